This design comes from an exercise in tuning for small area, a short achievable clock period and few clock cycles per item on the open sky130 flow, not from production work.
Where RTL was checked, it was by simulation tests only, not by an equivalence proof against the original.
The runs stand in the order in which they began. Some may have run side by side, so a run need not build on the results above it, and the first need not be the original design.
Not every run is shown, and edits may drop behaviour that the tests do not exercise.
Only the layout flow was run in runs 5 to 11, 13 to 18, 20, 23, 28 and 29; the RTL was not checked for function there.
Power is estimated from default activity; no workload was simulated.

==> design/flow/design.v <==
module ams_frame_encoder (
    input  wire        clk,
    input  wire        rst,
    input  wire        in_valid,
    output wire        in_ready,
    input  wire        in_clear,
    input  wire        in_stream,      
    input  wire [15:0] in_year,
    input  wire [7:0]  in_month,
    input  wire [7:0]  in_day,
    input  wire [7:0]  in_wday,
    input  wire [7:0]  in_hour,
    input  wire [7:0]  in_minute,
    input  wire [7:0]  in_second,
    input  wire [31:0] in_p,
    input  wire [31:0] in_po,
    input  wire [31:0] in_q,
    input  wire [31:0] in_qo,
    input  wire [31:0] in_i1,
    input  wire [31:0] in_i2,
    input  wire [31:0] in_i3,
    input  wire [15:0] in_u1,
    input  wire [15:0] in_u2,
    input  wire [15:0] in_u3,
    input  wire [31:0] in_tpi,
    input  wire [31:0] in_tpo,
    input  wire [31:0] in_tqi,
    input  wire [31:0] in_tqo,
    output wire        out_valid,
    input  wire        out_ready,
    output wire [7:0]  out_data,
    output wire        out_last
);
    localparam [15:0] ADDR        = 16'h2B21;    
    localparam [7:0]  HDLC_FLAG   = 8'h7E;
    localparam [7:0]  CONTROL     = 8'h13;
    localparam [31:0] PROTO_MARK  = 32'hE6E7000F;
    localparam [31:0] DT_SUFFIX   = 32'hFF800000;
    localparam [7:0]  DT_COUNT    = 8'h0C;
    localparam [7:0]  STRUCT_TAG  = 8'h02;
    localparam [7:0]  TAG_U32     = 8'h06;
    localparam [7:0]  TAG_U16     = 8'h12;
    localparam [7:0]  TAG_ASCII   = 8'h0A;
    localparam [7:0]  TAG_OCTET   = 8'h09;
    localparam [8*10-1:0] LIST_LABEL = "TEST_V0001";
    localparam [8*16-1:0] METER_ID   = "1234567890123456";
    localparam [8*11-1:0] METER_TYPE = "TESTMETER01";
    localparam [15:0] LEN_POWER  = 16'd217;
    localparam [15:0] LEN_ENERGY = 16'd291;
    localparam [7:0] ST_OK         = 8'h00;
    localparam [7:0] ST_SUPPRESSED = 8'h01;
    function [15:0] crc16_byte;
        input [15:0] c_in;
        input [7:0]  d;
        integer k;
        reg [15:0] c;
        begin
            c = c_in ^ {8'h00, d};
            for (k = 0; k < 8; k = k + 1) begin
                if (c[0]) c = (c >> 1) ^ 16'h8408;
                else      c = c >> 1;
            end
            crc16_byte = c;
        end
    endfunction
    wire [7:0]  pk_minute = in_stream ? 8'd0  : in_minute;
    wire [7:0]  pk_second = in_stream ? 8'd55 : (in_second - (in_second % 8'd10));
    wire [95:0] pk_dt = {in_year, in_month, in_day, in_wday, in_hour,
                         pk_minute, pk_second, DT_SUFFIX};
    reg        busy;           
    reg [15:0] idx;            
    reg [15:0] rsp_len;        
    reg [7:0]  status;
    reg        r_stream;
    reg [95:0] r_dt;
    reg [31:0] r_p, r_po, r_q, r_qo, r_i1, r_i2, r_i3;
    reg [15:0] r_u1, r_u2, r_u3;
    reg [31:0] r_tpi, r_tpo, r_tqi, r_tqo;
    reg [15:0] crc;
    reg [7:0]  hcs_hi;
    reg        ls_valid [0:1];
    reg [95:0] ls_value [0:1];
    wire dup = ls_valid[in_stream] && (ls_value[in_stream] == pk_dt);
    assign in_ready = !busy;
    wire accept = in_valid && in_ready;
    wire [15:0] frame_len = r_stream ? LEN_ENERGY : LEN_POWER;
    wire [15:0] len_field = 16'hA000 + frame_len - 16'd2;
    wire [8*31-1:0] header = {
        HDLC_FLAG, len_field, ADDR, CONTROL, 16'h0000,
        PROTO_MARK, 32'h00000000,
        DT_COUNT, r_dt,
        STRUCT_TAG, (r_stream ? 8'd35 : 8'd25)
    };
    wire [8*183-1:0] power_entries = {
        TAG_ASCII, 8'd10, LIST_LABEL,
        TAG_OCTET, 8'd6, 48'h0101000005FF,
        TAG_ASCII, 8'd16, METER_ID,
        TAG_OCTET, 8'd6, 48'h0101600101FF,
        TAG_ASCII, 8'd11, METER_TYPE,
        TAG_OCTET, 8'd6, 48'h0101010700FF, TAG_U32, r_p,
        TAG_OCTET, 8'd6, 48'h0101020700FF, TAG_U32, r_po,
        TAG_OCTET, 8'd6, 48'h0101030700FF, TAG_U32, r_q,
        TAG_OCTET, 8'd6, 48'h0101040700FF, TAG_U32, r_qo,
        TAG_OCTET, 8'd6, 48'h01011F0700FF, TAG_U32, r_i1,
        TAG_OCTET, 8'd6, 48'h0101330700FF, TAG_U32, r_i2,
        TAG_OCTET, 8'd6, 48'h0101470700FF, TAG_U32, r_i3,
        TAG_OCTET, 8'd6, 48'h0101200700FF, TAG_U16, r_u1,
        TAG_OCTET, 8'd6, 48'h0101340700FF, TAG_U16, r_u2,
        TAG_OCTET, 8'd6, 48'h0101480700FF, TAG_U16, r_u3
    };
    wire [8*74-1:0] energy_tail = {
        TAG_OCTET, 8'd6, 48'h0001010000FF,
        TAG_OCTET, 8'd12, r_dt,
        TAG_OCTET, 8'd6, 48'h0101010800FF, TAG_U32, r_tpi,
        TAG_OCTET, 8'd6, 48'h0101020800FF, TAG_U32, r_tpo,
        TAG_OCTET, 8'd6, 48'h0101030800FF, TAG_U32, r_tqi,
        TAG_OCTET, 8'd6, 48'h0101040800FF, TAG_U32, r_tqo
    };
    wire [8*217-1:0] power_frame  = {header, power_entries, 16'h0000, HDLC_FLAG};
    wire [8*291-1:0] energy_frame = {header, power_entries, energy_tail, 16'h0000, HDLC_FLAG};
    wire [15:0] f = idx - 16'd3;
    wire [7:0] tmpl_byte = r_stream ? energy_frame[8*(290 - f) +: 8]
                                    : power_frame[8*(216 - f) +: 8];
    reg [7:0] frame_byte;
    always @* begin
        if (f == 16'd6)
            frame_byte = ~crc[7:0];
        else if (f == 16'd7)
            frame_byte = hcs_hi;
        else if (f == frame_len - 16'd3)
            frame_byte = ~crc[7:0];
        else if (f == frame_len - 16'd2)
            frame_byte = ~crc[15:8];
        else
            frame_byte = tmpl_byte;
    end
    reg [7:0] rsp_byte;
    always @* begin
        if (idx == 16'd0)
            rsp_byte = status;
        else if (idx == 16'd1)
            rsp_byte = frame_len[15:8];
        else if (idx == 16'd2)
            rsp_byte = frame_len[7:0];
        else
            rsp_byte = frame_byte;
    end
    assign out_valid = busy;
    assign out_data  = rsp_byte;
    assign out_last  = busy && (idx == rsp_len - 16'd1);
    wire send = out_valid && out_ready;
    always @(posedge clk) begin
        if (rst) begin
            busy        <= 1'b0;
            idx         <= 16'd0;
            ls_valid[0] <= 1'b0;
            ls_valid[1] <= 1'b0;
        end else if (accept) begin
            busy     <= 1'b1;
            idx      <= 16'd0;
            r_stream <= in_stream;
            r_dt     <= pk_dt;
            r_p   <= in_p;   r_po  <= in_po;  r_q   <= in_q;   r_qo  <= in_qo;
            r_i1  <= in_i1;  r_i2  <= in_i2;  r_i3  <= in_i3;
            r_u1  <= in_u1;  r_u2  <= in_u2;  r_u3  <= in_u3;
            r_tpi <= in_tpi; r_tpo <= in_tpo; r_tqi <= in_tqi; r_tqo <= in_tqo;
            if (in_clear) begin
                status      <= ST_OK;
                rsp_len     <= 16'd1;
                ls_valid[0] <= 1'b0;
                ls_valid[1] <= 1'b0;
            end else if (dup) begin
                status  <= ST_SUPPRESSED;
                rsp_len <= 16'd1;
            end else begin
                status  <= ST_OK;
                rsp_len <= (in_stream ? LEN_ENERGY : LEN_POWER) + 16'd3;
                ls_valid[in_stream] <= 1'b1;
                ls_value[in_stream] <= pk_dt;
            end
        end else if (send) begin
            if (out_last) begin
                busy <= 1'b0;
            end
            idx <= idx + 16'd1;
            if (idx == 16'd3)
                crc <= 16'hFFFF;
            else if (idx >= 16'd4 && f < frame_len - 16'd3)
                crc <= crc16_byte(crc, frame_byte);
            if (f == 16'd6)
                hcs_hi <= ~crc[15:8];
        end
    end
endmodule
==> design/flow/run.sh <==
#!/bin/bash
# synth_recipe.tcl (not shown) runs the flow's synth.tcl, then flattens the netlist and writes it again
# the make line also repeats each setting of config.mk as NAME=value (left out here)
make -C /OpenROAD-flow-scripts/flow DESIGN_CONFIG=/design/flow/config.mk WORK_HOME=/design/flow/orfs CLKGATE_MAP_FILE= SYNTH_SCRIPT=/design/flow/synth_recipe.tcl finish
==> design/flow/config.mk <==
export PLATFORM = sky130hd
export DESIGN_NAME = ams_frame_encoder
export DESIGN_NICKNAME = ams_frame_encoder
export VERILOG_FILES = /design/flow/design.v
export SDC_FILE = /design/flow/constraint.sdc
export NUM_CORES = 4
export LEC_CHECK = 0
export CAP_MARGIN = 20
export CORE_MARGIN = 2
export CORE_UTILIZATION = 40
export SLEW_MARGIN = 20
==> design/flow/constraint.sdc <==
create_clock -name core_clock -period 10.0 [get_ports {clk}]
set_input_delay 2.0000 -clock core_clock [delete_from_list [all_inputs] [get_ports {clk}]]
set_output_delay 2.0000 -clock core_clock [all_outputs]
set_load 0.01 [all_outputs]
==> summary.txt, run 1 <==
Floorplanning
  • Die extent in x: roughly 310 um
  • Std-Cell Rows: between 100 and 150
  • Die area: roughly 0.1 mm2
  • Ports: about 480
  • Initial Util: 0.403
  • Core ar.: 0.0949 mm2
  • Die height: about 310 um

Logic synthesis
  • Mapped Avg Cell Area: approximately 10 um2
  • Post-synth ARST share: 0
  • Post-synth top cells: 621 x edfxtp_1, 287 x nand2_1, 282 x o21ai_0, 280 x a21oi_1, 264 x nor2_1
  • Yosys cell types: between 100 and 150
  • Synth Warn #: 1
  • Top-count cell post-synth: edfxtp_1
  • Synth top area share: 0.488
  • Post-synth EDFFs: around 620
  • Register area share after synthesis: 0.498
  • Yosys reg bits: 640
  • Synth Cell Area: roughly 0.038 mm2
  • Syn Inst Count: 3668
  • Leading area contributor after synthesis: edfxtp_1
  • Top cells by area, synth: edfxtp_1 49%, o21ai_0 3.7%, a21oi_1 3.7%
  • Top_reg_cell synth: edfxtp_1

Detailed routing
  • DRT Pass-1 Iters: 8
  • DRC: 0
  • Detail Route Antenna Nets: 0
  • Via density per instance: 6.76
  • Routed wire per std cell: 37.8 um
  • Drt initial violations: 5697
  • Detailed Route WL: 205000 um
  • Via count: ~37000

Clock network
  • Maximum clock path buffer count: 3
  • Clock transition at path regs: approximately 60 ps
  • CTS tree: done
  • CTS Root Buffer Type: clkbuf_16
  • Clock sinks: 640
  • Post-CTS Resized: 0
  • Clk Latency, worst-skew pair: 690 ps
  • Num CTS Buffers: slightly above 70
  • H-tree levels: 3
  • Hold_buf cts: 0
  • Post-CTS Repair Setup Buffers: 0

STA
  • Clock Skews: 34.2 ps
  • Relative slew slack: 0.204
  • Tmin final: around 9200 ps
  • Fin. Hold Viols: 0
  • Fmax: roughly 110 MHz
  • Worst-margin pin slew: between 1000 and 1500 ps
  • RSZ-0062 raised after global routing: false
  • Final setup vio count: 0
  • Fin crit share: 0.924
  • Slew Viols, Final: 0

Status
  • Outcome: complete, no violations

Finish
  • Share of cells above drive strength 1: 0.117
  • NumNets Final: roughly 4600
  • Multi-input logic area: approximately 0.018 mm2
  • Reg area: ~0.019 mm2
  • Area delta synth->final: 24.3%
  • Final core occ: 0.501
  • Fillers: about 8700

Min path
  • Worst min path class: reg -> reg

GRT
  • GR Layer Usage met2: 0.626
  • Initial antenna violation count: 12
  • GRT Overall Usage: 0.407
  • Largest net degree at the start of global routing: 173
  • Most used routing layer: met2
  • Total gr overflow: 0
  • GR Layer Usage met1: 0.522
  • Vias in the first global route: 34700
  • Grt met3 use: 0.107
  • First-pass GRT wire length: approximately 280000 um

Placed design
  • Detailed placer's ending HPWL: between 150000 and 200000 um
  • Port Buffers: 479
  • GP Congestion: about 1.0

Worst setup path
  • CP arrival: ~7200 ps
  • Critical path capture point type: output port
  • Crit-path slowest cell: ha_2
  • Flop2flop setup slack: 3050 ps
  • Worst path max stage delay: about 840 ps
  • Most used cell, CP: a21oi_1
  • Worst-path maximum fanout: 31
  • CP required: roughly 8000 ps
  • Buf/Inv on CP: 3
  • CP Class: reg -> out
  • Startpoint Class: register
  • CP delay by family, top: compound AO/OA/AOI/OAI gates
  • Cells along the critical path: ha_2, buf_4, xor3_4, nand2_1, o22ai_1, a211oi_1, a21oi_1, nor3_2, a21oi_1, or4_1, a211oi_2, nor4_2, buf_4, o21ai_0, o211ai_1, a21oi_1, clkdlybuf4s50_1

Power
  • Max VDD drop: 0.000192 V
  • Power share of the combinational group: 0.117
  • Sw Pwr: between 1.5 and 2 mW
  • Cell-internal power: 4.84 mW
  • Sw Ratio: 0.256
  • PwrDens: 137 mW/mm2
  • Clk pwr share: 0.402
  • Design Power: ~6.5 mW
  • Static leakage: approximately 16 nW
  • Sequential power share: 0.480

Run
  • Max cap viols: 0
-- logic make-up (layout without fill, tap and decap cells) --
logic type / after synthesis / after routing / synth area share
mux: 211 / 211 / 0.0725
buf+inv: 394 / 888 / 0.0432
simple gates: 986 / 986 / 0.122
other cells: 1 / 6 / 0.0000982
xor+xnor: 139 / 139 / 0.0336
flops: 640 / 640 / 0.498
compound gates: 1277 / 1277 / 0.224
fa+ha+maj: 20 / 20 / 0.00655
-- worst register-to-register path: cells and delay by family (launching register included) --
family,cells,cell delay (ps)
and+or+nand+nor,8,1850
muxes,2,730
buffers and inverters,1,230
DFF,1,650
adders and majority gates,2,1210
AOI/OAI and AO/OA,4,2010
-- final cells by class --
| class | instances | area share |
|---|---|---|
| diodes | 3 | 0.000158 |
| inverters | 56 | 0.00448 |
| clock buffers | 87 | 0.0391 |
| multi-input cells | 2636 | 0.373 |
| repair buffers | 704 | 0.139 |
| well taps | 1265 | 0.0333 |
| flip-flops and latches | 640 | 0.401 |
| clock inverters | 41 | 0.00943 |
-- placed cells by master (no fill, tap or decap), drive strengths merged, types with 24 or more instances in the layout --
master | netlist | routed
nand3 | 100 | 100
a31oi | 89 | 89
nor3 | 101 | 101
clkinv | 2 | 32
mux4 | 48 | 48
o2111ai | 28 | 28
mux2 | 29 | 29
a21oi | 281 | 281
o221ai | 24 | 24
o21ai | 294 | 294
nor2b | 35 | 35
nand4 | 31 | 31
buf | 156 | 226
nor4 | 27 | 27
xor2 | 57 | 57
a22oi | 28 | 28
clkbuf | 182 | 87
a221oi | 39 | 39
o211ai | 48 | 48
edfxtp | 621 | 621
inv | 54 | 59
a211oi | 63 | 63
a311oi | 30 | 30
a2111oi | 29 | 29
o311ai | 31 | 31
mux2i | 134 | 134
clkdlybuf4s50 | 0 | 478
nand2 | 288 | 288
xnor2 | 79 | 79
o31ai | 39 | 39
o22ai | 62 | 62
nor2 | 265 | 265
and3 | 34 | 34
-- power by group through the flow --
stage          clock [mW]  combinational [mW]  sequential, mW
5_1_grt              2.76               0.795            3.12
3_3_place_gp            0               0.738            3.17
2_1_floorplan           0               0.333            3.15
6_report             2.62               0.763            3.12
3_5_place_dp            0               0.741            3.17
4_1_cts              2.66               0.745            3.12
-- registers in the layout (all words and copies together) (netlist names), 32 cells and up --
register  cells
ls_value    128
r_dt         64
r_i1         32
r_i2         32
r_i3         32
r_p          32
r_po         32
r_q          32
r_qo         32
r_tpi        32
r_tpo        32
r_tqi        32
r_tqo        32
-- per-layer routing --
metal,routed length (um),vias up
met4,13500,10
met5,66,-
li1,-,15200
met3,22700,613
met1,77900,18200
met2,91100,2651
-- through the flow --
step                setup WS (ps)  hold WS, ps  instance area [um2]  instances  TNS [ps]
floorplan                   -1170          513                38200       3670   -150160
global route                  680          575                47500       5429         0
global placement             1660          533                45200       5300         0
detailed placement           1670          557                45200       5301         0
CTS                           933          565                47500       5429         0
finish                        762          560                47500       5432         0
-- worst paths after layout --
path	to	cells after the start	start
hold reg to reg	idx[4]$_SDFFE_PN0P_	2	idx[4]$_SDFFE_PN0P_
hold / removal	idx[4]$_SDFFE_PN0P_	2	idx[4]$_SDFFE_PN0P_
setup / recovery	out_data[1]	17	idx[0]$_SDFFE_PN0P_
setup reg to reg	crc[0]$_SDFFCE_PP1P_	17	idx[0]$_SDFFE_PN0P_
Testbench counts, summed over its fixed seeds: cycles 73,596, items 512.
==> inputs of run 2 (changes only) <==
==> design/flow/design.v (replaced) <==
module ams_frame_encoder (
    input  wire        clk,
    input  wire        rst,
    input  wire        in_valid,
    output wire        in_ready,
    input  wire        in_clear,
    input  wire        in_stream,      
    input  wire [15:0] in_year,
    input  wire [7:0]  in_month,
    input  wire [7:0]  in_day,
    input  wire [7:0]  in_wday,
    input  wire [7:0]  in_hour,
    input  wire [7:0]  in_minute,
    input  wire [7:0]  in_second,
    input  wire [31:0] in_p,
    input  wire [31:0] in_po,
    input  wire [31:0] in_q,
    input  wire [31:0] in_qo,
    input  wire [31:0] in_i1,
    input  wire [31:0] in_i2,
    input  wire [31:0] in_i3,
    input  wire [15:0] in_u1,
    input  wire [15:0] in_u2,
    input  wire [15:0] in_u3,
    input  wire [31:0] in_tpi,
    input  wire [31:0] in_tpo,
    input  wire [31:0] in_tqi,
    input  wire [31:0] in_tqo,
    output wire        out_valid,
    input  wire        out_ready,
    output wire [7:0]  out_data,
    output wire        out_last
);
    reg        v0, v1;
    reg [15:0] l0_y;
    reg [7:0]  l0_mo, l0_d, l0_w, l0_h, l0_mi;
    reg [6:0]  l0_s;
    reg [15:0] l1_y;
    reg [7:0]  l1_mo, l1_d, l1_w, l1_h;
    wire [7:0] sec10 = in_second - (in_second % 8'd10);
    wire eq0 = v0 && ({in_year, in_month, in_day, in_wday, in_hour, in_minute, sec10[7:1]} ==
                      {l0_y, l0_mo, l0_d, l0_w, l0_h, l0_mi, l0_s});
    wire eq1 = v1 && ({in_year, in_month, in_day, in_wday, in_hour} ==
                      {l1_y, l1_mo, l1_d, l1_w, l1_h});
    wire dup = in_stream ? eq1 : eq0;
    reg        in_rdy;
    reg        act;            
    reg [8:0]  pos;            
    reg        r_stream;
    reg        r_single;       
    reg        r_sup;          
    reg        p_v;            
    reg        p_stream, p_single, p_sup;
    assign in_ready = in_rdy;
    wire accept = in_valid && in_rdy;
    wire n_single = in_clear || dup;
    wire n_sup    = !in_clear && dup;
    reg        skid_v;
    wire       push = act && !skid_v;
    reg [7:0] rc;
    reg       rd, rt, rfl, rfh, rs, rci, rce, rl;
    reg [2:0] rk;
    always @* begin
        rc = 8'h00; rd = 1'b0; rt = 1'b0; rfl = 1'b0; rfh = 1'b0; rs = 1'b0; rk = 3'd0;
        rci = 1'b0; rce = 1'b0; rl = 1'b0;
        case (pos)
            9'd0: begin rs = 1'b1; end
            9'd1: if (r_stream) begin rc = 8'h01; end else begin  end
            9'd2: if (r_stream) begin rc = 8'h23; end else begin rc = 8'hD9; end
            9'd3: begin rc = 8'h7E; rci = 1'b1; end
            9'd4: if (r_stream) begin rc = 8'hA1; rce = 1'b1; end else begin rc = 8'hA0; rce = 1'b1; end
            9'd5: if (r_stream) begin rc = 8'h21; rce = 1'b1; end else begin rc = 8'hD7; rce = 1'b1; end
            9'd6: begin rc = 8'h2B; rce = 1'b1; end
            9'd7: begin rc = 8'h21; rce = 1'b1; end
            9'd8: begin rc = 8'h13; rce = 1'b1; end
            9'd9: if (r_stream) begin rc = 8'h73; rce = 1'b1; end else begin rc = 8'h86; rce = 1'b1; end
            9'd10: if (r_stream) begin rc = 8'h8F; rce = 1'b1; end else begin rc = 8'hB8; rce = 1'b1; end
            9'd11: begin rc = 8'hE6; rce = 1'b1; end
            9'd12: begin rc = 8'hE7; rce = 1'b1; end
            9'd13: begin rce = 1'b1; end
            9'd14: begin rc = 8'h0F; rce = 1'b1; end
            9'd15: begin rce = 1'b1; end
            9'd16: begin rce = 1'b1; end
            9'd17: begin rce = 1'b1; end
            9'd18: begin rce = 1'b1; end
            9'd19: begin rc = 8'h0C; rce = 1'b1; end
            9'd20: begin rt = 1'b1; rk = 3'd0; rce = 1'b1; end
            9'd21: begin rt = 1'b1; rk = 3'd1; rce = 1'b1; end
            9'd22: begin rt = 1'b1; rk = 3'd2; rce = 1'b1; end
            9'd23: begin rt = 1'b1; rk = 3'd3; rce = 1'b1; end
            9'd24: begin rt = 1'b1; rk = 3'd4; rce = 1'b1; end
            9'd25: begin rt = 1'b1; rk = 3'd5; rce = 1'b1; end
            9'd26: if (r_stream) begin rce = 1'b1; end else begin rt = 1'b1; rk = 3'd6; rce = 1'b1; end
            9'd27: if (r_stream) begin rc = 8'h37; rce = 1'b1; end else begin rt = 1'b1; rk = 3'd7; rce = 1'b1; end
            9'd28: begin rc = 8'hFF; rce = 1'b1; end
            9'd29: begin rc = 8'h80; rce = 1'b1; end
            9'd30: begin rce = 1'b1; end
            9'd31: begin rce = 1'b1; end
            9'd32: begin rc = 8'h02; rce = 1'b1; end
            9'd33: if (r_stream) begin rc = 8'h23; rce = 1'b1; end else begin rc = 8'h19; rce = 1'b1; end
            9'd34: begin rc = 8'h0A; rce = 1'b1; end
            9'd35: begin rc = 8'h0A; rce = 1'b1; end
            9'd36: begin rc = 8'h54; rce = 1'b1; end
            9'd37: begin rc = 8'h45; rce = 1'b1; end
            9'd38: begin rc = 8'h53; rce = 1'b1; end
            9'd39: begin rc = 8'h54; rce = 1'b1; end
            9'd40: begin rc = 8'h5F; rce = 1'b1; end
            9'd41: begin rc = 8'h56; rce = 1'b1; end
            9'd42: begin rc = 8'h30; rce = 1'b1; end
            9'd43: begin rc = 8'h30; rce = 1'b1; end
            9'd44: begin rc = 8'h30; rce = 1'b1; end
            9'd45: begin rc = 8'h31; rce = 1'b1; end
            9'd46: begin rc = 8'h09; rce = 1'b1; end
            9'd47: begin rc = 8'h06; rce = 1'b1; end
            9'd48: begin rc = 8'h01; rce = 1'b1; end
            9'd49: begin rc = 8'h01; rce = 1'b1; end
            9'd50: begin rce = 1'b1; end
            9'd51: begin rce = 1'b1; end
            9'd52: begin rc = 8'h05; rce = 1'b1; end
            9'd53: begin rc = 8'hFF; rce = 1'b1; end
            9'd54: begin rc = 8'h0A; rce = 1'b1; end
            9'd55: begin rc = 8'h10; rce = 1'b1; end
            9'd56: begin rc = 8'h31; rce = 1'b1; end
            9'd57: begin rc = 8'h32; rce = 1'b1; end
            9'd58: begin rc = 8'h33; rce = 1'b1; end
            9'd59: begin rc = 8'h34; rce = 1'b1; end
            9'd60: begin rc = 8'h35; rce = 1'b1; end
            9'd61: begin rc = 8'h36; rce = 1'b1; end
            9'd62: begin rc = 8'h37; rce = 1'b1; end
            9'd63: begin rc = 8'h38; rce = 1'b1; end
            9'd64: begin rc = 8'h39; rce = 1'b1; end
            9'd65: begin rc = 8'h30; rce = 1'b1; end
            9'd66: begin rc = 8'h31; rce = 1'b1; end
            9'd67: begin rc = 8'h32; rce = 1'b1; end
            9'd68: begin rc = 8'h33; rce = 1'b1; end
            9'd69: begin rc = 8'h34; rce = 1'b1; end
            9'd70: begin rc = 8'h35; rce = 1'b1; end
            9'd71: begin rc = 8'h36; rce = 1'b1; end
            9'd72: begin rc = 8'h09; rce = 1'b1; end
            9'd73: begin rc = 8'h06; rce = 1'b1; end
            9'd74: begin rc = 8'h01; rce = 1'b1; end
            9'd75: begin rc = 8'h01; rce = 1'b1; end
            9'd76: begin rc = 8'h60; rce = 1'b1; end
            9'd77: begin rc = 8'h01; rce = 1'b1; end
            9'd78: begin rc = 8'h01; rce = 1'b1; end
            9'd79: begin rc = 8'hFF; rce = 1'b1; end
            9'd80: begin rc = 8'h0A; rce = 1'b1; end
            9'd81: begin rc = 8'h0B; rce = 1'b1; end
            9'd82: begin rc = 8'h54; rce = 1'b1; end
            9'd83: begin rc = 8'h45; rce = 1'b1; end
            9'd84: begin rc = 8'h53; rce = 1'b1; end
            9'd85: begin rc = 8'h54; rce = 1'b1; end
            9'd86: begin rc = 8'h4D; rce = 1'b1; end
            9'd87: begin rc = 8'h45; rce = 1'b1; end
            9'd88: begin rc = 8'h54; rce = 1'b1; end
            9'd89: begin rc = 8'h45; rce = 1'b1; end
            9'd90: begin rc = 8'h52; rce = 1'b1; end
            9'd91: begin rc = 8'h30; rce = 1'b1; end
            9'd92: begin rc = 8'h31; rce = 1'b1; end
            9'd93: begin rc = 8'h09; rce = 1'b1; end
            9'd94: begin rc = 8'h06; rce = 1'b1; end
            9'd95: begin rc = 8'h01; rce = 1'b1; end
            9'd96: begin rc = 8'h01; rce = 1'b1; end
            9'd97: begin rc = 8'h01; rce = 1'b1; end
            9'd98: begin rc = 8'h07; rce = 1'b1; end
            9'd99: begin rce = 1'b1; end
            9'd100: begin rc = 8'hFF; rce = 1'b1; end
            9'd101: begin rc = 8'h06; rce = 1'b1; end
            9'd102: begin rd = 1'b1; rce = 1'b1; end
            9'd103: begin rd = 1'b1; rce = 1'b1; end
            9'd104: begin rd = 1'b1; rce = 1'b1; end
            9'd105: begin rd = 1'b1; rce = 1'b1; end
            9'd106: begin rc = 8'h09; rce = 1'b1; end
            9'd107: begin rc = 8'h06; rce = 1'b1; end
            9'd108: begin rc = 8'h01; rce = 1'b1; end
            9'd109: begin rc = 8'h01; rce = 1'b1; end
            9'd110: begin rc = 8'h02; rce = 1'b1; end
            9'd111: begin rc = 8'h07; rce = 1'b1; end
            9'd112: begin rce = 1'b1; end
            9'd113: begin rc = 8'hFF; rce = 1'b1; end
            9'd114: begin rc = 8'h06; rce = 1'b1; end
            9'd115: begin rd = 1'b1; rce = 1'b1; end
            9'd116: begin rd = 1'b1; rce = 1'b1; end
            9'd117: begin rd = 1'b1; rce = 1'b1; end
            9'd118: begin rd = 1'b1; rce = 1'b1; end
            9'd119: begin rc = 8'h09; rce = 1'b1; end
            9'd120: begin rc = 8'h06; rce = 1'b1; end
            9'd121: begin rc = 8'h01; rce = 1'b1; end
            9'd122: begin rc = 8'h01; rce = 1'b1; end
            9'd123: begin rc = 8'h03; rce = 1'b1; end
            9'd124: begin rc = 8'h07; rce = 1'b1; end
            9'd125: begin rce = 1'b1; end
            9'd126: begin rc = 8'hFF; rce = 1'b1; end
            9'd127: begin rc = 8'h06; rce = 1'b1; end
            9'd128: begin rd = 1'b1; rce = 1'b1; end
            9'd129: begin rd = 1'b1; rce = 1'b1; end
            9'd130: begin rd = 1'b1; rce = 1'b1; end
            9'd131: begin rd = 1'b1; rce = 1'b1; end
            9'd132: begin rc = 8'h09; rce = 1'b1; end
            9'd133: begin rc = 8'h06; rce = 1'b1; end
            9'd134: begin rc = 8'h01; rce = 1'b1; end
            9'd135: begin rc = 8'h01; rce = 1'b1; end
            9'd136: begin rc = 8'h04; rce = 1'b1; end
            9'd137: begin rc = 8'h07; rce = 1'b1; end
            9'd138: begin rce = 1'b1; end
            9'd139: begin rc = 8'hFF; rce = 1'b1; end
            9'd140: begin rc = 8'h06; rce = 1'b1; end
            9'd141: begin rd = 1'b1; rce = 1'b1; end
            9'd142: begin rd = 1'b1; rce = 1'b1; end
            9'd143: begin rd = 1'b1; rce = 1'b1; end
            9'd144: begin rd = 1'b1; rce = 1'b1; end
            9'd145: begin rc = 8'h09; rce = 1'b1; end
            9'd146: begin rc = 8'h06; rce = 1'b1; end
            9'd147: begin rc = 8'h01; rce = 1'b1; end
            9'd148: begin rc = 8'h01; rce = 1'b1; end
            9'd149: begin rc = 8'h1F; rce = 1'b1; end
            9'd150: begin rc = 8'h07; rce = 1'b1; end
            9'd151: begin rce = 1'b1; end
            9'd152: begin rc = 8'hFF; rce = 1'b1; end
            9'd153: begin rc = 8'h06; rce = 1'b1; end
            9'd154: begin rd = 1'b1; rce = 1'b1; end
            9'd155: begin rd = 1'b1; rce = 1'b1; end
            9'd156: begin rd = 1'b1; rce = 1'b1; end
            9'd157: begin rd = 1'b1; rce = 1'b1; end
            9'd158: begin rc = 8'h09; rce = 1'b1; end
            9'd159: begin rc = 8'h06; rce = 1'b1; end
            9'd160: begin rc = 8'h01; rce = 1'b1; end
            9'd161: begin rc = 8'h01; rce = 1'b1; end
            9'd162: begin rc = 8'h33; rce = 1'b1; end
            9'd163: begin rc = 8'h07; rce = 1'b1; end
            9'd164: begin rce = 1'b1; end
            9'd165: begin rc = 8'hFF; rce = 1'b1; end
            9'd166: begin rc = 8'h06; rce = 1'b1; end
            9'd167: begin rd = 1'b1; rce = 1'b1; end
            9'd168: begin rd = 1'b1; rce = 1'b1; end
            9'd169: begin rd = 1'b1; rce = 1'b1; end
            9'd170: begin rd = 1'b1; rce = 1'b1; end
            9'd171: begin rc = 8'h09; rce = 1'b1; end
            9'd172: begin rc = 8'h06; rce = 1'b1; end
            9'd173: begin rc = 8'h01; rce = 1'b1; end
            9'd174: begin rc = 8'h01; rce = 1'b1; end
            9'd175: begin rc = 8'h47; rce = 1'b1; end
            9'd176: begin rc = 8'h07; rce = 1'b1; end
            9'd177: begin rce = 1'b1; end
            9'd178: begin rc = 8'hFF; rce = 1'b1; end
            9'd179: begin rc = 8'h06; rce = 1'b1; end
            9'd180: begin rd = 1'b1; rce = 1'b1; end
            9'd181: begin rd = 1'b1; rce = 1'b1; end
            9'd182: begin rd = 1'b1; rce = 1'b1; end
            9'd183: begin rd = 1'b1; rce = 1'b1; end
            9'd184: begin rc = 8'h09; rce = 1'b1; end
            9'd185: begin rc = 8'h06; rce = 1'b1; end
            9'd186: begin rc = 8'h01; rce = 1'b1; end
            9'd187: begin rc = 8'h01; rce = 1'b1; end
            9'd188: begin rc = 8'h20; rce = 1'b1; end
            9'd189: begin rc = 8'h07; rce = 1'b1; end
            9'd190: begin rce = 1'b1; end
            9'd191: begin rc = 8'hFF; rce = 1'b1; end
            9'd192: begin rc = 8'h12; rce = 1'b1; end
            9'd193: begin rd = 1'b1; rce = 1'b1; end
            9'd194: begin rd = 1'b1; rce = 1'b1; end
            9'd195: begin rc = 8'h09; rce = 1'b1; end
            9'd196: begin rc = 8'h06; rce = 1'b1; end
            9'd197: begin rc = 8'h01; rce = 1'b1; end
            9'd198: begin rc = 8'h01; rce = 1'b1; end
            9'd199: begin rc = 8'h34; rce = 1'b1; end
            9'd200: begin rc = 8'h07; rce = 1'b1; end
            9'd201: begin rce = 1'b1; end
            9'd202: begin rc = 8'hFF; rce = 1'b1; end
            9'd203: begin rc = 8'h12; rce = 1'b1; end
            9'd204: begin rd = 1'b1; rce = 1'b1; end
            9'd205: begin rd = 1'b1; rce = 1'b1; end
            9'd206: begin rc = 8'h09; rce = 1'b1; end
            9'd207: begin rc = 8'h06; rce = 1'b1; end
            9'd208: begin rc = 8'h01; rce = 1'b1; end
            9'd209: begin rc = 8'h01; rce = 1'b1; end
            9'd210: begin rc = 8'h48; rce = 1'b1; end
            9'd211: begin rc = 8'h07; rce = 1'b1; end
            9'd212: begin rce = 1'b1; end
            9'd213: begin rc = 8'hFF; rce = 1'b1; end
            9'd214: begin rc = 8'h12; rce = 1'b1; end
            9'd215: begin rd = 1'b1; rce = 1'b1; end
            9'd216: begin rd = 1'b1; rce = 1'b1; end
            9'd217: if (r_stream) begin rc = 8'h09; rce = 1'b1; end else begin rfl = 1'b1; end
            9'd218: if (r_stream) begin rc = 8'h06; rce = 1'b1; end else begin rfh = 1'b1; end
            9'd219: if (r_stream) begin rce = 1'b1; end else begin rc = 8'h7E; rl = 1'b1; end
            9'd220: begin rc = 8'h01; rce = 1'b1; end
            9'd221: begin rc = 8'h01; rce = 1'b1; end
            9'd222: begin rce = 1'b1; end
            9'd223: begin rce = 1'b1; end
            9'd224: begin rc = 8'hFF; rce = 1'b1; end
            9'd225: begin rc = 8'h09; rce = 1'b1; end
            9'd226: begin rc = 8'h0C; rce = 1'b1; end
            9'd227: begin rt = 1'b1; rk = 3'd0; rce = 1'b1; end
            9'd228: begin rt = 1'b1; rk = 3'd1; rce = 1'b1; end
            9'd229: begin rt = 1'b1; rk = 3'd2; rce = 1'b1; end
            9'd230: begin rt = 1'b1; rk = 3'd3; rce = 1'b1; end
            9'd231: begin rt = 1'b1; rk = 3'd4; rce = 1'b1; end
            9'd232: begin rt = 1'b1; rk = 3'd5; rce = 1'b1; end
            9'd233: begin rce = 1'b1; end
            9'd234: begin rc = 8'h37; rce = 1'b1; end
            9'd235: begin rc = 8'hFF; rce = 1'b1; end
            9'd236: begin rc = 8'h80; rce = 1'b1; end
            9'd237: begin rce = 1'b1; end
            9'd238: begin rce = 1'b1; end
            9'd239: begin rc = 8'h09; rce = 1'b1; end
            9'd240: begin rc = 8'h06; rce = 1'b1; end
            9'd241: begin rc = 8'h01; rce = 1'b1; end
            9'd242: begin rc = 8'h01; rce = 1'b1; end
            9'd243: begin rc = 8'h01; rce = 1'b1; end
            9'd244: begin rc = 8'h08; rce = 1'b1; end
            9'd245: begin rce = 1'b1; end
            9'd246: begin rc = 8'hFF; rce = 1'b1; end
            9'd247: begin rc = 8'h06; rce = 1'b1; end
            9'd248: begin rd = 1'b1; rce = 1'b1; end
            9'd249: begin rd = 1'b1; rce = 1'b1; end
            9'd250: begin rd = 1'b1; rce = 1'b1; end
            9'd251: begin rd = 1'b1; rce = 1'b1; end
            9'd252: begin rc = 8'h09; rce = 1'b1; end
            9'd253: begin rc = 8'h06; rce = 1'b1; end
            9'd254: begin rc = 8'h01; rce = 1'b1; end
            9'd255: begin rc = 8'h01; rce = 1'b1; end
            9'd256: begin rc = 8'h02; rce = 1'b1; end
            9'd257: begin rc = 8'h08; rce = 1'b1; end
            9'd258: begin rce = 1'b1; end
            9'd259: begin rc = 8'hFF; rce = 1'b1; end
            9'd260: begin rc = 8'h06; rce = 1'b1; end
            9'd261: begin rd = 1'b1; rce = 1'b1; end
            9'd262: begin rd = 1'b1; rce = 1'b1; end
            9'd263: begin rd = 1'b1; rce = 1'b1; end
            9'd264: begin rd = 1'b1; rce = 1'b1; end
            9'd265: begin rc = 8'h09; rce = 1'b1; end
            9'd266: begin rc = 8'h06; rce = 1'b1; end
            9'd267: begin rc = 8'h01; rce = 1'b1; end
            9'd268: begin rc = 8'h01; rce = 1'b1; end
            9'd269: begin rc = 8'h03; rce = 1'b1; end
            9'd270: begin rc = 8'h08; rce = 1'b1; end
            9'd271: begin rce = 1'b1; end
            9'd272: begin rc = 8'hFF; rce = 1'b1; end
            9'd273: begin rc = 8'h06; rce = 1'b1; end
            9'd274: begin rd = 1'b1; rce = 1'b1; end
            9'd275: begin rd = 1'b1; rce = 1'b1; end
            9'd276: begin rd = 1'b1; rce = 1'b1; end
            9'd277: begin rd = 1'b1; rce = 1'b1; end
            9'd278: begin rc = 8'h09; rce = 1'b1; end
            9'd279: begin rc = 8'h06; rce = 1'b1; end
            9'd280: begin rc = 8'h01; rce = 1'b1; end
            9'd281: begin rc = 8'h01; rce = 1'b1; end
            9'd282: begin rc = 8'h04; rce = 1'b1; end
            9'd283: begin rc = 8'h08; rce = 1'b1; end
            9'd284: begin rce = 1'b1; end
            9'd285: begin rc = 8'hFF; rce = 1'b1; end
            9'd286: begin rc = 8'h06; rce = 1'b1; end
            9'd287: begin rd = 1'b1; rce = 1'b1; end
            9'd288: begin rd = 1'b1; rce = 1'b1; end
            9'd289: begin rd = 1'b1; rce = 1'b1; end
            9'd290: begin rd = 1'b1; rce = 1'b1; end
            9'd291: begin rfl = 1'b1; end
            9'd292: begin rfh = 1'b1; end
            9'd293: begin rc = 8'h7E; rl = 1'b1; end
            default: ;
        endcase
    end
    reg [399:0] ch;
    wire [7:0] head = ch[399:392];
    reg [7:0] dtb;
    always @* begin
        case (rk)
            3'd0: dtb = r_stream ? l1_y[15:8] : l0_y[15:8];
            3'd1: dtb = r_stream ? l1_y[7:0]  : l0_y[7:0];
            3'd2: dtb = r_stream ? l1_mo : l0_mo;
            3'd3: dtb = r_stream ? l1_d  : l0_d;
            3'd4: dtb = r_stream ? l1_w  : l0_w;
            3'd5: dtb = r_stream ? l1_h  : l0_h;
            3'd6: dtb = l0_mi;
            default: dtb = {l0_s, 1'b0};
        endcase
    end
    reg [15:0] crc;
    wire [7:0] byte_o = rc
                      | ({8{rd}}  & head)
                      | ({8{rt}}  & dtb)
                      | ({8{rfl}} & ~crc[7:0])
                      | ({8{rfh}} & ~crc[15:8])
                      | {7'd0, rs & r_sup};
    wire cur_last = r_single || rl;
    wire a_done = push && cur_last;
    function [15:0] crc16_byte;
        input [15:0] c_in;
        input [7:0]  d;
        integer k;
        reg [15:0] c;
        begin
            c = c_in ^ {8'h00, d};
            for (k = 0; k < 8; k = k + 1) begin
                if (c[0]) c = (c >> 1) ^ 16'h8408;
                else      c = c >> 1;
            end
            crc16_byte = c;
        end
    endfunction
    reg       out_v, out_l, skid_l;
    reg [7:0] out_d, skid_d;
    assign out_valid = out_v;
    assign out_data  = out_d;
    assign out_last  = out_l;
    always @(posedge clk) begin
        if (rst) begin
            out_v  <= 1'b0;
            skid_v <= 1'b0;
        end else if (!out_v || out_ready) begin
            if (skid_v) begin
                out_d  <= skid_d;
                out_l  <= skid_l;
                out_v  <= 1'b1;
                skid_v <= 1'b0;
            end else if (push) begin
                out_d <= byte_o;
                out_l <= cur_last;
                out_v <= 1'b1;
            end else begin
                out_v <= 1'b0;
            end
        end else if (push) begin
            skid_d <= byte_o;
            skid_l <= cur_last;
            skid_v <= 1'b1;
        end
    end
    reg       n_act, n_pv, n_str, n_sgl;
    reg [8:0] n_pos;
    always @* begin
        n_act = act;
        n_pv  = p_v;
        n_str = r_stream;
        n_sgl = r_single;
        n_pos = push ? pos + 9'd1 : pos;
        if (a_done) begin
            n_act = p_v;
            n_pv  = 1'b0;
            n_str = p_stream;
            n_sgl = p_single;
            n_pos = 9'd0;
        end
        if (accept) begin
            if (!act || a_done) begin
                n_act = 1'b1;
                n_str = in_stream;
                n_sgl = n_single;
                n_pos = 9'd0;
            end else begin
                n_pv = 1'b1;
            end
        end
    end
    always @(posedge clk) begin
        if (rst) begin
            act    <= 1'b0;
            p_v    <= 1'b0;
            in_rdy <= 1'b1;
            v0     <= 1'b0;
            v1     <= 1'b0;
        end else begin
            act      <= n_act;
            p_v      <= n_pv;
            pos      <= n_pos;
            r_stream <= n_str;
            r_single <= n_sgl;
            in_rdy   <= !n_pv && (!n_act || n_sgl || n_pos >= (n_str ? 9'd291 : 9'd217));
            if (a_done)
                r_sup <= p_sup;
            if (accept) begin
                if (!act || a_done)
                    r_sup <= n_sup;
                else begin
                    p_stream <= in_stream;
                    p_single <= n_single;
                    p_sup    <= n_sup;
                end
                if (in_clear) begin
                    v0 <= 1'b0;
                    v1 <= 1'b0;
                end else if (in_stream)
                    v1 <= 1'b1;
                else
                    v0 <= 1'b1;
            end
        end
    end
    always @(posedge clk) begin
        if (accept && !in_clear) begin
            if (in_stream) begin
                l1_y <= in_year; l1_mo <= in_month; l1_d <= in_day;
                l1_w <= in_wday; l1_h <= in_hour;
            end else begin
                l0_y <= in_year; l0_mo <= in_month; l0_d <= in_day;
                l0_w <= in_wday; l0_h <= in_hour; l0_mi <= in_minute;
                l0_s <= sec10[7:1];
            end
        end
    end
    always @(posedge clk) begin
        if (in_rdy)
            ch <= {in_p, in_po, in_q, in_qo, in_i1, in_i2, in_i3,
                   in_u1, in_u2, in_u3, in_tpi, in_tpo, in_tqi, in_tqo};
        else if (push && rd)
            ch <= {ch[391:0], 8'h00};
        if (push) begin
            if (rci)
                crc <= 16'hFFFF;
            else if (rce)
                crc <= crc16_byte(crc, byte_o);
        end
    end
endmodule
==> summary.txt, run 2 <==
Status
  • Outcome: complete, no violations

Logic synthesis
  • Top-count cell post-synth: edfxtp_1
  • Synth Warn #: 1 (unchanged)
  • Syn Inst Count: 2122 (-42%)
  • Register area share after synthesis: 0.580 (+0.0822)
  • Synth Cell Area: 0.0292 mm2 (-24%)
  • Post-synth EDFFs: 560 (-9.8%)
  • Mapped Avg Cell Area: 13.8 um2 (+32%)
  • Leading area contributor after synthesis: edfxtp_1
  • Post-synth ARST share: 0 (unchanged)
  • Top_reg_cell synth: edfxtp_1
  • Yosys reg bits: 567 (-11%)
  • Post-synth top cells: 560 x edfxtp_1, 405 x mux2_2, 97 x nand2_1, 86 x nor2_1, 80 x clkbuf_1
  • Yosys cell types: 112 (+6.7%)
  • Top cells by area, synth: edfxtp_1 58%, mux2_2 16%, xor2_1 2.2%
  • Synth top area share: 0.575 (+0.0873)

Power
  • Power share of the combinational group: 0.209 (+0.092)
  • Cell-internal power: 5.38 mW (+11%)
  • Max VDD drop: 0.000155 V (-19%)
  • Sw Pwr: 2.03 mW (+22%)
  • Sequential power share: 0.462 (-0.018)
  • PwrDens: 199 mW/mm2 (+46%)
  • Sw Ratio: 0.274 (+0.0183)
  • Static leakage: 13.0 nW (-18%)
  • Clk pwr share: 0.328 (-0.074)

Floorplanning
  • Die area: 0.0752 mm2 (-23%)
  • Std-Cell Rows: 99 (-12%)
  • Core ar.: 0.0726 mm2 (-23%)
  • Die extent in x: 274 um (-12%)
  • Ports: 481 (unchanged)
  • Initial Util: 0.403 (about the same)
  • Die height: 274 um (-12%)

Clock network
  • Post-CTS Resized: 0 (unchanged)
  • Clock sinks: 567 (-11%)
  • Num CTS Buffers: 67 (-5.6%)
  • Clk Latency, worst-skew pair: 610 ps (-80 ps)
  • H-tree levels: 3 (unchanged)
  • CTS Root Buffer Type: clkbuf_16
  • Hold_buf cts: 0 (unchanged)
  • Clock transition at path regs: 60 ps (about the same)
  • Maximum clock path buffer count: 3 (unchanged)
  • Post-CTS Repair Setup Buffers: 0 (unchanged)
  • CTS tree: done

Finish
  • Most frequent cells in the layout: 560 x edfxtp_1, 479 x clkdlybuf4s50_1, 405 x mux2_2
  • Share of cells above drive strength 1: 0.232 (+0.115)
  • Commonest non-fill, non-tap cell in the layout: edfxtp_1
  • Largest register FFs: 400 (+210%)
  • Area delta synth->final: 27.2%
  • NumNets Final: 3066 (-33%)
  • Largest reg by FF count: ch

Worst setup path
  • Startpoint Class: input port
  • Crit-path slowest cell: clkdlybuf4s50_1
  • Most used cell, CP: nand2b_1
  • Worst path max stage delay: 610 ps (-230 ps)
  • Critical path capture point type: register
  • CP delay by family, top: compound AO/OA/AOI/OAI gates
  • CP Class: in -> reg
  • Cells along the critical path: clkdlybuf4s50_1, nand2b_1, a32o_1, a211oi_1, a21oi_1, a31o_2, nand2b_1, a21o_1, ha_1, xor2_1, o21ai_0, nand2b_1, a21o_1, nand4_1, and4b_1, xor2_1, xnor2_1, a41oi_1, a31oi_1, o21ba_2
  • Worst-path maximum fanout: 10 (-68%)
  • CP required: 10500 ps (+2500 ps)
  • CP arrival: 6450 ps (-790 ps)
  • Buf/Inv on CP: 1 (-2)

Placed design
  • GP Congestion: 0.989 (-4.2%)
  • Port Buffers: 479 (unchanged)
  • Post-Place Worst Slack: 3450 ps (+1780 ps)
  • Detailed placer's ending HPWL: 71800 um (-53%)

Detailed routing
  • Via count: 20600 (-44%)
  • Detailed Route WL: 98900 um (-52%)
  • DRC: 0 (unchanged)
  • Routed wire per std cell: 27.5 um (-27%)
  • Detail Route Antenna Nets: 0 (unchanged)
  • DRT Pass-1 Iters: 5 (-3)
  • Via density per instance: 5.71 (-15%)
  • Drt initial violations: 2056 (-64%)

STA
  • Fin crit share: 0.595 (-0.329)
  • Clock Skews: 32.7 ps (-1.58 ps)
  • Final setup vio count: 0 (unchanged)
  • Fmax: 168 MHz (+55%)
  • Final WS setup: 4050 ps (+3290 ps)
  • Worst-margin pin slew: 1050 ps (-130 ps)
  • Relative slew slack: 0.297 (+0.0925)
  • Fin. Hold Viols: 0 (unchanged)
  • Final setup TNS: 0 ps (unchanged)
  • RSZ-0062 raised after global routing: false
  • Slew Viols, Final: 0 (unchanged)
  • Tmin final: 5950 ps (-3290 ps)

GRT
  • Total gr overflow: 0 (unchanged)
  • Initial antenna violation count: 30 (+18)
  • GRT Overall Usage: 0.256 (-0.150)
  • Largest net degree at the start of global routing: 187 (+8.1%)
  • First-pass GRT wire length: 141000 um (-49%)
  • Vias in the first global route: 21000 (-39%)

Run
  • Max cap viols: 0 (unchanged)

Min path
  • Worst min path class: reg -> reg
run 2: cells by family (layout without fill, tap and decap cells):
logic type      Yosys count  in the layout  synth area share
compound gates          315            315            0.0794
xor+xnor                128            128            0.0396
fa+ha+maj                19             19           0.00814
buf+inv                 164            670            0.0248
flops                   567            567             0.580
mux                     448            448             0.178
other cells               1             11          0.000128
simple gates            480            480            0.0897
run 2: area by class of cell:
class | instances | area, um2
antenna | 8 | 20.0
inverter | 31 | 116
clock buffer | 75 | 1730
clock inverter | 47 | 439
timing repair buffer | 517 | 5130
tap | 959 | 1200
multi-input combinational | 1393 | 11600
fill | 6363 | 35400
sequential | 567 | 17000
run 2: worst paths after layout:
| path | startpoint | to | slack (ps) | cells past startpoint |
|---|---|---|---|---|
| min reg2reg | ch[231]$_DFFE_PP_ | ch[239]$_DFFE_PP_ | 530 | 1 |
| max reg2reg | pos[0]$_DFFE_PN_ | ch[57]$_DFFE_PP_ | 4760 | 10 |
| max | in_second[5] | in_rdy$_SDFF_PP1_ | 4050 | 20 |
| min | ch[231]$_DFFE_PP_ | ch[239]$_DFFE_PP_ | 530 | 1 |
run 2: through the flow:
stage / hold WS [ps] / cells / total power, mW / cell area (um2) / util
3_5_place_dp: 521 / 3466 / 5.01 / 35000 / 0.482
2_1_floorplan: 432 / 2124 / 4.45 / 29200 / -
3_3_place_gp: 519 / 3466 / 4.98 / 35000 / 0.482
5_1_grt: 548 / 3594 / 7.72 / 37200 / 0.512
6_report: 526 / 3597 / 7.41 / 37200 / 0.512
4_1_cts: 526 / 3588 / 7.48 / 37100 / 0.511
run 2: metal layers:
layer | global-route usage | vias up | part of all wire
li1 | - | 9209 | -
met1 | 0.325 | 10200 | 0.40
met2 | 0.416 | 845 | 0.48
met3 | 0.0782 | 218 | 0.084
met4 | 0.0877 | 44 | 0.035
met5 | 0.00321 | - | 0.0030
run 2: power by group through the flow:
| stage | Sequential (mW) | Combinational [mW] | Clock [mW] |
|---|---|---|---|
| floorplan | 3.43 | 1.02 | 0 |
| global placement | 3.47 | 1.52 | 0 |
| detailed placement | 3.48 | 1.53 | 0 |
| CTS | 3.44 | 1.54 | 2.49 |
| global route | 3.48 | 1.66 | 2.58 |
| finish | 3.43 | 1.55 | 2.43 |
Testbench counts for the RTL of run 2, summed over its fixed seeds: cycles 73,100, items 512.
==> inputs of run 3 (changes only) <==
==> design/flow/design.v (replaced) <==
module ams_frame_encoder (
    input  wire        clk,
    input  wire        rst,
    input  wire        in_valid,
    output wire        in_ready,
    input  wire        in_clear,
    input  wire        in_stream,      
    input  wire [15:0] in_year,
    input  wire [7:0]  in_month,
    input  wire [7:0]  in_day,
    input  wire [7:0]  in_wday,
    input  wire [7:0]  in_hour,
    input  wire [7:0]  in_minute,
    input  wire [7:0]  in_second,
    input  wire [31:0] in_p,
    input  wire [31:0] in_po,
    input  wire [31:0] in_q,
    input  wire [31:0] in_qo,
    input  wire [31:0] in_i1,
    input  wire [31:0] in_i2,
    input  wire [31:0] in_i3,
    input  wire [15:0] in_u1,
    input  wire [15:0] in_u2,
    input  wire [15:0] in_u3,
    input  wire [31:0] in_tpi,
    input  wire [31:0] in_tpo,
    input  wire [31:0] in_tqi,
    input  wire [31:0] in_tqo,
    output wire        out_valid,
    input  wire        out_ready,
    output wire [7:0]  out_data,
    output wire        out_last
);
    reg        v0, v1;
    reg [15:0] l0_y;
    reg [7:0]  l0_mo, l0_d, l0_w, l0_h, l0_mi;
    reg [6:0]  l0_s;
    reg [15:0] l1_y;
    reg [7:0]  l1_mo, l1_d, l1_w, l1_h;
    wire [7:0] sec10 = in_second - (in_second % 8'd10);
    wire e0_y  = in_year == l0_y;
    wire e1_y  = in_year == l1_y;
    wire e0_md = {in_month, in_day} == {l0_mo, l0_d};
    wire e1_md = {in_month, in_day} == {l1_mo, l1_d};
    wire e0_wh = {in_wday, in_hour} == {l0_w, l0_h};
    wire e1_wh = {in_wday, in_hour} == {l1_w, l1_h};
    wire e0_ms = v0 && (in_minute == l0_mi) && (sec10[7:1] == l0_s);
    wire [3:0] n_pt = in_stream ? {e1_y, e1_md, e1_wh, v1}
                                : {e0_y, e0_md, e0_wh, e0_ms};
    reg       in_rdy;
    reg       act;             
    reg       c_str, c_clr;
    reg [3:0] c_pt;
    reg       p_v;             
    reg       p_str, p_clr;
    reg [3:0] p_pt;
    wire c_dup = &c_pt;
    wire c_sgl = c_clr | c_dup;        
    wire c_sup = !c_clr & c_dup;       
    wire p_sgl = p_clr | (&p_pt);
    assign in_ready = in_rdy;
    wire accept = in_valid && in_rdy;
    reg  skid_v;
    wire push = act && !skid_v;
    reg  [8:0]      pos;
    reg  [21-1:0] rq;
    reg  [21-1:0] rn;
    wire [7:0] rc;
    wire       rd, rt, rfl, rfh, rs, rci, rce, rl, rf, rj;
    wire [2:0] rk;
    assign {rc, rd, rt, rk, rfl, rfh, rs, rci, rce, rl, rf, rj} = rq;
    wire rn_f = rn[1];
    always @* begin
        case (pos)
            9'd0: rn = c_str ? {8'd1, 1'd0, 1'd0, 3'd0, 1'd0, 1'd0, 1'd0, 1'd0, 1'd0, 1'd0, 1'd0, 1'd0} : {8'd0, 1'd0, 1'd0, 3'd0, 1'd0, 1'd0, 1'd0, 1'd0, 1'd0, 1'd0, 1'd0, 1'd0};
            9'd1: rn = c_str ? {8'd35, 1'd0, 1'd0, 3'd0, 1'd0, 1'd0, 1'd0, 1'd0, 1'd0, 1'd0, 1'd0, 1'd0} : {8'd217, 1'd0, 1'd0, 3'd0, 1'd0, 1'd0, 1'd0, 1'd0, 1'd0, 1'd0, 1'd0, 1'd0};
            9'd2: rn = {8'd126, 1'd0, 1'd0, 3'd0, 1'd0, 1'd0, 1'd0, 1'd1, 1'd0, 1'd0, 1'd0, 1'd0};
            9'd3: rn = c_str ? {8'd161, 1'd0, 1'd0, 3'd0, 1'd0, 1'd0, 1'd0, 1'd0, 1'd1, 1'd0, 1'd0, 1'd0} : {8'd160, 1'd0, 1'd0, 3'd0, 1'd0, 1'd0, 1'd0, 1'd0, 1'd1, 1'd0, 1'd0, 1'd0};
            9'd4: rn = c_str ? {8'd33, 1'd0, 1'd0, 3'd0, 1'd0, 1'd0, 1'd0, 1'd0, 1'd1, 1'd0, 1'd0, 1'd0} : {8'd215, 1'd0, 1'd0, 3'd0, 1'd0, 1'd0, 1'd0, 1'd0, 1'd1, 1'd0, 1'd0, 1'd0};
            9'd5: rn = {8'd43, 1'd0, 1'd0, 3'd0, 1'd0, 1'd0, 1'd0, 1'd0, 1'd1, 1'd0, 1'd0, 1'd0};
            9'd6: rn = {8'd33, 1'd0, 1'd0, 3'd0, 1'd0, 1'd0, 1'd0, 1'd0, 1'd1, 1'd0, 1'd0, 1'd0};
            9'd7: rn = {8'd19, 1'd0, 1'd0, 3'd0, 1'd0, 1'd0, 1'd0, 1'd0, 1'd1, 1'd0, 1'd0, 1'd0};
            9'd8: rn = c_str ? {8'd115, 1'd0, 1'd0, 3'd0, 1'd0, 1'd0, 1'd0, 1'd0, 1'd1, 1'd0, 1'd0, 1'd0} : {8'd134, 1'd0, 1'd0, 3'd0, 1'd0, 1'd0, 1'd0, 1'd0, 1'd1, 1'd0, 1'd0, 1'd0};
            9'd9: rn = c_str ? {8'd143, 1'd0, 1'd0, 3'd0, 1'd0, 1'd0, 1'd0, 1'd0, 1'd1, 1'd0, 1'd0, 1'd0} : {8'd184, 1'd0, 1'd0, 3'd0, 1'd0, 1'd0, 1'd0, 1'd0, 1'd1, 1'd0, 1'd0, 1'd0};
            9'd10: rn = {8'd230, 1'd0, 1'd0, 3'd0, 1'd0, 1'd0, 1'd0, 1'd0, 1'd1, 1'd0, 1'd0, 1'd0};
            9'd11: rn = {8'd231, 1'd0, 1'd0, 3'd0, 1'd0, 1'd0, 1'd0, 1'd0, 1'd1, 1'd0, 1'd0, 1'd0};
            9'd12: rn = {8'd0, 1'd0, 1'd0, 3'd0, 1'd0, 1'd0, 1'd0, 1'd0, 1'd1, 1'd0, 1'd0, 1'd0};
            9'd13: rn = {8'd15, 1'd0, 1'd0, 3'd0, 1'd0, 1'd0, 1'd0, 1'd0, 1'd1, 1'd0, 1'd0, 1'd0};
            9'd14: rn = {8'd0, 1'd0, 1'd0, 3'd0, 1'd0, 1'd0, 1'd0, 1'd0, 1'd1, 1'd0, 1'd0, 1'd0};
            9'd15: rn = {8'd0, 1'd0, 1'd0, 3'd0, 1'd0, 1'd0, 1'd0, 1'd0, 1'd1, 1'd0, 1'd0, 1'd0};
            9'd16: rn = {8'd0, 1'd0, 1'd0, 3'd0, 1'd0, 1'd0, 1'd0, 1'd0, 1'd1, 1'd0, 1'd0, 1'd0};
            9'd17: rn = {8'd0, 1'd0, 1'd0, 3'd0, 1'd0, 1'd0, 1'd0, 1'd0, 1'd1, 1'd0, 1'd0, 1'd0};
            9'd18: rn = {8'd12, 1'd0, 1'd0, 3'd0, 1'd0, 1'd0, 1'd0, 1'd0, 1'd1, 1'd0, 1'd0, 1'd0};
            9'd19: rn = {8'd0, 1'd0, 1'd1, 3'd0, 1'd0, 1'd0, 1'd0, 1'd0, 1'd1, 1'd0, 1'd0, 1'd0};
            9'd20: rn = {8'd0, 1'd0, 1'd1, 3'd1, 1'd0, 1'd0, 1'd0, 1'd0, 1'd1, 1'd0, 1'd0, 1'd0};
            9'd21: rn = {8'd0, 1'd0, 1'd1, 3'd2, 1'd0, 1'd0, 1'd0, 1'd0, 1'd1, 1'd0, 1'd0, 1'd0};
            9'd22: rn = {8'd0, 1'd0, 1'd1, 3'd3, 1'd0, 1'd0, 1'd0, 1'd0, 1'd1, 1'd0, 1'd0, 1'd0};
            9'd23: rn = {8'd0, 1'd0, 1'd1, 3'd4, 1'd0, 1'd0, 1'd0, 1'd0, 1'd1, 1'd0, 1'd0, 1'd0};
            9'd24: rn = {8'd0, 1'd0, 1'd1, 3'd5, 1'd0, 1'd0, 1'd0, 1'd0, 1'd1, 1'd0, 1'd0, 1'd0};
            9'd25: rn = c_str ? {8'd0, 1'd0, 1'd0, 3'd0, 1'd0, 1'd0, 1'd0, 1'd0, 1'd1, 1'd0, 1'd0, 1'd0} : {8'd0, 1'd0, 1'd1, 3'd6, 1'd0, 1'd0, 1'd0, 1'd0, 1'd1, 1'd0, 1'd0, 1'd0};
            9'd26: rn = c_str ? {8'd55, 1'd0, 1'd0, 3'd0, 1'd0, 1'd0, 1'd0, 1'd0, 1'd1, 1'd0, 1'd0, 1'd0} : {8'd0, 1'd0, 1'd1, 3'd7, 1'd0, 1'd0, 1'd0, 1'd0, 1'd1, 1'd0, 1'd0, 1'd0};
            9'd27: rn = {8'd255, 1'd0, 1'd0, 3'd0, 1'd0, 1'd0, 1'd0, 1'd0, 1'd1, 1'd0, 1'd0, 1'd0};
            9'd28: rn = {8'd128, 1'd0, 1'd0, 3'd0, 1'd0, 1'd0, 1'd0, 1'd0, 1'd1, 1'd0, 1'd0, 1'd0};
            9'd29: rn = {8'd0, 1'd0, 1'd0, 3'd0, 1'd0, 1'd0, 1'd0, 1'd0, 1'd1, 1'd0, 1'd0, 1'd0};
            9'd30: rn = {8'd0, 1'd0, 1'd0, 3'd0, 1'd0, 1'd0, 1'd0, 1'd0, 1'd1, 1'd0, 1'd0, 1'd0};
            9'd31: rn = {8'd2, 1'd0, 1'd0, 3'd0, 1'd0, 1'd0, 1'd0, 1'd0, 1'd1, 1'd0, 1'd0, 1'd0};
            9'd32: rn = c_str ? {8'd35, 1'd0, 1'd0, 3'd0, 1'd0, 1'd0, 1'd0, 1'd0, 1'd1, 1'd0, 1'd0, 1'd0} : {8'd25, 1'd0, 1'd0, 3'd0, 1'd0, 1'd0, 1'd0, 1'd0, 1'd1, 1'd0, 1'd0, 1'd0};
            9'd33: rn = {8'd10, 1'd0, 1'd0, 3'd0, 1'd0, 1'd0, 1'd0, 1'd0, 1'd1, 1'd0, 1'd0, 1'd0};
            9'd34: rn = {8'd10, 1'd0, 1'd0, 3'd0, 1'd0, 1'd0, 1'd0, 1'd0, 1'd1, 1'd0, 1'd0, 1'd0};
            9'd35: rn = {8'd84, 1'd0, 1'd0, 3'd0, 1'd0, 1'd0, 1'd0, 1'd0, 1'd1, 1'd0, 1'd0, 1'd0};
            9'd36: rn = {8'd69, 1'd0, 1'd0, 3'd0, 1'd0, 1'd0, 1'd0, 1'd0, 1'd1, 1'd0, 1'd0, 1'd0};
            9'd37: rn = {8'd83, 1'd0, 1'd0, 3'd0, 1'd0, 1'd0, 1'd0, 1'd0, 1'd1, 1'd0, 1'd0, 1'd0};
            9'd38: rn = {8'd84, 1'd0, 1'd0, 3'd0, 1'd0, 1'd0, 1'd0, 1'd0, 1'd1, 1'd0, 1'd0, 1'd0};
            9'd39: rn = {8'd95, 1'd0, 1'd0, 3'd0, 1'd0, 1'd0, 1'd0, 1'd0, 1'd1, 1'd0, 1'd0, 1'd0};
            9'd40: rn = {8'd86, 1'd0, 1'd0, 3'd0, 1'd0, 1'd0, 1'd0, 1'd0, 1'd1, 1'd0, 1'd0, 1'd0};
            9'd41: rn = {8'd48, 1'd0, 1'd0, 3'd0, 1'd0, 1'd0, 1'd0, 1'd0, 1'd1, 1'd0, 1'd0, 1'd0};
            9'd42: rn = {8'd48, 1'd0, 1'd0, 3'd0, 1'd0, 1'd0, 1'd0, 1'd0, 1'd1, 1'd0, 1'd0, 1'd0};
            9'd43: rn = {8'd48, 1'd0, 1'd0, 3'd0, 1'd0, 1'd0, 1'd0, 1'd0, 1'd1, 1'd0, 1'd0, 1'd0};
            9'd44: rn = {8'd49, 1'd0, 1'd0, 3'd0, 1'd0, 1'd0, 1'd0, 1'd0, 1'd1, 1'd0, 1'd0, 1'd0};
            9'd45: rn = {8'd9, 1'd0, 1'd0, 3'd0, 1'd0, 1'd0, 1'd0, 1'd0, 1'd1, 1'd0, 1'd0, 1'd0};
            9'd46: rn = {8'd6, 1'd0, 1'd0, 3'd0, 1'd0, 1'd0, 1'd0, 1'd0, 1'd1, 1'd0, 1'd0, 1'd0};
            9'd47: rn = {8'd1, 1'd0, 1'd0, 3'd0, 1'd0, 1'd0, 1'd0, 1'd0, 1'd1, 1'd0, 1'd0, 1'd0};
            9'd48: rn = {8'd1, 1'd0, 1'd0, 3'd0, 1'd0, 1'd0, 1'd0, 1'd0, 1'd1, 1'd0, 1'd0, 1'd0};
            9'd49: rn = {8'd0, 1'd0, 1'd0, 3'd0, 1'd0, 1'd0, 1'd0, 1'd0, 1'd1, 1'd0, 1'd0, 1'd0};
            9'd50: rn = {8'd0, 1'd0, 1'd0, 3'd0, 1'd0, 1'd0, 1'd0, 1'd0, 1'd1, 1'd0, 1'd0, 1'd0};
            9'd51: rn = {8'd5, 1'd0, 1'd0, 3'd0, 1'd0, 1'd0, 1'd0, 1'd0, 1'd1, 1'd0, 1'd0, 1'd0};
            9'd52: rn = {8'd255, 1'd0, 1'd0, 3'd0, 1'd0, 1'd0, 1'd0, 1'd0, 1'd1, 1'd0, 1'd0, 1'd0};
            9'd53: rn = {8'd10, 1'd0, 1'd0, 3'd0, 1'd0, 1'd0, 1'd0, 1'd0, 1'd1, 1'd0, 1'd0, 1'd0};
            9'd54: rn = {8'd16, 1'd0, 1'd0, 3'd0, 1'd0, 1'd0, 1'd0, 1'd0, 1'd1, 1'd0, 1'd0, 1'd0};
            9'd55: rn = {8'd49, 1'd0, 1'd0, 3'd0, 1'd0, 1'd0, 1'd0, 1'd0, 1'd1, 1'd0, 1'd0, 1'd0};
            9'd56: rn = {8'd50, 1'd0, 1'd0, 3'd0, 1'd0, 1'd0, 1'd0, 1'd0, 1'd1, 1'd0, 1'd0, 1'd0};
            9'd57: rn = {8'd51, 1'd0, 1'd0, 3'd0, 1'd0, 1'd0, 1'd0, 1'd0, 1'd1, 1'd0, 1'd0, 1'd0};
            9'd58: rn = {8'd52, 1'd0, 1'd0, 3'd0, 1'd0, 1'd0, 1'd0, 1'd0, 1'd1, 1'd0, 1'd0, 1'd0};
            9'd59: rn = {8'd53, 1'd0, 1'd0, 3'd0, 1'd0, 1'd0, 1'd0, 1'd0, 1'd1, 1'd0, 1'd0, 1'd0};
            9'd60: rn = {8'd54, 1'd0, 1'd0, 3'd0, 1'd0, 1'd0, 1'd0, 1'd0, 1'd1, 1'd0, 1'd0, 1'd0};
            9'd61: rn = {8'd55, 1'd0, 1'd0, 3'd0, 1'd0, 1'd0, 1'd0, 1'd0, 1'd1, 1'd0, 1'd0, 1'd0};
            9'd62: rn = {8'd56, 1'd0, 1'd0, 3'd0, 1'd0, 1'd0, 1'd0, 1'd0, 1'd1, 1'd0, 1'd0, 1'd0};
            9'd63: rn = {8'd57, 1'd0, 1'd0, 3'd0, 1'd0, 1'd0, 1'd0, 1'd0, 1'd1, 1'd0, 1'd0, 1'd0};
            9'd64: rn = {8'd48, 1'd0, 1'd0, 3'd0, 1'd0, 1'd0, 1'd0, 1'd0, 1'd1, 1'd0, 1'd0, 1'd0};
            9'd65: rn = {8'd49, 1'd0, 1'd0, 3'd0, 1'd0, 1'd0, 1'd0, 1'd0, 1'd1, 1'd0, 1'd0, 1'd0};
            9'd66: rn = {8'd50, 1'd0, 1'd0, 3'd0, 1'd0, 1'd0, 1'd0, 1'd0, 1'd1, 1'd0, 1'd0, 1'd0};
            9'd67: rn = {8'd51, 1'd0, 1'd0, 3'd0, 1'd0, 1'd0, 1'd0, 1'd0, 1'd1, 1'd0, 1'd0, 1'd0};
            9'd68: rn = {8'd52, 1'd0, 1'd0, 3'd0, 1'd0, 1'd0, 1'd0, 1'd0, 1'd1, 1'd0, 1'd0, 1'd0};
            9'd69: rn = {8'd53, 1'd0, 1'd0, 3'd0, 1'd0, 1'd0, 1'd0, 1'd0, 1'd1, 1'd0, 1'd0, 1'd0};
            9'd70: rn = {8'd54, 1'd0, 1'd0, 3'd0, 1'd0, 1'd0, 1'd0, 1'd0, 1'd1, 1'd0, 1'd0, 1'd0};
            9'd71: rn = {8'd9, 1'd0, 1'd0, 3'd0, 1'd0, 1'd0, 1'd0, 1'd0, 1'd1, 1'd0, 1'd0, 1'd0};
            9'd72: rn = {8'd6, 1'd0, 1'd0, 3'd0, 1'd0, 1'd0, 1'd0, 1'd0, 1'd1, 1'd0, 1'd0, 1'd0};
            9'd73: rn = {8'd1, 1'd0, 1'd0, 3'd0, 1'd0, 1'd0, 1'd0, 1'd0, 1'd1, 1'd0, 1'd0, 1'd0};
            9'd74: rn = {8'd1, 1'd0, 1'd0, 3'd0, 1'd0, 1'd0, 1'd0, 1'd0, 1'd1, 1'd0, 1'd0, 1'd0};
            9'd75: rn = {8'd96, 1'd0, 1'd0, 3'd0, 1'd0, 1'd0, 1'd0, 1'd0, 1'd1, 1'd0, 1'd0, 1'd0};
            9'd76: rn = {8'd1, 1'd0, 1'd0, 3'd0, 1'd0, 1'd0, 1'd0, 1'd0, 1'd1, 1'd0, 1'd0, 1'd0};
            9'd77: rn = {8'd1, 1'd0, 1'd0, 3'd0, 1'd0, 1'd0, 1'd0, 1'd0, 1'd1, 1'd0, 1'd0, 1'd0};
            9'd78: rn = {8'd255, 1'd0, 1'd0, 3'd0, 1'd0, 1'd0, 1'd0, 1'd0, 1'd1, 1'd0, 1'd0, 1'd0};
            9'd79: rn = {8'd10, 1'd0, 1'd0, 3'd0, 1'd0, 1'd0, 1'd0, 1'd0, 1'd1, 1'd0, 1'd0, 1'd0};
            9'd80: rn = {8'd11, 1'd0, 1'd0, 3'd0, 1'd0, 1'd0, 1'd0, 1'd0, 1'd1, 1'd0, 1'd0, 1'd0};
            9'd81: rn = {8'd84, 1'd0, 1'd0, 3'd0, 1'd0, 1'd0, 1'd0, 1'd0, 1'd1, 1'd0, 1'd0, 1'd0};
            9'd82: rn = {8'd69, 1'd0, 1'd0, 3'd0, 1'd0, 1'd0, 1'd0, 1'd0, 1'd1, 1'd0, 1'd0, 1'd0};
            9'd83: rn = {8'd83, 1'd0, 1'd0, 3'd0, 1'd0, 1'd0, 1'd0, 1'd0, 1'd1, 1'd0, 1'd0, 1'd0};
            9'd84: rn = {8'd84, 1'd0, 1'd0, 3'd0, 1'd0, 1'd0, 1'd0, 1'd0, 1'd1, 1'd0, 1'd0, 1'd0};
            9'd85: rn = {8'd77, 1'd0, 1'd0, 3'd0, 1'd0, 1'd0, 1'd0, 1'd0, 1'd1, 1'd0, 1'd0, 1'd0};
            9'd86: rn = {8'd69, 1'd0, 1'd0, 3'd0, 1'd0, 1'd0, 1'd0, 1'd0, 1'd1, 1'd0, 1'd0, 1'd0};
            9'd87: rn = {8'd84, 1'd0, 1'd0, 3'd0, 1'd0, 1'd0, 1'd0, 1'd0, 1'd1, 1'd0, 1'd0, 1'd0};
            9'd88: rn = {8'd69, 1'd0, 1'd0, 3'd0, 1'd0, 1'd0, 1'd0, 1'd0, 1'd1, 1'd0, 1'd0, 1'd0};
            9'd89: rn = {8'd82, 1'd0, 1'd0, 3'd0, 1'd0, 1'd0, 1'd0, 1'd0, 1'd1, 1'd0, 1'd0, 1'd0};
            9'd90: rn = {8'd48, 1'd0, 1'd0, 3'd0, 1'd0, 1'd0, 1'd0, 1'd0, 1'd1, 1'd0, 1'd0, 1'd0};
            9'd91: rn = {8'd49, 1'd0, 1'd0, 3'd0, 1'd0, 1'd0, 1'd0, 1'd0, 1'd1, 1'd0, 1'd0, 1'd1};
            9'd92: rn = {8'd9, 1'd0, 1'd0, 3'd0, 1'd0, 1'd0, 1'd0, 1'd0, 1'd1, 1'd0, 1'd0, 1'd0};
            9'd96: rn = {8'd6, 1'd0, 1'd0, 3'd0, 1'd0, 1'd0, 1'd0, 1'd0, 1'd1, 1'd0, 1'd0, 1'd0};
            9'd97: rn = {8'd1, 1'd0, 1'd0, 3'd0, 1'd0, 1'd0, 1'd0, 1'd0, 1'd1, 1'd0, 1'd0, 1'd0};
            9'd98: rn = {8'd1, 1'd0, 1'd0, 3'd0, 1'd0, 1'd0, 1'd0, 1'd0, 1'd1, 1'd0, 1'd0, 1'd0};
            9'd99: rn = {8'd1, 1'd0, 1'd0, 3'd0, 1'd0, 1'd0, 1'd0, 1'd0, 1'd1, 1'd0, 1'd0, 1'd0};
            9'd100: rn = {8'd7, 1'd0, 1'd0, 3'd0, 1'd0, 1'd0, 1'd0, 1'd0, 1'd1, 1'd0, 1'd0, 1'd0};
            9'd101: rn = {8'd0, 1'd0, 1'd0, 3'd0, 1'd0, 1'd0, 1'd0, 1'd0, 1'd1, 1'd0, 1'd0, 1'd0};
            9'd102: rn = {8'd255, 1'd0, 1'd0, 3'd0, 1'd0, 1'd0, 1'd0, 1'd0, 1'd1, 1'd0, 1'd0, 1'd0};
            9'd103: rn = {8'd6, 1'd0, 1'd0, 3'd0, 1'd0, 1'd0, 1'd0, 1'd0, 1'd1, 1'd0, 1'd0, 1'd0};
            9'd104: rn = {8'd0, 1'd1, 1'd0, 3'd0, 1'd0, 1'd0, 1'd0, 1'd0, 1'd1, 1'd0, 1'd0, 1'd0};
            9'd105: rn = {8'd0, 1'd1, 1'd0, 3'd0, 1'd0, 1'd0, 1'd0, 1'd0, 1'd1, 1'd0, 1'd0, 1'd0};
            9'd106: rn = {8'd0, 1'd1, 1'd0, 3'd0, 1'd0, 1'd0, 1'd0, 1'd0, 1'd1, 1'd0, 1'd0, 1'd0};
            9'd107: rn = {8'd0, 1'd1, 1'd0, 3'd0, 1'd0, 1'd0, 1'd0, 1'd0, 1'd1, 1'd0, 1'd0, 1'd1};
            9'd108: rn = {8'd9, 1'd0, 1'd0, 3'd0, 1'd0, 1'd0, 1'd0, 1'd0, 1'd1, 1'd0, 1'd0, 1'd0};
            9'd112: rn = {8'd6, 1'd0, 1'd0, 3'd0, 1'd0, 1'd0, 1'd0, 1'd0, 1'd1, 1'd0, 1'd0, 1'd0};
            9'd113: rn = {8'd1, 1'd0, 1'd0, 3'd0, 1'd0, 1'd0, 1'd0, 1'd0, 1'd1, 1'd0, 1'd0, 1'd0};
            9'd114: rn = {8'd1, 1'd0, 1'd0, 3'd0, 1'd0, 1'd0, 1'd0, 1'd0, 1'd1, 1'd0, 1'd0, 1'd0};
            9'd115: rn = {8'd2, 1'd0, 1'd0, 3'd0, 1'd0, 1'd0, 1'd0, 1'd0, 1'd1, 1'd0, 1'd0, 1'd0};
            9'd116: rn = {8'd7, 1'd0, 1'd0, 3'd0, 1'd0, 1'd0, 1'd0, 1'd0, 1'd1, 1'd0, 1'd0, 1'd0};
            9'd117: rn = {8'd0, 1'd0, 1'd0, 3'd0, 1'd0, 1'd0, 1'd0, 1'd0, 1'd1, 1'd0, 1'd0, 1'd0};
            9'd118: rn = {8'd255, 1'd0, 1'd0, 3'd0, 1'd0, 1'd0, 1'd0, 1'd0, 1'd1, 1'd0, 1'd0, 1'd0};
            9'd119: rn = {8'd6, 1'd0, 1'd0, 3'd0, 1'd0, 1'd0, 1'd0, 1'd0, 1'd1, 1'd0, 1'd0, 1'd0};
            9'd120: rn = {8'd0, 1'd1, 1'd0, 3'd0, 1'd0, 1'd0, 1'd0, 1'd0, 1'd1, 1'd0, 1'd0, 1'd0};
            9'd121: rn = {8'd0, 1'd1, 1'd0, 3'd0, 1'd0, 1'd0, 1'd0, 1'd0, 1'd1, 1'd0, 1'd0, 1'd0};
            9'd122: rn = {8'd0, 1'd1, 1'd0, 3'd0, 1'd0, 1'd0, 1'd0, 1'd0, 1'd1, 1'd0, 1'd0, 1'd0};
            9'd123: rn = {8'd0, 1'd1, 1'd0, 3'd0, 1'd0, 1'd0, 1'd0, 1'd0, 1'd1, 1'd0, 1'd0, 1'd1};
            9'd124: rn = {8'd9, 1'd0, 1'd0, 3'd0, 1'd0, 1'd0, 1'd0, 1'd0, 1'd1, 1'd0, 1'd0, 1'd0};
            9'd128: rn = {8'd6, 1'd0, 1'd0, 3'd0, 1'd0, 1'd0, 1'd0, 1'd0, 1'd1, 1'd0, 1'd0, 1'd0};
            9'd129: rn = {8'd1, 1'd0, 1'd0, 3'd0, 1'd0, 1'd0, 1'd0, 1'd0, 1'd1, 1'd0, 1'd0, 1'd0};
            9'd130: rn = {8'd1, 1'd0, 1'd0, 3'd0, 1'd0, 1'd0, 1'd0, 1'd0, 1'd1, 1'd0, 1'd0, 1'd0};
            9'd131: rn = {8'd3, 1'd0, 1'd0, 3'd0, 1'd0, 1'd0, 1'd0, 1'd0, 1'd1, 1'd0, 1'd0, 1'd0};
            9'd132: rn = {8'd7, 1'd0, 1'd0, 3'd0, 1'd0, 1'd0, 1'd0, 1'd0, 1'd1, 1'd0, 1'd0, 1'd0};
            9'd133: rn = {8'd0, 1'd0, 1'd0, 3'd0, 1'd0, 1'd0, 1'd0, 1'd0, 1'd1, 1'd0, 1'd0, 1'd0};
            9'd134: rn = {8'd255, 1'd0, 1'd0, 3'd0, 1'd0, 1'd0, 1'd0, 1'd0, 1'd1, 1'd0, 1'd0, 1'd0};
            9'd135: rn = {8'd6, 1'd0, 1'd0, 3'd0, 1'd0, 1'd0, 1'd0, 1'd0, 1'd1, 1'd0, 1'd0, 1'd0};
            9'd136: rn = {8'd0, 1'd1, 1'd0, 3'd0, 1'd0, 1'd0, 1'd0, 1'd0, 1'd1, 1'd0, 1'd0, 1'd0};
            9'd137: rn = {8'd0, 1'd1, 1'd0, 3'd0, 1'd0, 1'd0, 1'd0, 1'd0, 1'd1, 1'd0, 1'd0, 1'd0};
            9'd138: rn = {8'd0, 1'd1, 1'd0, 3'd0, 1'd0, 1'd0, 1'd0, 1'd0, 1'd1, 1'd0, 1'd0, 1'd0};
            9'd139: rn = {8'd0, 1'd1, 1'd0, 3'd0, 1'd0, 1'd0, 1'd0, 1'd0, 1'd1, 1'd0, 1'd0, 1'd1};
            9'd140: rn = {8'd9, 1'd0, 1'd0, 3'd0, 1'd0, 1'd0, 1'd0, 1'd0, 1'd1, 1'd0, 1'd0, 1'd0};
            9'd144: rn = {8'd6, 1'd0, 1'd0, 3'd0, 1'd0, 1'd0, 1'd0, 1'd0, 1'd1, 1'd0, 1'd0, 1'd0};
            9'd145: rn = {8'd1, 1'd0, 1'd0, 3'd0, 1'd0, 1'd0, 1'd0, 1'd0, 1'd1, 1'd0, 1'd0, 1'd0};
            9'd146: rn = {8'd1, 1'd0, 1'd0, 3'd0, 1'd0, 1'd0, 1'd0, 1'd0, 1'd1, 1'd0, 1'd0, 1'd0};
            9'd147: rn = {8'd4, 1'd0, 1'd0, 3'd0, 1'd0, 1'd0, 1'd0, 1'd0, 1'd1, 1'd0, 1'd0, 1'd0};
            9'd148: rn = {8'd7, 1'd0, 1'd0, 3'd0, 1'd0, 1'd0, 1'd0, 1'd0, 1'd1, 1'd0, 1'd0, 1'd0};
            9'd149: rn = {8'd0, 1'd0, 1'd0, 3'd0, 1'd0, 1'd0, 1'd0, 1'd0, 1'd1, 1'd0, 1'd0, 1'd0};
            9'd150: rn = {8'd255, 1'd0, 1'd0, 3'd0, 1'd0, 1'd0, 1'd0, 1'd0, 1'd1, 1'd0, 1'd0, 1'd0};
            9'd151: rn = {8'd6, 1'd0, 1'd0, 3'd0, 1'd0, 1'd0, 1'd0, 1'd0, 1'd1, 1'd0, 1'd0, 1'd0};
            9'd152: rn = {8'd0, 1'd1, 1'd0, 3'd0, 1'd0, 1'd0, 1'd0, 1'd0, 1'd1, 1'd0, 1'd0, 1'd0};
            9'd153: rn = {8'd0, 1'd1, 1'd0, 3'd0, 1'd0, 1'd0, 1'd0, 1'd0, 1'd1, 1'd0, 1'd0, 1'd0};
            9'd154: rn = {8'd0, 1'd1, 1'd0, 3'd0, 1'd0, 1'd0, 1'd0, 1'd0, 1'd1, 1'd0, 1'd0, 1'd0};
            9'd155: rn = {8'd0, 1'd1, 1'd0, 3'd0, 1'd0, 1'd0, 1'd0, 1'd0, 1'd1, 1'd0, 1'd0, 1'd1};
            9'd156: rn = {8'd9, 1'd0, 1'd0, 3'd0, 1'd0, 1'd0, 1'd0, 1'd0, 1'd1, 1'd0, 1'd0, 1'd0};
            9'd160: rn = {8'd6, 1'd0, 1'd0, 3'd0, 1'd0, 1'd0, 1'd0, 1'd0, 1'd1, 1'd0, 1'd0, 1'd0};
            9'd161: rn = {8'd1, 1'd0, 1'd0, 3'd0, 1'd0, 1'd0, 1'd0, 1'd0, 1'd1, 1'd0, 1'd0, 1'd0};
            9'd162: rn = {8'd1, 1'd0, 1'd0, 3'd0, 1'd0, 1'd0, 1'd0, 1'd0, 1'd1, 1'd0, 1'd0, 1'd0};
            9'd163: rn = {8'd31, 1'd0, 1'd0, 3'd0, 1'd0, 1'd0, 1'd0, 1'd0, 1'd1, 1'd0, 1'd0, 1'd0};
            9'd164: rn = {8'd7, 1'd0, 1'd0, 3'd0, 1'd0, 1'd0, 1'd0, 1'd0, 1'd1, 1'd0, 1'd0, 1'd0};
            9'd165: rn = {8'd0, 1'd0, 1'd0, 3'd0, 1'd0, 1'd0, 1'd0, 1'd0, 1'd1, 1'd0, 1'd0, 1'd0};
            9'd166: rn = {8'd255, 1'd0, 1'd0, 3'd0, 1'd0, 1'd0, 1'd0, 1'd0, 1'd1, 1'd0, 1'd0, 1'd0};
            9'd167: rn = {8'd6, 1'd0, 1'd0, 3'd0, 1'd0, 1'd0, 1'd0, 1'd0, 1'd1, 1'd0, 1'd0, 1'd0};
            9'd168: rn = {8'd0, 1'd1, 1'd0, 3'd0, 1'd0, 1'd0, 1'd0, 1'd0, 1'd1, 1'd0, 1'd0, 1'd0};
            9'd169: rn = {8'd0, 1'd1, 1'd0, 3'd0, 1'd0, 1'd0, 1'd0, 1'd0, 1'd1, 1'd0, 1'd0, 1'd0};
            9'd170: rn = {8'd0, 1'd1, 1'd0, 3'd0, 1'd0, 1'd0, 1'd0, 1'd0, 1'd1, 1'd0, 1'd0, 1'd0};
            9'd171: rn = {8'd0, 1'd1, 1'd0, 3'd0, 1'd0, 1'd0, 1'd0, 1'd0, 1'd1, 1'd0, 1'd0, 1'd1};
            9'd172: rn = {8'd9, 1'd0, 1'd0, 3'd0, 1'd0, 1'd0, 1'd0, 1'd0, 1'd1, 1'd0, 1'd0, 1'd0};
            9'd176: rn = {8'd6, 1'd0, 1'd0, 3'd0, 1'd0, 1'd0, 1'd0, 1'd0, 1'd1, 1'd0, 1'd0, 1'd0};
            9'd177: rn = {8'd1, 1'd0, 1'd0, 3'd0, 1'd0, 1'd0, 1'd0, 1'd0, 1'd1, 1'd0, 1'd0, 1'd0};
            9'd178: rn = {8'd1, 1'd0, 1'd0, 3'd0, 1'd0, 1'd0, 1'd0, 1'd0, 1'd1, 1'd0, 1'd0, 1'd0};
            9'd179: rn = {8'd51, 1'd0, 1'd0, 3'd0, 1'd0, 1'd0, 1'd0, 1'd0, 1'd1, 1'd0, 1'd0, 1'd0};
            9'd180: rn = {8'd7, 1'd0, 1'd0, 3'd0, 1'd0, 1'd0, 1'd0, 1'd0, 1'd1, 1'd0, 1'd0, 1'd0};
            9'd181: rn = {8'd0, 1'd0, 1'd0, 3'd0, 1'd0, 1'd0, 1'd0, 1'd0, 1'd1, 1'd0, 1'd0, 1'd0};
            9'd182: rn = {8'd255, 1'd0, 1'd0, 3'd0, 1'd0, 1'd0, 1'd0, 1'd0, 1'd1, 1'd0, 1'd0, 1'd0};
            9'd183: rn = {8'd6, 1'd0, 1'd0, 3'd0, 1'd0, 1'd0, 1'd0, 1'd0, 1'd1, 1'd0, 1'd0, 1'd0};
            9'd184: rn = {8'd0, 1'd1, 1'd0, 3'd0, 1'd0, 1'd0, 1'd0, 1'd0, 1'd1, 1'd0, 1'd0, 1'd0};
            9'd185: rn = {8'd0, 1'd1, 1'd0, 3'd0, 1'd0, 1'd0, 1'd0, 1'd0, 1'd1, 1'd0, 1'd0, 1'd0};
            9'd186: rn = {8'd0, 1'd1, 1'd0, 3'd0, 1'd0, 1'd0, 1'd0, 1'd0, 1'd1, 1'd0, 1'd0, 1'd0};
            9'd187: rn = {8'd0, 1'd1, 1'd0, 3'd0, 1'd0, 1'd0, 1'd0, 1'd0, 1'd1, 1'd0, 1'd0, 1'd1};
            9'd188: rn = {8'd9, 1'd0, 1'd0, 3'd0, 1'd0, 1'd0, 1'd0, 1'd0, 1'd1, 1'd0, 1'd0, 1'd0};
            9'd192: rn = {8'd6, 1'd0, 1'd0, 3'd0, 1'd0, 1'd0, 1'd0, 1'd0, 1'd1, 1'd0, 1'd0, 1'd0};
            9'd193: rn = {8'd1, 1'd0, 1'd0, 3'd0, 1'd0, 1'd0, 1'd0, 1'd0, 1'd1, 1'd0, 1'd0, 1'd0};
            9'd194: rn = {8'd1, 1'd0, 1'd0, 3'd0, 1'd0, 1'd0, 1'd0, 1'd0, 1'd1, 1'd0, 1'd0, 1'd0};
            9'd195: rn = {8'd71, 1'd0, 1'd0, 3'd0, 1'd0, 1'd0, 1'd0, 1'd0, 1'd1, 1'd0, 1'd0, 1'd0};
            9'd196: rn = {8'd7, 1'd0, 1'd0, 3'd0, 1'd0, 1'd0, 1'd0, 1'd0, 1'd1, 1'd0, 1'd0, 1'd0};
            9'd197: rn = {8'd0, 1'd0, 1'd0, 3'd0, 1'd0, 1'd0, 1'd0, 1'd0, 1'd1, 1'd0, 1'd0, 1'd0};
            9'd198: rn = {8'd255, 1'd0, 1'd0, 3'd0, 1'd0, 1'd0, 1'd0, 1'd0, 1'd1, 1'd0, 1'd0, 1'd0};
            9'd199: rn = {8'd6, 1'd0, 1'd0, 3'd0, 1'd0, 1'd0, 1'd0, 1'd0, 1'd1, 1'd0, 1'd0, 1'd0};
            9'd200: rn = {8'd0, 1'd1, 1'd0, 3'd0, 1'd0, 1'd0, 1'd0, 1'd0, 1'd1, 1'd0, 1'd0, 1'd0};
            9'd201: rn = {8'd0, 1'd1, 1'd0, 3'd0, 1'd0, 1'd0, 1'd0, 1'd0, 1'd1, 1'd0, 1'd0, 1'd0};
            9'd202: rn = {8'd0, 1'd1, 1'd0, 3'd0, 1'd0, 1'd0, 1'd0, 1'd0, 1'd1, 1'd0, 1'd0, 1'd0};
            9'd203: rn = {8'd0, 1'd1, 1'd0, 3'd0, 1'd0, 1'd0, 1'd0, 1'd0, 1'd1, 1'd0, 1'd0, 1'd1};
            9'd204: rn = {8'd9, 1'd0, 1'd0, 3'd0, 1'd0, 1'd0, 1'd0, 1'd0, 1'd1, 1'd0, 1'd0, 1'd0};
            9'd208: rn = {8'd6, 1'd0, 1'd0, 3'd0, 1'd0, 1'd0, 1'd0, 1'd0, 1'd1, 1'd0, 1'd0, 1'd0};
            9'd209: rn = {8'd1, 1'd0, 1'd0, 3'd0, 1'd0, 1'd0, 1'd0, 1'd0, 1'd1, 1'd0, 1'd0, 1'd0};
            9'd210: rn = {8'd1, 1'd0, 1'd0, 3'd0, 1'd0, 1'd0, 1'd0, 1'd0, 1'd1, 1'd0, 1'd0, 1'd0};
            9'd211: rn = {8'd32, 1'd0, 1'd0, 3'd0, 1'd0, 1'd0, 1'd0, 1'd0, 1'd1, 1'd0, 1'd0, 1'd0};
            9'd212: rn = {8'd7, 1'd0, 1'd0, 3'd0, 1'd0, 1'd0, 1'd0, 1'd0, 1'd1, 1'd0, 1'd0, 1'd0};
            9'd213: rn = {8'd0, 1'd0, 1'd0, 3'd0, 1'd0, 1'd0, 1'd0, 1'd0, 1'd1, 1'd0, 1'd0, 1'd0};
            9'd214: rn = {8'd255, 1'd0, 1'd0, 3'd0, 1'd0, 1'd0, 1'd0, 1'd0, 1'd1, 1'd0, 1'd0, 1'd0};
            9'd215: rn = {8'd18, 1'd0, 1'd0, 3'd0, 1'd0, 1'd0, 1'd0, 1'd0, 1'd1, 1'd0, 1'd0, 1'd0};
            9'd216: rn = {8'd0, 1'd1, 1'd0, 3'd0, 1'd0, 1'd0, 1'd0, 1'd0, 1'd1, 1'd0, 1'd0, 1'd0};
            9'd217: rn = {8'd0, 1'd1, 1'd0, 3'd0, 1'd0, 1'd0, 1'd0, 1'd0, 1'd1, 1'd0, 1'd0, 1'd1};
            9'd218: rn = {8'd9, 1'd0, 1'd0, 3'd0, 1'd0, 1'd0, 1'd0, 1'd0, 1'd1, 1'd0, 1'd0, 1'd0};
            9'd224: rn = {8'd6, 1'd0, 1'd0, 3'd0, 1'd0, 1'd0, 1'd0, 1'd0, 1'd1, 1'd0, 1'd0, 1'd0};
            9'd225: rn = {8'd1, 1'd0, 1'd0, 3'd0, 1'd0, 1'd0, 1'd0, 1'd0, 1'd1, 1'd0, 1'd0, 1'd0};
            9'd226: rn = {8'd1, 1'd0, 1'd0, 3'd0, 1'd0, 1'd0, 1'd0, 1'd0, 1'd1, 1'd0, 1'd0, 1'd0};
            9'd227: rn = {8'd52, 1'd0, 1'd0, 3'd0, 1'd0, 1'd0, 1'd0, 1'd0, 1'd1, 1'd0, 1'd0, 1'd0};
            9'd228: rn = {8'd7, 1'd0, 1'd0, 3'd0, 1'd0, 1'd0, 1'd0, 1'd0, 1'd1, 1'd0, 1'd0, 1'd0};
            9'd229: rn = {8'd0, 1'd0, 1'd0, 3'd0, 1'd0, 1'd0, 1'd0, 1'd0, 1'd1, 1'd0, 1'd0, 1'd0};
            9'd230: rn = {8'd255, 1'd0, 1'd0, 3'd0, 1'd0, 1'd0, 1'd0, 1'd0, 1'd1, 1'd0, 1'd0, 1'd0};
            9'd231: rn = {8'd18, 1'd0, 1'd0, 3'd0, 1'd0, 1'd0, 1'd0, 1'd0, 1'd1, 1'd0, 1'd0, 1'd0};
            9'd232: rn = {8'd0, 1'd1, 1'd0, 3'd0, 1'd0, 1'd0, 1'd0, 1'd0, 1'd1, 1'd0, 1'd0, 1'd0};
            9'd233: rn = {8'd0, 1'd1, 1'd0, 3'd0, 1'd0, 1'd0, 1'd0, 1'd0, 1'd1, 1'd0, 1'd0, 1'd1};
            9'd234: rn = {8'd9, 1'd0, 1'd0, 3'd0, 1'd0, 1'd0, 1'd0, 1'd0, 1'd1, 1'd0, 1'd0, 1'd0};
            9'd240: rn = {8'd6, 1'd0, 1'd0, 3'd0, 1'd0, 1'd0, 1'd0, 1'd0, 1'd1, 1'd0, 1'd0, 1'd0};
            9'd241: rn = {8'd1, 1'd0, 1'd0, 3'd0, 1'd0, 1'd0, 1'd0, 1'd0, 1'd1, 1'd0, 1'd0, 1'd0};
            9'd242: rn = {8'd1, 1'd0, 1'd0, 3'd0, 1'd0, 1'd0, 1'd0, 1'd0, 1'd1, 1'd0, 1'd0, 1'd0};
            9'd243: rn = {8'd72, 1'd0, 1'd0, 3'd0, 1'd0, 1'd0, 1'd0, 1'd0, 1'd1, 1'd0, 1'd0, 1'd0};
            9'd244: rn = {8'd7, 1'd0, 1'd0, 3'd0, 1'd0, 1'd0, 1'd0, 1'd0, 1'd1, 1'd0, 1'd0, 1'd0};
            9'd245: rn = {8'd0, 1'd0, 1'd0, 3'd0, 1'd0, 1'd0, 1'd0, 1'd0, 1'd1, 1'd0, 1'd0, 1'd0};
            9'd246: rn = {8'd255, 1'd0, 1'd0, 3'd0, 1'd0, 1'd0, 1'd0, 1'd0, 1'd1, 1'd0, 1'd0, 1'd0};
            9'd247: rn = {8'd18, 1'd0, 1'd0, 3'd0, 1'd0, 1'd0, 1'd0, 1'd0, 1'd1, 1'd0, 1'd0, 1'd0};
            9'd248: rn = {8'd0, 1'd1, 1'd0, 3'd0, 1'd0, 1'd0, 1'd0, 1'd0, 1'd1, 1'd0, 1'd0, 1'd0};
            9'd249: rn = {8'd0, 1'd1, 1'd0, 3'd0, 1'd0, 1'd0, 1'd0, 1'd0, 1'd1, 1'd0, 1'd0, 1'd1};
            9'd250: rn = c_str ? {8'd9, 1'd0, 1'd0, 3'd0, 1'd0, 1'd0, 1'd0, 1'd0, 1'd1, 1'd0, 1'd0, 1'd0} : {8'd0, 1'd0, 1'd0, 3'd0, 1'd1, 1'd0, 1'd0, 1'd0, 1'd0, 1'd0, 1'd1, 1'd0};
            9'd256: rn = c_str ? {8'd6, 1'd0, 1'd0, 3'd0, 1'd0, 1'd0, 1'd0, 1'd0, 1'd1, 1'd0, 1'd0, 1'd0} : {8'd0, 1'd0, 1'd0, 3'd0, 1'd0, 1'd1, 1'd0, 1'd0, 1'd0, 1'd0, 1'd1, 1'd0};
            9'd257: rn = c_str ? {8'd0, 1'd0, 1'd0, 3'd0, 1'd0, 1'd0, 1'd0, 1'd0, 1'd1, 1'd0, 1'd0, 1'd0} : {8'd126, 1'd0, 1'd0, 3'd0, 1'd0, 1'd0, 1'd0, 1'd0, 1'd0, 1'd1, 1'd1, 1'd0};
            9'd258: rn = {8'd1, 1'd0, 1'd0, 3'd0, 1'd0, 1'd0, 1'd0, 1'd0, 1'd1, 1'd0, 1'd0, 1'd0};
            9'd259: rn = {8'd1, 1'd0, 1'd0, 3'd0, 1'd0, 1'd0, 1'd0, 1'd0, 1'd1, 1'd0, 1'd0, 1'd0};
            9'd260: rn = {8'd0, 1'd0, 1'd0, 3'd0, 1'd0, 1'd0, 1'd0, 1'd0, 1'd1, 1'd0, 1'd0, 1'd0};
            9'd261: rn = {8'd0, 1'd0, 1'd0, 3'd0, 1'd0, 1'd0, 1'd0, 1'd0, 1'd1, 1'd0, 1'd0, 1'd0};
            9'd262: rn = {8'd255, 1'd0, 1'd0, 3'd0, 1'd0, 1'd0, 1'd0, 1'd0, 1'd1, 1'd0, 1'd0, 1'd0};
            9'd263: rn = {8'd9, 1'd0, 1'd0, 3'd0, 1'd0, 1'd0, 1'd0, 1'd0, 1'd1, 1'd0, 1'd0, 1'd0};
            9'd264: rn = {8'd12, 1'd0, 1'd0, 3'd0, 1'd0, 1'd0, 1'd0, 1'd0, 1'd1, 1'd0, 1'd0, 1'd0};
            9'd265: rn = {8'd0, 1'd0, 1'd1, 3'd0, 1'd0, 1'd0, 1'd0, 1'd0, 1'd1, 1'd0, 1'd0, 1'd0};
            9'd266: rn = {8'd0, 1'd0, 1'd1, 3'd1, 1'd0, 1'd0, 1'd0, 1'd0, 1'd1, 1'd0, 1'd0, 1'd0};
            9'd267: rn = {8'd0, 1'd0, 1'd1, 3'd2, 1'd0, 1'd0, 1'd0, 1'd0, 1'd1, 1'd0, 1'd0, 1'd0};
            9'd268: rn = {8'd0, 1'd0, 1'd1, 3'd3, 1'd0, 1'd0, 1'd0, 1'd0, 1'd1, 1'd0, 1'd0, 1'd0};
            9'd269: rn = {8'd0, 1'd0, 1'd1, 3'd4, 1'd0, 1'd0, 1'd0, 1'd0, 1'd1, 1'd0, 1'd0, 1'd0};
            9'd270: rn = {8'd0, 1'd0, 1'd1, 3'd5, 1'd0, 1'd0, 1'd0, 1'd0, 1'd1, 1'd0, 1'd0, 1'd0};
            9'd271: rn = {8'd0, 1'd0, 1'd0, 3'd0, 1'd0, 1'd0, 1'd0, 1'd0, 1'd1, 1'd0, 1'd0, 1'd0};
            9'd272: rn = {8'd55, 1'd0, 1'd0, 3'd0, 1'd0, 1'd0, 1'd0, 1'd0, 1'd1, 1'd0, 1'd0, 1'd0};
            9'd273: rn = {8'd255, 1'd0, 1'd0, 3'd0, 1'd0, 1'd0, 1'd0, 1'd0, 1'd1, 1'd0, 1'd0, 1'd0};
            9'd274: rn = {8'd128, 1'd0, 1'd0, 3'd0, 1'd0, 1'd0, 1'd0, 1'd0, 1'd1, 1'd0, 1'd0, 1'd0};
            9'd275: rn = {8'd0, 1'd0, 1'd0, 3'd0, 1'd0, 1'd0, 1'd0, 1'd0, 1'd1, 1'd0, 1'd0, 1'd0};
            9'd276: rn = {8'd0, 1'd0, 1'd0, 3'd0, 1'd0, 1'd0, 1'd0, 1'd0, 1'd1, 1'd0, 1'd0, 1'd1};
            9'd277: rn = {8'd9, 1'd0, 1'd0, 3'd0, 1'd0, 1'd0, 1'd0, 1'd0, 1'd1, 1'd0, 1'd0, 1'd0};
            9'd288: rn = {8'd6, 1'd0, 1'd0, 3'd0, 1'd0, 1'd0, 1'd0, 1'd0, 1'd1, 1'd0, 1'd0, 1'd0};
            9'd289: rn = {8'd1, 1'd0, 1'd0, 3'd0, 1'd0, 1'd0, 1'd0, 1'd0, 1'd1, 1'd0, 1'd0, 1'd0};
            9'd290: rn = {8'd1, 1'd0, 1'd0, 3'd0, 1'd0, 1'd0, 1'd0, 1'd0, 1'd1, 1'd0, 1'd0, 1'd0};
            9'd291: rn = {8'd1, 1'd0, 1'd0, 3'd0, 1'd0, 1'd0, 1'd0, 1'd0, 1'd1, 1'd0, 1'd0, 1'd0};
            9'd292: rn = {8'd8, 1'd0, 1'd0, 3'd0, 1'd0, 1'd0, 1'd0, 1'd0, 1'd1, 1'd0, 1'd0, 1'd0};
            9'd293: rn = {8'd0, 1'd0, 1'd0, 3'd0, 1'd0, 1'd0, 1'd0, 1'd0, 1'd1, 1'd0, 1'd0, 1'd0};
            9'd294: rn = {8'd255, 1'd0, 1'd0, 3'd0, 1'd0, 1'd0, 1'd0, 1'd0, 1'd1, 1'd0, 1'd0, 1'd0};
            9'd295: rn = {8'd6, 1'd0, 1'd0, 3'd0, 1'd0, 1'd0, 1'd0, 1'd0, 1'd1, 1'd0, 1'd0, 1'd0};
            9'd296: rn = {8'd0, 1'd1, 1'd0, 3'd0, 1'd0, 1'd0, 1'd0, 1'd0, 1'd1, 1'd0, 1'd0, 1'd0};
            9'd297: rn = {8'd0, 1'd1, 1'd0, 3'd0, 1'd0, 1'd0, 1'd0, 1'd0, 1'd1, 1'd0, 1'd0, 1'd0};
            9'd298: rn = {8'd0, 1'd1, 1'd0, 3'd0, 1'd0, 1'd0, 1'd0, 1'd0, 1'd1, 1'd0, 1'd0, 1'd0};
            9'd299: rn = {8'd0, 1'd1, 1'd0, 3'd0, 1'd0, 1'd0, 1'd0, 1'd0, 1'd1, 1'd0, 1'd0, 1'd1};
            9'd300: rn = {8'd9, 1'd0, 1'd0, 3'd0, 1'd0, 1'd0, 1'd0, 1'd0, 1'd1, 1'd0, 1'd0, 1'd0};
            9'd304: rn = {8'd6, 1'd0, 1'd0, 3'd0, 1'd0, 1'd0, 1'd0, 1'd0, 1'd1, 1'd0, 1'd0, 1'd0};
            9'd305: rn = {8'd1, 1'd0, 1'd0, 3'd0, 1'd0, 1'd0, 1'd0, 1'd0, 1'd1, 1'd0, 1'd0, 1'd0};
            9'd306: rn = {8'd1, 1'd0, 1'd0, 3'd0, 1'd0, 1'd0, 1'd0, 1'd0, 1'd1, 1'd0, 1'd0, 1'd0};
            9'd307: rn = {8'd2, 1'd0, 1'd0, 3'd0, 1'd0, 1'd0, 1'd0, 1'd0, 1'd1, 1'd0, 1'd0, 1'd0};
            9'd308: rn = {8'd8, 1'd0, 1'd0, 3'd0, 1'd0, 1'd0, 1'd0, 1'd0, 1'd1, 1'd0, 1'd0, 1'd0};
            9'd309: rn = {8'd0, 1'd0, 1'd0, 3'd0, 1'd0, 1'd0, 1'd0, 1'd0, 1'd1, 1'd0, 1'd0, 1'd0};
            9'd310: rn = {8'd255, 1'd0, 1'd0, 3'd0, 1'd0, 1'd0, 1'd0, 1'd0, 1'd1, 1'd0, 1'd0, 1'd0};
            9'd311: rn = {8'd6, 1'd0, 1'd0, 3'd0, 1'd0, 1'd0, 1'd0, 1'd0, 1'd1, 1'd0, 1'd0, 1'd0};
            9'd312: rn = {8'd0, 1'd1, 1'd0, 3'd0, 1'd0, 1'd0, 1'd0, 1'd0, 1'd1, 1'd0, 1'd0, 1'd0};
            9'd313: rn = {8'd0, 1'd1, 1'd0, 3'd0, 1'd0, 1'd0, 1'd0, 1'd0, 1'd1, 1'd0, 1'd0, 1'd0};
            9'd314: rn = {8'd0, 1'd1, 1'd0, 3'd0, 1'd0, 1'd0, 1'd0, 1'd0, 1'd1, 1'd0, 1'd0, 1'd0};
            9'd315: rn = {8'd0, 1'd1, 1'd0, 3'd0, 1'd0, 1'd0, 1'd0, 1'd0, 1'd1, 1'd0, 1'd0, 1'd1};
            9'd316: rn = {8'd9, 1'd0, 1'd0, 3'd0, 1'd0, 1'd0, 1'd0, 1'd0, 1'd1, 1'd0, 1'd0, 1'd0};
            9'd320: rn = {8'd6, 1'd0, 1'd0, 3'd0, 1'd0, 1'd0, 1'd0, 1'd0, 1'd1, 1'd0, 1'd0, 1'd0};
            9'd321: rn = {8'd1, 1'd0, 1'd0, 3'd0, 1'd0, 1'd0, 1'd0, 1'd0, 1'd1, 1'd0, 1'd0, 1'd0};
            9'd322: rn = {8'd1, 1'd0, 1'd0, 3'd0, 1'd0, 1'd0, 1'd0, 1'd0, 1'd1, 1'd0, 1'd0, 1'd0};
            9'd323: rn = {8'd3, 1'd0, 1'd0, 3'd0, 1'd0, 1'd0, 1'd0, 1'd0, 1'd1, 1'd0, 1'd0, 1'd0};
            9'd324: rn = {8'd8, 1'd0, 1'd0, 3'd0, 1'd0, 1'd0, 1'd0, 1'd0, 1'd1, 1'd0, 1'd0, 1'd0};
            9'd325: rn = {8'd0, 1'd0, 1'd0, 3'd0, 1'd0, 1'd0, 1'd0, 1'd0, 1'd1, 1'd0, 1'd0, 1'd0};
            9'd326: rn = {8'd255, 1'd0, 1'd0, 3'd0, 1'd0, 1'd0, 1'd0, 1'd0, 1'd1, 1'd0, 1'd0, 1'd0};
            9'd327: rn = {8'd6, 1'd0, 1'd0, 3'd0, 1'd0, 1'd0, 1'd0, 1'd0, 1'd1, 1'd0, 1'd0, 1'd0};
            9'd328: rn = {8'd0, 1'd1, 1'd0, 3'd0, 1'd0, 1'd0, 1'd0, 1'd0, 1'd1, 1'd0, 1'd0, 1'd0};
            9'd329: rn = {8'd0, 1'd1, 1'd0, 3'd0, 1'd0, 1'd0, 1'd0, 1'd0, 1'd1, 1'd0, 1'd0, 1'd0};
            9'd330: rn = {8'd0, 1'd1, 1'd0, 3'd0, 1'd0, 1'd0, 1'd0, 1'd0, 1'd1, 1'd0, 1'd0, 1'd0};
            9'd331: rn = {8'd0, 1'd1, 1'd0, 3'd0, 1'd0, 1'd0, 1'd0, 1'd0, 1'd1, 1'd0, 1'd0, 1'd1};
            9'd332: rn = {8'd9, 1'd0, 1'd0, 3'd0, 1'd0, 1'd0, 1'd0, 1'd0, 1'd1, 1'd0, 1'd0, 1'd0};
            9'd336: rn = {8'd6, 1'd0, 1'd0, 3'd0, 1'd0, 1'd0, 1'd0, 1'd0, 1'd1, 1'd0, 1'd0, 1'd0};
            9'd337: rn = {8'd1, 1'd0, 1'd0, 3'd0, 1'd0, 1'd0, 1'd0, 1'd0, 1'd1, 1'd0, 1'd0, 1'd0};
            9'd338: rn = {8'd1, 1'd0, 1'd0, 3'd0, 1'd0, 1'd0, 1'd0, 1'd0, 1'd1, 1'd0, 1'd0, 1'd0};
            9'd339: rn = {8'd4, 1'd0, 1'd0, 3'd0, 1'd0, 1'd0, 1'd0, 1'd0, 1'd1, 1'd0, 1'd0, 1'd0};
            9'd340: rn = {8'd8, 1'd0, 1'd0, 3'd0, 1'd0, 1'd0, 1'd0, 1'd0, 1'd1, 1'd0, 1'd0, 1'd0};
            9'd341: rn = {8'd0, 1'd0, 1'd0, 3'd0, 1'd0, 1'd0, 1'd0, 1'd0, 1'd1, 1'd0, 1'd0, 1'd0};
            9'd342: rn = {8'd255, 1'd0, 1'd0, 3'd0, 1'd0, 1'd0, 1'd0, 1'd0, 1'd1, 1'd0, 1'd0, 1'd0};
            9'd343: rn = {8'd6, 1'd0, 1'd0, 3'd0, 1'd0, 1'd0, 1'd0, 1'd0, 1'd1, 1'd0, 1'd0, 1'd0};
            9'd344: rn = {8'd0, 1'd1, 1'd0, 3'd0, 1'd0, 1'd0, 1'd0, 1'd0, 1'd1, 1'd0, 1'd0, 1'd0};
            9'd345: rn = {8'd0, 1'd1, 1'd0, 3'd0, 1'd0, 1'd0, 1'd0, 1'd0, 1'd1, 1'd0, 1'd0, 1'd0};
            9'd346: rn = {8'd0, 1'd1, 1'd0, 3'd0, 1'd0, 1'd0, 1'd0, 1'd0, 1'd1, 1'd0, 1'd0, 1'd0};
            9'd347: rn = {8'd0, 1'd1, 1'd0, 3'd0, 1'd0, 1'd0, 1'd0, 1'd0, 1'd1, 1'd0, 1'd0, 1'd1};
            9'd348: rn = {8'd0, 1'd0, 1'd0, 3'd0, 1'd1, 1'd0, 1'd0, 1'd0, 1'd0, 1'd0, 1'd1, 1'd0};
            9'd352: rn = {8'd0, 1'd0, 1'd0, 3'd0, 1'd0, 1'd1, 1'd0, 1'd0, 1'd0, 1'd0, 1'd1, 1'd0};
            9'd353: rn = {8'd126, 1'd0, 1'd0, 3'd0, 1'd0, 1'd0, 1'd0, 1'd0, 1'd0, 1'd1, 1'd1, 1'd0};
            default: rn = 21'd0;
        endcase
    end
    reg [399:0] ch;
    wire [7:0] head = ch[399:392];
    reg [7:0] dtb;
    always @* begin
        case (rk)
            3'd0: dtb = c_str ? l1_y[15:8] : l0_y[15:8];
            3'd1: dtb = c_str ? l1_y[7:0]  : l0_y[7:0];
            3'd2: dtb = c_str ? l1_mo : l0_mo;
            3'd3: dtb = c_str ? l1_d  : l0_d;
            3'd4: dtb = c_str ? l1_w  : l0_w;
            3'd5: dtb = c_str ? l1_h  : l0_h;
            3'd6: dtb = l0_mi;
            default: dtb = {l0_s, 1'b0};
        endcase
    end
    reg [15:0] crc;
    wire [7:0] byte_o = rc
                      | ({8{rd}}  & head)
                      | ({8{rt}}  & dtb)
                      | ({8{rfl}} & ~crc[7:0])
                      | ({8{rfh}} & ~crc[15:8])
                      | {7'd0, rs & c_sup};
    wire cur_last = c_sgl || rl;
    wire a_done   = push && cur_last;
    wire start_c  = accept && (!act || a_done);    
    function [15:0] crc16_byte;
        input [15:0] c_in;
        input [7:0]  d;
        integer k;
        reg [15:0] c;
        begin
            c = c_in ^ {8'h00, d};
            for (k = 0; k < 8; k = k + 1) begin
                if (c[0]) c = (c >> 1) ^ 16'h8408;
                else      c = c >> 1;
            end
            crc16_byte = c;
        end
    endfunction
    reg       out_v, out_l, skid_l;
    reg [7:0] out_d, skid_d;
    assign out_valid = out_v;
    assign out_data  = out_d;
    assign out_last  = out_l;
    always @(posedge clk) begin
        if (rst) begin
            out_v  <= 1'b0;
            skid_v <= 1'b0;
        end else if (!out_v || out_ready) begin
            if (skid_v) begin
                out_d  <= skid_d;
                out_l  <= skid_l;
                out_v  <= 1'b1;
                skid_v <= 1'b0;
            end else if (push) begin
                out_d <= byte_o;
                out_l <= cur_last;
                out_v <= 1'b1;
            end else begin
                out_v <= 1'b0;
            end
        end else if (push) begin
            skid_d <= byte_o;
            skid_l <= cur_last;
            skid_v <= 1'b1;
        end
    end
    always @(posedge clk) begin
        if (rst) begin
            act    <= 1'b0;
            p_v    <= 1'b0;
            in_rdy <= 1'b1;
            v0     <= 1'b0;
            v1     <= 1'b0;
        end else begin
            if (start_c) begin
                act   <= 1'b1;
                c_str <= in_stream;
                c_clr <= in_clear;
                c_pt  <= n_pt;
            end else if (a_done) begin
                act   <= p_v;
                c_str <= p_str;
                c_clr <= p_clr;
                c_pt  <= p_pt;
            end
            if (accept && !start_c) begin
                p_v   <= 1'b1;
                p_str <= in_stream;
                p_clr <= in_clear;
                p_pt  <= n_pt;
            end else if (a_done) begin
                p_v <= 1'b0;
            end
            in_rdy <= !accept && (a_done ? (!p_v || p_sgl)
                                         : (!p_v && (!act || c_sgl || (push ? rn_f : rf))));
            if (accept) begin
                if (in_clear) begin
                    v0 <= 1'b0;
                    v1 <= 1'b0;
                end else if (in_stream)
                    v1 <= 1'b1;
                else
                    v0 <= 1'b1;
            end
        end
    end
    always @(posedge clk) begin
        if (!act || a_done) begin
            pos <= 9'd0;
            rq  <= {8'd0, 1'd0, 1'd0, 3'd0, 1'd0, 1'd0, 1'd1, 1'd0, 1'd0, 1'd0, 1'd0, 1'd0};
        end else if (push) begin
            pos <= rj ? {pos[8:4] + 5'd1, 4'd0} : pos + 9'd1;
            rq  <= rn;
        end
    end
    always @(posedge clk) begin
        if (accept && !in_clear) begin
            if (in_stream) begin
                l1_y <= in_year; l1_mo <= in_month; l1_d <= in_day;
                l1_w <= in_wday; l1_h <= in_hour;
            end else begin
                l0_y <= in_year; l0_mo <= in_month; l0_d <= in_day;
                l0_w <= in_wday; l0_h <= in_hour; l0_mi <= in_minute;
                l0_s <= sec10[7:1];
            end
        end
    end
    always @(posedge clk) begin
        if (in_rdy)
            ch <= {in_p, in_po, in_q, in_qo, in_i1, in_i2, in_i3,
                   in_u1, in_u2, in_u3, in_tpi, in_tpo, in_tqi, in_tqo};
        else if (push && rd)
            ch <= {ch[391:0], 8'h00};
        if (push) begin
            if (rci)
                crc <= 16'hFFFF;
            else if (rce)
                crc <= crc16_byte(crc, byte_o);
        end
    end
endmodule
==> summary.txt, run 3 <==
Floorplanning
  • Core ar.: 0.0714 mm2 (-1.7%)
  • Die height: 272 um (-0.72%)
  • Std-Cell Rows: 98 (-1.0%)
  • Initial Util: 0.404 (+0.000959)
  • Die extent in x: 272 um (-0.72%)
  • Die area: 0.0742 mm2 (-1.4%)
  • Ports: 481 (unchanged)

Power
  • Max VDD drop: 0.000117 V (-25%)
  • Power share of the combinational group: 0.116 (-0.093)
  • Design Power: 6.18 mW (-17%)
  • Cell-internal power: 4.78 mW (-11%)
  • Clk pwr share: 0.386 (+0.058)
  • PwrDens: 169 mW/mm2 (-15%)
  • Static leakage: 12.9 nW (-0.85%)
  • Sw Pwr: 1.40 mW (-31%)
  • Sw Ratio: 0.226 (-0.0477)
  • Sequential power share: 0.498 (+0.036)

Worst setup path
  • R2r endpoint: ch[224]$_DFFE_PP_
  • Startpoint Class: input port
  • Crit path from: in_second[6]
  • Flop2flop setup slack: 5980 ps (+1220 ps)
  • CP endpoint: c_pt[0]$_DFFE_PP_
  • Worst Reg-to-Reg Cells: 5 (-5)
  • CP Class: in -> reg
  • Worst r2r src: skid_v$_SDFFE_PP0P_
  • Critical path capture point type: register
  • CP required: 10330 ps (-170 ps)
  • Worst-path maximum fanout: 10 (unchanged)
  • CP arrival: 6920 ps (+470 ps)

Placed design
  • Placed inst area: 0.0345 mm2 (-1.3%)
  • Detailed placer's ending HPWL: 65400 um (-8.9%)
  • Post-Place Worst Slack: 2830 ps (-615 ps)
  • # placed instances: 3363 (-3.0%)
  • Port Buffers: 479 (unchanged)
  • GP Congestion: 0.913 (-7.7%)

STA
  • Fmax: 152 MHz (-9.8%)
  • Final setup TNS: 0 ps (unchanged)
  • RSZ-0062 raised after global routing: false
  • Hold WS: 454 ps (-71.6 ps)
  • Clock Skews: 30.3 ps (-2.35 ps)
  • Final setup vio count: 0 (unchanged)
  • Fin crit share: 0.659 (+0.0645)
  • Fin. Hold Viols: 0 (unchanged)
  • Slew Viols, Final: 0 (unchanged)
  • Relative slew slack: 0.211 (-0.0859)
  • Tmin final: 6590 ps (+645 ps)
  • Worst-margin pin slew: 1170 ps (+118 ps)
  • Final WS setup: 3410 ps (-645 ps)

Logic synthesis
  • Post-synth EDFFs: 557 (-0.54%)
  • Top-count cell post-synth: edfxtp_1
  • Post-synth ARST share: 0 (unchanged)
  • Leading area contributor after synthesis: edfxtp_1
  • Synth Warn #: 1 (unchanged)
  • Top_reg_cell synth: edfxtp_1
  • Syn Inst Count: 2035 (-4.1%)
  • Synth top area share: 0.581 (+0.00535)
  • Post-synth top cells: 557 x edfxtp_1, 414 x mux2_2, 90 x nor2_1, 85 x mux2i_1, 84 x clkbuf_1
  • Mapped Avg Cell Area: 14.2 um2 (+2.8%)
  • Register area share after synthesis: 0.607 (+0.0263)
  • Yosys cell types: 96 (-14%)
  • Top cells by area, synth: edfxtp_1 58%, mux2_2 16%, mux2i_1 3.0%
  • Synth Cell Area: 0.0288 mm2 (-1.5%)
  • Yosys reg bits: 594 (+4.8%)

Detailed routing
  • Via count: 19300 (-6.1%)
  • Detail Route Antenna Nets: 0 (unchanged)
  • DRC: 0 (unchanged)
  • DRT Pass-1 Iters: 6 (+1)
  • Detailed Route WL: 89000 um (-10%)
  • Routed wire per std cell: 25.5 um (-7.4%)
  • Drt initial violations: 1651 (-20%)
  • Via density per instance: 5.52 (-3.4%)

Clock network
  • Clk Latency, worst-skew pair: 610 ps (about the same)
  • Clock sinks: 594 (+4.8%)
  • Hold_buf cts: 0 (unchanged)
  • Post-CTS Resized: 0 (unchanged)
  • Post-CTS Repair Setup Buffers: 0 (unchanged)
  • CTS tree: done
  • Maximum clock path buffer count: 3 (unchanged)
  • Num CTS Buffers: 67 (unchanged)
  • Clock transition at path regs: 60 ps (about the same)
  • H-tree levels: 3 (unchanged)
  • CTS Root Buffer Type: clkbuf_16

GRT
  • GRT Overall Usage: 0.236 (-0.0201)
  • Initial antenna violation count: 43 (+43%)
  • Largest net degree at the start of global routing: 178 (-4.8%)
  • First-pass GRT wire length: 130000 um (-8.0%)
  • Total gr overflow: 0 (unchanged)
  • Vias in the first global route: 19900 (-5.2%)

Finish
  • Commonest non-fill, non-tap cell in the layout: edfxtp_1
  • Most frequent cells in the layout: 557 x edfxtp_1, 478 x clkdlybuf4s50_1, 414 x mux2_2
  • Largest regs: ch (400), rq (21)
  • Share of cells above drive strength 1: 0.227 (-0.00520)
  • Final Instance Area: 0.0366 mm2 (-1.4%)
  • Largest reg by FF count: ch
  • Fillers: 6152 (-3.3%)
  • Final core occ: 0.513 (+0.00124)
  • NumNets Final: 2969 (-3.2%)
  • Area delta synth->final: 27.2% (about the same)
  • Finished Layout Cells: 3495 (-2.8%)
  • Largest register FFs: 400 (unchanged)

Min path
  • Worst min path class: reg -> reg
  • Min-Delay Path Depth: 2 (+1)
  • Hold_sp: rq[5]$_SDFFE_PP1P_

Status
  • Outcome: complete, no violations

Run
  • Max cap viols: 0 (unchanged)
[run 3: area by class of cell]
type | count | area (um2) | share of cell area
repair buffers | 509 | 5040 | 0.138
inverters | 23 | 86.3 | 0.00236
clock buffers | 93 | 1880 | 0.0513
clock inverters | 29 | 240 | 0.00656
diodes | 9 | 22.5 | 0.000615
multi-input cells | 1288 | 10700 | 0.292
well taps | 950 | 1190 | 0.0324
flip-flops and latches | 594 | 17500 | 0.477
[run 3: worst min-delay path by stage]
stage	to	slack, ps
final	rq[5]$_SDFFE_PP1P_	450
after global routing	rq[6]$_SDFFE_PP0P_	490
after CTS	rq[5]$_SDFFE_PP1P_	460
after detailed placement	rq[5]$_SDFFE_PP1P_	450
after global placement	rq[5]$_SDFFE_PP1P_	440
after floorplan	rq[5]$_SDFFE_PP1P_	420
[run 3: cell families after synthesis]
family,synth area share
compound gates,0.0736
fa+ha+maj,0.00734
mux,0.192
simple gates,0.0673
flops,0.607
xor+xnor,0.0305
buf+inv,0.0224
[run 3: power by group through the flow]
stage,registers [mW],logic [mW],clock network [mW]
detailed placement,3.13,0.719,0
global placement,3.13,0.706,0
floorplan,3.11,0.421,0
finish,3.08,0.717,2.39
CTS,3.08,0.722,2.45
global route,3.10,0.777,2.54
[run 3: per-layer routing]
layer	up-vias	track usage	part of all wire
met3	182	0.0894	0.086
met4	66	0.0638	0.027
li1	8780	-	-
met5	-	0	0.0044
met1	9615	0.284	0.39
met2	654	0.397	0.49
[run 3: critical path, stage by stage]
cell,delay (ps)
clkdlybuf4s50_1,640
inv_1,130
ha_1,360
mux2i_1,140
o21ai_0,150
a22oi_2,390
nor2_1,160
a221oi_4,540
o21ai_0,160
a21o_1,210
nand3_1,110
ha_1,270
xnor2_2,220
a21oi_1,130
o21a_1,210
a311oi_1,310
xnor2_1,220
xor2_1,170
o31ai_1,110
mux2_2,270
Testbench counts for the RTL of run 3, summed over its fixed seeds: cycles 73,138, items 512.
==> inputs of run 4 (changes only) <==
==> design/flow/flow/run.sh (new file) <==
#!/bin/bash
set -euo pipefail
export BUFFER_PORTS_ARGS="-buffer_cell sky130_fd_sc_hd__buf_1"
bash standard.sh finish > standard_flow.log 2>&1
==> design/flow/standard.sh (new file) <==
#!/bin/bash
# synth_recipe.tcl (not shown) runs the flow's synth.tcl, then flattens the netlist and writes it again
# the make line also repeats each setting of config.mk as NAME=value (left out here)
make -C /OpenROAD-flow-scripts/flow DESIGN_CONFIG=/design/flow/config.mk WORK_HOME=/design/flow/orfs CLKGATE_MAP_FILE= SYNTH_SCRIPT=/design/flow/synth_recipe.tcl "${@:-finish}"
removed: design/flow/run.sh
==> summary.txt, run 4 <==
Clock network
  • H-tree levels: 3 (unchanged)
  • Post-CTS Resized: 0 (unchanged)
  • Hold_buf cts: 0 (unchanged)
  • Maximum clock path buffer count: 3 (unchanged)
  • Num CTS Buffers: 67 (unchanged)
  • Clock transition at path regs: 60 ps (about the same)
  • Clock sinks: 594 (unchanged)
  • CTS Root Buffer Type: clkbuf_16
  • Clk Latency, worst-skew pair: 630 ps (+20 ps)
  • CTS tree: done
  • Post-CTS Repair Setup Buffers: 0 (unchanged)

Logic synthesis
  • Leading area contributor after synthesis: edfxtp_1
  • Top-count cell post-synth: edfxtp_1
  • Post-synth EDFFs: 557 (unchanged)
  • Yosys cell types: 96 (unchanged)
  • Synth Cell Area: 0.0288 mm2 (unchanged)
  • Main combinational cell family by area after synthesis: multiplexers
  • Post-synth ARST share: 0 (unchanged)
  • Mux cell area share after synthesis: 0.192 (unchanged)
  • Simple-Gate Fraction of Synth Area: 0.0673 (unchanged)
  • Compound-gate portion of the synthesized area: 0.0736 (unchanged)
  • Mapped Avg Cell Area: 14.2 um2 (unchanged)
  • Top cells by area, synth: edfxtp_1 58%, mux2_2 16%, mux2i_1 3.0%
  • Top_reg_cell synth: edfxtp_1
  • Yosys reg bits: 594 (unchanged)
  • Synth Warn #: 1 (unchanged)
  • Fraction of synthesized cell area in xor and xnor cells: 0.0305 (unchanged)
  • Post-synth top cells: 557 x edfxtp_1, 414 x mux2_2, 90 x nor2_1, 85 x mux2i_1, 84 x clkbuf_1
  • Post-synthesis adder-cell area fraction: 0.00734 (unchanged)
  • Syn Inst Count: 2035 (unchanged)
  • Register area share after synthesis: 0.607 (unchanged)
  • Synth top area share: 0.581 (unchanged)

Min path
  • Hold endpoint: rq[6]$_SDFFE_PP0P_
  • Hold_sp: rq[6]$_SDFFE_PP0P_
  • Min-Delay Path Depth: 2 (unchanged)
  • Worst min path class: reg -> reg

Floorplanning
  • Initial Util: 0.404 (unchanged)
  • Ports: 481 (unchanged)
  • Core ar.: 0.0714 mm2 (unchanged)
  • Std-Cell Rows: 98 (unchanged)
  • Die area: 0.0742 mm2 (unchanged)
  • Die height: 272 um (unchanged)
  • Die extent in x: 272 um (unchanged)

Worst setup path
  • Worst-path maximum fanout: 10 (unchanged)
  • Worst path max stage delay: 530 ps (-110 ps)
  • Worst Reg-to-Reg Cells: 9 (+4)
  • Worst r2r src: c_str$_DFFE_PP_
  • Cells along the critical path: buf_1, inv_1, ha_1, mux2i_1, o21ai_0, a22oi_2, nor2_1, a221oi_4, o21ai_0, a21o_1, nand3_1, ha_1, xnor2_2, a21oi_1, o21a_1, a311oi_1, xnor2_1, xor2_1, o31ai_1, mux2_2
  • Critical path capture point type: register
  • CP arrival: 6720 ps (-200 ps)
  • Flop2flop setup slack: 6110 ps (+130 ps)
  • R2r endpoint: crc[1]$_SDFFCE_PP1P_
  • CP Class: in -> reg
  • CP required: 10350 ps (+20 ps)
  • Crit-path slowest cell: a221oi_4
  • Startpoint Class: input port

Run
  • Max cap viols: 0 (unchanged)

GRT
  • Largest net degree at the start of global routing: 186 (+4.5%)
  • Vias in the first global route: 19900 (-0.30%)
  • First-pass GRT wire length: 124000 um (-4.6%)
  • GRT Overall Usage: 0.222 (-0.0144)
  • Total gr overflow: 0 (unchanged)
  • Initial antenna violation count: 42 (-2.3%)

Power
  • PwrDens: 182 mW/mm2 (+7.9%)
  • Static leakage: 11.6 nW (-9.8%)
  • Design Power: 6.15 mW (-0.52%)
  • Max VDD drop: 0.000139 V (+19%)

Detailed routing
  • Via density per instance: 5.52 (about the same)
  • Drt initial violations: 1603 (-2.9%)
  • Detailed Route WL: 84500 um (-5.0%)
  • Detail Route Antenna Nets: 0 (unchanged)
  • DRC: 0 (unchanged)
  • Routed wire per std cell: 24.1 um (-5.3%)
  • DRT Pass-1 Iters: 6 (unchanged)
  • Via count: 19400 (+0.37%)

Status
  • Outcome: complete, no violations

Placed design
  • Detailed placer's ending HPWL: 61600 um (-5.9%)
  • GP Congestion: 0.903 (-1.0%)
  • Placed inst area: 0.0315 mm2 (-8.7%)
  • Port Buffers: 479 (unchanged)

Finish
  • Commonest non-fill, non-tap cell in the layout: edfxtp_1
  • Largest regs: ch (400), rq (21)
  • Largest reg by FF count: ch
  • NumNets Final: 2969 (unchanged)
  • Largest register FFs: 400 (unchanged)
  • Area delta synth->final: 17.3%
  • Most frequent cells in the layout: 557 x edfxtp_1, 478 x buf_1, 414 x mux2_2
  • Share of cells above drive strength 1: 0.230 (+0.00315)
  • Final Instance Area: 0.0338 mm2 (-7.8%)

STA
  • Worst-margin pin slew: 1180 ps (+9.04 ps)
  • Clock Skews: 30.9 ps (+0.605 ps)
  • Hold WS: 453 ps (-1.49 ps)
  • Fmax: 157 MHz (+3.4%)
  • Fin crit share: 0.638 (-0.0218)
  • Fin. Hold Viols: 0 (unchanged)
  • Slew Viols, Final: 0 (unchanged)
  • Tmin final: 6380 ps (-218 ps)
  • Final setup vio count: 0 (unchanged)
  • RSZ-0062 raised after global routing: false
  • Final setup TNS: 0 ps (unchanged)
  • Relative slew slack: 0.205 (-0.00608)
## run 4: worst max-delay path, delay by kind of cell
family                   cells  cell delay (ps)
XOR/XNOR                     3              670
buffers and inverters        2              410
AO/OA/AOI/OAI                9             2310
multiplexers                 2              410
AND/OR/NAND/NOR              2              270
adder cells (fa/ha/maj)      2              640
## run 4: metal layers
layer,GRT usage,wire length (um),vias up
li1,-,-,8822
met1,0.269,33100,9619
met2,0.368,41100,698
met3,0.0771,7410,185
met4,0.0746,2590,44
met5,0,299,-
## run 4: stage by stage
stage / util / std cells / setup slack, ps
3_3_place_gp: 0.441 / 3364 / 3360
6_report: 0.473 / 3506 / 3620
5_1_grt: 0.473 / 3496 / 3290
4_1_cts: 0.472 / 3486 / 3710
2_1_floorplan: - / 2035 / 2460
3_5_place_dp: 0.441 / 3364 / 3080
## run 4: area by class of cell
cell class              count  area, um2
fillers                  6426      37600
diodes                     20       50.0
inverters                  23       86.3
clock inverters            37        418
flip-flops and latches    594      17500
repair buffers            509       2040
multi-input cells        1288      10700
well taps                 950       1190
clock buffers              85       1810
## run 4: kinds of logic after synthesis
logic type | after synthesis
XOR/XNOR | 91
flip-flops | 594
multiplexers | 501
AND/OR/NAND/NOR | 365
buffers and inverters | 153
AO/OA/AOI/OAI | 314
adder cells (fa/ha/maj) | 17
## run 4: how the worst max path moves through the flow
| stage | startpoint | depth (start not counted) | end |
|---|---|---|---|
| floorplan | in_stream | 4 | l0_d[0]$_DFFE_PP_ |
| global placement | in_second[6] | 20 | c_pt[0]$_DFFE_PP_ |
| detailed placement | in_second[6] | 20 | c_pt[0]$_DFFE_PP_ |
| CTS | in_second[6] | 20 | c_pt[0]$_DFFE_PP_ |
| global route | in_second[6] | 20 | c_pt[0]$_DFFE_PP_ |
| finish | in_second[6] | 20 | c_pt[0]$_DFFE_PP_ |
## run 4: power by group
group	internal, mW	leakage [nW]	switching, mW
Sequential	3.00	5.84	0.0821
Clock	1.45	1.08	1.02
Combinational	0.290	4.68	0.305
==> inputs of run 5 (changes only) <==
==> design/flow/design.v (replaced) <==
module ams_frame_encoder (
    input  wire        clk,
    input  wire        rst,
    input  wire        in_valid,
    output wire        in_ready,
    input  wire        in_clear,
    input  wire        in_stream,      
    input  wire [15:0] in_year,
    input  wire [7:0]  in_month,
    input  wire [7:0]  in_day,
    input  wire [7:0]  in_wday,
    input  wire [7:0]  in_hour,
    input  wire [7:0]  in_minute,
    input  wire [7:0]  in_second,
    input  wire [31:0] in_p,
    input  wire [31:0] in_po,
    input  wire [31:0] in_q,
    input  wire [31:0] in_qo,
    input  wire [31:0] in_i1,
    input  wire [31:0] in_i2,
    input  wire [31:0] in_i3,
    input  wire [15:0] in_u1,
    input  wire [15:0] in_u2,
    input  wire [15:0] in_u3,
    input  wire [31:0] in_tpi,
    input  wire [31:0] in_tpo,
    input  wire [31:0] in_tqi,
    input  wire [31:0] in_tqo,
    output wire        out_valid,
    input  wire        out_ready,
    output wire [7:0]  out_data,
    output wire        out_last
);
    reg        v0, v1;
    reg [15:0] l0_y;
    reg [7:0]  l0_mo, l0_d, l0_w, l0_h, l0_mi;
    reg [7:0]  l0_sr;
    reg [15:0] l1_y;
    reg [7:0]  l1_mo, l1_d, l1_w, l1_h;
    wire [7:0] l0_s  = l0_sr - (l0_sr % 8'd10);      
    wire [8:0] l0_s9 = {1'b0, l0_s} + 9'd9;
    wire e0_y  = in_year == l0_y;
    wire e1_y  = in_year == l1_y;
    wire e0_md = {in_month, in_day} == {l0_mo, l0_d};
    wire e1_md = {in_month, in_day} == {l1_mo, l1_d};
    wire e0_wh = {in_wday, in_hour} == {l0_w, l0_h};
    wire e1_wh = {in_wday, in_hour} == {l1_w, l1_h};
    wire e0_ms = v0 && (in_minute == l0_mi) && (in_second >= l0_s) && ({1'b0, in_second} <= l0_s9);
    wire [3:0] n_pt = in_stream ? {e1_y, e1_md, e1_wh, v1}
                                : {e0_y, e0_md, e0_wh, e0_ms};
    reg       in_rdy;
    reg       act;             
    reg       c_str, c_clr;
    reg [3:0] c_pt;
    reg       p_v;             
    reg       p_str, p_clr;
    reg [3:0] p_pt;
    wire c_dup = &c_pt;
    wire c_sgl = c_clr | c_dup;        
    wire c_sup = !c_clr & c_dup;       
    wire p_sgl = p_clr | (&p_pt);
    assign in_ready = in_rdy;
    wire accept = in_valid && in_rdy;
    reg  skid_v;
    wire push = act && !skid_v;
    reg  [8:0] pos;
    wire [4:0] blk  = pos[8:4];
    wire [3:0] off  = pos[3:0];
    wire       pre  = (pos < 9'd96);
    wire       tr   = c_str ? (blk == 5'd22) : (blk == 5'd16);
    wire       mid  = c_str && (blk == 5'd16 || blk == 5'd17);
    wire       ent  = !pre && !tr && !mid;
    wire       u16  = (blk == 5'd13) || (blk == 5'd14) || (blk == 5'd15);
    wire       rd   = ent && off[3] && (off[2:0] != 3'd0);      
    wire       jump = (pre && pos[6:0] == 7'd92)
                   || (ent && (u16 ? off == 4'd10 : off == 4'd12))
                   || (mid && pos[4:0] == 5'd21);
    wire       p_dt = pre && (pos[6:2] == 5'd5 || pos[6:2] == 5'd6) &&
                      !(c_str && pos[6:1] == 6'd13);             
    wire       m_dt = mid && (pos[4:0] >= 5'd10) && (pos[4:0] <= 5'd15);
    wire [2:0] dk   = mid ? (pos[2:0] - 3'd2) : {~pos[2], pos[1:0]};
    reg [7:0] pre_c, mid_c;
    always @* begin
        case (pos[6:0])
            7'd1: pre_c = c_str ? 8'h01 : 8'h00;
            7'd2: pre_c = c_str ? 8'h23 : 8'hD9;
            7'd3: pre_c = 8'h7E;
            7'd4: pre_c = c_str ? 8'hA1 : 8'hA0;
            7'd5: pre_c = c_str ? 8'h21 : 8'hD7;
            7'd6: pre_c = 8'h2B;
            7'd7: pre_c = 8'h21;
            7'd8: pre_c = 8'h13;
            7'd9: pre_c = c_str ? 8'h73 : 8'h86;
            7'd10: pre_c = c_str ? 8'h8F : 8'hB8;
            7'd11: pre_c = 8'hE6;
            7'd12: pre_c = 8'hE7;
            7'd14: pre_c = 8'h0F;
            7'd19: pre_c = 8'h0C;
            7'd27: pre_c = c_str ? 8'h37 : 8'h00;
            7'd28: pre_c = 8'hFF;
            7'd29: pre_c = 8'h80;
            7'd32: pre_c = 8'h02;
            7'd33: pre_c = c_str ? 8'h23 : 8'h19;
            7'd34: pre_c = 8'h0A;
            7'd35: pre_c = 8'h0A;
            7'd36: pre_c = 8'h54;
            7'd37: pre_c = 8'h45;
            7'd38: pre_c = 8'h53;
            7'd39: pre_c = 8'h54;
            7'd40: pre_c = 8'h5F;
            7'd41: pre_c = 8'h56;
            7'd42: pre_c = 8'h30;
            7'd43: pre_c = 8'h30;
            7'd44: pre_c = 8'h30;
            7'd45: pre_c = 8'h31;
            7'd46: pre_c = 8'h09;
            7'd47: pre_c = 8'h06;
            7'd48: pre_c = 8'h01;
            7'd49: pre_c = 8'h01;
            7'd52: pre_c = 8'h05;
            7'd53: pre_c = 8'hFF;
            7'd54: pre_c = 8'h0A;
            7'd55: pre_c = 8'h10;
            7'd56: pre_c = 8'h31;
            7'd57: pre_c = 8'h32;
            7'd58: pre_c = 8'h33;
            7'd59: pre_c = 8'h34;
            7'd60: pre_c = 8'h35;
            7'd61: pre_c = 8'h36;
            7'd62: pre_c = 8'h37;
            7'd63: pre_c = 8'h38;
            7'd64: pre_c = 8'h39;
            7'd65: pre_c = 8'h30;
            7'd66: pre_c = 8'h31;
            7'd67: pre_c = 8'h32;
            7'd68: pre_c = 8'h33;
            7'd69: pre_c = 8'h34;
            7'd70: pre_c = 8'h35;
            7'd71: pre_c = 8'h36;
            7'd72: pre_c = 8'h09;
            7'd73: pre_c = 8'h06;
            7'd74: pre_c = 8'h01;
            7'd75: pre_c = 8'h01;
            7'd76: pre_c = 8'h60;
            7'd77: pre_c = 8'h01;
            7'd78: pre_c = 8'h01;
            7'd79: pre_c = 8'hFF;
            7'd80: pre_c = 8'h0A;
            7'd81: pre_c = 8'h0B;
            7'd82: pre_c = 8'h54;
            7'd83: pre_c = 8'h45;
            7'd84: pre_c = 8'h53;
            7'd85: pre_c = 8'h54;
            7'd86: pre_c = 8'h4D;
            7'd87: pre_c = 8'h45;
            7'd88: pre_c = 8'h54;
            7'd89: pre_c = 8'h45;
            7'd90: pre_c = 8'h52;
            7'd91: pre_c = 8'h30;
            7'd92: pre_c = 8'h31;
            default: pre_c = 8'h00;
        endcase
    end
    always @* begin
        case (pos[4:0])
            5'd0: mid_c = 8'h09;
            5'd1: mid_c = 8'h06;
            5'd3: mid_c = 8'h01;
            5'd4: mid_c = 8'h01;
            5'd7: mid_c = 8'hFF;
            5'd8: mid_c = 8'h09;
            5'd9: mid_c = 8'h0C;
            5'd17: mid_c = 8'h37;
            5'd18: mid_c = 8'hFF;
            5'd19: mid_c = 8'h80;
            default: mid_c = 8'h00;
        endcase
    end
    reg [7:0] xc;
    always @* begin
        case (blk)
            5'd6, 5'd18:  xc = 8'h01;
            5'd7, 5'd19:  xc = 8'h02;
            5'd8, 5'd20:  xc = 8'h03;
            5'd9, 5'd21:  xc = 8'h04;
            5'd10: xc = 8'h1F;
            5'd11: xc = 8'h33;
            5'd12: xc = 8'h47;
            5'd13: xc = 8'h20;
            5'd14: xc = 8'h34;
            default: xc = 8'h48;
        endcase
    end
    reg [399:0] ch;
    reg [5:0]   didx;
    reg [7:0]   head;
    integer     hi;
    always @* begin
        head = 8'd0;
        for (hi = 0; hi < 50; hi = hi + 1)
            head = head | ({8{didx == hi}} & ch[399 - 8*hi -: 8]);
    end
    reg [7:0] ent_b;
    always @* begin
        case (off)
            4'd0: ent_b = 8'h09;
            4'd1: ent_b = 8'h06;
            4'd2, 4'd3: ent_b = 8'h01;
            4'd4: ent_b = xc;
            4'd5: ent_b = pos[8] ? 8'h08 : 8'h07;
            4'd6: ent_b = 8'h00;
            4'd7: ent_b = 8'hFF;
            4'd8: ent_b = u16 ? 8'h12 : 8'h06;
            4'd9, 4'd10, 4'd11, 4'd12: ent_b = head;
            default: ent_b = 8'h00;
        endcase
    end
    wire       is_dt = p_dt || m_dt;
    wire [7:0] dts;
    genvar gk;
    generate
        for (gk = 0; gk < 8; gk = gk + 1) begin : g_dts
            assign dts[gk] = is_dt && (dk == gk);
        end
    endgenerate
    wire [7:0] dtb = ({8{dts[0] & c_str}}  & l1_y[15:8]) | ({8{dts[0] & ~c_str}} & l0_y[15:8])
                   | ({8{dts[1] & c_str}}  & l1_y[7:0])  | ({8{dts[1] & ~c_str}} & l0_y[7:0])
                   | ({8{dts[2] & c_str}}  & l1_mo)      | ({8{dts[2] & ~c_str}} & l0_mo)
                   | ({8{dts[3] & c_str}}  & l1_d)       | ({8{dts[3] & ~c_str}} & l0_d)
                   | ({8{dts[4] & c_str}}  & l1_w)       | ({8{dts[4] & ~c_str}} & l0_w)
                   | ({8{dts[5] & c_str}}  & l1_h)       | ({8{dts[5] & ~c_str}} & l0_h)
                   | ({8{dts[6]}} & l0_mi)               | ({8{dts[7]}} & l0_s);
    reg [15:0] crc;
    wire [7:0] byte_o = ({8{pre}} & pre_c)
                      | ({8{mid}} & mid_c)
                      | ({8{ent}} & ent_b)
                      | dtb
                      | ({8{tr & ~off[1] & ~off[0]}} & ~crc[7:0])
                      | ({8{tr & ~off[1] &  off[0]}} & ~crc[15:8])
                      | ({8{tr & off[1]}} & 8'h7E)
                      | {7'd0, (pos == 9'd0) & c_sup};
    wire cur_last = c_sgl || (tr && off[1]);
    wire a_done   = push && cur_last;
    wire start_c  = accept && (!act || a_done);    
    function [15:0] crc16_byte;
        input [15:0] c_in;
        input [7:0]  d;
        integer k;
        reg [15:0] c;
        begin
            c = c_in ^ {8'h00, d};
            for (k = 0; k < 8; k = k + 1) begin
                if (c[0]) c = (c >> 1) ^ 16'h8408;
                else      c = c >> 1;
            end
            crc16_byte = c;
        end
    endfunction
    reg       out_v, out_l, skid_l;
    reg [7:0] out_d, skid_d;
    assign out_valid = out_v;
    assign out_data  = out_d;
    assign out_last  = out_l;
    always @(posedge clk) begin
        if (rst) begin
            out_v  <= 1'b0;
            skid_v <= 1'b0;
        end else if (!out_v || out_ready) begin
            if (skid_v) begin
                out_d  <= skid_d;
                out_l  <= skid_l;
                out_v  <= 1'b1;
                skid_v <= 1'b0;
            end else if (push) begin
                out_d <= byte_o;
                out_l <= cur_last;
                out_v <= 1'b1;
            end else begin
                out_v <= 1'b0;
            end
        end else if (push) begin
            skid_d <= byte_o;
            skid_l <= cur_last;
            skid_v <= 1'b1;
        end
    end
    always @(posedge clk) begin
        if (rst) begin
            act    <= 1'b0;
            p_v    <= 1'b0;
            in_rdy <= 1'b1;
            v0     <= 1'b0;
            v1     <= 1'b0;
        end else begin
            if (start_c) begin
                act   <= 1'b1;
                c_str <= in_stream;
                c_clr <= in_clear;
                c_pt  <= n_pt;
            end else if (a_done) begin
                act   <= p_v;
                c_str <= p_str;
                c_clr <= p_clr;
                c_pt  <= p_pt;
            end
            if (accept && !start_c) begin
                p_v   <= 1'b1;
                p_str <= in_stream;
                p_clr <= in_clear;
                p_pt  <= n_pt;
            end else if (a_done) begin
                p_v <= 1'b0;
            end
            in_rdy <= !accept && (a_done ? (!p_v || p_sgl)
                                         : (!p_v && (!act || c_sgl || tr)));
            if (accept) begin
                if (in_clear) begin
                    v0 <= 1'b0;
                    v1 <= 1'b0;
                end else if (in_stream)
                    v1 <= 1'b1;
                else
                    v0 <= 1'b1;
            end
        end
    end
    always @(posedge clk) begin
        if (!act || a_done)
            pos <= 9'd0;
        else if (push)
            pos <= jump ? {blk + 5'd1, 4'd0} : pos + 9'd1;
    end
    always @(posedge clk) begin
        if (accept && !in_clear) begin
            if (in_stream) begin
                l1_y <= in_year; l1_mo <= in_month; l1_d <= in_day;
                l1_w <= in_wday; l1_h <= in_hour;
            end else begin
                l0_y <= in_year; l0_mo <= in_month; l0_d <= in_day;
                l0_w <= in_wday; l0_h <= in_hour; l0_mi <= in_minute;
                l0_sr <= in_second;
            end
        end
    end
    always @(posedge clk) begin
        if (in_rdy)
            ch <= {in_p, in_po, in_q, in_qo, in_i1, in_i2, in_i3,
                   in_u1, in_u2, in_u3, in_tpi, in_tpo, in_tqi, in_tqo};
        if (!act || a_done)
            didx <= 6'd0;
        else if (push && rd)
            didx <= didx + 6'd1;
        if (!act || a_done)
            crc <= 16'hFFFF;
        else if (push && (pos[8:2] != 7'd0) && !tr)
            crc <= crc16_byte(crc, byte_o);
    end
endmodule
--- a/design/flow/config.mk
+++ b/design/flow/config.mk
@@ -8,4 +8,5 @@
 export CAP_MARGIN = 20
 export CORE_MARGIN = 2
 export CORE_UTILIZATION = 40
+export SETUP_SLACK_MARGIN = 5
 export SLEW_MARGIN = 20
==> summary.txt, run 5 <==
Status
  • Outcome: complete, no violations

Power
  • Clk pwr share: 0.444 (+0.042)
  • PwrDens: 176 mW/mm2 (-3.5%)
  • Max VDD drop: 0.000188 V (+35%)
  • Cell-internal power: 4.68 mW (-1.2%)
  • Sequential power share: 0.488 (-0.013)
  • Sw Ratio: 0.231 (+0.00152)
  • Static leakage: 12.0 nW (+3.3%)
  • Sw Pwr: 1.41 mW (-0.34%)
  • Power share of the combinational group: 0.068 (-0.029)

GRT
  • Initial antenna violation count: 32 (-24%)
  • GR Layer Usage met1: 0.333 (+0.0634)
  • Largest net degree at the start of global routing: 185 (-0.54%)
  • GRT Overall Usage: 0.280 (+0.0583)
  • Vias in the first global route: 23100 (+16%)
  • First-pass GRT wire length: 153000 um (+23%)
  • Total gr overflow: 0 (unchanged)
  • GR Layer Usage met2: 0.488 (+0.120)
  • Most used routing layer: met2
  • Grt met3 use: 0.0613 (-0.0158)

Min path
  • Min-Delay Path Depth: 2 (unchanged)
  • Hold_sp: v0$_SDFFE_PP0P_
  • Hold endpoint: v0$_SDFFE_PP0P_
  • Worst min path class: reg -> reg

STA
  • Final setup TNS: 0 ps (unchanged)
  • RSZ-0062 raised after global routing: true
  • Final setup vio count: 0 (unchanged)
  • Slew Viols, Final: 0 (unchanged)
  • Worst-margin pin slew: 1020 ps (-162 ps)
  • Fin. Hold Viols: 0 (unchanged)
  • Fin crit share: 0.535 (-0.102)
  • Clock Skews: 42.3 ps (+11.4 ps)
  • Tmin final: 5350 ps (-1020 ps)
  • Relative slew slack: 0.315 (+0.110)
  • Fmax: 187 MHz (+19%)

Finish
  • Largest register FFs: 400 (unchanged)
  • Share of cells above drive strength 1: 0.114 (-0.116)
  • Largest reg by FF count: ch
  • Final Instance Area: 0.0347 mm2 (+2.6%)
  • Commonest non-fill, non-tap cell in the layout: edfxtp_1
  • Most frequent cells in the layout: 542 x edfxtp_1, 479 x buf_1, 274 x nand3_1
  • NumNets Final: 3345 (+13%)
  • Area delta synth->final: 20.7%
  • Reg area: 0.0173 mm2 (-0.86%)
  • Multi-input logic area: 0.0109 mm2 (+2.0%)
  • Fillers: 6375 (-0.79%)

Worst setup path
  • Flop2flop setup slack: 4650 ps (-1460 ps)
  • CP arrival: 5720 ps (-1000 ps)
  • Worst Reg-to-Reg Cells: 22 (+13)
  • Startpoint Class: register
  • R2r endpoint: c_pt[0]$_DFFE_PP_
  • CP required: 10370 ps (+20 ps)
  • Worst r2r src: l0_sr[3]$_DFFE_PP_
  • Critical path capture point type: register
  • CP Class: reg -> reg
  • Worst-path maximum fanout: 6 (-4)

Logic synthesis
  • Top cells by area, synth: edfxtp_1 57%, nand3_1 4.8%, dfxtp_1 3.6%
  • Fraction of synthesized cell area in xor and xnor cells: 0.0328 (+0.00230)
  • Syn Inst Count: 2346 (+15%)
  • Synth top area share: 0.567 (-0.0142)
  • Yosys cell types: 96 (unchanged)
  • Post-synth ARST share: 0 (unchanged)
  • Compound-gate portion of the synthesized area: 0.112 (+0.0388)
  • Yosys reg bits: 594 (unchanged)
  • Post-synthesis adder-cell area fraction: 0.0218 (+0.0144)
  • Mapped Avg Cell Area: 12.2 um2 (-13%)
  • Synth Cell Area: 0.0287 mm2 (-0.25%)
  • Simple-Gate Fraction of Synth Area: 0.158 (+0.0906)
  • Leading area contributor after synthesis: edfxtp_1
  • Top_reg_cell synth: edfxtp_1
  • Synth Warn #: 1 (unchanged)
  • Register area share after synthesis: 0.603 (-0.00369)
  • Top-count cell post-synth: edfxtp_1
  • Mux cell area share after synthesis: 0.0417 (-0.151)
  • Post-synth EDFFs: 542 (-2.7%)
  • Main combinational cell family by area after synthesis: simple AND/OR/NAND/NOR gates
  • Post-synth top cells: 542 x edfxtp_1, 275 x nand3_1, 107 x nor2_1, 99 x nand2_1, 97 x nand4_1

Detailed routing
  • Via count: 23100 (+19%)
  • DRC: 0 (unchanged)
  • Detail Route Antenna Nets: 0 (unchanged)
  • Routed wire per std cell: 27.6 um (+15%)
  • DRT Pass-1 Iters: 5 (-1)
  • Drt initial violations: 2755 (+72%)
  • Via density per instance: 6.00 (+8.6%)
  • Detailed Route WL: 106000 um (+26%)

Clock network
  • H-tree levels: 3 (unchanged)
  • Maximum clock path buffer count: 3 (unchanged)
  • Clock sinks: 594 (unchanged)
  • Clock transition at path regs: 60 ps (about the same)
  • CTS tree: done
  • CTS Root Buffer Type: clkbuf_16
  • Clk Latency, worst-skew pair: 650 ps (+20 ps)
  • Num CTS Buffers: 69 (+3.0%)

Placed design
  • GP Congestion: 0.912 (+0.95%)
  • Port Buffers: 480 (+0.21%)
  • Detailed placer's ending HPWL: 76200 um (+24%)
  • Placed inst area: 0.0316 mm2 (+0.43%)

Floorplanning
  • Std-Cell Rows: 98 (unchanged)
  • Die area: 0.0740 mm2 (-0.25%)
  • Ports: 481 (unchanged)
  • Die height: 272 um (-0.12%)
  • Die extent in x: 272 um (-0.12%)
  • Initial Util: 0.403 (about the same)
  • Core ar.: 0.0712 mm2 (-0.17%)

Run
  • Max cap viols: 0 (unchanged)
run 5: worst max-delay path by stage:
| stage | from | to | slack [ps] | cells past startpoint |
|---|---|---|---|---|
| detailed placement | l0_sr[3]$_DFFE_PP_ | crc[9]$_SDFFE_PP1P_ | 4110 | 19 |
| global route | l0_sr[3]$_DFFE_PP_ | c_pt[0]$_DFFE_PP_ | 4430 | 22 |
| CTS | l0_sr[3]$_DFFE_PP_ | c_pt[0]$_DFFE_PP_ | 4700 | 22 |
| floorplan | in_rdy$_SDFF_PP1_ | l0_d[0]$_DFFE_PP_ | 3960 | 2 |
| finish | l0_sr[3]$_DFFE_PP_ | c_pt[0]$_DFFE_PP_ | 4650 | 22 |
| global placement | l0_sr[3]$_DFFE_PP_ | c_pt[0]$_DFFE_PP_ | 4210 | 22 |
run 5: logic make-up after synthesis:
group                      after synthesis
and+or+nand+nor                        844
xor gates and xnor gates                94
adders and majority gates               50
AOI/OAI and AO/OA                      444
muxes                                  114
buffers and inverters                  205
DFF                                    594
other                                    1
run 5: metal layers:
| metal | routed length [um] | up-vias |
|---|---|---|
| met5 | 156 | - |
| met1 | 38600 | 11300 |
| met2 | 53200 | 1335 |
| met4 | 4870 | 22 |
| met3 | 9640 | 260 |
| li1 | - | 10200 |
run 5: worst max-delay path: stages, from the launching register on:
cell and delay (ps):
edfxtp_1 530, xor2_2 230, nor2b_1 150, a311o_1 290, o22a_2 280, nor2_4 150
xor2_2 170, ha_1 250, mux2_4 280, ha_4 260, o21ai_2 140, a21oi_2 60
o2111a_1 270, or4_4 420, a21bo_2 220, o32ai_4 260, xnor2_1 170, ha_1 280
nand4_1 110, nor2_1 70, nor3_1 180, o31ai_1 100, mux2_2 260
run 5: layout make-up:
class                           count  area share
Clock buffer                       85      0.0530
Antenna cell                       22     0.00159
Timing Repair Buffer              572      0.0732
Clock inverter                     41      0.0185
Multi-Input combinational cell   1548       0.315
Tap cell                          950      0.0343
Sequential cell                   594       0.500
Inverter                           40     0.00455
run 5: timing repair:
action	4_1_cts	5_1_grt
pin swaps	12	7
setup buffers	25	11
hold buffers	0	0
resized for setup	16	26
endpoints found under the setup margin	21	19
run 5: metrics by stage:
| step | std cells | utilization | setup slack, ps | hold WS [ps] | power (mW) |
|---|---|---|---|---|---|
| finish | 3852 | 0.487 | 4650 | 511 | 6.09 |
| global route | 3848 | 0.486 | 4430 | 528 | 6.26 |
| CTS | 3817 | 0.482 | 4700 | 509 | 6.10 |
| detailed placement | 3666 | 0.444 | 4110 | 486 | 3.42 |
| global placement | 3666 | 0.444 | 4210 | 482 | 3.40 |
| floorplan | 2347 | - | 3960 | 458 | 3.23 |
run 5: power by group through the flow:
stage	sequential (mW)	clock [mW]	combinational, mW
final	2.97	2.70	0.416
after detailed placement	3.02	0	0.392
after global routing	2.99	2.83	0.450
after global placement	3.02	0	0.384
after floorplan	3.05	0	0.181
after CTS	2.97	2.73	0.404
==> inputs of run 6 (changes only) <==
--- a/design/flow/config.mk
+++ b/design/flow/config.mk
@@ -7,6 +7,7 @@
 export LEC_CHECK = 0
 export CAP_MARGIN = 20
 export CORE_MARGIN = 2
-export CORE_UTILIZATION = 40
+export CORE_UTILIZATION = 60
+export CTS_BUF_LIST = sky130_fd_sc_hd__clkbuf_4 sky130_fd_sc_hd__clkbuf_8
 export SETUP_SLACK_MARGIN = 5
 export SLEW_MARGIN = 20
==> summary.txt, run 6 <==
Finish
  • Multi-input logic area: 0.0109 mm2 (-0.30%)
  • Most frequent cells in the layout: 542 x edfxtp_1, 479 x buf_1, 274 x nand3_1
  • NumNets Final: 3369 (+0.72%)
  • Largest reg by FF count: ch
  • Finished Layout Cells: 3575 (-7.2%)
  • Area delta synth->final: 17.4%
  • Fillers: 3480 (-45%)
  • Commonest non-fill, non-tap cell in the layout: edfxtp_1
  • Largest register FFs: 400 (unchanged)
  • Share of cells above drive strength 1: 0.125 (+0.0117)
  • Reg area: 0.0173 mm2 (about the same)

Detailed routing
  • DRT Pass-1 Iters: 8 (+3)
  • Routed wire per std cell: 28.7 um (+4.0%)
  • Via density per instance: 6.68 (+11%)
  • Detail Route Antenna Nets: 0 (unchanged)
  • Detailed Route WL: 103000 um (-3.5%)
  • Via count: 23900 (+3.4%)
  • DRC: 0 (unchanged)
  • Drt initial violations: 3398 (+23%)

Worst setup path
  • Cells along the critical path: xor2_2, nor2b_1, a311o_1, o22a_2, nor2_4, xor2_2, ha_1, mux2_4, ha_4, o21ai_2, a21oi_2, o2111a_1, or4_4, a21bo_2, o32ai_4, xnor2_1, ha_1, nand4_1, nor2_1, nor3_2, o31ai_2, mux2_2
  • CP required: 10440 ps (+70 ps)
  • CP endpoint: c_pt[0]$_DFFE_PP_
  • Critical path capture point type: register
  • R2r endpoint: c_pt[0]$_DFFE_PP_
  • Worst-path maximum fanout: 6 (unchanged)
  • Worst r2r src: l0_sr[3]$_DFFE_PP_
  • Crit path from: l0_sr[3]$_DFFE_PP_
  • Flop2flop setup slack: 4620 ps (-20 ps)
  • CP Class: reg -> reg
  • Worst Reg-to-Reg Cells: 22 (unchanged)
  • Worst path max stage delay: 520 ps (about the same)
  • Crit-path slowest cell: edfxtp_1
  • Startpoint Class: register
  • CP arrival: 5820 ps (+100 ps)

STA
  • Worst-margin pin slew: 1140 ps (+124 ps)
  • Final setup TNS: 0 ps (unchanged)
  • Slew Viols, Final: 0 (unchanged)
  • Fin. Hold Viols: 0 (unchanged)
  • Relative slew slack: 0.237 (-0.0782)
  • Clock Skews: 38.5 ps (-3.76 ps)
  • Tmin final: 5380 ps (+22.8 ps)
  • Fmax: 186 MHz (-0.42%)
  • Fin crit share: 0.538 (+0.00228)
  • Final setup vio count: 0 (unchanged)
  • RSZ-0062 raised after global routing: true

Clock network
  • Num CTS Buffers: 94 (+36%)
  • Clock transition at path regs: 60 ps (about the same)
  • Clock sinks: 594 (unchanged)
  • H-tree levels: 3 (unchanged)
  • CTS Root Buffer Type: clkbuf_8
  • Clk Latency, worst-skew pair: 730 ps (+80 ps)
  • CTS tree: done
  • Maximum clock path buffer count: 3 (unchanged)

Placed design
  • Port Buffers: 480 (unchanged)
  • # placed instances: 3328 (-9.2%)
  • GP Congestion: 0.999 (+9.5%)
  • Detailed placer's ending HPWL: 72800 um (-4.5%)

Logic synthesis
  • Top-count cell post-synth: edfxtp_1
  • Synth top area share: 0.567 (unchanged)
  • Syn Inst Count: 2346 (unchanged)
  • Top cells by area, synth: edfxtp_1 57%, nand3_1 4.8%, dfxtp_1 3.6%
  • Leading area contributor after synthesis: edfxtp_1
  • Synth Cell Area: 0.0287 mm2 (unchanged)
  • Mapped Avg Cell Area: 12.2 um2 (unchanged)
  • Post-synth EDFFs: 542 (unchanged)
  • Yosys reg bits: 594 (unchanged)
  • Synth Warn #: 1 (unchanged)
  • Top_reg_cell synth: edfxtp_1
  • Post-synth top cells: 542 x edfxtp_1, 275 x nand3_1, 107 x nor2_1, 99 x nand2_1, 97 x nand4_1
  • Post-synth ARST share: 0 (unchanged)
  • Yosys cell types: 96 (unchanged)
  • Register area share after synthesis: 0.603 (unchanged)

GRT
  • Initial antenna violation count: 28 (-13%)
  • First-pass GRT wire length: 148000 um (-3.4%)
  • Largest net degree at the start of global routing: 184 (-0.54%)
  • GRT Overall Usage: 0.407 (+0.127)
  • Vias in the first global route: 23100 (+0.013%)
  • Total gr overflow: 0 (unchanged)

Floorplanning
  • Die area: 0.0496 mm2 (-33%)
  • Initial Util: 0.604 (+0.201)
  • Std-Cell Rows: 80 (-18%)
  • Die extent in x: 223 um (-18%)
  • Core ar.: 0.0475 mm2 (-33%)
  • Ports: 481 (unchanged)
  • Die height: 223 um (-18%)

Power
  • Max VDD drop: 0.000157 V (-16%)
  • Static leakage: 11.8 nW (-1.3%)
  • PwrDens: 166 mW/mm2 (-5.4%)

Min path
  • Worst min path class: reg -> reg

Status
  • Outcome: complete, no violations

Run
  • Max cap viols: 0 (unchanged)
-- run 6: logic make-up after synthesis --
family / synth area share
adder cells (fa/ha/maj): 0.0218
buffers and inverters: 0.0305
AO/OA/AOI/OAI: 0.112
multiplexers: 0.0417
flip-flops: 0.603
AND/OR/NAND/NOR: 0.158
other: 0.000131
XOR/XNOR: 0.0328
-- run 6: worst min path at each step --
| stage | startpoint | to | cells after the start |
|---|---|---|---|
| 2_1_floorplan | crc[10]$_SDFFE_PP1P_ | crc[10]$_SDFFE_PP1P_ | 2 |
| 4_1_cts | crc[14]$_SDFFE_PP1P_ | crc[14]$_SDFFE_PP1P_ | 2 |
| 3_5_place_dp | crc[10]$_SDFFE_PP1P_ | crc[10]$_SDFFE_PP1P_ | 2 |
| 5_1_grt | crc[15]$_SDFFE_PP1P_ | crc[15]$_SDFFE_PP1P_ | 1 |
| 3_3_place_gp | crc[10]$_SDFFE_PP1P_ | crc[10]$_SDFFE_PP1P_ | 2 |
| 6_report | crc[14]$_SDFFE_PP1P_ | crc[14]$_SDFFE_PP1P_ | 2 |
-- run 6: per-layer routing --
layer	global-route usage	vias up	wire length, um
met3	0.0898	354	11100
met4	0.222	4	6210
met1	0.510	11500	35800
met5	0	-	32
li1	-	10300	-
met2	0.662	1810	49600
-- run 6: what timing repair did --
action,4_1_cts,5_1_grt
setup buffers,31,9
setup endpoints to repair,19,17
pin swaps,13,9
resized for setup,13,19
hold buffers,0,0
-- run 6: worst max-delay path, delay by kind of cell, from the launching register on --
kind / cells / cell delay (ps)
simple gates: 6 / 1100
flops: 1 / 520
mux: 2 / 540
xor+xnor: 3 / 540
fa+ha+maj: 3 / 770
compound gates: 8 / 1640
-- run 6: area by class of cell --
type | count | share of cell area
inverters | 40 | 0.00445
clock buffers | 122 | 0.0448
repair buffers | 571 | 0.0743
well taps | 615 | 0.0228
flip-flops and latches | 594 | 0.514
clock inverters | 56 | 0.0145
multi-input cells | 1548 | 0.323
diodes | 29 | 0.00215
-- run 6: where the power goes --
part | total [mW] | leakage [nW] | internal (mW) | switching (mW)
sequential | 2.97 | 5.80 | 2.91 | 0.0599
clock | 2.21 | 1.05 | 1.19 | 1.02
combinational | 0.417 | 4.98 | 0.152 | 0.266
total | 5.60 | 11.8 | 4.25 | 1.35
-- run 6: through the flow --
step / worst slack (ps) / cell area [um2] / util / hold WS [ps] / total power, mW
2_1_floorplan: 3960 / 28900 / - / 458 / 3.23
3_3_place_gp: 4170 / 31200 / 0.656 / 483 / 3.40
3_5_place_dp: 3820 / 31200 / 0.656 / 512 / 3.41
4_1_cts: 4680 / 33500 / 0.704 / 520 / 5.58
5_1_grt: 4460 / 33700 / 0.709 / 549 / 5.74
6_report: 4620 / 33700 / 0.709 / 519 / 5.60
==> inputs of run 7 (changes only) <==
--- a/design/flow/design.v
+++ b/design/flow/design.v
@@ -37,8 +37,12 @@
     reg [7:0]  l0_sr;
     reg [15:0] l1_y;
     reg [7:0]  l1_mo, l1_d, l1_w, l1_h;
-    wire [7:0] l0_s  = l0_sr - (l0_sr % 8'd10);      
-    wire [8:0] l0_s9 = {1'b0, l0_s} + 9'd9;
+    reg  [7:0] l0_s;
+    reg  [8:0] l0_s9;
+    always @(posedge clk) begin
+        l0_s  <= l0_sr - (l0_sr % 8'd10);
+        l0_s9 <= {1'b0, l0_sr - (l0_sr % 8'd10)} + 9'd9;
+    end
     wire e0_y  = in_year == l0_y;
     wire e1_y  = in_year == l1_y;
     wire e0_md = {in_month, in_day} == {l0_mo, l0_d};
@@ -61,8 +65,7 @@
     wire p_sgl = p_clr | (&p_pt);
     assign in_ready = in_rdy;
     wire accept = in_valid && in_rdy;
-    reg  skid_v;
-    wire push = act && !skid_v;
+    wire push = act && (!out_v || out_ready);
     reg  [8:0] pos;
     wire [4:0] blk  = pos[8:4];
     wire [3:0] off  = pos[3:0];
@@ -192,13 +195,14 @@
         endcase
     end
     reg [399:0] ch;
-    reg [5:0]   didx;
     reg [7:0]   head;
     integer     hi;
     always @* begin
         head = 8'd0;
         for (hi = 0; hi < 50; hi = hi + 1)
-            head = head | ({8{didx == hi}} & ch[399 - 8*hi -: 8]);
+            head = head | ({8{(blk == (hi < 28 ? 6 + hi / 4 : hi < 34 ? 13 + (hi - 28) / 2 : 18 + (hi - 34) / 4))
+                             && (off == (hi < 28 ? 9 + hi % 4 : hi < 34 ? 9 + (hi - 28) % 2 : 9 + (hi - 34) % 4))}}
+                           & ch[399 - 8*hi -: 8]);
     end
     reg [7:0] ent_b;
     always @* begin
@@ -231,11 +235,14 @@
                    | ({8{dts[5] & c_str}}  & l1_h)       | ({8{dts[5] & ~c_str}} & l0_h)
                    | ({8{dts[6]}} & l0_mi)               | ({8{dts[7]}} & l0_s);
     reg [15:0] crc;
+    reg        crc_pend;
+    wire [15:0] crc_upd;
+    wire [15:0] crc_f = crc_pend ? crc_upd : crc;
     wire [7:0] byte_o = ({8{pre}} & pre_c)
                       | ({8{mid}} & mid_c)
                       | ({8{ent}} & ent_b)
                       | dtb
-                      | ({8{tr & ~off[1] & ~off[0]}} & ~crc[7:0])
+                      | ({8{tr & ~off[1] & ~off[0]}} & ~crc_f[7:0])
                       | ({8{tr & ~off[1] &  off[0]}} & ~crc[15:8])
                       | ({8{tr & off[1]}} & 8'h7E)
                       | {7'd0, (pos == 9'd0) & c_sup};
@@ -256,32 +263,20 @@
             crc16_byte = c;
         end
     endfunction
-    reg       out_v, out_l, skid_l;
-    reg [7:0] out_d, skid_d;
+    reg       out_v, out_l;
+    reg [7:0] out_d;
     assign out_valid = out_v;
     assign out_data  = out_d;
     assign out_last  = out_l;
+    assign crc_upd = crc16_byte(crc, out_d);
     always @(posedge clk) begin
-        if (rst) begin
-            out_v  <= 1'b0;
-            skid_v <= 1'b0;
-        end else if (!out_v || out_ready) begin
-            if (skid_v) begin
-                out_d  <= skid_d;
-                out_l  <= skid_l;
-                out_v  <= 1'b1;
-                skid_v <= 1'b0;
-            end else if (push) begin
-                out_d <= byte_o;
-                out_l <= cur_last;
-                out_v <= 1'b1;
-            end else begin
-                out_v <= 1'b0;
-            end
-        end else if (push) begin
-            skid_d <= byte_o;
-            skid_l <= cur_last;
-            skid_v <= 1'b1;
+        if (rst)
+            out_v <= 1'b0;
+        else if (!out_v || out_ready)
+            out_v <= act;
+        if (push) begin
+            out_d <= byte_o;
+            out_l <= cur_last;
         end
     end
     always @(posedge clk) begin
@@ -346,13 +341,10 @@
         if (in_rdy)
             ch <= {in_p, in_po, in_q, in_qo, in_i1, in_i2, in_i3,
                    in_u1, in_u2, in_u3, in_tpi, in_tpo, in_tqi, in_tqo};
-        if (!act || a_done)
-            didx <= 6'd0;
-        else if (push && rd)
-            didx <= didx + 6'd1;
+        crc_pend <= push && (pos[8:2] != 7'd0) && !tr;
         if (!act || a_done)
             crc <= 16'hFFFF;
-        else if (push && (pos[8:2] != 7'd0) && !tr)
-            crc <= crc16_byte(crc, byte_o);
+        else if (crc_pend)
+            crc <= crc_upd;
     end
 endmodule
--- a/design/flow/config.mk
+++ b/design/flow/config.mk
@@ -7,7 +7,6 @@
 export LEC_CHECK = 0
 export CAP_MARGIN = 20
 export CORE_MARGIN = 2
-export CORE_UTILIZATION = 60
-export CTS_BUF_LIST = sky130_fd_sc_hd__clkbuf_4 sky130_fd_sc_hd__clkbuf_8
+export CORE_UTILIZATION = 40
 export SETUP_SLACK_MARGIN = 5
 export SLEW_MARGIN = 20
==> summary.txt, run 7 <==
Status
  • Outcome: complete, no violations

Placed design
  • GP Congestion: 0.914 (-8.5%)
  • Placed inst area: 0.0296 mm2 (-5.2%)
  • Detailed placer's ending HPWL: 68100 um (-6.5%)
  • Port Buffers: 480 (unchanged)
  • Post-Place Worst Slack: 5180 ps (+1360 ps)

GRT
  • Vias in the first global route: 20500 (-11%)
  • Largest net degree at the start of global routing: 92 (-50%)
  • GRT Overall Usage: 0.266 (-0.141)
  • Total gr overflow: 0 (unchanged)
  • First-pass GRT wire length: 136000 um (-7.5%)
  • Initial antenna violation count: 19 (-32%)

Finish
  • Fillers: 5928 (+70%)
  • Share of cells above drive strength 1: 0.0885 (-0.0367)
  • Largest register FFs: 400 (unchanged)
  • Most frequent cells in the layout: 532 x edfxtp_1, 479 x buf_1, 97 x nand2_1
  • Largest reg by FF count: ch
  • NumNets Final: 2973 (-12%)
  • Area delta synth->final: 18.6%
  • Final Instance Area: 0.0317 mm2 (-6.0%)
  • Commonest non-fill, non-tap cell in the layout: edfxtp_1

STA
  • Fin. Hold Viols: 0 (unchanged)
  • Fmax: 212 MHz (+14%)
  • Slew Viols, Final: 0 (unchanged)
  • Fin crit share: 0.472 (-0.0659)
  • Tmin final: 4720 ps (-659 ps)
  • Final setup TNS: 0 ps (unchanged)
  • Hold WS: 499 ps (-20.6 ps)
  • Final setup vio count: 0 (unchanged)
  • Final WS setup: 5280 ps (+659 ps)
  • Worst-margin pin slew: 1100 ps (-42.1 ps)
  • RSZ-0062 raised after global routing: false
  • Clock Skews: 57.9 ps (+19.3 ps)
  • Relative slew slack: 0.264 (+0.0273)

Detailed routing
  • Via density per instance: 5.97 (-11%)
  • Drt initial violations: 2371 (-30%)
  • Via count: 20200 (-15%)
  • Detailed Route WL: 94000 um (-8.6%)
  • DRT Pass-1 Iters: 6 (-2)
  • Detail Route Antenna Nets: 0 (unchanged)
  • Routed wire per std cell: 27.7 um (-3.5%)
  • DRC: 0 (unchanged)

Power
  • Static leakage: 10.5 nW (-11%)
  • Max VDD drop: 0.000161 V (+2.2%)
  • Design Power: 5.67 mW (+1.3%)
  • PwrDens: 179 mW/mm2 (+7.8%)

Logic synthesis
  • Top_reg_cell synth: edfxtp_1
  • Synth Warn #: 1 (unchanged)
  • Post-synth EDFFs: 532 (-1.8%)
  • Yosys cell types: 95 (-1.0%)
  • Post-synth ARST share: 0 (unchanged)
  • Synth Cell Area: 0.0267 mm2 (-7.0%)
  • Mapped Avg Cell Area: 13.4 um2 (+9.5%)
  • Synth top area share: 0.598 (+0.0313)
  • Top-count cell post-synth: edfxtp_1
  • Yosys reg bits: 591 (-0.51%)
  • Top cells by area, synth: edfxtp_1 60%, dfxtp_1 4.4%, mux2i_1 2.8%
  • Post-synth top cells: 532 x edfxtp_1, 97 x nand2_1, 92 x a22oi_1, 86 x nand3_1, 83 x a21oi_1
  • Register area share after synthesis: 0.642 (+0.0393)
  • Leading area contributor after synthesis: edfxtp_1
  • Syn Inst Count: 1993 (-15%)

Worst setup path
  • CP required: 10390 ps (-50 ps)
  • Startpoint Class: register
  • Crit path from: pos[8]$_SDFFE_PP0P_
  • Worst Reg-to-Reg Cells: 10 (-55%)
  • R2r endpoint: out_d[4]$_DFFE_PP_
  • CP delay by family, top: simple AND/OR/NAND/NOR gates
  • CP arrival: 5100 ps (-720 ps)
  • Critical path capture point type: register
  • Flop2flop setup slack: 5280 ps (+660 ps)
  • Worst path max stage delay: 630 ps (+110 ps)
  • Buf/Inv on CP: 3 (+3)
  • Crit-path slowest cell: clkinv_1
  • Most used cell, CP: buf_4
  • Worst-path maximum fanout: 29 (+23)
  • WP depth: 10 (-55%)
  • CP Class: reg -> reg
  • CP endpoint: out_d[4]$_DFFE_PP_
  • Cells along the critical path: buf_4, clkinv_1, ha_1, buf_4, nor2_1, o22ai_1, or4_1, nor4_1, a31oi_1, or4b_1
  • Worst r2r src: pos[8]$_SDFFE_PP0P_

Floorplanning
  • Initial Util: 0.405 (-0.199)
  • Std-Cell Rows: 94 (+18%)
  • Core ar.: 0.0660 mm2 (+39%)
  • Die height: 262 um (+18%)
  • Ports: 481 (unchanged)
  • Die area: 0.0689 mm2 (+39%)
  • Die extent in x: 262 um (+18%)

Clock network
  • CTS Root Buffer Type: clkbuf_16
  • Clock sinks: 591 (-0.51%)
  • CTS tree: done
  • Clk Latency, worst-skew pair: 650 ps (-80 ps)
  • Num CTS Buffers: 61 (-35%)
  • Maximum clock path buffer count: 3 (unchanged)
  • Post-CTS Repair Setup Buffers: 0 (-100%)
  • H-tree levels: 2 (-1)
  • Clock transition at path regs: 60 ps (about the same)

Min path
  • Worst min path class: reg -> reg

Run
  • Max cap viols: 0 (unchanged)
[run 7: cell count changes after synthesis, sizes merged, moves of 15 or more]
cell    before  now
a222oi       1   39
a22oi       21   92
a31oi       14   34
a32oi       42    9
and3        36    9
buf         71   53
clkbuf      94   76
mux2        35   20
nand3      275   87
nand4       97   42
nor2       107   62
nor4        27   12
[run 7: per-stage QoR]
| stage | cells | utilization |
|---|---|---|
| after floorplan | 1994 | - |
| after global placement | 3258 | 0.448 |
| after detailed placement | 3258 | 0.448 |
| after CTS | 3373 | 0.479 |
| after global routing | 3388 | 0.480 |
| final | 3389 | 0.480 |
[run 7: worst min path at each step]
stage | from | end | slack, ps | depth (start not counted)
floorplan | crc[8]$_SDFFE_PP1P_ | crc[8]$_SDFFE_PP1P_ | 460 | 2
global placement | crc[8]$_SDFFE_PP1P_ | crc[8]$_SDFFE_PP1P_ | 480 | 2
detailed placement | crc[8]$_SDFFE_PP1P_ | crc[8]$_SDFFE_PP1P_ | 480 | 2
CTS | crc[8]$_SDFFE_PP1P_ | crc[8]$_SDFFE_PP1P_ | 500 | 2
global route | crc[10]$_SDFFE_PP1P_ | crc[10]$_SDFFE_PP1P_ | 550 | 2
finish | crc[8]$_SDFFE_PP1P_ | crc[8]$_SDFFE_PP1P_ | 500 | 2
[run 7: final cells by class]
cell class / count / area [um2] / area share
flip-flops and latches: 591 / 17200 / 0.542
clock inverters: 48 / 508 / 0.0160
diodes: 16 / 40.0 / 0.00126
inverters: 43 / 161 / 0.00510
repair buffers: 529 / 2170 / 0.0686
multi-input cells: 1231 / 9000 / 0.284
well taps: 864 / 1080 / 0.0341
clock buffers: 67 / 1550 / 0.0489
[run 7: cells by family after synthesis]
kind of cell,Yosys count,share of synthesized area
compound gates,532,0.147
xor+xnor,95,0.0311
fa+ha+maj,47,0.0219
buf+inv,172,0.0277
flops,591,0.642
mux,95,0.0370
other cells,1,0.000140
simple gates,460,0.0930
[run 7: worst register-to-register path, delay by kind of cell, from the launching register on]
kind / cells / cell delay (ps)
AO/OA/AOI/OAI: 2 / 540
adder cells (fa/ha/maj): 1 / 440
buffers and inverters: 3 / 1310
flip-flops: 1 / 310
AND/OR/NAND/NOR: 4 / 1920
[run 7: report_power, final]
part / internal (mW) / switching [mW]
Clock: 1.33 / 1.01
Sequential: 2.91 / 0.0749
Combinational: 0.123 / 0.217
Total: 4.37 / 1.30
[run 7: repair_timing]
| item | 4_1_cts | 5_1_grt |
|---|---|---|
| hold buffers | 0 | 0 |
| resized for setup | 0 | 2 |
| setup endpoints to repair | 0 | 1 |
[run 7: metal layers]
| metal | vias to the layer above | wire (um) | global-route usage |
|---|---|---|---|
| li1 | 8948 | - | - |
| met1 | 10100 | 36400 | 0.340 |
| met2 | 1051 | 46700 | 0.456 |
| met3 | 158 | 8140 | 0.0504 |
| met4 | 8 | 2720 | 0.0856 |
| met5 | - | 44 | 0 |
==> inputs of run 8 (changes only) <==
==> design/flow/flow/run.sh (replaced) <==
#!/bin/bash
set -euo pipefail
export BUFFER_PORTS_ARGS="-buffer_cell sky130_fd_sc_hd__buf_1"
export SETUP_SLACK_MARGIN=7
bash standard.sh finish > standard_flow.log 2>&1
--- a/design/flow/config.mk
+++ b/design/flow/config.mk
@@ -8,5 +8,4 @@
 export CAP_MARGIN = 20
 export CORE_MARGIN = 2
 export CORE_UTILIZATION = 40
-export SETUP_SLACK_MARGIN = 5
 export SLEW_MARGIN = 20
==> summary.txt, run 8 <==
Status
  • Outcome: complete, no violations

GRT
  • Vias in the first global route: 22100 (+7.9%)
  • GRT Overall Usage: 0.298 (+0.0316)
  • Initial antenna violation count: 20 (+1)
  • Total gr overflow: 0 (unchanged)
  • Largest net degree at the start of global routing: 193 (+110%)
  • First-pass GRT wire length: 151000 um (+11%)

Logic synthesis
  • Fraction of synthesized cell area in xor and xnor cells: 0.0311 (unchanged)
  • Yosys cell types: 95 (unchanged)
  • Top cells by area, synth: edfxtp_1 60%, dfxtp_1 4.4%, mux2i_1 2.8%
  • Syn Inst Count: 1993 (unchanged)
  • Main combinational cell family by area after synthesis: compound AO/OA/AOI/OAI gates
  • Mapped Avg Cell Area: 13.4 um2 (unchanged)
  • Top-count cell post-synth: edfxtp_1
  • Post-synth EDFFs: 532 (unchanged)
  • Mux cell area share after synthesis: 0.0370 (unchanged)
  • Post-synthesis adder-cell area fraction: 0.0219 (unchanged)
  • Yosys reg bits: 591 (unchanged)
  • Post-synth ARST share: 0 (unchanged)
  • Register area share after synthesis: 0.642 (unchanged)
  • Post-synth top cells: 532 x edfxtp_1, 97 x nand2_1, 92 x a22oi_1, 86 x nand3_1, 83 x a21oi_1
  • Top_reg_cell synth: edfxtp_1
  • Synth top area share: 0.598 (unchanged)
  • Synth Warn #: 1 (unchanged)
  • Simple-Gate Fraction of Synth Area: 0.0930 (unchanged)
  • Leading area contributor after synthesis: edfxtp_1
  • Compound-gate portion of the synthesized area: 0.147 (unchanged)
  • Synth Cell Area: 0.0267 mm2 (unchanged)

Clock network
  • Num CTS Buffers: 66 (+8.2%)
  • CTS tree: done
  • Clk Latency, worst-skew pair: 640 ps (about the same)
  • H-tree levels: 3 (+1)
  • Clock transition at path regs: 60 ps (about the same)
  • Maximum clock path buffer count: 3 (unchanged)
  • Clock sinks: 591 (unchanged)
  • CTS Root Buffer Type: clkbuf_16

Floorplanning
  • Ports: 481 (unchanged)
  • Std-Cell Rows: 94 (unchanged)
  • Die extent in x: 262 um (unchanged)
  • Die height: 262 um (unchanged)
  • Die area: 0.0689 mm2 (unchanged)
  • Initial Util: 0.405 (unchanged)
  • Core ar.: 0.0660 mm2 (unchanged)

Run
  • Max cap viols: 0 (unchanged)

Placed design
  • Placed inst area: 0.0299 mm2 (+1.1%)
  • GP Congestion: 0.929 (+1.7%)
  • Detailed placer's ending HPWL: 67900 um (-0.30%)
  • Port Buffers: 480 (unchanged)

Worst setup path
  • Critical path capture point type: register
  • Worst path max stage delay: 430 ps (-200 ps)
  • Startpoint Class: register
  • Crit-path slowest cell: edfxtp_1
  • Worst-path maximum fanout: 4 (-86%)
  • CP arrival: 4510 ps (-590 ps)
  • CP required: 10520 ps (+130 ps)
  • Buf/Inv on CP: 4 (+1)
  • CP Class: reg -> reg
  • Cells along the critical path: buf_6, xor2_4, mux2i_1, mux2i_1, a21oi_2, buf_6, a21oi_2, nor2_1, a21oi_2, ha_4, inv_4, a211oi_4, a311oi_2, a31o_2, ha_4, o21ai_2, a21oi_2, o21ai_1, nand2b_1, buf_6, xor2_4, nand3_4, xnor2_2
  • CP delay by family, top: compound AO/OA/AOI/OAI gates
  • Most used cell, CP: a21oi_2

STA
  • Slew Viols, Final: 0 (unchanged)
  • RSZ-0062 raised after global routing: true
  • Final setup TNS: 0 ps (unchanged)
  • Fmax: 250 MHz (+18%)
  • Fin crit share: 0.399 (-0.0724)
  • Worst-margin pin slew: 1050 ps (-54.9 ps)
  • Relative slew slack: 0.303 (+0.0384)
  • Final setup vio count: 0 (unchanged)
  • Tmin final: 3990 ps (-724 ps)
  • Clock Skews: 52.2 ps (-5.61 ps)
  • Fin. Hold Viols: 0 (unchanged)

Finish
  • Share of cells above drive strength 1: 0.263 (+0.174)
  • Area delta synth->final: 37.5%
  • Most frequent cells in the layout: 532 x edfxtp_1, 471 x buf_1, 221 x buf_4
  • Final Instance Area: 0.0367 mm2 (+16%)
  • Commonest non-fill, non-tap cell in the layout: edfxtp_1
  • Final core occ: 0.557 (+0.0766)
  • Largest reg by FF count: ch
  • NumNets Final: 3251 (+9.4%)
  • Largest register FFs: 400 (unchanged)

Detailed routing
  • DRT Pass-1 Iters: 7 (+1)
  • Met2 wire length: 53000 um (+14%)
  • Routed wire per std cell: 29.2 um (+5.2%)
  • Metal1 wirelength: 40700 um (+12%)
  • DRC: 0 (unchanged)
  • Via density per instance: 6.03 (+1.0%)
  • Routed met3 length: 9720 um (+19%)
  • Drt initial violations: 2692 (+14%)
  • Via count: 22100 (+9.2%)
  • Detailed Route WL: 107000 um (+14%)
  • Top Metal Used: met5
  • Detail Route Antenna Nets: 0 (unchanged)

Power
  • Max VDD drop: 0.000155 V (-3.7%)
  • PwrDens: 161 mW/mm2 (-10%)
  • Static leakage: 12.7 nW (+20%)

Min path
  • Worst min path class: reg -> reg
## run 8: cell counts after synthesis
Identical to the previous run, type by type.
## run 8: worst paths after layout
kind                        from                   to  slack [ps]  depth (start not counted)
max reg2reg   l0_sr[5]$_DFFE_PP_     l0_s9[6]$_DFF_P_        6010                         23
min          crc[8]$_SDFFE_PP1P_  crc[8]$_SDFFE_PP1P_         510                          2
max           l0_sr[5]$_DFFE_PP_     l0_s9[6]$_DFF_P_        6010                         23
min reg2reg  crc[8]$_SDFFE_PP1P_  crc[8]$_SDFFE_PP1P_         510                          2
## run 8: final cells by class
cell class | count | area, um2
Sequential cell | 591 | 17200
Antenna cell | 13 | 32.5
Timing Repair Buffer | 798 | 5180
Multi-Input combinational cell | 1235 | 10900
Tap cell | 864 | 1080
Inverter | 43 | 220
Fill cell | 5383 | 29200
Clock buffer | 83 | 1750
Clock inverter | 38 | 413
## run 8: logic make-up (layout without fill, tap and decap cells)
family,after synthesis,in the layout
and+or+nand+nor,460,464
other,1,15
adders and majority gates,47,47
DFF,591,591
muxes,95,95
AOI/OAI and AO/OA,532,532
xor gates and xnor gates,95,95
buffers and inverters,172,962
## run 8: worst reg2reg max path: cells and delay by family, from the launching register on
family / cells / cell delay [ps]
flops: 1 / 430
mux: 2 / 370
fa+ha+maj: 2 / 490
compound gates: 9 / 1280
simple gates: 3 / 300
xor+xnor: 3 / 520
buf+inv: 4 / 490
## run 8: timing repair
action | 4_1_cts | 5_1_grt
hold endpoints to repair | 0 | 0
pin swaps | 121 | 105
gates resized for setup | 327 | 113
gates cloned | 15 | 3
hold buffers | 0 | 0
setup buffers | 197 | 65
setup endpoints to repair | 187 | 116
## run 8: layer usage
metal / GRT usage / vias to the layer above
met2: 0.503 / 1324
met4: 0.102 / 14
met1: 0.386 / 11000
li1: - / 9492
met5: 0 / -
met3: 0.0557 / 230
## run 8: power by group
| group | total [mW] | switching, mW | leakage (nW) | internal [mW] |
|---|---|---|---|---|
| Sequential | 2.98 | 0.0722 | 5.78 | 2.91 |
| Combinational | 0.494 | 0.286 | 5.85 | 0.208 |
| Clock | 2.43 | 1.06 | 1.04 | 1.37 |
| Total | 5.90 | 1.42 | 12.7 | 4.48 |
## run 8: metrics by stage
step	cells	hold slack, ps	worst slack, ps	total power [mW]
floorplan	1994	459	4150	3.23
global placement	3251	484	5420	3.38
detailed placement	3251	486	5410	3.40
CTS	3584	503	6140	5.90
global route	3664	543	5810	6.08
finish	3665	511	6010	5.90
==> inputs of run 9 (changes only) <==
==> design/flow/design.v (replaced) <==
module ams_frame_encoder (
    input  wire        clk,
    input  wire        rst,
    input  wire        in_valid,
    output wire        in_ready,
    input  wire        in_clear,
    input  wire        in_stream,      
    input  wire [15:0] in_year,
    input  wire [7:0]  in_month,
    input  wire [7:0]  in_day,
    input  wire [7:0]  in_wday,
    input  wire [7:0]  in_hour,
    input  wire [7:0]  in_minute,
    input  wire [7:0]  in_second,
    input  wire [31:0] in_p,
    input  wire [31:0] in_po,
    input  wire [31:0] in_q,
    input  wire [31:0] in_qo,
    input  wire [31:0] in_i1,
    input  wire [31:0] in_i2,
    input  wire [31:0] in_i3,
    input  wire [15:0] in_u1,
    input  wire [15:0] in_u2,
    input  wire [15:0] in_u3,
    input  wire [31:0] in_tpi,
    input  wire [31:0] in_tpo,
    input  wire [31:0] in_tqi,
    input  wire [31:0] in_tqo,
    output wire        out_valid,
    input  wire        out_ready,
    output wire [7:0]  out_data,
    output wire        out_last
);
    reg        v0, v1;
    reg [15:0] l0_y;
    reg [7:0]  l0_mo, l0_d, l0_w, l0_h, l0_mi;
    reg [7:0]  l0_sr;
    reg [15:0] l1_y;
    reg [7:0]  l1_mo, l1_d, l1_w, l1_h;
    reg  [4:0] l0_q;
    reg  [7:0] l0_s;
    reg  [8:0] l0_s9;
    always @(posedge clk) begin
        l0_q  <= l0_sr / 8'd10;
        l0_s  <= {3'd0, l0_q} * 8'd10;
        l0_s9 <= {4'd0, l0_q} * 9'd10 + 9'd9;
    end
    wire e0_y  = in_year == l0_y;
    wire e1_y  = in_year == l1_y;
    wire e0_md = {in_month, in_day} == {l0_mo, l0_d};
    wire e1_md = {in_month, in_day} == {l1_mo, l1_d};
    wire e0_wh = {in_wday, in_hour} == {l0_w, l0_h};
    wire e1_wh = {in_wday, in_hour} == {l1_w, l1_h};
    wire e0_ms = v0 && (in_minute == l0_mi) && (in_second >= l0_s) && ({1'b0, in_second} <= l0_s9);
    wire [3:0] n_pt = in_stream ? {e1_y, e1_md, e1_wh, v1}
                                : {e0_y, e0_md, e0_wh, e0_ms};
    reg       in_rdy;
    reg       act;             
    reg       c_str, c_clr;
    reg [3:0] c_pt;
    reg       p_v;             
    reg       p_str, p_clr;
    reg [3:0] p_pt;
    wire c_dup = &c_pt;
    wire c_sgl = c_clr | c_dup;        
    wire c_sup = !c_clr & c_dup;       
    wire p_sgl = p_clr | (&p_pt);
    assign in_ready = in_rdy;
    wire accept = in_valid && in_rdy;
    wire push = act && (!out_v || out_ready);
    reg  [8:0] pos;
    wire [4:0] blk  = pos[8:4];
    wire [3:0] off  = pos[3:0];
    wire       pre  = (pos < 9'd96);
    wire       tr   = c_str ? (blk == 5'd22) : (blk == 5'd16);
    wire       mid  = c_str && (blk == 5'd16 || blk == 5'd17);
    wire       ent  = !pre && !tr && !mid;
    wire       u16  = (blk == 5'd13) || (blk == 5'd14) || (blk == 5'd15);
    wire       rd   = ent && off[3] && (off[2:0] != 3'd0);      
    wire       jump = (pre && pos[6:0] == 7'd92)
                   || (ent && (u16 ? off == 4'd10 : off == 4'd12))
                   || (mid && (pos[4:0] == 5'd9 || pos[4:0] == 5'd27));
    wire       p_dt = pre && (pos[6:2] == 5'd5 || pos[6:2] == 5'd6) &&
                      !(c_str && pos[6:1] == 6'd13);             
    wire       m_dt = mid && (pos[4:2] == 3'd4 || pos[4:1] == 4'd10);   
    wire       dt_w1 = mid ? pos[2] : ~pos[2];      
    wire       is_dt = p_dt || m_dt;
    wire [7:0] pre_c, mid_c;
    assign pre_c =
          ({8{pos[6:0] == 7'd1 &&  c_str}} & 8'h01) |
          ({8{pos[6:0] == 7'd2 && !c_str}} & 8'hD9) |
          ({8{pos[6:0] == 7'd2 &&  c_str}} & 8'h23) |
          ({8{pos[6:0] == 7'd3}} & 8'h7E) |
          ({8{pos[6:0] == 7'd4 && !c_str}} & 8'hA0) |
          ({8{pos[6:0] == 7'd4 &&  c_str}} & 8'hA1) |
          ({8{pos[6:0] == 7'd5 && !c_str}} & 8'hD7) |
          ({8{pos[6:0] == 7'd5 &&  c_str}} & 8'h21) |
          ({8{pos[6:0] == 7'd6}} & 8'h2B) |
          ({8{pos[6:0] == 7'd7}} & 8'h21) |
          ({8{pos[6:0] == 7'd8}} & 8'h13) |
          ({8{pos[6:0] == 7'd9 && !c_str}} & 8'h86) |
          ({8{pos[6:0] == 7'd9 &&  c_str}} & 8'h73) |
          ({8{pos[6:0] == 7'd10 && !c_str}} & 8'hB8) |
          ({8{pos[6:0] == 7'd10 &&  c_str}} & 8'h8F) |
          ({8{pos[6:0] == 7'd11}} & 8'hE6) |
          ({8{pos[6:0] == 7'd12}} & 8'hE7) |
          ({8{pos[6:0] == 7'd14}} & 8'h0F) |
          ({8{pos[6:0] == 7'd19}} & 8'h0C) |
          ({8{pos[6:0] == 7'd27 &&  c_str}} & 8'h37) |
          ({8{pos[6:0] == 7'd28}} & 8'hFF) |
          ({8{pos[6:0] == 7'd29}} & 8'h80) |
          ({8{pos[6:0] == 7'd32}} & 8'h02) |
          ({8{pos[6:0] == 7'd33 && !c_str}} & 8'h19) |
          ({8{pos[6:0] == 7'd33 &&  c_str}} & 8'h23) |
          ({8{pos[6:0] == 7'd34}} & 8'h0A) |
          ({8{pos[6:0] == 7'd35}} & 8'h0A) |
          ({8{pos[6:0] == 7'd36}} & 8'h54) |
          ({8{pos[6:0] == 7'd37}} & 8'h45) |
          ({8{pos[6:0] == 7'd38}} & 8'h53) |
          ({8{pos[6:0] == 7'd39}} & 8'h54) |
          ({8{pos[6:0] == 7'd40}} & 8'h5F) |
          ({8{pos[6:0] == 7'd41}} & 8'h56) |
          ({8{pos[6:0] == 7'd42}} & 8'h30) |
          ({8{pos[6:0] == 7'd43}} & 8'h30) |
          ({8{pos[6:0] == 7'd44}} & 8'h30) |
          ({8{pos[6:0] == 7'd45}} & 8'h31) |
          ({8{pos[6:0] == 7'd46}} & 8'h09) |
          ({8{pos[6:0] == 7'd47}} & 8'h06) |
          ({8{pos[6:0] == 7'd48}} & 8'h01) |
          ({8{pos[6:0] == 7'd49}} & 8'h01) |
          ({8{pos[6:0] == 7'd52}} & 8'h05) |
          ({8{pos[6:0] == 7'd53}} & 8'hFF) |
          ({8{pos[6:0] == 7'd54}} & 8'h0A) |
          ({8{pos[6:0] == 7'd55}} & 8'h10) |
          ({8{pos[6:0] == 7'd56}} & 8'h31) |
          ({8{pos[6:0] == 7'd57}} & 8'h32) |
          ({8{pos[6:0] == 7'd58}} & 8'h33) |
          ({8{pos[6:0] == 7'd59}} & 8'h34) |
          ({8{pos[6:0] == 7'd60}} & 8'h35) |
          ({8{pos[6:0] == 7'd61}} & 8'h36) |
          ({8{pos[6:0] == 7'd62}} & 8'h37) |
          ({8{pos[6:0] == 7'd63}} & 8'h38) |
          ({8{pos[6:0] == 7'd64}} & 8'h39) |
          ({8{pos[6:0] == 7'd65}} & 8'h30) |
          ({8{pos[6:0] == 7'd66}} & 8'h31) |
          ({8{pos[6:0] == 7'd67}} & 8'h32) |
          ({8{pos[6:0] == 7'd68}} & 8'h33) |
          ({8{pos[6:0] == 7'd69}} & 8'h34) |
          ({8{pos[6:0] == 7'd70}} & 8'h35) |
          ({8{pos[6:0] == 7'd71}} & 8'h36) |
          ({8{pos[6:0] == 7'd72}} & 8'h09) |
          ({8{pos[6:0] == 7'd73}} & 8'h06) |
          ({8{pos[6:0] == 7'd74}} & 8'h01) |
          ({8{pos[6:0] == 7'd75}} & 8'h01) |
          ({8{pos[6:0] == 7'd76}} & 8'h60) |
          ({8{pos[6:0] == 7'd77}} & 8'h01) |
          ({8{pos[6:0] == 7'd78}} & 8'h01) |
          ({8{pos[6:0] == 7'd79}} & 8'hFF) |
          ({8{pos[6:0] == 7'd80}} & 8'h0A) |
          ({8{pos[6:0] == 7'd81}} & 8'h0B) |
          ({8{pos[6:0] == 7'd82}} & 8'h54) |
          ({8{pos[6:0] == 7'd83}} & 8'h45) |
          ({8{pos[6:0] == 7'd84}} & 8'h53) |
          ({8{pos[6:0] == 7'd85}} & 8'h54) |
          ({8{pos[6:0] == 7'd86}} & 8'h4D) |
          ({8{pos[6:0] == 7'd87}} & 8'h45) |
          ({8{pos[6:0] == 7'd88}} & 8'h54) |
          ({8{pos[6:0] == 7'd89}} & 8'h45) |
          ({8{pos[6:0] == 7'd90}} & 8'h52) |
          ({8{pos[6:0] == 7'd91}} & 8'h30) |
          ({8{pos[6:0] == 7'd92}} & 8'h31) |
          8'h00;
    assign mid_c =
          ({8{pos[4:0] == 5'd0}} & 8'h09) |
          ({8{pos[4:0] == 5'd1}} & 8'h06) |
          ({8{pos[4:0] == 5'd3}} & 8'h01) |
          ({8{pos[4:0] == 5'd4}} & 8'h01) |
          ({8{pos[4:0] == 5'd7}} & 8'hFF) |
          ({8{pos[4:0] == 5'd8}} & 8'h09) |
          ({8{pos[4:0] == 5'd9}} & 8'h0C) |
          ({8{pos[4:0] == 5'd23}} & 8'h37) |
          ({8{pos[4:0] == 5'd24}} & 8'hFF) |
          ({8{pos[4:0] == 5'd25}} & 8'h80) |
          8'h00;
    wire [7:0] xc = ({8{blk == 5'd6  || blk == 5'd18}} & 8'h01)
                  | ({8{blk == 5'd7  || blk == 5'd19}} & 8'h02)
                  | ({8{blk == 5'd8  || blk == 5'd20}} & 8'h03)
                  | ({8{blk == 5'd9  || blk == 5'd21}} & 8'h04)
                  | ({8{blk == 5'd10}} & 8'h1F)
                  | ({8{blk == 5'd11}} & 8'h33)
                  | ({8{blk == 5'd12}} & 8'h47)
                  | ({8{blk == 5'd13}} & 8'h20)
                  | ({8{blk == 5'd14}} & 8'h34)
                  | ({8{blk == 5'd15}} & 8'h48);
    reg [399:0] ch;
    reg [31:0]  rw;
    integer     wi;
    always @* begin
        rw = 32'd0;
        for (wi = 0; wi < 7; wi = wi + 1)
            rw = rw | ({32{blk == 6 + wi}} & ch[399 - 32*wi -: 32]);
        rw = rw | ({32{blk == 5'd13}} & {ch[175:160], 16'd0});
        rw = rw | ({32{blk == 5'd14}} & {ch[159:144], 16'd0});
        rw = rw | ({32{blk == 5'd15}} & {ch[143:128], 16'd0});
        for (wi = 0; wi < 4; wi = wi + 1)
            rw = rw | ({32{blk == 18 + wi}} & ch[127 - 32*wi -: 32]);
        rw = rw | ({32{is_dt & ~dt_w1 & ~c_str}} & {l0_y, l0_mo, l0_d});
        rw = rw | ({32{is_dt &  dt_w1 & ~c_str}} & {l0_w, l0_h, l0_mi, l0_s});
        rw = rw | ({32{is_dt & ~dt_w1 &  c_str}} & {l1_y, l1_mo, l1_d});
        rw = rw | ({32{is_dt &  dt_w1 &  c_str}} & {l1_w, l1_h, 16'd0});
    end
    wire [1:0] bsel = is_dt ? off[1:0] : off[1:0] - 2'd1;
    wire [7:0] head = (bsel == 2'd0) ? rw[31:24] :
                      (bsel == 2'd1) ? rw[23:16] :
                      (bsel == 2'd2) ? rw[15:8]  : rw[7:0];
    wire [7:0] ent_b = ({8{off == 4'd0}} & 8'h09)
                     | ({8{off == 4'd1}} & 8'h06)
                     | ({8{off == 4'd2 || off == 4'd3}} & 8'h01)
                     | ({8{off == 4'd4}} & xc)
                     | ({8{off == 4'd5}} & (pos[8] ? 8'h08 : 8'h07))
                     | ({8{off == 4'd7}} & 8'hFF)
                     | ({8{off == 4'd8}} & (u16 ? 8'h12 : 8'h06))
                     | ({8{off[3] && off[2:0] != 3'd0}} & head);
    reg [15:0] crc;
    reg        crc_pend;
    wire [15:0] crc_upd;
    wire [15:0] crc_f = crc_pend ? crc_upd : crc;
    wire [7:0] byte_o = ({8{pre}} & pre_c)
                      | ({8{mid}} & mid_c)
                      | ({8{ent}} & ent_b)
                      | ({8{is_dt}} & head)
                      | ({8{tr & ~off[1] & ~off[0]}} & ~crc_f[7:0])
                      | ({8{tr & ~off[1] &  off[0]}} & ~crc[15:8])
                      | ({8{tr & off[1]}} & 8'h7E)
                      | {7'd0, (pos == 9'd0) & c_sup};
    wire cur_last = c_sgl || (tr && off[1]);
    wire a_done   = push && cur_last;
    wire start_c  = accept && (!act || a_done);    
    function [15:0] crc16_byte;
        input [15:0] c_in;
        input [7:0]  d;
        integer k;
        reg [15:0] c;
        begin
            c = c_in ^ {8'h00, d};
            for (k = 0; k < 8; k = k + 1) begin
                if (c[0]) c = (c >> 1) ^ 16'h8408;
                else      c = c >> 1;
            end
            crc16_byte = c;
        end
    endfunction
    reg       out_v, out_l;
    reg [7:0] out_d;
    assign out_valid = out_v;
    assign out_data  = out_d;
    assign out_last  = out_l;
    assign crc_upd = crc16_byte(crc, out_d);
    always @(posedge clk) begin
        if (rst)
            out_v <= 1'b0;
        else if (!out_v || out_ready)
            out_v <= act;
        if (push) begin
            out_d <= byte_o;
            out_l <= cur_last;
        end
    end
    always @(posedge clk) begin
        if (rst) begin
            act    <= 1'b0;
            p_v    <= 1'b0;
            in_rdy <= 1'b1;
            v0     <= 1'b0;
            v1     <= 1'b0;
        end else begin
            if (start_c) begin
                act   <= 1'b1;
                c_str <= in_stream;
                c_clr <= in_clear;
                c_pt  <= n_pt;
            end else if (a_done) begin
                act   <= p_v;
                c_str <= p_str;
                c_clr <= p_clr;
                c_pt  <= p_pt;
            end
            if (accept && !start_c) begin
                p_v   <= 1'b1;
                p_str <= in_stream;
                p_clr <= in_clear;
                p_pt  <= n_pt;
            end else if (a_done) begin
                p_v <= 1'b0;
            end
            in_rdy <= !accept && (a_done ? (!p_v || p_sgl)
                                         : (!p_v && (!act || c_sgl || tr)));
            if (accept) begin
                if (in_clear) begin
                    v0 <= 1'b0;
                    v1 <= 1'b0;
                end else if (in_stream)
                    v1 <= 1'b1;
                else
                    v0 <= 1'b1;
            end
        end
    end
    always @(posedge clk) begin
        if (!act || a_done)
            pos <= 9'd0;
        else if (push)
            pos <= jump ? {blk + 5'd1, 4'd0} : pos + 9'd1;
    end
    always @(posedge clk) begin
        if (accept && !in_clear) begin
            if (in_stream) begin
                l1_y <= in_year; l1_mo <= in_month; l1_d <= in_day;
                l1_w <= in_wday; l1_h <= in_hour;
            end else begin
                l0_y <= in_year; l0_mo <= in_month; l0_d <= in_day;
                l0_w <= in_wday; l0_h <= in_hour; l0_mi <= in_minute;
                l0_sr <= in_second;
            end
        end
    end
    always @(posedge clk) begin
        if (in_rdy)
            ch <= {in_p, in_po, in_q, in_qo, in_i1, in_i2, in_i3,
                   in_u1, in_u2, in_u3, in_tpi, in_tpo, in_tqi, in_tqo};
        crc_pend <= push && (pos[8:2] != 7'd0) && !tr;
        if (!act || a_done)
            crc <= 16'hFFFF;
        else if (crc_pend)
            crc <= crc_upd;
    end
endmodule
==> design/flow/flow/run.sh (replaced) <==
#!/bin/bash
set -euo pipefail
export BUFFER_PORTS_ARGS="-buffer_cell sky130_fd_sc_hd__buf_1"
bash standard.sh finish > standard_flow.log 2>&1
--- a/design/flow/config.mk
+++ b/design/flow/config.mk
@@ -8,4 +8,5 @@
 export CAP_MARGIN = 20
 export CORE_MARGIN = 2
 export CORE_UTILIZATION = 40
+export SETUP_SLACK_MARGIN = 5
 export SLEW_MARGIN = 20
==> summary.txt, run 9 <==
Status
  • Outcome: complete, no violations

Worst setup path
  • CP arrival: 4910 ps (+400 ps)
  • R2r endpoint: out_d[4]$_DFFE_PP_
  • Flop2flop setup slack: 5420 ps (-590 ps)
  • Cells along the critical path: buf_4, nor2b_1, o21ai_1, o22ai_2, buf_4, mux2i_1, a41oi_1, a21oi_1, o221ai_1
  • CP required: 10330 ps (-190 ps)
  • Startpoint Class: register
  • Worst path max stage delay: 820 ps (+390 ps)
  • Most used cell, CP: buf_4
  • Worst-path maximum fanout: 35 (+31)
  • Crit-path slowest cell: mux2i_1
  • Worst r2r src: pos[2]$_SDFFE_PP0P_
  • Critical path capture point type: register
  • CP Class: reg -> reg
  • Worst Reg-to-Reg Cells: 9 (-61%)
  • Crit path from: pos[2]$_SDFFE_PP0P_

Logic synthesis
  • Post-synth top cells: 532 x edfxtp_1, 105 x nand2_1, 98 x mux2i_1, 85 x a22oi_1, 84 x a21oi_1
  • Top_reg_cell synth: edfxtp_1
  • Post-synth EDFFs: 532 (unchanged)
  • Syn Inst Count: 1900 (-4.7%)
  • Yosys reg bits: 582 (-1.5%)
  • Top-count cell post-synth: edfxtp_1
  • Leading area contributor after synthesis: edfxtp_1
  • Synth Warn #: 1 (unchanged)
  • Synth Cell Area: 0.0259 mm2 (-3.2%)
  • Register area share after synthesis: 0.657 (+0.0144)
  • Synth top area share: 0.618 (+0.0199)
  • Yosys cell types: 89 (-6.3%)
  • Top cells by area, synth: edfxtp_1 62%, dfxtp_1 3.9%, mux2i_1 3.8%
  • Post-synth ARST share: 0 (unchanged)
  • Mapped Avg Cell Area: 13.6 um2 (+1.5%)

Floorplanning
  • Ports: 481 (unchanged)
  • Die extent in x: 258 um (-1.6%)
  • Core ar.: 0.0642 mm2 (-2.7%)
  • Std-Cell Rows: 93 (-1.1%)
  • Initial Util: 0.403 (-0.00237)
  • Die area: 0.0667 mm2 (-3.2%)
  • Die height: 258 um (-1.6%)

Clock network
  • Clock transition at path regs: 60 ps (about the same)
  • Clk Latency, worst-skew pair: 620 ps (-20 ps)
  • CTS tree: done
  • Num CTS Buffers: 66 (unchanged)
  • Maximum clock path buffer count: 3 (unchanged)
  • Hold_buf cts: 0 (unchanged)
  • Clock sinks: 582 (-1.5%)
  • Post-CTS Resized: 0 (-100%)
  • H-tree levels: 3 (unchanged)
  • CTS Root Buffer Type: clkbuf_16
  • Post-CTS Repair Setup Buffers: 0 (-100%)

Detailed routing
  • DRC: 0 (unchanged)
  • Drt initial violations: 2179 (-19%)
  • Via count: 19500 (-12%)
  • DRT Pass-1 Iters: 7 (unchanged)
  • Routed wire per std cell: 29.5 um (+0.94%)
  • Via density per instance: 5.95 (-1.3%)
  • Detail Route Antenna Nets: 0 (unchanged)
  • Detailed Route WL: 96400 um (-9.9%)

STA
  • Fin crit share: 0.458 (+0.0587)
  • Final setup TNS: 0 ps (unchanged)
  • Relative slew slack: 0.238 (-0.0646)
  • Clock Skews: 31.3 ps (-21.0 ps)
  • Fmax: 218 MHz (-13%)
  • Worst-margin pin slew: 1140 ps (+97.0 ps)
  • RSZ-0062 raised after global routing: false
  • Fin. Hold Viols: 0 (unchanged)
  • Tmin final: 4580 ps (+587 ps)
  • Final setup vio count: 0 (unchanged)
  • Slew Viols, Final: 0 (unchanged)

Min path
  • Worst min path class: reg -> reg
  • Hold_sp: l0_q[1]$_DFF_P_
  • Min-Delay Path Depth: 0 (-2)
  • Hold endpoint: l0_s[2]$_DFF_P_

Power
  • Sw Ratio: 0.232 (-0.00865)
  • Power share of the combinational group: 0.059 (-0.025)
  • Static leakage: 10.3 nW (-18%)
  • Sw Pwr: 1.29 mW (-9.1%)
  • PwrDens: 182 mW/mm2 (+13%)
  • Sequential power share: 0.530 (+0.025)
  • Max VDD drop: 0.000141 V (-9.0%)
  • Cell-internal power: 4.28 mW (-4.7%)
  • Clk pwr share: 0.410 (-0.002)

Placed design
  • Port Buffers: 480 (unchanged)
  • GP Congestion: 0.952 (+2.5%)
  • Detailed placer's ending HPWL: 70400 um (+3.8%)
  • # placed instances: 3149 (-3.1%)

GRT
  • GRT Overall Usage: 0.285 (-0.0128)
  • Largest net degree at the start of global routing: 197 (+2.1%)
  • Initial antenna violation count: 20 (unchanged)
  • Total gr overflow: 0 (unchanged)
  • Vias in the first global route: 19500 (-12%)
  • First-pass GRT wire length: 137000 um (-9.4%)

Finish
  • Final core occ: 0.477 (-0.0801)
  • Area delta synth->final: 18.4%
  • Largest register FFs: 400 (unchanged)
  • NumNets Final: 2864 (-12%)
  • Commonest non-fill, non-tap cell in the layout: edfxtp_1
  • Finished Layout Cells: 3273 (-11%)
  • Most frequent cells in the layout: 532 x edfxtp_1, 479 x buf_1, 105 x nand2_1
  • Largest reg by FF count: ch
  • Share of cells above drive strength 1: 0.0731 (-0.190)

Run
  • Max cap viols: 0 (unchanged)
[run 9: layer usage]
| layer | GRT usage | vias to the layer above | share of wire | wire length [um] |
|---|---|---|---|---|
| met3 | 0.0738 | 214 | 0.091 | 8800 |
| met1 | 0.351 | 9676 | 0.38 | 36200 |
| met2 | 0.473 | 1057 | 0.49 | 46800 |
| met4 | 0.127 | 20 | 0.046 | 4470 |
| met5 | 0 | - | 0.0013 | 127 |
| li1 | - | 8499 | - | - |
[run 9: worst max-delay path by stage]
stage / slack [ps] / end
global placement: 5160 / c_pt[2]$_DFFE_PP_
finish: 5420 / out_d[4]$_DFFE_PP_
global route: 5350 / out_d[6]$_DFFE_PP_
CTS: 5580 / out_d[7]$_DFFE_PP_
floorplan: 4150 / l0_d[0]$_DFFE_PP_
detailed placement: 5140 / c_pt[2]$_DFFE_PP_
[run 9: power by group through the flow]
stage / clock (mW) / sequential (mW) / combinational (mW)
floorplan: 0 / 3.01 / 0.137
global placement: 0 / 2.99 / 0.317
detailed placement: 0 / 3.00 / 0.326
CTS: 2.31 / 2.95 / 0.327
global route: 2.41 / 2.97 / 0.361
finish: 2.28 / 2.95 / 0.330
[run 9: area by class of cell]
| type | count | area, um2 |
|---|---|---|
| Antenna cell | 9 | 22.5 |
| Clock buffer | 78 | 1730 |
| Clock inverter | 36 | 258 |
| Fill cell | 5812 | 33600 |
| Inverter | 45 | 169 |
| Multi-Input combinational cell | 1148 | 8250 |
| Sequential cell | 582 | 17000 |
| Tap cell | 855 | 1070 |
| Timing Repair Buffer | 520 | 2140 |
[run 9: cell families (layout without fill, tap and decap cells)]
logic type	Yosys count	count (layout)	synth area share
buffers and inverters	170	679	0.0273
AO/OA/AOI/OAI	522	522	0.146
AND/OR/NAND/NOR	391	391	0.0792
XOR/XNOR	91	91	0.0311
other	0	9	0
flip-flops	582	582	0.657
adder cells (fa/ha/maj)	32	32	0.0157
multiplexers	112	112	0.0440
[run 9: worst max-delay path, delay by kind of cell (launching register included)]
family | cells | cell delay, ps
mux | 1 | 820
flops | 1 | 570
buf+inv | 2 | 880
simple gates | 1 | 800
compound gates | 5 | 1180
[run 9: metrics by stage]
step / hold slack, ps / instance area, um2 / power, mW / setup slack, ps
finish: 381 / 30600 / 5.56 / 5420
global route: 386 / 30600 / 5.74 / 5350
CTS: 382 / 30600 / 5.59 / 5580
detailed placement: 368 / 28600 / 3.33 / 5140
global placement: 385 / 28600 / 3.31 / 5160
floorplan: 337 / 25900 / 3.15 / 4150
==> inputs of run 10 (changes only) <==
==> design/flow/flow/run.sh (replaced) <==
#!/bin/bash
set -euo pipefail
export BUFFER_PORTS_ARGS="-buffer_cell sky130_fd_sc_hd__buf_1"
export SETUP_SLACK_MARGIN=7
bash standard.sh finish > standard_flow.log 2>&1
--- a/design/flow/config.mk
+++ b/design/flow/config.mk
@@ -8,5 +8,4 @@
 export CAP_MARGIN = 20
 export CORE_MARGIN = 2
 export CORE_UTILIZATION = 40
-export SETUP_SLACK_MARGIN = 5
 export SLEW_MARGIN = 20
==> summary.txt, run 10 <==
Status
  • Outcome: complete, no violations

Logic synthesis
  • Main combinational cell family by area after synthesis: compound AO/OA/AOI/OAI gates
  • Mux cell area share after synthesis: 0.0440 (unchanged)
  • Fraction of synthesized cell area in xor and xnor cells: 0.0311 (unchanged)
  • Yosys reg bits: 582 (unchanged)
  • Syn Inst Count: 1900 (unchanged)
  • Synth Cell Area: 0.0259 mm2 (unchanged)
  • Mapped Avg Cell Area: 13.6 um2 (unchanged)
  • Register area share after synthesis: 0.657 (unchanged)
  • Yosys cell types: 89 (unchanged)
  • Post-synth EDFFs: 532 (unchanged)
  • Post-synth top cells: 532 x edfxtp_1, 105 x nand2_1, 98 x mux2i_1, 85 x a22oi_1, 84 x a21oi_1
  • Simple-Gate Fraction of Synth Area: 0.0792 (unchanged)
  • Top cells by area, synth: edfxtp_1 62%, dfxtp_1 3.9%, mux2i_1 3.8%
  • Leading area contributor after synthesis: edfxtp_1
  • Compound-gate portion of the synthesized area: 0.146 (unchanged)
  • Post-synthesis adder-cell area fraction: 0.0157 (unchanged)
  • Post-synth ARST share: 0 (unchanged)
  • Synth Warn #: 1 (unchanged)
  • Synth top area share: 0.618 (unchanged)
  • Top_reg_cell synth: edfxtp_1
  • Top-count cell post-synth: edfxtp_1

Worst setup path
  • Cells along the critical path: buf_2
  • Crit-path slowest cell: edfxtp_1
  • R2r endpoint: out_d[4]$_DFFE_PP_
  • Worst-path maximum fanout: 2 (-94%)
  • CP required: 8000 ps (-2330 ps)
  • Crit path from: out_d[2]$_DFFE_PP_
  • Worst Reg-to-Reg Cells: 11 (+2)
  • Buf/Inv on CP: 1 (-1)
  • CP delay by family, top: flip-flops
  • Worst path max stage delay: 550 ps (-270 ps)
  • CP arrival: 1400 ps (-3510 ps)
  • Startpoint Class: register
  • CP Class: reg -> out
  • Worst r2r src: pos[4]$_SDFFE_PP0P_
  • WP depth: 1 (-8)
  • CP endpoint: out_data[2]
  • Critical path capture point type: output port
  • Flop2flop setup slack: 6890 ps (+1470 ps)

Power
  • Static leakage: 11.6 nW (+12%)
  • PwrDens: 170 mW/mm2 (-6.6%)
  • Design Power: 5.74 mW (+3.2%)
  • Max VDD drop: 0.000159 V (+13%)

STA
  • Tmin final: 3400 ps (-1180 ps)
  • Hold WS: 368 ps (-12.5 ps)
  • Final WS setup: 6600 ps (+1180 ps)
  • Slew Viols, Final: 0 (unchanged)
  • Final setup TNS: 0 ps (unchanged)
  • Worst-margin pin slew: 1220 ps (+73.7 ps)
  • RSZ-0062 raised after global routing: true
  • Fmax: 294 MHz (+35%)
  • Fin. Hold Viols: 0 (unchanged)
  • Final setup vio count: 0 (unchanged)
  • Relative slew slack: 0.189 (-0.0491)
  • Fin crit share: 0.340 (-0.118)
  • Clock Skews: 36.7 ps (+5.47 ps)

Detailed routing
  • Routed wire per std cell: 30.5 um (+3.7%)
  • Via count: 20300 (+4.3%)
  • DRC: 0 (unchanged)
  • Detailed Route WL: 104000 um (+8.3%)
  • DRT Pass-1 Iters: 5 (-2)
  • Drt initial violations: 2516 (+15%)
  • Detail Route Antenna Nets: 0 (unchanged)
  • Via density per instance: 5.94 (-0.14%)

Run
  • Max cap viols: 0 (unchanged)

GRT
  • First-pass GRT wire length: 143000 um (+4.3%)
  • Largest net degree at the start of global routing: 185 (-6.1%)
  • Vias in the first global route: 19900 (+1.7%)
  • Initial antenna violation count: 24 (+20%)
  • Total gr overflow: 0 (unchanged)
  • GRT Overall Usage: 0.301 (+0.0156)

Finish
  • Reg area: 0.0170 mm2 (+0.12%)
  • Finished Layout Cells: 3420 (+4.5%)
  • NumNets Final: 2995 (+4.6%)
  • Fillers: 5571 (-4.1%)
  • Multi-input logic area: 0.00948 mm2 (+15%)
  • Largest register FFs: 400 (unchanged)
  • Commonest non-fill, non-tap cell in the layout: edfxtp_1
  • Most frequent cells in the layout: 532 x edfxtp_1, 467 x buf_1, 103 x buf_4
  • Final Instance Area: 0.0338 mm2 (+11%)
  • Largest reg by FF count: ch
  • Share of cells above drive strength 1: 0.197 (+0.124)
  • Area delta synth->final: 30.8%
  • Final core occ: 0.527 (+0.0501)

Placed design
  • Detailed placer's ending HPWL: 71800 um (+2.0%)
  • GP Congestion: 0.943 (-0.94%)
  • Placed inst area: 0.0287 mm2 (+0.42%)
  • Post-Place Worst Slack: 5410 ps (+275 ps)
  • # placed instances: 3151 (+0.064%)
  • Port Buffers: 480 (unchanged)

Floorplanning
  • Std-Cell Rows: 93 (unchanged)
  • Core ar.: 0.0642 mm2 (unchanged)
  • Die area: 0.0667 mm2 (unchanged)
  • Ports: 481 (unchanged)
  • Initial Util: 0.403 (unchanged)
  • Die height: 258 um (unchanged)
  • Die extent in x: 258 um (unchanged)

Clock network
  • CTS tree: done
  • Clock transition at path regs: 70 ps (about the same)
  • Num CTS Buffers: 66 (unchanged)
  • H-tree levels: 3 (unchanged)
  • Clock sinks: 582 (unchanged)
  • Hold_buf cts: 0 (unchanged)
  • Maximum clock path buffer count: 3 (unchanged)
  • CTS Root Buffer Type: clkbuf_16
  • Clk Latency, worst-skew pair: 630 ps (about the same)

Min path
  • Worst min path class: reg -> reg
-- run 10: cell type report --
class | instances | area share
tap | 855 | 0.0316
multi-input combinational | 1151 | 0.280
clock inverter | 40 | 0.0119
sequential | 582 | 0.503
antenna | 18 | 0.00133
inverter | 45 | 0.00573
timing repair buffer | 648 | 0.115
clock buffer | 81 | 0.0517
-- run 10: cells by family (layout without fill, tap and decap cells) --
family                     count (synthesis)  count (layout)
and+or+nand+nor                          391             394
muxes                                    112             112
xor gates and xnor gates                  91              91
AOI/OAI and AO/OA                        522             522
other                                      0              18
adders and majority gates                 32              32
buffers and inverters                    170             814
DFF                                      582             582
-- run 10: power breakdown --
part	switching [mW]	total, mW	internal, mW
clock	1.04	2.39	1.35
sequential	0.0726	2.94	2.87
combinational	0.250	0.406	0.156
-- run 10: how the worst min path moves through the flow --
stage,startpoint,end,slack [ps],depth (start not counted)
5_1_grt,l0_q[0]$_DFF_P_,l0_s[1]$_DFF_P_,380,0
2_1_floorplan,l0_q[0]$_DFF_P_,l0_s[1]$_DFF_P_,340,0
6_report,l0_q[0]$_DFF_P_,l0_s[1]$_DFF_P_,370,0
4_1_cts,l0_q[1]$_DFF_P_,l0_s[2]$_DFF_P_,370,0
3_3_place_gp,l0_q[1]$_DFF_P_,l0_s[2]$_DFF_P_,360,0
3_5_place_dp,l0_q[1]$_DFF_P_,l0_s[2]$_DFF_P_,360,0
-- run 10: repair_timing --
action	in CTS	in global routing
pin swaps	45	59
resized for setup	216	127
endpoints found under the setup margin	331	276
gates cloned	12	8
setup buffers	64	46
-- run 10: per-layer routing --
layer	part of all wire	vias to the layer above	GRT usage
met3	0.095	197	0.0776
met5	0.0017	-	0.00712
met4	0.037	16	0.121
li1	-	8792	-
met1	0.39	10100	0.390
met2	0.48	1168	0.482
==> inputs of run 11 (changes only) <==
==> design/flow/design.v (replaced) <==
module ams_frame_encoder (
    input  wire        clk,
    input  wire        rst,
    input  wire        in_valid,
    output wire        in_ready,
    input  wire        in_clear,
    input  wire        in_stream,      
    input  wire [15:0] in_year,
    input  wire [7:0]  in_month,
    input  wire [7:0]  in_day,
    input  wire [7:0]  in_wday,
    input  wire [7:0]  in_hour,
    input  wire [7:0]  in_minute,
    input  wire [7:0]  in_second,
    input  wire [31:0] in_p,
    input  wire [31:0] in_po,
    input  wire [31:0] in_q,
    input  wire [31:0] in_qo,
    input  wire [31:0] in_i1,
    input  wire [31:0] in_i2,
    input  wire [31:0] in_i3,
    input  wire [15:0] in_u1,
    input  wire [15:0] in_u2,
    input  wire [15:0] in_u3,
    input  wire [31:0] in_tpi,
    input  wire [31:0] in_tpo,
    input  wire [31:0] in_tqi,
    input  wire [31:0] in_tqo,
    output wire        out_valid,
    input  wire        out_ready,
    output wire [7:0]  out_data,
    output wire        out_last
);
    reg        v0, v1;
    reg [15:0] l0_y;
    reg [7:0]  l0_mo, l0_d, l0_w, l0_h, l0_mi;
    reg [7:0]  l0_sr;
    reg [15:0] l1_y;
    reg [7:0]  l1_mo, l1_d, l1_w, l1_h;
    reg  [4:0] l0_q;
    reg  [7:0] l0_s;
    reg  [8:0] l0_s9;
    always @(posedge clk) begin
        l0_q  <= l0_sr / 8'd10;
        l0_s  <= {3'd0, l0_q} * 8'd10;
        l0_s9 <= {4'd0, l0_q} * 9'd10 + 9'd9;
    end
    wire e0_y  = in_year == l0_y;
    wire e1_y  = in_year == l1_y;
    wire e0_md = {in_month, in_day} == {l0_mo, l0_d};
    wire e1_md = {in_month, in_day} == {l1_mo, l1_d};
    wire e0_wh = {in_wday, in_hour} == {l0_w, l0_h};
    wire e1_wh = {in_wday, in_hour} == {l1_w, l1_h};
    wire e0_ms = v0 && (in_minute == l0_mi) && (in_second >= l0_s) && ({1'b0, in_second} <= l0_s9);
    wire [3:0] n_pt = in_stream ? {e1_y, e1_md, e1_wh, v1}
                                : {e0_y, e0_md, e0_wh, e0_ms};
    reg       in_rdy;
    reg       ld_rdy;          
    reg       act;             
    reg       c_str, c_clr;
    reg [3:0] c_pt;
    reg       p_v;             
    reg       p_str, p_clr;
    reg [3:0] p_pt;
    wire c_dup = &c_pt;
    wire c_sgl = c_clr | c_dup;        
    wire c_sup = !c_clr & c_dup;       
    wire p_sgl = p_clr | (&p_pt);
    assign in_ready = in_rdy;
    wire accept = in_valid && in_rdy;
    wire push = act && (!out_v || out_ready);
    localparam DW = 37;
    function [DW-1:0] dec;
        input [8:0] p;
        input       s;
        reg [4:0]  b;
        reg [3:0]  o;
        reg        pre, tr, mid, ent, u16, rd, jmp, pdt, mdt, w1, isdt;
        reg [7:0]  pc, mc, xc, eb, cb;
        reg [17:0] ws;
        reg [1:0]  bs;
        begin
            b    = p[8:4];
            o    = p[3:0];
            pre  = (p < 9'd96);
            tr   = s ? (b == 5'd22) : (b == 5'd16);
            mid  = s && (b == 5'd16 || b == 5'd17);
            ent  = !pre && !tr && !mid;
            u16  = (b == 5'd13) || (b == 5'd14) || (b == 5'd15);
            rd   = ent && o[3] && (o[2:0] != 3'd0);         
            jmp  = (pre && p[6:0] == 7'd92)
                || (ent && (u16 ? o == 4'd10 : o == 4'd12))
                || (mid && (p[4:0] == 5'd9 || p[4:0] == 5'd27));
            pdt  = pre && (p[6:2] == 5'd5 || p[6:2] == 5'd6) &&
                   !(s && p[6:1] == 6'd13);                  
            mdt  = mid && (p[4:2] == 3'd4 || p[4:1] == 4'd10);   
            w1   = mid ? p[2] : ~p[2];                        
            isdt = pdt || mdt;
            pc =
                ({8{p[6:0] == 7'd1 &&  s}} & 8'h01) |
                ({8{p[6:0] == 7'd2 && !s}} & 8'hD9) |
                ({8{p[6:0] == 7'd2 &&  s}} & 8'h23) |
                ({8{p[6:0] == 7'd3}} & 8'h7E) |
                ({8{p[6:0] == 7'd4 && !s}} & 8'hA0) |
                ({8{p[6:0] == 7'd4 &&  s}} & 8'hA1) |
                ({8{p[6:0] == 7'd5 && !s}} & 8'hD7) |
                ({8{p[6:0] == 7'd5 &&  s}} & 8'h21) |
                ({8{p[6:0] == 7'd6}} & 8'h2B) |
                ({8{p[6:0] == 7'd7}} & 8'h21) |
                ({8{p[6:0] == 7'd8}} & 8'h13) |
                ({8{p[6:0] == 7'd9 && !s}} & 8'h86) |
                ({8{p[6:0] == 7'd9 &&  s}} & 8'h73) |
                ({8{p[6:0] == 7'd10 && !s}} & 8'hB8) |
                ({8{p[6:0] == 7'd10 &&  s}} & 8'h8F) |
                ({8{p[6:0] == 7'd11}} & 8'hE6) |
                ({8{p[6:0] == 7'd12}} & 8'hE7) |
                ({8{p[6:0] == 7'd14}} & 8'h0F) |
                ({8{p[6:0] == 7'd19}} & 8'h0C) |
                ({8{p[6:0] == 7'd27 &&  s}} & 8'h37) |
                ({8{p[6:0] == 7'd28}} & 8'hFF) |
                ({8{p[6:0] == 7'd29}} & 8'h80) |
                ({8{p[6:0] == 7'd32}} & 8'h02) |
                ({8{p[6:0] == 7'd33 && !s}} & 8'h19) |
                ({8{p[6:0] == 7'd33 &&  s}} & 8'h23) |
                ({8{p[6:0] == 7'd34}} & 8'h0A) |
                ({8{p[6:0] == 7'd35}} & 8'h0A) |
                ({8{p[6:0] == 7'd36}} & 8'h54) |
                ({8{p[6:0] == 7'd37}} & 8'h45) |
                ({8{p[6:0] == 7'd38}} & 8'h53) |
                ({8{p[6:0] == 7'd39}} & 8'h54) |
                ({8{p[6:0] == 7'd40}} & 8'h5F) |
                ({8{p[6:0] == 7'd41}} & 8'h56) |
                ({8{p[6:0] == 7'd42}} & 8'h30) |
                ({8{p[6:0] == 7'd43}} & 8'h30) |
                ({8{p[6:0] == 7'd44}} & 8'h30) |
                ({8{p[6:0] == 7'd45}} & 8'h31) |
                ({8{p[6:0] == 7'd46}} & 8'h09) |
                ({8{p[6:0] == 7'd47}} & 8'h06) |
                ({8{p[6:0] == 7'd48}} & 8'h01) |
                ({8{p[6:0] == 7'd49}} & 8'h01) |
                ({8{p[6:0] == 7'd52}} & 8'h05) |
                ({8{p[6:0] == 7'd53}} & 8'hFF) |
                ({8{p[6:0] == 7'd54}} & 8'h0A) |
                ({8{p[6:0] == 7'd55}} & 8'h10) |
                ({8{p[6:0] == 7'd56}} & 8'h31) |
                ({8{p[6:0] == 7'd57}} & 8'h32) |
                ({8{p[6:0] == 7'd58}} & 8'h33) |
                ({8{p[6:0] == 7'd59}} & 8'h34) |
                ({8{p[6:0] == 7'd60}} & 8'h35) |
                ({8{p[6:0] == 7'd61}} & 8'h36) |
                ({8{p[6:0] == 7'd62}} & 8'h37) |
                ({8{p[6:0] == 7'd63}} & 8'h38) |
                ({8{p[6:0] == 7'd64}} & 8'h39) |
                ({8{p[6:0] == 7'd65}} & 8'h30) |
                ({8{p[6:0] == 7'd66}} & 8'h31) |
                ({8{p[6:0] == 7'd67}} & 8'h32) |
                ({8{p[6:0] == 7'd68}} & 8'h33) |
                ({8{p[6:0] == 7'd69}} & 8'h34) |
                ({8{p[6:0] == 7'd70}} & 8'h35) |
                ({8{p[6:0] == 7'd71}} & 8'h36) |
                ({8{p[6:0] == 7'd72}} & 8'h09) |
                ({8{p[6:0] == 7'd73}} & 8'h06) |
                ({8{p[6:0] == 7'd74}} & 8'h01) |
                ({8{p[6:0] == 7'd75}} & 8'h01) |
                ({8{p[6:0] == 7'd76}} & 8'h60) |
                ({8{p[6:0] == 7'd77}} & 8'h01) |
                ({8{p[6:0] == 7'd78}} & 8'h01) |
                ({8{p[6:0] == 7'd79}} & 8'hFF) |
                ({8{p[6:0] == 7'd80}} & 8'h0A) |
                ({8{p[6:0] == 7'd81}} & 8'h0B) |
                ({8{p[6:0] == 7'd82}} & 8'h54) |
                ({8{p[6:0] == 7'd83}} & 8'h45) |
                ({8{p[6:0] == 7'd84}} & 8'h53) |
                ({8{p[6:0] == 7'd85}} & 8'h54) |
                ({8{p[6:0] == 7'd86}} & 8'h4D) |
                ({8{p[6:0] == 7'd87}} & 8'h45) |
                ({8{p[6:0] == 7'd88}} & 8'h54) |
                ({8{p[6:0] == 7'd89}} & 8'h45) |
                ({8{p[6:0] == 7'd90}} & 8'h52) |
                ({8{p[6:0] == 7'd91}} & 8'h30) |
                ({8{p[6:0] == 7'd92}} & 8'h31) |
                8'h00;
            mc =
                ({8{p[4:0] == 5'd0}} & 8'h09) |
                ({8{p[4:0] == 5'd1}} & 8'h06) |
                ({8{p[4:0] == 5'd3}} & 8'h01) |
                ({8{p[4:0] == 5'd4}} & 8'h01) |
                ({8{p[4:0] == 5'd7}} & 8'hFF) |
                ({8{p[4:0] == 5'd8}} & 8'h09) |
                ({8{p[4:0] == 5'd9}} & 8'h0C) |
                ({8{p[4:0] == 5'd23}} & 8'h37) |
                ({8{p[4:0] == 5'd24}} & 8'hFF) |
                ({8{p[4:0] == 5'd25}} & 8'h80) |
                8'h00;
            xc = ({8{b == 5'd6  || b == 5'd18}} & 8'h01)
               | ({8{b == 5'd7  || b == 5'd19}} & 8'h02)
               | ({8{b == 5'd8  || b == 5'd20}} & 8'h03)
               | ({8{b == 5'd9  || b == 5'd21}} & 8'h04)
               | ({8{b == 5'd10}} & 8'h1F)
               | ({8{b == 5'd11}} & 8'h33)
               | ({8{b == 5'd12}} & 8'h47)
               | ({8{b == 5'd13}} & 8'h20)
               | ({8{b == 5'd14}} & 8'h34)
               | ({8{b == 5'd15}} & 8'h48);
            eb = ({8{o == 4'd0}} & 8'h09)
               | ({8{o == 4'd1}} & 8'h06)
               | ({8{o == 4'd2 || o == 4'd3}} & 8'h01)
               | ({8{o == 4'd4}} & xc)
               | ({8{o == 4'd5}} & (p[8] ? 8'h08 : 8'h07))
               | ({8{o == 4'd7}} & 8'hFF)
               | ({8{o == 4'd8}} & (u16 ? 8'h12 : 8'h06));
            cb = ({8{pre}} & pc) | ({8{mid}} & mc) | ({8{ent}} & eb)
               | ({8{tr & o[1]}} & 8'h7E);
            ws[0]  = rd && b == 5'd6;
            ws[1]  = rd && b == 5'd7;
            ws[2]  = rd && b == 5'd8;
            ws[3]  = rd && b == 5'd9;
            ws[4]  = rd && b == 5'd10;
            ws[5]  = rd && b == 5'd11;
            ws[6]  = rd && b == 5'd12;
            ws[7]  = rd && b == 5'd13;
            ws[8]  = rd && b == 5'd14;
            ws[9]  = rd && b == 5'd15;
            ws[10] = rd && b == 5'd18;
            ws[11] = rd && b == 5'd19;
            ws[12] = rd && b == 5'd20;
            ws[13] = rd && b == 5'd21;
            ws[14] = isdt && !w1 && !s;
            ws[15] = isdt &&  w1 && !s;
            ws[16] = isdt && !w1 &&  s;
            ws[17] = isdt &&  w1 &&  s;
            bs = isdt ? o[1:0] : o[1:0] - 2'd1;
            dec = {cb, ws, bs,
                   tr && o[1:0] == 2'd0,             
                   tr && o[1:0] == 2'd1,             
                   p == 9'd0,                        
                   (p[8:2] != 7'd0) && !tr,          
                   tr && o[1],                       
                   tr,                               
                   jmp};                             
        end
    endfunction
    reg  [8:0]    pos;
    reg  [DW-1:0] dq;
    wire [7:0]  q_cb;
    wire [17:0] q_ws;
    wire [1:0]  q_bs;
    wire        q_fl, q_fh, q_st, q_cov, q_last, q_tr, q_jmp;
    assign {q_cb, q_ws, q_bs, q_fl, q_fh, q_st, q_cov, q_last, q_tr, q_jmp} = dq;
    wire [8:0] sp = q_jmp ? {pos[8:4] + 5'd1, 4'd0} : pos + 9'd1;    
    reg [399:0] ch;
    wire [31:0] rw = ({32{q_ws[0]}}  & ch[399:368]) | ({32{q_ws[1]}}  & ch[367:336])
                   | ({32{q_ws[2]}}  & ch[335:304]) | ({32{q_ws[3]}}  & ch[303:272])
                   | ({32{q_ws[4]}}  & ch[271:240]) | ({32{q_ws[5]}}  & ch[239:208])
                   | ({32{q_ws[6]}}  & ch[207:176])
                   | ({32{q_ws[7]}}  & {ch[175:160], 16'd0})
                   | ({32{q_ws[8]}}  & {ch[159:144], 16'd0})
                   | ({32{q_ws[9]}}  & {ch[143:128], 16'd0})
                   | ({32{q_ws[10]}} & ch[127:96])  | ({32{q_ws[11]}} & ch[95:64])
                   | ({32{q_ws[12]}} & ch[63:32])   | ({32{q_ws[13]}} & ch[31:0])
                   | ({32{q_ws[14]}} & {l0_y, l0_mo, l0_d})
                   | ({32{q_ws[15]}} & {l0_w, l0_h, l0_mi, l0_s})
                   | ({32{q_ws[16]}} & {l1_y, l1_mo, l1_d})
                   | ({32{q_ws[17]}} & {l1_w, l1_h, 16'd0});
    wire [7:0] head = (q_bs == 2'd0) ? rw[31:24] :
                      (q_bs == 2'd1) ? rw[23:16] :
                      (q_bs == 2'd2) ? rw[15:8]  : rw[7:0];
    reg [15:0] crc;
    wire [7:0] byte_o = q_cb | head
                      | ({8{q_fl}} & ~crc[7:0])
                      | ({8{q_fh}} & ~crc[15:8])
                      | {7'd0, q_st & c_sup};
    wire cur_last = c_sgl || q_last;
    wire a_done   = push && cur_last;
    wire start_c  = accept && (!act || a_done);    
    function [15:0] crc16_byte;
        input [15:0] c_in;
        input [7:0]  d;
        integer k;
        reg [15:0] c;
        begin
            c = c_in ^ {8'h00, d};
            for (k = 0; k < 8; k = k + 1) begin
                if (c[0]) c = (c >> 1) ^ 16'h8408;
                else      c = c >> 1;
            end
            crc16_byte = c;
        end
    endfunction
    reg       out_v, out_l;
    reg [7:0] out_d;
    assign out_valid = out_v;
    assign out_data  = out_d;
    assign out_last  = out_l;
    always @(posedge clk) begin
        if (rst)
            out_v <= 1'b0;
        else if (!out_v || out_ready)
            out_v <= act;
        if (push) begin
            out_d <= byte_o;
            out_l <= cur_last;
        end
    end
    always @(posedge clk) begin
        if (rst) begin
            act    <= 1'b0;
            p_v    <= 1'b0;
            in_rdy <= 1'b1;
            ld_rdy <= 1'b1;
            v0     <= 1'b0;
            v1     <= 1'b0;
        end else begin
            if (start_c) begin
                act   <= 1'b1;
                c_str <= in_stream;
                c_clr <= in_clear;
                c_pt  <= n_pt;
            end else if (a_done) begin
                act   <= p_v;
                c_str <= p_str;
                c_clr <= p_clr;
                c_pt  <= p_pt;
            end
            if (accept && !start_c) begin
                p_v   <= 1'b1;
                p_str <= in_stream;
                p_clr <= in_clear;
                p_pt  <= n_pt;
            end else if (a_done) begin
                p_v <= 1'b0;
            end
            in_rdy <= !accept && (a_done ? (!p_v || p_sgl)
                                         : (!p_v && (!act || c_sgl || q_tr)));
            ld_rdy <= !accept && (!p_v || p_sgl) && (a_done || !act || c_sgl || q_tr);
            if (accept) begin
                if (in_clear) begin
                    v0 <= 1'b0;
                    v1 <= 1'b0;
                end else if (in_stream)
                    v1 <= 1'b1;
                else
                    v0 <= 1'b1;
            end
        end
    end
    always @(posedge clk) begin
        if (!act || a_done) begin
            pos <= 9'd0;
            dq  <= dec(9'd0, 1'b0);
        end else if (push) begin
            pos <= sp;
            dq  <= dec(sp, c_str);
        end
    end
    always @(posedge clk) begin
        if (accept && !in_clear) begin
            if (in_stream) begin
                l1_y <= in_year; l1_mo <= in_month; l1_d <= in_day;
                l1_w <= in_wday; l1_h <= in_hour;
            end else begin
                l0_y <= in_year; l0_mo <= in_month; l0_d <= in_day;
                l0_w <= in_wday; l0_h <= in_hour; l0_mi <= in_minute;
                l0_sr <= in_second;
            end
        end
    end
    always @(posedge clk) begin
        if (ld_rdy)
            ch <= {in_p, in_po, in_q, in_qo, in_i1, in_i2, in_i3,
                   in_u1, in_u2, in_u3, in_tpi, in_tpo, in_tqi, in_tqo};
        if (!act || a_done)
            crc <= 16'hFFFF;
        else if (push && q_cov)
            crc <= crc16_byte(crc, byte_o);
    end
endmodule
==> summary.txt, run 11 <==
Floorplanning
  • Std-Cell Rows: 94 (+1.1%)
  • Die height: 261 um (+1.1%)
  • Die area: 0.0681 mm2 (+2.2%)
  • Core ar.: 0.0656 mm2 (+2.2%)
  • Ports: 481 (unchanged)
  • Initial Util: 0.403 (about the same)
  • Die extent in x: 261 um (+1.1%)

Logic synthesis
  • Yosys cell types: 92 (+3.4%)
  • Top-count cell post-synth: edfxtp_1
  • Synth top area share: 0.606 (-0.0122)
  • Register area share after synthesis: 0.670 (+0.0134)
  • Synth Warn #: 1 (unchanged)
  • Leading area contributor after synthesis: edfxtp_1
  • Top cells by area, synth: edfxtp_1 61%, dfxtp_1 6.4%, a22oi_1 4.4%
  • Post-synthesis adder-cell area fraction: 0.0138 (-0.00185)
  • Post-synth EDFFs: 533 (+0.19%)
  • Syn Inst Count: 1927 (+1.4%)
  • Mapped Avg Cell Area: 13.7 um2 (+0.78%)
  • Post-synth top cells: 533 x edfxtp_1, 156 x a22oi_1, 106 x nand2_1, 88 x nor2_1, 85 x dfxtp_1
  • Mux cell area share after synthesis: 0.0241 (-0.0199)
  • Compound-gate portion of the synthesized area: 0.151 (+0.00517)
  • Synth Cell Area: 0.0264 mm2 (+2.2%)
  • Simple-Gate Fraction of Synth Area: 0.0794 (+0.000227)
  • Top_reg_cell synth: edfxtp_1
  • Post-synth ARST share: 0 (unchanged)
  • Main combinational cell family by area after synthesis: compound AO/OA/AOI/OAI gates
  • Yosys reg bits: 618 (+6.2%)
  • Fraction of synthesized cell area in xor and xnor cells: 0.0340 (+0.00292)

Finish
  • Most frequent cells in the layout: 533 x edfxtp_1, 466 x buf_1, 148 x a22oi_1
  • Area delta synth->final: 28.5%
  • Largest reg by FF count: ch
  • Share of cells above drive strength 1: 0.181 (-0.0158)
  • Largest regs: ch (400), dq (35)
  • Commonest non-fill, non-tap cell in the layout: edfxtp_1
  • Largest register FFs: 400 (unchanged)
  • NumNets Final: 3002 (+0.23%)

STA
  • Relative slew slack: 0.285 (+0.0960)
  • Clock Skews: 38.7 ps (+1.94 ps)
  • Fmax: 297 MHz (+0.91%)
  • Slew Viols, Final: 0 (unchanged)
  • Final setup TNS: 0 ps (unchanged)
  • Fin. Hold Viols: 0 (unchanged)
  • Fin crit share: 0.337 (-0.00306)
  • Tmin final: 3370 ps (-30.6 ps)
  • Final setup vio count: 0 (unchanged)
  • Worst-margin pin slew: 1070 ps (-148 ps)
  • RSZ-0062 raised after global routing: true

Placed design
  • Port Buffers: 480 (unchanged)
  • Detailed placer's ending HPWL: 73800 um (+2.8%)
  • GP Congestion: 0.935 (-0.86%)

Detailed routing
  • Detail Route Antenna Nets: 0 (unchanged)
  • Via count: 21100 (+3.6%)
  • Via density per instance: 6.13 (+3.2%)
  • DRT Pass-1 Iters: 6 (+1)
  • Drt initial violations: 2868 (+14%)
  • Routed wire per std cell: 32.0 um (+4.8%)
  • DRC: 0 (unchanged)
  • Detailed Route WL: 110000 um (+5.3%)

Worst setup path
  • Critical path capture point type: register
  • CP delay by family, top: compound AO/OA/AOI/OAI gates
  • Cells along the critical path: buf_8, inv_4, ha_4, nand2b_1, a21boi_1, o21a_1, o21a_1, o21a_1, o21a_1, o21a_1, o221ai_2, a41oi_1
  • CP arrival: 3720 ps (+2320 ps)
  • Buf/Inv on CP: 2 (+1)
  • Crit-path slowest cell: o221ai_2
  • Worst path max stage delay: 250 ps (-300 ps)
  • Worst-path maximum fanout: 2 (unchanged)
  • Startpoint Class: input port
  • CP Class: in -> reg
  • CP required: 10350 ps (+2350 ps)
  • Most used cell, CP: o21a_1

Clock network
  • CTS Root Buffer Type: clkbuf_16
  • Maximum clock path buffer count: 3 (unchanged)
  • Num CTS Buffers: 71 (+7.6%)
  • H-tree levels: 3 (unchanged)
  • Clock sinks: 618 (+6.2%)
  • Clk Latency, worst-skew pair: 630 ps (about the same)
  • Clock transition at path regs: 60 ps (about the same)
  • CTS tree: done

GRT
  • Vias in the first global route: 20100 (+1.2%)
  • Total gr overflow: 0 (unchanged)
  • GRT Overall Usage: 0.306 (+0.00585)
  • Largest net degree at the start of global routing: 91 (-51%)
  • First-pass GRT wire length: 147000 um (+2.9%)
  • Initial antenna violation count: 17 (-29%)

Run
  • Max cap viols: 0 (unchanged)

Power
  • PwrDens: 180 mW/mm2 (+6.3%)
  • Max VDD drop: 0.000156 V (-2.4%)
  • Design Power: 6.12 mW (+6.6%)
  • Static leakage: 11.7 nW (+1.1%)

Status
  • Outcome: complete, no violations

Min path
  • Worst min path class: reg -> reg
-- run 11: cell count changes in the layout (fill, tap and decap cells not counted), sizes merged, moves of 10 or more --
cell / before / now
o22ai: 19 / 7
dfxtp: 50 / 85
buf: 629 / 603
a22oi: 85 / 156
nand4: 27 / 57
mux2i: 98 / 58
o21a: 3 / 13
nor2: 76 / 90
nor2b: 20 / 6
clkbuf: 95 / 107
o2111ai: 12 / 2
a21oi: 85 / 70
-- run 11: kinds of logic (layout without fill, tap and decap cells) --
family | count (synthesis) | after routing
xor gates and xnor gates | 98 | 98
buffers and inverters | 162 | 790
DFF | 618 | 618
and+or+nand+nor | 417 | 421
adders and majority gates | 29 | 29
AOI/OAI and AO/OA | 540 | 540
muxes | 63 | 63
other | 0 | 11
-- run 11: cell type report --
cell class              count  area, um2
fillers                  5673      31700
flip-flops and latches    618      17800
multi-input cells        1151       9240
repair buffers            619       3420
clock buffers              94       1910
well taps                 864       1080
clock inverters            33        294
inverters                  43        183
diodes                     11       27.5
repair inverters            1       8.76
-- run 11: path summary, 6_finish.rpt --
check / depth (start not counted) / start / endpoint / slack [ps]
hold / removal: 0 / l0_q[1]$_DFF_P_ / l0_s[2]$_DFF_P_ / 370
setup / recovery: 12 / in_second[1] / c_pt[0]$_DFFE_PP_ / 6630
setup reg to reg: 10 / pos[5]$_SDFFE_PP0P_ / dq[29]$_SDFFE_PP0P_ / 6950
hold reg to reg: 0 / l0_q[1]$_DFF_P_ / l0_s[2]$_DFF_P_ / 370
-- run 11: layer usage --
| metal | GRT usage | wire [um] |
|---|---|---|
| met1 | 0.393 | 40500 |
| met4 | 0.124 | 5530 |
| met2 | 0.511 | 53000 |
| met3 | 0.0607 | 10800 |
| met5 | 0 | 92 |
-- run 11: power by group --
part           total (mW)  internal (mW)  switching, mW  leakage (nW)
Combinational       0.487          0.181          0.306          4.63
Clock                2.52           1.43           1.08          1.08
Sequential           3.12           3.02         0.0964          6.03
-- run 11: worst reg2reg max path, cell delays in order, from the launching register on --
cell	delay, ps
dfxtp_1	450
nor3b_1	520
a21oi_4	140
and2_4	260
buf_4	160
nand2_2	90
nor2_1	140
a221o_1	390
a2111oi_4	360
a41oi_1	180
o221a_1	250
-- run 11: timing repair --
| item | CTS | global route |
|---|---|---|
| gates cloned | 10 | 6 |
| pin swaps | 38 | 56 |
| setup buffers | 37 | 54 |
| endpoints found under the setup margin | 281 | 166 |
| resized for setup | 187 | 112 |
| hold buffers | 0 | 0 |
-- run 11: stage by stage --
stage          utilization  setup slack (ps)  cell area [um2]  hold WS, ps  cells
2_1_floorplan            -              5560            26800          337   1927
3_3_place_gp         0.446              5150            29300          352   3188
3_5_place_dp         0.446              5350            29300          364   3189
4_1_cts              0.500              6670            32800          366   3363
5_1_grt              0.517              6600            33900          370   3429
6_report             0.517              6630            34000          368   3434
==> inputs of run 12 (changes only) <==
==> design/flow/design.v (replaced) <==
module ams_frame_encoder (
    input  wire        clk,
    input  wire        rst,
    input  wire        in_valid,
    output wire        in_ready,
    input  wire        in_clear,
    input  wire        in_stream,      
    input  wire [15:0] in_year,
    input  wire [7:0]  in_month,
    input  wire [7:0]  in_day,
    input  wire [7:0]  in_wday,
    input  wire [7:0]  in_hour,
    input  wire [7:0]  in_minute,
    input  wire [7:0]  in_second,
    input  wire [31:0] in_p,
    input  wire [31:0] in_po,
    input  wire [31:0] in_q,
    input  wire [31:0] in_qo,
    input  wire [31:0] in_i1,
    input  wire [31:0] in_i2,
    input  wire [31:0] in_i3,
    input  wire [15:0] in_u1,
    input  wire [15:0] in_u2,
    input  wire [15:0] in_u3,
    input  wire [31:0] in_tpi,
    input  wire [31:0] in_tpo,
    input  wire [31:0] in_tqi,
    input  wire [31:0] in_tqo,
    output wire        out_valid,
    input  wire        out_ready,
    output wire [7:0]  out_data,
    output wire        out_last
);
    reg        v0, v1;
    reg [15:0] l0_y;
    reg [7:0]  l0_mo, l0_d, l0_w, l0_h, l0_mi;
    reg [7:0]  l0_sr;
    reg [15:0] l1_y;
    reg [7:0]  l1_mo, l1_d, l1_w, l1_h;
    reg  [4:0] l0_q;
    reg  [7:0] l0_s;
    reg  [8:0] l0_s9;
    always @(posedge clk) begin
        l0_q  <= l0_sr / 8'd10;
        l0_s  <= {3'd0, l0_q} * 8'd10;
        l0_s9 <= {4'd0, l0_q} * 9'd10 + 9'd9;
    end
    wire e0_y  = in_year == l0_y;
    wire e1_y  = in_year == l1_y;
    wire e0_md = {in_month, in_day} == {l0_mo, l0_d};
    wire e1_md = {in_month, in_day} == {l1_mo, l1_d};
    wire e0_wh = {in_wday, in_hour} == {l0_w, l0_h};
    wire e1_wh = {in_wday, in_hour} == {l1_w, l1_h};
    wire e0_ms = v0 && (in_minute == l0_mi) && (in_second >= l0_s) && ({1'b0, in_second} <= l0_s9);
    wire [3:0] n_pt = in_stream ? {e1_y, e1_md, e1_wh, v1}
                                : {e0_y, e0_md, e0_wh, e0_ms};
    reg       in_rdy;
    reg       ld_rdy;          
    reg       act;             
    reg       c_str, c_clr;
    reg [3:0] c_pt;
    reg       p_v;             
    reg       p_str, p_clr;
    reg [3:0] p_pt;
    wire c_dup = &c_pt;
    wire c_sgl = c_clr | c_dup;        
    wire c_sup = !c_clr & c_dup;       
    wire p_sgl = p_clr | (&p_pt);
    assign in_ready = in_rdy;
    wire accept = in_valid && in_rdy;
    wire push = act && (!out_v || out_ready);
    reg  [8:0] pos;
    wire [4:0] blk  = pos[8:4];
    wire [3:0] off  = pos[3:0];
    wire       pre  = (pos < 9'd96);
    wire       tr   = c_str ? (blk == 5'd22) : (blk == 5'd16);
    wire       mid  = c_str && (blk == 5'd16 || blk == 5'd17);
    wire       ent  = !pre && !tr && !mid;
    wire       u16  = (blk == 5'd13) || (blk == 5'd14) || (blk == 5'd15);
    wire       rd   = ent && off[3] && (off[2:0] != 3'd0);      
    wire       jump = (pre && pos[6:0] == 7'd92)
                   || (ent && (u16 ? off == 4'd10 : off == 4'd12))
                   || (mid && (pos[4:0] == 5'd9 || pos[4:0] == 5'd27));
    wire       p_dt = pre && (pos[6:2] == 5'd5 || pos[6:2] == 5'd6) &&
                      !(c_str && pos[6:1] == 6'd13);             
    wire       m_dt = mid && (pos[4:2] == 3'd4 || pos[4:1] == 4'd10);   
    wire       dt_w1 = mid ? pos[2] : ~pos[2];      
    wire       is_dt = p_dt || m_dt;
    wire [7:0] pre_c, mid_c;
    assign pre_c =
          ({8{pos[6:0] == 7'd1 &&  c_str}} & 8'h01) |
          ({8{pos[6:0] == 7'd2 && !c_str}} & 8'hD9) |
          ({8{pos[6:0] == 7'd2 &&  c_str}} & 8'h23) |
          ({8{pos[6:0] == 7'd3}} & 8'h7E) |
          ({8{pos[6:0] == 7'd4 && !c_str}} & 8'hA0) |
          ({8{pos[6:0] == 7'd4 &&  c_str}} & 8'hA1) |
          ({8{pos[6:0] == 7'd5 && !c_str}} & 8'hD7) |
          ({8{pos[6:0] == 7'd5 &&  c_str}} & 8'h21) |
          ({8{pos[6:0] == 7'd6}} & 8'h2B) |
          ({8{pos[6:0] == 7'd7}} & 8'h21) |
          ({8{pos[6:0] == 7'd8}} & 8'h13) |
          ({8{pos[6:0] == 7'd9 && !c_str}} & 8'h86) |
          ({8{pos[6:0] == 7'd9 &&  c_str}} & 8'h73) |
          ({8{pos[6:0] == 7'd10 && !c_str}} & 8'hB8) |
          ({8{pos[6:0] == 7'd10 &&  c_str}} & 8'h8F) |
          ({8{pos[6:0] == 7'd11}} & 8'hE6) |
          ({8{pos[6:0] == 7'd12}} & 8'hE7) |
          ({8{pos[6:0] == 7'd14}} & 8'h0F) |
          ({8{pos[6:0] == 7'd19}} & 8'h0C) |
          ({8{pos[6:0] == 7'd27 &&  c_str}} & 8'h37) |
          ({8{pos[6:0] == 7'd28}} & 8'hFF) |
          ({8{pos[6:0] == 7'd29}} & 8'h80) |
          ({8{pos[6:0] == 7'd32}} & 8'h02) |
          ({8{pos[6:0] == 7'd33 && !c_str}} & 8'h19) |
          ({8{pos[6:0] == 7'd33 &&  c_str}} & 8'h23) |
          ({8{pos[6:0] == 7'd34}} & 8'h0A) |
          ({8{pos[6:0] == 7'd35}} & 8'h0A) |
          ({8{pos[6:0] == 7'd36}} & 8'h54) |
          ({8{pos[6:0] == 7'd37}} & 8'h45) |
          ({8{pos[6:0] == 7'd38}} & 8'h53) |
          ({8{pos[6:0] == 7'd39}} & 8'h54) |
          ({8{pos[6:0] == 7'd40}} & 8'h5F) |
          ({8{pos[6:0] == 7'd41}} & 8'h56) |
          ({8{pos[6:0] == 7'd42}} & 8'h30) |
          ({8{pos[6:0] == 7'd43}} & 8'h30) |
          ({8{pos[6:0] == 7'd44}} & 8'h30) |
          ({8{pos[6:0] == 7'd45}} & 8'h31) |
          ({8{pos[6:0] == 7'd46}} & 8'h09) |
          ({8{pos[6:0] == 7'd47}} & 8'h06) |
          ({8{pos[6:0] == 7'd48}} & 8'h01) |
          ({8{pos[6:0] == 7'd49}} & 8'h01) |
          ({8{pos[6:0] == 7'd52}} & 8'h05) |
          ({8{pos[6:0] == 7'd53}} & 8'hFF) |
          ({8{pos[6:0] == 7'd54}} & 8'h0A) |
          ({8{pos[6:0] == 7'd55}} & 8'h10) |
          ({8{pos[6:0] == 7'd56}} & 8'h31) |
          ({8{pos[6:0] == 7'd57}} & 8'h32) |
          ({8{pos[6:0] == 7'd58}} & 8'h33) |
          ({8{pos[6:0] == 7'd59}} & 8'h34) |
          ({8{pos[6:0] == 7'd60}} & 8'h35) |
          ({8{pos[6:0] == 7'd61}} & 8'h36) |
          ({8{pos[6:0] == 7'd62}} & 8'h37) |
          ({8{pos[6:0] == 7'd63}} & 8'h38) |
          ({8{pos[6:0] == 7'd64}} & 8'h39) |
          ({8{pos[6:0] == 7'd65}} & 8'h30) |
          ({8{pos[6:0] == 7'd66}} & 8'h31) |
          ({8{pos[6:0] == 7'd67}} & 8'h32) |
          ({8{pos[6:0] == 7'd68}} & 8'h33) |
          ({8{pos[6:0] == 7'd69}} & 8'h34) |
          ({8{pos[6:0] == 7'd70}} & 8'h35) |
          ({8{pos[6:0] == 7'd71}} & 8'h36) |
          ({8{pos[6:0] == 7'd72}} & 8'h09) |
          ({8{pos[6:0] == 7'd73}} & 8'h06) |
          ({8{pos[6:0] == 7'd74}} & 8'h01) |
          ({8{pos[6:0] == 7'd75}} & 8'h01) |
          ({8{pos[6:0] == 7'd76}} & 8'h60) |
          ({8{pos[6:0] == 7'd77}} & 8'h01) |
          ({8{pos[6:0] == 7'd78}} & 8'h01) |
          ({8{pos[6:0] == 7'd79}} & 8'hFF) |
          ({8{pos[6:0] == 7'd80}} & 8'h0A) |
          ({8{pos[6:0] == 7'd81}} & 8'h0B) |
          ({8{pos[6:0] == 7'd82}} & 8'h54) |
          ({8{pos[6:0] == 7'd83}} & 8'h45) |
          ({8{pos[6:0] == 7'd84}} & 8'h53) |
          ({8{pos[6:0] == 7'd85}} & 8'h54) |
          ({8{pos[6:0] == 7'd86}} & 8'h4D) |
          ({8{pos[6:0] == 7'd87}} & 8'h45) |
          ({8{pos[6:0] == 7'd88}} & 8'h54) |
          ({8{pos[6:0] == 7'd89}} & 8'h45) |
          ({8{pos[6:0] == 7'd90}} & 8'h52) |
          ({8{pos[6:0] == 7'd91}} & 8'h30) |
          ({8{pos[6:0] == 7'd92}} & 8'h31) |
          8'h00;
    assign mid_c =
          ({8{pos[4:0] == 5'd0}} & 8'h09) |
          ({8{pos[4:0] == 5'd1}} & 8'h06) |
          ({8{pos[4:0] == 5'd3}} & 8'h01) |
          ({8{pos[4:0] == 5'd4}} & 8'h01) |
          ({8{pos[4:0] == 5'd7}} & 8'hFF) |
          ({8{pos[4:0] == 5'd8}} & 8'h09) |
          ({8{pos[4:0] == 5'd9}} & 8'h0C) |
          ({8{pos[4:0] == 5'd23}} & 8'h37) |
          ({8{pos[4:0] == 5'd24}} & 8'hFF) |
          ({8{pos[4:0] == 5'd25}} & 8'h80) |
          8'h00;
    wire [7:0] xc = ({8{blk == 5'd6  || blk == 5'd18}} & 8'h01)
                  | ({8{blk == 5'd7  || blk == 5'd19}} & 8'h02)
                  | ({8{blk == 5'd8  || blk == 5'd20}} & 8'h03)
                  | ({8{blk == 5'd9  || blk == 5'd21}} & 8'h04)
                  | ({8{blk == 5'd10}} & 8'h1F)
                  | ({8{blk == 5'd11}} & 8'h33)
                  | ({8{blk == 5'd12}} & 8'h47)
                  | ({8{blk == 5'd13}} & 8'h20)
                  | ({8{blk == 5'd14}} & 8'h34)
                  | ({8{blk == 5'd15}} & 8'h48);
    reg [399:0] ch;
    reg [31:0]  rw;
    integer     wi;
    always @* begin
        rw = 32'd0;
        for (wi = 0; wi < 7; wi = wi + 1)
            rw = rw | ({32{blk == 6 + wi}} & ch[399 - 32*wi -: 32]);
        rw = rw | ({32{blk == 5'd13}} & {ch[175:160], 16'd0});
        rw = rw | ({32{blk == 5'd14}} & {ch[159:144], 16'd0});
        rw = rw | ({32{blk == 5'd15}} & {ch[143:128], 16'd0});
        for (wi = 0; wi < 4; wi = wi + 1)
            rw = rw | ({32{blk == 18 + wi}} & ch[127 - 32*wi -: 32]);
        rw = rw | ({32{is_dt & ~dt_w1 & ~c_str}} & {l0_y, l0_mo, l0_d});
        rw = rw | ({32{is_dt &  dt_w1 & ~c_str}} & {l0_w, l0_h, l0_mi, l0_s});
        rw = rw | ({32{is_dt & ~dt_w1 &  c_str}} & {l1_y, l1_mo, l1_d});
        rw = rw | ({32{is_dt &  dt_w1 &  c_str}} & {l1_w, l1_h, 16'd0});
    end
    wire [1:0] bsel = is_dt ? off[1:0] : off[1:0] - 2'd1;
    wire [7:0] head = (bsel == 2'd0) ? rw[31:24] :
                      (bsel == 2'd1) ? rw[23:16] :
                      (bsel == 2'd2) ? rw[15:8]  : rw[7:0];
    wire [7:0] ent_b = ({8{off == 4'd0}} & 8'h09)
                     | ({8{off == 4'd1}} & 8'h06)
                     | ({8{off == 4'd2 || off == 4'd3}} & 8'h01)
                     | ({8{off == 4'd4}} & xc)
                     | ({8{off == 4'd5}} & (pos[8] ? 8'h08 : 8'h07))
                     | ({8{off == 4'd7}} & 8'hFF)
                     | ({8{off == 4'd8}} & (u16 ? 8'h12 : 8'h06))
                     | ({8{off[3] && off[2:0] != 3'd0}} & head);
    reg [15:0] crc;
    reg        crc_pend;
    wire [15:0] crc_upd;
    wire [15:0] crc_f = crc_pend ? crc_upd : crc;
    wire [7:0] byte_o = ({8{pre}} & pre_c)
                      | ({8{mid}} & mid_c)
                      | ({8{ent}} & ent_b)
                      | ({8{is_dt}} & head)
                      | ({8{tr & ~off[1] & ~off[0]}} & ~crc_f[7:0])
                      | ({8{tr & ~off[1] &  off[0]}} & ~crc[15:8])
                      | ({8{tr & off[1]}} & 8'h7E)
                      | {7'd0, (pos == 9'd0) & c_sup};
    wire cur_last = c_sgl || (tr && off[1]);
    wire a_done   = push && cur_last;
    wire start_c  = accept && (!act || a_done);    
    function [15:0] crc16_byte;
        input [15:0] c_in;
        input [7:0]  d;
        integer k;
        reg [15:0] c;
        begin
            c = c_in ^ {8'h00, d};
            for (k = 0; k < 8; k = k + 1) begin
                if (c[0]) c = (c >> 1) ^ 16'h8408;
                else      c = c >> 1;
            end
            crc16_byte = c;
        end
    endfunction
    reg       out_v, out_l;
    reg [7:0] out_d;
    assign out_valid = out_v;
    assign out_data  = out_d;
    assign out_last  = out_l;
    reg [7:0] crc_d;           
    assign crc_upd = crc16_byte(crc, crc_d);
    always @(posedge clk) begin
        if (rst)
            out_v <= 1'b0;
        else if (!out_v || out_ready)
            out_v <= act;
        if (push) begin
            out_d <= byte_o;
            out_l <= cur_last;
            crc_d <= byte_o;
        end
    end
    always @(posedge clk) begin
        if (rst) begin
            act    <= 1'b0;
            p_v    <= 1'b0;
            in_rdy <= 1'b1;
            ld_rdy <= 1'b1;
            v0     <= 1'b0;
            v1     <= 1'b0;
        end else begin
            if (start_c) begin
                act   <= 1'b1;
                c_str <= in_stream;
                c_clr <= in_clear;
                c_pt  <= n_pt;
            end else if (a_done) begin
                act   <= p_v;
                c_str <= p_str;
                c_clr <= p_clr;
                c_pt  <= p_pt;
            end
            if (accept && !start_c) begin
                p_v   <= 1'b1;
                p_str <= in_stream;
                p_clr <= in_clear;
                p_pt  <= n_pt;
            end else if (a_done) begin
                p_v <= 1'b0;
            end
            in_rdy <= !accept && (a_done ? (!p_v || p_sgl)
                                         : (!p_v && (!act || c_sgl || tr)));
            ld_rdy <= !accept && (!p_v || p_sgl) && (a_done || !act || c_sgl || tr);
            if (accept) begin
                if (in_clear) begin
                    v0 <= 1'b0;
                    v1 <= 1'b0;
                end else if (in_stream)
                    v1 <= 1'b1;
                else
                    v0 <= 1'b1;
            end
        end
    end
    always @(posedge clk) begin
        if (!act || a_done)
            pos <= 9'd0;
        else if (push)
            pos <= jump ? {blk + 5'd1, 4'd0} : pos + 9'd1;
    end
    always @(posedge clk) begin
        if (accept && !in_clear) begin
            if (in_stream) begin
                l1_y <= in_year; l1_mo <= in_month; l1_d <= in_day;
                l1_w <= in_wday; l1_h <= in_hour;
            end else begin
                l0_y <= in_year; l0_mo <= in_month; l0_d <= in_day;
                l0_w <= in_wday; l0_h <= in_hour; l0_mi <= in_minute;
                l0_sr <= in_second;
            end
        end
    end
    always @(posedge clk) begin
        if (ld_rdy)
            ch <= {in_p, in_po, in_q, in_qo, in_i1, in_i2, in_i3,
                   in_u1, in_u2, in_u3, in_tpi, in_tpo, in_tqi, in_tqo};
        crc_pend <= push && (pos[8:2] != 7'd0) && !tr;
        if (!act || a_done)
            crc <= 16'hFFFF;
        else if (crc_pend)
            crc <= crc_upd;
    end
endmodule
==> summary.txt, run 12 <==
Floorplanning
  • Die area: 0.0659 mm2 (-3.3%)
  • Die height: 257 um (-1.7%)
  • Die extent in x: 257 um (-1.7%)
  • Initial Util: 0.405 (+0.00230)
  • Core ar.: 0.0631 mm2 (-3.9%)
  • Std-Cell Rows: 92 (-2.1%)
  • Ports: 481 (unchanged)

Logic synthesis
  • Top cells by area, synth: edfxtp_1 63%, dfxtp_1 4.0%, a22oi_1 2.6%
  • Synth Cell Area: 0.0255 mm2 (-3.3%)
  • Mapped Avg Cell Area: 13.8 um2 (+0.26%)
  • Post-synth EDFFs: 532 (-0.19%)
  • Synth top area share: 0.625 (+0.0197)
  • Yosys reg bits: 583 (-5.7%)
  • Syn Inst Count: 1858 (-3.6%)
  • Yosys cell types: 94 (+2.2%)
  • Top-count cell post-synth: edfxtp_1
  • Post-synth ARST share: 0 (unchanged)
  • Top_reg_cell synth: edfxtp_1
  • Leading area contributor after synthesis: edfxtp_1
  • Synth Warn #: 1 (unchanged)
  • Register area share after synthesis: 0.665 (-0.00472)
  • Post-synth top cells: 532 x edfxtp_1, 139 x nand2_1, 89 x a22oi_1, 81 x a21oi_1, 76 x o21ai_0

GRT
  • Vias in the first global route: 19400 (-3.4%)
  • Largest net degree at the start of global routing: 174 (+91%)
  • Total gr overflow: 0 (unchanged)
  • First-pass GRT wire length: 141000 um (-4.3%)
  • GRT Overall Usage: 0.297 (-0.00930)
  • Initial antenna violation count: 22 (+5)

Detailed routing
  • Detail Route Antenna Nets: 0 (unchanged)
  • Drt initial violations: 2473 (-14%)
  • Via count: 20000 (-5.0%)
  • Via density per instance: 5.97 (-2.5%)
  • Detailed Route WL: 102000 um (-7.5%)
  • Routed wire per std cell: 30.4 um (-5.1%)
  • DRT Pass-1 Iters: 6 (unchanged)
  • DRC: 0 (unchanged)

Worst setup path
  • Startpoint Class: register
  • CP arrival: 1320 ps (-2400 ps)
  • Crit-path slowest cell: edfxtp_1
  • Critical path capture point type: output port
  • CP required: 8000 ps (-2350 ps)
  • R2r endpoint: out_d[4]$_DFFE_PP_
  • Worst path max stage delay: 510 ps (+260 ps)
  • Buf/Inv on CP: 1 (-1)
  • CP delay by family, top: flip-flops
  • Worst r2r src: pos[4]$_SDFFE_PP0P_
  • CP Class: reg -> out
  • Flop2flop setup slack: 6760 ps (-190 ps)
  • Worst Reg-to-Reg Cells: 11 (+1)
  • Worst-path maximum fanout: 2 (unchanged)
  • Cells along the critical path: buf_1

STA
  • Clock Skews: 30.3 ps (-8.42 ps)
  • Relative slew slack: 0.311 (+0.0260)
  • Fmax: 301 MHz (+1.5%)
  • Worst-margin pin slew: 1030 ps (-38.8 ps)
  • Slew Viols, Final: 0 (unchanged)
  • RSZ-0062 raised after global routing: true
  • Final setup vio count: 0 (unchanged)
  • Fin crit share: 0.332 (-0.00498)
  • Final setup TNS: 0 ps (unchanged)
  • Fin. Hold Viols: 0 (unchanged)
  • Tmin final: 3320 ps (-49.8 ps)

Power
  • PwrDens: 171 mW/mm2 (-5.1%)
  • Max VDD drop: 0.000158 V (+1.3%)
  • Design Power: 5.59 mW (-8.7%)
  • Static leakage: 11.2 nW (-4.4%)

Finish
  • Share of cells above drive strength 1: 0.179 (-0.00222)
  • Finished Layout Cells: 3347 (-2.5%)
  • Area delta synth->final: 27.9%
  • Commonest non-fill, non-tap cell in the layout: edfxtp_1
  • Largest register FFs: 400 (unchanged)
  • Fillers: 5586 (-1.5%)
  • Largest reg by FF count: ch
  • NumNets Final: 2941 (-2.0%)
  • Most frequent cells in the layout: 532 x edfxtp_1, 468 x buf_1, 135 x nand2_1

Clock network
  • Clock transition at path regs: 60 ps (about the same)
  • CTS tree: done
  • H-tree levels: 2 (-1)
  • Clk Latency, worst-skew pair: 660 ps (+30 ps)
  • Hold_buf cts: 0 (unchanged)
  • Num CTS Buffers: 61 (-14%)
  • Clock sinks: 583 (-5.7%)
  • Maximum clock path buffer count: 3 (unchanged)
  • CTS Root Buffer Type: clkbuf_16

Placed design
  • GP Congestion: 0.951 (+1.8%)
  • Port Buffers: 480 (unchanged)
  • Detailed placer's ending HPWL: 69300 um (-6.1%)
  • # placed instances: 3103 (-2.7%)

Status
  • Outcome: complete, no violations

Run
  • Max cap viols: 0 (unchanged)

Min path
  • Min-Delay Path Depth: 0 (unchanged)
  • Worst min path class: reg -> reg
  • Hold_sp: l0_q[1]$_DFF_P_
  • Hold endpoint: l0_s[2]$_DFF_P_
==> run 12: changes by cell type after synthesis, sizes merged, moves of 11 or more <==
| cell | previous run | this run |
|---|---|---|
| nor2b | 6 | 17 |
| o22ai | 7 | 23 |
| a21oi | 70 | 82 |
| nor3 | 40 | 20 |
| a221oi | 35 | 52 |
| nand2 | 107 | 141 |
| a22oi | 156 | 90 |
| dfxtp | 85 | 51 |
| nor2 | 89 | 68 |
| o21ai | 71 | 82 |
==> run 12: worst max path at each step <==
stage | end | from | depth (start not counted)
6_report | out_data[6] | out_d[6]$_DFFE_PP_ | 1
4_1_cts | out_data[6] | out_d[6]$_DFFE_PP_ | 1
2_1_floorplan | l0_d[0]$_DFFE_PP_ | in_stream | 4
3_5_place_dp | l0_mo[1]$_DFFE_PP_ | in_stream | 4
5_1_grt | out_data[6] | out_d[6]$_DFFE_PP_ | 1
3_3_place_gp | l0_mo[0]$_DFFE_PP_ | in_stream | 4
==> run 12: final cells by class <==
cell class                      instances  area (um2)  share of cell area
Sequential cell                       583       17000               0.521
Tap cell                              846        1060              0.0324
Clock inverter                         39         349              0.0107
Clock buffer                           75        1610              0.0493
Timing Repair Buffer                  631        3610               0.110
Multi-Input combinational cell       1124        8830               0.270
Antenna cell                           11        27.5            0.000843
Inverter                               38         161             0.00494
==> run 12: cell families (layout without fill, tap and decap cells) <==
group | count (synthesis) | count (layout) | synth area share
AND/OR/NAND/NOR | 406 | 409 | 0.0818
multiplexers | 76 | 76 | 0.0305
XOR/XNOR | 91 | 91 | 0.0315
flip-flops | 583 | 583 | 0.665
buffers and inverters | 155 | 783 | 0.0279
AO/OA/AOI/OAI | 515 | 516 | 0.147
other | 0 | 11 | 0
adder cells (fa/ha/maj) | 32 | 32 | 0.0160
==> run 12: per-layer routing <==
layer | vias to the layer above | track usage | share of wire
met5 | - | 0 | 0.0014
li1 | 8598 | - | -
met3 | 219 | 0.0664 | 0.10
met1 | 9919 | 0.391 | 0.38
met2 | 1240 | 0.481 | 0.48
met4 | 20 | 0.109 | 0.040
==> run 12: where the power goes <==
part           switching [mW]  total, mW  internal [mW]
combinational           0.240      0.385          0.145
clock                   0.987       2.24           1.25
sequential             0.0895       2.97           2.88
total                    1.32       5.59           4.27
==> run 12: through the flow <==
| step | utilization | worst slack (ps) | hold WS, ps | instance area [um2] |
|---|---|---|---|---|
| detailed placement | 0.449 | 5360 | 360 | 28300 |
| global route | 0.518 | 6680 | 374 | 32700 |
| global placement | 0.449 | 5430 | 347 | 28300 |
| floorplan | - | 5610 | 337 | 25800 |
| finish | 0.518 | 6680 | 363 | 32700 |
| CTS | 0.506 | 6670 | 365 | 31900 |
==> run 12: repair_timing <==
action                     CTS  global route
pin swaps                   67            74
setup buffers               65            37
cloned                      14             3
setup endpoints to repair  265           138
resized for setup          179            77
Testbench counts for the RTL of run 12, summed over its fixed seeds: cycles 73,138, items 512.
==> inputs of run 13 (changes only) <==
--- a/design/flow/design.v
+++ b/design/flow/design.v
@@ -235,6 +235,7 @@
                       | ({8{tr & off[1]}} & 8'h7E)
                       | {7'd0, (pos == 9'd0) & c_sup};
     wire cur_last = c_sgl || (tr && off[1]);
+    wire cov      = (pos[8:2] != 7'd0) && !tr;     
     wire a_done   = push && cur_last;
     wire start_c  = accept && (!act || a_done);    
     function [15:0] crc16_byte;
@@ -266,8 +267,9 @@
         if (push) begin
             out_d <= byte_o;
             out_l <= cur_last;
-            crc_d <= byte_o;
         end
+        if (push && cov)
+            crc_d <= byte_o;
     end
     always @(posedge clk) begin
         if (rst) begin
@@ -333,7 +335,7 @@
         if (ld_rdy)
             ch <= {in_p, in_po, in_q, in_qo, in_i1, in_i2, in_i3,
                    in_u1, in_u2, in_u3, in_tpi, in_tpo, in_tqi, in_tqo};
-        crc_pend <= push && (pos[8:2] != 7'd0) && !tr;
+        crc_pend <= push && cov;
         if (!act || a_done)
             crc <= 16'hFFFF;
         else if (crc_pend)
==> summary.txt, run 13 <==
Worst setup path
  • CP Class: reg -> reg
  • CP required: 10320 ps (+2320 ps)
  • Worst path max stage delay: 480 ps (-30 ps)
  • Cells along the critical path: clkinvlp_4, ha_4, or4b_4, a21o_4, a2bb2oi_4, buf_12, xnor2_4, buf_6, a2111oi_4, a22oi_1, o21ai_1, o2111ai_2
  • Flop2flop setup slack: 6700 ps (-60 ps)
  • CP arrival: 3630 ps (+2310 ps)
  • Critical path capture point type: register
  • Crit-path slowest cell: or4b_4
  • Startpoint Class: register
  • Worst-path maximum fanout: 4 (+2)

Floorplanning
  • Die area: 0.0663 mm2 (+0.57%)
  • Die height: 257 um (+0.28%)
  • Core ar.: 0.0633 mm2 (+0.36%)
  • Std-Cell Rows: 92 (unchanged)
  • Die extent in x: 257 um (+0.28%)
  • Ports: 481 (unchanged)
  • Initial Util: 0.406 (+0.000859)

GRT
  • Largest net degree at the start of global routing: 167 (-4.0%)
  • Vias in the first global route: 20400 (+4.8%)
  • GRT Overall Usage: 0.313 (+0.0159)
  • Initial antenna violation count: 21 (-4.5%)
  • First-pass GRT wire length: 148000 um (+4.8%)
  • Total gr overflow: 0 (unchanged)

Detailed routing
  • Met2 wire length: 51900 um (+7.5%)
  • Top Metal Used: met5
  • DRT Pass-1 Iters: 6 (unchanged)
  • Detailed Route WL: 107000 um (+5.3%)
  • Metal1 wirelength: 40400 um (+3.6%)
  • Via density per instance: 5.99 (+0.33%)
  • Detail Route Antenna Nets: 0 (unchanged)
  • Drt initial violations: 2490 (+0.69%)
  • Via count: 20300 (+1.4%)
  • Routed met3 length: 9520 um (-6.2%)
  • Routed wire per std cell: 31.6 um (+4.2%)
  • DRC: 0 (unchanged)

STA
  • Tmin final: 3300 ps (-13.7 ps)
  • Hold WS: 357 ps (-5.60 ps)
  • Worst-margin pin slew: 1030 ps (+4.66 ps)
  • Final setup vio count: 0 (unchanged)
  • Final setup TNS: 0 ps (unchanged)
  • Fmax: 303 MHz (+0.41%)
  • Fin. Hold Viols: 0 (unchanged)
  • Slew Viols, Final: 0 (unchanged)
  • Relative slew slack: 0.303 (-0.00786)
  • Final WS setup: 6700 ps (+13.7 ps)
  • Clock Skews: 35.2 ps (+4.89 ps)
  • RSZ-0062 raised after global routing: true
  • Fin crit share: 0.330 (-0.00137)

Logic synthesis
  • Leading area contributor after synthesis: edfxtp_1
  • Yosys cell types: 84 (-11%)
  • Top-count cell post-synth: edfxtp_1
  • Synth Cell Area: 0.0257 mm2 (+0.58%)
  • Yosys reg bits: 591 (+1.4%)
  • Post-synth ARST share: 0 (unchanged)
  • Syn Inst Count: 1826 (-1.7%)
  • Synth top area share: 0.631 (+0.00576)
  • Post-synth EDFFs: 540 (+1.5%)
  • Top cells by area, synth: edfxtp_1 63%, dfxtp_1 4.0%, mux2i_1 3.5%
  • Post-synth top cells: 540 x edfxtp_1, 120 x nand2_1, 91 x mux2i_1, 83 x clkbuf_1, 74 x o21ai_0
  • Synth Warn #: 1 (unchanged)
  • Top_reg_cell synth: edfxtp_1
  • Register area share after synthesis: 0.671 (+0.00553)
  • Mapped Avg Cell Area: 14.1 um2 (+2.3%)

Placed design
  • Port Buffers: 480 (unchanged)
  • # placed instances: 3071 (-1.0%)
  • Post-Place Worst Slack: 5230 ps (-131 ps)
  • Detailed placer's ending HPWL: 71400 um (+3.0%)
  • GP Congestion: 0.914 (-3.9%)

Power
  • Design Power: 5.87 mW (+5.0%)
  • Power share of the combinational group: 0.069 (about the same)
  • Clk pwr share: 0.420 (+0.020)
  • Cell-internal power: 4.49 mW (+5.1%)
  • Sw Ratio: 0.235 (-0.000408)
  • Sequential power share: 0.511 (-0.020)
  • Static leakage: 11.9 nW (+6.2%)
  • Max VDD drop: 0.000168 V (+6.6%)
  • PwrDens: 171 mW/mm2 (+0.15%)
  • Sw Pwr: 1.38 mW (+4.9%)

Clock network
  • Hold_buf cts: 0 (unchanged)
  • Clk Latency, worst-skew pair: 630 ps (-30 ps)
  • H-tree levels: 3 (+1)
  • CTS tree: done
  • Clock transition at path regs: 60 ps (about the same)
  • CTS Root Buffer Type: clkbuf_16
  • Num CTS Buffers: 66 (+8.2%)
  • Clock sinks: 591 (+1.4%)
  • Maximum clock path buffer count: 3 (unchanged)

Finish
  • Area delta synth->final: 33.3%
  • Commonest non-fill, non-tap cell in the layout: edfxtp_1
  • Share of cells above drive strength 1: 0.219 (+0.0404)
  • Finished Layout Cells: 3383 (+1.1%)
  • Largest register FFs: 400 (unchanged)
  • Largest reg by FF count: ch
  • NumNets Final: 2977 (+1.2%)
  • Most frequent cells in the layout: 540 x edfxtp_1, 461 x buf_1, 123 x buf_4

Status
  • Outcome: complete, no violations

Run
  • Max cap viols: 0 (unchanged)

Min path
  • Worst min path class: reg -> reg
run 13: path summary, 6_finish.rpt:
check | startpoint | cells past startpoint | endpoint
hold reg to reg | l0_q[1]$_DFF_P_ | 0 | l0_s[2]$_DFF_P_
hold / removal | l0_q[1]$_DFF_P_ | 0 | l0_s[2]$_DFF_P_
setup reg to reg | pos[5]$_SDFFE_PP0P_ | 12 | out_d[0]$_DFFE_PP_
setup / recovery | pos[5]$_SDFFE_PP0P_ | 12 | out_d[0]$_DFFE_PP_
run 13: layout make-up:
type	count	area [um2]
Clock inverter	34	409
Clock buffer	83	1780
Sequential cell	591	17300
Inverter	39	175
Tap cell	846	1060
Antenna cell	13	32.5
Timing Repair Buffer	692	4350
Multi-Input combinational cell	1085	9190
Fill cell	5290	29000
run 13: per-stage QoR:
step / area (um2) / utilization
after detailed placement: 28500 / 0.451
after floorplan: 25900 / -
after CTS: 33400 / 0.527
after global routing: 34300 / 0.541
after global placement: 28500 / 0.451
final: 34300 / 0.541
run 13: logic make-up after synthesis:
family	synth area share
buf+inv	0.0241
fa+ha+maj	0.0159
mux	0.0420
xor+xnor	0.0331
flops	0.671
compound gates	0.140
simple gates	0.0744
run 13: power groups by stage:
stage / Combinational (mW) / Sequential [mW] / Clock [mW]
3_5_place_dp: 0.343 / 3.05 / 0
3_3_place_gp: 0.333 / 3.04 / 0
5_1_grt: 0.436 / 3.01 / 2.59
2_1_floorplan: 0.146 / 3.05 / 0
4_1_cts: 0.381 / 3.00 / 2.49
6_report: 0.405 / 3.00 / 2.47
run 13: per-layer routing:
metal,global-route usage,vias up
li1,-,8655
met1,0.388,10100
met2,0.520,1232
met3,0.0749,239
met4,0.139,14
met5,0,-
run 13: critical path: cells and delay by family, from the launching register on:
family,cells,cell delay (ps)
simple gates,1,480
fa+ha+maj,1,180
buf+inv,3,430
compound gates,6,1430
flops,1,360
xor+xnor,1,140
run 13: timing repair:
| item | in CTS | in global routing |
|---|---|---|
| resized for setup | 268 | 98 |
| setup buffers | 130 | 35 |
| setup endpoints to repair | 443 | 191 |
| cloned | 12 | 5 |
| pin swaps | 94 | 57 |
==> inputs of run 14 (changes only) <==
--- a/design/flow/design.v
+++ b/design/flow/design.v
@@ -34,34 +34,25 @@
     reg        v0, v1;
     reg [15:0] l0_y;
     reg [7:0]  l0_mo, l0_d, l0_w, l0_h, l0_mi;
-    reg [7:0]  l0_sr;
+    reg [4:0]  l0_q;
     reg [15:0] l1_y;
     reg [7:0]  l1_mo, l1_d, l1_w, l1_h;
-    reg  [4:0] l0_q;
-    reg  [7:0] l0_s;
-    reg  [8:0] l0_s9;
-    always @(posedge clk) begin
-        l0_q  <= l0_sr / 8'd10;
-        l0_s  <= {3'd0, l0_q} * 8'd10;
-        l0_s9 <= {4'd0, l0_q} * 9'd10 + 9'd9;
-    end
-    wire e0_y  = in_year == l0_y;
-    wire e1_y  = in_year == l1_y;
-    wire e0_md = {in_month, in_day} == {l0_mo, l0_d};
-    wire e1_md = {in_month, in_day} == {l1_mo, l1_d};
-    wire e0_wh = {in_wday, in_hour} == {l0_w, l0_h};
-    wire e1_wh = {in_wday, in_hour} == {l1_w, l1_h};
-    wire e0_ms = v0 && (in_minute == l0_mi) && (in_second >= l0_s) && ({1'b0, in_second} <= l0_s9);
-    wire [3:0] n_pt = in_stream ? {e1_y, e1_md, e1_wh, v1}
-                                : {e0_y, e0_md, e0_wh, e0_ms};
+    wire [4:0] sec_q = in_second / 8'd10;
+    wire [7:0] l0_s = {3'd0, l0_q} * 8'd10;
+    wire e0_a = v0 && ({in_year, in_month, in_day} == {l0_y, l0_mo, l0_d});
+    wire e1_a = v1 && ({in_year, in_month, in_day} == {l1_y, l1_mo, l1_d});
+    wire e0_b = {in_wday, in_hour, in_minute} == {l0_w, l0_h, l0_mi};
+    wire e1_b = {in_wday, in_hour} == {l1_w, l1_h};
+    wire e0_c = sec_q == l0_q;
+    wire [2:0] n_pt = in_stream ? {e1_a, e1_b, 1'b1} : {e0_a, e0_b, e0_c};
     reg       in_rdy;
     reg       ld_rdy;          
     reg       act;             
     reg       c_str, c_clr;
-    reg [3:0] c_pt;
+    reg [2:0] c_pt;
     reg       p_v;             
     reg       p_str, p_clr;
-    reg [3:0] p_pt;
+    reg [2:0] p_pt;
     wire c_dup = &c_pt;
     wire c_sgl = c_clr | c_dup;        
     wire c_sup = !c_clr & c_dup;       
@@ -327,7 +318,7 @@
             end else begin
                 l0_y <= in_year; l0_mo <= in_month; l0_d <= in_day;
                 l0_w <= in_wday; l0_h <= in_hour; l0_mi <= in_minute;
-                l0_sr <= in_second;
+                l0_q <= sec_q;
             end
         end
     end
--- a/design/flow/config.mk
+++ b/design/flow/config.mk
@@ -7,5 +7,7 @@
 export LEC_CHECK = 0
 export CAP_MARGIN = 20
 export CORE_MARGIN = 2
-export CORE_UTILIZATION = 40
+export CORE_UTILIZATION = 55
+export CTS_CLUSTER_DIAMETER = 100
+export CTS_CLUSTER_SIZE = 30
 export SLEW_MARGIN = 20
==> summary.txt, run 14 <==
Status
  • Outcome: complete, no violations

Logic synthesis
  • Register area share after synthesis: 0.662 (-0.00861)
  • Mapped Avg Cell Area: 13.5 um2 (-4.0%)
  • Top_reg_cell synth: edfxtp_1
  • Syn Inst Count: 1874 (+2.6%)
  • Top-count cell post-synth: edfxtp_1
  • Post-synth top cells: 536 x edfxtp_1, 124 x nand2_1, 105 x a22oi_1, 90 x a21oi_1, 89 x clkbuf_1
  • Post-synth EDFFs: 536 (-0.74%)
  • Synth top area share: 0.636 (+0.00502)
  • Post-synth ARST share: 0 (unchanged)
  • Synth Cell Area: 0.0253 mm2 (-1.5%)
  • Yosys reg bits: 569 (-3.7%)
  • Yosys cell types: 84 (unchanged)
  • Synth Warn #: 1 (unchanged)
  • Leading area contributor after synthesis: edfxtp_1
  • Top cells by area, synth: edfxtp_1 64%, a22oi_1 3.1%, dfxtp_1 2.6%

Floorplanning
  • Ports: 481 (unchanged)
  • Die height: 219 um (-15%)
  • Core ar.: 0.0454 mm2 (-28%)
  • Std-Cell Rows: 78 (-15%)
  • Initial Util: 0.558 (+0.152)
  • Die area: 0.0477 mm2 (-28%)
  • Die extent in x: 219 um (-15%)

Finish
  • Share of cells above drive strength 1: 0.196 (-0.0234)
  • Largest reg by FF count: ch
  • NumNets Final: 2939 (-1.3%)
  • Most frequent cells in the layout: 536 x edfxtp_1, 442 x buf_1, 136 x buf_4
  • Final core occ: 0.698 (+0.157)
  • Finished Layout Cells: 3081 (-8.9%)
  • Commonest non-fill, non-tap cell in the layout: edfxtp_1
  • Largest register FFs: 400 (unchanged)
  • Area delta synth->final: 25.2%

Clock network
  • Clock transition at path regs: 110 ps (+50 ps)
  • Hold_buf cts: 0 (unchanged)
  • Maximum clock path buffer count: 3 (unchanged)
  • CTS tree: done
  • Clock sinks: 569 (-3.7%)
  • Num CTS Buffers: 23 (-65%)
  • Clk Latency, worst-skew pair: 600 ps (-30 ps)
  • H-tree levels: 1 (-2)
  • CTS Root Buffer Type: clkbuf_16

STA
  • Final setup TNS: 0 ps (unchanged)
  • Relative slew slack: 0.335 (+0.0320)
  • Tmin final: 3420 ps (+119 ps)
  • Fin crit share: 0.342 (+0.0119)
  • Fmax: 292 MHz (-3.5%)
  • Fin. Hold Viols: 0 (unchanged)
  • Worst-margin pin slew: 997 ps (-37.1 ps)
  • Slew Viols, Final: 0 (unchanged)
  • RSZ-0062 raised after global routing: true
  • Clock Skews: 42.8 ps (+7.62 ps)
  • Final setup vio count: 0 (unchanged)

Worst setup path
  • Critical path capture point type: register
  • Startpoint Class: input port
  • CP required: 10350 ps (+30 ps)
  • CP Class: in -> reg
  • CP arrival: 3770 ps (+140 ps)
  • Worst-path maximum fanout: 8 (+4)

Detailed routing
  • DRT Pass-1 Iters: 7 (+1)
  • Via count: 20200 (-0.39%)
  • Detailed Route WL: 94200 um (-12%)
  • DRC: 0 (unchanged)
  • Drt initial violations: 3068 (+23%)
  • Via density per instance: 6.56 (+9.4%)
  • Detail Route Antenna Nets: 0 (unchanged)
  • Routed wire per std cell: 30.6 um (-3.4%)

Placed design
  • GP Congestion: 1.02 (+12%)
  • Port Buffers: 480 (unchanged)
  • Detailed placer's ending HPWL: 64500 um (-9.7%)
  • # placed instances: 2861 (-6.8%)

GRT
  • First-pass GRT wire length: 128000 um (-13%)
  • Largest net degree at the start of global routing: 184 (+10%)
  • GRT Overall Usage: 0.377 (+0.0640)
  • Vias in the first global route: 18900 (-7.0%)
  • Total gr overflow: 0 (unchanged)
  • Initial antenna violation count: 23 (+9.5%)

Power
  • PwrDens: 139 mW/mm2 (-19%)
  • Static leakage: 10.8 nW (-9.6%)
  • Max VDD drop: 0.000210 V (+25%)

Min path
  • Worst min path class: reg -> reg

Run
  • Max cap viols: 0 (unchanged)
[run 14: cell types whose count changed after synthesis, sizes merged, moves of 16 or more]
cell and delta:
xor2 +23, inv -17, a22oi +50, a21oi +27
o2111ai -16, mux2i -61, xnor2 +26, dfxtp -18
and3 +20, a22o -20
[run 14: logic make-up (layout without fill, tap and decap cells)]
| kind of cell | after synthesis | in the layout | synth area share |
|---|---|---|---|
| flip-flops | 569 | 569 | 0.662 |
| AO/OA/AOI/OAI | 532 | 532 | 0.154 |
| AND/OR/NAND/NOR | 428 | 431 | 0.0873 |
| buffers and inverters | 147 | 738 | 0.0228 |
| XOR/XNOR | 141 | 141 | 0.0491 |
| multiplexers | 40 | 40 | 0.0163 |
| adder cells (fa/ha/maj) | 17 | 17 | 0.00870 |
| other | 0 | 13 | 0 |
[run 14: cell type report]
type / count / area (um2)
Timing Repair Buffer: 675 / 4020
Inverter: 22 / 106
Sequential cell: 569 / 16800
Tap cell: 600 / 751
Multi-Input combinational cell: 1161 / 9330
Clock buffer: 39 / 636
Fill cell: 3246 / 13700
Antenna cell: 13 / 32.5
Clock inverter: 2 / 36.3
[run 14: path summary, 6_finish.rpt]
| kind | slack, ps | endpoint | from | cells after the start |
|---|---|---|---|---|
| worst min-delay path | 530 | in_rdy$_SDFF_PP1_ | p_v$_SDFFE_PP0P_ | 1 |
| worst max register to register | 6790 | crc_d[0]$_DFFE_PP_ | pos[4]$_SDFFE_PP0P_ | 11 |
| worst min register to register | 530 | in_rdy$_SDFF_PP1_ | p_v$_SDFFE_PP0P_ | 1 |
| worst max-delay path | 6580 | c_pt[0]$_DFFE_PP_ | in_second[4] | 9 |
[run 14: per-layer routing]
metal  vias up  GRT usage  routed length [um]
li1       8665          -                   -
met1      9791      0.492               33900
met2      1439      0.596               43600
met3       280     0.0909               11000
met4        22      0.180                5540
met5         -          0                 142
[run 14: critical path, stage by stage]
cell       delay, ps
buf_12           110
nor2b_4          130
a22o_1           250
a2111oi_4        320
o21a_1           170
o2111ai_2        140
xnor2_1          180
a31o_2           220
mux2_4           250
[run 14: stage by stage]
stage               cell area [um2]  hold slack [ps]  setup WS, ps  power [mW]
finish                        31700              526          6580        4.41
global route                  31700              567          6510        4.52
floorplan                     25700              464          5940        3.07
detailed placement            27900              515          5390        3.23
global placement              27900              509          5420        3.22
CTS                           30500              526          6540        4.37
[run 14: repair_timing]
action                                  CTS  global route
endpoints found under the setup margin  185           141
pin swaps                                81            85
setup buffers                           101            53
gates cloned                              5             7
gates resized for setup                 249           125
[run 14: power breakdown]
part / switching (mW) / total [mW] / internal [mW]
combinational: 0.226 / 0.370 / 0.144
clock: 0.713 / 1.16 / 0.448
sequential: 0.0712 / 2.87 / 2.80
total: 1.01 / 4.41 / 3.40
==> inputs of run 15 (changes only) <==
--- a/design/flow/config.mk
+++ b/design/flow/config.mk
@@ -7,7 +7,5 @@
 export LEC_CHECK = 0
 export CAP_MARGIN = 20
 export CORE_MARGIN = 2
-export CORE_UTILIZATION = 55
-export CTS_CLUSTER_DIAMETER = 100
-export CTS_CLUSTER_SIZE = 30
+export CORE_UTILIZATION = 40
 export SLEW_MARGIN = 20
==> summary.txt, run 15 <==
Power
  • Static leakage: 11.3 nW (+4.7%)
  • Max VDD drop: 0.000136 V (-35%)
  • PwrDens: 166 mW/mm2 (+19%)

STA
  • Fmax: 297 MHz (+1.7%)
  • Slew Viols, Final: 0 (unchanged)
  • Fin crit share: 0.337 (-0.00560)
  • Final setup vio count: 0 (unchanged)
  • Hold WS: 537 ps (+10.6 ps)
  • Relative slew slack: 0.303 (-0.0320)
  • Final setup TNS: 0 ps (unchanged)
  • Clock Skews: 56.6 ps (+13.8 ps)
  • Worst-margin pin slew: 1050 ps (+48.0 ps)
  • Fin. Hold Viols: 0 (unchanged)
  • Tmin final: 3370 ps (-56.0 ps)
  • RSZ-0062 raised after global routing: true

Detailed routing
  • Routed wire per std cell: 30.3 um (-1.0%)
  • Detail Route Antenna Nets: 0 (unchanged)
  • DRC: 0 (unchanged)
  • Drt initial violations: 2607 (-15%)
  • Via count: 20000 (-0.82%)
  • Via density per instance: 5.97 (-8.9%)
  • Detailed Route WL: 101000 um (+7.7%)
  • DRT Pass-1 Iters: 6 (-1)

Finish
  • Multi-input logic area: 0.00921 mm2 (-1.2%)
  • NumNets Final: 2937 (-0.068%)
  • Final Instance Area: 0.0331 mm2 (+4.5%)
  • Commonest non-fill, non-tap cell in the layout: edfxtp_1
  • Largest register FFs: 400 (unchanged)
  • Share of cells above drive strength 1: 0.196 (about the same)
  • Area delta synth->final: 30.9%
  • Fillers: 5431 (+67%)
  • Most frequent cells in the layout: 536 x edfxtp_1, 443 x buf_1, 121 x nand2_1
  • Reg area: 0.0168 mm2 (about the same)
  • Largest reg by FF count: ch

Worst setup path
  • CP Class: in -> reg
  • CP required: 10360 ps (about the same)
  • Crit-path slowest cell: or3_1
  • Critical path capture point type: register
  • Startpoint Class: input port
  • Worst path max stage delay: 320 ps (about the same)
  • Cells along the critical path: buf_12, nor2b_4, o31ai_2, a221oi_2, buf_4, or3_1, o2111ai_2, xnor2_1, a31o_2, mux2_4
  • CP arrival: 3730 ps (-40 ps)
  • Worst-path maximum fanout: 14 (+6)

Clock network
  • Hold_buf cts: 0 (unchanged)
  • Clock sinks: 569 (unchanged)
  • Maximum clock path buffer count: 3 (unchanged)
  • CTS Root Buffer Type: clkbuf_16
  • Clock transition at path regs: 60 ps (-50 ps)
  • Num CTS Buffers: 58 (+150%)
  • H-tree levels: 2 (+1)
  • Clk Latency, worst-skew pair: 650 ps (+50 ps)
  • CTS tree: done

Placed design
  • Port Buffers: 480 (unchanged)
  • Detailed placer's ending HPWL: 70300 um (+9.1%)
  • GP Congestion: 0.961 (-5.8%)
  • Placed inst area: 0.0283 mm2 (+1.3%)

Logic synthesis
  • Synth Warn #: 1 (unchanged)
  • Fraction of synthesized cell area in xor and xnor cells: 0.0491 (unchanged)
  • Synth Cell Area: 0.0253 mm2 (unchanged)
  • Register area share after synthesis: 0.662 (unchanged)
  • Leading area contributor after synthesis: edfxtp_1
  • Mux cell area share after synthesis: 0.0163 (unchanged)
  • Top cells by area, synth: edfxtp_1 64%, a22oi_1 3.1%, dfxtp_1 2.6%
  • Post-synth EDFFs: 536 (unchanged)
  • Top-count cell post-synth: edfxtp_1
  • Post-synth top cells: 536 x edfxtp_1, 124 x nand2_1, 105 x a22oi_1, 90 x a21oi_1, 89 x clkbuf_1
  • Synth top area share: 0.636 (unchanged)
  • Top_reg_cell synth: edfxtp_1
  • Syn Inst Count: 1874 (unchanged)
  • Simple-Gate Fraction of Synth Area: 0.0873 (unchanged)
  • Main combinational cell family by area after synthesis: compound AO/OA/AOI/OAI gates
  • Yosys reg bits: 569 (unchanged)
  • Mapped Avg Cell Area: 13.5 um2 (unchanged)
  • Post-synth ARST share: 0 (unchanged)
  • Post-synthesis adder-cell area fraction: 0.00870 (unchanged)
  • Compound-gate portion of the synthesized area: 0.154 (unchanged)
  • Yosys cell types: 84 (unchanged)

Floorplanning
  • Die extent in x: 256 um (+17%)
  • Initial Util: 0.403 (-0.155)
  • Die area: 0.0653 mm2 (+37%)
  • Core ar.: 0.0629 mm2 (+38%)
  • Die height: 256 um (+17%)
  • Ports: 481 (unchanged)
  • Std-Cell Rows: 92 (+18%)

GRT
  • Initial antenna violation count: 18 (-22%)
  • GRT Overall Usage: 0.300 (-0.0770)
  • Vias in the first global route: 19600 (+3.7%)
  • First-pass GRT wire length: 141000 um (+10%)
  • Largest net degree at the start of global routing: 188 (+2.2%)
  • Total gr overflow: 0 (unchanged)

Status
  • Outcome: complete, no violations

Min path
  • Worst min path class: reg -> reg

Run
  • Max cap viols: 0 (unchanged)
run 15: cell type report:
class | count | share of cell area
tap | 846 | 0.0320
multi-input combinational | 1159 | 0.278
sequential | 569 | 0.507
inverter | 22 | 0.00329
antenna | 7 | 0.000529
timing repair buffer | 640 | 0.120
clock buffer | 70 | 0.0455
clock inverter | 40 | 0.0139
run 15: timing repair:
item                                    CTS  global route
endpoints found under the setup margin  150           196
gates cloned                             11             3
pin swaps                                71            61
gates resized for setup                 278           101
setup buffers                            85            25
run 15: path summary, 6_finish.rpt:
kind	end	startpoint	depth (start not counted)	slack [ps]
setup reg to reg	crc_d[0]$_DFFE_PP_	pos[4]$_SDFFE_PP0P_	9	6770
hold reg to reg	in_rdy$_SDFF_PP1_	p_v$_SDFFE_PP0P_	1	540
hold / removal	in_rdy$_SDFF_PP1_	p_v$_SDFFE_PP0P_	1	540
setup / recovery	c_pt[0]$_DFFE_PP_	in_second[3]	10	6630
run 15: cells by family after synthesis:
logic type,count (synthesis)
compound gates,532
xor+xnor,141
simple gates,428
flops,569
fa+ha+maj,17
buf+inv,147
mux,40
run 15: power by group:
part	switching (mW)	internal [mW]	total, mW
clock network	0.966	1.29	2.25
logic	0.224	0.136	0.361
registers	0.0733	2.81	2.88
run 15: worst max-delay path: cells and delay by family:
kind            cells  cell delay [ps]
compound gates      4              650
simple gates        2              440
buf+inv             2              280
mux                 1              250
xor+xnor            1              100
run 15: through the flow:
stage,worst slack [ps],util,cells,power [mW]
after floorplan,5940,-,1874,3.07
after global routing,6550,0.527,3351,5.65
after CTS,6590,0.516,3318,5.50
after global placement,5360,0.450,3112,3.23
after detailed placement,5340,0.450,3112,3.24
final,6630,0.527,3353,5.50
run 15: metal layers:
metal | up-vias | GRT usage | wire, um
li1 | 8698 | - | -
met1 | 9881 | 0.389 | 38700
met2 | 1205 | 0.484 | 47900
met3 | 226 | 0.0835 | 10600
met4 | 22 | 0.106 | 4070
met5 | - | 0 | 148
==> inputs of run 16 (changes only) <==
--- a/design/flow/config.mk
+++ b/design/flow/config.mk
@@ -7,5 +7,7 @@
 export LEC_CHECK = 0
 export CAP_MARGIN = 20
 export CORE_MARGIN = 2
-export CORE_UTILIZATION = 40
+export CORE_UTILIZATION = 55
+export CTS_CLUSTER_DIAMETER = 80
+export CTS_CLUSTER_SIZE = 20
 export SLEW_MARGIN = 20
==> summary.txt, run 16 <==
STA
  • Fin crit share: 0.345 (+0.00832)
  • Relative slew slack: 0.340 (+0.0373)
  • Final setup vio count: 0 (unchanged)
  • Final setup TNS: 0 ps (unchanged)
  • Clock Skews: 31.8 ps (-24.8 ps)
  • Fmax: 290 MHz (-2.4%)
  • Worst-margin pin slew: 989 ps (-55.9 ps)
  • Fin. Hold Viols: 0 (unchanged)
  • Tmin final: 3450 ps (+83.2 ps)
  • Slew Viols, Final: 0 (unchanged)
  • RSZ-0062 raised after global routing: true

Min path
  • Worst min path class: reg -> reg

Floorplanning
  • Die area: 0.0477 mm2 (-27%)
  • Ports: 481 (unchanged)
  • Std-Cell Rows: 78 (-15%)
  • Core ar.: 0.0454 mm2 (-28%)
  • Die height: 219 um (-14%)
  • Die extent in x: 219 um (-14%)
  • Initial Util: 0.558 (+0.155)

Run
  • Max cap viols: 0 (unchanged)

Worst setup path
  • Startpoint Class: input port
  • CP delay by family, top: compound AO/OA/AOI/OAI gates
  • Worst-path maximum fanout: 8 (-6)
  • CP arrival: 3780 ps (+50 ps)
  • Buf/Inv on CP: 1 (-1)
  • Worst path max stage delay: 320 ps (about the same)
  • Cells along the critical path: buf_12, nor2b_4, a22o_1, a2111oi_4, o21a_1, o2111ai_2, xnor2_1, a31o_2, mux2_4
  • Crit-path slowest cell: a2111oi_4
  • Critical path capture point type: register
  • CP Class: in -> reg
  • CP required: 10330 ps (-30 ps)

Status
  • Outcome: complete, no violations

Logic synthesis
  • Leading area contributor after synthesis: edfxtp_1
  • Post-synth top cells: 536 x edfxtp_1, 124 x nand2_1, 105 x a22oi_1, 90 x a21oi_1, 89 x clkbuf_1
  • Synth Warn #: 1 (unchanged)
  • Post-synth EDFFs: 536 (unchanged)
  • Yosys cell types: 84 (unchanged)
  • Synth top area share: 0.636 (unchanged)
  • Register area share after synthesis: 0.662 (unchanged)
  • Top_reg_cell synth: edfxtp_1
  • Top-count cell post-synth: edfxtp_1
  • Synth Cell Area: 0.0253 mm2 (unchanged)
  • Mapped Avg Cell Area: 13.5 um2 (unchanged)
  • Yosys reg bits: 569 (unchanged)
  • Top cells by area, synth: edfxtp_1 64%, a22oi_1 3.1%, dfxtp_1 2.6%
  • Post-synth ARST share: 0 (unchanged)
  • Syn Inst Count: 1874 (unchanged)

Detailed routing
  • DRT Pass-1 Iters: 8 (+2)
  • Via count: 20200 (+0.78%)
  • Detailed Route WL: 93600 um (-7.7%)
  • Drt initial violations: 3060 (+17%)
  • Detail Route Antenna Nets: 0 (unchanged)
  • DRC: 0 (unchanged)
  • Via density per instance: 6.56 (+9.7%)
  • Routed wire per std cell: 30.4 um (+0.53%)

GRT
  • Vias in the first global route: 19200 (-2.3%)
  • Initial antenna violation count: 23 (+5)
  • Largest net degree at the start of global routing: 184 (-2.1%)
  • GRT Overall Usage: 0.384 (+0.0843)
  • First-pass GRT wire length: 130000 um (-7.9%)
  • Total gr overflow: 0 (unchanged)

Clock network
  • H-tree levels: 2 (unchanged)
  • CTS tree: done
  • Clock sinks: 569 (unchanged)
  • Maximum clock path buffer count: 3 (unchanged)
  • Clock transition at path regs: 80 ps (+20 ps)
  • Num CTS Buffers: 35 (-40%)
  • CTS Root Buffer Type: clkbuf_16
  • Clk Latency, worst-skew pair: 590 ps (-60 ps)
  • Hold_buf cts: 0 (unchanged)

Power
  • PwrDens: 147 mW/mm2 (-11%)
  • Max VDD drop: 0.000178 V (+31%)
  • Static leakage: 10.9 nW (-3.5%)

Finish
  • Largest reg by FF count: ch
  • Area delta synth->final: 25.7%
  • Largest register FFs: 400 (unchanged)
  • Commonest non-fill, non-tap cell in the layout: edfxtp_1
  • Most frequent cells in the layout: 536 x edfxtp_1, 440 x buf_1, 139 x buf_4
  • NumNets Final: 2942 (+0.17%)
  • Final core occ: 0.701 (+0.174)
  • Share of cells above drive strength 1: 0.197 (+0.00140)

Placed design
  • Port Buffers: 480 (unchanged)
  • Detailed placer's ending HPWL: 64500 um (-8.3%)
  • GP Congestion: 1.02 (+6.1%)
run 16: changes by cell type in the layout (fill, tap and decap cells not counted), sizes merged, moves of 2 or more:
cell	change
inv	-2
clkinv	-24
buf	+26
clkbuf	-22
diode	+5
bufbuf	-5
bufinv	-8
run 16: per-layer routing:
layer | vias to the layer above | part of all wire | track usage
met5 | - | 0.0016 | 0
met4 | 22 | 0.063 | 0.206
met3 | 310 | 0.11 | 0.0949
met2 | 1408 | 0.47 | 0.601
met1 | 9781 | 0.36 | 0.497
li1 | 8667 | - | -
run 16: layout make-up:
| cell class | instances | area (um2) |
|---|---|---|
| clock buffers | 42 | 912 |
| diodes | 12 | 30.0 |
| repair buffers | 667 | 3900 |
| fillers | 3281 | 13600 |
| well taps | 600 | 751 |
| clock inverters | 7 | 67.6 |
| flip-flops and latches | 569 | 16800 |
| multi-input cells | 1160 | 9260 |
| inverters | 22 | 104 |
run 16: cell families (layout without fill, tap and decap cells):
family | after synthesis | count (layout) | share of synthesized area
flip-flops | 569 | 569 | 0.662
AO/OA/AOI/OAI | 532 | 532 | 0.154
AND/OR/NAND/NOR | 428 | 430 | 0.0873
buffers and inverters | 147 | 738 | 0.0228
XOR/XNOR | 141 | 141 | 0.0491
multiplexers | 40 | 40 | 0.0163
adder cells (fa/ha/maj) | 17 | 17 | 0.00870
other | 0 | 12 | 0
run 16: worst paths after layout:
kind                  startpoint                 end  slack (ps)  depth (start not counted)
max                 in_second[4]   c_pt[0]$_DFFE_PP_        6550                          9
min             p_v$_SDFFE_PP0P_   in_rdy$_SDFF_PP1_         520                          1
max reg2reg  pos[4]$_SDFFE_PP0P_  crc_d[0]$_DFFE_PP_        6730                         13
min reg2reg     p_v$_SDFFE_PP0P_   in_rdy$_SDFF_PP1_         520                          1
run 16: through the flow:
| stage | hold WS (ps) | power [mW] | std cells | setup slack [ps] | cell area, um2 |
|---|---|---|---|---|---|
| 3_3_place_gp | 509 | 3.22 | 2861 | 5420 | 27900 |
| 2_1_floorplan | 464 | 3.07 | 1874 | 5940 | 25700 |
| 5_1_grt | 559 | 4.79 | 3075 | 6490 | 31800 |
| 6_report | 519 | 4.68 | 3079 | 6550 | 31800 |
| 3_5_place_dp | 515 | 3.23 | 2861 | 5390 | 27900 |
| 4_1_cts | 517 | 4.64 | 3024 | 6510 | 30900 |
run 16: repair_timing:
action                                  CTS  global route
setup buffers                           108            41
pin swaps                                85            72
endpoints found under the setup margin  187           220
resized for setup                       246           116
gates cloned                              6             2
run 16: power breakdown:
| group | internal, mW | total, mW | switching (mW) |
|---|---|---|---|
| clock network | 0.657 | 1.44 | 0.779 |
| logic | 0.144 | 0.368 | 0.224 |
| registers | 2.80 | 2.87 | 0.0707 |
| total | 3.60 | 4.68 | 1.07 |
==> inputs of run 17 (changes only) <==
--- a/design/flow/config.mk
+++ b/design/flow/config.mk
@@ -8,6 +8,7 @@
 export CAP_MARGIN = 20
 export CORE_MARGIN = 2
 export CORE_UTILIZATION = 55
-export CTS_CLUSTER_DIAMETER = 80
-export CTS_CLUSTER_SIZE = 20
+export CTS_BUF_LIST = sky130_fd_sc_hd__clkbuf_4 sky130_fd_sc_hd__clkbuf_8 sky130_fd_sc_hd__clkbuf_16
+export CTS_CLUSTER_DIAMETER = 100
+export CTS_CLUSTER_SIZE = 30
 export SLEW_MARGIN = 20
==> summary.txt, run 17 <==
GRT
  • Vias in the first global route: 19000 (-1.2%)
  • GRT Overall Usage: 0.377 (-0.00670)
  • Largest net degree at the start of global routing: 184 (unchanged)
  • Total gr overflow: 0 (unchanged)
  • Initial antenna violation count: 21 (-8.7%)
  • First-pass GRT wire length: 129000 um (-1.0%)

Clock network
  • CTS tree: done
  • Clk Latency, worst-skew pair: 600 ps (about the same)
  • CTS Root Buffer Type: clkbuf_16
  • Clock sinks: 569 (unchanged)
  • Maximum clock path buffer count: 3 (unchanged)
  • H-tree levels: 1 (-1)
  • Hold_buf cts: 0 (unchanged)
  • Num CTS Buffers: 23 (-34%)
  • Clock transition at path regs: 110 ps (+30 ps)

Worst setup path
  • CP delay by family, top: compound AO/OA/AOI/OAI gates
  • WP depth: 9 (unchanged)
  • Startpoint Class: input port
  • Cells along the critical path: buf_12, nor2b_4, a22o_1, a2111oi_4, o21a_1, o2111ai_2, xnor2_1, a31o_2, mux2_4
  • Buf/Inv on CP: 1 (unchanged)
  • CP Class: in -> reg
  • Worst path max stage delay: 310 ps (about the same)
  • Crit-path slowest cell: a2111oi_4
  • CP arrival: 3770 ps (about the same)
  • CP required: 10350 ps (+20 ps)
  • Worst Reg-to-Reg Cells: 11 (-2)
  • Worst-path maximum fanout: 8 (unchanged)
  • Critical path capture point type: register

Logic synthesis
  • Post-synth EDFFs: 536 (unchanged)
  • Yosys cell types: 84 (unchanged)
  • Top_reg_cell synth: edfxtp_1
  • Synth Cell Area: 0.0253 mm2 (unchanged)
  • Synth top area share: 0.636 (unchanged)
  • Syn Inst Count: 1874 (unchanged)
  • Leading area contributor after synthesis: edfxtp_1
  • Top-count cell post-synth: edfxtp_1
  • Post-synth top cells: 536 x edfxtp_1, 124 x nand2_1, 105 x a22oi_1, 90 x a21oi_1, 89 x clkbuf_1
  • Synth Warn #: 1 (unchanged)
  • Register area share after synthesis: 0.662 (unchanged)
  • Yosys reg bits: 569 (unchanged)
  • Mapped Avg Cell Area: 13.5 um2 (unchanged)
  • Top cells by area, synth: edfxtp_1 64%, a22oi_1 3.1%, dfxtp_1 2.6%
  • Post-synth ARST share: 0 (unchanged)

Placed design
  • Port Buffers: 480 (unchanged)
  • Post-Place Worst Slack: 5390 ps (unchanged)
  • Detailed placer's ending HPWL: 64500 um (unchanged)
  • Placed inst area: 0.0279 mm2 (unchanged)
  • GP Congestion: 1.02 (unchanged)

Floorplanning
  • Die height: 219 um (unchanged)
  • Core ar.: 0.0454 mm2 (unchanged)
  • Die area: 0.0477 mm2 (unchanged)
  • Std-Cell Rows: 78 (unchanged)
  • Ports: 481 (unchanged)
  • Initial Util: 0.558 (unchanged)
  • Die extent in x: 219 um (unchanged)

Finish
  • Largest reg by FF count: ch
  • Largest register FFs: 400 (unchanged)
  • Commonest non-fill, non-tap cell in the layout: edfxtp_1
  • Share of cells above drive strength 1: 0.198 (+0.000887)
  • NumNets Final: 2932 (-0.34%)
  • Final Instance Area: 0.0317 mm2 (-0.38%)
  • Area delta synth->final: 25.2%
  • Most frequent cells in the layout: 536 x edfxtp_1, 442 x buf_1, 132 x buf_4

STA
  • Fin crit share: 0.342 (-0.00354)
  • Clock Skews: 43.4 ps (+11.6 ps)
  • Final WS setup: 6580 ps (+35.4 ps)
  • Fmax: 293 MHz (+1.0%)
  • Final setup TNS: 0 ps (unchanged)
  • Final setup vio count: 0 (unchanged)
  • RSZ-0062 raised after global routing: true
  • Tmin final: 3420 ps (-35.4 ps)
  • Relative slew slack: 0.314 (-0.0263)
  • Hold WS: 525 ps (+5.94 ps)
  • Slew Viols, Final: 0 (unchanged)
  • Fin. Hold Viols: 0 (unchanged)
  • Worst-margin pin slew: 1030 ps (+39.4 ps)

Detailed routing
  • Via count: 20100 (-0.61%)
  • DRT Pass-1 Iters: 9 (+1)
  • DRC: 0 (unchanged)
  • Via density per instance: 6.53 (-0.36%)
  • Detail Route Antenna Nets: 0 (unchanged)
  • Routed wire per std cell: 30.6 um (+0.58%)
  • Drt initial violations: 3411 (+11%)
  • Detailed Route WL: 93900 um (+0.32%)

Power
  • PwrDens: 140 mW/mm2 (-4.6%)
  • Static leakage: 10.8 nW (-0.78%)
  • Sw Ratio: 0.227 (-0.00255)
  • Power share of the combinational group: 0.083 (+0.004)
  • Clk pwr share: 0.271 (-0.036)
  • Sw Pwr: 1.01 mW (-6.0%)
  • Max VDD drop: 0.000195 V (+9.4%)
  • Cell-internal power: 3.44 mW (-4.6%)
  • Sequential power share: 0.646 (+0.032)

Min path
  • Worst min path class: reg -> reg
  • Min-Delay Path Depth: 1 (unchanged)

Run
  • Max cap viols: 0 (unchanged)

Status
  • Outcome: complete, no violations
[run 17: through the flow]
| stage | util | total power, mW | cells |
|---|---|---|---|
| after floorplan | - | 3.07 | 1874 |
| after detailed placement | 0.615 | 3.23 | 2861 |
| after global placement | 0.615 | 3.22 | 2861 |
| after CTS | 0.674 | 4.42 | 3010 |
| after global routing | 0.698 | 4.56 | 3069 |
| final | 0.698 | 4.45 | 3071 |
[run 17: what timing repair did]
action                     4_1_cts  5_1_grt
cloned                           5        8
setup buffers                  103       43
setup endpoints to repair      185      144
pin swaps                       77       79
resized for setup              247      123
[run 17: power by group through the flow]
stage          sequential, mW  combinational, mW  clock (mW)
6_report                 2.87              0.369        1.20
4_1_cts                  2.87              0.336        1.21
2_1_floorplan            2.95              0.125           0
3_5_place_dp             2.93              0.300           0
3_3_place_gp             2.92              0.295           0
5_1_grt                  2.89              0.392        1.28
[run 17: final cells by class]
cell class              count  area, um2
fillers                  3245      13700
flip-flops and latches    569      16800
inverters                  22        100
multi-input cells        1161       9310
well taps                 600        751
repair buffers            668       3980
clock buffers              39        696
clock inverters             2       36.3
diodes                     10       25.0
[run 17: cells by family (layout without fill, tap and decap cells)]
kind of cell,after synthesis,count (layout),synth area share
AOI/OAI and AO/OA,532,532,0.154
DFF,569,569,0.662
buffers and inverters,147,731,0.0228
xor gates and xnor gates,141,141,0.0491
and+or+nand+nor,428,431,0.0873
adders and majority gates,17,17,0.00870
muxes,40,40,0.0163
other,0,10,0
[run 17: layer usage]
| layer | up-vias | share of wire | track usage |
|---|---|---|---|
| met3 | 261 | 0.12 | 0.0928 |
| met2 | 1425 | 0.47 | 0.596 |
| met4 | 22 | 0.055 | 0.183 |
| met5 | - | 0.0016 | 0 |
| met1 | 9707 | 0.36 | 0.491 |
| li1 | 8649 | - | - |
[run 17: worst paths after layout]
kind | slack, ps | to | startpoint
setup / recovery | 6580 | c_pt[0]$_DFFE_PP_ | in_second[4]
hold / removal | 520 | in_rdy$_SDFF_PP1_ | p_v$_SDFFE_PP0P_
setup reg to reg | 6750 | crc_d[0]$_DFFE_PP_ | pos[4]$_SDFFE_PP0P_
hold reg to reg | 520 | in_rdy$_SDFF_PP1_ | p_v$_SDFFE_PP0P_
==> inputs of run 18 (changes only) <==
==> design/flow/flow/run.sh (replaced) <==
#!/bin/bash
set -euo pipefail
export BUFFER_PORTS_ARGS="-buffer_cell sky130_fd_sc_hd__buf_1"
export SETUP_SLACK_MARGIN=6.6
bash standard.sh finish > standard_flow.log 2>&1
==> design/flow/config.mk (replaced) <==
export PLATFORM = sky130hd
export DESIGN_NAME = ams_frame_encoder
export DESIGN_NICKNAME = ams_frame_encoder
export VERILOG_FILES = /design/flow/design.v
export SDC_FILE = /design/flow/constraint.sdc
export NUM_CORES = 4
export LEC_CHECK = 0
export CAP_MARGIN = 20
export CORE_MARGIN = 2
export CORE_UTILIZATION = 40
export SLEW_MARGIN = 20
==> summary.txt, run 18 <==
STA
  • Fin crit share: 0.341 (-0.000897)
  • Worst-margin pin slew: 1080 ps (+50.3 ps)
  • Fin. Hold Viols: 0 (unchanged)
  • Final setup vio count: 0 (unchanged)
  • Slew Viols, Final: 0 (unchanged)
  • RSZ-0062 raised after global routing: true
  • Clock Skews: 44.3 ps (+0.884 ps)
  • Final setup TNS: 0 ps (unchanged)
  • Fmax: 294 MHz (+0.26%)
  • Relative slew slack: 0.281 (-0.0336)
  • Tmin final: 3410 ps (-8.97 ps)

Floorplanning
  • Ports: 481 (unchanged)
  • Initial Util: 0.403 (-0.155)
  • Die area: 0.0653 mm2 (+37%)
  • Die height: 256 um (+17%)
  • Core ar.: 0.0629 mm2 (+38%)
  • Die extent in x: 256 um (+17%)
  • Std-Cell Rows: 92 (+18%)

Logic synthesis
  • Synth Cell Area: 0.0253 mm2 (unchanged)
  • Mapped Avg Cell Area: 13.5 um2 (unchanged)
  • Synth Warn #: 1 (unchanged)
  • Syn Inst Count: 1874 (unchanged)
  • Simple-Gate Fraction of Synth Area: 0.0873 (unchanged)
  • Mux cell area share after synthesis: 0.0163 (unchanged)
  • Yosys cell types: 84 (unchanged)
  • Post-synthesis adder-cell area fraction: 0.00870 (unchanged)
  • Synth top area share: 0.636 (unchanged)
  • Post-synth top cells: 536 x edfxtp_1, 124 x nand2_1, 105 x a22oi_1, 90 x a21oi_1, 89 x clkbuf_1
  • Top cells by area, synth: edfxtp_1 64%, a22oi_1 3.1%, dfxtp_1 2.6%
  • Fraction of synthesized cell area in xor and xnor cells: 0.0491 (unchanged)
  • Top-count cell post-synth: edfxtp_1
  • Post-synth ARST share: 0 (unchanged)
  • Main combinational cell family by area after synthesis: compound AO/OA/AOI/OAI gates
  • Leading area contributor after synthesis: edfxtp_1
  • Yosys reg bits: 569 (unchanged)
  • Register area share after synthesis: 0.662 (unchanged)
  • Post-synth EDFFs: 536 (unchanged)
  • Top_reg_cell synth: edfxtp_1
  • Compound-gate portion of the synthesized area: 0.154 (unchanged)

GRT
  • Initial antenna violation count: 15 (-29%)
  • Total gr overflow: 0 (unchanged)
  • First-pass GRT wire length: 137000 um (+5.9%)
  • Most used routing layer: met2
  • Largest net degree at the start of global routing: 188 (+2.2%)
  • GR Layer Usage met2: 0.461 (-0.135)
  • Grt met3 use: 0.0704 (-0.0224)
  • Vias in the first global route: 19300 (+1.8%)
  • GR Layer Usage met1: 0.379 (-0.112)
  • GRT Overall Usage: 0.286 (-0.0911)

Clock network
  • Clk Latency, worst-skew pair: 650 ps (+50 ps)
  • Num CTS Buffers: 61 (+170%)
  • Maximum clock path buffer count: 3 (unchanged)
  • Clock sinks: 569 (unchanged)
  • CTS Root Buffer Type: clkbuf_16
  • H-tree levels: 2 (+1)
  • CTS tree: done
  • Clock transition at path regs: 60 ps (-50 ps)

Detailed routing
  • Detailed Route WL: 97100 um (+3.4%)
  • Routed wire per std cell: 29.4 um (-3.8%)
  • Via density per instance: 5.92 (-9.4%)
  • Via count: 19500 (-2.7%)
  • Detail Route Antenna Nets: 0 (unchanged)
  • DRC: 0 (unchanged)
  • DRT Pass-1 Iters: 8 (-1)
  • Drt initial violations: 2553 (-25%)

Power
  • Static leakage: 10.7 nW (-1.4%)
  • PwrDens: 173 mW/mm2 (+23%)
  • Max VDD drop: 0.000161 V (-18%)
  • Design Power: 5.46 mW (+23%)

Finish
  • Area delta synth->final: 24.9%
  • Largest register FFs: 400 (unchanged)
  • Most frequent cells in the layout: 536 x edfxtp_1, 473 x buf_1, 122 x nand2_1
  • Largest reg by FF count: ch
  • Commonest non-fill, non-tap cell in the layout: edfxtp_1
  • Multi-input logic area: 0.00878 mm2 (-5.7%)
  • NumNets Final: 2880 (-1.8%)
  • Reg area: 0.0168 mm2 (about the same)
  • Fillers: 5652 (+74%)
  • Share of cells above drive strength 1: 0.137 (-0.0612)

Status
  • Outcome: complete, no violations

Worst setup path
  • Critical path capture point type: register
  • Worst path max stage delay: 340 ps (+30 ps)
  • CP arrival: 3770 ps (about the same)
  • Startpoint Class: input port
  • CP Class: in -> reg
  • Crit-path slowest cell: or3_1
  • Worst-path maximum fanout: 14 (+6)
  • Cells along the critical path: buf_6, nor2b_2, o31ai_2, a221oi_4, or3_1, o2111ai_2, xnor2_1, a31o_2, mux2_4
  • CP required: 10360 ps (about the same)

Placed design
  • Detailed placer's ending HPWL: 69600 um (+7.9%)
  • Port Buffers: 480 (unchanged)
  • GP Congestion: 0.956 (-6.2%)

Run
  • Max cap viols: 0 (unchanged)

Min path
  • Worst min path class: reg -> reg
==> run 18: kinds of logic (layout without fill, tap and decap cells) <==
| group | Yosys count | in the layout |
|---|---|---|
| flops | 569 | 569 |
| compound gates | 532 | 532 |
| buf+inv | 147 | 715 |
| xor+xnor | 141 | 141 |
| fa+ha+maj | 17 | 17 |
| mux | 40 | 40 |
| other cells | 0 | 10 |
| simple gates | 428 | 429 |
==> run 18: layer usage <==
layer	up-vias	part of all wire
met1	9700	0.39
met4	12	0.040
met2	1060	0.47
met3	187	0.095
li1	8571	-
met5	-	0.00077
==> run 18: worst paths after layout <==
| kind | start | to | slack, ps | depth (start not counted) |
|---|---|---|---|---|
| setup / recovery | in_second[3] | c_pt[0]$_DFFE_PP_ | 6590 | 9 |
| hold reg to reg | p_v$_SDFFE_PP0P_ | in_rdy$_SDFF_PP1_ | 530 | 1 |
| hold / removal | p_v$_SDFFE_PP0P_ | in_rdy$_SDFF_PP1_ | 530 | 1 |
| setup reg to reg | pos[5]$_SDFFE_PP0P_ | crc_d[3]$_DFFE_PP_ | 6620 | 11 |
==> run 18: timing repair <==
| action | 4_1_cts | 5_1_grt |
|---|---|---|
| hold buffers | 0 | 0 |
| resized for setup | 130 | 73 |
| endpoints found under the setup margin | 39 | 127 |
| setup buffers | 28 | 30 |
| gates cloned | 1 | 2 |
| pin swaps | 27 | 30 |
==> run 18: critical path, delay by kind of cell <==
kind | cells | cell delay (ps)
xor gates and xnor gates | 1 | 100
AOI/OAI and AO/OA | 4 | 770
muxes | 1 | 250
buffers and inverters | 1 | 140
and+or+nand+nor | 2 | 500
==> run 18: power by group <==
part / switching (mW) / leakage, nW / internal (mW)
Combinational: 0.215 / 4.07 / 0.126
Sequential: 0.0684 / 5.62 / 2.81
Clock: 0.957 / 0.965 / 1.28
Total: 1.24 / 10.7 / 4.22
==> run 18: layout make-up <==
type | count | share of cell area
multi-input combinational | 1159 | 0.278
inverter | 22 | 0.00313
clock inverter | 34 | 0.0110
clock buffer | 79 | 0.0514
tap | 846 | 0.0335
sequential | 569 | 0.531
antenna | 10 | 0.000792
timing repair buffer | 580 | 0.0917
==> run 18: stage by stage <==
| stage | cells | hold WS (ps) | worst slack (ps) | instance area, um2 | util |
|---|---|---|---|---|---|
| 6_report | 3299 | 526 | 6590 | 31600 | 0.503 |
| 5_1_grt | 3295 | 546 | 6540 | 31600 | 0.503 |
| 4_1_cts | 3257 | 513 | 6580 | 30900 | 0.492 |
| 3_5_place_dp | 3115 | 507 | 5440 | 28200 | 0.448 |
| 3_3_place_gp | 3114 | 506 | 5430 | 28200 | 0.448 |
| 2_1_floorplan | 1874 | 464 | 5940 | 25500 | - |
==> inputs of run 19 (changes only) <==
==> design/flow/design.v: back to that of run 12 <==
==> summary.txt, run 19 <==
Status
  • Outcome: complete, no violations

Finish
  • Largest reg by FF count: ch
  • Final core occ: 0.494 (-0.00892)
  • Multi-input logic area: 0.00829 mm2 (-5.5%)
  • Most frequent cells in the layout: 532 x edfxtp_1, 479 x buf_1, 137 x nand2_1
  • Reg area: 0.0170 mm2 (+1.5%)
  • Area delta synth->final: 21.9%
  • Largest register FFs: 400 (unchanged)
  • Share of cells above drive strength 1: 0.113 (-0.0236)
  • NumNets Final: 2857 (-0.80%)
  • Commonest non-fill, non-tap cell in the layout: edfxtp_1
  • Fillers: 5699 (+0.83%)

Worst setup path
  • Cells along the critical path: clkinvlp_4, ha_4, buf_6, or2_2, nand3_2, o21ai_4, buf_12, xnor2_4, mux2_2, nand2_1, o211ai_1, a41o_1
  • CP required: 10370 ps (about the same)
  • Startpoint Class: register
  • Worst r2r src: pos[5]$_SDFFE_PP0P_
  • Crit-path slowest cell: dfxtp_4
  • Flop2flop setup slack: 6630 ps (about the same)
  • Worst-path maximum fanout: 17 (+3)
  • Worst path max stage delay: 420 ps (+80 ps)
  • Crit path from: pos[5]$_SDFFE_PP0P_
  • CP delay by family, top: simple AND/OR/NAND/NOR gates
  • Buf/Inv on CP: 3 (+2)
  • WP depth: 12 (+3)
  • CP arrival: 3750 ps (-20 ps)
  • Critical path capture point type: register
  • CP Class: reg -> reg
  • CP endpoint: out_d[2]$_DFFE_PP_
  • R2r endpoint: out_d[2]$_DFFE_PP_
  • Worst Reg-to-Reg Cells: 12 (+1)

Run
  • Max cap viols: 0 (unchanged)

STA
  • Tmin final: 3370 ps (-32.2 ps)
  • Slew Viols, Final: 0 (unchanged)
  • Final setup TNS: 0 ps (unchanged)
  • Final setup vio count: 0 (unchanged)
  • Worst-margin pin slew: 1000 ps (-77.3 ps)
  • Final WS setup: 6630 ps (+32.2 ps)
  • Fin. Hold Viols: 0 (unchanged)
  • Fin crit share: 0.337 (-0.00322)
  • Clock Skews: 52.4 ps (+8.17 ps)
  • Relative slew slack: 0.332 (+0.0515)
  • RSZ-0062 raised after global routing: true
  • Fmax: 296 MHz (+0.95%)

Clock network
  • H-tree levels: 3 (+1)
  • Num CTS Buffers: 67 (+9.8%)
  • Clk Latency, worst-skew pair: 630 ps (-20 ps)
  • Clock transition at path regs: 60 ps (about the same)
  • Maximum clock path buffer count: 3 (unchanged)
  • CTS Root Buffer Type: clkbuf_16
  • CTS tree: done
  • Clock sinks: 583 (+2.5%)

Logic synthesis
  • Top_reg_cell synth: edfxtp_1
  • Synth top area share: 0.625 (-0.0108)
  • Synth Warn #: 1 (unchanged)
  • Leading area contributor after synthesis: edfxtp_1
  • Top cells by area, synth: edfxtp_1 63%, dfxtp_1 4.0%, a22oi_1 2.6%
  • Top-count cell post-synth: edfxtp_1
  • Post-synth top cells: 532 x edfxtp_1, 139 x nand2_1, 89 x a22oi_1, 81 x a21oi_1, 76 x o21ai_0
  • Syn Inst Count: 1858 (-0.85%)
  • Synth Cell Area: 0.0255 mm2 (+0.96%)
  • Post-synth EDFFs: 532 (-0.75%)
  • Yosys cell types: 94 (+12%)
  • Mapped Avg Cell Area: 13.8 um2 (+1.8%)
  • Post-synth ARST share: 0 (unchanged)
  • Yosys reg bits: 583 (+2.5%)
  • Register area share after synthesis: 0.665 (+0.00308)

Floorplanning
  • Die extent in x: 257 um (+0.47%)
  • Std-Cell Rows: 92 (unchanged)
  • Core ar.: 0.0631 mm2 (+0.37%)
  • Ports: 481 (unchanged)
  • Die area: 0.0659 mm2 (+0.95%)
  • Initial Util: 0.405 (+0.00240)
  • Die height: 257 um (+0.47%)

Detailed routing
  • Metal1 wirelength: 37700 um (-1.3%)
  • Via count: 19200 (-1.5%)
  • Met2 wire length: 46000 um (+0.82%)
  • Detailed Route WL: 96500 um (-0.59%)
  • Routed wire per std cell: 29.6 um (+0.60%)
  • Drt initial violations: 2281 (-11%)
  • DRT Pass-1 Iters: 8 (unchanged)
  • Top Metal Used: met5
  • Via density per instance: 5.90 (-0.28%)
  • Detail Route Antenna Nets: 0 (unchanged)
  • DRC: 0 (unchanged)
  • Routed met3 length: 8870 um (-3.9%)

Placed design
  • Detailed placer's ending HPWL: 69300 um (-0.35%)
  • GP Congestion: 0.965 (+0.88%)
  • Post-Place Worst Slack: 5220 ps (-220 ps)
  • Port Buffers: 480 (unchanged)

GRT
  • Vias in the first global route: 19100 (-0.90%)
  • Largest net degree at the start of global routing: 174 (-7.4%)
  • Total gr overflow: 0 (unchanged)
  • GRT Overall Usage: 0.285 (-0.00149)
  • Initial antenna violation count: 23 (+8)
  • First-pass GRT wire length: 135000 um (-0.82%)

Power
  • Static leakage: 10.5 nW (-1.2%)
  • Max VDD drop: 0.000154 V (-4.4%)
  • Design Power: 5.69 mW (+4.4%)
  • PwrDens: 183 mW/mm2 (+5.9%)

Min path
  • Worst min path class: reg -> reg
==> run 19: changes by cell type in the layout (fill, tap and decap cells not counted), moves of 15 or more <==
| cell | before | now |
|---|---|---|
| nor4_1 | 20 | 4 |
| xor2_1 | 70 | 48 |
| dfxtp_1 | 27 | 43 |
| nand2_1 | 122 | 137 |
| mux2i_1 | 28 | 59 |
| a22o_1 | 22 | 38 |
| and3_1 | 23 | 8 |
| buf_4 | 71 | 45 |
| xnor2_1 | 67 | 41 |
| inv_1 | 16 | 31 |
| nand3_1 | 47 | 31 |
| nand4_1 | 33 | 53 |
==> run 19: metal layers <==
metal	vias to the layer above	track usage
met1	9582	0.375
li1	8425	-
met2	1048	0.459
met5	-	0
met3	169	0.0608
met4	22	0.117
==> run 19: through the flow <==
stage | cell area, um2 | hold slack, ps | cells
6_report | 31200 | 362 | 3260
5_1_grt | 31100 | 369 | 3257
4_1_cts | 30900 | 366 | 3239
3_5_place_dp | 28300 | 358 | 3103
3_3_place_gp | 28300 | 352 | 3103
2_1_floorplan | 25700 | 337 | 1858
==> run 19: worst min path at each step <==
| stage | startpoint | to | slack [ps] | depth (start not counted) |
|---|---|---|---|---|
| after floorplan | l0_q[0]$_DFF_P_ | l0_s[1]$_DFF_P_ | 340 | 0 |
| after global placement | l0_q[1]$_DFF_P_ | l0_s[2]$_DFF_P_ | 350 | 0 |
| after detailed placement | l0_q[1]$_DFF_P_ | l0_s[2]$_DFF_P_ | 360 | 0 |
| after CTS | l0_q[1]$_DFF_P_ | l0_s[2]$_DFF_P_ | 370 | 0 |
| after global routing | l0_q[1]$_DFF_P_ | l0_s[2]$_DFF_P_ | 370 | 0 |
| final | l0_q[1]$_DFF_P_ | l0_s[2]$_DFF_P_ | 360 | 0 |
==> run 19: cells by family after synthesis <==
family | after synthesis | share of synthesized area
buf+inv | 155 | 0.0279
xor+xnor | 91 | 0.0315
mux | 76 | 0.0305
fa+ha+maj | 32 | 0.0160
simple gates | 406 | 0.0818
compound gates | 515 | 0.147
flops | 583 | 0.665
==> run 19: layout make-up <==
type                    instances  share of cell area
diodes                         10            0.000803
clock buffers                  88              0.0576
clock inverters                30              0.0109
inverters                      38             0.00506
multi-input cells            1122               0.266
flip-flops and latches        583               0.546
well taps                     846              0.0340
repair buffers                543              0.0792
==> run 19: worst register-to-register path, delay by kind of cell (launching register included) <==
| family | cells | cell delay (ps) |
|---|---|---|
| AND/OR/NAND/NOR | 3 | 590 |
| XOR/XNOR | 1 | 370 |
| flip-flops | 1 | 420 |
| adder cells (fa/ha/maj) | 1 | 260 |
| AO/OA/AOI/OAI | 3 | 580 |
| buffers and inverters | 3 | 510 |
| multiplexers | 1 | 390 |
==> run 19: timing repair <==
item                       in CTS  in global routing
pin swaps                       7                  6
gates resized for setup        62                 35
setup buffers                  15                  9
hold buffers                    0                  0
gates cloned                    3                  2
setup endpoints to repair     153                 24
hold endpoints to repair        0                  0
==> run 19: power breakdown <==
group	total (mW)	switching [mW]	internal (mW)
Sequential	2.96	0.0813	2.88
Clock	2.38	1.02	1.36
Combinational	0.358	0.231	0.128
Total	5.69	1.33	4.37
Testbench counts for the RTL of run 19, summed over its fixed seeds: cycles 73,138, items 512.
==> inputs of run 20 (changes only) <==
--- a/design/flow/design.v
+++ b/design/flow/design.v
@@ -34,34 +34,36 @@
     reg        v0, v1;
     reg [15:0] l0_y;
     reg [7:0]  l0_mo, l0_d, l0_w, l0_h, l0_mi;
-    reg [7:0]  l0_sr;
+    reg [4:0]  l0_q;
     reg [15:0] l1_y;
     reg [7:0]  l1_mo, l1_d, l1_w, l1_h;
-    reg  [4:0] l0_q;
-    reg  [7:0] l0_s;
-    reg  [8:0] l0_s9;
-    always @(posedge clk) begin
-        l0_q  <= l0_sr / 8'd10;
-        l0_s  <= {3'd0, l0_q} * 8'd10;
-        l0_s9 <= {4'd0, l0_q} * 9'd10 + 9'd9;
+    reg [4:0] sec_q;
+    reg [7:0] l0_s;
+    integer   ti;
+    always @* begin
+        sec_q = 5'd0;
+        for (ti = 10; ti < 256; ti = ti + 10)
+            if (in_second >= ti) sec_q = ti / 10;
+    end
+    always @* begin
+        l0_s = 8'd0;
+        for (ti = 1; ti < 26; ti = ti + 1)
+            if (l0_q == ti) l0_s = ti * 10;
     end
-    wire e0_y  = in_year == l0_y;
-    wire e1_y  = in_year == l1_y;
-    wire e0_md = {in_month, in_day} == {l0_mo, l0_d};
-    wire e1_md = {in_month, in_day} == {l1_mo, l1_d};
-    wire e0_wh = {in_wday, in_hour} == {l0_w, l0_h};
-    wire e1_wh = {in_wday, in_hour} == {l1_w, l1_h};
-    wire e0_ms = v0 && (in_minute == l0_mi) && (in_second >= l0_s) && ({1'b0, in_second} <= l0_s9);
-    wire [3:0] n_pt = in_stream ? {e1_y, e1_md, e1_wh, v1}
-                                : {e0_y, e0_md, e0_wh, e0_ms};
+    wire e0_a = v0 && ({in_year, in_month, in_day} == {l0_y, l0_mo, l0_d});
+    wire e1_a = v1 && ({in_year, in_month, in_day} == {l1_y, l1_mo, l1_d});
+    wire e0_b = {in_wday, in_hour, in_minute} == {l0_w, l0_h, l0_mi};
+    wire e1_b = {in_wday, in_hour} == {l1_w, l1_h};
+    wire e0_c = sec_q == l0_q;
+    wire [2:0] n_pt = in_stream ? {e1_a, e1_b, 1'b1} : {e0_a, e0_b, e0_c};
     reg       in_rdy;
     reg       ld_rdy;          
     reg       act;             
     reg       c_str, c_clr;
-    reg [3:0] c_pt;
+    reg [2:0] c_pt;
     reg       p_v;             
     reg       p_str, p_clr;
-    reg [3:0] p_pt;
+    reg [2:0] p_pt;
     wire c_dup = &c_pt;
     wire c_sgl = c_clr | c_dup;        
     wire c_sup = !c_clr & c_dup;       
@@ -72,7 +74,7 @@
     reg  [8:0] pos;
     wire [4:0] blk  = pos[8:4];
     wire [3:0] off  = pos[3:0];
-    wire       pre  = (pos < 9'd96);
+    wire       pre  = (pos[8:7] == 2'd0) && !(pos[6] && pos[5]);    
     wire       tr   = c_str ? (blk == 5'd22) : (blk == 5'd16);
     wire       mid  = c_str && (blk == 5'd16 || blk == 5'd17);
     wire       ent  = !pre && !tr && !mid;
@@ -235,6 +237,7 @@
                       | ({8{tr & off[1]}} & 8'h7E)
                       | {7'd0, (pos == 9'd0) & c_sup};
     wire cur_last = c_sgl || (tr && off[1]);
+    wire cov      = (pos[8:2] != 7'd0) && !tr;     
     wire a_done   = push && cur_last;
     wire start_c  = accept && (!act || a_done);    
     function [15:0] crc16_byte;
@@ -266,8 +269,9 @@
         if (push) begin
             out_d <= byte_o;
             out_l <= cur_last;
-            crc_d <= byte_o;
         end
+        if (push && cov)
+            crc_d <= byte_o;
     end
     always @(posedge clk) begin
         if (rst) begin
@@ -325,7 +329,7 @@
             end else begin
                 l0_y <= in_year; l0_mo <= in_month; l0_d <= in_day;
                 l0_w <= in_wday; l0_h <= in_hour; l0_mi <= in_minute;
-                l0_sr <= in_second;
+                l0_q <= sec_q;
             end
         end
     end
@@ -333,7 +337,7 @@
         if (ld_rdy)
             ch <= {in_p, in_po, in_q, in_qo, in_i1, in_i2, in_i3,
                    in_u1, in_u2, in_u3, in_tpi, in_tpo, in_tqi, in_tqo};
-        crc_pend <= push && (pos[8:2] != 7'd0) && !tr;
+        crc_pend <= push && cov;
         if (!act || a_done)
             crc <= 16'hFFFF;
         else if (crc_pend)
--- a/design/flow/config.mk
+++ b/design/flow/config.mk
@@ -8,4 +8,6 @@
 export CAP_MARGIN = 20
 export CORE_MARGIN = 2
 export CORE_UTILIZATION = 40
+export CTS_CLUSTER_DIAMETER = 80
+export CTS_CLUSTER_SIZE = 20
 export SLEW_MARGIN = 20
==> summary.txt, run 20 <==
Worst setup path
  • Worst path max stage delay: 390 ps (-30 ps)
  • CP Class: reg -> reg
  • CP required: 10510 ps (+140 ps)
  • Worst-path maximum fanout: 5 (-12)
  • Cells along the critical path: clkinvlp_4, buf_4, buf_4, buf_4, buf_4, buf_4, buf_4, buf_4, buf_4, buf_4, buf_4, buf_4, buf_4, buf_4, buf_4, buf_4, buf_4, buf_4, buf_4, buf_4, buf_4, o21ai_2, a21oi_2, a211oi_2
  • Critical path capture point type: register
  • CP delay by family, top: buffers and inverters
  • Most used cell, CP: buf_4
  • Flop2flop setup slack: 6530 ps (-100 ps)
  • Buf/Inv on CP: 21 (+18)
  • Startpoint Class: register
  • CP arrival: 3980 ps (+230 ps)
  • Crit-path slowest cell: dfxtp_4

Finish
  • Most frequent cells in the layout: 536 x edfxtp_1, 469 x buf_1, 129 x nand2_1
  • Fillers: 5582 (-2.1%)
  • Reg area: 0.0168 mm2 (-1.3%)
  • NumNets Final: 2937 (+2.8%)
  • Area delta synth->final: 24.3%
  • Final core occ: 0.503 (+0.00913)
  • Largest register FFs: 400 (unchanged)
  • Commonest non-fill, non-tap cell in the layout: edfxtp_1
  • Largest reg by FF count: ch
  • Multi-input logic area: 0.00899 mm2 (+8.4%)
  • Share of cells above drive strength 1: 0.152 (+0.0386)
  • Finished Layout Cells: 3325 (+2.0%)

Logic synthesis
  • Synth Cell Area: 0.0255 mm2 (-0.30%)
  • Post-synth EDFFs: 536 (+0.75%)
  • Post-synth top cells: 536 x edfxtp_1, 133 x nand2_1, 106 x clkbuf_1, 95 x a22oi_1, 92 x o21ai_0
  • Post-synth ARST share: 0 (unchanged)
  • Register area share after synthesis: 0.658 (-0.00741)
  • Yosys cell types: 87 (-7.4%)
  • Top_reg_cell synth: edfxtp_1
  • Mapped Avg Cell Area: 13.2 um2 (-3.7%)
  • Synth top area share: 0.632 (+0.00662)
  • Leading area contributor after synthesis: edfxtp_1
  • Top cells by area, synth: edfxtp_1 63%, a22oi_1 2.8%, dfxtp_1 2.6%
  • Yosys reg bits: 569 (-2.4%)
  • Synth Warn #: 1 (unchanged)
  • Syn Inst Count: 1923 (+3.5%)
  • Top-count cell post-synth: edfxtp_1

Floorplanning
  • Std-Cell Rows: 92 (unchanged)
  • Initial Util: 0.405 (-0.000492)
  • Die extent in x: 256 um (-0.15%)
  • Ports: 481 (unchanged)
  • Die area: 0.0657 mm2 (-0.30%)
  • Core ar.: 0.0630 mm2 (-0.18%)
  • Die height: 256 um (-0.15%)

GRT
  • Initial antenna violation count: 16 (-30%)
  • GRT Overall Usage: 0.279 (-0.00572)
  • Total gr overflow: 0 (unchanged)
  • Largest net degree at the start of global routing: 207 (+19%)
  • First-pass GRT wire length: 134000 um (-0.79%)
  • Vias in the first global route: 19500 (+1.8%)

Detailed routing
  • DRC: 0 (unchanged)
  • DRT Pass-1 Iters: 6 (-2)
  • Via count: 20000 (+3.7%)
  • Via density per instance: 6.00 (+1.7%)
  • Routed wire per std cell: 29.2 um (-1.5%)
  • Detailed Route WL: 97000 um (+0.49%)
  • Detail Route Antenna Nets: 0 (unchanged)
  • Drt initial violations: 2561 (+12%)

Clock network
  • CTS Root Buffer Type: clkbuf_16
  • Clock sinks: 569 (-2.4%)
  • CTS tree: done
  • Clk Latency, worst-skew pair: 600 ps (-30 ps)
  • Clock transition at path regs: 90 ps (+30 ps)
  • Num CTS Buffers: 37 (-45%)
  • H-tree levels: 2 (-1)
  • Maximum clock path buffer count: 3 (unchanged)

Placed design
  • # placed instances: 3158 (+1.8%)
  • Port Buffers: 479 (-0.21%)
  • GP Congestion: 0.933 (-3.3%)
  • Detailed placer's ending HPWL: 65900 um (-4.9%)

STA
  • Final setup vio count: 0 (unchanged)
  • Worst-margin pin slew: 1240 ps (+238 ps)
  • Fin. Hold Viols: 0 (unchanged)
  • Final setup TNS: 0 ps (unchanged)
  • Hold WS: 541 ps (+179 ps)
  • RSZ-0062 raised after global routing: true
  • Fin crit share: 0.347 (+0.00953)
  • Relative slew slack: 0.173 (-0.159)
  • Fmax: 288 MHz (-2.7%)
  • Tmin final: 3470 ps (+95.3 ps)
  • Clock Skews: 29.5 ps (-23.0 ps)
  • Slew Viols, Final: 0 (unchanged)

Power
  • Cell-internal power: 3.65 mW (-16%)
  • Sw Pwr: 1.10 mW (-17%)
  • PwrDens: 150 mW/mm2 (-18%)
  • Sw Ratio: 0.231 (-0.00174)
  • Clk pwr share: 0.329 (-0.088)
  • Max VDD drop: 0.000154 V (+0.50%)
  • Sequential power share: 0.605 (+0.085)
  • Power share of the combinational group: 0.066 (+0.003)
  • Static leakage: 10.4 nW (-0.71%)

Min path
  • Worst min path class: reg -> reg

Run
  • Max cap viols: 0 (unchanged)

Status
  • Outcome: complete, no violations
run 20: final cells by class:
type                            instances  share of cell area
Timing Repair inverter                  1            0.000158
Clock inverter                         12             0.00478
Inverter                               19             0.00320
Multi-Input combinational cell       1201               0.284
Clock buffer                           41              0.0304
Timing Repair Buffer                  628               0.113
Tap cell                              846              0.0334
Sequential cell                       569               0.530
Antenna cell                            8            0.000632
run 20: final timing paths:
check                                          from             endpoint  cells after the start
worst min register to register    crc[2]$_SDFF_PP1_    crc[2]$_SDFF_PP1_                      2
worst max-delay path            pos[4]$_SDFFE_PP0P_  pos[5]$_SDFFE_PP0P_                     24
worst min-delay path              crc[2]$_SDFF_PP1_    crc[2]$_SDFF_PP1_                      2
worst max register to register  pos[4]$_SDFFE_PP0P_  pos[5]$_SDFFE_PP0P_                     24
run 20: power groups by stage:
| stage | registers, mW | clock network [mW] | logic, mW |
|---|---|---|---|
| after floorplan | 2.95 | 0 | 0.111 |
| after global placement | 2.92 | 0 | 0.281 |
| after detailed placement | 2.92 | 0 | 0.287 |
| after CTS | 2.87 | 1.58 | 0.302 |
| after global routing | 2.89 | 1.66 | 0.341 |
| final | 2.87 | 1.56 | 0.315 |
run 20: tightest hold or removal path, stage by stage (launching register included):
cell and delay, ps:
dfxtp_1 370, o21ai_0 80, nand2_1 60
run 20: logic make-up (layout without fill, tap and decap cells):
kind of cell             count (synthesis)  count (layout)  synth area share
AO/OA/AOI/OAI                          557             558             0.156
buffers and inverters                  154             701            0.0238
XOR/XNOR                               143             143            0.0499
AND/OR/NAND/NOR                        451             451            0.0909
flip-flops                             569             569             0.658
adder cells (fa/ha/maj)                 10              10           0.00491
other                                    0               8                 0
multiplexers                            39              39            0.0170
run 20: per-layer routing:
metal  vias up  routed length, um  part of all wire  GRT usage
met5         -                143            0.0015          0
met3       231               9290             0.096     0.0639
li1       8687                  -                 -          -
met2      1115              46200              0.48      0.459
met1      9901              37000              0.38      0.359
met4        20               4360             0.045      0.109
run 20: timing repair:
action                                  CTS  global route
pin swaps                                34            54
endpoints found under the setup margin   61            45
hold buffers                              0             0
cloned                                    7             8
resized for setup                       151           108
setup buffers                            68            23
run 20: metrics by stage:
step / setup WS [ps] / cell area [um2] / power, mW
2_1_floorplan: 5940 / 25600 / 3.06
3_3_place_gp: 5180 / 28300 / 3.20
3_5_place_dp: 5220 / 28300 / 3.21
4_1_cts: 6550 / 30800 / 4.75
5_1_grt: 6450 / 31700 / 4.89
6_report: 6530 / 31700 / 4.75
==> inputs of run 21 (changes only) <==
==> design/flow/design.v: back to that of run 12 <==
==> summary.txt, run 21 <==
Status
  • Outcome: complete, no violations

Power
  • Sw Ratio: 0.234 (+0.00288)
  • Sequential power share: 0.589 (-0.016)
  • Design Power: 5.01 mW (+5.6%)
  • Clk pwr share: 0.339 (+0.010)
  • PwrDens: 166 mW/mm2 (+10%)
  • Cell-internal power: 3.84 mW (+5.2%)
  • Static leakage: 10.1 nW (-3.1%)
  • Max VDD drop: 0.000131 V (-15%)
  • Power share of the combinational group: 0.072 (+0.006)
  • Sw Pwr: 1.17 mW (+6.9%)

STA
  • Fmax: 296 MHz (+2.6%)
  • Relative slew slack: 0.329 (+0.155)
  • RSZ-0062 raised after global routing: true
  • Clock Skews: 21.0 ps (-8.49 ps)
  • Fin. Hold Viols: 0 (unchanged)
  • Tmin final: 3380 ps (-88.6 ps)
  • Final setup vio count: 0 (unchanged)
  • Fin crit share: 0.338 (-0.00886)
  • Final WS setup: 6620 ps (+88.6 ps)
  • Slew Viols, Final: 0 (unchanged)
  • Final setup TNS: 0 ps (unchanged)
  • Worst-margin pin slew: 1010 ps (-233 ps)
  • Hold WS: 366 ps (-175 ps)

Finish
  • Share of cells above drive strength 1: 0.102 (-0.0500)
  • Largest reg by FF count: ch
  • Final core occ: 0.480 (-0.0232)
  • Commonest non-fill, non-tap cell in the layout: edfxtp_1
  • NumNets Final: 2833 (-3.5%)
  • Most frequent cells in the layout: 532 x edfxtp_1, 479 x buf_1, 137 x nand2_1
  • Final Instance Area: 0.0303 mm2 (-4.4%)
  • Finished Layout Cells: 3204 (-3.6%)
  • Largest register FFs: 400 (unchanged)
  • Area delta synth->final: 18.5%

Clock network
  • Num CTS Buffers: 39 (+5.4%)
  • H-tree levels: 2 (unchanged)
  • CTS tree: done
  • Hold_buf cts: 0 (unchanged)
  • Maximum clock path buffer count: 3 (unchanged)
  • Clk Latency, worst-skew pair: 610 ps (about the same)
  • Clock transition at path regs: 80 ps (about the same)
  • Clock sinks: 583 (+2.5%)
  • CTS Root Buffer Type: clkbuf_16

Detailed routing
  • Via density per instance: 5.94 (-1.0%)
  • DRT Pass-1 Iters: 6 (unchanged)
  • Detailed Route WL: 95700 um (-1.3%)
  • DRC: 0 (unchanged)
  • Detail Route Antenna Nets: 0 (unchanged)
  • Drt initial violations: 2499 (-2.4%)
  • Routed wire per std cell: 29.9 um (+2.4%)
  • Via count: 19000 (-4.6%)

Min path
  • Worst min path class: reg -> reg
  • Min-Delay Path Depth: 0 (-2)

Logic synthesis
  • Mapped Avg Cell Area: 13.8 um2 (+3.8%)
  • Leading area contributor after synthesis: edfxtp_1
  • Top-count cell post-synth: edfxtp_1
  • Yosys cell types: 94 (+8.0%)
  • Synth Warn #: 1 (unchanged)
  • Top cells by area, synth: edfxtp_1 63%, dfxtp_1 4.0%, a22oi_1 2.6%
  • Synth Cell Area: 0.0255 mm2 (+0.30%)
  • Post-synth ARST share: 0 (unchanged)
  • Top_reg_cell synth: edfxtp_1
  • Yosys reg bits: 583 (+2.5%)
  • Syn Inst Count: 1858 (-3.4%)
  • Post-synth EDFFs: 532 (-0.75%)
  • Post-synth top cells: 532 x edfxtp_1, 139 x nand2_1, 89 x a22oi_1, 81 x a21oi_1, 76 x o21ai_0
  • Register area share after synthesis: 0.665 (+0.00741)
  • Synth top area share: 0.625 (-0.00662)

Placed design
  • Post-Place Worst Slack: 5220 ps (+1.28 ps)
  • Detailed placer's ending HPWL: 69300 um (+5.2%)
  • GP Congestion: 0.965 (+3.4%)
  • Port Buffers: 480 (+0.21%)
  • Placed inst area: 0.0283 mm2 (about the same)
  • # placed instances: 3103 (-1.7%)

Floorplanning
  • Die area: 0.0659 mm2 (+0.30%)
  • Ports: 481 (unchanged)
  • Die extent in x: 257 um (+0.15%)
  • Core ar.: 0.0631 mm2 (+0.18%)
  • Std-Cell Rows: 92 (unchanged)
  • Initial Util: 0.405 (+0.000492)
  • Die height: 257 um (+0.15%)

Worst setup path
  • Worst-path maximum fanout: 26 (+21)
  • Critical path capture point type: register
  • Startpoint Class: input port
  • Worst Reg-to-Reg Cells: 10 (-58%)
  • CP required: 10460 ps (-50 ps)
  • CP arrival: 3840 ps (-140 ps)
  • CP Class: in -> reg

Run
  • Max cap viols: 0 (unchanged)

GRT
  • Largest net degree at the start of global routing: 174 (-16%)
  • Total gr overflow: 0 (unchanged)
  • GRT Overall Usage: 0.282 (+0.00332)
  • Vias in the first global route: 18900 (-3.2%)
  • First-pass GRT wire length: 134000 um (+0.11%)
  • Initial antenna violation count: 24 (+8)
run 21: changes by cell type in the layout (fill, tap and decap cells not counted), sizes merged, moves of 18 or more:
| cell | before | now |
|---|---|---|
| mux2i | 23 | 61 |
| nor4 | 24 | 4 |
| xor2 | 72 | 48 |
| ha | 10 | 31 |
| inv | 17 | 37 |
| dfxtp | 33 | 51 |
| a221oi | 34 | 52 |
| nand3 | 53 | 33 |
| buf | 611 | 545 |
| xnor2 | 71 | 43 |
run 21: final timing paths:
check,slack (ps),startpoint,endpoint
max reg2reg,6660,pos[6]$_SDFFE_PP0P_,out_d[2]$_DFFE_PP_
min,370,l0_q[1]$_DFF_P_,l0_s[2]$_DFF_P_
min reg2reg,370,l0_q[1]$_DFF_P_,l0_s[2]$_DFF_P_
max,6620,in_stream,c_pt[2]$_DFFE_PP_
run 21: critical path, cell delays in order:
cell,delay [ps]
buf_4,170
buf_16,230
mux2i_1,240
xnor2_1,90
nor4_1,370
nand4_1,210
nor3_4,270
mux2_2,210
run 21: cell type report:
cell class | count | area [um2]
Antenna cell | 10 | 25.0
Timing Repair Buffer | 547 | 2470
Clock buffer | 43 | 992
Sequential cell | 583 | 17000
Fill cell | 5765 | 32800
Clock inverter | 15 | 250
Inverter | 38 | 158
Multi-Input combinational cell | 1122 | 8290
Tap cell | 846 | 1060
run 21: metal layers:
layer  vias up  part of all wire  global-route usage  wire, um
met5         -            0.0017                   0       164
met4        24             0.040               0.104      3820
met3       170             0.087              0.0594      8310
met2       985              0.48               0.459     45600
met1      9536              0.40               0.373     37900
li1       8316                 -                   -         -
run 21: cell families (layout without fill, tap and decap cells):
kind of cell	Yosys count	in the layout	synth area share
compound gates	515	515	0.147
xor+xnor	91	91	0.0315
fa+ha+maj	32	32	0.0160
buf+inv	155	643	0.0279
flops	583	583	0.665
mux	76	76	0.0305
other cells	0	10	0
simple gates	406	408	0.0818
run 21: power by group through the flow:
stage	sequential (mW)	clock (mW)	combinational [mW]
6_report	2.95	1.70	0.361
5_1_grt	2.97	1.80	0.392
4_1_cts	2.95	1.72	0.355
3_5_place_dp	3.01	0	0.342
3_3_place_gp	3.01	0	0.334
2_1_floorplan	3.02	0	0.147
run 21: repair_timing:
action                                 4_1_cts  5_1_grt
endpoints found under the hold margin        0        0
gates resized for setup                     61       36
setup endpoints to repair                  153       26
cloned                                       3        1
pin swaps                                    7        5
setup buffers                               15       14
Testbench counts for the RTL of run 21, summed over its fixed seeds: cycles 73,138, items 512.
==> inputs of run 22 (changes only) <==
==> design/flow/flow/run.sh (replaced) <==
#!/bin/bash
set -euo pipefail
export BUFFER_PORTS_ARGS="-buffer_cell sky130_fd_sc_hd__buf_1"
export SETUP_SLACK_MARGIN=6.3
bash standard.sh finish > standard_flow.log 2>&1
==> summary.txt, run 22 <==
Logic synthesis
  • Synth top area share: 0.625 (unchanged)
  • Mapped Avg Cell Area: 13.8 um2 (unchanged)
  • Syn Inst Count: 1858 (unchanged)
  • Post-synth top cells: 532 x edfxtp_1, 139 x nand2_1, 89 x a22oi_1, 81 x a21oi_1, 76 x o21ai_0
  • Post-synth ARST share: 0 (unchanged)
  • Yosys cell types: 94 (unchanged)
  • Yosys reg bits: 583 (unchanged)
  • Leading area contributor after synthesis: edfxtp_1
  • Register area share after synthesis: 0.665 (unchanged)
  • Post-synth EDFFs: 532 (unchanged)
  • Top-count cell post-synth: edfxtp_1
  • Top_reg_cell synth: edfxtp_1
  • Synth Warn #: 1 (unchanged)
  • Top cells by area, synth: edfxtp_1 63%, dfxtp_1 4.0%, a22oi_1 2.6%
  • Synth Cell Area: 0.0255 mm2 (unchanged)

STA
  • RSZ-0062 raised after global routing: true
  • Fmax: 271 MHz (-8.3%)
  • Final WS setup: 6310 ps (-305 ps)
  • Final setup TNS: 0 ps (unchanged)
  • Final setup vio count: 0 (unchanged)
  • Tmin final: 3690 ps (+305 ps)
  • Slew Viols, Final: 0 (unchanged)
  • Fin crit share: 0.369 (+0.0305)
  • Relative slew slack: 0.286 (-0.0423)
  • Worst-margin pin slew: 1070 ps (+63.4 ps)
  • Clock Skews: 28.2 ps (+7.16 ps)
  • Fin. Hold Viols: 0 (unchanged)

Clock network
  • CTS Root Buffer Type: clkbuf_16
  • Hold_buf cts: 0 (unchanged)
  • Maximum clock path buffer count: 3 (unchanged)
  • Clock sinks: 583 (unchanged)
  • CTS tree: done
  • Num CTS Buffers: 39 (unchanged)
  • Clock transition at path regs: 90 ps (about the same)
  • Clk Latency, worst-skew pair: 610 ps (about the same)
  • H-tree levels: 2 (unchanged)

Detailed routing
  • Routed wire per std cell: 29.3 um (-2.0%)
  • Detailed Route WL: 92900 um (-2.9%)
  • DRT Pass-1 Iters: 6 (unchanged)
  • DRC: 0 (unchanged)
  • Via count: 18700 (-1.6%)
  • Detail Route Antenna Nets: 0 (unchanged)
  • Via density per instance: 5.90 (-0.67%)
  • Drt initial violations: 2136 (-15%)

Worst setup path
  • Startpoint Class: register
  • Worst-path maximum fanout: 25 (-3.8%)
  • Critical path capture point type: register
  • CP Class: reg -> reg
  • CP required: 10330 ps (-130 ps)
  • CP arrival: 4020 ps (+180 ps)

Floorplanning
  • Die area: 0.0659 mm2 (unchanged)
  • Ports: 481 (unchanged)
  • Initial Util: 0.405 (unchanged)
  • Die extent in x: 257 um (unchanged)
  • Core ar.: 0.0631 mm2 (unchanged)
  • Die height: 257 um (unchanged)
  • Std-Cell Rows: 92 (unchanged)

GRT
  • Initial antenna violation count: 26 (+8.3%)
  • Vias in the first global route: 18400 (-2.2%)
  • First-pass GRT wire length: 132000 um (-2.1%)
  • GRT Overall Usage: 0.275 (-0.00748)
  • Total gr overflow: 0 (unchanged)
  • Largest net degree at the start of global routing: 230 (+32%)

Power
  • Clk pwr share: 0.329 (-0.010)
  • Max VDD drop: 0.000151 V (+15%)
  • Sw Pwr: 1.18 mW (+0.34%)
  • Design Power: 4.91 mW (-2.0%)
  • Cell-internal power: 3.74 mW (-2.7%)
  • Sw Ratio: 0.240 (+0.00552)
  • PwrDens: 166 mW/mm2 (about the same)
  • Power share of the combinational group: 0.069 (-0.003)
  • Sequential power share: 0.602 (+0.013)
  • Static leakage: 9.89 nW (-2.3%)

Finish
  • Most frequent cells in the layout: 532 x edfxtp_1, 479 x buf_1, 139 x nand2_1
  • Finished Layout Cells: 3174 (-0.94%)
  • Share of cells above drive strength 1: 0.0776 (-0.0242)
  • Commonest non-fill, non-tap cell in the layout: edfxtp_1
  • Largest reg by FF count: ch
  • Largest register FFs: 400 (unchanged)
  • NumNets Final: 2808 (-0.88%)
  • Area delta synth->final: 16.1%
  • Final core occ: 0.470 (-0.00950)

Status
  • Outcome: complete, no violations

Placed design
  • # placed instances: 3103 (unchanged)
  • Detailed placer's ending HPWL: 68500 um (-1.1%)
  • Post-Place Worst Slack: 5400 ps (+186 ps)
  • GP Congestion: 0.986 (+2.2%)
  • Port Buffers: 480 (unchanged)

Run
  • Max cap viols: 0 (unchanged)

Min path
  • Worst min path class: reg -> reg
-- run 22: power groups by stage --
| stage | registers (mW) | logic (mW) | clock network (mW) |
|---|---|---|---|
| after global placement | 3.01 | 0.320 | 0 |
| final | 2.96 | 0.338 | 1.62 |
| after detailed placement | 3.02 | 0.327 | 0 |
| after floorplan | 3.02 | 0.145 | 0 |
| after global routing | 2.97 | 0.370 | 1.73 |
| after CTS | 2.96 | 0.330 | 1.64 |
-- run 22: metrics by stage --
| stage | hold slack (ps) | instance area (um2) |
|---|---|---|
| finish | 362 | 29700 |
| global route | 379 | 29700 |
| CTS | 367 | 29500 |
| detailed placement | 357 | 28300 |
| global placement | 351 | 28300 |
| floorplan | 337 | 25600 |
-- run 22: timing repair --
item	CTS	global route
endpoints found under the setup margin	78	32
resized for setup	24	20
pin swaps	3	2
setup buffers	3	4
gates cloned	0	0
-- run 22: layer usage --
| metal | global-route usage | vias to the layer above | share of wire |
|---|---|---|---|
| li1 | - | 8251 | - |
| met1 | 0.368 | 9303 | 0.40 |
| met2 | 0.440 | 955 | 0.47 |
| met3 | 0.0592 | 185 | 0.085 |
| met4 | 0.104 | 32 | 0.040 |
| met5 | 0 | - | 0.0023 |
-- run 22: kinds of logic after synthesis --
family	synth area share
flip-flops	0.665
AO/OA/AOI/OAI	0.147
AND/OR/NAND/NOR	0.0818
buffers and inverters	0.0279
XOR/XNOR	0.0315
multiplexers	0.0305
adder cells (fa/ha/maj)	0.0160
-- run 22: cell type report --
cell class | count | area (um2)
Inverter | 38 | 149
Multi-Input combinational cell | 1120 | 8070
Tap cell | 846 | 1060
Timing Repair Buffer | 524 | 2200
Sequential cell | 583 | 17000
Clock inverter | 14 | 171
Fill cell | 5774 | 33400
Clock buffer | 42 | 987
Antenna cell | 7 | 17.5
-- run 22: critical path, stage by stage (launching register included) --
cell,delay [ps]
dfxtp_4,460
inv_1,160
ha_1,220
buf_4,230
nor4bb_4,220
buf_8,220
a222oi_1,680
a21boi_2,260
nand4_1,190
a221o_1,370
a311oi_1,260
o21ai_1,110
-- run 22: final timing paths --
kind	slack (ps)	from	depth (start not counted)	endpoint
worst max register to register	6310	pos[4]$_SDFFE_PP0P_	11	out_d[4]$_DFFE_PP_
worst max-delay path	6310	pos[4]$_SDFFE_PP0P_	11	out_d[4]$_DFFE_PP_
worst min-delay path	360	l0_q[1]$_DFF_P_	0	l0_s[2]$_DFF_P_
worst min register to register	360	l0_q[1]$_DFF_P_	0	l0_s[2]$_DFF_P_
==> inputs of run 23 (changes only) <==
--- a/design/flow/design.v
+++ b/design/flow/design.v
@@ -34,45 +34,47 @@
     reg        v0, v1;
     reg [15:0] l0_y;
     reg [7:0]  l0_mo, l0_d, l0_w, l0_h, l0_mi;
-    reg [7:0]  l0_sr;
+    reg [4:0]  l0_q;
     reg [15:0] l1_y;
     reg [7:0]  l1_mo, l1_d, l1_w, l1_h;
-    reg  [4:0] l0_q;
-    reg  [7:0] l0_s;
-    reg  [8:0] l0_s9;
-    always @(posedge clk) begin
-        l0_q  <= l0_sr / 8'd10;
-        l0_s  <= {3'd0, l0_q} * 8'd10;
-        l0_s9 <= {4'd0, l0_q} * 9'd10 + 9'd9;
+    reg [4:0] sec_q;
+    reg [7:0] l0_s;
+    integer   ti;
+    always @* begin
+        sec_q = 5'd0;
+        for (ti = 10; ti < 256; ti = ti + 10)
+            if (in_second >= ti) sec_q = ti / 10;
+    end
+    always @* begin
+        l0_s = 8'd0;
+        for (ti = 1; ti < 26; ti = ti + 1)
+            if (l0_q == ti) l0_s = ti * 10;
     end
-    wire e0_y  = in_year == l0_y;
-    wire e1_y  = in_year == l1_y;
-    wire e0_md = {in_month, in_day} == {l0_mo, l0_d};
-    wire e1_md = {in_month, in_day} == {l1_mo, l1_d};
-    wire e0_wh = {in_wday, in_hour} == {l0_w, l0_h};
-    wire e1_wh = {in_wday, in_hour} == {l1_w, l1_h};
-    wire e0_ms = v0 && (in_minute == l0_mi) && (in_second >= l0_s) && ({1'b0, in_second} <= l0_s9);
-    wire [3:0] n_pt = in_stream ? {e1_y, e1_md, e1_wh, v1}
-                                : {e0_y, e0_md, e0_wh, e0_ms};
+    wire e0_a = v0 && ({in_year, in_month, in_day} == {l0_y, l0_mo, l0_d});
+    wire e1_a = v1 && ({in_year, in_month, in_day} == {l1_y, l1_mo, l1_d});
+    wire e0_b = {in_wday, in_hour, in_minute} == {l0_w, l0_h, l0_mi};
+    wire e1_b = {in_wday, in_hour} == {l1_w, l1_h};
+    wire e0_c = sec_q == l0_q;
+    wire [4:0] n_pt = {e1_a, e1_b, e0_a, e0_b, e0_c};
     reg       in_rdy;
     reg       ld_rdy;          
     reg       act;             
     reg       c_str, c_clr;
-    reg [3:0] c_pt;
+    reg [4:0] c_pt;
     reg       p_v;             
     reg       p_str, p_clr;
-    reg [3:0] p_pt;
-    wire c_dup = &c_pt;
+    reg [4:0] p_pt;
+    wire c_dup = c_str ? (c_pt[4] & c_pt[3]) : (&c_pt[2:0]);
     wire c_sgl = c_clr | c_dup;        
     wire c_sup = !c_clr & c_dup;       
-    wire p_sgl = p_clr | (&p_pt);
+    wire p_sgl = p_clr | (p_str ? (p_pt[4] & p_pt[3]) : (&p_pt[2:0]));
     assign in_ready = in_rdy;
     wire accept = in_valid && in_rdy;
     wire push = act && (!out_v || out_ready);
     reg  [8:0] pos;
     wire [4:0] blk  = pos[8:4];
     wire [3:0] off  = pos[3:0];
-    wire       pre  = (pos < 9'd96);
+    wire       pre  = (pos[8:7] == 2'd0) && !(pos[6] && pos[5]);    
     wire       tr   = c_str ? (blk == 5'd22) : (blk == 5'd16);
     wire       mid  = c_str && (blk == 5'd16 || blk == 5'd17);
     wire       ent  = !pre && !tr && !mid;
@@ -235,6 +237,7 @@
                       | ({8{tr & off[1]}} & 8'h7E)
                       | {7'd0, (pos == 9'd0) & c_sup};
     wire cur_last = c_sgl || (tr && off[1]);
+    wire cov      = (pos[8:2] != 7'd0) && !tr;     
     wire a_done   = push && cur_last;
     wire start_c  = accept && (!act || a_done);    
     function [15:0] crc16_byte;
@@ -266,8 +269,9 @@
         if (push) begin
             out_d <= byte_o;
             out_l <= cur_last;
-            crc_d <= byte_o;
         end
+        if (push && cov)
+            crc_d <= byte_o;
     end
     always @(posedge clk) begin
         if (rst) begin
@@ -325,7 +329,7 @@
             end else begin
                 l0_y <= in_year; l0_mo <= in_month; l0_d <= in_day;
                 l0_w <= in_wday; l0_h <= in_hour; l0_mi <= in_minute;
-                l0_sr <= in_second;
+                l0_q <= sec_q;
             end
         end
     end
@@ -333,7 +337,7 @@
         if (ld_rdy)
             ch <= {in_p, in_po, in_q, in_qo, in_i1, in_i2, in_i3,
                    in_u1, in_u2, in_u3, in_tpi, in_tpo, in_tqi, in_tqo};
-        crc_pend <= push && (pos[8:2] != 7'd0) && !tr;
+        crc_pend <= push && cov;
         if (!act || a_done)
             crc <= 16'hFFFF;
         else if (crc_pend)
==> design/flow/flow/run.sh (replaced) <==
#!/bin/bash
set -euo pipefail
export BUFFER_PORTS_ARGS="-buffer_cell sky130_fd_sc_hd__buf_1"
export SETUP_SLACK_MARGIN=6.6
bash standard.sh finish > standard_flow.log 2>&1
==> summary.txt, run 23 <==
Clock network
  • Clock transition at path regs: 80 ps (about the same)
  • CTS Root Buffer Type: clkbuf_16
  • Clk Latency, worst-skew pair: 600 ps (about the same)
  • Maximum clock path buffer count: 3 (unchanged)
  • H-tree levels: 2 (unchanged)
  • Hold_buf cts: 0 (unchanged)
  • Num CTS Buffers: 37 (-5.1%)
  • CTS tree: done
  • Clock sinks: 573 (-1.7%)

GRT
  • Initial antenna violation count: 11 (-58%)
  • Vias in the first global route: 18600 (+0.65%)
  • GRT Overall Usage: 0.282 (+0.00703)
  • First-pass GRT wire length: 134000 um (+1.8%)
  • Total gr overflow: 0 (unchanged)
  • Largest net degree at the start of global routing: 196 (-15%)

Finish
  • Most frequent cells in the layout: 540 x edfxtp_1, 471 x buf_1, 116 x nand2_1
  • Share of cells above drive strength 1: 0.115 (+0.0377)
  • Largest reg by FF count: ch
  • Largest register FFs: 400 (unchanged)
  • Area delta synth->final: 18.0%
  • Commonest non-fill, non-tap cell in the layout: edfxtp_1
  • Fillers: 5664 (-1.9%)
  • NumNets Final: 2813 (+0.18%)
  • Final core occ: 0.478 (+0.00805)

Placed design
  • Detailed placer's ending HPWL: 70100 um (+2.3%)
  • GP Congestion: 0.962 (-2.4%)
  • Port Buffers: 479 (-0.21%)

Power
  • Max VDD drop: 0.000164 V (+8.6%)
  • Static leakage: 9.72 nW (-1.7%)
  • Design Power: 4.72 mW (-4.0%)
  • PwrDens: 156 mW/mm2 (-5.8%)

Logic synthesis
  • Mapped Avg Cell Area: 13.7 um2 (-0.67%)
  • Register area share after synthesis: 0.659 (-0.00660)
  • Top cells by area, synth: edfxtp_1 63%, xnor2_1 3.5%, a22oi_1 2.9%
  • Yosys reg bits: 573 (-1.7%)
  • Syn Inst Count: 1876 (+0.97%)
  • Synth Cell Area: 0.0256 mm2 (+0.29%)
  • Top_reg_cell synth: edfxtp_1
  • Leading area contributor after synthesis: edfxtp_1
  • Post-synth ARST share: 0 (unchanged)
  • Synth Warn #: 1 (unchanged)
  • Post-synth top cells: 540 x edfxtp_1, 117 x nand2_1, 103 x xnor2_1, 100 x a22oi_1, 73 x o21ai_0
  • Yosys cell types: 95 (+1.1%)
  • Post-synth EDFFs: 540 (+1.5%)
  • Top-count cell post-synth: edfxtp_1
  • Synth top area share: 0.633 (+0.00757)

STA
  • Fmax: 287 MHz (+5.8%)
  • Tmin final: 3480 ps (-202 ps)
  • Final setup vio count: 0 (unchanged)
  • Relative slew slack: 0.194 (-0.0927)
  • RSZ-0062 raised after global routing: true
  • Final setup TNS: 0 ps (unchanged)
  • Clock Skews: 55.9 ps (+27.7 ps)
  • Worst-margin pin slew: 1210 ps (+139 ps)
  • Fin crit share: 0.348 (-0.0202)
  • Slew Viols, Final: 0 (unchanged)
  • Fin. Hold Viols: 0 (unchanged)

Worst setup path
  • Critical path capture point type: register
  • CP arrival: 3930 ps (-90 ps)
  • CP Class: in -> reg
  • Worst-path maximum fanout: 4 (-84%)
  • CP required: 10440 ps (+110 ps)
  • Startpoint Class: input port

Detailed routing
  • Drt initial violations: 2609 (+22%)
  • Detail Route Antenna Nets: 0 (unchanged)
  • Metal1 wirelength: 37800 um (+0.45%)
  • DRC: 0 (unchanged)
  • Via density per instance: 6.01 (+1.9%)
  • Met2 wire length: 45300 um (+4.1%)
  • Routed met3 length: 9220 um (+17%)
  • Detailed Route WL: 96000 um (+3.3%)
  • Top Metal Used: met5
  • DRT Pass-1 Iters: 8 (+2)
  • Routed wire per std cell: 30.1 um (+2.7%)
  • Via count: 19200 (+2.6%)

Floorplanning
  • Die extent in x: 257 um (+0.14%)
  • Die area: 0.0661 mm2 (+0.28%)
  • Die height: 257 um (+0.14%)
  • Core ar.: 0.0632 mm2 (+0.18%)
  • Ports: 481 (unchanged)
  • Std-Cell Rows: 92 (unchanged)
  • Initial Util: 0.405 (+0.000430)

Min path
  • Worst min path class: reg -> reg

Run
  • Max cap viols: 0 (unchanged)

Status
  • Outcome: complete, no violations
[run 23: through the flow]
stage / hold WS [ps] / worst slack [ps] / area (um2) / std cells
after detailed placement: 520 / 5230 / 28300 / 3103
final: 533 / 6520 / 30200 / 3195
after CTS: 544 / 6590 / 29900 / 3172
after global routing: 559 / 6580 / 30200 / 3193
after floorplan: 478 / 6010 / 25800 / 1876
after global placement: 510 / 5270 / 28300 / 3102
[run 23: layer usage]
layer | track usage | vias to the layer above
met5 | 0 | -
met4 | 0.0906 | 10
met3 | 0.0647 | 158
met2 | 0.455 | 1112
met1 | 0.377 | 9556
li1 | - | 8375
[run 23: path summary, 6_finish.rpt]
path	start	endpoint	slack [ps]	cells after the start
worst max-delay path	in_year[13]	c_pt[2]$_DFFE_PP_	6520	7
worst min-delay path	crc[5]$_SDFF_PP1_	crc[5]$_SDFF_PP1_	530	2
worst max register to register	pos[4]$_SDFFE_PP0P_	crc_d[6]$_DFFE_PP_	6530	9
worst min register to register	crc[5]$_SDFF_PP1_	crc[5]$_SDFF_PP1_	530	2
[run 23: worst max-delay path: stages]
cell and delay [ps]:
buf_1 370, xor2_1 170, nor4_2 490, nand4_1 210, nor4_4 330, buf_4 200
mux2_2 150
[run 23: area by class of cell]
| cell class | instances | area, um2 | share of cell area |
|---|---|---|---|
| antenna | 6 | 15.0 | 0.000497 |
| clock buffer | 40 | 958 | 0.0317 |
| clock inverter | 9 | 95.1 | 0.00315 |
| inverter | 27 | 114 | 0.00377 |
| multi-input combinational | 1140 | 8640 | 0.286 |
| sequential | 573 | 16900 | 0.559 |
| tap | 846 | 1060 | 0.0350 |
| timing repair buffer | 552 | 2440 | 0.0807 |
| timing repair inverter | 2 | 10.0 | 0.000331 |
[run 23: power by group]
part	switching (mW)	internal, mW	total, mW	leakage [nW]
registers	0.0674	2.82	2.89	5.67
clock network	0.815	0.701	1.52	0.512
logic	0.203	0.109	0.312	3.54
total	1.09	3.63	4.72	9.72
[run 23: timing repair]
action                                  in CTS  in global routing
endpoints found under the hold margin        0                  0
pin swaps                                   13                 13
gates cloned                                 2                  0
gates resized for setup                     90                 44
endpoints found under the setup margin      65                 33
setup buffers                               18                 17
[run 23: logic make-up (layout without fill, tap and decap cells)]
group,Yosys count,in the layout,share of synthesized area
AO/OA/AOI/OAI,517,517,0.149
XOR/XNOR,139,139,0.0478
adder cells (fa/ha/maj),12,12,0.00566
buffers and inverters,163,630,0.0288
flip-flops,573,573,0.659
multiplexers,50,50,0.0205
other,0,6,0
AND/OR/NAND/NOR,422,422,0.0892
==> inputs of run 24 (changes only) <==
==> design/flow/design.v: back to that of run 12 <==
==> design/flow/flow/run.sh (replaced) <==
#!/bin/bash
set -euo pipefail
export BUFFER_PORTS_ARGS="-buffer_cell sky130_fd_sc_hd__buf_1"
export SETUP_SLACK_MARGIN=6.8
bash standard.sh finish > standard_flow.log 2>&1
==> summary.txt, run 24 <==
STA
  • RSZ-0062 raised after global routing: true
  • Fin crit share: 0.327 (-0.0219)
  • Fin. Hold Viols: 0 (unchanged)
  • Fmax: 306 MHz (+6.7%)
  • Relative slew slack: 0.188 (-0.00596)
  • Clock Skews: 42.8 ps (-13.1 ps)
  • Hold WS: 362 ps (-172 ps)
  • Tmin final: 3270 ps (-219 ps)
  • Worst-margin pin slew: 1220 ps (+8.95 ps)
  • Final setup TNS: 0 ps (unchanged)
  • Slew Viols, Final: 0 (unchanged)
  • Final setup vio count: 0 (unchanged)

GRT
  • Largest net degree at the start of global routing: 182 (-7.1%)
  • Initial antenna violation count: 20 (+9)
  • Vias in the first global route: 18900 (+1.6%)
  • First-pass GRT wire length: 133000 um (-0.82%)
  • GRT Overall Usage: 0.280 (-0.00225)
  • Total gr overflow: 0 (unchanged)

Logic synthesis
  • Yosys reg bits: 583 (+1.7%)
  • Post-synth ARST share: 0 (unchanged)
  • Mapped Avg Cell Area: 13.8 um2 (+0.68%)
  • Post-synth EDFFs: 532 (-1.5%)
  • Top_reg_cell synth: edfxtp_1
  • Synth Warn #: 1 (unchanged)
  • Post-synth top cells: 532 x edfxtp_1, 139 x nand2_1, 89 x a22oi_1, 81 x a21oi_1, 76 x o21ai_0
  • Register area share after synthesis: 0.665 (+0.00660)
  • Synth Cell Area: 0.0255 mm2 (-0.29%)
  • Leading area contributor after synthesis: edfxtp_1
  • Top-count cell post-synth: edfxtp_1
  • Synth top area share: 0.625 (-0.00757)
  • Yosys cell types: 94 (-1.1%)
  • Top cells by area, synth: edfxtp_1 63%, dfxtp_1 4.0%, a22oi_1 2.6%
  • Syn Inst Count: 1858 (-0.96%)

Finish
  • Largest register FFs: 400 (unchanged)
  • Commonest non-fill, non-tap cell in the layout: edfxtp_1
  • Area delta synth->final: 21.4%
  • Most frequent cells in the layout: 532 x edfxtp_1, 470 x buf_1, 138 x nand2_1
  • Largest reg by FF count: ch
  • NumNets Final: 2879 (+2.3%)
  • Share of cells above drive strength 1: 0.136 (+0.0210)

Clock network
  • Clock transition at path regs: 90 ps (about the same)
  • Clock sinks: 583 (+1.7%)
  • CTS Root Buffer Type: clkbuf_16
  • Num CTS Buffers: 39 (+5.4%)
  • Hold_buf cts: 0 (unchanged)
  • Maximum clock path buffer count: 3 (unchanged)
  • H-tree levels: 2 (unchanged)
  • Clk Latency, worst-skew pair: 620 ps (+20 ps)
  • CTS tree: done

Min path
  • Worst min path class: reg -> reg
  • Min-Delay Path Depth: 0 (-2)
  • Hold_sp: l0_q[1]$_DFF_P_
  • Hold endpoint: l0_s[2]$_DFF_P_

Detailed routing
  • Detailed Route WL: 96000 um (about the same)
  • Detail Route Antenna Nets: 0 (unchanged)
  • DRT Pass-1 Iters: 8 (unchanged)
  • Drt initial violations: 2123 (-19%)
  • Via count: 19100 (-0.55%)
  • DRC: 0 (unchanged)
  • Via density per instance: 5.88 (-2.2%)
  • Routed wire per std cell: 29.6 um (-1.6%)

Worst setup path
  • Buf/Inv on CP: 1 (-1)
  • Startpoint Class: register
  • Crit-path slowest cell: edfxtp_1
  • CP arrival: 1270 ps (-2660 ps)
  • CP Class: reg -> out
  • CP required: 8000 ps (-2440 ps)
  • Worst path max stage delay: 490 ps (about the same)
  • R2r endpoint: out_d[4]$_DFFE_PP_
  • Worst r2r src: pos[6]$_SDFFE_PP0P_
  • Worst Reg-to-Reg Cells: 10 (+1)
  • Worst-path maximum fanout: 2 (-2)
  • Cells along the critical path: clkbuf_2
  • Critical path capture point type: output port
  • CP delay by family, top: flip-flops
  • Flop2flop setup slack: 6750 ps (+220 ps)

Placed design
  • Detailed placer's ending HPWL: 68900 um (-1.7%)
  • Port Buffers: 480 (+0.21%)
  • GP Congestion: 0.933 (-3.0%)

Power
  • Max VDD drop: 0.000129 V (-21%)
  • Static leakage: 10.5 nW (+7.9%)
  • PwrDens: 161 mW/mm2 (+3.3%)
  • Design Power: 5.00 mW (+6.0%)

Floorplanning
  • Std-Cell Rows: 92 (unchanged)
  • Core ar.: 0.0631 mm2 (-0.18%)
  • Die height: 257 um (-0.14%)
  • Die extent in x: 257 um (-0.14%)
  • Ports: 481 (unchanged)
  • Initial Util: 0.405 (-0.000430)
  • Die area: 0.0659 mm2 (-0.28%)

Status
  • Outcome: complete, no violations

Run
  • Max cap viols: 0 (unchanged)
-- run 24: logic make-up (layout without fill, tap and decap cells) --
group / after synthesis / in the layout / share of synthesized area
buffers and inverters: 155 / 689 / 0.0279
muxes: 76 / 76 / 0.0305
adders and majority gates: 32 / 32 / 0.0160
AOI/OAI and AO/OA: 515 / 515 / 0.147
xor gates and xnor gates: 91 / 91 / 0.0315
DFF: 583 / 583 / 0.665
and+or+nand+nor: 406 / 407 / 0.0818
other: 0 / 9 / 0
-- run 24: how the worst max path moves through the flow --
stage | start | to | slack, ps | depth (start not counted)
floorplan | in_stream | l0_d[0]$_DFFE_PP_ | 5610 | 4
global placement | in_stream | c_pt[2]$_DFFE_PP_ | 5340 | 8
detailed placement | in_stream | c_pt[2]$_DFFE_PP_ | 5360 | 8
CTS | pos[5]$_SDFFE_PP0P_ | out_d[4]$_DFFE_PP_ | 6470 | 9
global route | pos[6]$_SDFFE_PP0P_ | out_d[4]$_DFFE_PP_ | 6660 | 10
finish | out_d[1]$_DFFE_PP_ | out_data[1] | 6730 | 1
-- run 24: metrics by stage --
stage	area, um2	util	worst slack, ps	cells
finish	31000	0.492	6730	3248
floorplan	25700	-	5610	1858
global route	31000	0.492	6660	3246
CTS	30200	0.478	6470	3190
detailed placement	28300	0.449	5360	3102
global placement	28300	0.449	5340	3102
-- run 24: what timing repair did --
item | in CTS | in global routing
setup buffers | 27 | 42
pin swaps | 22 | 43
gates cloned | 4 | 6
endpoints found under the setup margin | 180 | 87
resized for setup | 85 | 85
-- run 24: cell type report --
type / instances / area [um2]
fill: 5743 / 32100
clock buffer: 42 / 987
clock inverter: 15 / 219
multi-input combinational: 1121 / 8510
inverter: 38 / 163
sequential: 583 / 17000
antenna: 9 / 22.5
timing repair inverter: 1 / 5.00
tap: 846 / 1060
timing repair buffer: 593 / 3040
-- run 24: metal layers --
| layer | part of all wire | vias to the layer above | GRT usage |
|---|---|---|---|
| met4 | 0.029 | 16 | 0.0859 |
| met2 | 0.48 | 969 | 0.458 |
| met3 | 0.088 | 124 | 0.0544 |
| met5 | 0.0011 | - | 0 |
| met1 | 0.40 | 9585 | 0.377 |
| li1 | - | 8411 | - |
-- run 24: report_power, final --
part	total, mW	switching [mW]	internal [mW]	leakage [nW]
Combinational	0.379	0.239	0.139	4.18
Clock	1.67	0.878	0.791	0.583
Sequential	2.95	0.0809	2.87	5.73
Testbench counts for the RTL of run 24, summed over its fixed seeds: cycles 73,138, items 512.
==> inputs of run 25 (changes only) <==
==> design/flow/flow/run.sh (replaced) <==
#!/bin/bash
set -euo pipefail
export BUFFER_PORTS_ARGS="-buffer_cell sky130_fd_sc_hd__buf_1"
export SETUP_SLACK_MARGIN=7
bash standard.sh finish > standard_flow.log 2>&1
==> summary.txt, run 25 <==
Floorplanning
  • Die height: 257 um (unchanged)
  • Core ar.: 0.0631 mm2 (unchanged)
  • Std-Cell Rows: 92 (unchanged)
  • Initial Util: 0.405 (unchanged)
  • Die area: 0.0659 mm2 (unchanged)
  • Die extent in x: 257 um (unchanged)
  • Ports: 481 (unchanged)

Logic synthesis
  • Synth top area share: 0.625 (unchanged)
  • Synth Warn #: 1 (unchanged)
  • Register area share after synthesis: 0.665 (unchanged)
  • Top-count cell post-synth: edfxtp_1
  • Leading area contributor after synthesis: edfxtp_1
  • Top_reg_cell synth: edfxtp_1
  • Simple-Gate Fraction of Synth Area: 0.0818 (unchanged)
  • Mapped Avg Cell Area: 13.8 um2 (unchanged)
  • Post-synth ARST share: 0 (unchanged)
  • Synth Cell Area: 0.0255 mm2 (unchanged)
  • Post-synthesis adder-cell area fraction: 0.0160 (unchanged)
  • Yosys cell types: 94 (unchanged)
  • Yosys reg bits: 583 (unchanged)
  • Compound-gate portion of the synthesized area: 0.147 (unchanged)
  • Post-synth top cells: 532 x edfxtp_1, 139 x nand2_1, 89 x a22oi_1, 81 x a21oi_1, 76 x o21ai_0
  • Main combinational cell family by area after synthesis: compound AO/OA/AOI/OAI gates
  • Post-synth EDFFs: 532 (unchanged)
  • Top cells by area, synth: edfxtp_1 63%, dfxtp_1 4.0%, a22oi_1 2.6%
  • Fraction of synthesized cell area in xor and xnor cells: 0.0315 (unchanged)
  • Syn Inst Count: 1858 (unchanged)
  • Mux cell area share after synthesis: 0.0305 (unchanged)

Worst setup path
  • CP arrival: 1290 ps (+20 ps)
  • CP delay by family, top: flip-flops
  • Crit-path slowest cell: edfxtp_1
  • CP required: 8000 ps (about the same)
  • Worst Reg-to-Reg Cells: 10 (unchanged)
  • Startpoint Class: register
  • Worst r2r src: pos[4]$_SDFFE_PP0P_
  • Buf/Inv on CP: 1 (unchanged)
  • Flop2flop setup slack: 6750 ps (about the same)
  • Worst-path maximum fanout: 2 (unchanged)
  • Cells along the critical path: buf_1
  • R2r endpoint: out_d[5]$_DFFE_PP_
  • Worst path max stage delay: 520 ps (+30 ps)
  • CP Class: reg -> out
  • Critical path capture point type: output port

Min path
  • Worst min path class: reg -> reg
  • Hold_sp: l0_q[1]$_DFF_P_
  • Hold endpoint: l0_s[2]$_DFF_P_
  • Min-Delay Path Depth: 0 (unchanged)

Finish
  • Commonest non-fill, non-tap cell in the layout: edfxtp_1
  • Share of cells above drive strength 1: 0.167 (+0.0309)
  • NumNets Final: 2912 (+1.1%)
  • Area delta synth->final: 24.7%
  • Finished Layout Cells: 3286 (+1.2%)
  • Most frequent cells in the layout: 532 x edfxtp_1, 467 x buf_1, 133 x nand2_1
  • Largest reg by FF count: ch
  • Largest register FFs: 400 (unchanged)

Clock network
  • CTS Root Buffer Type: clkbuf_16
  • Maximum clock path buffer count: 3 (unchanged)
  • Clock sinks: 583 (unchanged)
  • Num CTS Buffers: 38 (-2.6%)
  • H-tree levels: 2 (unchanged)
  • CTS tree: done
  • Clock transition at path regs: 90 ps (about the same)
  • Clk Latency, worst-skew pair: 590 ps (-30 ps)
  • Hold_buf cts: 0 (unchanged)

STA
  • Tmin final: 3290 ps (+25.1 ps)
  • RSZ-0062 raised after global routing: true
  • Final setup vio count: 0 (unchanged)
  • Final setup TNS: 0 ps (unchanged)
  • Final WS setup: 6710 ps (-25.1 ps)
  • Fmax: 304 MHz (-0.76%)
  • Clock Skews: 21.7 ps (-21.1 ps)
  • Slew Viols, Final: 0 (unchanged)
  • Worst-margin pin slew: 1060 ps (-159 ps)
  • Relative slew slack: 0.291 (+0.103)
  • Fin crit share: 0.329 (+0.00251)
  • Fin. Hold Viols: 0 (unchanged)

Power
  • PwrDens: 156 mW/mm2 (-3.4%)
  • Max VDD drop: 0.000175 V (+35%)
  • Design Power: 4.96 mW (-0.86%)
  • Static leakage: 10.8 nW (+3.1%)

Placed design
  • # placed instances: 3103 (+0.032%)
  • GP Congestion: 0.951 (+1.9%)
  • Detailed placer's ending HPWL: 69300 um (+0.53%)
  • Port Buffers: 480 (unchanged)
  • Post-Place Worst Slack: 5360 ps (+3.86 ps)

GRT
  • Initial antenna violation count: 21 (+5.0%)
  • Total gr overflow: 0 (unchanged)
  • Largest net degree at the start of global routing: 174 (-4.4%)
  • GRT Overall Usage: 0.296 (+0.0164)
  • Vias in the first global route: 19200 (+2.0%)
  • First-pass GRT wire length: 140000 um (+5.6%)

Detailed routing
  • Via count: 19800 (+3.5%)
  • DRC: 0 (unchanged)
  • Detailed Route WL: 100000 um (+4.7%)
  • DRT Pass-1 Iters: 8 (unchanged)
  • Via density per instance: 6.02 (+2.3%)
  • Routed wire per std cell: 30.6 um (+3.4%)
  • Detail Route Antenna Nets: 0 (unchanged)
  • Drt initial violations: 2742 (+29%)

Run
  • Max cap viols: 0 (unchanged)

Status
  • Outcome: complete, no violations
## run 25: worst max-delay path by stage
stage	start	slack, ps	depth (start not counted)	end
2_1_floorplan	in_stream	5610	4	l0_d[0]$_DFFE_PP_
3_3_place_gp	in_stream	5430	4	l0_mo[0]$_DFFE_PP_
3_5_place_dp	in_stream	5360	4	l0_mo[1]$_DFFE_PP_
4_1_cts	out_d[6]$_DFFE_PP_	6700	1	out_data[6]
5_1_grt	out_d[6]$_DFFE_PP_	6690	1	out_data[6]
6_report	out_d[6]$_DFFE_PP_	6710	1	out_data[6]
## run 25: logic make-up after synthesis
group                      count (synthesis)
AOI/OAI and AO/OA                        515
xor gates and xnor gates                  91
adders and majority gates                 32
buffers and inverters                    155
DFF                                      583
muxes                                     76
and+or+nand+nor                          406
## run 25: routing by layer
layer | GRT usage | vias up | share of wire
li1 | - | 8495 | -
met5 | 0 | - | 0.0015
met1 | 0.389 | 9865 | 0.39
met3 | 0.0648 | 199 | 0.099
met4 | 0.107 | 22 | 0.038
met2 | 0.483 | 1189 | 0.48
## run 25: what timing repair did
| action | in CTS | in global routing |
|---|---|---|
| gates cloned | 16 | 1 |
| hold endpoints to repair | 0 | 0 |
| setup buffers | 75 | 21 |
| setup endpoints to repair | 265 | 188 |
| resized for setup | 204 | 64 |
| pin swaps | 79 | 50 |
## run 25: cell type report
cell class | instances | area [um2]
Multi-Input combinational cell | 1125 | 8870
Clock inverter | 11 | 124
Clock buffer | 48 | 1030
Antenna cell | 11 | 27.5
Inverter | 38 | 164
Fill cell | 5631 | 31200
Tap cell | 846 | 1060
Timing Repair Buffer | 624 | 3550
Sequential cell | 583 | 17000
## run 25: per-stage QoR
stage	hold slack (ps)	util	instance area, um2
finish	367	0.505	31800
global route	377	0.505	31800
floorplan	337	-	25800
CTS	368	0.498	31400
global placement	347	0.449	28300
detailed placement	360	0.449	28300
## run 25: power breakdown
part           internal [mW]  leakage (nW)  switching (mW)  total, mW
Clock                  0.748         0.561           0.859       1.61
Sequential              2.87          5.73          0.0891       2.96
Combinational          0.148          4.52           0.241      0.389
Total                   3.77          10.8            1.19       4.96
==> inputs of run 26 (changes only) <==
==> design/flow/flow/run.sh (replaced) <==
#!/bin/bash
set -euo pipefail
export BUFFER_PORTS_ARGS="-buffer_cell sky130_fd_sc_hd__buf_1"
export SETUP_SLACK_MARGIN=6.8
bash standard.sh finish > standard_flow.log 2>&1
--- a/design/flow/config.mk
+++ b/design/flow/config.mk
@@ -8,6 +8,6 @@
 export CAP_MARGIN = 20
 export CORE_MARGIN = 2
 export CORE_UTILIZATION = 40
-export CTS_CLUSTER_DIAMETER = 80
-export CTS_CLUSTER_SIZE = 20
+export CTS_CLUSTER_DIAMETER = 90
+export CTS_CLUSTER_SIZE = 24
 export SLEW_MARGIN = 20
==> summary.txt, run 26 <==
Clock network
  • CTS Root Buffer Type: clkbuf_16
  • Num CTS Buffers: 34 (-11%)
  • Hold_buf cts: 0 (unchanged)
  • Maximum clock path buffer count: 3 (unchanged)
  • Clk Latency, worst-skew pair: 590 ps (about the same)
  • CTS tree: done
  • Clock transition at path regs: 90 ps (about the same)
  • Clock sinks: 583 (unchanged)
  • H-tree levels: 2 (unchanged)

STA
  • Slew Viols, Final: 0 (unchanged)
  • Fin. Hold Viols: 0 (unchanged)
  • Tmin final: 3320 ps (+28.0 ps)
  • Final setup vio count: 0 (unchanged)
  • RSZ-0062 raised after global routing: true
  • Clock Skews: 30.0 ps (+8.36 ps)
  • Fin crit share: 0.332 (+0.00280)
  • Final WS setup: 6680 ps (-28.0 ps)
  • Hold WS: 363 ps (-3.52 ps)
  • Worst-margin pin slew: 1140 ps (+78.7 ps)
  • Fmax: 301 MHz (-0.84%)
  • Final setup TNS: 0 ps (unchanged)
  • Relative slew slack: 0.241 (-0.0499)

Finish
  • Final Instance Area: 0.0307 mm2 (-3.6%)
  • Largest reg by FF count: ch
  • Most frequent cells in the layout: 532 x edfxtp_1, 472 x buf_1, 137 x nand2_1
  • Final core occ: 0.487 (-0.0181)
  • Commonest non-fill, non-tap cell in the layout: edfxtp_1
  • Finished Layout Cells: 3235 (-1.6%)
  • Area delta synth->final: 20.2%
  • Share of cells above drive strength 1: 0.127 (-0.0401)
  • NumNets Final: 2863 (-1.7%)
  • Largest register FFs: 400 (unchanged)

Worst setup path
  • Startpoint Class: register
  • Cells along the critical path: clkinvlp_4, ha_4, buf_12, buf_4, nand2_1, o22ai_1, a21oi_1, nand4_1, a211oi_1, o211ai_1, a41o_1
  • Worst r2r src: pos[4]$_SDFFE_PP0P_
  • CP required: 10330 ps (+2330 ps)
  • Flop2flop setup slack: 6680 ps (-70 ps)
  • Worst Reg-to-Reg Cells: 11 (+1)
  • R2r endpoint: out_d[2]$_DFFE_PP_
  • Critical path capture point type: register
  • Crit-path slowest cell: dfxtp_4
  • Crit path from: pos[4]$_SDFFE_PP0P_
  • CP Class: reg -> reg
  • WP depth: 11 (+10)
  • Worst-path maximum fanout: 9 (+7)
  • CP endpoint: out_d[2]$_DFFE_PP_
  • CP arrival: 3650 ps (+2360 ps)
  • Worst path max stage delay: 390 ps (-130 ps)
  • Buf/Inv on CP: 3 (+2)
  • CP delay by family, top: compound AO/OA/AOI/OAI gates

Detailed routing
  • Detailed Route WL: 95500 um (-5.0%)
  • Routed wire per std cell: 29.5 um (-3.5%)
  • Via density per instance: 5.89 (-2.1%)
  • DRT Pass-1 Iters: 6 (-2)
  • Drt initial violations: 2227 (-19%)
  • Via count: 19100 (-3.6%)
  • Detail Route Antenna Nets: 0 (unchanged)
  • DRC: 0 (unchanged)

Logic synthesis
  • Register area share after synthesis: 0.665 (unchanged)
  • Mapped Avg Cell Area: 13.8 um2 (unchanged)
  • Synth Cell Area: 0.0255 mm2 (unchanged)
  • Post-synth EDFFs: 532 (unchanged)
  • Leading area contributor after synthesis: edfxtp_1
  • Top_reg_cell synth: edfxtp_1
  • Top cells by area, synth: edfxtp_1 63%, dfxtp_1 4.0%, a22oi_1 2.6%
  • Post-synth ARST share: 0 (unchanged)
  • Syn Inst Count: 1858 (unchanged)
  • Yosys reg bits: 583 (unchanged)
  • Yosys cell types: 94 (unchanged)
  • Post-synth top cells: 532 x edfxtp_1, 139 x nand2_1, 89 x a22oi_1, 81 x a21oi_1, 76 x o21ai_0
  • Top-count cell post-synth: edfxtp_1
  • Synth Warn #: 1 (unchanged)
  • Synth top area share: 0.625 (unchanged)

Placed design
  • GP Congestion: 0.933 (-1.9%)
  • Detailed placer's ending HPWL: 68900 um (-0.53%)
  • Placed inst area: 0.0283 mm2 (-0.15%)
  • Post-Place Worst Slack: 5360 ps (-3.86 ps)
  • # placed instances: 3102 (-0.032%)
  • Port Buffers: 480 (unchanged)

GRT
  • Initial antenna violation count: 21 (unchanged)
  • Largest net degree at the start of global routing: 182 (+4.6%)
  • Vias in the first global route: 19000 (-1.2%)
  • Total gr overflow: 0 (unchanged)
  • First-pass GRT wire length: 133000 um (-5.1%)
  • GRT Overall Usage: 0.280 (-0.0157)

Status
  • Outcome: complete, no violations

Floorplanning
  • Die extent in x: 257 um (unchanged)
  • Initial Util: 0.405 (unchanged)
  • Core ar.: 0.0631 mm2 (unchanged)
  • Die height: 257 um (unchanged)
  • Die area: 0.0659 mm2 (unchanged)
  • Std-Cell Rows: 92 (unchanged)
  • Ports: 481 (unchanged)

Power
  • Max VDD drop: 0.000156 V (-11%)
  • PwrDens: 158 mW/mm2 (+1.7%)
  • Design Power: 4.86 mW (-1.9%)
  • Static leakage: 10.3 nW (-4.2%)

Run
  • Max cap viols: 0 (unchanged)

Min path
  • Worst min path class: reg -> reg
run 26: worst reg2reg max path, delay by kind of cell, from the launching register on:
kind,cells,cell delay (ps)
buffers and inverters,3,440
flip-flops,1,390
AO/OA/AOI/OAI,5,1430
AND/OR/NAND/NOR,2,610
adder cells (fa/ha/maj),1,220
run 26: kinds of logic (layout without fill, tap and decap cells):
kind of cell,Yosys count,in the layout,share of synthesized area
muxes,76,76,0.0305
adders and majority gates,32,32,0.0160
other,0,11,0
DFF,583,583,0.665
AOI/OAI and AO/OA,515,516,0.147
and+or+nand+nor,406,406,0.0818
xor gates and xnor gates,91,91,0.0315
buffers and inverters,155,674,0.0279
run 26: how the worst min path moves through the flow:
| stage | to | slack (ps) | depth (start not counted) | startpoint |
|---|---|---|---|---|
| after detailed placement | l0_s[2]$_DFF_P_ | 350 | 0 | l0_q[1]$_DFF_P_ |
| final | l0_s[2]$_DFF_P_ | 360 | 0 | l0_q[1]$_DFF_P_ |
| after floorplan | l0_s[1]$_DFF_P_ | 340 | 0 | l0_q[0]$_DFF_P_ |
| after global routing | l0_s[2]$_DFF_P_ | 380 | 0 | l0_q[1]$_DFF_P_ |
| after global placement | l0_s[2]$_DFF_P_ | 350 | 0 | l0_q[1]$_DFF_P_ |
| after CTS | l0_s[2]$_DFF_P_ | 370 | 0 | l0_q[1]$_DFF_P_ |
run 26: per-layer routing:
metal / track usage / wire length [um]
met5: 0 / 111
met4: 0.102 / 3340
met3: 0.0657 / 8470
met2: 0.452 / 45300
met1: 0.371 / 38200
run 26: timing repair:
item / 4_1_cts / 5_1_grt
endpoints found under the setup margin: 178 / 40
setup buffers: 39 / 20
resized for setup: 101 / 54
pin swaps: 23 / 36
cloned: 6 / 3
run 26: report_power, final:
part / switching (mW) / internal [mW]
registers: 0.0805 / 2.87
clock network: 0.849 / 0.677
logic: 0.240 / 0.142
total: 1.17 / 3.69
run 26: layout make-up:
| class | count | area (um2) |
|---|---|---|
| inverters | 38 | 161 |
| flip-flops and latches | 583 | 17000 |
| clock inverters | 11 | 168 |
| diodes | 11 | 27.5 |
| fillers | 5772 | 32400 |
| clock buffers | 42 | 901 |
| repair inverters | 1 | 5.00 |
| multi-input cells | 1121 | 8450 |
| repair buffers | 582 | 2910 |
| well taps | 846 | 1060 |
==> inputs of run 27 (changes only) <==
--- a/design/flow/config.mk
+++ b/design/flow/config.mk
@@ -7,7 +7,7 @@
 export LEC_CHECK = 0
 export CAP_MARGIN = 20
 export CORE_MARGIN = 2
-export CORE_UTILIZATION = 40
-export CTS_CLUSTER_DIAMETER = 90
-export CTS_CLUSTER_SIZE = 24
+export CORE_UTILIZATION = 47
+export CTS_CLUSTER_DIAMETER = 80
+export CTS_CLUSTER_SIZE = 20
 export SLEW_MARGIN = 20
==> summary.txt, run 27 <==
Floorplanning
  • Initial Util: 0.475 (+0.0697)
  • Core ar.: 0.0538 mm2 (-15%)
  • Std-Cell Rows: 85 (-7.6%)
  • Die area: 0.0562 mm2 (-15%)
  • Die height: 237 um (-7.6%)
  • Die extent in x: 237 um (-7.6%)
  • Ports: 481 (unchanged)

Finish
  • Largest reg by FF count: ch
  • Commonest non-fill, non-tap cell in the layout: edfxtp_1
  • Share of cells above drive strength 1: 0.138 (+0.0111)
  • Final Instance Area: 0.0310 mm2 (+0.80%)
  • Most frequent cells in the layout: 532 x edfxtp_1, 473 x buf_1, 136 x nand2_1
  • Fillers: 4469 (-23%)
  • Largest register FFs: 400 (unchanged)
  • Area delta synth->final: 21.1%
  • NumNets Final: 2884 (+0.73%)

Logic synthesis
  • Syn Inst Count: 1858 (unchanged)
  • Post-synth top cells: 532 x edfxtp_1, 139 x nand2_1, 89 x a22oi_1, 81 x a21oi_1, 76 x o21ai_0
  • Top_reg_cell synth: edfxtp_1
  • Top-count cell post-synth: edfxtp_1
  • Synth Warn #: 1 (unchanged)
  • Post-synth EDFFs: 532 (unchanged)
  • Yosys cell types: 94 (unchanged)
  • Mapped Avg Cell Area: 13.8 um2 (unchanged)
  • Leading area contributor after synthesis: edfxtp_1
  • Register area share after synthesis: 0.665 (unchanged)
  • Yosys reg bits: 583 (unchanged)
  • Top cells by area, synth: edfxtp_1 63%, dfxtp_1 4.0%, a22oi_1 2.6%
  • Post-synth ARST share: 0 (unchanged)
  • Synth top area share: 0.625 (unchanged)
  • Synth Cell Area: 0.0255 mm2 (unchanged)

Worst setup path
  • Worst r2r src: pos[4]$_SDFFE_PP0P_
  • Startpoint Class: register
  • CP arrival: 1250 ps (-2400 ps)
  • Worst-path maximum fanout: 2 (-7)
  • R2r endpoint: out_d[0]$_DFFE_PP_
  • WP depth: 1 (-10)
  • Buf/Inv on CP: 1 (-2)
  • Worst path max stage delay: 490 ps (+100 ps)
  • Critical path capture point type: output port
  • CP delay by family, top: flip-flops
  • Crit-path slowest cell: edfxtp_1
  • Cells along the critical path: clkbuf_2
  • Flop2flop setup slack: 6750 ps (+60 ps)
  • CP Class: reg -> out
  • Crit path from: out_d[6]$_DFFE_PP_
  • CP required: 8000 ps (-2330 ps)
  • CP endpoint: out_data[6]
  • Worst Reg-to-Reg Cells: 12 (+1)

Clock network
  • Num CTS Buffers: 39 (+15%)
  • Clock transition at path regs: 80 ps (about the same)
  • Clock sinks: 583 (unchanged)
  • CTS Root Buffer Type: clkbuf_16
  • CTS tree: done
  • Clk Latency, worst-skew pair: 600 ps (about the same)
  • Maximum clock path buffer count: 3 (unchanged)
  • Hold_buf cts: 0 (unchanged)
  • H-tree levels: 2 (unchanged)

Detailed routing
  • DRT Pass-1 Iters: 6 (unchanged)
  • Detail Route Antenna Nets: 0 (unchanged)
  • DRC: 0 (unchanged)
  • Via density per instance: 6.20 (+5.2%)
  • Via count: 19300 (+1.1%)
  • Routed wire per std cell: 30.6 um (+3.7%)
  • Drt initial violations: 2163 (-2.9%)
  • Detailed Route WL: 95200 um (-0.34%)

STA
  • Fin. Hold Viols: 0 (unchanged)
  • Tmin final: 3250 ps (-64.1 ps)
  • Clock Skews: 35.7 ps (+5.67 ps)
  • RSZ-0062 raised after global routing: true
  • Hold WS: 359 ps (-4.42 ps)
  • Final setup TNS: 0 ps (unchanged)
  • Relative slew slack: 0.312 (+0.0708)
  • Final setup vio count: 0 (unchanged)
  • Fmax: 307 MHz (+2.0%)
  • Slew Viols, Final: 0 (unchanged)
  • Final WS setup: 6750 ps (+64.1 ps)
  • Worst-margin pin slew: 1030 ps (-106 ps)
  • Fin crit share: 0.325 (-0.00641)

Min path
  • Hold_sp: l0_q[0]$_DFF_P_
  • Worst min path class: reg -> reg

Placed design
  • GP Congestion: 0.947 (+1.5%)
  • Detailed placer's ending HPWL: 66800 um (-3.1%)
  • Placed inst area: 0.0282 mm2 (-0.51%)
  • Port Buffers: 480 (unchanged)
  • Post-Place Worst Slack: 5380 ps (+22.0 ps)

GRT
  • Initial antenna violation count: 26 (+24%)
  • Largest net degree at the start of global routing: 165 (-9.3%)
  • First-pass GRT wire length: 132000 um (-0.92%)
  • Vias in the first global route: 18800 (-1.0%)
  • GRT Overall Usage: 0.329 (+0.0484)
  • Total gr overflow: 0 (unchanged)

Power
  • Static leakage: 10.5 nW (+1.7%)
  • Max VDD drop: 0.000173 V (+11%)
  • PwrDens: 159 mW/mm2 (+0.27%)

Run
  • Max cap viols: 0 (unchanged)

Status
  • Outcome: complete, no violations
==> run 27: worst register-to-register path, cell delays in order (launching register included) <==
cell,delay [ps]
dfxtp_4,390
clkinvlp_4,180
ha_4,220
buf_12,150
and4b_4,230
buf_4,160
clkbuf_16,180
a22oi_1,200
nand4_1,320
a21oi_1,250
nand3_1,170
a221oi_2,380
o311ai_2,130
==> run 27: kinds of logic (layout without fill, tap and decap cells) <==
group,Yosys count,after routing,synth area share
other,0,17,0
muxes,76,76,0.0305
and+or+nand+nor,406,406,0.0818
xor gates and xnor gates,91,92,0.0315
buffers and inverters,155,692,0.0279
adders and majority gates,32,32,0.0160
AOI/OAI and AO/OA,515,515,0.147
DFF,583,583,0.665
==> run 27: layer usage <==
| layer | routed length (um) | GRT usage | vias to the layer above |
|---|---|---|---|
| li1 | - | - | 8426 |
| met1 | 36800 | 0.428 | 9639 |
| met2 | 46400 | 0.539 | 1004 |
| met3 | 7970 | 0.0662 | 188 |
| met4 | 3830 | 0.141 | 22 |
| met5 | 152 | 0 | - |
==> run 27: worst min path at each step <==
stage                      end  slack [ps]  cells after the start
3_3_place_gp   l0_s[1]$_DFF_P_         360                      0
6_report       l0_s[1]$_DFF_P_         360                      0
5_1_grt        l0_s[1]$_DFF_P_         350                      0
4_1_cts        l0_s[1]$_DFF_P_         350                      0
2_1_floorplan  l0_s[1]$_DFF_P_         340                      0
3_5_place_dp   l0_s[1]$_DFF_P_         350                      0
==> run 27: power by group <==
part / total, mW / leakage [nW] / switching, mW / internal (mW)
clock: 1.59 / 0.560 / 0.858 / 0.733
sequential: 2.95 / 5.73 / 0.0780 / 2.87
combinational: 0.370 / 4.24 / 0.233 / 0.136
total: 4.91 / 10.5 / 1.17 / 3.74
==> run 27: layout make-up <==
| type | count | area (um2) | share of cell area |
|---|---|---|---|
| multi-input combinational | 1121 | 8550 | 0.276 |
| sequential | 583 | 17000 | 0.550 |
| inverter | 38 | 158 | 0.00509 |
| antenna | 17 | 42.5 | 0.00137 |
| clock buffer | 41 | 983 | 0.0318 |
| clock inverter | 14 | 156 | 0.00505 |
| tap | 696 | 871 | 0.0281 |
| timing repair buffer | 599 | 3160 | 0.102 |
==> run 27: repair_timing <==
item / 4_1_cts / 5_1_grt
setup endpoints to repair: 166 / 29
gates resized for setup: 115 / 74
pin swaps: 27 / 43
setup buffers: 44 / 26
gates cloned: 4 / 6
==> run 27: metrics by stage <==
step,instances,util,total power [mW]
6_report,3109,0.575,4.91
5_1_grt,3105,0.575,5.06
4_1_cts,3060,0.562,4.91
3_5_place_dp,2957,0.523,3.34
3_3_place_gp,2957,0.523,3.33
2_1_floorplan,1858,-,3.17
==> inputs of run 28 (changes only) <==
==> design/flow/design.v: back to that of run 23 <==
--- a/design/flow/config.mk
+++ b/design/flow/config.mk
@@ -7,7 +7,7 @@
 export LEC_CHECK = 0
 export CAP_MARGIN = 20
 export CORE_MARGIN = 2
-export CORE_UTILIZATION = 47
+export CORE_UTILIZATION = 40
 export CTS_CLUSTER_DIAMETER = 80
 export CTS_CLUSTER_SIZE = 20
 export SLEW_MARGIN = 20
==> summary.txt, run 28 <==
Detailed routing
  • Via density per instance: 6.05 (-2.4%)
  • Via count: 19900 (+3.0%)
  • Drt initial violations: 2566 (+19%)
  • DRC: 0 (unchanged)
  • Detail Route Antenna Nets: 0 (unchanged)
  • Routed wire per std cell: 30.9 um (+1.0%)
  • DRT Pass-1 Iters: 6 (unchanged)
  • Detailed Route WL: 101000 um (+6.6%)

GRT
  • First-pass GRT wire length: 140000 um (+5.8%)
  • Grt met3 use: 0.0724 (+0.00621)
  • GRT Overall Usage: 0.295 (-0.0343)
  • GR Layer Usage met2: 0.469 (-0.0705)
  • GR Layer Usage met1: 0.387 (-0.0414)
  • Initial antenna violation count: 19 (-27%)
  • Most used routing layer: met2
  • Total gr overflow: 0 (unchanged)
  • Vias in the first global route: 19200 (+2.0%)
  • Largest net degree at the start of global routing: 191 (+16%)

Placed design
  • Port Buffers: 479 (-0.21%)
  • Placed inst area: 0.0283 mm2 (+0.65%)
  • # placed instances: 3107 (+5.1%)
  • GP Congestion: 0.946 (-0.18%)
  • Detailed placer's ending HPWL: 70600 um (+5.7%)

Logic synthesis
  • Yosys reg bits: 573 (-1.7%)
  • Top cells by area, synth: edfxtp_1 63%, xnor2_1 3.5%, a22oi_1 2.9%
  • Top-count cell post-synth: edfxtp_1
  • Synth Cell Area: 0.0256 mm2 (+0.29%)
  • Mapped Avg Cell Area: 13.7 um2 (-0.67%)
  • Post-synth EDFFs: 540 (+1.5%)
  • Top_reg_cell synth: edfxtp_1
  • Syn Inst Count: 1876 (+0.97%)
  • Post-synth top cells: 540 x edfxtp_1, 117 x nand2_1, 103 x xnor2_1, 100 x a22oi_1, 73 x o21ai_0
  • Leading area contributor after synthesis: edfxtp_1
  • Synth Warn #: 1 (unchanged)
  • Synth top area share: 0.633 (+0.00757)
  • Post-synth ARST share: 0 (unchanged)
  • Register area share after synthesis: 0.659 (-0.00660)
  • Yosys cell types: 95 (+1.1%)

Worst setup path
  • Buf/Inv on CP: 3 (+2)
  • Crit path from: pos[4]$_SDFFE_PP0P_
  • Startpoint Class: register
  • Flop2flop setup slack: 6590 ps (-150 ps)
  • Critical path capture point type: register
  • Worst path max stage delay: 880 ps (+390 ps)
  • CP required: 10290 ps (+2290 ps)
  • Most used cell, CP: buf_12
  • Crit-path slowest cell: a222oi_1
  • Worst r2r src: pos[4]$_SDFFE_PP0P_
  • Worst-path maximum fanout: 7 (+5)
  • Cells along the critical path: clkinvlp_4, ha_4, buf_12, and4b_4, buf_12, a222oi_1, nand4_1, a221oi_2, o41ai_4
  • CP Class: reg -> reg
  • CP delay by family, top: compound AO/OA/AOI/OAI gates
  • Worst Reg-to-Reg Cells: 9 (-3)
  • WP depth: 9 (+8)
  • R2r endpoint: crc_d[6]$_DFFE_PP_
  • CP arrival: 3690 ps (+2440 ps)
  • CP endpoint: crc_d[6]$_DFFE_PP_

Min path
  • Worst min path class: reg -> reg
  • Min-Delay Path Depth: 2 (+2)

Finish
  • Final Instance Area: 0.0318 mm2 (+2.8%)
  • NumNets Final: 2893 (+0.31%)
  • Share of cells above drive strength 1: 0.178 (+0.0401)
  • Finished Layout Cells: 3281 (+5.5%)
  • Most frequent cells in the layout: 540 x edfxtp_1, 451 x buf_1, 116 x nand2_1
  • Final core occ: 0.504 (-0.0714)
  • Largest register FFs: 400 (unchanged)
  • Area delta synth->final: 24.2%
  • Fillers: 5559 (+24%)
  • Commonest non-fill, non-tap cell in the layout: edfxtp_1
  • Largest reg by FF count: ch

Power
  • Static leakage: 10.5 nW (-0.12%)
  • Sw Ratio: 0.234 (-0.00441)
  • Sw Pwr: 1.11 mW (-5.1%)
  • Clk pwr share: 0.322 (-0.002)
  • Cell-internal power: 3.64 mW (-2.7%)
  • Sequential power share: 0.608 (+0.007)
  • Power share of the combinational group: 0.070 (-0.005)
  • Max VDD drop: 0.000163 V (-6.0%)
  • PwrDens: 149 mW/mm2 (-6.0%)

STA
  • Worst-margin pin slew: 1070 ps (+38.4 ps)
  • Hold WS: 547 ps (+189 ps)
  • Relative slew slack: 0.286 (-0.0256)
  • Fin. Hold Viols: 0 (unchanged)
  • Tmin final: 3410 ps (+154 ps)
  • Fmax: 293 MHz (-4.5%)
  • RSZ-0062 raised after global routing: true
  • Final setup TNS: 0 ps (unchanged)
  • Final setup vio count: 0 (unchanged)
  • Clock Skews: 48.4 ps (+12.7 ps)
  • Slew Viols, Final: 0 (unchanged)
  • Fin crit share: 0.341 (+0.0154)

Clock network
  • Maximum clock path buffer count: 3 (unchanged)
  • CTS Root Buffer Type: clkbuf_16
  • Clock sinks: 573 (-1.7%)
  • Clk Latency, worst-skew pair: 610 ps (about the same)
  • H-tree levels: 2 (unchanged)
  • Clock transition at path regs: 80 ps (about the same)
  • Hold_buf cts: 0 (unchanged)
  • CTS tree: done
  • Num CTS Buffers: 37 (-5.1%)

Floorplanning
  • Die area: 0.0661 mm2 (+18%)
  • Std-Cell Rows: 92 (+8.2%)
  • Initial Util: 0.405 (-0.0693)
  • Die extent in x: 257 um (+8.4%)
  • Core ar.: 0.0632 mm2 (+17%)
  • Die height: 257 um (+8.4%)
  • Ports: 481 (unchanged)

Status
  • Outcome: complete, no violations

Run
  • Max cap viols: 0 (unchanged)
run 28: per-layer routing:
metal / up-vias / share of wire
met5: - / 0.0011
met4: 16 / 0.043
met3: 210 / 0.10
met2: 1203 / 0.47
met1: 9861 / 0.38
li1: 8567 / -
run 28: metrics by stage:
step	worst slack, ps	total power [mW]
5_1_grt	6550	4.89
2_1_floorplan	6010	3.08
4_1_cts	6600	4.75
6_report	6590	4.75
3_3_place_gp	5320	3.22
3_5_place_dp	5260	3.24
run 28: how the worst min path moves through the flow:
stage	from	end
after detailed placement	crc[2]$_SDFF_PP1_	crc[2]$_SDFF_PP1_
after CTS	crc[2]$_SDFF_PP1_	crc[2]$_SDFF_PP1_
after floorplan	v0$_SDFFE_PP0P_	v0$_SDFFE_PP0P_
after global placement	crc[4]$_SDFF_PP1_	crc[4]$_SDFF_PP1_
after global routing	pos[5]$_SDFFE_PP0P_	pos[5]$_SDFFE_PP0P_
final	crc[5]$_SDFF_PP1_	crc[5]$_SDFF_PP1_
run 28: tightest hold or removal path, stage by stage, from the launching register on:
cell     delay [ps]
dfxtp_1         370
o21ai_0          90
nand2_1          60
run 28: logic make-up (layout without fill, tap and decap cells):
group / after synthesis / after routing / share of synthesized area
multiplexers: 50 / 50 / 0.0205
AO/OA/AOI/OAI: 517 / 517 / 0.149
flip-flops: 573 / 573 / 0.659
adder cells (fa/ha/maj): 12 / 12 / 0.00566
AND/OR/NAND/NOR: 422 / 423 / 0.0892
XOR/XNOR: 139 / 139 / 0.0478
buffers and inverters: 163 / 710 / 0.0288
other: 0 / 11 / 0
run 28: final cells by class:
cell class | count | area (um2) | area share
clock inverter | 11 | 123 | 0.00385
multi-input combinational | 1141 | 9110 | 0.286
inverter | 27 | 128 | 0.00401
clock buffer | 39 | 943 | 0.0296
tap | 846 | 1060 | 0.0333
timing repair inverter | 1 | 5.00 | 0.000157
timing repair buffer | 632 | 3540 | 0.111
antenna | 11 | 27.5 | 0.000865
sequential | 573 | 16900 | 0.531
run 28: power by group through the flow:
stage / combinational [mW] / sequential (mW) / clock [mW]
global route: 0.357 / 2.90 / 1.63
CTS: 0.314 / 2.89 / 1.55
floorplan: 0.118 / 2.96 / 0
detailed placement: 0.294 / 2.94 / 0
global placement: 0.288 / 2.93 / 0
finish: 0.334 / 2.89 / 1.53
run 28: timing repair:
action	CTS	global route
setup buffers	63	38
gates resized for setup	179	142
setup endpoints to repair	71	29
pin swaps	34	59
gates cloned	6	4
==> inputs of run 29 (changes only) <==
--- a/design/flow/design.v
+++ b/design/flow/design.v
@@ -55,19 +55,19 @@
     wire e0_b = {in_wday, in_hour, in_minute} == {l0_w, l0_h, l0_mi};
     wire e1_b = {in_wday, in_hour} == {l1_w, l1_h};
     wire e0_c = sec_q == l0_q;
-    wire [4:0] n_pt = {e1_a, e1_b, e0_a, e0_b, e0_c};
+    wire [2:0] n_pt = in_stream ? {e1_a, e1_b, 1'b1} : {e0_a, e0_b, e0_c};
     reg       in_rdy;
     reg       ld_rdy;          
     reg       act;             
     reg       c_str, c_clr;
-    reg [4:0] c_pt;
+    reg [2:0] c_pt;
     reg       p_v;             
     reg       p_str, p_clr;
-    reg [4:0] p_pt;
-    wire c_dup = c_str ? (c_pt[4] & c_pt[3]) : (&c_pt[2:0]);
+    reg [2:0] p_pt;
+    wire c_dup = &c_pt;
     wire c_sgl = c_clr | c_dup;        
     wire c_sup = !c_clr & c_dup;       
-    wire p_sgl = p_clr | (p_str ? (p_pt[4] & p_pt[3]) : (&p_pt[2:0]));
+    wire p_sgl = p_clr | (&p_pt);
     assign in_ready = in_rdy;
     wire accept = in_valid && in_rdy;
     wire push = act && (!out_v || out_ready);
==> summary.txt, run 29 <==
Clock network
  • Clock sinks: 569 (-0.70%)
  • Clk Latency, worst-skew pair: 600 ps (about the same)
  • CTS tree: done
  • Clock transition at path regs: 80 ps (about the same)
  • H-tree levels: 2 (unchanged)
  • CTS Root Buffer Type: clkbuf_16
  • Maximum clock path buffer count: 3 (unchanged)
  • Num CTS Buffers: 39 (+5.4%)

Detailed routing
  • DRC: 0 (unchanged)
  • Via count: 19800 (-0.44%)
  • DRT Pass-1 Iters: 6 (unchanged)
  • Drt initial violations: 2431 (-5.3%)
  • Detailed Route WL: 94800 um (-6.6%)
  • Routed wire per std cell: 28.6 um (-7.4%)
  • Detail Route Antenna Nets: 0 (unchanged)
  • Via density per instance: 5.97 (-1.3%)

Finish
  • Fillers: 5560 (+0.018%)
  • NumNets Final: 2921 (+0.97%)
  • Finished Layout Cells: 3310 (+0.88%)
  • Largest reg by FF count: ch
  • Commonest non-fill, non-tap cell in the layout: edfxtp_1
  • Most frequent cells in the layout: 536 x edfxtp_1, 464 x buf_1, 129 x nand2_1
  • Final core occ: 0.503 (about the same)
  • Area delta synth->final: 24.4%
  • Share of cells above drive strength 1: 0.157 (-0.0214)
  • Largest register FFs: 400 (unchanged)

STA
  • Slew Viols, Final: 0 (unchanged)
  • Fin crit share: 0.337 (-0.00367)
  • Final setup vio count: 0 (unchanged)
  • Relative slew slack: 0.333 (+0.0473)
  • RSZ-0062 raised after global routing: true
  • Fmax: 297 MHz (+1.1%)
  • Tmin final: 3370 ps (-36.7 ps)
  • Fin. Hold Viols: 0 (unchanged)
  • Clock Skews: 46.8 ps (-1.54 ps)
  • Final setup TNS: 0 ps (unchanged)
  • Worst-margin pin slew: 1000 ps (-70.9 ps)

Worst setup path
  • Most used cell, CP: nor3_1
  • Worst-path maximum fanout: 37 (+30)
  • Critical path capture point type: register
  • CP Class: reg -> reg
  • Buf/Inv on CP: 5 (+2)
  • Worst Reg-to-Reg Cells: 12 (+3)
  • CP arrival: 3650 ps (-40 ps)
  • CP delay by family, top: buffers and inverters
  • CP required: 10270 ps (-20 ps)
  • Startpoint Class: register
  • WP depth: 12 (+3)
  • Crit-path slowest cell: a2111oi_4
  • Cells along the critical path: buf_12, inv_1, buf_6, nor3_1, buf_4, buf_4, a221oi_1, nor3_1, a2111oi_4, nor3_1, nor4_2, o211ai_1
  • Worst path max stage delay: 480 ps (-400 ps)

GRT
  • Largest net degree at the start of global routing: 166 (-13%)
  • First-pass GRT wire length: 135000 um (-3.6%)
  • Total gr overflow: 0 (unchanged)
  • Vias in the first global route: 19800 (+3.0%)
  • Initial antenna violation count: 19 (unchanged)
  • GRT Overall Usage: 0.279 (-0.0159)

Placed design
  • GP Congestion: 0.927 (-2.0%)
  • # placed instances: 3156 (+1.6%)
  • Detailed placer's ending HPWL: 65900 um (-6.7%)
  • Port Buffers: 479 (unchanged)

Power
  • Max VDD drop: 0.000165 V (+0.97%)
  • PwrDens: 152 mW/mm2 (+1.9%)
  • Design Power: 4.82 mW (+1.5%)
  • Static leakage: 10.5 nW (-0.42%)

Status
  • Outcome: complete, no violations

Floorplanning
  • Std-Cell Rows: 92 (unchanged)
  • Die extent in x: 256 um (-0.29%)
  • Die height: 256 um (-0.29%)
  • Core ar.: 0.0630 mm2 (-0.36%)
  • Die area: 0.0657 mm2 (-0.58%)
  • Ports: 481 (unchanged)
  • Initial Util: 0.405 (-0.000922)

Logic synthesis
  • Synth top area share: 0.632 (-0.000954)
  • Top_reg_cell synth: edfxtp_1
  • Register area share after synthesis: 0.658 (-0.000801)
  • Top cells by area, synth: edfxtp_1 63%, a22oi_1 2.8%, dfxtp_1 2.6%
  • Post-synth ARST share: 0 (unchanged)
  • Synth Warn #: 1 (unchanged)
  • Post-synth EDFFs: 536 (-0.74%)
  • Yosys cell types: 87 (-8.4%)
  • Mapped Avg Cell Area: 13.2 um2 (-3.0%)
  • Yosys reg bits: 569 (-0.70%)
  • Leading area contributor after synthesis: edfxtp_1
  • Synth Cell Area: 0.0255 mm2 (-0.59%)
  • Top-count cell post-synth: edfxtp_1
  • Syn Inst Count: 1923 (+2.5%)
  • Post-synth top cells: 536 x edfxtp_1, 133 x nand2_1, 106 x clkbuf_1, 95 x a22oi_1, 92 x o21ai_0

Run
  • Max cap viols: 0 (unchanged)

Min path
  • Min-Delay Path Depth: 2 (unchanged)
  • Worst min path class: reg -> reg
==> run 29: changes by cell type after synthesis, moves of 16 or more <==
cell      delta
nand2_1     +16
a222oi_1    -17
buf_2       -31
a21oi_1     +19
xnor2_1     -33
clkbuf_1    +37
nand3_1     +16
o21ai_0     +19
xor2_1      +37
==> run 29: per-stage QoR <==
step | cell area [um2] | hold slack, ps | setup WS, ps
finish | 31700 | 530 | 6630
floorplan | 25700 | 473 | 5940
detailed placement | 28300 | 508 | 5200
CTS | 31100 | 536 | 6600
global route | 31700 | 547 | 6570
global placement | 28300 | 508 | 5220
==> run 29: area by class of cell <==
cell class / count / area [um2] / share of cell area
Sequential cell: 569 / 16800 / 0.530
Clock inverter: 13 / 183 / 0.00576
Multi-Input combinational cell: 1201 / 9150 / 0.289
Antenna cell: 9 / 22.5 / 0.000711
Tap cell: 846 / 1060 / 0.0334
Clock buffer: 42 / 1010 / 0.0318
Timing Repair Buffer: 611 / 3390 / 0.107
Inverter: 19 / 93.8 / 0.00296
==> run 29: worst paths after layout <==
kind                       startpoint             endpoint  slack, ps
setup / recovery      c_str$_DFFE_PP_   crc_d[7]$_DFFE_PP_       6630
hold reg to reg   pos[1]$_SDFFE_PP0P_  pos[1]$_SDFFE_PP0P_        530
hold / removal    pos[1]$_SDFFE_PP0P_  pos[1]$_SDFFE_PP0P_        530
setup reg to reg      c_str$_DFFE_PP_   crc_d[7]$_DFFE_PP_       6630
==> run 29: worst register-to-register path: cells and delay by family (launching register included) <==
kind                   cells  cell delay [ps]
flip-flops                 1              420
buffers and inverters      5             1020
AND/OR/NAND/NOR            4              640
AO/OA/AOI/OAI              3              980
==> run 29: cell families (layout without fill, tap and decap cells) <==
group | after synthesis | in the layout | share of synthesized area
xor+xnor | 143 | 143 | 0.0499
mux | 39 | 39 | 0.0170
other cells | 0 | 9 | 0
simple gates | 451 | 451 | 0.0909
fa+ha+maj | 10 | 10 | 0.00491
buf+inv | 154 | 685 | 0.0238
compound gates | 557 | 558 | 0.156
flops | 569 | 569 | 0.658
==> run 29: layer usage <==
layer / global-route usage / routed length [um]
met1: 0.354 / 36100
met2: 0.474 / 46500
met3: 0.0596 / 8480
met4: 0.0915 / 3530
met5: 0 / 152
==> run 29: repair_timing <==
item,in CTS,in global routing
resized for setup,205,76
hold endpoints to repair,0,0
gates cloned,6,2
setup buffers,61,20
hold buffers,0,0
pin swaps,44,42
setup endpoints to repair,175,28
==> run 29: where the power goes <==
group          switching (mW)  internal, mW
logic                   0.209         0.116
clock network           0.853         0.777
registers              0.0636          2.80
total                    1.13          3.70

-- afterwards: timing with drivers on the ports --
The results above use ideal ports. As a check the final layouts listed here were re-extracted and re-timed, cells and wires unchanged. Step 1: set_driving_cell puts a clkbuf_16 on clk and a buf_2 on each other input, an assumption about the parent block. Step 2 times the ports against the registers' clock, not the clock port: input delays grow and output delays shrink by t, the midpoint of the rising clock arrivals with the driver on. Slacks: ideal ports / drivers / drivers and shift; pairs: ideal ports / drivers.
| run | shift t [ns] | setup WS [ns] | cell pins on the clock port's net |
|---|---|---|---|
| run 1 | 0.748 | 0.762 / 0.685 / 1.433 | 1 |
| run 2 | 0.664 | 4.051 / 4.073 / 3.409 | 1 |
| run 3 | 0.661 | 3.406 / 3.444 / 2.784 | 1 |
| run 4 | 0.673 | 3.624 / 3.662 / 2.989 | 1 |
| run 5 | 0.699 | 4.647 / 4.647 / 4.647 | 1 |
| run 6 | 0.771 | 4.624 / 4.624 / 4.624 | 1 |
| run 7 | 0.697 | 5.283 / 5.283 / 5.041 | 1 |
| run 8 | 0.682 | 6.007 / 6.007 / 5.759 | 1 |
| run 9 | 0.667 | 5.421 / 5.421 / 5.072 | 1 |
| run 10 | 0.685 | 6.601 / 6.534 / 6.161 | 1 |
| run 11 | 0.679 | 6.632 / 6.630 / 5.951 | 1 |
| run 12 | 0.710 | 6.681 / 6.612 / 6.129 | 1 |
| run 13 | 0.679 | 6.695 / 6.673 / 6.141 | 1 |
| run 14 | 0.635 | 6.576 / 6.587 / 5.953 | 1 |
| run 15 | 0.694 | 6.632 / 6.622 / 5.947 | 1 |
| run 16 | 0.637 | 6.549 / 6.562 / 5.926 | 1 |
| run 17 | 0.638 | 6.584 / 6.596 / 5.958 | 1 |
| run 18 | 0.696 | 6.593 / 6.614 / 5.919 | 1 |
| run 19 | 0.670 | 6.625 / 6.625 / 6.025 | 1 |
| run 20 | 0.641 | 6.530 / 6.530 / 5.933 | 1 |
| run 21 | 0.655 | 6.619 / 6.649 / 6.003 | 1 |
| run 22 | 0.658 | 6.313 / 6.313 / 5.842 | 1 |
| run 23 | 0.635 | 6.515 / 6.523 / 5.889 | 1 |
| run 24 | 0.669 | 6.734 / 6.668 / 6.206 | 1 |
| run 25 | 0.649 | 6.709 / 6.646 / 6.221 | 1 |
| run 26 | 0.643 | 6.681 / 6.680 / 6.242 | 1 |
| run 27 | 0.645 | 6.745 / 6.683 / 6.158 | 1 |
| run 28 | 0.654 | 6.592 / 6.592 / 6.055 | 1 |
| run 29 | 0.644 | 6.628 / 6.628 / 6.049 | 1 |
After both steps every run listed still meets setup and hold. For run 15, which loses most, drivers alone change the setup slack by -0.010 ns; drivers and shift together by -0.685 ns.
